This is an optimization exercise on Yosys and OpenROAD, whose aim is small area, a short achievable clock period and few clock cycles, not a production implementation. RTL that was checked went through simulation tests only; none was proved equivalent to the original. Order is by start time. A run may have started before the one above it ended, and the first run may already hold edits. Not every run is shown, and edits may drop behaviour that the tests do not exercise. Function not checked in runs 5, 6, 12, 13, 23 to 25, 27, 28 and 30 to 32: the RTL went through the layout flow alone.

[flow/config.mk]
export PLATFORM = sky130hd
export DESIGN_NAME = lep_crc16
export DESIGN_NICKNAME = lep_crc16
export VERILOG_FILES = /design/flow/design.v
export SDC_FILE = /design/flow/constraint.sdc
export NUM_CORES = 4
export LEC_CHECK = 0
export CAP_MARGIN = 20
export CORE_MARGIN = 2
export CORE_UTILIZATION = 40
export PLACE_DENSITY = 0.6
export SLEW_MARGIN = 20
[flow/constraint.sdc]
create_clock -name core_clock -period 8.0 [get_ports {clk}]
set_input_delay 1.6000 -clock core_clock [delete_from_list [all_inputs] [get_ports {clk}]]
set_output_delay 1.6000 -clock core_clock [all_outputs]
set_load 0.01 [all_outputs]
[flow/design.v]
module lep_crc16 (
    input  wire        clk,
    input  wire        rst,
    input  wire        host_req,
    input  wire        host_we,
    input  wire [11:0] host_addr,
    input  wire [31:0] host_wdata,
    output reg  [31:0] host_rdata,
    output wire        host_ready,
    output reg         mem_re,
    output reg         mem_we,
    output reg  [9:0]  mem_addr,
    output reg  [3:0]  mem_be,
    output reg  [31:0] mem_wdata,
    input  wire [31:0] mem_rdata
);
    localparam [32:0] BUF_SIZE = 33'd4096;
    localparam [9:0] R_CMD        = 10'h000;
    localparam [9:0] R_STATUS     = 10'h001;
    localparam [9:0] R_CTRL       = 10'h002;
    localparam [9:0] R_SRC_ADDR   = 10'h003;
    localparam [9:0] R_SRC_LEN    = 10'h004;
    localparam [9:0] R_DST_ADDR   = 10'h005;
    localparam [9:0] R_DST_CAP    = 10'h006;
    localparam [9:0] R_OUT_LEN    = 10'h007;
    localparam [9:0] R_CRC_CFG    = 10'h008;
    localparam [9:0] R_CRC_STATE  = 10'h009;
    localparam [9:0] R_CRC_RESULT = 10'h00A;
    localparam [7:0] OP_NOP         = 8'h00;
    localparam [7:0] OP_CRC_INIT    = 8'h01;
    localparam [7:0] OP_CRC_UPDATE  = 8'h02;
    localparam [7:0] OP_CRC_BYTE    = 8'h03;
    localparam [7:0] OP_CRC_COMPUTE = 8'h04;
    localparam [7:0] OP_CRC_STORE   = 8'h05;
    localparam [7:0] OP_CRC_VERIFY  = 8'h06;
    localparam [7:0] OP_DNP3_BLOCKS = 8'h07;
    localparam [3:0] E_OK        = 4'd0;
    localparam [3:0] E_INV_ARG   = 4'd2;
    localparam [3:0] E_BUF_SMALL = 4'd4;
    localparam [3:0] E_NOT_SUPP  = 4'd5;
    localparam [3:0] E_CHECKSUM  = 4'd8;
    localparam [3:0] E_OOB       = 4'd10;
    localparam [2:0] S_IDLE  = 3'd0;
    localparam [2:0] S_EXEC  = 3'd1;
    localparam [2:0] S_RD    = 3'd2;
    localparam [2:0] S_PROC  = 3'd3;
    localparam [2:0] S_WCRC0 = 3'd4;
    localparam [2:0] S_WCRC1 = 3'd5;
    localparam [2:0] S_DONE  = 3'd6;
    function [15:0] crc_poly(input [1:0] v);
        case (v)
            2'd0:    crc_poly = 16'hA001;
            2'd1:    crc_poly = 16'h8408;
            default: crc_poly = 16'hA6BC;
        endcase
    endfunction
    function [15:0] crc_init(input [1:0] v);
        case (v)
            2'd0:    crc_init = 16'hFFFF;
            2'd1:    crc_init = 16'hFFFF;
            default: crc_init = 16'h0000;
        endcase
    endfunction
    function [15:0] crc_xorout(input [1:0] v);
        case (v)
            2'd0:    crc_xorout = 16'h0000;
            2'd1:    crc_xorout = 16'hFFFF;
            default: crc_xorout = 16'hFFFF;
        endcase
    endfunction
    function [15:0] crc_step(input [1:0] v, input [15:0] c, input [7:0] b);
        integer i;
        reg [15:0] r;
        begin
            r = c ^ {8'h00, b};
            for (i = 0; i < 8; i = i + 1)
                r = r[0] ? ((r >> 1) ^ crc_poly(v)) : (r >> 1);
            crc_step = r;
        end
    endfunction
    reg [3:0]  status_err;
    reg [1:0]  ctrl;
    reg [31:0] src_addr, src_len, dst_addr, dst_cap;
    reg [31:0] out_len;
    reg [1:0]  crc_var;
    reg [15:0] crc_c;
    wire [15:0] crc_result = crc_c ^ crc_xorout(crc_var);
    reg [2:0]  state;
    reg [31:0] cmd;
    reg [1:0]  w_var;        
    reg [15:0] w_crc;        
    reg [11:0] rd_ptr;       
    reg [11:0] wr_ptr;       
    reg [12:0] remain;       
    reg [4:0]  blk_cnt;      
    reg [7:0]  exp_lo;       
    reg [1:0]  tail;         
    reg [1:0]  byte_sel;     
    reg [15:0] blk_crc;      
    wire [7:0] opc     = cmd[7:0];
    wire [1:0] cmd_var = cmd[9:8];
    wire [9:0] reg_idx   = host_addr[11:2];
    wire       cmd_write = host_req && host_we && (reg_idx == R_CMD);
    assign host_ready = (state == S_IDLE && !cmd_write) || (state == S_DONE);
    always @(*) begin
        case (reg_idx)
            R_STATUS:     host_rdata = {28'd0, status_err};
            R_CTRL:       host_rdata = {30'd0, ctrl};
            R_SRC_ADDR:   host_rdata = src_addr;
            R_SRC_LEN:    host_rdata = src_len;
            R_DST_ADDR:   host_rdata = dst_addr;
            R_DST_CAP:    host_rdata = dst_cap;
            R_OUT_LEN:    host_rdata = out_len;
            R_CRC_CFG:    host_rdata = {30'd0, crc_var};
            R_CRC_STATE:  host_rdata = {16'd0, crc_c};
            R_CRC_RESULT: host_rdata = {16'd0, crc_result};
            default:      host_rdata = 32'd0;
        endcase
    end
    reg        known_op;
    reg [31:0] allowed;
    always @(*) begin
        known_op = 1'b1;
        allowed  = 32'h0000_00FF;
        case (opc)
            OP_NOP, OP_CRC_UPDATE, OP_CRC_STORE, OP_DNP3_BLOCKS: ;
            OP_CRC_INIT, OP_CRC_COMPUTE, OP_CRC_VERIFY: allowed = 32'h0000_03FF;
            OP_CRC_BYTE: allowed = 32'h00FF_00FF;
            default: begin
                known_op = 1'b0;
            end
        endcase
    end
    wire var_used  = (allowed == 32'h0000_03FF);
    wire bad_bits  = (cmd & ~allowed) != 32'd0;
    wire bad_var   = var_used && (cmd_var == 2'd3);
    wire [32:0] src_end    = {1'b0, src_addr} + {1'b0, src_len};
    wire [33:0] src_end2   = {2'b0, src_addr} + {2'b0, src_len} + 34'd2;
    wire [32:0] dst_end    = {1'b0, dst_addr} + {1'b0, dst_cap};
    wire        src_ok     = src_end  <= BUF_SIZE;
    wire        src2_ok    = src_end2 <= {1'b0, BUF_SIZE};
    wire        dst_ok     = dst_end  <= BUF_SIZE;
    wire [12:0] dnp_n      = src_len[12:0];
    wire [12:0] dnp_blocks = (dnp_n + 13'd15) >> 4;
    wire [13:0] dnp_m      = {1'b0, dnp_n} + {dnp_blocks, 1'b0};
    wire        dnp_fits   = {18'd0, dnp_m} <= dst_cap;
    wire [7:0] rd_byte = mem_rdata[8*byte_sel +: 8];
    always @(*) begin
        mem_re    = 1'b0;
        mem_we    = 1'b0;
        mem_addr  = rd_ptr[11:2];
        mem_be    = 4'd0;
        mem_wdata = 32'd0;
        case (state)
            S_RD: mem_re = 1'b1;
            S_PROC: begin
                if (opc == OP_DNP3_BLOCKS && tail == 2'd0) begin
                    mem_we    = 1'b1;
                    mem_addr  = wr_ptr[11:2];
                    mem_be    = 4'b0001 << wr_ptr[1:0];
                    mem_wdata = {4{rd_byte}};
                end
            end
            S_WCRC0: begin
                mem_we    = 1'b1;
                mem_addr  = wr_ptr[11:2];
                mem_be    = 4'b0001 << wr_ptr[1:0];
                mem_wdata = {4{blk_crc[7:0]}};
            end
            S_WCRC1: begin
                mem_we    = 1'b1;
                mem_addr  = wr_ptr[11:2];
                mem_be    = 4'b0001 << wr_ptr[1:0];
                mem_wdata = {4{blk_crc[15:8]}};
            end
            default: ;
        endcase
    end
    wire [15:0] w_crc_next = crc_step(w_var, w_crc, rd_byte);
    always @(posedge clk) begin
        if (rst) begin
            state      <= S_IDLE;
            status_err <= E_OK;
            ctrl       <= 2'b11;
            src_addr   <= 32'd0;
            src_len    <= 32'd0;
            dst_addr   <= 32'd0;
            dst_cap    <= 32'd0;
            out_len    <= 32'd0;
            crc_var    <= 2'd0;
            crc_c      <= 16'hFFFF;
            cmd        <= 32'd0;
            w_var      <= 2'd0;
            w_crc      <= 16'd0;
            rd_ptr     <= 12'd0;
            wr_ptr     <= 12'd0;
            remain     <= 13'd0;
            blk_cnt    <= 5'd0;
            exp_lo     <= 8'd0;
            tail       <= 2'd0;
            byte_sel   <= 2'd0;
            blk_crc    <= 16'd0;
        end else begin
            case (state)
                S_IDLE: begin
                    if (host_req && host_we) begin
                        case (reg_idx)
                            R_CMD: begin
                                cmd   <= host_wdata;
                                state <= S_EXEC;
                            end
                            R_CTRL:      ctrl     <= host_wdata[1:0];
                            R_SRC_ADDR:  src_addr <= host_wdata;
                            R_SRC_LEN:   src_len  <= host_wdata;
                            R_DST_ADDR:  dst_addr <= host_wdata;
                            R_DST_CAP:   dst_cap  <= host_wdata;
                            R_CRC_CFG:   if (host_wdata[1:0] != 2'd3) crc_var <= host_wdata[1:0];
                            R_CRC_STATE: crc_c    <= host_wdata[15:0];
                            default: ;
                        endcase
                    end
                end
                S_EXEC: begin
                    state  <= S_DONE;
                    rd_ptr <= src_addr[11:0];
                    wr_ptr <= dst_addr[11:0];
                    remain <= src_len[12:0];
                    blk_cnt <= 5'd0;
                    tail   <= 2'd0;
                    if (!known_op) begin
                        status_err <= E_NOT_SUPP;
                    end else if (bad_bits || bad_var) begin
                        status_err <= E_INV_ARG;
                    end else begin
                        case (opc)
                            OP_NOP: status_err <= E_OK;
                            OP_CRC_INIT: begin
                                crc_var    <= cmd_var;
                                crc_c      <= crc_init(cmd_var);
                                status_err <= E_OK;
                            end
                            OP_CRC_BYTE: begin
                                crc_c      <= crc_step(crc_var, crc_c, cmd[23:16]);
                                status_err <= E_OK;
                            end
                            OP_CRC_UPDATE: begin
                                if (!src_ok) status_err <= E_OOB;
                                else begin
                                    w_var <= crc_var;
                                    w_crc <= crc_c;
                                    state <= S_RD;
                                end
                            end
                            OP_CRC_COMPUTE: begin
                                if (!src_ok) status_err <= E_OOB;
                                else begin
                                    w_var <= cmd_var;
                                    w_crc <= crc_init(cmd_var);
                                    state <= S_RD;
                                end
                            end
                            OP_CRC_VERIFY: begin
                                if (!src2_ok) status_err <= E_OOB;
                                else begin
                                    w_var <= cmd_var;
                                    w_crc <= crc_init(cmd_var);
                                    tail  <= 2'd2;
                                    state <= S_RD;
                                end
                            end
                            OP_CRC_STORE: begin
                                if (!dst_ok) status_err <= E_OOB;
                                else if (dst_cap < 32'd2) status_err <= E_BUF_SMALL;
                                else begin
                                    blk_crc <= crc_result;
                                    state   <= S_WCRC0;
                                end
                            end
                            OP_DNP3_BLOCKS: begin
                                if (!src_ok) status_err <= E_OOB;
                                else if (!dst_ok) status_err <= E_OOB;
                                else if (!dnp_fits) status_err <= E_BUF_SMALL;
                                else begin
                                    w_var <= 2'd2;
                                    w_crc <= 16'h0000;
                                    state <= S_RD;
                                end
                            end
                            default: status_err <= E_NOT_SUPP;
                        endcase
                    end
                end
                S_RD: begin
                    if (remain == 13'd0 && tail == 2'd0) begin
                        state <= S_DONE;
                        case (opc)
                            OP_CRC_UPDATE, OP_CRC_COMPUTE: begin
                                crc_var    <= w_var;
                                crc_c      <= w_crc;
                                status_err <= E_OK;
                            end
                            OP_DNP3_BLOCKS: begin
                                if (blk_cnt != 5'd0) begin
                                    blk_crc <= w_crc ^ 16'hFFFF;
                                    state   <= S_WCRC0;
                                end else begin
                                    out_len    <= {18'd0, dnp_m};
                                    status_err <= E_OK;
                                end
                            end
                            default: ;
                        endcase
                    end else begin
                        byte_sel <= rd_ptr[1:0];
                        rd_ptr   <= rd_ptr + 12'd1;
                        state    <= S_PROC;
                    end
                end
                S_PROC: begin
                    state <= S_RD;
                    if (remain != 13'd0) begin
                        remain <= remain - 13'd1;
                        w_crc  <= w_crc_next;
                        if (opc == OP_DNP3_BLOCKS) begin
                            wr_ptr  <= wr_ptr + 12'd1;
                            blk_cnt <= blk_cnt + 5'd1;
                            if (blk_cnt == 5'd15) begin
                                blk_crc <= w_crc_next ^ 16'hFFFF;
                                state   <= S_WCRC0;
                            end
                        end
                    end else begin
                        tail <= tail - 2'd1;
                        if (tail == 2'd2) begin
                            exp_lo <= rd_byte;
                        end else begin
                            state <= S_DONE;
                            if ((w_crc ^ crc_xorout(w_var)) == {rd_byte, exp_lo})
                                status_err <= E_OK;
                            else
                                status_err <= E_CHECKSUM;
                        end
                    end
                end
                S_WCRC0: begin
                    wr_ptr <= wr_ptr + 12'd1;
                    state  <= S_WCRC1;
                end
                S_WCRC1: begin
                    wr_ptr <= wr_ptr + 12'd1;
                    if (opc == OP_CRC_STORE) begin
                        out_len    <= 32'd2;
                        status_err <= E_OK;
                        state      <= S_DONE;
                    end else begin
                        blk_cnt <= 5'd0;
                        w_crc   <= 16'h0000;
                        state   <= S_RD;
                    end
                end
                S_DONE: state <= S_IDLE;
                default: state <= S_IDLE;
            endcase
        end
    end
endmodule
[flow/run.sh]
#!/bin/bash
# synth_recipe.tcl (not shown) runs the flow's synth.tcl, then flattens the netlist and writes it again
# the make line also repeats each setting of config.mk as NAME=value (left out here)
make -C /OpenROAD-flow-scripts/flow DESIGN_CONFIG=/design/flow/config.mk WORK_HOME=/design/flow/orfs CLKGATE_MAP_FILE= SYNTH_SCRIPT=/design/flow/synth_recipe.tcl finish
==> notes.md, run 1 <==
status: timing/DRC/antenna clean
dominant cells by area after synthesis: dfxtp_1 (23%), nand2_1 (8.9%), a21oi_1 (7.8%), ha_1 (6.5%), xnor2_1 (6.1%)
Worst Max-Slew Pin Slew: 1.053 ns
multiplexer share of the synthesized area: 3.112%
clock sinks: 291
FMAX: 141.7 MHz
routed vias/inst: 6.068
Final Setup Violations: 0
XOR/XNOR Fraction of Synth Area: 8.884%
Critical Path AT: 5.46 ns
Nets: 3615
Core ar.: 61600 sq um
share of cells above drive strength 1: 5.124%
fillers: 6238
post-synthesis async set-or-reset flop share: 0%
vias: 25.69k
post-synthesis register bit count: 291
largest area contributor in the netlist: dfxtp_1
Mapped Area: 24850 sq um
HP Class: flip-flop to flip-flop
Fin. Hold Viols: 0
Max-Cap Viols: 0
number of global-route vias before repair: 23.44k
cell with the most instances after synthesis: nand2_1
post-synthesis compound-gate area fraction: 26.88%
adder-cell share of the synthesized area: 9.246%
Startpoint Class: input port
routability cong.: 0.9678
Syn Nets: 3604
Critical-path top delay cell: nor4_1
Avg Cell Area, Syn: 7.392 sq um
Worst-Skew Late Latency: 0.57 ns
sequential-to-total area share from yosys stat: 23.45%
Rows: 91
gr ovfl total: 0
max-slew violation count: 0
Tmin final: 7.057 ns
crit-path max FO: 14
first-pass GRT wire length: 143900 um
Post-Route WL: 95040 um
initial drt markers: 3043
initial antenna violation count: 3
crit path buf inv count: 2
Top delay family on crit path: simple AND/OR/NAND/NOR gates
clock buffer depth: 3
Num CTS Buffers: 36
CTS hold repair buffers: 0
FF/Latch Area: 5827 sq um
Remaining DRCs: 0
Crit Path Class: input port to output pin
Area Overhead vs Synth: 12.69%
H-Tree Depth: 2
Post-CTS Setup Bufs: 0
worst path required time: 6.40 ns
port bufs: 158
synthesized instance count: 3361
HPWL Detailed: 71310 um
largest family of logic cells by synthesized area: compound AO/OA/AOI/OAI gates
top cells by instance count after synthesis: nand2_1 (586), a21oi_1 (387), dfxtp_1 (291)
Synth top area share: 23.45%
main flop type after synthesis: dfxtp_1
CTS resizes: 0
Detailed Routing Iterations Pass 1: 7
Crit path largest cell delay: 0.83 ns
clock slew at reported path FFs: 0.06 ns
Initial Util: 40.33%
synth warn: 1
largest net degree at the start of global routing: 103
setup TNS: 0 ns
RSZ-0062 raised after global routing: false
Max transition margin: 29.14%
Post-synth EDFFs: 0
I/O pins: 161
die area: 64120 sq um
post-synthesis simple-gate area fraction: 22.64%
CP endpoint kind: output pin
die width: 253.2 um
footprint of the multi-input gates: 17630 sq um
worst-path cell chain: clkdlybuf4s50_1, nor4_1, nand2_1, nor2_1, and2_0, nand2_1, nor2_1, a21oi_1, nand3_1, clkdlybuf4s50_1
CTS tree: done
routed len/inst: 22.45 um
Period Utilization, post-route: 88.21%
antenna viol nets, final: 0
die height: 253.2 um
Total Routing Usage GR: 28.84%
synth unique cells: 98
CTS root buf: clkbuf_16
Worst Clk Skew: 0.02782 ns
## path summary, 6_finish.rpt
kind / to / depth (start not counted) / start / slack [ns]
max: host_rdata[14] / 10 / host_addr[7] / 0.94
min: cmd[14] / 2 / cmd[14] / 0.45
max reg2reg: blk_crc[14] / 15 / dst_addr[0] / 1.66
min reg2reg: cmd[14] / 2 / cmd[14] / 0.45
## area by class of cell
type	instances	area share [%]
Tap cell	837	3.740
Inverter	132	1.770
Timing Repair Buffer	195	6.654
Antenna cell	1	0.008938
Clock inverter	12	0.4514
Sequential cell	291	20.81
Clock buffer	50	3.584
Multi-Input combinational cell	2716	62.98
## cells by family after synthesis
kind of cell,Yosys count
AO/OA/AOI/OAI,1030
XOR/XNOR,235
adder cells (fa/ha/maj),164
buffers and inverters,354
flip-flops,291
multiplexers,65
AND/OR/NAND/NOR,1222
## worst min-delay path, stage by stage, from the launching register on
cell	delay (ns)
dfxtp_1	0.30
nand2_1	0.05
a21oi_1	0.05
## registers in the layout, summed over array words and instances (netlist names), named ones only
| register | flops |
|---|---|
| out_len | 14 |
| state | 3 |
| ctrl | 2 |
| w_crc | 16 |
| tail | 2 |
| status_err | 4 |
| crc_var | 2 |
| blk_cnt | 5 |
| crc_c | 16 |
| blk_crc | 16 |
| dst_cap | 32 |
| rd_ptr | 12 |
| remain | 13 |
| dst_addr | 32 |
| wr_ptr | 12 |
| exp_lo | 8 |
| src_len | 32 |
| byte_sel | 2 |
| src_addr | 32 |
| w_var | 2 |
| cmd | 32 |
## cell usage in the layout, fill, tap and decap left out, types with 52 or more instances in the layout
master and count:
a21oi_1 387, a22oi_1 101, clkdlybuf4s50_1 157, dfxtp_1 290
ha_1 130, inv_1 129, nand2_1 585, nand3_1 86
nor2_1 205, nor3_1 53, o211ai_1 52, o21ai_0 142
xnor2_1 171
## per-stage QoR
stage / hold WS [ns] / cells / setup WS, ns / utilization, % / cell area [sq um]
global route: 0.4659 / 4233 / 0.7520 / 45.45 / 28000
CTS: 0.4513 / 4233 / 1.140 / 45.42 / 27980
finish: 0.4497 / 4234 / 0.9432 / 45.45 / 28000
floorplan: 0.4230 / 3361 / 2.943 / - / 24850
detailed placement: 0.4437 / 4171 / 1.159 / 43.58 / 26850
global placement: 0.4371 / 4171 / 1.198 / 43.58 / 26850
## layer usage
layer  GRT usage [%]  wire length, um
met5               0               40
met4           7.422             2455
met3           6.219             9741
met2           42.76            40160
met1           41.94            42640
Testbench counts, summed over its fixed seeds: cycles 376,672.
Power of run 1 is not shown: the default activity estimate is doubtful for this run.
==> inputs of run 2 (changes only) <==
==> flow/design.v (replaced) <==
module lep_crc16 (
    input  wire        clk,
    input  wire        rst,
    input  wire        host_req,
    input  wire        host_we,
    input  wire [11:0] host_addr,
    input  wire [31:0] host_wdata,
    output reg  [31:0] host_rdata,
    output wire        host_ready,
    output wire        mem_re,
    output wire        mem_we,
    output wire [9:0]  mem_addr,
    output reg  [3:0]  mem_be,
    output wire [31:0] mem_wdata,
    input  wire [31:0] mem_rdata
);
    localparam [9:0] R_CMD        = 10'h000;
    localparam [9:0] R_STATUS     = 10'h001;
    localparam [9:0] R_CTRL       = 10'h002;
    localparam [9:0] R_SRC_ADDR   = 10'h003;
    localparam [9:0] R_SRC_LEN    = 10'h004;
    localparam [9:0] R_DST_ADDR   = 10'h005;
    localparam [9:0] R_DST_CAP    = 10'h006;
    localparam [9:0] R_OUT_LEN    = 10'h007;
    localparam [9:0] R_CRC_CFG    = 10'h008;
    localparam [9:0] R_CRC_STATE  = 10'h009;
    localparam [9:0] R_CRC_RESULT = 10'h00A;
    localparam [2:0] OP_NOP     = 3'd0;
    localparam [2:0] OP_INIT    = 3'd1;
    localparam [2:0] OP_UPDATE  = 3'd2;
    localparam [2:0] OP_BYTE    = 3'd3;
    localparam [2:0] OP_COMPUTE = 3'd4;
    localparam [2:0] OP_STORE   = 3'd5;
    localparam [2:0] OP_VERIFY  = 3'd6;
    localparam [2:0] OP_DNP3    = 3'd7;
    localparam [3:0] E_OK        = 4'd0;
    localparam [3:0] E_INV_ARG   = 4'd2;
    localparam [3:0] E_BUF_SMALL = 4'd4;
    localparam [3:0] E_NOT_SUPP  = 4'd5;
    localparam [3:0] E_CHECKSUM  = 4'd8;
    localparam [3:0] E_OOB       = 4'd10;
    localparam [1:0] S_IDLE = 2'd0;
    localparam [1:0] S_EXEC = 2'd1;
    localparam [1:0] S_RUN  = 2'd2;
    function [15:0] s8_0(input [15:0] x);
        begin
            s8_0[0] = ^{x[0], x[1], x[2], x[3], x[4], x[5], x[6], x[7], x[8]};
            s8_0[1] = x[9];
            s8_0[2] = x[10];
            s8_0[3] = x[11];
            s8_0[4] = x[12];
            s8_0[5] = x[13];
            s8_0[6] = ^{x[0], x[14]};
            s8_0[7] = ^{x[0], x[1], x[15]};
            s8_0[8] = ^{x[1], x[2]};
            s8_0[9] = ^{x[2], x[3]};
            s8_0[10] = ^{x[3], x[4]};
            s8_0[11] = ^{x[4], x[5]};
            s8_0[12] = ^{x[5], x[6]};
            s8_0[13] = ^{x[6], x[7]};
            s8_0[14] = ^{x[0], x[1], x[2], x[3], x[4], x[5], x[6]};
            s8_0[15] = ^{x[0], x[1], x[2], x[3], x[4], x[5], x[6], x[7]};
        end
    endfunction
    function [15:0] s16_0(input [15:0] x);
        begin
            s16_0[0] = ^{x[0], x[1], x[3], x[4], x[5], x[6], x[7], x[8], x[9], x[10], x[11], x[12], x[13], x[14], x[15]};
            s16_0[1] = ^{x[2], x[3]};
            s16_0[2] = ^{x[3], x[4]};
            s16_0[3] = ^{x[4], x[5]};
            s16_0[4] = ^{x[5], x[6]};
            s16_0[5] = ^{x[6], x[7]};
            s16_0[6] = ^{x[7], x[8]};
            s16_0[7] = ^{x[8], x[9]};
            s16_0[8] = ^{x[9], x[10]};
            s16_0[9] = ^{x[10], x[11]};
            s16_0[10] = ^{x[11], x[12]};
            s16_0[11] = ^{x[12], x[13]};
            s16_0[12] = ^{x[0], x[13], x[14]};
            s16_0[13] = ^{x[1], x[14], x[15]};
            s16_0[14] = ^{x[1], x[2], x[3], x[4], x[5], x[6], x[7], x[8], x[9], x[10], x[11], x[12], x[13], x[14]};
            s16_0[15] = ^{x[0], x[2], x[3], x[4], x[5], x[6], x[7], x[8], x[9], x[10], x[11], x[12], x[13], x[14], x[15]};
        end
    endfunction
    function [15:0] s8_1(input [15:0] x);
        begin
            s8_1[0] = ^{x[0], x[4], x[8]};
            s8_1[1] = ^{x[1], x[5], x[9]};
            s8_1[2] = ^{x[2], x[6], x[10]};
            s8_1[3] = ^{x[0], x[3], x[7], x[11]};
            s8_1[4] = ^{x[1], x[12]};
            s8_1[5] = ^{x[2], x[13]};
            s8_1[6] = ^{x[3], x[14]};
            s8_1[7] = ^{x[0], x[4], x[15]};
            s8_1[8] = ^{x[0], x[1], x[5]};
            s8_1[9] = ^{x[1], x[2], x[6]};
            s8_1[10] = ^{x[2], x[3], x[7]};
            s8_1[11] = x[3];
            s8_1[12] = ^{x[0], x[4]};
            s8_1[13] = ^{x[1], x[5]};
            s8_1[14] = ^{x[2], x[6]};
            s8_1[15] = ^{x[3], x[7]};
        end
    endfunction
    function [15:0] s16_1(input [15:0] x);
        begin
            s16_1[0] = ^{x[4], x[5], x[8], x[12]};
            s16_1[1] = ^{x[5], x[6], x[9], x[13]};
            s16_1[2] = ^{x[6], x[7], x[10], x[14]};
            s16_1[3] = ^{x[0], x[7], x[8], x[11], x[15]};
            s16_1[4] = ^{x[0], x[1], x[4], x[5], x[9]};
            s16_1[5] = ^{x[1], x[2], x[5], x[6], x[10]};
            s16_1[6] = ^{x[0], x[2], x[3], x[6], x[7], x[11]};
            s16_1[7] = ^{x[0], x[1], x[3], x[4], x[7], x[8], x[12]};
            s16_1[8] = ^{x[0], x[1], x[2], x[4], x[5], x[8], x[9], x[13]};
            s16_1[9] = ^{x[1], x[2], x[3], x[5], x[6], x[9], x[10], x[14]};
            s16_1[10] = ^{x[2], x[3], x[4], x[6], x[7], x[10], x[11], x[15]};
            s16_1[11] = ^{x[0], x[3], x[7], x[11]};
            s16_1[12] = ^{x[0], x[1], x[4], x[8], x[12]};
            s16_1[13] = ^{x[1], x[2], x[5], x[9], x[13]};
            s16_1[14] = ^{x[2], x[3], x[6], x[10], x[14]};
            s16_1[15] = ^{x[3], x[4], x[7], x[11], x[15]};
        end
    endfunction
    function [15:0] s8_2(input [15:0] x);
        begin
            s8_2[0] = ^{x[3], x[4], x[5], x[8]};
            s8_2[1] = ^{x[0], x[4], x[5], x[6], x[9]};
            s8_2[2] = ^{x[0], x[1], x[5], x[6], x[7], x[10]};
            s8_2[3] = ^{x[0], x[1], x[2], x[3], x[4], x[5], x[6], x[7], x[11]};
            s8_2[4] = ^{x[0], x[1], x[2], x[6], x[7], x[12]};
            s8_2[5] = ^{x[1], x[2], x[4], x[5], x[7], x[13]};
            s8_2[6] = ^{x[0], x[2], x[4], x[6], x[14]};
            s8_2[7] = ^{x[1], x[3], x[5], x[7], x[15]};
            s8_2[8] = ^{x[2], x[3], x[5], x[6]};
            s8_2[9] = ^{x[0], x[3], x[4], x[6], x[7]};
            s8_2[10] = ^{x[0], x[1], x[3], x[7]};
            s8_2[11] = ^{x[1], x[2], x[3], x[5]};
            s8_2[12] = ^{x[0], x[2], x[3], x[4], x[6]};
            s8_2[13] = ^{x[0], x[1], x[3], x[4], x[5], x[7]};
            s8_2[14] = ^{x[1], x[2], x[3], x[6]};
            s8_2[15] = ^{x[2], x[3], x[4], x[7]};
        end
    endfunction
    function [15:0] s16_2(input [15:0] x);
        begin
            s16_2[0] = ^{x[1], x[5], x[6], x[7], x[11], x[12], x[13]};
            s16_2[1] = ^{x[0], x[2], x[6], x[7], x[8], x[12], x[13], x[14]};
            s16_2[2] = ^{x[0], x[1], x[3], x[7], x[8], x[9], x[13], x[14], x[15]};
            s16_2[3] = ^{x[0], x[2], x[4], x[5], x[6], x[7], x[8], x[9], x[10], x[11], x[12], x[13], x[14], x[15]};
            s16_2[4] = ^{x[3], x[8], x[9], x[10], x[14], x[15]};
            s16_2[5] = ^{x[1], x[4], x[5], x[6], x[7], x[9], x[10], x[12], x[13], x[15]};
            s16_2[6] = ^{x[0], x[1], x[2], x[8], x[10], x[12], x[14]};
            s16_2[7] = ^{x[1], x[2], x[3], x[9], x[11], x[13], x[15]};
            s16_2[8] = ^{x[0], x[1], x[2], x[3], x[4], x[5], x[6], x[7], x[10], x[11], x[13], x[14]};
            s16_2[9] = ^{x[0], x[1], x[2], x[3], x[4], x[5], x[6], x[7], x[8], x[11], x[12], x[14], x[15]};
            s16_2[10] = ^{x[2], x[3], x[4], x[8], x[9], x[11], x[15]};
            s16_2[11] = ^{x[0], x[1], x[3], x[4], x[6], x[7], x[9], x[10], x[11], x[13]};
            s16_2[12] = ^{x[1], x[2], x[4], x[5], x[7], x[8], x[10], x[11], x[12], x[14]};
            s16_2[13] = ^{x[0], x[2], x[3], x[5], x[6], x[8], x[9], x[11], x[12], x[13], x[15]};
            s16_2[14] = ^{x[3], x[4], x[5], x[9], x[10], x[11], x[14]};
            s16_2[15] = ^{x[0], x[4], x[5], x[6], x[10], x[11], x[12], x[15]};
        end
    endfunction
    localparam [15:0] RES_0 = 16'h0000;
    localparam [15:0] RES_1 = 16'hF0B8;
    localparam [15:0] RES_2 = 16'h66C5;
    function [15:0] crc_init(input [1:0] v);
        crc_init = v[1] ? 16'h0000 : 16'hFFFF;
    endfunction
    function [15:0] crc_xorout(input [1:0] v);
        crc_xorout = (v == 2'd0) ? 16'h0000 : 16'hFFFF;
    endfunction
    reg [3:0]  status_err;
    reg [1:0]  ctrl;
    reg [31:0] src_addr, src_len, dst_addr, dst_cap;
    reg [12:0] out_len;
    reg [1:0]  crc_var;
    reg [15:0] crc_c;
    wire [15:0] crc_result = crc_c ^ crc_xorout(crc_var);
    reg [1:0]  state;
    reg [2:0]  op;         
    reg [1:0]  evar;       
    reg        xdone;      
    reg [3:0]  xerr;       
    reg [15:0] w_crc;      
    reg [31:0] win;        
    reg [2:0]  kw;         
    reg        wlast;      
    reg        wbfin;      
    reg        wv;         
    reg        half;       
    reg [23:0] prev;       
    reg        rv1;        
    reg        primed;     
    reg [12:0] remf;       
    reg [1:0]  blk;        
    reg [9:0]  rd_ptr;     
    reg [9:0]  wa;         
    reg [1:0]  pp;         
    reg [1:0]  st;         
    reg [23:0] ow;         
    reg        crcph;      
    reg        crcfin;     
    reg        flush;      
    reg        vph;        
    wire [9:0] reg_idx   = host_addr[11:2];
    wire       idle      = (state == S_IDLE);
    wire       cmd_write = host_req && host_we && (reg_idx == R_CMD);
    always @(*) begin
        case (reg_idx)
            R_STATUS:     host_rdata = {28'd0, status_err};
            R_CTRL:       host_rdata = {30'd0, ctrl};
            R_SRC_ADDR:   host_rdata = src_addr;
            R_SRC_LEN:    host_rdata = src_len;
            R_DST_ADDR:   host_rdata = dst_addr;
            R_DST_CAP:    host_rdata = dst_cap;
            R_OUT_LEN:    host_rdata = {19'd0, out_len};
            R_CRC_CFG:    host_rdata = {30'd0, crc_var};
            R_CRC_STATE:  host_rdata = {16'd0, crc_c};
            R_CRC_RESULT: host_rdata = {16'd0, crc_result};
            default:      host_rdata = 32'd0;
        endcase
    end
    wire [2:0] d_op     = host_wdata[2:0];
    wire       d_known  = (host_wdata[7:3] == 5'd0);
    wire       d_hasvar = (d_op == OP_INIT) || (d_op == OP_COMPUTE) || (d_op == OP_VERIFY);
    wire       d_badbit = (host_wdata[31:24] != 8'd0) || (host_wdata[15:10] != 6'd0) ||
                          ((d_op != OP_BYTE) && (host_wdata[23:16] != 8'd0)) ||
                          (!d_hasvar && (host_wdata[9:8] != 2'd0));
    wire       d_badvar = d_hasvar && (host_wdata[9:8] == 2'd3);
    wire        src_hz  = (src_addr[31:13] == 19'd0) && (src_len[31:13] == 19'd0);
    wire        dst_hz  = (dst_addr[31:13] == 19'd0) && (dst_cap[31:13] == 19'd0);
    wire [13:0] ssum    = {1'b0, src_addr[12:0]} + {1'b0, src_len[12:0]};
    wire [13:0] dsum    = {1'b0, dst_addr[12:0]} + {1'b0, dst_cap[12:0]};
    wire        src_ok  = src_hz && (ssum <= 14'd4096);
    wire        src2_ok = src_hz && (ssum <= 14'd4094);
    wire        dst_ok  = dst_hz && (dsum <= 14'd4096);
    wire        cap_lt2 = (dst_cap[31:1] == 31'd0);
    wire        empty   = (src_len == 32'd0);
    wire [12:0] dnp_m    = src_len[12:0] + {3'd0, src_len[12:4], 1'b0} +
                           {11'd0, (src_len[3:0] != 4'd0), 1'b0};
    wire        dnp_fits = (dnp_m <= dst_cap[12:0]);
    reg [3:0] d_rerr;
    always @(*) begin
        d_rerr = E_OK;
        case (d_op)
            OP_UPDATE, OP_COMPUTE: if (!src_ok) d_rerr = E_OOB;
            OP_VERIFY:             if (!src2_ok) d_rerr = E_OOB;
            OP_STORE:              if (!dst_ok) d_rerr = E_OOB;
                                   else if (cap_lt2) d_rerr = E_BUF_SMALL;
            OP_DNP3:               if (!src_ok || !dst_ok) d_rerr = E_OOB;
                                   else if (!dnp_fits) d_rerr = E_BUF_SMALL;
            default: ;
        endcase
    end
    wire [3:0] d_err   = !d_known ? E_NOT_SUPP :
                         (d_badbit || d_badvar) ? E_INV_ARG : d_rerr;
    wire       d_xdone = (d_err != E_OK) || (d_op == OP_NOP) || (d_op == OP_INIT) ||
                         (((d_op == OP_UPDATE) || (d_op == OP_COMPUTE) || (d_op == OP_DNP3)) && empty);
    wire is_upd  = (op == OP_UPDATE);
    wire is_cmp  = (op == OP_COMPUTE);
    wire is_byte = (op == OP_BYTE);
    wire is_sto  = (op == OP_STORE);
    wire is_ver  = (op == OP_VERIFY);
    wire is_dnp  = (op == OP_DNP3);
    wire is_strm = is_upd || is_cmp || is_ver || is_dnp;
    wire exec   = (state == S_EXEC);
    wire active = (exec && !xdone) || (state == S_RUN);
    wire [1:0] lo = src_addr[1:0];
    wire k4   = (kw == 3'd4);
    wire k2   = (kw == 3'd2) || ((kw == 3'd3) && !half);
    wire hsel = half;
    wire [15:0] x0  = w_crc ^ win[15:0];
    wire [15:0] y0  = s16_0(x0);
    wire [15:0] y1  = s16_1(x0);
    wire [15:0] y2  = s16_2(x0);
    wire [15:0] z0  = s16_0(y0 ^ win[31:16]);
    wire [15:0] z1  = s16_1(y1 ^ win[31:16]);
    wire [15:0] z2  = s16_2(y2 ^ win[31:16]);
    wire [15:0] x1  = w_crc ^ {8'd0, (hsel ? win[23:16] : win[7:0])};
    wire [15:0] u0  = s8_0(x1);
    wire [15:0] u1  = s8_1(x1);
    wire [15:0] u2  = s8_2(x1);
    wire [15:0] r0  = k4 ? z0 : (k2 ? y0 : u0);
    wire [15:0] r1  = k4 ? z1 : (k2 ? y1 : u1);
    wire [15:0] r2  = k4 ? z2 : (k2 ? y2 : u2);
    wire [15:0] eng = evar[1] ? r2 : (evar[0] ? r1 : r0);
    wire [15:0] res = evar[1] ? RES_2 : (evar[0] ? RES_1 : RES_0);
    wire cons_en  = active && wv && !crcph && !flush && !vph;
    wire consumed = cons_en && !((kw == 3'd3) && !half);
    wire fm_go    = rv1 && active && is_strm && (remf != 13'd0);
    wire formed   = fm_go && (primed || (lo == 2'd0));
    reg  [31:0] fun;
    always @(*) begin
        case (lo)
            2'd0: fun = mem_rdata;
            2'd1: fun = {mem_rdata[7:0],  prev[23:0]};
            2'd2: fun = {mem_rdata[15:0], prev[23:8]};
            default: fun = {mem_rdata[23:0], prev[23:16]};
        endcase
    end
    wire        item_now = active && ((consumed && is_dnp) || crcph);
    wire [2:0]  ki       = crcph ? 3'd2 : kw;
    wire [15:0] crcval   = is_sto ? crc_result : ~w_crc;
    wire [31:0] item     = crcph ? {16'd0, crcval} : win;
    reg  [31:0] rot;
    always @(*) begin
        case (pp)
            2'd0: rot = item;
            2'd1: rot = {item[23:0], item[31:24]};
            2'd2: rot = {item[15:0], item[31:16]};
            default: rot = {item[7:0], item[31:8]};
        endcase
    end
    wire [3:0]  psum     = {2'b00, pp} + {1'b0, ki};
    wire        complete = (psum >= 4'd4);
    wire [31:0] merged   = {rot[31:24],
                            (pp <= 2'd2) ? rot[23:16] : ow[23:16],
                            (pp <= 2'd1) ? rot[15:8]  : ow[15:8],
                            (pp == 2'd0) ? rot[7:0]   : ow[7:0]};
    wire        wr_now   = (item_now && complete) || (active && flush);
    wire        fin_item = active && crcph && (is_sto || crcfin);
    wire wv_next    = formed || (wv && !consumed);
    wire crcph_next = consumed && is_dnp && wbfin;
    wire rd_now     = idle || (active && is_strm && !wr_now && !(wv_next && crcph_next));
    assign mem_re    = rd_now;
    assign mem_we    = wr_now;
    assign mem_addr  = idle ? src_addr[11:2] : (wr_now ? wa : rd_ptr);
    assign mem_wdata = merged;
    always @(*) begin
        mem_be[0] = (st == 2'd0) && (!flush || (pp != 2'd0));
        mem_be[1] = (st <= 2'd1) && (!flush || (pp >= 2'd2));
        mem_be[2] = (st <= 2'd2) && (!flush || (pp == 2'd3));
        mem_be[3] = !flush;
    end
    wire done_exec = exec && (xdone || is_byte || (is_sto && complete && (psum[1:0] == 2'd0)));
    wire done_run  = (state == S_RUN) &&
                     ((consumed && wlast && (is_upd || is_cmp)) || vph || flush ||
                      (fin_item && (psum[1:0] == 2'd0)));
    wire done      = done_exec || done_run;
    assign host_ready = (idle && !cmd_write) || done;
    always @(posedge clk) begin
        rv1 <= rd_now;
        if (rv1) prev <= mem_rdata[31:8];
        if (rst) begin
            state      <= S_IDLE;
            status_err <= E_OK;
            ctrl       <= 2'b11;
            src_addr   <= 32'd0;
            src_len    <= 32'd0;
            dst_addr   <= 32'd0;
            dst_cap    <= 32'd0;
            out_len    <= 13'd0;
            crc_var    <= 2'd0;
            crc_c      <= 16'hFFFF;
        end else if (idle) begin
            if (host_req && host_we) begin
                case (reg_idx)
                    R_CTRL:      ctrl     <= host_wdata[1:0];
                    R_SRC_ADDR:  src_addr <= host_wdata;
                    R_SRC_LEN:   src_len  <= host_wdata;
                    R_DST_ADDR:  dst_addr <= host_wdata;
                    R_DST_CAP:   dst_cap  <= host_wdata;
                    R_CRC_CFG:   if (host_wdata[1:0] != 2'd3) crc_var <= host_wdata[1:0];
                    R_CRC_STATE: crc_c    <= host_wdata[15:0];
                    default: ;
                endcase
            end
            if (cmd_write) state <= S_EXEC;
            op     <= d_op;
            evar   <= ((d_op == OP_UPDATE) || (d_op == OP_BYTE)) ? crc_var :
                      (d_op == OP_DNP3) ? 2'd2 : host_wdata[9:8];
            xdone  <= d_xdone;
            xerr   <= d_err;
            w_crc  <= crc_c;
            win[7:0] <= host_wdata[23:16];
            kw     <= 3'd1;
            wlast  <= 1'b1;
            half   <= 1'b0;
            wv     <= (d_op == OP_BYTE);
            primed <= 1'b0;
            remf   <= src_len[12:0] + ((d_op == OP_VERIFY) ? 13'd2 : 13'd0);
            blk    <= 2'd0;
            rd_ptr <= src_addr[11:2] + 10'd1;
            wa     <= dst_addr[11:2];
            pp     <= dst_addr[1:0];
            st     <= dst_addr[1:0];
            crcph  <= (d_op == OP_STORE);
            crcfin <= 1'b0;
            flush  <= 1'b0;
            vph    <= 1'b0;
        end else begin
            if (exec && xdone) begin
                status_err <= xerr;
                if (xerr == E_OK) begin
                    if (is_cmp || (op == OP_INIT)) begin
                        crc_var <= evar;
                        crc_c   <= crc_init(evar);
                    end
                    if (is_dnp) out_len <= 13'd0;
                end
            end
            if (exec && (is_cmp || is_ver || is_dnp)) w_crc <= crc_init(evar);
            if (rd_now) rd_ptr <= rd_ptr + 10'd1;
            if (fm_go && !primed && (lo != 2'd0)) primed <= 1'b1;
            if (formed) begin
                win   <= fun;
                kw    <= (remf >= 13'd4) ? 3'd4 : remf[2:0];
                wlast <= (remf <= 13'd4);
                wbfin <= (blk == 2'd3) || (remf <= 13'd4);
                blk   <= blk + 2'd1;
                remf  <= (remf <= 13'd4) ? 13'd0 : remf - 13'd4;
            end
            wv <= wv_next;
            if (cons_en) begin
                w_crc <= eng;
                half  <= (kw == 3'd3) && !half;
            end
            if (consumed) begin
                if (wlast && (is_upd || is_cmp || is_byte)) begin
                    crc_c      <= eng;
                    crc_var    <= evar;
                    status_err <= E_OK;
                end
                if (wlast && is_ver) vph <= 1'b1;
                if (crcph_next) begin
                    crcph  <= 1'b1;
                    crcfin <= wlast;
                end
            end
            if (item_now) begin
                pp <= psum[1:0];
                if (complete) begin
                    st <= 2'd0;
                    wa <= wa + 10'd1;
                    ow <= rot[23:0];
                end else begin
                    ow <= merged[23:0];
                end
            end
            if (crcph) begin
                crcph <= 1'b0;
                w_crc <= 16'h0000;
                if (fin_item && (psum[1:0] != 2'd0)) flush <= 1'b1;
            end
            if ((fin_item && (psum[1:0] == 2'd0)) || flush) begin
                status_err <= E_OK;
                out_len    <= is_dnp ? dnp_m : 13'd2;
            end
            if (vph) status_err <= (w_crc == res) ? E_OK : E_CHECKSUM;
            if (exec && !xdone && !done_exec) state <= S_RUN;
            if (done) state <= S_IDLE;
        end
    end
endmodule
==> run 2 against run 1 <==
First-iteration DRC count is 20% lower; final area is 0.28% lower; wire length is 0.41% lower; cell count is 13% lower; critical path type unchanged.
==> notes.md, run 2 <==
largest net degree at the start of global routing: 73 (-29%)
most frequent cells in the layout: nand2_1 (469), xnor2_1 (283), a21oi_1 (253), nor2_1 (189), dfxtp_1 (166)
Avg Cell Area, Syn: 8.595 sq um (+16%)
Detailed Routing Iterations Pass 1: 7 (unchanged)
I/O pins: 161 (unchanged)
Nets: 3041 (-16%)
path length in cells of the critical path: 9 (-1)
final core utilization: 46.34% (+0.89 points)
dominant cells by area after synthesis: edfxtp_1 (19%), dfxtp_1 (14%), xnor2_1 (10%), nand2_1 (7.3%), a21oi_1 (5.2%)
first-pass GRT wire length: 140400 um (-2.4%)
Crit path largest cell delay: 0.70 ns (-0.13 ns)
max-slew violation count: 0 (unchanged)
crit path buf inv count: 3 (+1)
Num CTS Buffers: 39 (+8.3%)
initial drt markers: 2426 (-20%)
FMAX: 152.9 MHz (+7.9%)
Initial Util: 40.32% (about the same)
HPWL Detailed: 70800 um (-0.72%)
sequential-to-total area share from yosys stat: 33.25% (+9.8 points)
Post-CTS Setup Bufs: 0 (unchanged)
share of cells above drive strength 1: 7.713% (+2.6 points)
fillers: 5821 (-6.7%)
initial antenna violation count: 0 (-3)
Mapped Area: 24290 sq um (-2.2%)
routability cong.: 0.9763 (+0.88%)
CTS hold repair buffers: 0 (unchanged)
Finished Layout Cells: 3699 (-13%)
antenna viol nets, final: 0 (unchanged)
Worst Max-Slew Pin Slew: 1.243 ns (+0.1900 ns)
RSZ-0062 raised after global routing: false
HP Class: flip-flop to flip-flop
Max transition margin: 16.35% (-13 points)
worst-path cell chain: clkdlybuf4s50_1, or4_1, nor2_1, nand2_1, nor2_2, buf_4, a22oi_1, nand3_1, clkdlybuf4s50_1
worst path required time: 6.40 ns (about the same)
top cells by instance count after synthesis: nand2_1 (470), xnor2_1 (285), a21oi_1 (254)
Setup crit start: host_addr[7]
Worst-Skew Late Latency: 0.59 ns (+0.02 ns)
footprint of the multi-input gates: 15410 sq um (-13%)
largest area contributor in the netlist: edfxtp_1
Critical-path top delay cell: nor2_2
Total Routing Usage GR: 29.60% (+0.76 points)
die area: 62720 sq um (-2.2%)
Post-Route WL: 94650 um (-0.41%)
Crit Path Class: input port to output pin
CTS tree: done
routed vias/inst: 6.093 (+0.42%)
die width: 250.4 um (-1.1%)
commonest non-fill, non-tap cell in the layout: nand2_1
Core ar.: 60250 sq um (-2.2%)
Startpoint Class: input port
worst reg2reg path endpoint: w_crc[12]
Period Utilization, post-route: 81.73% (-6.5 points)
Remaining DRCs: 0 (unchanged)
Synth top area share: 19.41% (-4.0 points)
status: timing/DRC/antenna clean
R2R Path Start: w_crc[9]
main flop type after synthesis: dfxtp_1
synthesized instance count: 2826 (-16%)
Inst Count DP: 3632 (-13%)
number of global-route vias before repair: 21.52k (-8.2%)
CP endpoint kind: output pin
clock buffer depth: 3 (unchanged)
gr ovfl total: 0 (unchanged)
clock slew at reported path FFs: 0.06 ns (about the same)
Final Setup Violations: 0 (unchanged)
Syn Nets: 2976 (-17%)
vias: 22.54k (-12%)
Top delay family on crit path: simple AND/OR/NAND/NOR gates
Rows: 90 (-1.1%)
Max-Cap Viols: 0 (unchanged)
CP most frequent cell: clkdlybuf4s50_1
synth warn: 1 (unchanged)
Post-synth EDFFs: 157 (+157)
reg2reg setup slack: 2.38 ns (+0.72 ns)
crit-path max FO: 19 (+5)
R2R cell count: 13 (-2)
synth unique cells: 76 (-22%)
die height: 250.4 um (-1.1%)
FF/Latch Area: 8080 sq um (+39%)
Tmin final: 6.538 ns (-0.5184 ns)
H-Tree Depth: 2 (unchanged)
CTS resizes: 0 (unchanged)
CTS root buf: clkbuf_16
post-synthesis async set-or-reset flop share: 0% (unchanged)
setup TNS: 0 ns (unchanged)
port bufs: 158 (unchanged)
Worst Clk Skew: 0.04885 ns (+0.02104 ns)
Fin. Hold Viols: 0 (unchanged)
Critical Path AT: 4.94 ns (-0.52 ns)
post-synthesis register bit count: 325 (+12%)
cell with the most instances after synthesis: nand2_1
CP endpoint: host_rdata[13]
routed len/inst: 25.59 um (+14%)
clock sinks: 325 (+12%)
Antenna Cells: 0 (-1)
Area Overhead vs Synth: 14.94%
==> run 2: changes by cell type after synthesis, sizes merged, moves of 28 or more <==
cell	change
edfxtp	+157
a21oi	-133
ha	-65
o211ai	-32
dfxtp	-123
a22oi	-35
xor2	+91
inv	-74
fa	-28
nand2	-117
xnor2	+143
==> run 2: worst reg2reg max path: cells and delay by family, from the launching register on <==
family,cells,cell delay (ns)
and+or+nand+nor,1,0.93
AOI/OAI and AO/OA,3,0.53
xor gates and xnor gates,9,3.40
DFF,1,0.63
==> run 2: stage by stage <==
step           hold slack (ns)  setup slack [ns]  cell area (sq um)
2_1_floorplan           0.4324             2.889              24290
3_3_place_gp            0.4545             1.581              26590
3_5_place_dp            0.4611             1.560              26590
4_1_cts                 0.4697             1.541              27900
5_1_grt                 0.4855             1.368              27920
6_report                0.4696             1.462              27920
==> run 2: kinds of logic (layout without fill, tap and decap cells) <==
logic type               after synthesis  after routing  share of synthesized area (%)
adder cells (fa/ha/maj)               70             70                          3.760
multiplexers                          79             79                          5.043
AO/OA/AOI/OAI                        735            735                          19.18
AND/OR/NAND/NOR                      910            910                          16.22
XOR/XNOR                             469            469                          18.79
buffers and inverters                238            329                          3.760
flip-flops                           325            325                          33.25
==> run 2: area by class of cell <==
cell class                      count  share of cell area, %
Multi-Input combinational cell   2263                  55.18
Sequential cell                   325                  28.94
Timing Repair Buffer              207                  6.973
Clock buffer                       54                  4.069
Tap cell                          782                  3.505
Inverter                           55                 0.7394
Clock inverter                     13                 0.5916
==> run 2: per-layer routing <==
metal,up-vias,track usage [%],part of all wire [%]
li1,10220,-,-
met1,11010,41.81,43
met2,1129,46.49,45
met3,178,3.897,8.2
met4,0,10.32,3.7
met5,-,0,0
==> run 2: worst min path at each step <==
stage / startpoint / end / slack (ns) / cells past startpoint
floorplan: out_len[1] / out_len[1] / 0.43 / 2
global placement: out_len[1] / out_len[1] / 0.45 / 2
detailed placement: out_len[1] / out_len[1] / 0.46 / 2
CTS: out_len[1] / out_len[1] / 0.47 / 2
global route: out_len[1] / out_len[1] / 0.49 / 2
finish: src_len[20] / src_len[20] / 0.47 / 2
Testbench counts for the RTL of run 2, summed over its fixed seeds: cycles 70,843.
Power of run 2 is not shown: the default activity estimate is doubtful for this run.
==> inputs of run 3 (changes only) <==
--- a/flow/config.mk
+++ b/flow/config.mk
@@ -9,4 +9,5 @@
 export CORE_MARGIN = 2
 export CORE_UTILIZATION = 40
 export PLACE_DENSITY = 0.6
+export SETUP_SLACK_MARGIN = 3.0
 export SLEW_MARGIN = 20
==> run 3 against run 2 <==
Still clean; synthesized area unchanged; core utilization increased by 2.1 points; synthesized cell count unchanged; flip-flop and latch count unchanged; worst hold slack improved by 0.0040 ns; die area unchanged.
==> notes.md, run 3 <==
R2R cell count: 14 (+1)
synthesized instance count: 2826 (unchanged)
CP most frequent cell: buf_6
Tmin final: 5.106 ns (-1.433 ns)
I/O pins: 161 (unchanged)
HP Class: flip-flop to flip-flop
clock slew at reported path FFs: 0.06 ns (about the same)
Post-synth EDFFs: 157 (unchanged)
worst reg2reg path endpoint: w_crc[15]
initial drt markers: 2625 (+8.2%)
vias: 23.00k (+2.0%)
worst path required time: 6.40 ns (about the same)
routed len/inst: 25.88 um (+1.1%)
Post-Route WL: 97550 um (+3.1%)
hold_sp: dst_addr[26]
crit-path max FO: 8 (-11)
Max-Cap Viols: 0 (unchanged)
Crit Path Class: input port to output pin
Core ar.: 60250 sq um (unchanged)
die height: 250.4 um (unchanged)
sequential-to-total area share from yosys stat: 33.25% (unchanged)
status: timing/DRC/antenna clean
Worst Clk Skew: 0.02843 ns (-0.02042 ns)
Crit path largest cell delay: 0.59 ns (-0.11 ns)
dominant cells by area after synthesis: edfxtp_1 (19%), dfxtp_1 (14%), xnor2_1 (10%), nand2_1 (7.3%), a21oi_1 (5.2%)
first-pass GRT wire length: 141700 um (+0.90%)
synth unique cells: 76 (unchanged)
largest area contributor in the netlist: edfxtp_1
setup TNS: 0 ns (unchanged)
initial antenna violation count: 1 (+1)
routability cong.: 0.9856 (+0.95%)
Synth top area share: 19.41% (unchanged)
crit path buf inv count: 4 (+1)
number of global-route vias before repair: 21.71k (+0.89%)
die area: 62720 sq um (unchanged)
Worst-Skew Late Latency: 0.58 ns (about the same)
Mapped Area: 24290 sq um (unchanged)
FMAX: 195.9 MHz (+28%)
Worst Max-Slew Pin Slew: 1.180 ns (-0.06341 ns)
post-synthesis register bit count: 325 (unchanged)
HPWL Detailed: 70470 um (-0.46%)
die width: 250.4 um (unchanged)
Remaining DRCs: 0 (unchanged)
gr ovfl total: 0 (unchanged)
Rows: 90 (unchanged)
Max transition margin: 20.62% (+4.3 points)
CTS root buf: clkbuf_16
CP endpoint kind: output pin
Hold Path Stages: 2 (unchanged)
Critical-path top delay cell: or4_4
CTS tree: done
synth warn: 1 (unchanged)
top cells by instance count after synthesis: nand2_1 (470), xnor2_1 (285), a21oi_1 (254)
R2R Path Start: w_crc[8]
clock buffer depth: 3 (unchanged)
fillers: 5648 (-3.0%)
share of cells above drive strength 1: 13.39% (+5.7 points)
routed vias/inst: 6.100 (+0.11%)
port bufs: 158 (unchanged)
Syn Nets: 2976 (unchanged)
max-slew violation count: 0 (unchanged)
cell with the most instances after synthesis: nand2_1
Nets: 3105 (+2.1%)
CTS hold repair buffers: 0 (unchanged)
largest net degree at the start of global routing: 78 (+6.8%)
reg2reg setup slack: 3.03 ns (+0.65 ns)
clock sinks: 325 (unchanged)
H-Tree Depth: 2 (unchanged)
RSZ-0062 raised after global routing: true
Startpoint Class: input port
Hold Path End: dst_addr[26]
main flop type after synthesis: dfxtp_1
antenna viol nets, final: 0 (unchanged)
Area Overhead vs Synth: 20.19%
Period Utilization, post-route: 63.82% (-18 points)
commonest non-fill, non-tap cell in the layout: nand2_1
Avg Cell Area, Syn: 8.595 sq um (unchanged)
worst-path cell chain: buf_6, or4_4, nor3_4, nor2b_4, buf_6, buf_4, a22oi_1, nand4_1, buf_2
Num CTS Buffers: 40 (+2.6%)
Detailed Routing Iterations Pass 1: 8 (+1)
Critical Path AT: 3.51 ns (-1.43 ns)
Fin. Hold Viols: 0 (unchanged)
Top delay family on crit path: simple AND/OR/NAND/NOR gates
Initial Util: 40.32% (unchanged)
most frequent cells in the layout: nand2_1 (466), xnor2_1 (268), a21oi_1 (249), nor2_1 (181), dfxtp_1 (165)
Final Setup Violations: 0 (unchanged)
Total Routing Usage GR: 29.85% (+0.25 points)
post-synthesis async set-or-reset flop share: 0% (unchanged)
==> run 3: cell counts after synthesis <==
No cell type changed its count.
==> run 3: tightest hold or removal path, delay by kind of cell (launching register included) <==
family	cells	cell delay, ns
flops	1	0.32
simple gates	1	0.05
compound gates	1	0.05
==> run 3: area by class of cell <==
| cell class | count | area (sq um) | area share, % |
|---|---|---|---|
| Multi-Input combinational cell | 2264 | 15980 | 54.72 |
| Sequential cell | 325 | 8082 | 27.68 |
| Timing Repair Buffer | 269 | 2584 | 8.850 |
| Clock buffer | 55 | 1170 | 4.007 |
| Tap cell | 782 | 978.4 | 3.351 |
| Inverter | 55 | 206.4 | 0.7072 |
| Clock inverter | 19 | 196.4 | 0.6729 |
| Antenna cell | 1 | 2.502 | 0.008572 |
==> run 3: stage by stage <==
step / utilization [%] / setup slack (ns) / instance area [sq um] / hold WS (ns) / instances
3_5_place_dp: 44.15 / 1.542 / 26600 / 0.4558 / 3634
5_1_grt: 48.45 / 2.799 / 29190 / 0.4720 / 3769
4_1_cts: 47.52 / 2.877 / 28630 / 0.4659 / 3745
2_1_floorplan: - / 3.041 / 24290 / 0.4324 / 2826
3_3_place_gp: 44.15 / 1.556 / 26600 / 0.4524 / 3634
6_report: 48.46 / 2.894 / 29190 / 0.4736 / 3770
==> run 3: cells by family (layout without fill, tap and decap cells) <==
logic type / after synthesis / after routing / share of synthesized area [%]
mux: 79 / 79 / 5.043
xor+xnor: 469 / 469 / 18.79
buf+inv: 238 / 398 / 3.760
simple gates: 910 / 910 / 16.22
other cells: 0 / 1 / 0
flops: 325 / 325 / 33.25
fa+ha+maj: 70 / 70 / 3.760
compound gates: 735 / 736 / 19.18
==> run 3: worst max path at each step <==
stage                             from        endpoint  slack [ns]  cells after the start
after global placement    host_addr[7]  host_rdata[31]        1.56                      8
after floorplan           host_addr[7]  host_rdata[10]        3.04                      7
after global routing        src_len[0]           xdone        2.80                     22
final                     host_addr[6]   host_rdata[0]        2.89                      9
after CTS                   crc_var[1]   mem_wdata[11]        2.88                      9
after detailed placement  host_addr[7]  host_rdata[13]        1.54                      9
==> run 3: routing by layer <==
metal  GRT usage (%)  wire, um
met1           40.94     40280
met2           47.00     43830
met3           5.019      9135
met4           11.53      4315
met5               0         0
==> run 3: repair_timing <==
action                     4_1_cts  5_1_grt
cloned                           5        5
setup endpoints to repair       81       72
pin swaps                       24       26
gates resized for setup        259       71
setup buffers                   32       19
Power of run 3 is not shown: the default activity estimate is doubtful for this run.
==> inputs of run 4 (changes only) <==
--- a/flow/config.mk
+++ b/flow/config.mk
@@ -5,9 +5,10 @@
 export SDC_FILE = /design/flow/constraint.sdc
 export NUM_CORES = 4
 export LEC_CHECK = 0
+export ABC_CLOCK_PERIOD_IN_PS = 4500
 export CAP_MARGIN = 20
 export CORE_MARGIN = 2
 export CORE_UTILIZATION = 40
 export PLACE_DENSITY = 0.6
-export SETUP_SLACK_MARGIN = 3.0
+export SETUP_SLACK_MARGIN = 3.5
 export SLEW_MARGIN = 20
==> run 4 against run 3 <==
Clock skew grew 0.015 ns; via count up 0.96%; global-route usage up 0.73 points; clock-buffer cell count down 1; highest routed layer unchanged; synthesized area is the same; critical path type unchanged; core utilization up 2.7 points; critical path depth rose by 1; still clean on timing, DRC and antenna; non-clock buffer count increased by 84; maximum frequency up 1.5%; flip-flop and latch count is the same; die area is the same.
==> notes.md, run 4 <==
Post-Route WL: 98550 um (+1.0%)
max-slew violation count: 0 (unchanged)
Tmin final: 5.033 ns (-0.07301 ns)
gr ovfl total: 0 (unchanged)
clock sinks: 325 (unchanged)
die height: 250.4 um (unchanged)
Max-Cap Viols: 0 (unchanged)
H-Tree Depth: 2 (unchanged)
clock slew at reported path FFs: 0.06 ns (about the same)
I/O pins: 161 (unchanged)
Synth top area share: 19.41% (unchanged)
Avg Cell Area, Syn: 8.595 sq um (unchanged)
Place WS: 1.573 ns (+0.03041 ns)
CP endpoint kind: output pin
routed len/inst: 25.61 um (-1.0%)
Final WS setup: 2.967 ns (+0.07301 ns)
Post-DP Area: 26720 sq um (+0.47%)
Crit Path Class: input port to output pin
Worst Max-Slew Pin Slew: 1.099 ns (-0.08046 ns)
Crit path largest cell delay: 0.56 ns (-0.03 ns)
Worst Clk Skew: 0.04376 ns (+0.01533 ns)
Core ar.: 60250 sq um (unchanged)
Initial Util: 40.32% (unchanged)
Critical Path AT: 3.43 ns (-0.08 ns)
Period Utilization, post-route: 62.91% (-0.91 points)
RSZ-0062 raised after global routing: true
CP most frequent cell: buf_6
HP Class: flip-flop to flip-flop
routed vias/inst: 6.032 (-1.1%)
sequential-to-total area share from yosys stat: 33.25% (unchanged)
largest net degree at the start of global routing: 89 (+14%)
commonest non-fill, non-tap cell in the layout: nand2_1
Worst-Skew Late Latency: 0.57 ns (about the same)
cell with the most instances after synthesis: nand2_1
share of cells above drive strength 1: 19.62% (+6.2 points)
initial drt markers: 2843 (+8.3%)
Area Overhead vs Synth: 26.98%
Syn Nets: 2976 (unchanged)
Mapped Area: 24290 sq um (unchanged)
synth warn: 1 (unchanged)
worst path required time: 6.40 ns (about the same)
number of global-route vias before repair: 21.83k (+0.54%)
fillers: 5514 (-2.4%)
HPWL Detailed: 70360 um (-0.16%)
die area: 62720 sq um (unchanged)
main flop type after synthesis: dfxtp_1
Num CTS Buffers: 39 (-2.5%)
Rows: 90 (unchanged)
clock buffer depth: 3 (unchanged)
die width: 250.4 um (unchanged)
CTS tree: done
Fin. Hold Viols: 0 (unchanged)
final core utilization: 51.20% (+2.7 points)
Critical-path top delay cell: or4_4
antenna viol nets, final: 0 (unchanged)
crit-path max FO: 3 (-5)
Nets: 3188 (+2.7%)
status: timing/DRC/antenna clean
port bufs: 158 (unchanged)
initial antenna violation count: 0 (-1)
synth unique cells: 76 (unchanged)
CTS hold repair buffers: 0 (unchanged)
most frequent cells in the layout: nand2_1 (461), xnor2_1 (241), a21oi_1 (237), nor2_1 (176), dfxtp_1 (160)
post-synthesis register bit count: 325 (unchanged)
post-synthesis async set-or-reset flop share: 0% (unchanged)
Total Routing Usage GR: 30.58% (+0.73 points)
largest area contributor in the netlist: edfxtp_1
final design area excluding fillers: 30840 sq um (+5.6%)
Detailed Routing Iterations Pass 1: 9 (+1)
setup TNS: 0 ns (unchanged)
Post-synth EDFFs: 157 (unchanged)
dominant cells by area after synthesis: edfxtp_1 (19%), dfxtp_1 (14%), xnor2_1 (10%), nand2_1 (7.3%), a21oi_1 (5.2%)
CTS root buf: clkbuf_16
Startpoint Class: input port
FMAX: 198.7 MHz (+1.5%)
Remaining DRCs: 0 (unchanged)
worst-path cell chain: buf_8, or4_4, nor3_4, nor2b_4, buf_6, buf_6, a22o_1, a221oi_2, nand4_1, buf_2
Max transition margin: 26.03% (+5.4 points)
Final Setup Violations: 0 (unchanged)
routability cong.: 0.9890 (+0.34%)
top cells by instance count after synthesis: nand2_1 (470), xnor2_1 (285), a21oi_1 (254)
synthesized instance count: 2826 (unchanged)
first-pass GRT wire length: 144300 um (+1.8%)
vias: 23.22k (+0.96%)
run 4: cell counts after synthesis:
No cell type changed its count.
run 4: final cells by class:
| type | count | area [sq um] | share of cell area, % |
|---|---|---|---|
| Antenna cell | 4 | 10.01 | 0.03245 |
| Clock buffer | 54 | 1146 | 3.716 |
| Clock inverter | 12 | 131.4 | 0.4259 |
| Inverter | 55 | 211.5 | 0.6856 |
| Multi-Input combinational cell | 2264 | 16930 | 54.89 |
| Sequential cell | 325 | 8095 | 26.25 |
| Tap cell | 782 | 978.4 | 3.172 |
| Timing Repair Buffer | 353 | 3342 | 10.84 |
run 4: logic make-up (layout without fill, tap and decap cells):
logic type	Yosys count	after routing	synth area share [%]
AOI/OAI and AO/OA	735	736	19.18
xor gates and xnor gates	469	469	18.79
adders and majority gates	70	70	3.760
buffers and inverters	238	474	3.760
DFF	325	325	33.25
muxes	79	79	5.043
other	0	4	0
and+or+nand+nor	910	910	16.22
run 4: metal layers:
layer / share of wire (%) / global-route usage (%) / up-vias
li1: - / - / 10540
met1: 42 / 42.56 / 11240
met2: 45 / 47.83 / 1248
met3: 8.7 / 4.354 / 199
met4: 4.5 / 12.30 / 0
met5: 0 / 0 / -
run 4: repair_timing:
item | 4_1_cts | 5_1_grt
setup buffers | 92 | 47
cloned | 6 | 0
resized for setup | 478 | 95
pin swaps | 69 | 52
endpoints found under the setup margin | 106 | 92
run 4: worst paths after layout:
check	to	startpoint	depth (start not counted)	slack (ns)
min	out_len[1]	out_len[1]	2	0.47
min reg2reg	out_len[1]	out_len[1]	2	0.47
max reg2reg	xdone	src_len[0]	22	3.56
max	host_rdata[1]	host_addr[7]	10	2.97
run 4: stage by stage:
step / hold slack, ns / std cells
finish: 0.4686 / 3849
global route: 0.4833 / 3845
CTS: 0.4660 / 3798
detailed placement: 0.4583 / 3634
global placement: 0.4516 / 3634
floorplan: 0.4324 / 2826
run 4: worst max-delay path, delay by kind of cell:
kind | cells | cell delay, ns
AO/OA/AOI/OAI | 2 | 0.18
buffers and inverters | 4 | 0.52
AND/OR/NAND/NOR | 4 | 1.12
Power of run 4 is not shown: the default activity estimate is doubtful for this run.
==> inputs of run 5 (changes only) <==
--- a/flow/design.v
+++ b/flow/design.v
@@ -5,7 +5,7 @@
     input  wire        host_we,
     input  wire [11:0] host_addr,
     input  wire [31:0] host_wdata,
-    output reg  [31:0] host_rdata,
+    output wire [31:0] host_rdata,
     output wire        host_ready,
     output wire        mem_re,
     output wire        mem_we,
@@ -181,8 +181,7 @@
     reg [1:0]  state;
     reg [2:0]  op;         
     reg [1:0]  evar;       
-    reg        xdone;      
-    reg [3:0]  xerr;       
+    reg        xbad;       
     reg [15:0] w_crc;      
     reg [31:0] win;        
     reg [2:0]  kw;         
@@ -207,21 +206,23 @@
     wire [9:0] reg_idx   = host_addr[11:2];
     wire       idle      = (state == S_IDLE);
     wire       cmd_write = host_req && host_we && (reg_idx == R_CMD);
+    reg [31:0] rd_lo;
     always @(*) begin
-        case (reg_idx)
-            R_STATUS:     host_rdata = {28'd0, status_err};
-            R_CTRL:       host_rdata = {30'd0, ctrl};
-            R_SRC_ADDR:   host_rdata = src_addr;
-            R_SRC_LEN:    host_rdata = src_len;
-            R_DST_ADDR:   host_rdata = dst_addr;
-            R_DST_CAP:    host_rdata = dst_cap;
-            R_OUT_LEN:    host_rdata = {19'd0, out_len};
-            R_CRC_CFG:    host_rdata = {30'd0, crc_var};
-            R_CRC_STATE:  host_rdata = {16'd0, crc_c};
-            R_CRC_RESULT: host_rdata = {16'd0, crc_result};
-            default:      host_rdata = 32'd0;
+        case (host_addr[5:2])
+            4'd1:    rd_lo = {28'd0, status_err};
+            4'd2:    rd_lo = {30'd0, ctrl};
+            4'd3:    rd_lo = src_addr;
+            4'd4:    rd_lo = src_len;
+            4'd5:    rd_lo = dst_addr;
+            4'd6:    rd_lo = dst_cap;
+            4'd7:    rd_lo = {19'd0, out_len};
+            4'd8:    rd_lo = {30'd0, crc_var};
+            4'd9:    rd_lo = {16'd0, crc_c};
+            4'd10:   rd_lo = {16'd0, crc_result};
+            default: rd_lo = 32'd0;
         endcase
     end
+    assign host_rdata = rd_lo & {32{host_addr[11:6] == 6'd0}};
     wire [2:0] d_op     = host_wdata[2:0];
     wire       d_known  = (host_wdata[7:3] == 5'd0);
     wire       d_hasvar = (d_op == OP_INIT) || (d_op == OP_COMPUTE) || (d_op == OP_VERIFY);
@@ -241,23 +242,16 @@
     wire [12:0] dnp_m    = src_len[12:0] + {3'd0, src_len[12:4], 1'b0} +
                            {11'd0, (src_len[3:0] != 4'd0), 1'b0};
     wire        dnp_fits = (dnp_m <= dst_cap[12:0]);
-    reg [3:0] d_rerr;
-    always @(*) begin
-        d_rerr = E_OK;
-        case (d_op)
-            OP_UPDATE, OP_COMPUTE: if (!src_ok) d_rerr = E_OOB;
-            OP_VERIFY:             if (!src2_ok) d_rerr = E_OOB;
-            OP_STORE:              if (!dst_ok) d_rerr = E_OOB;
-                                   else if (cap_lt2) d_rerr = E_BUF_SMALL;
-            OP_DNP3:               if (!src_ok || !dst_ok) d_rerr = E_OOB;
-                                   else if (!dnp_fits) d_rerr = E_BUF_SMALL;
-            default: ;
-        endcase
+    wire [3:0] d_err = !d_known ? E_NOT_SUPP : (d_badbit || d_badvar) ? E_INV_ARG : E_OK;
+    reg f_src_ok, f_src2_ok, f_dst_ok, f_cap_lt2, f_empty, f_fits;
+    always @(posedge clk) begin
+        f_src_ok  <= src_ok;
+        f_src2_ok <= src2_ok;
+        f_dst_ok  <= dst_ok;
+        f_cap_lt2 <= cap_lt2;
+        f_empty   <= empty;
+        f_fits    <= dnp_fits;
     end
-    wire [3:0] d_err   = !d_known ? E_NOT_SUPP :
-                         (d_badbit || d_badvar) ? E_INV_ARG : d_rerr;
-    wire       d_xdone = (d_err != E_OK) || (d_op == OP_NOP) || (d_op == OP_INIT) ||
-                         (((d_op == OP_UPDATE) || (d_op == OP_COMPUTE) || (d_op == OP_DNP3)) && empty);
     wire is_upd  = (op == OP_UPDATE);
     wire is_cmp  = (op == OP_COMPUTE);
     wire is_byte = (op == OP_BYTE);
@@ -266,6 +260,21 @@
     wire is_dnp  = (op == OP_DNP3);
     wire is_strm = is_upd || is_cmp || is_ver || is_dnp;
     wire exec   = (state == S_EXEC);
+    reg [3:0] rerr;
+    always @(*) begin
+        rerr = E_OK;
+        case (op)
+            OP_UPDATE, OP_COMPUTE: if (!f_src_ok) rerr = E_OOB;
+            OP_VERIFY:             if (!f_src2_ok) rerr = E_OOB;
+            OP_STORE:              if (!f_dst_ok) rerr = E_OOB;
+                                   else if (f_cap_lt2) rerr = E_BUF_SMALL;
+            OP_DNP3:               if (!f_src_ok || !f_dst_ok) rerr = E_OOB;
+                                   else if (!f_fits) rerr = E_BUF_SMALL;
+            default: ;
+        endcase
+    end
+    wire xdone = xbad || (rerr != E_OK) || (op == OP_NOP) || (op == OP_INIT) ||
+                 ((is_upd || is_cmp || is_dnp) && f_empty);
     wire active = (exec && !xdone) || (state == S_RUN);
     wire [1:0] lo = src_addr[1:0];
     wire k4   = (kw == 3'd4);
@@ -282,10 +291,13 @@
     wire [15:0] u0  = s8_0(x1);
     wire [15:0] u1  = s8_1(x1);
     wire [15:0] u2  = s8_2(x1);
-    wire [15:0] r0  = k4 ? z0 : (k2 ? y0 : u0);
-    wire [15:0] r1  = k4 ? z1 : (k2 ? y1 : u1);
-    wire [15:0] r2  = k4 ? z2 : (k2 ? y2 : u2);
-    wire [15:0] eng = evar[1] ? r2 : (evar[0] ? r1 : r0);
+    wire k1  = !k4 && !k2;
+    wire sv0 = (evar == 2'd0);
+    wire sv1 = (evar == 2'd1);
+    wire sv2 = evar[1];
+    wire [15:0] eng = ({16{sv0 && k4}} & z0) | ({16{sv0 && k2}} & y0) | ({16{sv0 && k1}} & u0) |
+                      ({16{sv1 && k4}} & z1) | ({16{sv1 && k2}} & y1) | ({16{sv1 && k1}} & u1) |
+                      ({16{sv2 && k4}} & z2) | ({16{sv2 && k2}} & y2) | ({16{sv2 && k1}} & u2);
     wire [15:0] res = evar[1] ? RES_2 : (evar[0] ? RES_1 : RES_0);
     wire cons_en  = active && wv && !crcph && !flush && !vph;
     wire consumed = cons_en && !((kw == 3'd3) && !half);
@@ -302,7 +314,7 @@
     end
     wire        item_now = active && ((consumed && is_dnp) || crcph);
     wire [2:0]  ki       = crcph ? 3'd2 : kw;
-    wire [15:0] crcval   = is_sto ? crc_result : ~w_crc;
+    wire [15:0] crcval   = ~w_crc;
     wire [31:0] item     = crcph ? {16'd0, crcval} : win;
     reg  [31:0] rot;
     always @(*) begin
@@ -367,13 +379,20 @@
                     default: ;
                 endcase
             end
-            if (cmd_write) state <= S_EXEC;
+            if (cmd_write) begin
+                state      <= S_EXEC;
+                status_err <= d_err;
+                if ((d_err == E_OK) && (d_op == OP_INIT)) begin
+                    crc_var <= host_wdata[9:8];
+                    crc_c   <= crc_init(host_wdata[9:8]);
+                end
+            end
             op     <= d_op;
             evar   <= ((d_op == OP_UPDATE) || (d_op == OP_BYTE)) ? crc_var :
                       (d_op == OP_DNP3) ? 2'd2 : host_wdata[9:8];
-            xdone  <= d_xdone;
-            xerr   <= d_err;
-            w_crc  <= crc_c;
+            xbad   <= (d_err != E_OK);
+            w_crc  <= ((d_op == OP_COMPUTE) || (d_op == OP_VERIFY)) ? crc_init(host_wdata[9:8]) :
+                      (d_op == OP_DNP3) ? 16'h0000 : (d_op == OP_STORE) ? ~crc_result : crc_c;
             win[7:0] <= host_wdata[23:16];
             kw     <= 3'd1;
             wlast  <= 1'b1;
@@ -391,17 +410,16 @@
             flush  <= 1'b0;
             vph    <= 1'b0;
         end else begin
-            if (exec && xdone) begin
-                status_err <= xerr;
-                if (xerr == E_OK) begin
-                    if (is_cmp || (op == OP_INIT)) begin
+            if (exec && !xbad) begin
+                if (rerr != E_OK) status_err <= rerr;
+                else if (f_empty) begin
+                    if (is_cmp) begin
                         crc_var <= evar;
                         crc_c   <= crc_init(evar);
                     end
                     if (is_dnp) out_len <= 13'd0;
                 end
             end
-            if (exec && (is_cmp || is_ver || is_dnp)) w_crc <= crc_init(evar);
             if (rd_now) rd_ptr <= rd_ptr + 10'd1;
             if (fm_go && !primed && (lo != 2'd0)) primed <= 1'b1;
             if (formed) begin
@@ -413,15 +431,12 @@
                 remf  <= (remf <= 13'd4) ? 13'd0 : remf - 13'd4;
             end
             wv <= wv_next;
-            if (cons_en) begin
-                w_crc <= eng;
-                half  <= (kw == 3'd3) && !half;
-            end
+            if (cons_en) half <= (kw == 3'd3) && !half;
+            if (cons_en || crcph) w_crc <= eng & {16{cons_en}};
             if (consumed) begin
                 if (wlast && (is_upd || is_cmp || is_byte)) begin
                     crc_c      <= eng;
                     crc_var    <= evar;
-                    status_err <= E_OK;
                 end
                 if (wlast && is_ver) vph <= 1'b1;
                 if (crcph_next) begin
@@ -441,13 +456,10 @@
             end
             if (crcph) begin
                 crcph <= 1'b0;
-                w_crc <= 16'h0000;
                 if (fin_item && (psum[1:0] != 2'd0)) flush <= 1'b1;
             end
-            if ((fin_item && (psum[1:0] == 2'd0)) || flush) begin
-                status_err <= E_OK;
-                out_len    <= is_dnp ? dnp_m : 13'd2;
-            end
+            if ((fin_item && (psum[1:0] == 2'd0)) || flush)
+                out_len <= is_dnp ? dnp_m : 13'd2;
             if (vph) status_err <= (w_crc == res) ? E_OK : E_CHECKSUM;
             if (exec && !xdone && !done_exec) state <= S_RUN;
             if (done) state <= S_IDLE;
==> flow/config.mk (replaced) <==
export PLATFORM = sky130hd
export DESIGN_NAME = lep_crc16
export DESIGN_NICKNAME = lep_crc16
export VERILOG_FILES = /design/flow/design.v
export SDC_FILE = /design/flow/constraint.sdc
export NUM_CORES = 4
export LEC_CHECK = 0
export CAP_MARGIN = 20
export CORE_MARGIN = 2
export CORE_UTILIZATION = 40
export PLACE_DENSITY = 0.6
export SETUP_SLACK_MARGIN = 3.6
export SLEW_MARGIN = 20
==> run 5 against run 4 <==
Still clean on timing, DRC and antenna; first-iteration DRC count shrank 12%; core utilization increased by 0.44 points; synthesized area increased by 0.61%.
==> notes.md, run 5 <==
top cells by instance count after synthesis: nand2_1 (465), a21oi_1 (298), xnor2_1 (294)
Critical Path AT: 3.34 ns (-0.09 ns)
Area Overhead vs Synth: 27.52%
CP endpoint kind: output pin
Remaining DRCs: 0 (unchanged)
Highest Signal Layer: met5
port bufs: 158 (unchanged)
Worst Clk Skew: 0.03636 ns (-0.007402 ns)
share of cells above drive strength 1: 19.26% (-0.36 points)
commonest non-fill, non-tap cell in the layout: nand2_1
largest net degree at the start of global routing: 81 (-9.0%)
HPWL Detailed: 70920 um (+0.80%)
clock sinks: 327 (+0.62%)
Detailed Routing Iterations Pass 1: 7 (-2)
synthesized instance count: 2850 (+0.85%)
first-pass GRT wire length: 147700 um (+2.4%)
metal2 WL: 47110 um (+5.9%)
Max-Cap Viols: 0 (unchanged)
Initial Util: 40.49% (+0.17 points)
Startpoint Class: flip-flop
Period Utilization, post-route: 61.75% (-1.2 points)
sequential-to-total area share from yosys stat: 33.05% (-0.20 points)
Total Routing Usage GR: 31.12% (+0.54 points)
cell with the most instances after synthesis: nand2_1
Tmin final: 4.940 ns (-0.09256 ns)
Rows: 90 (unchanged)
post-synthesis async set-or-reset flop share: 0% (unchanged)
die height: 251.2 um (+0.30%)
sum of routed wire segments on met1: 40390 um (-1.7%)
antenna viol nets, final: 0 (unchanged)
Num CTS Buffers: 39 (unchanged)
most frequent cells in the layout: nand2_1 (459), a21oi_1 (263), xnor2_1 (252), nor2_1 (188), dfxtp_1 (166)
initial drt markers: 2512 (-12%)
Post-Route WL: 101300 um (+2.8%)
Worst Max-Slew Pin Slew: 0.9672 ns (-0.1321 ns)
routability cong.: 0.9750 (-1.4%)
post-synthesis register bit count: 327 (+0.62%)
synth unique cells: 79 (+3.9%)
number of global-route vias before repair: 22.66k (+3.8%)
H-Tree Depth: 2 (unchanged)
clock slew at reported path FFs: 0.06 ns (about the same)
routed len/inst: 26.13 um (+2.1%)
Fin. Hold Viols: 0 (unchanged)
Crit Path Class: flip-flop to output pin
HP Class: flip-flop to flip-flop
CTS root buf: clkbuf_16
Mapped Area: 24440 sq um (+0.61%)
Final Setup Violations: 0 (unchanged)
Post-synth EDFFs: 153 (-2.5%)
largest area contributor in the netlist: edfxtp_1
gr ovfl total: 0 (unchanged)
met3 WL post-DR: 7338 um (-14%)
Nets: 3217 (+0.91%)
RSZ-0062 raised after global routing: true
routed vias/inst: 6.105 (+1.2%)
Min Hold Slack: 0.4746 ns (+0.006009 ns)
Max transition margin: 35.38% (+9.3 points)
setup TNS: 0 ns (unchanged)
main flop type after synthesis: dfxtp_1
max-slew violation count: 0 (unchanged)
CTS tree: done
I/O pins: 161 (unchanged)
Worst-Skew Late Latency: 0.59 ns (+0.02 ns)
Core ar.: 60360 sq um (+0.19%)
dominant cells by area after synthesis: edfxtp_1 (19%), dfxtp_1 (14%), xnor2_1 (11%), nand2_1 (7.1%), a21oi_1 (6.1%)
Synth top area share: 18.80% (-0.61 points)
Avg Cell Area, Syn: 8.575 sq um (-0.24%)
status: timing/DRC/antenna clean
clock buffer depth: 3 (unchanged)
FMAX: 202.4 MHz (+1.9%)
die area: 63090 sq um (+0.60%)
worst path required time: 6.40 ns (about the same)
Syn Nets: 3000 (+0.81%)
synth warn: 1 (unchanged)
die width: 251.2 um (+0.30%)
crit-path max FO: 6 (+3)
initial antenna violation count: 2 (+2)
vias: 23.68k (+2.0%)
[run 5: repair_timing]
action,in CTS,in global routing
pin swaps,41,27
hold buffers,0,0
gates resized for setup,425,143
cloned,9,1
setup buffers,109,43
setup endpoints to repair,114,96
[run 5: critical path, stage by stage, from the launching register on]
cell and delay, ns:
edfxtp_1 0.52, nand2b_4 0.21, o221ai_2 0.16, a21o_1 0.21
nor2b_4 0.06, nor4bb_4 0.16, a21oi_4 0.29, nor3_4 0.07
and3_4 0.18, a311o_1 0.32, a22oi_2 0.24, o21ai_2 0.13
buf_2 0.19
[run 5: routing by layer]
| metal | global-route usage [%] | vias up |
|---|---|---|
| met2 | 51.21 | 1182 |
| li1 | - | 10630 |
| met5 | 0 | - |
| met1 | 39.57 | 11580 |
| met3 | 4.224 | 282 |
| met4 | 17.07 | 2 |
[run 5: logic make-up (layout without fill, tap and decap cells)]
| logic type | Yosys count | after routing | synth area share, % |
|---|---|---|---|
| AO/OA/AOI/OAI | 743 | 743 | 18.71 |
| XOR/XNOR | 461 | 461 | 19.15 |
| adder cells (fa/ha/maj) | 70 | 70 | 3.737 |
| buffers and inverters | 254 | 496 | 3.947 |
| flip-flops | 327 | 327 | 33.05 |
| multiplexers | 75 | 75 | 4.854 |
| other | 0 | 1 | 0 |
| AND/OR/NAND/NOR | 920 | 923 | 16.54 |
[run 5: layout make-up]
class	count	area, sq um
fill	5516	29190
multi-input combinational	2272	17010
sequential	327	8098
timing repair buffer	359	3538
clock buffer	52	1079
tap	782	978.4
inverter	67	292.8
clock inverter	17	157.7
timing repair inverter	1	7.507
antenna	1	2.502
[run 5: through the flow]
| stage | util, % | area, sq um | cells | worst slack (ns) |
|---|---|---|---|---|
| floorplan | - | 24700 | 2850 | 3.576 |
| global placement | 44.49 | 26860 | 3646 | 1.371 |
| detailed placement | 44.49 | 26860 | 3646 | 1.436 |
| CTS | 49.80 | 30060 | 3833 | 3.069 |
| global route | 51.63 | 31160 | 3877 | 2.889 |
| finish | 51.63 | 31160 | 3878 | 3.060 |
[run 5: final timing paths]
kind	startpoint	to	slack, ns	cells past startpoint
worst min-delay path	dst_cap[27]	dst_cap[27]	0.47	2
worst max-delay path	op[0]	host_ready	3.06	12
worst max register to register	op[1]	status_err[2]	3.48	35
worst min register to register	dst_cap[27]	dst_cap[27]	0.47	2
Power of run 5 is not shown: the default activity estimate is doubtful for this run.
==> inputs of run 6 (changes only) <==
--- a/flow/config.mk
+++ b/flow/config.mk
@@ -9,5 +9,5 @@
 export CORE_MARGIN = 2
 export CORE_UTILIZATION = 40
 export PLACE_DENSITY = 0.6
-export SETUP_SLACK_MARGIN = 3.6
+export SETUP_SLACK_MARGIN = 3.0
 export SLEW_MARGIN = 20
==> run 6 against run 5 <==
Wire length is 4.3% lower; core utilization down 3.4 points; flip-flop and latch count stayed put; still clean on timing, DRC and antenna.
==> notes.md, run 6 <==
status: timing/DRC/antenna clean
Syn Nets: 3000 (unchanged)
synthesized instance count: 2850 (unchanged)
Setup crit start: host_addr[11]
CTS root buf: clkbuf_16
Critical Path AT: 3.43 ns (+0.09 ns)
max-slew violation count: 0 (unchanged)
clock buffer depth: 3 (unchanged)
adder-cell share of the synthesized area: 3.737% (unchanged)
Max transition margin: 31.95% (-3.4 points)
post-synthesis simple-gate area fraction: 16.54% (unchanged)
Crit Path Class: input port to output pin
metal2 WL: 45900 um (-2.6%)
Remaining DRCs: 0 (unchanged)
H-Tree Depth: 2 (unchanged)
post-synthesis async set-or-reset flop share: 0% (unchanged)
Tmin final: 5.030 ns (+0.09004 ns)
Finished Layout Cells: 3781 (-2.5%)
Min Hold Slack: 0.4722 ns (-0.002368 ns)
Post-synth EDFFs: 153 (unchanged)
number of global-route vias before repair: 21.95k (-3.2%)
I/O pins: 161 (unchanged)
synth warn: 1 (unchanged)
Area Overhead vs Synth: 19.05%
HP Class: flip-flop to flip-flop
main flop type after synthesis: dfxtp_1
clock slew at reported path FFs: 0.06 ns (about the same)
multiplexer share of the synthesized area: 4.854% (unchanged)
met3 WL post-DR: 7014 um (-4.4%)
die area: 63090 sq um (unchanged)
antenna viol nets, final: 0 (unchanged)
Post-Route WL: 96970 um (-4.3%)
dominant cells by area after synthesis: edfxtp_1 (19%), dfxtp_1 (14%), xnor2_1 (11%), nand2_1 (7.1%), a21oi_1 (6.1%)
routed vias/inst: 6.026 (-1.3%)
Num CTS Buffers: 41 (+5.1%)
first-pass GRT wire length: 144300 um (-2.3%)
commonest non-fill, non-tap cell in the layout: nand2_1
routability cong.: 0.9758 (about the same)
vias: 22.78k (-3.8%)
Highest Signal Layer: met5
share of cells above drive strength 1: 12.67% (-6.6 points)
FMAX: 198.8 MHz (-1.8%)
largest area contributor in the netlist: edfxtp_1
top cells by instance count after synthesis: nand2_1 (465), a21oi_1 (298), xnor2_1 (294)
Mapped Area: 24440 sq um (unchanged)
Synth top area share: 18.80% (unchanged)
routed len/inst: 25.65 um (-1.9%)
Inst Count DP: 3646 (unchanged)
most frequent cells in the layout: nand2_1 (464), xnor2_1 (291), a21oi_1 (283), nor2_1 (192), dfxtp_1 (170)
Avg Cell Area, Syn: 8.575 sq um (unchanged)
final core utilization: 48.20% (-3.4 points)
CTS tree: done
Nets: 3116 (-3.1%)
largest family of logic cells by synthesized area: XOR/XNOR gates
Total Routing Usage GR: 30.22% (-0.90 points)
Fin. Hold Viols: 0 (unchanged)
die width: 251.2 um (unchanged)
post-synthesis register bit count: 327 (unchanged)
Worst-Skew Late Latency: 0.59 ns (about the same)
Rows: 90 (unchanged)
XOR/XNOR Fraction of Synth Area: 19.15% (unchanged)
initial antenna violation count: 1 (-1)
Antenna Cells: 0 (-1)
largest net degree at the start of global routing: 86 (+6.2%)
CP endpoint kind: output pin
worst path required time: 6.40 ns (about the same)
Core ar.: 60360 sq um (unchanged)
Period Utilization, post-route: 62.88% (+1.1 points)
Detailed Routing Iterations Pass 1: 6 (-1)
hold_sp: dst_addr[23]
Max-Cap Viols: 0 (unchanged)
HPWL Detailed: 69960 um (-1.3%)
port bufs: 158 (unchanged)
gr ovfl total: 0 (unchanged)
R2R Path Start: w_crc[8]
RSZ-0062 raised after global routing: true
post-synthesis compound-gate area fraction: 18.71% (unchanged)
crit-path max FO: 5 (-1)
die height: 251.2 um (unchanged)
CTS hold repair buffers: 0 (unchanged)
sequential-to-total area share from yosys stat: 33.05% (unchanged)
setup TNS: 0 ns (unchanged)
synth unique cells: 79 (unchanged)
initial drt markers: 2357 (-6.2%)
cell with the most instances after synthesis: nand2_1
sum of routed wire segments on met1: 39370 um (-2.5%)
Final Setup Violations: 0 (unchanged)
Initial Util: 40.49% (unchanged)
clock sinks: 327 (unchanged)
Worst Clk Skew: 0.04936 ns (+0.01300 ns)
Startpoint Class: input port
Worst Max-Slew Pin Slew: 1.019 ns (+0.05131 ns)
-- run 6: cell counts after synthesis --
No cell type changed its count.
-- run 6: path summary, 6_finish.rpt --
path / to / slack [ns] / cells after the start
max reg2reg: w_crc[15] / 3.08 / 11
max: host_rdata[11] / 2.97 / 10
min reg2reg: dst_addr[23] / 0.47 / 2
min: dst_addr[23] / 0.47 / 2
-- run 6: cell type report --
| class | count | area (sq um) |
|---|---|---|
| inverter | 67 | 255.2 |
| clock buffer | 51 | 1126 |
| sequential | 327 | 8083 |
| fill | 5725 | 31270 |
| timing repair inverter | 1 | 7.507 |
| timing repair buffer | 257 | 2354 |
| tap | 782 | 978.4 |
| clock inverter | 25 | 291.5 |
| multi-input combinational | 2271 | 16000 |
-- run 6: kinds of logic after synthesis --
logic type / after synthesis
buffers and inverters: 254
adders and majority gates: 70
and+or+nand+nor: 920
muxes: 75
xor gates and xnor gates: 461
AOI/OAI and AO/OA: 743
DFF: 327
-- run 6: through the flow --
stage,area [sq um],setup slack [ns]
5_1_grt,29090,2.891
3_3_place_gp,26660,1.470
4_1_cts,28900,2.903
3_5_place_dp,26660,1.474
2_1_floorplan,24440,3.073
6_report,29090,2.970
-- run 6: what timing repair did --
| action | in CTS | in global routing |
|---|---|---|
| gates resized for setup | 274 | 72 |
| pin swaps | 18 | 14 |
| cloned | 8 | 1 |
| endpoints found under the setup margin | 65 | 67 |
| setup buffers | 40 | 10 |
| hold endpoints to repair | 0 | 0 |
-- run 6: critical path: stages --
cell	delay, ns
buf_6	0.09
or4_4	0.53
nor3_4	0.15
buf_6	0.14
nand3_4	0.15
buf_6	0.17
buf_12	0.11
buf_16	0.14
a31oi_4	0.19
buf_6	0.14
-- run 6: per-layer routing --
metal / global-route usage (%) / vias to the layer above
met5: 0 / -
met1: 39.59 / 11100
met2: 50.15 / 1044
met3: 3.696 / 228
li1: - / 10410
met4: 13.28 / 2
Power of run 6 is not shown: the default activity estimate is doubtful for this run.
==> inputs of run 7 (changes only) <==
--- a/flow/design.v
+++ b/flow/design.v
@@ -39,9 +39,6 @@
     localparam [3:0] E_NOT_SUPP  = 4'd5;
     localparam [3:0] E_CHECKSUM  = 4'd8;
     localparam [3:0] E_OOB       = 4'd10;
-    localparam [1:0] S_IDLE = 2'd0;
-    localparam [1:0] S_EXEC = 2'd1;
-    localparam [1:0] S_RUN  = 2'd2;
     function [15:0] s8_0(input [15:0] x);
         begin
             s8_0[0] = ^{x[0], x[1], x[2], x[3], x[4], x[5], x[6], x[7], x[8]};
@@ -178,8 +175,10 @@
     reg [1:0]  crc_var;
     reg [15:0] crc_c;
     wire [15:0] crc_result = crc_c ^ crc_xorout(crc_var);
-    reg [1:0]  state;
-    reg [2:0]  op;         
+    reg        s_idle;     
+    reg        s_exec;     
+    reg        s_run;      
+    reg        o_nop, o_init, o_upd, o_byte, o_cmp, o_sto, o_ver, o_dnp, o_strm;
     reg [1:0]  evar;       
     reg        xbad;       
     reg [15:0] w_crc;      
@@ -204,7 +203,7 @@
     reg        flush;      
     reg        vph;        
     wire [9:0] reg_idx   = host_addr[11:2];
-    wire       idle      = (state == S_IDLE);
+    wire       idle      = s_idle;
     wire       cmd_write = host_req && host_we && (reg_idx == R_CMD);
     reg [31:0] rd_lo;
     always @(*) begin
@@ -252,30 +251,17 @@
         f_empty   <= empty;
         f_fits    <= dnp_fits;
     end
-    wire is_upd  = (op == OP_UPDATE);
-    wire is_cmp  = (op == OP_COMPUTE);
-    wire is_byte = (op == OP_BYTE);
-    wire is_sto  = (op == OP_STORE);
-    wire is_ver  = (op == OP_VERIFY);
-    wire is_dnp  = (op == OP_DNP3);
-    wire is_strm = is_upd || is_cmp || is_ver || is_dnp;
-    wire exec   = (state == S_EXEC);
+    wire exec = s_exec;
     reg [3:0] rerr;
     always @(*) begin
         rerr = E_OK;
-        case (op)
-            OP_UPDATE, OP_COMPUTE: if (!f_src_ok) rerr = E_OOB;
-            OP_VERIFY:             if (!f_src2_ok) rerr = E_OOB;
-            OP_STORE:              if (!f_dst_ok) rerr = E_OOB;
-                                   else if (f_cap_lt2) rerr = E_BUF_SMALL;
-            OP_DNP3:               if (!f_src_ok || !f_dst_ok) rerr = E_OOB;
-                                   else if (!f_fits) rerr = E_BUF_SMALL;
-            default: ;
-        endcase
+        if ((o_upd || o_cmp) && !f_src_ok) rerr = E_OOB;
+        if (o_ver && !f_src2_ok) rerr = E_OOB;
+        if (o_sto) rerr = !f_dst_ok ? E_OOB : f_cap_lt2 ? E_BUF_SMALL : E_OK;
+        if (o_dnp) rerr = (!f_src_ok || !f_dst_ok) ? E_OOB : !f_fits ? E_BUF_SMALL : E_OK;
     end
-    wire xdone = xbad || (rerr != E_OK) || (op == OP_NOP) || (op == OP_INIT) ||
-                 ((is_upd || is_cmp || is_dnp) && f_empty);
-    wire active = (exec && !xdone) || (state == S_RUN);
+    wire xdone = xbad || (rerr != E_OK) || o_nop || o_init || o_byte ||
+                 ((o_upd || o_cmp || o_dnp) && f_empty);
     wire [1:0] lo = src_addr[1:0];
     wire k4   = (kw == 3'd4);
     wire k2   = (kw == 3'd2) || ((kw == 3'd3) && !half);
@@ -299,10 +285,9 @@
                       ({16{sv1 && k4}} & z1) | ({16{sv1 && k2}} & y1) | ({16{sv1 && k1}} & u1) |
                       ({16{sv2 && k4}} & z2) | ({16{sv2 && k2}} & y2) | ({16{sv2 && k1}} & u2);
     wire [15:0] res = evar[1] ? RES_2 : (evar[0] ? RES_1 : RES_0);
-    wire cons_en  = active && wv && !crcph && !flush && !vph;
+    wire cons_en  = wv && !crcph && !flush && !vph && (s_run || (s_exec && !xbad));
     wire consumed = cons_en && !((kw == 3'd3) && !half);
-    wire fm_go    = rv1 && active && is_strm && (remf != 13'd0);
-    wire formed   = fm_go && (primed || (lo == 2'd0));
+    wire formed   = rv1 && o_strm && !s_idle && (remf != 13'd0) && (primed || (lo == 2'd0));
     reg  [31:0] fun;
     always @(*) begin
         case (lo)
@@ -312,10 +297,10 @@
             default: fun = {mem_rdata[23:0], prev[23:16]};
         endcase
     end
-    wire        item_now = active && ((consumed && is_dnp) || crcph);
+    wire        dcons    = consumed && o_dnp;
+    wire        item_now = dcons || crcph;
     wire [2:0]  ki       = crcph ? 3'd2 : kw;
-    wire [15:0] crcval   = ~w_crc;
-    wire [31:0] item     = crcph ? {16'd0, crcval} : win;
+    wire [31:0] item     = crcph ? {16'd0, ~w_crc} : win;
     reg  [31:0] rot;
     always @(*) begin
         case (pp)
@@ -326,19 +311,19 @@
         endcase
     end
     wire [3:0]  psum     = {2'b00, pp} + {1'b0, ki};
-    wire        complete = (psum >= 4'd4);
+    wire        wcomp    = ({2'b00, pp} + {1'b0, kw}) >= 4'd4;
+    wire        complete = crcph ? pp[1] : wcomp;
     wire [31:0] merged   = {rot[31:24],
                             (pp <= 2'd2) ? rot[23:16] : ow[23:16],
                             (pp <= 2'd1) ? rot[15:8]  : ow[15:8],
                             (pp == 2'd0) ? rot[7:0]   : ow[7:0]};
-    wire        wr_now   = (item_now && complete) || (active && flush);
-    wire        fin_item = active && crcph && (is_sto || crcfin);
-    wire wv_next    = formed || (wv && !consumed);
-    wire crcph_next = consumed && is_dnp && wbfin;
-    wire rd_now     = idle || (active && is_strm && !wr_now && !(wv_next && crcph_next));
+    wire        wr_now   = (crcph && pp[1]) || (dcons && wcomp) || flush;
+    wire        fin_item = crcph && crcfin;
+    wire stall  = o_dnp && wbfin && consumed && formed;
+    wire rd_now = !wr_now && !stall;
     assign mem_re    = rd_now;
     assign mem_we    = wr_now;
-    assign mem_addr  = idle ? src_addr[11:2] : (wr_now ? wa : rd_ptr);
+    assign mem_addr  = wr_now ? wa : rd_ptr;
     assign mem_wdata = merged;
     always @(*) begin
         mem_be[0] = (st == 2'd0) && (!flush || (pp != 2'd0));
@@ -346,17 +331,26 @@
         mem_be[2] = (st <= 2'd2) && (!flush || (pp == 2'd3));
         mem_be[3] = !flush;
     end
-    wire done_exec = exec && (xdone || is_byte || (is_sto && complete && (psum[1:0] == 2'd0)));
-    wire done_run  = (state == S_RUN) &&
-                     ((consumed && wlast && (is_upd || is_cmp)) || vph || flush ||
-                      (fin_item && (psum[1:0] == 2'd0)));
+    wire done_exec = s_exec && xdone;
+    wire done_run  = s_run &&
+                     ((consumed && wlast && (o_upd || o_cmp)) || vph || flush ||
+                      (fin_item && (pp == 2'd2)));
     wire done      = done_exec || done_run;
-    assign host_ready = (idle && !cmd_write) || done;
+    assign host_ready = (s_idle && !cmd_write) || done;
+    wire src_wr = s_idle && host_req && host_we && (reg_idx == R_SRC_ADDR);
     always @(posedge clk) begin
         rv1 <= rd_now;
         if (rv1) prev <= mem_rdata[31:8];
+        if (s_idle)
+            rd_ptr <= cmd_write ? rd_ptr + 10'd1 : src_wr ? host_wdata[11:2] : src_addr[11:2];
+        else if (done)
+            rd_ptr <= src_addr[11:2];
+        else if (rd_now)
+            rd_ptr <= rd_ptr + 10'd1;
         if (rst) begin
-            state      <= S_IDLE;
+            s_idle     <= 1'b1;
+            s_exec     <= 1'b0;
+            s_run      <= 1'b0;
             status_err <= E_OK;
             ctrl       <= 2'b11;
             src_addr   <= 32'd0;
@@ -366,7 +360,9 @@
             out_len    <= 13'd0;
             crc_var    <= 2'd0;
             crc_c      <= 16'hFFFF;
-        end else if (idle) begin
+            crcph      <= 1'b0;
+            flush      <= 1'b0;
+        end else if (s_idle) begin
             if (host_req && host_we) begin
                 case (reg_idx)
                     R_CTRL:      ctrl     <= host_wdata[1:0];
@@ -380,14 +376,24 @@
                 endcase
             end
             if (cmd_write) begin
-                state      <= S_EXEC;
+                s_idle     <= 1'b0;
+                s_exec     <= 1'b1;
                 status_err <= d_err;
                 if ((d_err == E_OK) && (d_op == OP_INIT)) begin
                     crc_var <= host_wdata[9:8];
                     crc_c   <= crc_init(host_wdata[9:8]);
                 end
             end
-            op     <= d_op;
+            o_nop  <= (d_op == OP_NOP);
+            o_init <= (d_op == OP_INIT);
+            o_upd  <= (d_op == OP_UPDATE);
+            o_byte <= (d_op == OP_BYTE);
+            o_cmp  <= (d_op == OP_COMPUTE);
+            o_sto  <= (d_op == OP_STORE);
+            o_ver  <= (d_op == OP_VERIFY);
+            o_dnp  <= (d_op == OP_DNP3);
+            o_strm <= (d_op == OP_UPDATE) || (d_op == OP_COMPUTE) || (d_op == OP_VERIFY) ||
+                      (d_op == OP_DNP3);
             evar   <= ((d_op == OP_UPDATE) || (d_op == OP_BYTE)) ? crc_var :
                       (d_op == OP_DNP3) ? 2'd2 : host_wdata[9:8];
             xbad   <= (d_err != E_OK);
@@ -401,27 +407,29 @@
             primed <= 1'b0;
             remf   <= src_len[12:0] + ((d_op == OP_VERIFY) ? 13'd2 : 13'd0);
             blk    <= 2'd0;
-            rd_ptr <= src_addr[11:2] + 10'd1;
             wa     <= dst_addr[11:2];
             pp     <= dst_addr[1:0];
             st     <= dst_addr[1:0];
-            crcph  <= (d_op == OP_STORE);
+            crcph  <= 1'b0;
             crcfin <= 1'b0;
             flush  <= 1'b0;
             vph    <= 1'b0;
         end else begin
-            if (exec && !xbad) begin
+            if (s_exec && !xbad) begin
                 if (rerr != E_OK) status_err <= rerr;
                 else if (f_empty) begin
-                    if (is_cmp) begin
+                    if (o_cmp) begin
                         crc_var <= evar;
                         crc_c   <= crc_init(evar);
                     end
-                    if (is_dnp) out_len <= 13'd0;
+                    if (o_dnp) out_len <= 13'd0;
                 end
             end
-            if (rd_now) rd_ptr <= rd_ptr + 10'd1;
-            if (fm_go && !primed && (lo != 2'd0)) primed <= 1'b1;
+            if (s_exec && o_sto && !xdone) begin
+                crcph  <= 1'b1;
+                crcfin <= 1'b1;
+            end
+            if (rv1 && o_strm && !primed && (lo != 2'd0)) primed <= 1'b1;
             if (formed) begin
                 win   <= fun;
                 kw    <= (remf >= 13'd4) ? 3'd4 : remf[2:0];
@@ -430,16 +438,16 @@
                 blk   <= blk + 2'd1;
                 remf  <= (remf <= 13'd4) ? 13'd0 : remf - 13'd4;
             end
-            wv <= wv_next;
+            wv <= formed || (wv && !consumed);
             if (cons_en) half <= (kw == 3'd3) && !half;
             if (cons_en || crcph) w_crc <= eng & {16{cons_en}};
             if (consumed) begin
-                if (wlast && (is_upd || is_cmp || is_byte)) begin
+                if (wlast && (o_upd || o_cmp || o_byte)) begin
                     crc_c      <= eng;
                     crc_var    <= evar;
                 end
-                if (wlast && is_ver) vph <= 1'b1;
-                if (crcph_next) begin
+                if (wlast && o_ver) vph <= 1'b1;
+                if (o_dnp && wbfin) begin
                     crcph  <= 1'b1;
                     crcfin <= wlast;
                 end
@@ -456,13 +464,21 @@
             end
             if (crcph) begin
                 crcph <= 1'b0;
-                if (fin_item && (psum[1:0] != 2'd0)) flush <= 1'b1;
+                if (fin_item && (pp != 2'd2)) flush <= 1'b1;
             end
-            if ((fin_item && (psum[1:0] == 2'd0)) || flush)
-                out_len <= is_dnp ? dnp_m : 13'd2;
+            if (flush) flush <= 1'b0;
+            if ((fin_item && (pp == 2'd2)) || flush)
+                out_len <= o_dnp ? dnp_m : 13'd2;
             if (vph) status_err <= (w_crc == res) ? E_OK : E_CHECKSUM;
-            if (exec && !xdone && !done_exec) state <= S_RUN;
-            if (done) state <= S_IDLE;
+            if (s_exec && !xdone) begin
+                s_exec <= 1'b0;
+                s_run  <= 1'b1;
+            end
+            if (done) begin
+                s_idle <= 1'b1;
+                s_exec <= 1'b0;
+                s_run  <= 1'b0;
+            end
         end
     end
 endmodule
==> run 7 against run 6 <==
Still clean on timing, DRC and antenna; clock-buffer cell count fell by 3; wire length down 0.84%; setup slack improved by 0.018 ns; via count fell by 1.3%; die area barely moved; synthesized area is essentially flat; core utilization is 0.79 points lower; first-iteration DRC count increased by 20%; cell count down 2.8%; clock skew decreased by 0.030 ns; non-clock buffer count decreased by 29; highest routed layer unchanged.
==> notes.md, run 7 <==
Final Setup Violations: 0 (unchanged)
max-slew violation count: 0 (unchanged)
RSZ-0062 raised after global routing: true
Place WS: 1.576 ns (+0.1012 ns)
top cells by instance count after synthesis: nand2_1 (469), a21oi_1 (292), xnor2_1 (263)
CP endpoint kind: output pin
hold_sp: dst_addr[28]
Worst Max-Slew Pin Slew: 1.176 ns (+0.1574 ns)
antenna viol nets, final: 0 (unchanged)
HP Class: flip-flop to flip-flop
worst path required time: 6.40 ns (about the same)
largest net degree at the start of global routing: 94 (+9.3%)
R2R Path Start: win[4]
Initial Util: 40.51% (about the same)
Post-synth EDFFs: 157 (+2.6%)
port bufs: 158 (unchanged)
Worst-Skew Late Latency: 0.58 ns (about the same)
Max transition margin: 21.31% (-11 points)
post-synthesis async set-or-reset flop share: 0% (unchanged)
final core utilization: 47.42% (-0.79 points)
vias: 22.49k (-1.3%)
Period Utilization, post-route: 62.65% (-0.23 points)
main flop type after synthesis: dfxtp_1
largest area contributor in the netlist: edfxtp_1
Syn Nets: 2909 (-3.0%)
Inst Count DP: 3582 (-1.8%)
Crit Path Class: input port to output pin
I/O pins: 161 (unchanged)
status: timing/DRC/antenna clean
clock sinks: 334 (+2.1%)
clock buffer depth: 3 (unchanged)
XOR/XNOR Fraction of Synth Area: 19.74% (+0.59 points)
Tmin final: 5.012 ns (-0.01838 ns)
Area Overhead vs Synth: 17.03%
Nets: 3010 (-3.4%)
synthesized instance count: 2760 (-3.2%)
H-Tree Depth: 2 (unchanged)
initial drt markers: 2832 (+20%)
dominant cells by area after synthesis: edfxtp_1 (19%), dfxtp_1 (14%), xnor2_1 (9.4%), nand2_1 (7.2%), a21oi_1 (6.0%)
Startpoint Class: input port
adder-cell share of the synthesized area: 3.653% (-0.084 points)
post-synthesis simple-gate area fraction: 15.46% (-1.1 points)
sequential-to-total area share from yosys stat: 33.77% (+0.72 points)
cell with the most instances after synthesis: nand2_1
Final WS setup: 2.988 ns (+0.01838 ns)
Mapped Area: 24450 sq um (about the same)
commonest non-fill, non-tap cell in the layout: nand2_1
FMAX: 199.5 MHz (+0.37%)
Critical Path AT: 3.41 ns (-0.02 ns)
CTS root buf: clkbuf_16
crit-path max FO: 32 (+27)
share of cells above drive strength 1: 11.83% (-0.85 points)
die width: 251.3 um (about the same)
die area: 63130 sq um (about the same)
Total Routing Usage GR: 29.88% (-0.33 points)
Post-Route WL: 96160 um (-0.84%)
initial antenna violation count: 5 (+4)
multiplexer share of the synthesized area: 5.255% (+0.40 points)
number of global-route vias before repair: 21.15k (-3.6%)
Finished Layout Cells: 3676 (-2.8%)
Setup crit start: host_addr[10]
Num CTS Buffers: 41 (unchanged)
first-pass GRT wire length: 141700 um (-1.8%)
Detailed Routing Iterations Pass 1: 8 (+2)
synth warn: 1 (unchanged)
HPWL Detailed: 72350 um (+3.4%)
clock slew at reported path FFs: 0.06 ns (about the same)
Rows: 90 (unchanged)
post-synthesis register bit count: 334 (+2.1%)
routed vias/inst: 6.117 (+1.5%)
largest family of logic cells by synthesized area: XOR/XNOR gates
Synth top area share: 19.28% (+0.48 points)
CTS hold repair buffers: 0 (unchanged)
routability cong.: 0.9991 (+2.4%)
setup TNS: 0 ns (unchanged)
synth unique cells: 79 (unchanged)
Worst Clk Skew: 0.01922 ns (-0.03014 ns)
post-synthesis compound-gate area fraction: 18.29% (-0.42 points)
Remaining DRCs: 0 (unchanged)
Max-Cap Viols: 0 (unchanged)
Avg Cell Area, Syn: 8.860 sq um (+3.3%)
Core ar.: 60360 sq um (unchanged)
gr ovfl total: 0 (unchanged)
die height: 251.3 um (about the same)
CTS tree: done
most frequent cells in the layout: nand2_1 (467), a21oi_1 (283), xnor2_1 (261), dfxtp_1 (173), nor2_1 (163)
routed len/inst: 26.16 um (+2.0%)
Fin. Hold Viols: 0 (unchanged)
-- run 7: cell count changes in the layout (fill, tap and decap cells not counted), moves of 14 or more --
cell             change
buf_2               -30
xnor2_1             -30
nor2_1              -29
o21ai_0             -26
mux2_2              +17
clkdlybuf4s50_1     +16
clkbuf_2            +15
a21boi_0            -14
buf_6               -14
-- run 7: cells by family (layout without fill, tap and decap cells) --
family / after synthesis / count (layout)
AO/OA/AOI/OAI: 723 / 723
buffers and inverters: 226 / 358
other: 0 / 2
adder cells (fa/ha/maj): 69 / 69
XOR/XNOR: 452 / 452
AND/OR/NAND/NOR: 872 / 872
flip-flops: 334 / 334
multiplexers: 84 / 84
-- run 7: area by class of cell --
| type | count | area (sq um) |
|---|---|---|
| Fill cell | 5722 | 31740 |
| Sequential cell | 334 | 8263 |
| Multi-Input combinational cell | 2200 | 15690 |
| Clock inverter | 26 | 299.0 |
| Tap cell | 782 | 978.4 |
| Inverter | 55 | 220.2 |
| Timing Repair Buffer | 228 | 2046 |
| Clock buffer | 48 | 1114 |
| Antenna cell | 2 | 5.005 |
| Timing Repair inverter | 1 | 5.005 |
-- run 7: path summary, 6_finish.rpt --
kind / end / slack, ns / depth (start not counted)
hold reg to reg: dst_addr[28] / 0.47 / 2
hold / removal: dst_addr[28] / 0.47 / 2
setup / recovery: host_rdata[25] / 2.99 / 8
setup reg to reg: w_crc[13] / 3.08 / 11
-- run 7: metrics by stage --
step,hold WS [ns],cell area (sq um)
after detailed placement,0.4649,26740
final,0.4720,28620
after floorplan,0.4316,24450
after CTS,0.4751,28520
after global routing,0.4903,28620
after global placement,0.4520,26720
-- run 7: what timing repair did --
item                                    in CTS  in global routing
endpoints found under the setup margin      90                 54
endpoints found under the hold margin        0                  0
setup buffers                               12                  5
gates cloned                                 1                  0
gates resized for setup                    121                 79
pin swaps                                    8                  6
-- run 7: per-layer routing --
metal	share of wire (%)	up-vias	global-route usage, %
li1	-	10130	-
met1	44	11060	42.98
met2	44	1117	45.90
met3	8.9	171	5.281
met4	3.0	8	8.503
met5	0.049	-	0
-- run 7: critical path, stage by stage --
cell	delay [ns]
clkdlybuf4s50_1	0.40
nor4_1	0.28
nand2_1	0.18
a21oi_2	0.13
nand2_1	0.10
buf_12	0.20
a21oi_1	0.21
dlygate4sd2_1	0.30
Testbench counts for the RTL of run 7, summed over its fixed seeds: cycles 71,064.
Power of run 7 is not shown: the default activity estimate is doubtful for this run.
==> inputs of run 8 (changes only) <==
--- a/flow/config.mk
+++ b/flow/config.mk
@@ -9,5 +9,5 @@
 export CORE_MARGIN = 2
 export CORE_UTILIZATION = 40
 export PLACE_DENSITY = 0.6
-export SETUP_SLACK_MARGIN = 3.0
+export SETUP_SLACK_MARGIN = 3.4
 export SLEW_MARGIN = 20
==> run 8 against run 7 <==
Core utilization is 2.6 points higher; setup slack better by 0.38 ns; wire length is 4.0% higher; die area stayed put.
==> notes.md, run 8 <==
status: timing/DRC/antenna clean
post-synthesis async set-or-reset flop share: 0% (unchanged)
gr busiest metal: met2
Num CTS Buffers: 40 (-2.4%)
Worst Max-Slew Pin Slew: 1.138 ns (-0.03799 ns)
Setup crit start: src_len[1]
Total Routing Usage GR: 30.83% (+0.94 points)
Worst-Skew Late Latency: 0.58 ns (about the same)
Max transition margin: 23.85% (+2.5 points)
Detailed Routing Iterations Pass 1: 6 (-2)
largest net degree at the start of global routing: 94 (unchanged)
Critical Path AT: 5.14 ns (+1.73 ns)
Crit Path Class: flip-flop to flip-flop
Initial Util: 40.51% (unchanged)
GR Layer Usage met3: 4.763% (-0.52 points)
clock slew at reported path FFs: 0.07 ns (about the same)
Post-Route WL: 100000 um (+4.0%)
Mapped Area: 24450 sq um (unchanged)
R2R Path Start: src_len[1]
synth unique cells: 79 (unchanged)
commonest non-fill, non-tap cell in the layout: nand2_1
synth warn: 1 (unchanged)
post-synthesis compound-gate area fraction: 18.29% (unchanged)
CP endpoint: f_fits
clock sinks: 334 (unchanged)
routability cong.: 1.005 (+0.54%)
Synth top area share: 19.28% (unchanged)
fillers: 5609 (-2.0%)
Post-synth EDFFs: 157 (unchanged)
antenna viol nets, final: 0 (unchanged)
CTS root buf: clkbuf_16
clock buffer depth: 3 (unchanged)
most frequent cells in the layout: nand2_1 (461), a21oi_1 (277), xnor2_1 (244), dfxtp_1 (168), edfxtp_1 (157)
die width: 251.3 um (unchanged)
XOR/XNOR Fraction of Synth Area: 19.74% (unchanged)
multiplexer share of the synthesized area: 5.255% (unchanged)
adder-cell share of the synthesized area: 3.653% (unchanged)
FMAX: 215.7 MHz (+8.1%)
crit-path max FO: 7 (-78%)
Core ar.: 60360 sq um (unchanged)
post-synthesis simple-gate area fraction: 15.46% (unchanged)
worst reg2reg path endpoint: f_fits
Nets: 3110 (+3.3%)
port bufs: 158 (unchanged)
sequential-to-total area share from yosys stat: 33.77% (unchanged)
HP Class: flip-flop to flip-flop
setup TNS: 0 ns (unchanged)
Max-Cap Viols: 0 (unchanged)
first-pass GRT wire length: 146000 um (+3.0%)
top cells by instance count after synthesis: nand2_1 (469), a21oi_1 (292), xnor2_1 (263)
RSZ-0062 raised after global routing: true
die area: 63130 sq um (unchanged)
met1 usage: 44.53% (+1.6 points)
GR Util met2: 46.96% (+1.1 points)
die height: 251.3 um (unchanged)
share of cells above drive strength 1: 16.84% (+5.0 points)
synthesized instance count: 2760 (unchanged)
max-slew violation count: 0 (unchanged)
Rows: 90 (unchanged)
Finished Layout Cells: 3776 (+2.7%)
Period Utilization, post-route: 57.95% (-4.7 points)
Startpoint Class: flip-flop
CTS tree: done
final core utilization: 49.97% (+2.6 points)
Inst Count DP: 3577 (-0.14%)
main flop type after synthesis: dfxtp_1
vias: 23.03k (+2.4%)
initial drt markers: 2611 (-7.8%)
Remaining DRCs: 0 (unchanged)
Place WS: 1.604 ns (+0.02844 ns)
reg2reg setup slack: 3.36 ns (+0.28 ns)
number of global-route vias before repair: 21.76k (+2.9%)
Worst Clk Skew: 0.02543 ns (+0.006214 ns)
Avg Cell Area, Syn: 8.860 sq um (unchanged)
R2R cell count: 19 (+8)
CP endpoint kind: flip-flop
HPWL Detailed: 72600 um (+0.34%)
cell with the most instances after synthesis: nand2_1
post-synthesis register bit count: 334 (unchanged)
worst path required time: 8.51 ns (+2.11 ns)
largest area contributor in the netlist: edfxtp_1
largest family of logic cells by synthesized area: XOR/XNOR gates
Syn Nets: 2909 (unchanged)
Final WS setup: 3.364 ns (+0.3757 ns)
Tmin final: 4.636 ns (-0.3757 ns)
I/O pins: 161 (unchanged)
routed len/inst: 26.48 um (+1.2%)
initial antenna violation count: 2 (-3)
Area Overhead vs Synth: 23.34%
routed vias/inst: 6.100 (-0.28%)
gr ovfl total: 0 (unchanged)
H-Tree Depth: 2 (unchanged)
dominant cells by area after synthesis: edfxtp_1 (19%), dfxtp_1 (14%), xnor2_1 (9.4%), nand2_1 (7.2%), a21oi_1 (6.0%)
Final Setup Violations: 0 (unchanged)
CTS hold repair buffers: 0 (unchanged)
Fin. Hold Viols: 0 (unchanged)
[run 8: worst min path at each step]
| stage | cells past startpoint | to | from |
|---|---|---|---|
| after floorplan | 2 | out_len[1] | out_len[1] |
| after global placement | 2 | status_err[0] | status_err[0] |
| after detailed placement | 2 | src_len[24] | src_len[24] |
| after CTS | 2 | src_len[24] | src_len[24] |
| after global routing | 2 | src_len[25] | src_len[25] |
| final | 2 | src_len[24] | src_len[24] |
[run 8: repair_timing]
| item | 4_1_cts | 5_1_grt |
|---|---|---|
| setup buffers | 80 | 32 |
| gates resized for setup | 335 | 67 |
| pin swaps | 47 | 25 |
| gates cloned | 8 | 4 |
| endpoints found under the setup margin | 107 | 69 |
[run 8: routing by layer]
metal  up-vias  wire (um)
met3       193       8740
li1      10350          -
met4         2       3754
met5         -         18
met2      1177      43720
met1     11320      43760
[run 8: cells by family (layout without fill, tap and decap cells)]
logic type,Yosys count,in the layout
muxes,84,84
and+or+nand+nor,872,872
AOI/OAI and AO/OA,723,723
adders and majority gates,69,69
other,0,1
DFF,334,334
buffers and inverters,226,459
xor gates and xnor gates,452,452
[run 8: metrics by stage]
step	cell area, sq um	hold slack, ns
floorplan	24470	0.4316
detailed placement	26710	0.4644
global placement	26700	0.4552
global route	30160	0.4972
finish	30160	0.4700
CTS	29550	0.4713
[run 8: layout make-up]
type | instances | area, sq um | area share (%)
diodes | 1 | 2.502 | 0.008297
clock buffers | 57 | 1167 | 3.871
clock inverters | 17 | 117.6 | 0.3900
inverters | 55 | 237.7 | 0.7882
multi-input cells | 2200 | 16190 | 53.69
flip-flops and latches | 334 | 8272 | 27.43
well taps | 782 | 978.4 | 3.244
repair buffers | 329 | 3186 | 10.56
repair inverters | 1 | 5.005 | 0.01659
[run 8: worst max-delay path: stages, from the launching register on]
cell	delay (ns)
dfxtp_4	0.40
or4_4	0.54
fa_1	0.40
ha_2	0.22
fa_2	0.42
a21oi_2	0.17
nor2_1	0.07
nor2_1	0.14
o21bai_1	0.11
a21oi_2	0.18
o21bai_1	0.10
a21oi_2	0.19
nor2b_1	0.07
o21ai_1	0.18
xnor2_1	0.12
ha_1	0.36
nand4_1	0.09
or4_1	0.49
o21ai_0	0.09
o21a_1	0.21
Power of run 8 is not shown: the default activity estimate is doubtful for this run.
==> inputs of run 9 (changes only) <==
--- a/flow/config.mk
+++ b/flow/config.mk
@@ -5,6 +5,7 @@
 export SDC_FILE = /design/flow/constraint.sdc
 export NUM_CORES = 4
 export LEC_CHECK = 0
+export ABC_CLOCK_PERIOD_IN_PS = 4500
 export CAP_MARGIN = 20
 export CORE_MARGIN = 2
 export CORE_UTILIZATION = 40
==> run 9 against run 8 <==
Clock-buffer cell count did not move; maximum frequency stayed put; worst hold slack did not move; die area stayed put; flip-flop and latch count unchanged; sequential share of layout area stayed put; non-clock buffer count stayed put; wire length stayed put; global-route usage unchanged; critical endpoint unchanged; largest cell class unchanged.
==> notes.md, run 9 <==
Post-synth EDFFs: 157 (unchanged)
Place WS: 1.604 ns (unchanged)
routed vias/inst: 6.100 (unchanged)
routed len/inst: 26.48 um (unchanged)
Fin. Hold Viols: 0 (unchanged)
Tmin final: 4.636 ns (unchanged)
largest net degree at the start of global routing: 94 (unchanged)
H-Tree Depth: 2 (unchanged)
Detailed Routing Iterations Pass 1: 6 (unchanged)
antenna viol nets, final: 0 (unchanged)
status: timing/DRC/antenna clean
Setup crit start: src_len[1]
post-synthesis register bit count: 334 (unchanged)
synth unique cells: 79 (unchanged)
worst path required time: 8.51 ns (about the same)
Max-Cap Viols: 0 (unchanged)
Total Routing Usage GR: 30.83% (unchanged)
synthesized instance count: 2760 (unchanged)
HPWL Detailed: 72600 um (unchanged)
number of global-route vias before repair: 21.76k (unchanged)
Initial Util: 40.51% (unchanged)
CTS tree: done
vias: 23.03k (unchanged)
worst-path cell chain: or4_4, fa_1, ha_2, fa_2, a21oi_2, nor2_1, nor2_1, o21bai_1, a21oi_2, o21bai_1, a21oi_2, nor2b_1, o21ai_1, xnor2_1, ha_1, nand4_1, or4_1, o21ai_0, o21a_1
CTS hold repair buffers: 0 (unchanged)
main flop type after synthesis: dfxtp_1
die area: 63130 sq um (unchanged)
die width: 251.3 um (unchanged)
Startpoint Class: flip-flop
worst reg2reg path endpoint: f_fits
max-slew violation count: 0 (unchanged)
Top delay family on crit path: simple AND/OR/NAND/NOR gates
cell with the most instances after synthesis: nand2_1
R2R Path Start: src_len[1]
FMAX: 215.7 MHz (unchanged)
initial drt markers: 2611 (unchanged)
Syn Nets: 2909 (unchanged)
CP most frequent cell: a21oi_2
Rows: 90 (unchanged)
synth warn: 1 (unchanged)
Critical-path top delay cell: or4_4
most frequent cells in the layout: nand2_1 (461), a21oi_1 (277), xnor2_1 (244), dfxtp_1 (168), edfxtp_1 (157)
Worst Max-Slew Pin Slew: 1.138 ns (unchanged)
CTS root buf: clkbuf_16
clock buffer depth: 3 (unchanged)
first-pass GRT wire length: 146000 um (unchanged)
Nets: 3110 (unchanged)
dominant cells by area after synthesis: edfxtp_1 (19%), dfxtp_1 (14%), xnor2_1 (9.4%), nand2_1 (7.2%), a21oi_1 (6.0%)
clock slew at reported path FFs: 0.07 ns (about the same)
die height: 251.3 um (unchanged)
initial antenna violation count: 2 (unchanged)
sequential-to-total area share from yosys stat: 33.77% (unchanged)
Remaining DRCs: 0 (unchanged)
Final WS setup: 3.364 ns (unchanged)
CP endpoint: f_fits
Final Setup Violations: 0 (unchanged)
Avg Cell Area, Syn: 8.860 sq um (unchanged)
Period Utilization, post-route: 57.95% (unchanged)
routability cong.: 1.005 (unchanged)
Area Overhead vs Synth: 23.34% (unchanged)
footprint of the multi-input gates: 16190 sq um (unchanged)
setup TNS: 0 ns (unchanged)
Mapped Area: 24450 sq um (unchanged)
Min Hold Slack: 0.4700 ns (unchanged)
Crit path largest cell delay: 0.54 ns (about the same)
HP Class: flip-flop to flip-flop
Worst-Skew Late Latency: 0.58 ns (about the same)
share of cells above drive strength 1: 16.84% (unchanged)
gr ovfl total: 0 (unchanged)
R2R cell count: 19 (unchanged)
Crit Path Class: flip-flop to flip-flop
Worst Clk Skew: 0.02543 ns (unchanged)
reg2reg setup slack: 3.36 ns (about the same)
largest area contributor in the netlist: edfxtp_1
RSZ-0062 raised after global routing: true
Max transition margin: 23.85% (unchanged)
Critical Path AT: 5.14 ns (about the same)
commonest non-fill, non-tap cell in the layout: nand2_1
top cells by instance count after synthesis: nand2_1 (469), a21oi_1 (292), xnor2_1 (263)
FF/Latch Area: 8272 sq um (unchanged)
Core ar.: 60360 sq um (unchanged)
Num CTS Buffers: 40 (unchanged)
fillers: 5609 (unchanged)
port bufs: 158 (unchanged)
path length in cells of the critical path: 19 (unchanged)
clock sinks: 334 (unchanged)
I/O pins: 161 (unchanged)
post-synthesis async set-or-reset flop share: 0% (unchanged)
crit-path max FO: 7 (unchanged)
crit path buf inv count: 0 (unchanged)
CP endpoint kind: flip-flop
Synth top area share: 19.28% (unchanged)
Post-Route WL: 100000 um (unchanged)
run 9: cell counts in the layout (fill, tap and decap cells not counted):
No cell type changed its count.
run 9: worst min path at each step:
| stage | start | slack, ns | depth (start not counted) | end |
|---|---|---|---|---|
| detailed placement | src_len[24] | 0.46 | 2 | src_len[24] |
| floorplan | out_len[1] | 0.43 | 2 | out_len[1] |
| global placement | status_err[0] | 0.46 | 2 | status_err[0] |
| global route | src_len[25] | 0.50 | 2 | src_len[25] |
| CTS | src_len[24] | 0.47 | 2 | src_len[24] |
| finish | src_len[24] | 0.47 | 2 | src_len[24] |
run 9: cell families (layout without fill, tap and decap cells):
kind of cell / Yosys count / after routing / share of synthesized area, %
other cells: 0 / 1 / 0
mux: 84 / 84 / 5.255
buf+inv: 226 / 459 / 3.832
xor+xnor: 452 / 452 / 19.74
simple gates: 872 / 872 / 15.46
flops: 334 / 334 / 33.77
fa+ha+maj: 69 / 69 / 3.653
compound gates: 723 / 723 / 18.29
run 9: worst register-to-register path, cell delays in order (launching register included):
cell and delay, ns:
dfxtp_4 0.40, or4_4 0.54, fa_1 0.40, ha_2 0.22, fa_2 0.42, a21oi_2 0.17
nor2_1 0.07, nor2_1 0.14, o21bai_1 0.11, a21oi_2 0.18, o21bai_1 0.10, a21oi_2 0.19
nor2b_1 0.07, o21ai_1 0.18, xnor2_1 0.12, ha_1 0.36, nand4_1 0.09, or4_1 0.49
o21ai_0 0.09, o21a_1 0.21
run 9: metal layers:
metal,GRT usage [%],vias up,wire [um]
met4,10.26,2,3754
li1,-,10350,-
met1,44.53,11320,43760
met2,46.96,1177,43720
met3,4.763,193,8740
met5,0,-,18
run 9: per-stage QoR:
step	util (%)	area [sq um]	cells
3_3_place_gp	44.24	26700	3577
3_5_place_dp	44.25	26710	3577
2_1_floorplan	-	24470	2760
4_1_cts	48.96	29550	3739
5_1_grt	49.97	30160	3776
6_report	49.97	30160	3776
run 9: what timing repair did:
item	4_1_cts	5_1_grt
setup buffers	80	32
resized for setup	335	67
endpoints found under the hold margin	0	0
cloned	8	4
pin swaps	47	25
endpoints found under the setup margin	107	69
run 9: layout make-up:
type | instances | share of cell area, %
flip-flops and latches | 334 | 27.43
inverters | 55 | 0.7882
well taps | 782 | 3.244
repair buffers | 329 | 10.56
diodes | 1 | 0.008297
clock buffers | 57 | 3.871
repair inverters | 1 | 0.01659
multi-input cells | 2200 | 53.69
clock inverters | 17 | 0.3900
Power of run 9 is not shown: the default activity estimate is doubtful for this run.
==> inputs of run 10 (changes only) <==
==> flow/config.mk (replaced) <==
export PLATFORM = sky130hd
export DESIGN_NAME = lep_crc16
export DESIGN_NICKNAME = lep_crc16
export VERILOG_FILES = /design/flow/design.v
export SDC_FILE = /design/flow/constraint.sdc
export NUM_CORES = 4
export LEC_CHECK = 0
export CAP_MARGIN = 20
export CORE_MARGIN = 2
export CORE_UTILIZATION = 65
export CTS_BUF_LIST = sky130_fd_sc_hd__clkbuf_4 sky130_fd_sc_hd__clkbuf_8
export PLACE_DENSITY = 0.8
export SETUP_SLACK_MARGIN = 3.4
export SLEW_MARGIN = 20
==> run 10 against run 9 <==
Critical path depth shrank 12; sequential share of layout area grew 0.60 points; maximum frequency grew 0.38%; wire length shrank 1.3%; setup slack gained 0.017 ns; cell count shrank 7.3%; synthesized cell count is the same; clock skew grew 0.012 ns; die area shrank 38%; worst hold slack lost 0.0018 ns; critical path type is now input port to output pin; highest routed layer is now met4.
==> notes.md, run 10 <==
most frequent cells in the layout: nand2_1 (458), a21oi_1 (267), xnor2_1 (245), dfxtp_1 (167), nor2_1 (158)
gr ovfl total: 0 (unchanged)
CTS tree: done
dominant cells by area after synthesis: edfxtp_1 (19%), dfxtp_1 (14%), xnor2_1 (9.4%), nand2_1 (7.2%), a21oi_1 (6.0%)
R2R cell count: 13 (-6)
H-Tree Depth: 2 (unchanged)
commonest non-fill, non-tap cell in the layout: nand2_1
vias: 24.92k (+8.2%)
Critical Path AT: 3.02 ns (-2.12 ns)
Critical-path top delay cell: a222oi_1
Syn Nets: 2909 (unchanged)
Worst Max-Slew Pin Slew: 1.167 ns (+0.02858 ns)
clock slew at reported path FFs: 0.06 ns (about the same)
worst reg2reg path endpoint: w_crc[12]
Tmin final: 4.619 ns (-0.01741 ns)
max-slew violation count: 0 (unchanged)
Core ar.: 37400 sq um (-38%)
share of cells above drive strength 1: 17.90% (+1.1 points)
Crit path largest cell delay: 0.56 ns (+0.02 ns)
Worst Clk Skew: 0.03697 ns (+0.01153 ns)
R2R Path Start: win[3]
Crit Path Class: input port to output pin
Total Routing Usage GR: 48.04% (+17 points)
Period Utilization, post-route: 57.73% (-0.22 points)
Initial Util: 65.38% (+25 points)
fillers: 2302 (-59%)
routability cong.: 1.088 (+8.3%)
Detailed Routing Iterations Pass 1: 11 (+5)
Nets: 3094 (-0.51%)
Area Overhead vs Synth: 20.83%
initial antenna violation count: 1 (-1)
Synth top area share: 19.28% (unchanged)
largest area contributor in the netlist: edfxtp_1
Max transition margin: 22.23% (-1.6 points)
Final Setup Violations: 0 (unchanged)
Max-Cap Viols: 0 (unchanged)
hold_sp: status_err[0]
largest net degree at the start of global routing: 110 (+17%)
top cells by instance count after synthesis: nand2_1 (469), a21oi_1 (292), xnor2_1 (263)
post-synthesis register bit count: 334 (unchanged)
Hold Path Stages: 2 (unchanged)
Post-synth EDFFs: 157 (unchanged)
Post-Route WL: 98700 um (-1.3%)
cell with the most instances after synthesis: nand2_1
FMAX: 216.5 MHz (+0.38%)
synth unique cells: 79 (unchanged)
Startpoint Class: input port
die height: 198.0 um (-21%)
Worst-Skew Late Latency: 0.68 ns (+0.10 ns)
sequential-to-total area share from yosys stat: 33.77% (unchanged)
setup TNS: 0 ns (unchanged)
Post-DP Area: 26310 sq um (-1.5%)
HPWL Detailed: 66300 um (-8.7%)
clock sinks: 334 (unchanged)
first-pass GRT wire length: 140900 um (-3.5%)
Hold Path End: status_err[0]
routed vias/inst: 7.121 (+17%)
Num CTS Buffers: 54 (+35%)
synthesized instance count: 2760 (unchanged)
Avg Cell Area, Syn: 8.860 sq um (unchanged)
die area: 39190 sq um (-38%)
CTS root buf: clkbuf_8
worst-path cell chain: buf_8, nand2_4, nor3_4, buf_6, a222oi_1, a31oi_4, buf_2
Rows: 71 (-21%)
HP Class: flip-flop to flip-flop
number of global-route vias before repair: 23.17k (+6.5%)
clock buffer depth: 3 (unchanged)
final design area excluding fillers: 29550 sq um (-2.0%)
reg2reg setup slack: 3.44 ns (+0.08 ns)
synth warn: 1 (unchanged)
FF/Latch Area: 8280 sq um (+0.11%)
antenna viol nets, final: 0 (unchanged)
Antenna Cells: 0 (-1)
footprint of the multi-input gates: 16460 sq um (+1.6%)
post-synthesis async set-or-reset flop share: 0% (unchanged)
main flop type after synthesis: dfxtp_1
Fin. Hold Viols: 0 (unchanged)
port bufs: 158 (unchanged)
I/O pins: 161 (unchanged)
initial drt markers: 4188 (+60%)
CTS hold repair buffers: 0 (unchanged)
Remaining DRCs: 0 (unchanged)
RSZ-0062 raised after global routing: true
routed len/inst: 28.20 um (+6.5%)
Mapped Area: 24450 sq um (unchanged)
CP endpoint kind: output pin
status: timing/DRC/antenna clean
crit-path max FO: 15 (+8)
die width: 198.0 um (-21%)
worst path required time: 6.40 ns (-2.11 ns)
## run 10: cell counts after synthesis
No cell type changed its count.
## run 10: worst max-delay path by stage
stage / start / end / slack, ns / cells past startpoint
after floorplan: host_addr[2] / host_rdata[10] / 3.39 / 8
after global placement: host_addr[2] / host_rdata[12] / 1.46 / 9
after detailed placement: host_addr[2] / host_rdata[12] / 1.44 / 9
after CTS: host_addr[9] / host_rdata[12] / 3.35 / 8
after global routing: pp[1] / mem_wdata[11] / 3.35 / 7
final: host_addr[3] / host_rdata[10] / 3.38 / 7
## run 10: cell families after synthesis
group / count (synthesis) / synth area share (%)
muxes: 84 / 5.255
adders and majority gates: 69 / 3.653
DFF: 334 / 33.77
and+or+nand+nor: 872 / 15.46
buffers and inverters: 226 / 3.832
xor gates and xnor gates: 452 / 19.74
AOI/OAI and AO/OA: 723 / 18.29
## run 10: critical path, delay by kind of cell
| kind | cells | cell delay [ns] |
|---|---|---|
| AOI/OAI and AO/OA | 2 | 0.75 |
| and+or+nand+nor | 2 | 0.18 |
| buffers and inverters | 3 | 0.49 |
## run 10: what timing repair did
| action | CTS | global route |
|---|---|---|
| pin swaps | 31 | 29 |
| setup buffers | 50 | 43 |
| gates resized for setup | 359 | 92 |
| endpoints found under the setup margin | 103 | 80 |
| gates cloned | 4 | 3 |
## run 10: through the flow
step           hold slack [ns]  cells  utilization [%]  setup slack (ns)
5_1_grt                 0.4933   3500            79.00             3.354
3_5_place_dp            0.4552   3299            70.36             1.441
4_1_cts                 0.4635   3453            76.62             3.353
2_1_floorplan           0.4316   2760                -             3.392
3_3_place_gp            0.4527   3299            70.36             1.461
6_report                0.4682   3500            79.00             3.381
## run 10: metal layers
metal / wire length [um] / global-route usage (%) / vias up / share of wire [%]
met5: 0 / 0 / - / 0
met4: 9557 / 34.36 / 0 / 9.7
met3: 13520 / 11.00 / 714 / 14
met2: 43460 / 76.03 / 2373 / 44
met1: 32160 / 57.96 / 11530 / 33
li1: - / - / 10310 / -
## run 10: area by class of cell
class | count | area share, %
multi-input cells | 2203 | 55.70
flip-flops and latches | 334 | 28.02
repair buffers | 296 | 9.435
clock buffers | 89 | 3.616
well taps | 511 | 2.164
inverters | 55 | 0.8512
clock inverters | 11 | 0.1948
repair inverters | 1 | 0.01694
Power of run 10 is not shown: the default activity estimate is doubtful for this run.
==> inputs of run 11 (changes only) <==
--- a/flow/config.mk
+++ b/flow/config.mk
@@ -7,8 +7,8 @@
 export LEC_CHECK = 0
 export CAP_MARGIN = 20
 export CORE_MARGIN = 2
-export CORE_UTILIZATION = 65
+export CORE_UTILIZATION = 55
 export CTS_BUF_LIST = sky130_fd_sc_hd__clkbuf_4 sky130_fd_sc_hd__clkbuf_8
-export PLACE_DENSITY = 0.8
-export SETUP_SLACK_MARGIN = 3.4
+export PLACE_DENSITY = 0.7
+export SETUP_SLACK_MARGIN = 3.6
 export SLEW_MARGIN = 20
==> run 11 against run 10 <==
Setup slack worse by 0.027 ns; register-to-register slack better by 0.22 ns; non-clock buffer count up 67; synthesized cell count unchanged; final area up 4.2%.
==> notes.md, run 11 <==
Startpoint Class: input port
Worst-Skew Late Latency: 0.70 ns (+0.02 ns)
Worst Clk Skew: 0.05518 ns (+0.01822 ns)
Avg Cell Area, Syn: 8.860 sq um (unchanged)
routed vias/inst: 6.588 (-7.5%)
Remaining DRCs: 0 (unchanged)
Critical Path AT: 3.05 ns (+0.03 ns)
H-Tree Depth: 2 (unchanged)
share of cells above drive strength 1: 21.14% (+3.2 points)
sequential-to-total area share from yosys stat: 33.77% (unchanged)
final design area excluding fillers: 30790 sq um (+4.2%)
I/O pins: 161 (unchanged)
FMAX: 215.2 MHz (-0.59%)
Total Routing Usage GR: 41.28% (-6.8 points)
routed len/inst: 26.92 um (-4.5%)
Num CTS Buffers: 56 (+3.7%)
synthesized instance count: 2760 (unchanged)
Max-Cap Viols: 0 (unchanged)
Syn Nets: 2909 (unchanged)
Synth top area share: 19.28% (unchanged)
top cells by instance count after synthesis: nand2_1 (469), a21oi_1 (292), xnor2_1 (263)
Rows: 77 (+8.5%)
synth unique cells: 79 (unchanged)
status: timing/DRC/antenna clean
CTS root buf: clkbuf_8
setup TNS: 0 ns (unchanged)
Post-DP Area: 26440 sq um (+0.47%)
gr ovfl total: 0 (unchanged)
Post-Route WL: 98350 um (-0.35%)
die width: 214.9 um (+8.5%)
initial drt markers: 3146 (-25%)
most frequent cells in the layout: nand2_1 (455), a21oi_1 (258), xnor2_1 (241), dfxtp_1 (167), buf_4 (160)
max-slew violation count: 0 (unchanged)
Mapped Area: 24450 sq um (unchanged)
post-synthesis async set-or-reset flop share: 0% (unchanged)
largest area contributor in the netlist: edfxtp_1
main flop type after synthesis: dfxtp_1
CTS tree: done
port bufs: 158 (unchanged)
Post-synth EDFFs: 157 (unchanged)
routability cong.: 1.061 (-2.5%)
Final Setup Violations: 0 (unchanged)
Worst Max-Slew Pin Slew: 1.187 ns (+0.02051 ns)
Detailed Routing Iterations Pass 1: 8 (-3)
Nets: 3163 (+2.2%)
Fin. Hold Viols: 0 (unchanged)
Core ar.: 44030 sq um (+18%)
HPWL Detailed: 69140 um (+4.3%)
Initial Util: 55.54% (-9.8 points)
clock sinks: 334 (unchanged)
footprint of the multi-input gates: 16640 sq um (+1.1%)
die height: 214.9 um (+8.5%)
RSZ-0062 raised after global routing: true
CTS hold repair buffers: 0 (unchanged)
fillers: 3326 (+44%)
Tmin final: 4.646 ns (+0.02743 ns)
cell with the most instances after synthesis: nand2_1
dominant cells by area after synthesis: edfxtp_1 (19%), dfxtp_1 (14%), xnor2_1 (9.4%), nand2_1 (7.2%), a21oi_1 (6.0%)
first-pass GRT wire length: 144600 um (+2.7%)
worst path required time: 6.40 ns (about the same)
clock buffer depth: 3 (unchanged)
antenna viol nets, final: 0 (unchanged)
Max transition margin: 20.13% (-2.1 points)
HP Class: flip-flop to flip-flop
FF/Latch Area: 8280 sq um (unchanged)
CP endpoint kind: output pin
synth warn: 1 (unchanged)
Area Overhead vs Synth: 25.90%
largest net degree at the start of global routing: 84 (-24%)
number of global-route vias before repair: 22.97k (-0.84%)
post-synthesis register bit count: 334 (unchanged)
Period Utilization, post-route: 58.08% (+0.34 points)
vias: 24.07k (-3.4%)
die area: 46160 sq um (+18%)
Crit Path Class: input port to output pin
crit-path max FO: 8 (-7)
clock slew at reported path FFs: 0.06 ns (about the same)
initial antenna violation count: 4 (+3)
commonest non-fill, non-tap cell in the layout: nand2_1
-- run 11: layout make-up --
type	count	area share [%]
multi-input cells	2202	54.04
repair inverters	2	0.04471
diodes	1	0.008128
well taps	592	2.406
flip-flops and latches	334	26.90
clock inverters	14	0.4674
clock buffers	90	3.637
inverters	55	0.8250
repair buffers	363	11.68
-- run 11: metal layers --
| metal | track usage, % | share of wire [%] | vias to the layer above |
|---|---|---|---|
| li1 | - | - | 10440 |
| met1 | 50.45 | 36 | 11440 |
| met2 | 67.92 | 46 | 1726 |
| met3 | 7.573 | 10 | 458 |
| met4 | 25.12 | 7.9 | 4 |
| met5 | 0 | 0.019 | - |
-- run 11: metrics by stage --
step,setup slack [ns],utilization [%],cells,hold slack [ns]
3_3_place_gp,1.410,60.04,3374,0.4530
4_1_cts,3.409,67.85,3599,0.4693
2_1_floorplan,3.608,-,2760,0.4316
6_report,3.354,69.92,3653,0.4724
3_5_place_dp,1.381,60.04,3374,0.4614
5_1_grt,3.321,69.92,3653,0.4986
-- run 11: worst max-delay path, stage by stage --
cell     delay [ns]
buf_6          0.09
nor4_4         0.26
nand2_2        0.15
a21oi_4        0.18
nand2_4        0.13
buf_6          0.16
buf_16         0.15
a21oi_1        0.15
buf_2          0.16
-- run 11: what timing repair did --
item,CTS,global route
gates resized for setup,459,83
setup buffers,111,50
endpoints found under the setup margin,113,97
pin swaps,51,33
gates cloned,10,1
-- run 11: kinds of logic (layout without fill, tap and decap cells) --
| kind of cell | Yosys count | after routing | synth area share [%] |
|---|---|---|---|
| compound gates | 723 | 724 | 18.29 |
| xor+xnor | 452 | 452 | 19.74 |
| fa+ha+maj | 69 | 69 | 3.653 |
| buf+inv | 226 | 524 | 3.832 |
| flops | 334 | 334 | 33.77 |
| mux | 84 | 84 | 5.255 |
| other cells | 0 | 1 | 0 |
| simple gates | 872 | 873 | 15.46 |
-- run 11: worst paths after layout --
path | from | endpoint | slack (ns) | cells after the start
worst max-delay path | host_addr[10] | host_rdata[17] | 3.35 | 9
worst min-delay path | src_len[21] | src_len[21] | 0.47 | 2
worst max register to register | w_crc[0] | w_crc[14] | 3.66 | 12
worst min register to register | src_len[21] | src_len[21] | 0.47 | 2
Power of run 11 is not shown: the default activity estimate is doubtful for this run.
==> inputs of run 12 (changes only) <==
--- a/flow/design.v
+++ b/flow/design.v
@@ -39,126 +39,6 @@
     localparam [3:0] E_NOT_SUPP  = 4'd5;
     localparam [3:0] E_CHECKSUM  = 4'd8;
     localparam [3:0] E_OOB       = 4'd10;
-    function [15:0] s8_0(input [15:0] x);
-        begin
-            s8_0[0] = ^{x[0], x[1], x[2], x[3], x[4], x[5], x[6], x[7], x[8]};
-            s8_0[1] = x[9];
-            s8_0[2] = x[10];
-            s8_0[3] = x[11];
-            s8_0[4] = x[12];
-            s8_0[5] = x[13];
-            s8_0[6] = ^{x[0], x[14]};
-            s8_0[7] = ^{x[0], x[1], x[15]};
-            s8_0[8] = ^{x[1], x[2]};
-            s8_0[9] = ^{x[2], x[3]};
-            s8_0[10] = ^{x[3], x[4]};
-            s8_0[11] = ^{x[4], x[5]};
-            s8_0[12] = ^{x[5], x[6]};
-            s8_0[13] = ^{x[6], x[7]};
-            s8_0[14] = ^{x[0], x[1], x[2], x[3], x[4], x[5], x[6]};
-            s8_0[15] = ^{x[0], x[1], x[2], x[3], x[4], x[5], x[6], x[7]};
-        end
-    endfunction
-    function [15:0] s16_0(input [15:0] x);
-        begin
-            s16_0[0] = ^{x[0], x[1], x[3], x[4], x[5], x[6], x[7], x[8], x[9], x[10], x[11], x[12], x[13], x[14], x[15]};
-            s16_0[1] = ^{x[2], x[3]};
-            s16_0[2] = ^{x[3], x[4]};
-            s16_0[3] = ^{x[4], x[5]};
-            s16_0[4] = ^{x[5], x[6]};
-            s16_0[5] = ^{x[6], x[7]};
-            s16_0[6] = ^{x[7], x[8]};
-            s16_0[7] = ^{x[8], x[9]};
-            s16_0[8] = ^{x[9], x[10]};
-            s16_0[9] = ^{x[10], x[11]};
-            s16_0[10] = ^{x[11], x[12]};
-            s16_0[11] = ^{x[12], x[13]};
-            s16_0[12] = ^{x[0], x[13], x[14]};
-            s16_0[13] = ^{x[1], x[14], x[15]};
-            s16_0[14] = ^{x[1], x[2], x[3], x[4], x[5], x[6], x[7], x[8], x[9], x[10], x[11], x[12], x[13], x[14]};
-            s16_0[15] = ^{x[0], x[2], x[3], x[4], x[5], x[6], x[7], x[8], x[9], x[10], x[11], x[12], x[13], x[14], x[15]};
-        end
-    endfunction
-    function [15:0] s8_1(input [15:0] x);
-        begin
-            s8_1[0] = ^{x[0], x[4], x[8]};
-            s8_1[1] = ^{x[1], x[5], x[9]};
-            s8_1[2] = ^{x[2], x[6], x[10]};
-            s8_1[3] = ^{x[0], x[3], x[7], x[11]};
-            s8_1[4] = ^{x[1], x[12]};
-            s8_1[5] = ^{x[2], x[13]};
-            s8_1[6] = ^{x[3], x[14]};
-            s8_1[7] = ^{x[0], x[4], x[15]};
-            s8_1[8] = ^{x[0], x[1], x[5]};
-            s8_1[9] = ^{x[1], x[2], x[6]};
-            s8_1[10] = ^{x[2], x[3], x[7]};
-            s8_1[11] = x[3];
-            s8_1[12] = ^{x[0], x[4]};
-            s8_1[13] = ^{x[1], x[5]};
-            s8_1[14] = ^{x[2], x[6]};
-            s8_1[15] = ^{x[3], x[7]};
-        end
-    endfunction
-    function [15:0] s16_1(input [15:0] x);
-        begin
-            s16_1[0] = ^{x[4], x[5], x[8], x[12]};
-            s16_1[1] = ^{x[5], x[6], x[9], x[13]};
-            s16_1[2] = ^{x[6], x[7], x[10], x[14]};
-            s16_1[3] = ^{x[0], x[7], x[8], x[11], x[15]};
-            s16_1[4] = ^{x[0], x[1], x[4], x[5], x[9]};
-            s16_1[5] = ^{x[1], x[2], x[5], x[6], x[10]};
-            s16_1[6] = ^{x[0], x[2], x[3], x[6], x[7], x[11]};
-            s16_1[7] = ^{x[0], x[1], x[3], x[4], x[7], x[8], x[12]};
-            s16_1[8] = ^{x[0], x[1], x[2], x[4], x[5], x[8], x[9], x[13]};
-            s16_1[9] = ^{x[1], x[2], x[3], x[5], x[6], x[9], x[10], x[14]};
-            s16_1[10] = ^{x[2], x[3], x[4], x[6], x[7], x[10], x[11], x[15]};
-            s16_1[11] = ^{x[0], x[3], x[7], x[11]};
-            s16_1[12] = ^{x[0], x[1], x[4], x[8], x[12]};
-            s16_1[13] = ^{x[1], x[2], x[5], x[9], x[13]};
-            s16_1[14] = ^{x[2], x[3], x[6], x[10], x[14]};
-            s16_1[15] = ^{x[3], x[4], x[7], x[11], x[15]};
-        end
-    endfunction
-    function [15:0] s8_2(input [15:0] x);
-        begin
-            s8_2[0] = ^{x[3], x[4], x[5], x[8]};
-            s8_2[1] = ^{x[0], x[4], x[5], x[6], x[9]};
-            s8_2[2] = ^{x[0], x[1], x[5], x[6], x[7], x[10]};
-            s8_2[3] = ^{x[0], x[1], x[2], x[3], x[4], x[5], x[6], x[7], x[11]};
-            s8_2[4] = ^{x[0], x[1], x[2], x[6], x[7], x[12]};
-            s8_2[5] = ^{x[1], x[2], x[4], x[5], x[7], x[13]};
-            s8_2[6] = ^{x[0], x[2], x[4], x[6], x[14]};
-            s8_2[7] = ^{x[1], x[3], x[5], x[7], x[15]};
-            s8_2[8] = ^{x[2], x[3], x[5], x[6]};
-            s8_2[9] = ^{x[0], x[3], x[4], x[6], x[7]};
-            s8_2[10] = ^{x[0], x[1], x[3], x[7]};
-            s8_2[11] = ^{x[1], x[2], x[3], x[5]};
-            s8_2[12] = ^{x[0], x[2], x[3], x[4], x[6]};
-            s8_2[13] = ^{x[0], x[1], x[3], x[4], x[5], x[7]};
-            s8_2[14] = ^{x[1], x[2], x[3], x[6]};
-            s8_2[15] = ^{x[2], x[3], x[4], x[7]};
-        end
-    endfunction
-    function [15:0] s16_2(input [15:0] x);
-        begin
-            s16_2[0] = ^{x[1], x[5], x[6], x[7], x[11], x[12], x[13]};
-            s16_2[1] = ^{x[0], x[2], x[6], x[7], x[8], x[12], x[13], x[14]};
-            s16_2[2] = ^{x[0], x[1], x[3], x[7], x[8], x[9], x[13], x[14], x[15]};
-            s16_2[3] = ^{x[0], x[2], x[4], x[5], x[6], x[7], x[8], x[9], x[10], x[11], x[12], x[13], x[14], x[15]};
-            s16_2[4] = ^{x[3], x[8], x[9], x[10], x[14], x[15]};
-            s16_2[5] = ^{x[1], x[4], x[5], x[6], x[7], x[9], x[10], x[12], x[13], x[15]};
-            s16_2[6] = ^{x[0], x[1], x[2], x[8], x[10], x[12], x[14]};
-            s16_2[7] = ^{x[1], x[2], x[3], x[9], x[11], x[13], x[15]};
-            s16_2[8] = ^{x[0], x[1], x[2], x[3], x[4], x[5], x[6], x[7], x[10], x[11], x[13], x[14]};
-            s16_2[9] = ^{x[0], x[1], x[2], x[3], x[4], x[5], x[6], x[7], x[8], x[11], x[12], x[14], x[15]};
-            s16_2[10] = ^{x[2], x[3], x[4], x[8], x[9], x[11], x[15]};
-            s16_2[11] = ^{x[0], x[1], x[3], x[4], x[6], x[7], x[9], x[10], x[11], x[13]};
-            s16_2[12] = ^{x[1], x[2], x[4], x[5], x[7], x[8], x[10], x[11], x[12], x[14]};
-            s16_2[13] = ^{x[0], x[2], x[3], x[5], x[6], x[8], x[9], x[11], x[12], x[13], x[15]};
-            s16_2[14] = ^{x[3], x[4], x[5], x[9], x[10], x[11], x[14]};
-            s16_2[15] = ^{x[0], x[4], x[5], x[6], x[10], x[11], x[12], x[15]};
-        end
-    endfunction
     localparam [15:0] RES_0 = 16'h0000;
     localparam [15:0] RES_1 = 16'hF0B8;
     localparam [15:0] RES_2 = 16'h66C5;
@@ -238,8 +118,10 @@
     wire        dst_ok  = dst_hz && (dsum <= 14'd4096);
     wire        cap_lt2 = (dst_cap[31:1] == 31'd0);
     wire        empty   = (src_len == 32'd0);
-    wire [12:0] dnp_m    = src_len[12:0] + {3'd0, src_len[12:4], 1'b0} +
-                           {11'd0, (src_len[3:0] != 4'd0), 1'b0};
+    function [12:0] dnp_len(input [12:0] n);
+        dnp_len = n + {3'd0, n[12:4], 1'b0} + {11'd0, (n[3:0] != 4'd0), 1'b0};
+    endfunction
+    reg  [12:0] dnp_m;
     wire        dnp_fits = (dnp_m <= dst_cap[12:0]);
     wire [3:0] d_err = !d_known ? E_NOT_SUPP : (d_badbit || d_badvar) ? E_INV_ARG : E_OK;
     reg f_src_ok, f_src2_ok, f_dst_ok, f_cap_lt2, f_empty, f_fits;
@@ -267,23 +149,25 @@
     wire k2   = (kw == 3'd2) || ((kw == 3'd3) && !half);
     wire hsel = half;
     wire [15:0] x0  = w_crc ^ win[15:0];
-    wire [15:0] y0  = s16_0(x0);
-    wire [15:0] y1  = s16_1(x0);
-    wire [15:0] y2  = s16_2(x0);
-    wire [15:0] z0  = s16_0(y0 ^ win[31:16]);
-    wire [15:0] z1  = s16_1(y1 ^ win[31:16]);
-    wire [15:0] z2  = s16_2(y2 ^ win[31:16]);
+    wire [15:0] y0, y1, y2, z0, z1, z2, u0, u1, u2;
     wire [15:0] x1  = w_crc ^ {8'd0, (hsel ? win[23:16] : win[7:0])};
-    wire [15:0] u0  = s8_0(x1);
-    wire [15:0] u1  = s8_1(x1);
-    wire [15:0] u2  = s8_2(x1);
+    lep_crc16_s16_0 m_y0 (.x(x0), .y(y0));
+    lep_crc16_s16_1 m_y1 (.x(x0), .y(y1));
+    lep_crc16_s16_2 m_y2 (.x(x0), .y(y2));
+    lep_crc16_s16_0 m_z0 (.x(y0 ^ win[31:16]), .y(z0));
+    lep_crc16_s16_1 m_z1 (.x(y1 ^ win[31:16]), .y(z1));
+    lep_crc16_s16_2 m_z2 (.x(y2 ^ win[31:16]), .y(z2));
+    lep_crc16_s8_0  m_u0 (.x(x1), .y(u0));
+    lep_crc16_s8_1  m_u1 (.x(x1), .y(u1));
+    lep_crc16_s8_2  m_u2 (.x(x1), .y(u2));
     wire k1  = !k4 && !k2;
     wire sv0 = (evar == 2'd0);
     wire sv1 = (evar == 2'd1);
     wire sv2 = evar[1];
-    wire [15:0] eng = ({16{sv0 && k4}} & z0) | ({16{sv0 && k2}} & y0) | ({16{sv0 && k1}} & u0) |
-                      ({16{sv1 && k4}} & z1) | ({16{sv1 && k2}} & y1) | ({16{sv1 && k1}} & u1) |
-                      ({16{sv2 && k4}} & z2) | ({16{sv2 && k2}} & y2) | ({16{sv2 && k1}} & u2);
+    wire [15:0] eng;
+    lep_crc16_sel m_sel (.z0(z0), .z1(z1), .z2(z2), .y0(y0), .y1(y1), .y2(y2), .u0(u0), .u1(u1), .u2(u2),
+                         .s({sv2 && k1, sv2 && k2, sv2 && k4, sv1 && k1, sv1 && k2, sv1 && k4,
+                             sv0 && k1, sv0 && k2, sv0 && k4}), .o(eng));
     wire [15:0] res = evar[1] ? RES_2 : (evar[0] ? RES_1 : RES_0);
     wire cons_en  = wv && !crcph && !flush && !vph && (s_run || (s_exec && !xbad));
     wire consumed = cons_en && !((kw == 3'd3) && !half);
@@ -360,6 +244,7 @@
             out_len    <= 13'd0;
             crc_var    <= 2'd0;
             crc_c      <= 16'hFFFF;
+            dnp_m      <= 13'd0;
             crcph      <= 1'b0;
             flush      <= 1'b0;
         end else if (s_idle) begin
@@ -367,7 +252,10 @@
                 case (reg_idx)
                     R_CTRL:      ctrl     <= host_wdata[1:0];
                     R_SRC_ADDR:  src_addr <= host_wdata;
-                    R_SRC_LEN:   src_len  <= host_wdata;
+                    R_SRC_LEN:   begin
+                                     src_len  <= host_wdata;
+                                     dnp_m    <= dnp_len(host_wdata[12:0]);
+                                 end
                     R_DST_ADDR:  dst_addr <= host_wdata;
                     R_DST_CAP:   dst_cap  <= host_wdata;
                     R_CRC_CFG:   if (host_wdata[1:0] != 2'd3) crc_var <= host_wdata[1:0];
@@ -482,3 +370,138 @@
         end
     end
 endmodule
+module lep_crc16_sel (
+    input  wire [15:0] z0, z1, z2, y0, y1, y2, u0, u1, u2,
+    input  wire [8:0]  s,
+    output wire [15:0] o
+);
+    assign o = ({16{s[0]}} & z0) | ({16{s[1]}} & y0) | ({16{s[2]}} & u0) |
+               ({16{s[3]}} & z1) | ({16{s[4]}} & y1) | ({16{s[5]}} & u1) |
+               ({16{s[6]}} & z2) | ({16{s[7]}} & y2) | ({16{s[8]}} & u2);
+endmodule
+module lep_crc16_s8_0 (
+    input  wire [15:0] x,
+    output wire [15:0] y
+);
+    assign y[0] = ^{x[0], x[1], x[2], x[3], x[4], x[5], x[6], x[7], x[8]};
+    assign y[1] = x[9];
+    assign y[2] = x[10];
+    assign y[3] = x[11];
+    assign y[4] = x[12];
+    assign y[5] = x[13];
+    assign y[6] = ^{x[0], x[14]};
+    assign y[7] = ^{x[0], x[1], x[15]};
+    assign y[8] = ^{x[1], x[2]};
+    assign y[9] = ^{x[2], x[3]};
+    assign y[10] = ^{x[3], x[4]};
+    assign y[11] = ^{x[4], x[5]};
+    assign y[12] = ^{x[5], x[6]};
+    assign y[13] = ^{x[6], x[7]};
+    assign y[14] = ^{x[0], x[1], x[2], x[3], x[4], x[5], x[6]};
+    assign y[15] = ^{x[0], x[1], x[2], x[3], x[4], x[5], x[6], x[7]};
+endmodule
+module lep_crc16_s16_0 (
+    input  wire [15:0] x,
+    output wire [15:0] y
+);
+    assign y[0] = ^{x[0], x[1], x[3], x[4], x[5], x[6], x[7], x[8], x[9], x[10], x[11], x[12], x[13], x[14], x[15]};
+    assign y[1] = ^{x[2], x[3]};
+    assign y[2] = ^{x[3], x[4]};
+    assign y[3] = ^{x[4], x[5]};
+    assign y[4] = ^{x[5], x[6]};
+    assign y[5] = ^{x[6], x[7]};
+    assign y[6] = ^{x[7], x[8]};
+    assign y[7] = ^{x[8], x[9]};
+    assign y[8] = ^{x[9], x[10]};
+    assign y[9] = ^{x[10], x[11]};
+    assign y[10] = ^{x[11], x[12]};
+    assign y[11] = ^{x[12], x[13]};
+    assign y[12] = ^{x[0], x[13], x[14]};
+    assign y[13] = ^{x[1], x[14], x[15]};
+    assign y[14] = ^{x[1], x[2], x[3], x[4], x[5], x[6], x[7], x[8], x[9], x[10], x[11], x[12], x[13], x[14]};
+    assign y[15] = ^{x[0], x[2], x[3], x[4], x[5], x[6], x[7], x[8], x[9], x[10], x[11], x[12], x[13], x[14], x[15]};
+endmodule
+module lep_crc16_s8_1 (
+    input  wire [15:0] x,
+    output wire [15:0] y
+);
+    assign y[0] = ^{x[0], x[4], x[8]};
+    assign y[1] = ^{x[1], x[5], x[9]};
+    assign y[2] = ^{x[2], x[6], x[10]};
+    assign y[3] = ^{x[0], x[3], x[7], x[11]};
+    assign y[4] = ^{x[1], x[12]};
+    assign y[5] = ^{x[2], x[13]};
+    assign y[6] = ^{x[3], x[14]};
+    assign y[7] = ^{x[0], x[4], x[15]};
+    assign y[8] = ^{x[0], x[1], x[5]};
+    assign y[9] = ^{x[1], x[2], x[6]};
+    assign y[10] = ^{x[2], x[3], x[7]};
+    assign y[11] = x[3];
+    assign y[12] = ^{x[0], x[4]};
+    assign y[13] = ^{x[1], x[5]};
+    assign y[14] = ^{x[2], x[6]};
+    assign y[15] = ^{x[3], x[7]};
+endmodule
+module lep_crc16_s16_1 (
+    input  wire [15:0] x,
+    output wire [15:0] y
+);
+    assign y[0] = ^{x[4], x[5], x[8], x[12]};
+    assign y[1] = ^{x[5], x[6], x[9], x[13]};
+    assign y[2] = ^{x[6], x[7], x[10], x[14]};
+    assign y[3] = ^{x[0], x[7], x[8], x[11], x[15]};
+    assign y[4] = ^{x[0], x[1], x[4], x[5], x[9]};
+    assign y[5] = ^{x[1], x[2], x[5], x[6], x[10]};
+    assign y[6] = ^{x[0], x[2], x[3], x[6], x[7], x[11]};
+    assign y[7] = ^{x[0], x[1], x[3], x[4], x[7], x[8], x[12]};
+    assign y[8] = ^{x[0], x[1], x[2], x[4], x[5], x[8], x[9], x[13]};
+    assign y[9] = ^{x[1], x[2], x[3], x[5], x[6], x[9], x[10], x[14]};
+    assign y[10] = ^{x[2], x[3], x[4], x[6], x[7], x[10], x[11], x[15]};
+    assign y[11] = ^{x[0], x[3], x[7], x[11]};
+    assign y[12] = ^{x[0], x[1], x[4], x[8], x[12]};
+    assign y[13] = ^{x[1], x[2], x[5], x[9], x[13]};
+    assign y[14] = ^{x[2], x[3], x[6], x[10], x[14]};
+    assign y[15] = ^{x[3], x[4], x[7], x[11], x[15]};
+endmodule
+module lep_crc16_s8_2 (
+    input  wire [15:0] x,
+    output wire [15:0] y
+);
+    assign y[0] = ^{x[3], x[4], x[5], x[8]};
+    assign y[1] = ^{x[0], x[4], x[5], x[6], x[9]};
+    assign y[2] = ^{x[0], x[1], x[5], x[6], x[7], x[10]};
+    assign y[3] = ^{x[0], x[1], x[2], x[3], x[4], x[5], x[6], x[7], x[11]};
+    assign y[4] = ^{x[0], x[1], x[2], x[6], x[7], x[12]};
+    assign y[5] = ^{x[1], x[2], x[4], x[5], x[7], x[13]};
+    assign y[6] = ^{x[0], x[2], x[4], x[6], x[14]};
+    assign y[7] = ^{x[1], x[3], x[5], x[7], x[15]};
+    assign y[8] = ^{x[2], x[3], x[5], x[6]};
+    assign y[9] = ^{x[0], x[3], x[4], x[6], x[7]};
+    assign y[10] = ^{x[0], x[1], x[3], x[7]};
+    assign y[11] = ^{x[1], x[2], x[3], x[5]};
+    assign y[12] = ^{x[0], x[2], x[3], x[4], x[6]};
+    assign y[13] = ^{x[0], x[1], x[3], x[4], x[5], x[7]};
+    assign y[14] = ^{x[1], x[2], x[3], x[6]};
+    assign y[15] = ^{x[2], x[3], x[4], x[7]};
+endmodule
+module lep_crc16_s16_2 (
+    input  wire [15:0] x,
+    output wire [15:0] y
+);
+    assign y[0] = ^{x[1], x[5], x[6], x[7], x[11], x[12], x[13]};
+    assign y[1] = ^{x[0], x[2], x[6], x[7], x[8], x[12], x[13], x[14]};
+    assign y[2] = ^{x[0], x[1], x[3], x[7], x[8], x[9], x[13], x[14], x[15]};
+    assign y[3] = ^{x[0], x[2], x[4], x[5], x[6], x[7], x[8], x[9], x[10], x[11], x[12], x[13], x[14], x[15]};
+    assign y[4] = ^{x[3], x[8], x[9], x[10], x[14], x[15]};
+    assign y[5] = ^{x[1], x[4], x[5], x[6], x[7], x[9], x[10], x[12], x[13], x[15]};
+    assign y[6] = ^{x[0], x[1], x[2], x[8], x[10], x[12], x[14]};
+    assign y[7] = ^{x[1], x[2], x[3], x[9], x[11], x[13], x[15]};
+    assign y[8] = ^{x[0], x[1], x[2], x[3], x[4], x[5], x[6], x[7], x[10], x[11], x[13], x[14]};
+    assign y[9] = ^{x[0], x[1], x[2], x[3], x[4], x[5], x[6], x[7], x[8], x[11], x[12], x[14], x[15]};
+    assign y[10] = ^{x[2], x[3], x[4], x[8], x[9], x[11], x[15]};
+    assign y[11] = ^{x[0], x[1], x[3], x[4], x[6], x[7], x[9], x[10], x[11], x[13]};
+    assign y[12] = ^{x[1], x[2], x[4], x[5], x[7], x[8], x[10], x[11], x[12], x[14]};
+    assign y[13] = ^{x[0], x[2], x[3], x[5], x[6], x[8], x[9], x[11], x[12], x[13], x[15]};
+    assign y[14] = ^{x[3], x[4], x[5], x[9], x[10], x[11], x[14]};
+    assign y[15] = ^{x[0], x[4], x[5], x[6], x[10], x[11], x[12], x[15]};
+endmodule
--- a/flow/config.mk
+++ b/flow/config.mk
@@ -10,5 +10,5 @@
 export CORE_UTILIZATION = 55
 export CTS_BUF_LIST = sky130_fd_sc_hd__clkbuf_4 sky130_fd_sc_hd__clkbuf_8
 export PLACE_DENSITY = 0.7
-export SETUP_SLACK_MARGIN = 3.6
+export SETUP_SLACK_MARGIN = 3.4
 export SLEW_MARGIN = 20
==> run 12 against run 11 <==
Largest cell class unchanged; critical path type unchanged; flip-flop and latch count up 12; highest routed layer is now met4; synthesized area up 2.5%; wire length down 2.3%; setup slack worse by 0.28 ns; final area down 1.9%; worst hold slack worse by 0.0092 ns; sequential share of layout area up 1.3 points; register-to-register slack worse by 0.19 ns; first-iteration DRC count down 9.4%.
==> notes.md, run 12 <==
status: timing/DRC/antenna clean
vias: 23.63k (-1.8%)
HP Class: flip-flop to flip-flop
post-synthesis async set-or-reset flop share: 0% (unchanged)
Rows: 78 (+1.3%)
Post-synth EDFFs: 157 (unchanged)
largest net degree at the start of global routing: 97 (+15%)
clock sinks: 346 (+3.6%)
die area: 47280 sq um (+2.4%)
share of cells above drive strength 1: 16.84% (-4.3 points)
die height: 217.4 um (+1.2%)
max-slew violation count: 0 (unchanged)
post-synthesis register bit count: 346 (+3.6%)
CTS tree: done
Finished Layout Cells: 3642 (-0.30%)
Area Overhead vs Synth: 20.55%
FMAX: 203.0 MHz (-5.7%)
clock buffer depth: 3 (unchanged)
R2R cell count: 12 (unchanged)
dominant cells by area after synthesis: edfxtp_1 (19%), dfxtp_1 (15%), xnor2_1 (8.9%), nand2_1 (7.6%), a21oi_1 (6.4%)
Crit Path Class: input port to output pin
main flop type after synthesis: dfxtp_1
Post-Route WL: 96130 um (-2.3%)
routed vias/inst: 6.488 (-1.5%)
final core utilization: 66.85% (-3.1 points)
Syn Nets: 3000 (+3.1%)
H-Tree Depth: 2 (unchanged)
clock slew at reported path FFs: 0.06 ns (about the same)
Worst-Skew Late Latency: 0.67 ns (-0.03 ns)
number of global-route vias before repair: 22.62k (-1.5%)
Final WS setup: 3.074 ns (-0.2799 ns)
die width: 217.4 um (+1.2%)
Fin. Hold Viols: 0 (unchanged)
Critical Path AT: 3.33 ns (+0.28 ns)
CP endpoint kind: output pin
Total Routing Usage GR: 39.97% (-1.3 points)
Final Setup Violations: 0 (unchanged)
synth warn: 1 (unchanged)
Hold Path Stages: 2 (unchanged)
fillers: 3650 (+9.7%)
Place WS: 1.383 ns (+0.002790 ns)
Mapped Area: 25060 sq um (+2.5%)
initial drt markers: 2849 (-9.4%)
most frequent cells in the layout: nand2_1 (505), a21oi_1 (284), xnor2_1 (250), dfxtp_1 (184)
Period Utilization, post-route: 61.58% (+3.5 points)
first-pass GRT wire length: 142000 um (-1.8%)
HPWL Detailed: 69140 um (about the same)
Avg Cell Area, Syn: 8.789 sq um (-0.80%)
Inst Count DP: 3465 (+2.7%)
Synth top area share: 18.82% (-0.46 points)
setup TNS: 0 ns (unchanged)
Remaining DRCs: 0 (unchanged)
initial antenna violation count: 1 (-3)
Core ar.: 45190 sq um (+2.6%)
routability cong.: 1.004 (-5.3%)
sequential-to-total area share from yosys stat: 33.92% (+0.15 points)
top cells by instance count after synthesis: nand2_1 (506), a21oi_1 (319), xnor2_1 (256)
Worst Clk Skew: 0.05462 ns (-0.0005697 ns)
port bufs: 158 (unchanged)
RSZ-0062 raised after global routing: true
Startpoint Class: input port
crit-path max FO: 5 (-3)
largest area contributor in the netlist: edfxtp_1
worst path required time: 6.40 ns (about the same)
CTS root buf: clkbuf_8
Max transition margin: 21.16% (+1.0 points)
I/O pins: 161 (unchanged)
CTS hold repair buffers: 0 (unchanged)
synth unique cells: 78 (-1.3%)
gr ovfl total: 0 (unchanged)
Nets: 3141 (-0.70%)
Initial Util: 55.45% (-0.088 points)
synthesized instance count: 2851 (+3.3%)
Num CTS Buffers: 58 (+3.6%)
Tmin final: 4.926 ns (+0.2799 ns)
Detailed Routing Iterations Pass 1: 8 (unchanged)
Max-Cap Viols: 0 (unchanged)
routed len/inst: 26.39 um (-2.0%)
antenna viol nets, final: 0 (unchanged)
cell with the most instances after synthesis: nand2_1
Worst Max-Slew Pin Slew: 1.153 ns (-0.03434 ns)
commonest non-fill, non-tap cell in the layout: nand2_1
[run 12: worst max-delay path: stages]
cell     delay [ns]
buf_6          0.09
or4_4          0.53
nor3_4         0.20
nand3_4        0.19
buf_12         0.18
buf_16         0.13
buf_12         0.12
a21oi_4        0.14
buf_6          0.12
[run 12: final timing paths]
check | start | endpoint | slack [ns]
worst max register to register | win[6] | w_crc[5] | 3.47
worst min-delay path | out_len[11] | out_len[11] | 0.46
worst max-delay path | host_addr[10] | host_rdata[7] | 3.07
worst min register to register | out_len[11] | out_len[11] | 0.46
[run 12: routing by layer]
metal  share of wire, %  track usage (%)  up-vias
met1                 36            48.42    11260
met4                7.0            23.65        0
met2                 48            67.21     1545
met3                9.1            6.388      370
met5                  0                0        -
li1                   -                -    10450
[run 12: timing repair]
action,CTS,global route
setup buffers,36,19
cloned,11,0
resized for setup,346,87
setup endpoints to repair,102,80
pin swaps,15,14
[run 12: cell type report]
type                       instances  area, sq um  area share (%)
clock inverter                    12        77.57          0.2568
sequential                       346         8512           28.18
inverter                          56        222.7          0.7373
multi-input combinational       2265        16500           54.62
clock buffer                      97         1222           4.047
timing repair buffer             265         2919           9.664
antenna                            1        2.502        0.008285
tap                              600        750.7           2.485
[run 12: cell families after synthesis]
group                    Yosys count  share of synthesized area, %
AND/OR/NAND/NOR                  927                         16.06
buffers and inverters            240                         3.655
XOR/XNOR                         459                         19.46
adder cells (fa/ha/maj)           69                         3.565
AO/OA/AOI/OAI                    713                         17.69
flip-flops                       346                         33.92
multiplexers                      97                         5.653
[run 12: stage by stage]
stage	hold WS, ns	cell area, sq um
5_1_grt	0.4783	30200
3_3_place_gp	0.4412	27060
2_1_floorplan	0.4284	25100
3_5_place_dp	0.4547	27060
6_report	0.4632	30210
4_1_cts	0.4615	29600
Power of run 12 is not shown: the default activity estimate is doubtful for this run.
==> inputs of run 13 (changes only) <==
--- a/flow/config.mk
+++ b/flow/config.mk
@@ -12,3 +12,5 @@
 export PLACE_DENSITY = 0.7
 export SETUP_SLACK_MARGIN = 3.4
 export SLEW_MARGIN = 20
+export SYNTH_HIERARCHICAL = 1
+export SYNTH_MINIMUM_KEEP_SIZE = 0
==> run 13 against run 12 <==
Flip-flop and latch count stayed put; global-route usage fell by 1.4 points; wire length is 0.26% higher; largest cell class unchanged; critical endpoint is now crc_c[3]; final area is 4.4% higher; worst hold slack gained 0.0086 ns; sequential share of layout area shrank 1.2 points; cell count grew 0.85%; critical path depth rose by 5.
==> notes.md, run 13 <==
status: timing/DRC/antenna clean
routed len/inst: 26.24 um (-0.58%)
clock sinks: 346 (unchanged)
Core ar.: 45480 sq um (+0.65%)
clock slew at reported path FFs: 0.06 ns (about the same)
metal2 WL: 44530 um (-2.6%)
FMAX: 210.8 MHz (+3.8%)
Total Routing Usage GR: 38.55% (-1.4 points)
synth warn: 7 (+6)
Post-Route WL: 96380 um (+0.26%)
routed vias/inst: 6.529 (+0.62%)
post-synthesis register bit count: 346 (unchanged)
Detailed Routing Iterations Pass 1: 10 (+2)
Avg Cell Area, Syn: 9.102 sq um (+3.6%)
HP Class: flip-flop to flip-flop
sequential-to-total area share from yosys stat: 33.41% (-0.51 points)
die width: 219.1 um (+0.75%)
synth unique cells: 89 (+14%)
CTS hold repair buffers: 0 (unchanged)
HPWL Detailed: 66090 um (-4.4%)
Critical Path AT: 5.25 ns (+1.92 ns)
sum of routed wire segments on met1: 35750 um (+2.4%)
share of cells above drive strength 1: 21.00% (+4.2 points)
routability cong.: 0.9967 (-0.77%)
die area: 47990 sq um (+1.5%)
setup TNS: 0 ns (unchanged)
first-pass GRT wire length: 138700 um (-2.3%)
I/O pins: 161 (unchanged)
Crit Path Class: flip-flop to flip-flop
dominant cells by area after synthesis: edfxtp_1 (19%), dfxtp_1 (15%), nand2_1 (6.4%), a21oi_1 (6.3%), xnor2_1 (5.9%)
H-Tree Depth: 2 (unchanged)
Post-synth EDFFs: 157 (unchanged)
top cells by instance count after synthesis: nand2_1 (432), a21oi_1 (319), dfxtp_1 (189)
gr ovfl total: 0 (unchanged)
largest area contributor in the netlist: edfxtp_1
Num CTS Buffers: 58 (unchanged)
initial drt markers: 3374 (+18%)
CTS tree: done
main flop type after synthesis: dfxtp_1
RSZ-0062 raised after global routing: true
die height: 219.1 um (+0.75%)
Final Setup Violations: 0 (unchanged)
largest net degree at the start of global routing: 99 (+2.1%)
crit-path max FO: 4 (-1)
Crit path largest cell delay: 0.55 ns (+0.02 ns)
worst-path cell chain: xor2_4, buf_4, xnor3_1, xnor3_2, xnor2_4, xor2_4, xnor3_2, xor3_2, xnor3_1, a221oi_2, nand3_2, nor2_1, a21oi_1, a211o_1
met3 WL post-DR: 9075 um (+3.6%)
Syn Nets: 2944 (-1.9%)
worst path required time: 8.51 ns (+2.11 ns)
Synth top area share: 18.53% (-0.28 points)
Rows: 78 (unchanged)
Critical-path top delay cell: edfxtp_1
commonest non-fill, non-tap cell in the layout: nand2_1
port bufs: 158 (unchanged)
cell with the most instances after synthesis: nand2_1
Mapped Area: 25440 sq um (+1.5%)
Max-Cap Viols: 0 (unchanged)
Area Overhead vs Synth: 23.91%
clock buffer depth: 3 (unchanged)
initial antenna violation count: 2 (+1)
Fin. Hold Viols: 0 (unchanged)
antenna viol nets, final: 0 (unchanged)
synthesized instance count: 2795 (-2.0%)
most frequent cells in the layout: nand2_1 (429), a21oi_1 (303), dfxtp_1 (184), buf_4 (173), edfxtp_1 (157)
Nets: 3177 (+1.1%)
post-synthesis async set-or-reset flop share: 0% (unchanged)
Worst-Skew Late Latency: 0.69 ns (+0.02 ns)
CTS root buf: clkbuf_8
max-slew violation count: 0 (unchanged)
CP endpoint kind: flip-flop
number of global-route vias before repair: 22.29k (-1.4%)
vias: 23.98k (+1.5%)
Startpoint Class: flip-flop
Remaining DRCs: 0 (unchanged)
Worst Max-Slew Pin Slew: 1.219 ns (+0.06591 ns)
Worst Clk Skew: 0.07717 ns (+0.02256 ns)
Highest Signal Layer: met4
Max transition margin: 18.46% (-2.7 points)
Period Utilization, post-route: 59.31% (-2.3 points)
Initial Util: 55.94% (+0.48 points)
Tmin final: 4.744 ns (-0.1816 ns)
## run 13: cell count changes in the layout (fill, tap and decap cells not counted), moves of 19 or more
cell,previous run,this run
buf_4,59,173
buf_6,37,15
xnor3_1,9,33
nand2_1,505,429
a21oi_1,284,303
a211oi_1,38,16
xor2_2,11,37
xnor2_1,250,150
## run 13: worst max-delay path, delay by kind of cell, from the launching register on
| kind | cells | cell delay (ns) |
|---|---|---|
| flip-flops | 1 | 0.55 |
| XOR/XNOR | 8 | 2.83 |
| AND/OR/NAND/NOR | 2 | 0.31 |
| AO/OA/AOI/OAI | 3 | 0.71 |
| buffers and inverters | 1 | 0.17 |
## run 13: metal layers
layer  vias up  GRT usage (%)
li1      10580              -
met2      1546          63.14
met1     11490          48.65
met3       364          5.641
met5         -              0
met4         0          22.45
## run 13: cells by family (layout without fill, tap and decap cells)
logic type	count (synthesis)	in the layout	synth area share, %
multiplexers	110	110	6.084
flip-flops	346	346	33.41
AO/OA/AOI/OAI	742	743	18.86
XOR/XNOR	427	427	19.18
other	0	1	0
AND/OR/NAND/NOR	840	843	14.56
adder cells (fa/ha/maj)	69	69	3.512
buffers and inverters	261	534	4.397
## run 13: area by class of cell
cell class | instances | area (sq um)
inverter | 65 | 247.7
clock inverter | 27 | 188.9
timing repair inverter | 1 | 5.005
multi-input combinational | 2192 | 17440
clock buffer | 77 | 991.0
fill | 3462 | 13960
timing repair buffer | 364 | 3392
tap | 600 | 750.7
antenna | 1 | 2.502
sequential | 346 | 8504
## run 13: path summary, 6_finish.rpt
check	startpoint	endpoint	slack [ns]	cells past startpoint
min	src_len[28]	src_len[28]	0.47	2
max	w_crc[1]	crc_c[3]	3.26	14
max reg2reg	w_crc[1]	crc_c[3]	3.26	14
min reg2reg	src_len[28]	src_len[28]	0.47	2
## run 13: Yosys stat by module, one instance, submodules excluded
module / cells / flip-flops and latches / times used
lep_crc16_s16_0: 29 / 0 / 2
lep_crc16_sel: 93 / 0 / 1
lep_crc16: 2381 / 346 / 1
lep_crc16_s8_0: 20 / 0 / 1
lep_crc16_s8_2: 41 / 0 / 1
lep_crc16_s8_1: 20 / 0 / 1
lep_crc16_s16_2: 55 / 0 / 2
lep_crc16_s16_1: 36 / 0 / 2
## run 13: what timing repair did
item                       CTS  global route
gates cloned                 8             6
gates resized for setup    360           108
setup buffers               78            64
pin swaps                   65            51
setup endpoints to repair  104            81
## run 13: through the flow
stage               std cells  cell area (sq um)  util, %  hold WS [ns]  setup WS [ns]
detailed placement       3412              27460    60.37        0.4625          1.645
finish                   3673              31520    69.31        0.4718          3.256
floorplan                2795              25540        -        0.4414          3.379
global route             3672              31520    69.31        0.4883          3.170
CTS                      3602              30400    66.83        0.4709          3.217
global placement         3412              27460    60.37        0.4516          1.677
Power of run 13 is not shown: the default activity estimate is doubtful for this run.
==> inputs of run 14 (changes only) <==
==> flow/design.v: back to that of run 7 <==
--- a/flow/config.mk
+++ b/flow/config.mk
@@ -10,7 +10,5 @@
 export CORE_UTILIZATION = 55
 export CTS_BUF_LIST = sky130_fd_sc_hd__clkbuf_4 sky130_fd_sc_hd__clkbuf_8
 export PLACE_DENSITY = 0.7
-export SETUP_SLACK_MARGIN = 3.4
+export SETUP_SLACK_MARGIN = 3.3
 export SLEW_MARGIN = 20
-export SYNTH_HIERARCHICAL = 1
-export SYNTH_MINIMUM_KEEP_SIZE = 0
==> run 14 against run 13 <==
Still clean on timing, DRC and antenna; maximum frequency down 0.16%; worst hold slack better by 0.00089 ns; via count down 2.2%; core utilization down 2.5 points; first-iteration DRC count down 13%; non-clock buffer count down 94; setup slack worse by 0.0075 ns; critical endpoint is now mem_wdata[16].
==> notes.md, run 14 <==
vias: 23.46k (-2.2%)
HPWL Detailed: 68450 um (+3.6%)
Nets: 3070 (-3.4%)
CTS hold repair buffers: 0 (unchanged)
post-synthesis register bit count: 334 (-3.5%)
Num CTS Buffers: 55 (-5.2%)
clock slew at reported path FFs: 0.07 ns (about the same)
clock sinks: 334 (-3.5%)
Core ar.: 44030 sq um (-3.2%)
largest area contributor in the netlist: edfxtp_1
die height: 214.9 um (-1.9%)
commonest non-fill, non-tap cell in the layout: nand2_1
Detailed Routing Iterations Pass 1: 8 (-2)
top cells by instance count after synthesis: nand2_1 (469), a21oi_1 (292), xnor2_1 (263)
Max-Cap Viols: 0 (unchanged)
CP endpoint kind: output pin
worst path required time: 6.40 ns (-2.11 ns)
crit-path max FO: 5 (+1)
worst-path cell chain: o21ai_0, a21oi_1, and2_1, a21oi_1, clkdlybuf4s50_1
HP Class: flip-flop to flip-flop
I/O pins: 161 (unchanged)
Rows: 77 (-1.3%)
initial antenna violation count: 0 (-2)
CP most frequent cell: a21oi_1
Worst-Skew Late Latency: 0.72 ns (+0.03 ns)
reg2reg setup slack: 3.34 ns (+0.08 ns)
initial drt markers: 2922 (-13%)
Initial Util: 55.54% (-0.40 points)
most frequent cells in the layout: nand2_1 (459), a21oi_1 (268), xnor2_1 (253), dfxtp_1 (167), nor2_1 (159)
Synth top area share: 19.28% (+0.75 points)
first-pass GRT wire length: 140000 um (+0.95%)
Fin. Hold Viols: 0 (unchanged)
dominant cells by area after synthesis: edfxtp_1 (19%), dfxtp_1 (14%), xnor2_1 (9.4%), nand2_1 (7.2%), a21oi_1 (6.0%)
routed vias/inst: 6.590 (+0.94%)
main flop type after synthesis: dfxtp_1
port bufs: 158 (unchanged)
FMAX: 210.4 MHz (-0.16%)
CTS tree: done
Post-synth EDFFs: 157 (unchanged)
gr ovfl total: 0 (unchanged)
Crit Path Class: flip-flop to output pin
Startpoint Class: flip-flop
Worst Max-Slew Pin Slew: 1.076 ns (-0.1429 ns)
largest net degree at the start of global routing: 89 (-10%)
Final Setup Violations: 0 (unchanged)
share of cells above drive strength 1: 16.45% (-4.5 points)
Syn Nets: 2909 (-1.2%)
Crit path largest cell delay: 0.67 ns (+0.12 ns)
die width: 214.9 um (-1.9%)
synth unique cells: 79 (-11%)
die area: 46160 sq um (-3.8%)
number of global-route vias before repair: 22.15k (-0.63%)
Area Overhead vs Synth: 20.24%
CTS root buf: clkbuf_8
routed len/inst: 26.56 um (+1.2%)
Critical-path top delay cell: o21ai_0
cell with the most instances after synthesis: nand2_1
Antenna Cells: 0 (-1)
post-synthesis async set-or-reset flop share: 0% (unchanged)
H-Tree Depth: 2 (unchanged)
Avg Cell Area, Syn: 8.860 sq um (-2.7%)
Worst Clk Skew: 0.07963 ns (+0.002455 ns)
synth warn: 1 (-6)
antenna viol nets, final: 0 (unchanged)
max-slew violation count: 0 (unchanged)
clock buffer depth: 3 (unchanged)
Critical Path AT: 3.15 ns (-2.10 ns)
Remaining DRCs: 0 (unchanged)
routability cong.: 1.031 (+3.4%)
synthesized instance count: 2760 (-1.3%)
Mapped Area: 24450 sq um (-3.9%)
status: timing/DRC/antenna clean
setup TNS: 0 ns (unchanged)
Post-Route WL: 94520 um (-1.9%)
RSZ-0062 raised after global routing: true
Total Routing Usage GR: 39.80% (+1.3 points)
Period Utilization, post-route: 59.40% (+0.094 points)
Tmin final: 4.752 ns (+0.007480 ns)
fillers: 3625 (+4.7%)
Max transition margin: 28.02% (+9.6 points)
sequential-to-total area share from yosys stat: 33.77% (+0.36 points)
-- run 14: worst paths after layout --
| kind | cells after the start | start | endpoint |
|---|---|---|---|
| worst min register to register | 2 | src_len[27] | src_len[27] |
| worst max-delay path | 5 | w_crc[0] | mem_wdata[16] |
| worst min-delay path | 2 | src_len[27] | src_len[27] |
| worst max register to register | 12 | w_crc[3] | w_crc[12] |
-- run 14: area by class of cell --
class | instances | area [sq um] | share of cell area, %
sequential | 334 | 8270 | 28.13
multi-input combinational | 2204 | 16300 | 55.45
clock inverter | 12 | 182.7 | 0.6213
timing repair buffer | 270 | 2549 | 8.668
clock buffer | 91 | 1115 | 3.791
tap | 592 | 740.7 | 2.519
inverter | 55 | 237.7 | 0.8085
timing repair inverter | 1 | 5.005 | 0.01702
-- run 14: cells by family after synthesis --
group                    after synthesis  share of synthesized area (%)
AO/OA/AOI/OAI                        723                          18.29
XOR/XNOR                             452                          19.74
adder cells (fa/ha/maj)               69                          3.653
buffers and inverters                226                          3.832
flip-flops                           334                          33.77
multiplexers                          84                          5.255
AND/OR/NAND/NOR                      872                          15.46
-- run 14: per-stage QoR --
step	hold WS [ns]	setup WS (ns)	utilization [%]	cells	area [sq um]
after floorplan	0.4316	3.308	-	2760	24460
after global placement	0.4525	1.322	59.96	3379	26400
after detailed placement	0.4595	1.350	59.99	3380	26410
after CTS	0.4709	3.116	65.47	3533	28830
after global routing	0.4869	3.266	66.78	3559	29400
final	0.4727	3.248	66.78	3559	29400
-- run 14: layer usage --
layer / wire, um / vias up / track usage [%]
li1: - / 10260 / -
met1: 35480 / 11260 / 50.60
met2: 43080 / 1577 / 64.22
met3: 8946 / 361 / 5.676
met4: 7007 / 0 / 24.65
met5: 0 / - / 0
-- run 14: repair_timing --
item / CTS / global route
pin swaps: 25 / 20
setup buffers: 44 / 23
gates cloned: 6 / 2
endpoints found under the hold margin: 0 / 0
setup endpoints to repair: 98 / 61
resized for setup: 307 / 79
-- run 14: worst max-delay path, delay by kind of cell (launching register included) --
family | cells | cell delay [ns]
AOI/OAI and AO/OA | 3 | 1.02
buffers and inverters | 1 | 0.58
DFF | 1 | 0.63
and+or+nand+nor | 1 | 0.20
Testbench counts for the RTL of run 14, summed over its fixed seeds: cycles 71,064.
Power of run 14 is not shown: the default activity estimate is doubtful for this run.
==> inputs of run 15 (changes only) <==
--- a/flow/config.mk
+++ b/flow/config.mk
@@ -10,5 +10,5 @@
 export CORE_UTILIZATION = 55
 export CTS_BUF_LIST = sky130_fd_sc_hd__clkbuf_4 sky130_fd_sc_hd__clkbuf_8
 export PLACE_DENSITY = 0.7
-export SETUP_SLACK_MARGIN = 3.3
+export SETUP_SLACK_MARGIN = 3.4
 export SLEW_MARGIN = 20
==> run 15 against run 14 <==
Still clean; cell count increased by 0.79%; maximum frequency rose by 1.7%; non-clock buffer count up 29; setup slack improved by 0.080 ns; worst hold slack improved by 0.0040 ns; final area up 1.0%; clock skew fell by 0.066 ns; register-to-register slack better by 0.06 ns; critical path depth grew 2; first-iteration DRC count is 23% higher; via count rose by 0.30%; critical path type is now input port to output pin.
==> notes.md, run 15 <==
Fin. Hold Viols: 0 (unchanged)
die width: 214.9 um (unchanged)
setup TNS: 0 ns (unchanged)
max-slew violation count: 0 (unchanged)
Syn Nets: 2909 (unchanged)
Crit path largest cell delay: 0.63 ns (-0.04 ns)
hold_sp: dst_addr[20]
CTS hold repair buffers: 0 (unchanged)
RSZ-0062 raised after global routing: true
clock buffer depth: 3 (unchanged)
fillers: 3547 (-2.2%)
CP endpoint kind: output pin
Period Utilization, post-route: 58.40% (-1.0 points)
Final Setup Violations: 0 (unchanged)
Num CTS Buffers: 54 (-1.8%)
Detailed Routing Iterations Pass 1: 8 (unchanged)
worst-path cell chain: buf_16, nand2_8, nor3_4, buf_12, a222oi_1, a31oi_4, buf_6
worst path required time: 6.40 ns (about the same)
crit path buf inv count: 3 (+2)
Worst Clk Skew: 0.01404 ns (-0.06559 ns)
Hold Path End: dst_addr[20]
gr ovfl total: 0 (unchanged)
Max transition margin: 31.90% (+3.9 points)
Mapped Area: 24450 sq um (unchanged)
clock slew at reported path FFs: 0.06 ns (about the same)
largest area contributor in the netlist: edfxtp_1
worst reg2reg path endpoint: f_fits
CTS tree: done
port bufs: 158 (unchanged)
R2R cell count: 19 (+7)
routed vias/inst: 6.559 (-0.48%)
Total Routing Usage GR: 39.44% (-0.36 points)
Worst-Skew Late Latency: 0.67 ns (-0.05 ns)
dominant cells by area after synthesis: edfxtp_1 (19%), dfxtp_1 (14%), xnor2_1 (9.4%), nand2_1 (7.2%), a21oi_1 (6.0%)
first-pass GRT wire length: 138100 um (-1.3%)
Critical-path top delay cell: a222oi_1
Max-Cap Viols: 0 (unchanged)
routed len/inst: 26.56 um (about the same)
post-synthesis async set-or-reset flop share: 0% (unchanged)
Initial Util: 55.54% (unchanged)
Tmin final: 4.672 ns (-0.08011 ns)
Rows: 77 (unchanged)
R2R Path Start: src_len[0]
Hold Path Stages: 2 (unchanged)
Post-synth EDFFs: 157 (unchanged)
path length in cells of the critical path: 7 (+2)
CTS root buf: clkbuf_8
Crit Path Class: input port to output pin
antenna viol nets, final: 0 (unchanged)
vias: 23.53k (+0.30%)
most frequent cells in the layout: nand2_1 (458), a21oi_1 (269), xnor2_1 (249), dfxtp_1 (167), nor2_1 (158)
sequential-to-total area share from yosys stat: 33.77% (unchanged)
Post-DP Area: 26370 sq um (-0.15%)
Worst Max-Slew Pin Slew: 1.018 ns (-0.05805 ns)
reg2reg setup slack: 3.40 ns (+0.06 ns)
Area Overhead vs Synth: 21.47%
initial drt markers: 3588 (+23%)
status: timing/DRC/antenna clean
cell with the most instances after synthesis: nand2_1
Nets: 3098 (+0.91%)
synth warn: 1 (unchanged)
Min Hold Slack: 0.4767 ns (+0.004018 ns)
Critical Path AT: 3.07 ns (-0.08 ns)
main flop type after synthesis: dfxtp_1
synthesized instance count: 2760 (unchanged)
clock sinks: 334 (unchanged)
initial antenna violation count: 1 (+1)
die area: 46160 sq um (unchanged)
crit-path max FO: 6 (+1)
number of global-route vias before repair: 22.01k (-0.63%)
final design area excluding fillers: 29700 sq um (+1.0%)
routability cong.: 0.9952 (-3.4%)
FMAX: 214.0 MHz (+1.7%)
share of cells above drive strength 1: 17.57% (+1.1 points)
H-Tree Depth: 2 (unchanged)
die height: 214.9 um (unchanged)
Core ar.: 44030 sq um (unchanged)
Startpoint Class: input port
Post-Route WL: 95270 um (+0.80%)
Remaining DRCs: 0 (unchanged)
top cells by instance count after synthesis: nand2_1 (469), a21oi_1 (292), xnor2_1 (263)
largest net degree at the start of global routing: 93 (+4.5%)
Avg Cell Area, Syn: 8.860 sq um (unchanged)
commonest non-fill, non-tap cell in the layout: nand2_1
Top delay family on crit path: compound AO/OA/AOI/OAI gates
HPWL Detailed: 68430 um (about the same)
Synth top area share: 19.28% (unchanged)
I/O pins: 161 (unchanged)
HP Class: flip-flop to flip-flop
post-synthesis register bit count: 334 (unchanged)
synth unique cells: 79 (unchanged)
[run 15: cell counts after synthesis]
Identical to the previous run, type by type.
[run 15: logic make-up (layout without fill, tap and decap cells)]
family	count (synthesis)	after routing	share of synthesized area, %
simple gates	872	874	15.46
xor+xnor	452	452	19.74
flops	334	334	33.77
mux	84	84	5.255
compound gates	723	724	18.29
fa+ha+maj	69	69	3.653
other cells	0	1	0
buf+inv	226	457	3.832
[run 15: worst max path at each step]
stage            startpoint              to  slack [ns]
2_1_floorplan  host_addr[2]  host_rdata[10]        3.39
3_3_place_gp   host_addr[2]  host_rdata[12]        1.27
3_5_place_dp   host_addr[2]  host_rdata[12]        1.23
4_1_cts               crcph     mem_addr[4]        3.26
5_1_grt          src_len[0]          f_fits        3.22
6_report       host_addr[2]   host_rdata[2]        3.33
[run 15: layer usage]
layer	global-route usage (%)	vias up	part of all wire, %
li1	-	10310	-
met1	48.85	11240	37
met2	63.80	1571	45
met5	0	-	0
met4	25.25	0	7.9
met3	6.921	408	9.8
[run 15: layout make-up]
type                    count  area [sq um]  area share (%)
inverters                  55         261.5          0.8804
multi-input cells        2203         16380           55.13
well taps                 592         740.7           2.494
clock inverters            25         195.2          0.6571
repair inverters            2         13.76         0.04634
repair buffers            299          2893           9.739
diodes                      1         2.502        0.008425
clock buffers              76         945.9           3.184
flip-flops and latches    334          8275           27.86
[run 15: timing repair]
| item | 4_1_cts | 5_1_grt |
|---|---|---|
| pin swaps | 27 | 39 |
| setup buffers | 52 | 46 |
| setup endpoints to repair | 105 | 68 |
| gates cloned | 6 | 6 |
| resized for setup | 303 | 125 |
[run 15: per-stage QoR]
stage          setup WS, ns  std cells  utilization [%]
4_1_cts               3.257       3533            65.42
3_5_place_dp          1.226       3374            59.90
5_1_grt               3.219       3587            67.46
2_1_floorplan         3.392       2760                -
3_3_place_gp          1.265       3374            59.88
6_report              3.328       3587            67.46
[run 15: worst min-delay path: stages, from the launching register on]
cell     delay, ns
dfxtp_1       0.32
nand2_1       0.05
a21oi_1       0.05
Power of run 15 is not shown: the default activity estimate is doubtful for this run.
==> inputs of run 16 (changes only) <==
--- a/flow/config.mk
+++ b/flow/config.mk
@@ -8,7 +8,7 @@
 export CAP_MARGIN = 20
 export CORE_MARGIN = 2
 export CORE_UTILIZATION = 55
-export CTS_BUF_LIST = sky130_fd_sc_hd__clkbuf_4 sky130_fd_sc_hd__clkbuf_8
+export CTS_BUF_LIST = sky130_fd_sc_hd__clkbuf_8
 export PLACE_DENSITY = 0.7
 export SETUP_SLACK_MARGIN = 3.4
 export SLEW_MARGIN = 20
==> run 16 against run 15 <==
Global-route usage about the same; flip-flop and latch count unchanged; maximum frequency increased by 0.26%; sequential share of layout area increased by 0.094 points; worst hold slack about the same; register-to-register slack got worse by 0.06 ns; clock skew increased by 0.0067 ns; wire length decreased by 0.97%; cell count decreased by 0.11%; clock-buffer cell count decreased by 16.
==> notes.md, run 16 <==
clock slew at reported path FFs: 0.06 ns (about the same)
Synth top area share: 19.28% (unchanged)
Critical-path top delay cell: edfxtp_1
Detailed Routing Iterations Pass 1: 8 (unchanged)
FMAX: 214.6 MHz (+0.26%)
die height: 214.9 um (unchanged)
Fin. Hold Viols: 0 (unchanged)
most frequent cells in the layout: nand2_1 (458), a21oi_1 (268), xnor2_1 (248), dfxtp_1 (167), nor2_1 (158)
synth warn: 1 (unchanged)
CP endpoint kind: flip-flop
R2R cell count: 11 (-8)
hold_sp: dst_addr[20]
sequential-to-total area share from yosys stat: 33.77% (unchanged)
Worst-Skew Late Latency: 0.67 ns (about the same)
met3 WL post-DR: 9079 um (-2.3%)
Total Routing Usage GR: 39.42% (about the same)
sum of routed wire segments on met1: 34950 um (-0.52%)
max-slew violation count: 0 (unchanged)
Max-Cap Viols: 0 (unchanged)
die area: 46160 sq um (unchanged)
initial drt markers: 3179 (-11%)
reg2reg setup slack: 3.34 ns (-0.06 ns)
gr ovfl total: 0 (unchanged)
R2R Path Start: w_crc[8]
Crit path largest cell delay: 0.73 ns (+0.10 ns)
worst-path cell chain: xnor2_4, xnor2_2, xor2_1, xnor2_1, xnor3_1, xnor2_1, nor2_1, a2111oi_1, o21ai_0, a21oi_1, o22ai_1
Area Overhead vs Synth: 21.06%
antenna viol nets, final: 0 (unchanged)
Critical Path AT: 5.04 ns (+1.97 ns)
Rows: 77 (unchanged)
I/O pins: 161 (unchanged)
post-synthesis async set-or-reset flop share: 0% (unchanged)
Mapped Area: 24450 sq um (unchanged)
clock buffer depth: 3 (unchanged)
Final Setup Violations: 0 (unchanged)
Core ar.: 44030 sq um (unchanged)
die width: 214.9 um (unchanged)
Nets: 3094 (-0.13%)
Worst Max-Slew Pin Slew: 1.103 ns (+0.08570 ns)
CTS hold repair buffers: 0 (unchanged)
Worst Clk Skew: 0.02078 ns (+0.006741 ns)
Max transition margin: 26.17% (-5.7 points)
Setup crit start: w_crc[8]
Period Utilization, post-route: 58.25% (-0.15 points)
first-pass GRT wire length: 138200 um (about the same)
share of cells above drive strength 1: 16.99% (-0.58 points)
Highest Signal Layer: met5
port bufs: 158 (unchanged)
worst reg2reg path endpoint: w_crc[7]
Avg Cell Area, Syn: 8.860 sq um (unchanged)
Num CTS Buffers: 54 (unchanged)
metal2 WL: 42920 um (-0.94%)
CP most frequent cell: xnor2_1
post-synthesis register bit count: 334 (unchanged)
setup TNS: 0 ns (unchanged)
Post-synth EDFFs: 157 (unchanged)
dominant cells by area after synthesis: edfxtp_1 (19%), dfxtp_1 (14%), xnor2_1 (9.4%), nand2_1 (7.2%), a21oi_1 (6.0%)
crit path buf inv count: 0 (-3)
main flop type after synthesis: dfxtp_1
largest area contributor in the netlist: edfxtp_1
Place WS: 1.226 ns (unchanged)
initial antenna violation count: 2 (+1)
CP endpoint: w_crc[7]
HPWL Detailed: 68430 um (unchanged)
HP Class: flip-flop to flip-flop
vias: 23.43k (-0.43%)
Tmin final: 4.660 ns (-0.01201 ns)
path length in cells of the critical path: 11 (+4)
commonest non-fill, non-tap cell in the layout: nand2_1
Remaining DRCs: 0 (unchanged)
synthesized instance count: 2760 (unchanged)
CTS tree: done
H-Tree Depth: 2 (unchanged)
worst path required time: 8.38 ns (+1.98 ns)
routed len/inst: 26.33 um (-0.86%)
Post-Route WL: 94350 um (-0.97%)
synth unique cells: 79 (unchanged)
CTS root buf: clkbuf_8
cell with the most instances after synthesis: nand2_1
crit-path max FO: 6 (unchanged)
Top delay family on crit path: XOR/XNOR gates
Syn Nets: 2909 (unchanged)
RSZ-0062 raised after global routing: true
status: timing/DRC/antenna clean
final core utilization: 67.24% (-0.23 points)
routed vias/inst: 6.538 (-0.32%)
top cells by instance count after synthesis: nand2_1 (469), a21oi_1 (292), xnor2_1 (263)
Crit Path Class: flip-flop to flip-flop
routability cong.: 0.9952 (unchanged)
number of global-route vias before repair: 22.05k (+0.20%)
Initial Util: 55.54% (unchanged)
Startpoint Class: flip-flop
Min Hold Slack: 0.4766 ns (-0.0001610 ns)
clock sinks: 334 (unchanged)
largest net degree at the start of global routing: 93 (unchanged)
Final WS setup: 3.340 ns (+0.01201 ns)
[run 16: changes by cell type in the layout (fill, tap and decap cells not counted), sizes merged]
cell	change
buf	-3
clkbuf	-17
inv	+16
[run 16: area by class of cell]
type                       instances  area, sq um
antenna                            1        2.502
clock buffer                      60        825.8
clock inverter                    41        255.2
fill                            3559        14430
inverter                          55        261.5
multi-input combinational       2203        16390
sequential                       334         8275
tap                              592        740.7
timing repair buffer             295         2843
timing repair inverter             2        13.76
[run 16: worst register-to-register path, cell delays in order, from the launching register on]
cell       delay [ns]
edfxtp_1         0.73
xnor2_4          0.25
xnor2_2          0.51
xor2_1           0.16
xnor2_1          0.55
xnor3_1          0.50
xnor2_1          0.22
nor2_1           0.10
a2111oi_1        0.63
o21ai_0          0.28
a21oi_1          0.31
o22ai_1          0.13
[run 16: how the worst min path moves through the flow]
stage	to	slack [ns]	cells after the start
floorplan	out_len[1]	0.43	2
global placement	src_len[29]	0.45	2
detailed placement	status_err[0]	0.46	2
CTS	src_len[22]	0.47	2
global route	dst_addr[29]	0.49	2
finish	dst_addr[20]	0.48	2
[run 16: kinds of logic after synthesis]
group / synth area share, %
xor+xnor: 19.74
flops: 33.77
simple gates: 15.46
mux: 5.255
fa+ha+maj: 3.653
compound gates: 18.29
buf+inv: 3.832
[run 16: per-stage QoR]
stage                     cell area, sq um  cells
after floorplan                      24470   2760
after global placement               26370   3374
after detailed placement             26370   3374
after CTS                            28740   3533
after global routing                 29600   3583
final                                29600   3583
[run 16: what timing repair did]
item / 4_1_cts / 5_1_grt
pin swaps: 27 / 38
endpoints found under the setup margin: 105 / 68
setup buffers: 52 / 43
gates resized for setup: 303 / 123
gates cloned: 6 / 5
[run 16: layer usage]
layer	up-vias	global-route usage [%]
met3	404	7.049
met2	1560	63.29
met4	2	25.76
li1	10300	-
met1	11160	48.92
met5	-	0
Power of run 16 is not shown: the default activity estimate is doubtful for this run.
==> inputs of run 17 (changes only) <==
==> flow/config.mk (replaced) <==
export PLATFORM = sky130hd
export DESIGN_NAME = lep_crc16
export DESIGN_NICKNAME = lep_crc16
export VERILOG_FILES = /design/flow/design.v
export SDC_FILE = /design/flow/constraint.sdc
export NUM_CORES = 4
export LEC_CHECK = 0
export CAP_MARGIN = 5
export CORE_MARGIN = 2
export CORE_UTILIZATION = 55
export CTS_BUF_LIST = sky130_fd_sc_hd__clkbuf_4 sky130_fd_sc_hd__clkbuf_8
export PLACE_DENSITY = 0.7
export SETUP_SLACK_MARGIN = 3.4
export SLEW_MARGIN = 5
==> run 17 against run 16 <==
Still clean on timing, DRC and antenna; worst hold slack worse by 0.00060 ns; clock skew rose by 0.0033 ns; register-to-register slack gained 0.08 ns; cell count shrank 0.20%; clock-buffer cell count grew 11; die area unchanged; wire length is 0.11% lower; critical endpoint is now mem_addr[4].
==> notes.md, run 17 <==
top cells by instance count after synthesis: nand2_1 (469), a21oi_1 (292), xnor2_1 (263)
most frequent cells in the layout: nand2_1 (461), a21oi_1 (264), xnor2_1 (246), dfxtp_1 (167), nor2_1 (159)
dominant cells by area after synthesis: edfxtp_1 (19%), dfxtp_1 (14%), xnor2_1 (9.4%), nand2_1 (7.2%), a21oi_1 (6.0%)
clock sinks: 334 (unchanged)
crit-path max FO: 11 (+5)
H-Tree Depth: 2 (unchanged)
largest area contributor in the netlist: edfxtp_1
RSZ-0062 raised after global routing: true
Mapped Area: 24450 sq um (unchanged)
FMAX: 210.9 MHz (-1.7%)
XOR/XNOR Fraction of Synth Area: 19.74% (unchanged)
routed len/inst: 26.35 um (about the same)
Synth top area share: 19.28% (unchanged)
worst path required time: 6.40 ns (-1.98 ns)
multiplexer share of the synthesized area: 5.255% (unchanged)
synth unique cells: 79 (unchanged)
I/O pins: 161 (unchanged)
Nets: 3088 (-0.19%)
Post-Route WL: 94250 um (-0.11%)
antenna viol nets, final: 0 (unchanged)
Area Overhead vs Synth: 20.48%
Num CTS Buffers: 53 (-1.9%)
post-synthesis simple-gate area fraction: 15.46% (unchanged)
routed vias/inst: 6.509 (-0.44%)
die height: 214.9 um (unchanged)
CP endpoint kind: output pin
clock buffer depth: 3 (unchanged)
die width: 214.9 um (unchanged)
Critical Path AT: 3.14 ns (-1.90 ns)
commonest non-fill, non-tap cell in the layout: nand2_1
largest family of logic cells by synthesized area: XOR/XNOR gates
Critical-path top delay cell: clkdlybuf4s50_1
setup TNS: 0 ns (unchanged)
HPWL Detailed: 68300 um (-0.19%)
synthesized instance count: 2760 (unchanged)
Final Setup Violations: 0 (unchanged)
largest net degree at the start of global routing: 93 (unchanged)
sequential-to-total area share from yosys stat: 33.77% (unchanged)
R2R cell count: 19 (+8)
Top delay family on crit path: buffers and inverters
gr ovfl total: 0 (unchanged)
cell with the most instances after synthesis: nand2_1
Tmin final: 4.741 ns (+0.08136 ns)
Avg Cell Area, Syn: 8.860 sq um (unchanged)
Hold Path End: dst_addr[29]
status: timing/DRC/antenna clean
CTS tree: done
max-slew violation count: 0 (unchanged)
Startpoint Class: flip-flop
Post-synth EDFFs: 157 (unchanged)
Max transition margin: 12.89% (-13 points)
R2R Path Start: src_len[1]
Worst-Skew Late Latency: 0.65 ns (-0.02 ns)
Detailed Routing Iterations Pass 1: 9 (+1)
hold_sp: dst_addr[29]
post-synthesis register bit count: 334 (unchanged)
CTS hold repair buffers: 0 (unchanged)
CTS root buf: clkbuf_8
initial drt markers: 3340 (+5.1%)
post-synthesis async set-or-reset flop share: 0% (unchanged)
post-synthesis compound-gate area fraction: 18.29% (unchanged)
Core ar.: 44030 sq um (unchanged)
port bufs: 158 (unchanged)
Fin. Hold Viols: 0 (unchanged)
number of global-route vias before repair: 22.37k (+1.4%)
Period Utilization, post-route: 59.27% (+1.0 points)
Syn Nets: 2909 (unchanged)
Crit path largest cell delay: 0.48 ns (-0.25 ns)
share of cells above drive strength 1: 17.07% (+0.079 points)
main flop type after synthesis: dfxtp_1
Max-Cap Viols: 0 (unchanged)
Worst Max-Slew Pin Slew: 1.304 ns (+0.2005 ns)
Rows: 77 (unchanged)
reg2reg setup slack: 3.42 ns (+0.08 ns)
routability cong.: 0.9952 (unchanged)
adder-cell share of the synthesized area: 3.653% (unchanged)
die area: 46160 sq um (unchanged)
Hold Path Stages: 2 (unchanged)
Total Routing Usage GR: 39.65% (+0.23 points)
clock slew at reported path FFs: 0.07 ns (about the same)
worst reg2reg path endpoint: f_fits
first-pass GRT wire length: 139500 um (+0.95%)
Remaining DRCs: 0 (unchanged)
crit path buf inv count: 3 (+3)
Initial Util: 55.54% (unchanged)
Crit Path Class: flip-flop to output pin
HP Class: flip-flop to flip-flop
vias: 23.28k (-0.63%)
initial antenna violation count: 4 (+2)
synth warn: 1 (unchanged)
worst-path cell chain: nor2_4, o2111ai_4, a31oi_4, inv_1, o311ai_4, buf_12, mux2_2, clkdlybuf4s50_1
Worst Clk Skew: 0.02403 ns (+0.003250 ns)
## run 17: through the flow
stage          setup slack [ns]  hold slack [ns]  std cells  cell area [sq um]  util (%)
6_report                  3.259           0.4760       3576              29460     66.91
5_1_grt                   3.170           0.4907       3576              29460     66.91
4_1_cts                   3.271           0.4710       3544              28830     65.48
3_5_place_dp              1.255           0.4618       3374              26370     59.88
3_3_place_gp              1.265           0.4549       3374              26370     59.88
2_1_floorplan             3.392           0.4316       2760              24470         -
## run 17: kinds of logic (layout without fill, tap and decap cells)
| group | count (synthesis) | in the layout |
|---|---|---|
| buf+inv | 226 | 445 |
| simple gates | 872 | 875 |
| compound gates | 723 | 723 |
| mux | 84 | 84 |
| xor+xnor | 452 | 452 |
| fa+ha+maj | 69 | 69 |
| other cells | 0 | 2 |
| flops | 334 | 334 |
## run 17: repair_timing
| item | CTS | global route |
|---|---|---|
| setup buffers | 67 | 28 |
| cloned | 5 | 2 |
| pin swaps | 45 | 21 |
| gates resized for setup | 318 | 87 |
| setup endpoints to repair | 103 | 80 |
## run 17: worst max path at each step
stage	startpoint	end	slack [ns]	cells past startpoint
global route	src_len[1]	f_fits	3.17	19
global placement	host_addr[2]	host_rdata[12]	1.27	9
floorplan	host_addr[2]	host_rdata[10]	3.39	8
CTS	xbad	mem_addr[4]	3.27	8
finish	xbad	mem_addr[4]	3.26	8
detailed placement	host_addr[2]	host_rdata[12]	1.26	9
## run 17: worst min-delay path, cell delays in order, from the launching register on
cell and delay, ns:
dfxtp_1 0.32, nand2_1 0.06, a21oi_1 0.05
## run 17: layout make-up
class | count | area, sq um
multi-input cells | 2203 | 16360
fillers | 3538 | 14570
flip-flops and latches | 334 | 8273
repair buffers | 290 | 2701
clock buffers | 71 | 883.3
well taps | 592 | 740.7
inverters | 55 | 261.5
clock inverters | 27 | 226.5
repair inverters | 2 | 13.76
diodes | 2 | 5.005
## run 17: layer usage
metal / global-route usage (%) / vias to the layer above / part of all wire, %
met4: 26.02 / 4 / 7.6
met1: 48.92 / 11060 / 37
met2: 64.05 / 1549 / 46
met5: 0 / - / 0.025
met3: 6.978 / 380 / 9.8
li1: - / 10280 / -
Power of run 17 is not shown: the default activity estimate is doubtful for this run.
==> inputs of run 18 (changes only) <==
--- a/flow/design.v
+++ b/flow/design.v
@@ -341,7 +341,9 @@
     always @(posedge clk) begin
         rv1 <= rd_now;
         if (rv1) prev <= mem_rdata[31:8];
-        if (s_idle)
+        if (rst)
+            rd_ptr <= 10'd0;
+        else if (s_idle)
             rd_ptr <= cmd_write ? rd_ptr + 10'd1 : src_wr ? host_wdata[11:2] : src_addr[11:2];
         else if (done)
             rd_ptr <= src_addr[11:2];
--- a/flow/config.mk
+++ b/flow/config.mk
@@ -5,10 +5,10 @@
 export SDC_FILE = /design/flow/constraint.sdc
 export NUM_CORES = 4
 export LEC_CHECK = 0
-export CAP_MARGIN = 5
+export CAP_MARGIN = 20
 export CORE_MARGIN = 2
 export CORE_UTILIZATION = 55
 export CTS_BUF_LIST = sky130_fd_sc_hd__clkbuf_4 sky130_fd_sc_hd__clkbuf_8
 export PLACE_DENSITY = 0.7
 export SETUP_SLACK_MARGIN = 3.4
-export SLEW_MARGIN = 5
+export SLEW_MARGIN = 20
==> run 18 against run 17 <==
Still clean on timing, DRC and antenna; wire length down 0.24%; first-iteration DRC count shrank 6.5%; synthesized area is essentially flat; setup slack got worse by 0.12 ns; cell count up 0.87%; die area is essentially flat; flip-flop and latch count is the same; non-clock buffer count shrank 2; worst hold slack got worse by 0.0020 ns; synthesized cell count up 1.4%; critical path type is now input port to output pin.
==> notes.md, run 18 <==
status: timing/DRC/antenna clean
GR Layer Usage met3: 6.624% (-0.35 points)
H-Tree Depth: 2 (unchanged)
Remaining DRCs: 0 (unchanged)
Avg Cell Area, Syn: 8.742 sq um (-1.3%)
Post-DP Area: 26490 sq um (+0.47%)
Crit Path Class: input port to output pin
antenna viol nets, final: 0 (unchanged)
Worst Max-Slew Pin Slew: 1.096 ns (-0.2082 ns)
worst path required time: 6.40 ns (about the same)
Nets: 3114 (+0.84%)
RSZ-0062 raised after global routing: true
Max-Cap Viols: 0 (unchanged)
Synth top area share: 18.04% (-1.2 points)
Mapped Area: 24470 sq um (about the same)
Final Setup Violations: 0 (unchanged)
max-slew violation count: 0 (unchanged)
largest area contributor in the netlist: edfxtp_1
synthesized instance count: 2799 (+1.4%)
crit-path max FO: 6 (-5)
FMAX: 205.7 MHz (-2.5%)
CTS hold repair buffers: 0 (unchanged)
synth warn: 1 (unchanged)
Post-synth EDFFs: 147 (-6.4%)
synth unique cells: 75 (-5.1%)
CTS root buf: clkbuf_8
Num CTS Buffers: 57 (+7.5%)
routability cong.: 1.030 (+3.5%)
number of global-route vias before repair: 22.40k (+0.14%)
sequential-to-total area share from yosys stat: 33.34% (-0.43 points)
routed len/inst: 26.07 um (-1.1%)
Worst-Skew Late Latency: 0.67 ns (+0.02 ns)
dominant cells by area after synthesis: edfxtp_1 (18%), dfxtp_1 (15%), xnor2_1 (8.8%), nand2_1 (7.2%), a21oi_1 (6.1%)
routed vias/inst: 6.438 (-1.1%)
CP endpoint kind: output pin
HPWL Detailed: 67630 um (-0.98%)
Period Utilization, post-route: 60.78% (+1.5 points)
Rows: 77 (unchanged)
final design area excluding fillers: 29520 sq um (+0.20%)
Area Overhead vs Synth: 20.65%
reg2reg setup slack: 3.44 ns (+0.02 ns)
Tmin final: 4.863 ns (+0.1213 ns)
port bufs: 158 (unchanged)
met1 usage: 48.99% (+0.071 points)
Startpoint Class: input port
Post-Route WL: 94020 um (-0.24%)
initial drt markers: 3123 (-6.5%)
first-pass GRT wire length: 139700 um (+0.15%)
initial antenna violation count: 2 (-2)
Core ar.: 44030 sq um (unchanged)
gr ovfl total: 0 (unchanged)
largest net degree at the start of global routing: 81 (-13%)
HP Class: flip-flop to flip-flop
Detailed Routing Iterations Pass 1: 12 (+3)
die height: 214.9 um (about the same)
Worst Clk Skew: 0.05912 ns (+0.03510 ns)
CTS tree: done
share of cells above drive strength 1: 17.39% (+0.32 points)
Total Routing Usage GR: 39.64% (about the same)
Fin. Hold Viols: 0 (unchanged)
clock buffer depth: 3 (unchanged)
Syn Nets: 2948 (+1.3%)
clock sinks: 334 (unchanged)
I/O pins: 161 (unchanged)
setup TNS: 0 ns (unchanged)
cell with the most instances after synthesis: nand2_1
die area: 46190 sq um (about the same)
gr busiest metal: met2
main flop type after synthesis: dfxtp_1
post-synthesis async set-or-reset flop share: 0% (unchanged)
GR Util met2: 65.65% (+1.6 points)
final core utilization: 67.05% (+0.14 points)
top cells by instance count after synthesis: nand2_1 (470), a21oi_1 (296), xnor2_1 (247)
vias: 23.22k (-0.23%)
most frequent cells in the layout: nand2_1 (464), a21oi_1 (271), xnor2_1 (235), dfxtp_1 (179), edfxtp_1 (147)
Initial Util: 55.57% (about the same)
Max transition margin: 25.07% (+12 points)
Critical Path AT: 3.26 ns (+0.12 ns)
commonest non-fill, non-tap cell in the layout: nand2_1
clock slew at reported path FFs: 0.05 ns (-0.02 ns)
die width: 214.9 um (about the same)
post-synthesis register bit count: 334 (unchanged)
==> run 18: final timing paths <==
kind / start / cells past startpoint / end
max: host_addr[11] / 9 / host_rdata[5]
min: dst_cap[22] / 2 / dst_cap[22]
max reg2reg: w_crc[12] / 11 / w_crc[5]
min reg2reg: dst_cap[22] / 2 / dst_cap[22]
==> run 18: cell families after synthesis <==
| group | count (synthesis) | share of synthesized area, % |
|---|---|---|
| compound gates | 738 | 18.91 |
| flops | 334 | 33.34 |
| buf+inv | 253 | 3.943 |
| xor+xnor | 446 | 19.22 |
| simple gates | 874 | 15.63 |
| fa+ha+maj | 69 | 3.651 |
| mux | 85 | 5.308 |
==> run 18: area by class of cell <==
type | count | area (sq um)
Inverter | 70 | 279.0
Fill cell | 3620 | 14510
Timing Repair inverter | 1 | 5.005
Timing Repair Buffer | 288 | 2700
Tap cell | 592 | 740.7
Multi-Input combinational cell | 2213 | 16350
Antenna cell | 2 | 5.005
Clock inverter | 18 | 151.4
Sequential cell | 334 | 8173
Clock buffer | 89 | 1112
==> run 18: worst max-delay path: stages <==
cell,delay [ns]
buf_6,0.09
or4_4,0.53
nor3_4,0.17
buf_6,0.13
nand3_4,0.08
buf_12,0.16
buf_12,0.14
a31oi_4,0.20
buf_6,0.13
==> run 18: metrics by stage <==
stage | worst slack [ns] | hold slack, ns | std cells
5_1_grt | 3.112 | 0.4949 | 3607
2_1_floorplan | 3.373 | 0.4321 | 2799
3_3_place_gp | 1.717 | 0.4568 | 3409
3_5_place_dp | 1.725 | 0.4641 | 3409
6_report | 3.137 | 0.4740 | 3607
4_1_cts | 3.089 | 0.4723 | 3563
==> run 18: timing repair <==
item / in CTS / in global routing
pin swaps: 18 / 15
gates cloned: 7 / 1
endpoints found under the setup margin: 106 / 78
setup buffers: 40 / 41
gates resized for setup: 328 / 77
==> run 18: metal layers <==
layer,up-vias,share of wire [%]
li1,10390,-
met1,11000,37
met3,378,9.0
met4,0,7.0
met5,-,0
met2,1450,47
Testbench counts for the RTL of run 18, summed over its fixed seeds: cycles 71,064.
Power of run 18 is not shown: the default activity estimate is doubtful for this run.
==> inputs of run 19 (changes only) <==
--- a/flow/config.mk
+++ b/flow/config.mk
@@ -7,8 +7,7 @@
 export LEC_CHECK = 0
 export CAP_MARGIN = 20
 export CORE_MARGIN = 2
-export CORE_UTILIZATION = 55
-export CTS_BUF_LIST = sky130_fd_sc_hd__clkbuf_4 sky130_fd_sc_hd__clkbuf_8
-export PLACE_DENSITY = 0.7
+export CORE_UTILIZATION = 40
+export PLACE_DENSITY = 0.6
 export SETUP_SLACK_MARGIN = 3.4
 export SLEW_MARGIN = 20
==> run 19 against run 18 <==
Sequential share of layout area down 0.29 points; flip-flop and latch count unchanged; non-clock buffer count down 14; critical path depth down 1; worst hold slack about the same; cell count up 3.8%; wire length up 2.2%; final area up 1.1%; global-route usage down 10 points; synthesized area unchanged; clock skew down 0.030 ns; register-to-register slack about the same.
==> notes.md, run 19 <==
CTS root buf: clkbuf_16
number of global-route vias before repair: 21.83k (-2.5%)
Syn Nets: 2948 (unchanged)
Remaining DRCs: 0 (unchanged)
antenna viol nets, final: 0 (unchanged)
FF/Latch Area: 8174 sq um (about the same)
Mapped Area: 24470 sq um (unchanged)
main flop type after synthesis: dfxtp_1
Period Utilization, post-route: 60.91% (+0.13 points)
top cells by instance count after synthesis: nand2_1 (470), a21oi_1 (296), xnor2_1 (247)
worst-path cell chain: buf_6, or4_4, nor3_4, nand3_4, buf_6, buf_16, a31oi_4, buf_6
Post-synth EDFFs: 147 (unchanged)
post-synthesis register bit count: 334 (unchanged)
clock slew at reported path FFs: 0.06 ns (about the same)
dominant cells by area after synthesis: edfxtp_1 (18%), dfxtp_1 (15%), xnor2_1 (8.8%), nand2_1 (7.2%), a21oi_1 (6.1%)
Avg Cell Area, Syn: 8.742 sq um (unchanged)
Startpoint Class: input port
fillers: 5645 (+56%)
Core ar.: 60470 sq um (+37%)
CTS hold repair buffers: 0 (unchanged)
Worst Max-Slew Pin Slew: 1.099 ns (+0.002828 ns)
die width: 251.3 um (+17%)
die area: 63170 sq um (+37%)
setup TNS: 0 ns (unchanged)
Critical Path AT: 3.27 ns (about the same)
die height: 251.3 um (+17%)
status: timing/DRC/antenna clean
share of cells above drive strength 1: 15.30% (-2.1 points)
Area Overhead vs Synth: 21.94%
RSZ-0062 raised after global routing: true
HP Class: flip-flop to flip-flop
Fin. Hold Viols: 0 (unchanged)
Detailed Routing Iterations Pass 1: 7 (-5)
Nets: 3081 (-1.1%)
max-slew violation count: 0 (unchanged)
first-pass GRT wire length: 141600 um (+1.3%)
Post-Route WL: 96060 um (+2.2%)
Rows: 90 (+17%)
routed len/inst: 25.66 um (-1.5%)
H-Tree Depth: 2 (unchanged)
routed vias/inst: 6.121 (-4.9%)
Top delay family on crit path: simple AND/OR/NAND/NOR gates
Worst-Skew Late Latency: 0.59 ns (-0.08 ns)
CTS tree: done
Max-Cap Viols: 0 (unchanged)
CP most frequent cell: buf_6
Initial Util: 40.46% (-15 points)
gr ovfl total: 0 (unchanged)
Worst Clk Skew: 0.02958 ns (-0.02954 ns)
clock buffer depth: 3 (unchanged)
HPWL Detailed: 69850 um (+3.3%)
Crit path largest cell delay: 0.54 ns (about the same)
Final Setup Violations: 0 (unchanged)
Antenna Cells: 0 (-2)
cell with the most instances after synthesis: nand2_1
commonest non-fill, non-tap cell in the layout: nand2_1
port bufs: 158 (unchanged)
Synth top area share: 18.04% (unchanged)
crit path buf inv count: 4 (-1)
synth unique cells: 75 (unchanged)
initial antenna violation count: 2 (unchanged)
worst path required time: 6.40 ns (about the same)
Critical-path top delay cell: or4_4
Max transition margin: 25.61% (+0.54 points)
Crit Path Class: input port to output pin
FMAX: 205.2 MHz (-0.22%)
clock sinks: 334 (unchanged)
synthesized instance count: 2799 (unchanged)
routability cong.: 0.9952 (-3.4%)
initial drt markers: 2711 (-13%)
vias: 22.91k (-1.3%)
CP endpoint kind: output pin
largest net degree at the start of global routing: 86 (+6.2%)
most frequent cells in the layout: nand2_1 (467), a21oi_1 (271), xnor2_1 (236), dfxtp_1 (178), edfxtp_1 (147)
post-synthesis async set-or-reset flop share: 0% (unchanged)
largest area contributor in the netlist: edfxtp_1
synth warn: 1 (unchanged)
footprint of the multi-input gates: 16370 sq um (+0.11%)
crit-path max FO: 6 (unchanged)
I/O pins: 161 (unchanged)
Total Routing Usage GR: 29.62% (-10 points)
sequential-to-total area share from yosys stat: 33.34% (unchanged)
Tmin final: 4.873 ns (+0.01057 ns)
Num CTS Buffers: 39 (-32%)
==> run 19: cell counts after synthesis <==
Identical to the previous run, type by type.
==> run 19: worst reg2reg max path: stages (launching register included) <==
cell	delay, ns
edfxtp_1	0.62
xnor2_4	0.46
xnor2_4	0.24
xnor3_1	0.49
xnor3_2	0.47
xnor2_4	0.35
xnor2_4	0.17
xnor2_2	0.27
xor2_1	0.24
xnor2_1	0.14
nor2_1	0.09
a2111oi_4	0.51
o22ai_1	0.22
==> run 19: final timing paths <==
path              cells after the start     startpoint  slack (ns)        endpoint
setup / recovery                      8  host_addr[11]        3.13  host_rdata[11]
hold / removal                        2  status_err[0]        0.47   status_err[0]
setup reg to reg                     12       w_crc[8]        3.44        w_crc[4]
hold reg to reg                       2  status_err[0]        0.47   status_err[0]
==> run 19: timing repair <==
item	CTS	global route
setup endpoints to repair	102	71
setup buffers	40	29
pin swaps	18	20
gates resized for setup	327	70
cloned	6	0
==> run 19: cell type report <==
type	instances	area share [%]
multi-input cells	2212	54.87
flip-flops and latches	334	27.40
repair buffers	274	9.037
clock buffers	53	3.594
well taps	782	3.279
inverters	70	0.9351
clock inverters	17	0.8722
repair inverters	1	0.01677
==> run 19: kinds of logic (layout without fill, tap and decap cells) <==
family | Yosys count | in the layout | share of synthesized area (%)
fa+ha+maj | 69 | 69 | 3.651
mux | 85 | 85 | 5.308
xor+xnor | 446 | 446 | 19.22
buf+inv | 253 | 415 | 3.943
flops | 334 | 334 | 33.34
simple gates | 874 | 874 | 15.63
compound gates | 738 | 738 | 18.91
==> run 19: per-layer routing <==
layer	global-route usage, %	wire [um]	part of all wire (%)	up-vias
met1	39.54	39970	42	11240
met2	47.44	44080	46	1121
met5	0	7	0.0073	-
met3	4.773	7461	7.8	235
met4	12.94	4544	4.7	2
li1	-	-	-	10310
==> run 19: metrics by stage <==
step	hold WS, ns	instances	instance area [sq um]	setup WS (ns)	utilization [%]
floorplan	0.4321	2799	24510	3.373	-
global placement	0.4528	3597	26710	1.572	44.18
detailed placement	0.4593	3598	26720	1.567	44.19
CTS	0.4669	3714	29250	3.016	48.37
global route	0.4993	3743	29840	3.072	49.34
finish	0.4738	3743	29840	3.127	49.34
Power of run 19 is not shown: the default activity estimate is doubtful for this run.
==> inputs of run 20 (changes only) <==
--- a/flow/config.mk
+++ b/flow/config.mk
@@ -7,7 +7,8 @@
 export LEC_CHECK = 0
 export CAP_MARGIN = 20
 export CORE_MARGIN = 2
-export CORE_UTILIZATION = 40
-export PLACE_DENSITY = 0.6
-export SETUP_SLACK_MARGIN = 3.4
+export CORE_UTILIZATION = 55
+export CTS_BUF_LIST = sky130_fd_sc_hd__clkbuf_4 sky130_fd_sc_hd__clkbuf_8
+export PLACE_DENSITY = 0.7
+export SETUP_SLACK_MARGIN = 3.5
 export SLEW_MARGIN = 20
==> run 20 against run 19 <==
Maximum frequency grew 2.3%; sequential share of layout area shrank 0.23 points; critical path depth grew 1; global-route usage grew 11 points; via count grew 3.2%; synthesized area is the same; critical endpoint is now host_ready; largest cell class unchanged; highest routed layer is now met4.
==> notes.md, run 20 <==
status: timing/DRC/antenna clean
vias: 23.65k (+3.2%)
Worst-Skew Late Latency: 0.67 ns (+0.08 ns)
Tmin final: 4.765 ns (-0.1079 ns)
FMAX: 209.9 MHz (+2.3%)
Startpoint Class: input port
synth unique cells: 75 (unchanged)
R2R cell count: 12 (unchanged)
share of cells above drive strength 1: 18.91% (+3.6 points)
Area Overhead vs Synth: 23.01%
cell with the most instances after synthesis: nand2_1
Period Utilization, post-route: 59.56% (-1.3 points)
Detailed Routing Iterations Pass 1: 9 (+2)
H-Tree Depth: 2 (unchanged)
number of global-route vias before repair: 22.58k (+3.4%)
Rows: 77 (-14%)
Hold Path Stages: 2 (unchanged)
R2R Path Start: w_crc[4]
Critical Path AT: 3.17 ns (-0.10 ns)
Num CTS Buffers: 55 (+41%)
Core ar.: 44030 sq um (-27%)
clock buffer depth: 3 (unchanged)
HP Class: flip-flop to flip-flop
clock slew at reported path FFs: 0.06 ns (about the same)
gr ovfl total: 0 (unchanged)
initial antenna violation count: 0 (-2)
port bufs: 158 (unchanged)
antenna viol nets, final: 0 (unchanged)
Mapped Area: 24470 sq um (unchanged)
Total Routing Usage GR: 40.71% (+11 points)
Max-Cap Viols: 0 (unchanged)
die width: 214.9 um (-14%)
initial drt markers: 3145 (+16%)
Avg Cell Area, Syn: 8.742 sq um (unchanged)
Syn Nets: 2948 (unchanged)
routability cong.: 1.020 (+2.5%)
Max transition margin: 21.81% (-3.8 points)
clock sinks: 334 (unchanged)
CP endpoint kind: output pin
footprint of the multi-input gates: 16560 sq um (+1.1%)
setup TNS: 0 ns (unchanged)
Place WS: 1.552 ns (-0.01506 ns)
post-synthesis async set-or-reset flop share: 0% (unchanged)
I/O pins: 161 (unchanged)
commonest non-fill, non-tap cell in the layout: nand2_1
top cells by instance count after synthesis: nand2_1 (470), a21oi_1 (296), xnor2_1 (247)
hold_sp: src_addr[17]
most frequent cells in the layout: nand2_1 (465), a21oi_1 (269), xnor2_1 (228), dfxtp_1 (178), edfxtp_1 (147)
Remaining DRCs: 0 (unchanged)
Final WS setup: 3.235 ns (+0.1079 ns)
die area: 46190 sq um (-27%)
CTS tree: done
max-slew violation count: 0 (unchanged)
RSZ-0062 raised after global routing: true
Post-synth EDFFs: 147 (unchanged)
die height: 214.9 um (-14%)
fillers: 3516 (-38%)
synth warn: 1 (unchanged)
Initial Util: 55.57% (+15 points)
sequential-to-total area share from yosys stat: 33.34% (unchanged)
worst path required time: 6.40 ns (about the same)
post-synthesis register bit count: 334 (unchanged)
main flop type after synthesis: dfxtp_1
Worst Max-Slew Pin Slew: 1.169 ns (+0.07002 ns)
largest area contributor in the netlist: edfxtp_1
Post-Route WL: 96340 um (+0.29%)
dominant cells by area after synthesis: edfxtp_1 (18%), dfxtp_1 (15%), xnor2_1 (8.8%), nand2_1 (7.2%), a21oi_1 (6.1%)
CTS root buf: clkbuf_8
largest net degree at the start of global routing: 83 (-3.5%)
routed len/inst: 26.50 um (+3.3%)
routed vias/inst: 6.505 (+6.3%)
Final Setup Violations: 0 (unchanged)
synthesized instance count: 2799 (unchanged)
FF/Latch Area: 8177 sq um (about the same)
first-pass GRT wire length: 142900 um (+0.91%)
Fin. Hold Viols: 0 (unchanged)
Synth top area share: 18.04% (unchanged)
Nets: 3145 (+2.1%)
crit-path max FO: 2 (-4)
Crit Path Class: input port to output pin
Worst Clk Skew: 0.04131 ns (+0.01173 ns)
Setup crit start: host_addr[10]
HPWL Detailed: 69020 um (-1.2%)
-- run 20: changes by cell type in the layout (fill, tap and decap cells not counted), moves of 6 or more --
cell / change
dlygate4sd2_1: -8
clkbuf_4: +18
clkbuf_8: +64
clkbuf_1: -9
buf_4: +32
xnor2_1: -8
clkbuf_16: -38
buf_2: +6
buf_12: +7
-- run 20: routing by layer --
| layer | wire length [um] | GRT usage [%] | vias up | share of wire, % |
|---|---|---|---|---|
| li1 | - | - | 10450 | - |
| met1 | 35010 | 50.62 | 11250 | 36 |
| met2 | 44980 | 66.40 | 1591 | 47 |
| met3 | 9262 | 6.454 | 362 | 9.6 |
| met4 | 7088 | 25.49 | 0 | 7.4 |
| met5 | 0 | 0 | - | 0 |
-- run 20: path summary, 6_finish.rpt --
kind | slack (ns) | end
setup / recovery | 3.23 | host_ready
hold reg to reg | 0.48 | src_addr[17]
setup reg to reg | 3.54 | w_crc[6]
hold / removal | 0.48 | src_addr[17]
-- run 20: worst max-delay path, cell delays in order --
cell,delay (ns)
buf_6,0.09
or4_4,0.53
nor3_4,0.18
buf_4,0.15
and3_4,0.20
nand3_4,0.11
nand2_4,0.10
nand2b_4,0.08
buf_6,0.13
-- run 20: logic make-up after synthesis --
family | synth area share [%]
DFF | 33.34
and+or+nand+nor | 15.63
adders and majority gates | 3.651
xor gates and xnor gates | 19.22
AOI/OAI and AO/OA | 18.91
buffers and inverters | 3.943
muxes | 5.308
-- run 20: stage by stage --
stage | hold WS, ns | area (sq um) | utilization, % | instances
after detailed placement | 0.4630 | 26650 | 60.53 | 3411
after floorplan | 0.4321 | 24670 | - | 2799
after global routing | 0.4963 | 30090 | 68.35 | 3633
after CTS | 0.4720 | 29350 | 66.67 | 3593
after global placement | 0.4569 | 26630 | 60.48 | 3410
final | 0.4752 | 30100 | 68.36 | 3635
-- run 20: area by class of cell --
| type | count | share of cell area (%) |
|---|---|---|
| Multi-Input combinational cell | 2212 | 55.02 |
| Sequential cell | 334 | 27.17 |
| Timing Repair Buffer | 322 | 10.44 |
| Clock buffer | 86 | 3.538 |
| Tap cell | 592 | 2.461 |
| Inverter | 70 | 0.9270 |
| Clock inverter | 16 | 0.4199 |
| Timing Repair inverter | 1 | 0.01663 |
| Antenna cell | 2 | 0.01663 |
-- run 20: repair_timing --
action,CTS,global route
hold buffers,0,0
resized for setup,347,96
setup buffers,74,39
hold endpoints to repair,0,0
cloned,6,1
pin swaps,34,16
setup endpoints to repair,118,82
Power of run 20 is not shown: the default activity estimate is doubtful for this run.
==> inputs of run 21 (changes only) <==
--- a/flow/config.mk
+++ b/flow/config.mk
@@ -9,6 +9,6 @@
 export CORE_MARGIN = 2
 export CORE_UTILIZATION = 55
 export CTS_BUF_LIST = sky130_fd_sc_hd__clkbuf_4 sky130_fd_sc_hd__clkbuf_8
-export PLACE_DENSITY = 0.7
-export SETUP_SLACK_MARGIN = 3.5
+export PLACE_DENSITY = 0.65
+export SETUP_SLACK_MARGIN = 3.4
 export SLEW_MARGIN = 20
==> run 21 against run 20 <==
First-iteration DRC count grew 4.9%; still clean on timing, DRC and antenna; core utilization shrank 0.81 points; cell count shrank 0.55%; maximum frequency is essentially flat; die area is the same; synthesized area is the same; global-route usage shrank 1.4 points.
==> notes.md, run 21 <==
status: timing/DRC/antenna clean
Synth top area share: 18.04% (unchanged)
routed vias/inst: 6.499 (about the same)
H-Tree Depth: 2 (unchanged)
initial drt markers: 3299 (+4.9%)
post-synthesis async set-or-reset flop share: 0% (unchanged)
Mapped Area: 24470 sq um (unchanged)
crit-path max FO: 7 (+5)
Rows: 77 (unchanged)
share of cells above drive strength 1: 17.21% (-1.7 points)
Worst-Skew Late Latency: 0.66 ns (about the same)
CTS tree: done
CTS hold repair buffers: 0 (unchanged)
sequential-to-total area share from yosys stat: 33.34% (unchanged)
first-pass GRT wire length: 138200 um (-3.3%)
Startpoint Class: input port
Tmin final: 4.768 ns (+0.002900 ns)
Period Utilization, post-route: 59.60% (about the same)
routability cong.: 1.021 (about the same)
FMAX: 209.7 MHz (about the same)
Total Routing Usage GR: 39.35% (-1.4 points)
post-synthesis register bit count: 334 (unchanged)
Remaining DRCs: 0 (unchanged)
HPWL Detailed: 68060 um (-1.4%)
metal2 WL: 43160 um (-4.0%)
gr ovfl total: 0 (unchanged)
Syn Nets: 2948 (unchanged)
synth unique cells: 75 (unchanged)
clock buffer depth: 3 (unchanged)
top cells by instance count after synthesis: nand2_1 (470), a21oi_1 (296), xnor2_1 (247)
number of global-route vias before repair: 22.29k (-1.3%)
largest net degree at the start of global routing: 90 (+8.4%)
Nets: 3124 (-0.67%)
initial antenna violation count: 2 (+2)
Worst Max-Slew Pin Slew: 1.181 ns (+0.01201 ns)
Worst Clk Skew: 0.04208 ns (+0.0007747 ns)
Post-synth EDFFs: 147 (unchanged)
Area Overhead vs Synth: 21.55%
synth warn: 1 (unchanged)
Detailed Routing Iterations Pass 1: 9 (unchanged)
RSZ-0062 raised after global routing: true
fillers: 3508 (-0.23%)
Max-Cap Viols: 0 (unchanged)
Initial Util: 55.57% (unchanged)
Num CTS Buffers: 56 (+1.8%)
sum of routed wire segments on met1: 34240 um (-2.2%)
met3 WL post-DR: 8893 um (-4.0%)
clock slew at reported path FFs: 0.06 ns (about the same)
setup TNS: 0 ns (unchanged)
Fin. Hold Viols: 0 (unchanged)
Post-DP Area: 26550 sq um (-0.37%)
I/O pins: 161 (unchanged)
Inst Count DP: 3417 (+0.18%)
max-slew violation count: 0 (unchanged)
Post-Route WL: 93610 um (-2.8%)
Avg Cell Area, Syn: 8.742 sq um (unchanged)
Max transition margin: 19.26% (-2.5 points)
commonest non-fill, non-tap cell in the layout: nand2_1
die area: 46190 sq um (unchanged)
dominant cells by area after synthesis: edfxtp_1 (18%), dfxtp_1 (15%), xnor2_1 (8.8%), nand2_1 (7.2%), a21oi_1 (6.1%)
Highest Signal Layer: met4
CP endpoint kind: output pin
final design area excluding fillers: 29740 sq um (-1.2%)
Final Setup Violations: 0 (unchanged)
Crit Path Class: input port to output pin
Core ar.: 44030 sq um (unchanged)
antenna viol nets, final: 0 (unchanged)
Finished Layout Cells: 3615 (-0.55%)
synthesized instance count: 2799 (unchanged)
die height: 214.9 um (unchanged)
Critical Path AT: 3.17 ns (about the same)
routed len/inst: 25.90 um (-2.3%)
final core utilization: 67.55% (-0.81 points)
cell with the most instances after synthesis: nand2_1
main flop type after synthesis: dfxtp_1
largest area contributor in the netlist: edfxtp_1
reg2reg setup slack: 3.34 ns (-0.20 ns)
port bufs: 158 (unchanged)
CTS root buf: clkbuf_8
HP Class: flip-flop to flip-flop
most frequent cells in the layout: nand2_1 (466), a21oi_1 (272), xnor2_1 (232), dfxtp_1 (179), edfxtp_1 (147)
vias: 23.49k (-0.64%)
clock sinks: 334 (unchanged)
worst path required time: 6.40 ns (about the same)
die width: 214.9 um (unchanged)
[run 21: cell counts after synthesis]
Identical to the previous run, type by type.
[run 21: metrics by stage]
| step | worst slack, ns | hold slack (ns) |
|---|---|---|
| 2_1_floorplan | 3.373 | 0.4321 |
| 3_3_place_gp | 1.691 | 0.4594 |
| 3_5_place_dp | 1.682 | 0.4660 |
| 4_1_cts | 3.209 | 0.4735 |
| 5_1_grt | 3.186 | 0.4856 |
| 6_report | 3.232 | 0.4737 |
[run 21: kinds of logic after synthesis]
group           Yosys count  share of synthesized area (%)
xor+xnor                446                          19.22
buf+inv                 253                          3.943
fa+ha+maj                69                          3.651
flops                   334                          33.34
mux                      85                          5.308
simple gates            874                          15.63
compound gates          738                          18.91
[run 21: cell type report]
| class | instances | area (sq um) | area share [%] |
|---|---|---|---|
| Sequential cell | 334 | 8175 | 27.49 |
| Clock inverter | 15 | 153.9 | 0.5175 |
| Timing Repair Buffer | 300 | 2905 | 9.769 |
| Antenna cell | 2 | 5.005 | 0.01683 |
| Clock buffer | 89 | 1131 | 3.803 |
| Tap cell | 592 | 740.7 | 2.491 |
| Inverter | 70 | 275.3 | 0.9255 |
| Multi-Input combinational cell | 2213 | 16350 | 54.99 |
[run 21: final timing paths]
path                      from            end  depth (start not counted)
setup reg to reg     w_crc[13]       w_crc[4]                         12
hold / removal    dst_addr[20]   dst_addr[20]                          2
hold reg to reg   dst_addr[20]   dst_addr[20]                          2
setup / recovery  host_addr[9]  host_rdata[4]                          8
[run 21: worst max-delay path, cell delays in order]
cell	delay (ns)
buf_6	0.09
or4_4	0.53
nor3_4	0.18
nand3_2	0.14
buf_12	0.18
buf_8	0.14
a31oi_4	0.17
buf_6	0.13
[run 21: timing repair]
action / in CTS / in global routing
setup buffers: 42 / 46
cloned: 2 / 1
pin swaps: 22 / 25
endpoints found under the setup margin: 108 / 75
gates resized for setup: 319 / 56
[run 21: metal layers]
metal  up-vias  track usage (%)
met1     11220            48.37
met3       391            6.100
met2      1472            64.52
met4         0            25.51
li1      10410                -
met5         -                0
Power of run 21 is not shown: the default activity estimate is doubtful for this run.
==> inputs of run 22 (changes only) <==
--- a/flow/config.mk
+++ b/flow/config.mk
@@ -7,8 +7,8 @@
 export LEC_CHECK = 0
 export CAP_MARGIN = 20
 export CORE_MARGIN = 2
-export CORE_UTILIZATION = 55
+export CORE_UTILIZATION = 50
 export CTS_BUF_LIST = sky130_fd_sc_hd__clkbuf_4 sky130_fd_sc_hd__clkbuf_8
-export PLACE_DENSITY = 0.65
+export PLACE_DENSITY = 0.7
 export SETUP_SLACK_MARGIN = 3.4
 export SLEW_MARGIN = 20
==> run 22 against run 21 <==
Still clean; flip-flop and latch count is the same; non-clock buffer count down 1; first-iteration DRC count decreased by 21%; worst hold slack worse by 0.00075 ns; critical path depth increased by 1; wire length is 2.9% higher; clock skew about the same; synthesized area stayed put; register-to-register slack better by 0.08 ns; global-route usage decreased by 2.0 points; setup slack worse by 0.11 ns; clock-buffer cell count is 12 lower; critical path type unchanged.
==> notes.md, run 22 <==
routed len/inst: 26.39 um (+1.9%)
Crit Path Class: input port to output pin
Total Routing Usage GR: 37.33% (-2.0 points)
Synth top area share: 18.04% (unchanged)
Critical Path AT: 3.28 ns (+0.11 ns)
GR Util met2: 59.30% (-5.2 points)
Fin. Hold Viols: 0 (unchanged)
status: timing/DRC/antenna clean
die width: 225.2 um (+4.8%)
routability cong.: 1.025 (+0.44%)
share of cells above drive strength 1: 17.26% (+0.043 points)
clock slew at reported path FFs: 0.06 ns (about the same)
Mapped Area: 24470 sq um (unchanged)
synth warn: 1 (unchanged)
CTS tree: done
number of global-route vias before repair: 22.28k (-0.067%)
main flop type after synthesis: dfxtp_1
Worst Clk Skew: 0.04180 ns (-0.0002788 ns)
Tmin final: 4.880 ns (+0.1122 ns)
die height: 225.2 um (+4.8%)
Post-synth EDFFs: 147 (unchanged)
Area Overhead vs Synth: 21.30%
first-pass GRT wire length: 142000 um (+2.8%)
Num CTS Buffers: 57 (+1.8%)
port bufs: 158 (unchanged)
Remaining DRCs: 0 (unchanged)
crit-path max FO: 5 (-2)
Finished Layout Cells: 3648 (+0.91%)
met1 usage: 48.14% (-0.23 points)
initial antenna violation count: 0 (-2)
H-Tree Depth: 2 (unchanged)
setup TNS: 0 ns (unchanged)
clock sinks: 334 (unchanged)
HP Class: flip-flop to flip-flop
die area: 50720 sq um (+9.8%)
synthesized instance count: 2799 (unchanged)
Rows: 81 (+5.2%)
Inst Count DP: 3445 (+0.82%)
I/O pins: 161 (unchanged)
Post-Route WL: 96290 um (+2.9%)
synth unique cells: 75 (unchanged)
top cells by instance count after synthesis: nand2_1 (470), a21oi_1 (296), xnor2_1 (247)
routed vias/inst: 6.447 (-0.80%)
post-synthesis async set-or-reset flop share: 0% (unchanged)
most frequent cells in the layout: nand2_1 (467), a21oi_1 (272), xnor2_1 (235), dfxtp_1 (178), edfxtp_1 (147)
Startpoint Class: input port
GR Layer Usage met3: 6.115% (+0.014 points)
HPWL Detailed: 69440 um (+2.0%)
RSZ-0062 raised after global routing: true
gr busiest metal: met2
gr ovfl total: 0 (unchanged)
initial drt markers: 2622 (-21%)
Final Setup Violations: 0 (unchanged)
worst path required time: 6.40 ns (about the same)
Worst-Skew Late Latency: 0.70 ns (+0.04 ns)
sequential-to-total area share from yosys stat: 33.34% (unchanged)
Period Utilization, post-route: 61.00% (+1.4 points)
cell with the most instances after synthesis: nand2_1
Worst Max-Slew Pin Slew: 1.181 ns (+0.0009376 ns)
CP endpoint kind: output pin
CTS root buf: clkbuf_8
post-synthesis register bit count: 334 (unchanged)
FMAX: 204.9 MHz (-2.3%)
Core ar.: 48650 sq um (+10%)
Avg Cell Area, Syn: 8.742 sq um (unchanged)
dominant cells by area after synthesis: edfxtp_1 (18%), dfxtp_1 (15%), xnor2_1 (8.8%), nand2_1 (7.2%), a21oi_1 (6.1%)
Initial Util: 50.30% (-5.3 points)
vias: 23.52k (+0.10%)
clock buffer depth: 3 (unchanged)
Detailed Routing Iterations Pass 1: 9 (unchanged)
Max transition margin: 20.51% (+1.2 points)
Nets: 3126 (+0.064%)
largest area contributor in the netlist: edfxtp_1
max-slew violation count: 0 (unchanged)
Max-Cap Viols: 0 (unchanged)
largest net degree at the start of global routing: 89 (-1.1%)
antenna viol nets, final: 0 (unchanged)
commonest non-fill, non-tap cell in the layout: nand2_1
Syn Nets: 2948 (unchanged)
run 22: cell counts after synthesis:
Identical to the previous run, type by type.
run 22: critical path, stage by stage:
cell     delay (ns)
buf_6          0.09
or4_4          0.54
nor3_4         0.18
buf_6          0.13
nand3_4        0.10
buf_12         0.18
buf_16         0.15
a31oi_4        0.17
buf_6          0.13
run 22: routing by layer:
metal	up-vias	share of wire (%)
li1	10400	-
met1	11360	38
met2	1461	46
met3	294	9.7
met4	0	6.4
met5	-	0
run 22: timing repair:
action                                  4_1_cts  5_1_grt
resized for setup                           335       66
hold buffers                                  0        0
gates cloned                                  9        0
endpoints found under the setup margin      105       83
setup buffers                                36       50
pin swaps                                    20       21
run 22: metrics by stage:
| step | area [sq um] | hold WS, ns | util [%] | setup WS (ns) |
|---|---|---|---|---|
| global route | 29680 | 0.4871 | 61.01 | 3.070 |
| global placement | 26570 | 0.4585 | 54.62 | 1.449 |
| detailed placement | 26570 | 0.4587 | 54.62 | 1.444 |
| finish | 29680 | 0.4729 | 61.01 | 3.120 |
| floorplan | 24510 | 0.4321 | - | 3.373 |
| CTS | 28920 | 0.4702 | 59.44 | 3.099 |
run 22: kinds of logic (layout without fill, tap and decap cells):
logic type / Yosys count / after routing / share of synthesized area, %
xor gates and xnor gates: 446 / 446 / 19.22
muxes: 85 / 85 / 5.308
buffers and inverters: 253 / 478 / 3.943
other: 0 / 1 / 0
and+or+nand+nor: 874 / 875 / 15.63
adders and majority gates: 69 / 69 / 3.651
DFF: 334 / 334 / 33.34
AOI/OAI and AO/OA: 738 / 738 / 18.91
run 22: layout make-up:
class | instances | area (sq um)
fill | 4174 | 18970
inverter | 70 | 279.0
timing repair buffer | 299 | 2883
clock inverter | 30 | 209.0
antenna | 1 | 2.502
tap | 622 | 778.2
multi-input combinational | 2213 | 16380
timing repair inverter | 2 | 13.76
clock buffer | 77 | 965.9
sequential | 334 | 8172
run 22: worst paths after layout:
check	start	end	slack (ns)	depth (start not counted)
max	host_addr[8]	host_rdata[14]	3.12	9
min	rd_ptr[7]	rd_ptr[7]	0.47	2
max reg2reg	w_crc[10]	crc_c[13]	3.42	12
min reg2reg	rd_ptr[7]	rd_ptr[7]	0.47	2
Power of run 22 is not shown: the default activity estimate is doubtful for this run.
==> inputs of run 23 (changes only) <==
--- a/flow/design.v
+++ b/flow/design.v
@@ -205,23 +205,23 @@
     wire [9:0] reg_idx   = host_addr[11:2];
     wire       idle      = s_idle;
     wire       cmd_write = host_req && host_we && (reg_idx == R_CMD);
-    reg [31:0] rd_lo;
-    always @(*) begin
-        case (host_addr[5:2])
-            4'd1:    rd_lo = {28'd0, status_err};
-            4'd2:    rd_lo = {30'd0, ctrl};
-            4'd3:    rd_lo = src_addr;
-            4'd4:    rd_lo = src_len;
-            4'd5:    rd_lo = dst_addr;
-            4'd6:    rd_lo = dst_cap;
-            4'd7:    rd_lo = {19'd0, out_len};
-            4'd8:    rd_lo = {30'd0, crc_var};
-            4'd9:    rd_lo = {16'd0, crc_c};
-            4'd10:   rd_lo = {16'd0, crc_result};
-            default: rd_lo = 32'd0;
-        endcase
-    end
-    assign host_rdata = rd_lo & {32{host_addr[11:6] == 6'd0}};
+    wire [10:1] rsel;
+    genvar gi;
+    generate
+        for (gi = 1; gi <= 10; gi = gi + 1) begin : g_rsel
+            assign rsel[gi] = (reg_idx == gi);
+        end
+    endgenerate
+    assign host_rdata = ({32{rsel[1]}}  & {28'd0, status_err}) |
+                        ({32{rsel[2]}}  & {30'd0, ctrl}) |
+                        ({32{rsel[3]}}  & src_addr) |
+                        ({32{rsel[4]}}  & src_len) |
+                        ({32{rsel[5]}}  & dst_addr) |
+                        ({32{rsel[6]}}  & dst_cap) |
+                        ({32{rsel[7]}}  & {19'd0, out_len}) |
+                        ({32{rsel[8]}}  & {30'd0, crc_var}) |
+                        ({32{rsel[9]}}  & {16'd0, crc_c}) |
+                        ({32{rsel[10]}} & {16'd0, crc_result});
     wire [2:0] d_op     = host_wdata[2:0];
     wire       d_known  = (host_wdata[7:3] == 5'd0);
     wire       d_hasvar = (d_op == OP_INIT) || (d_op == OP_COMPUTE) || (d_op == OP_VERIFY);
@@ -336,7 +336,7 @@
                      ((consumed && wlast && (o_upd || o_cmp)) || vph || flush ||
                       (fin_item && (pp == 2'd2)));
     wire done      = done_exec || done_run;
-    assign host_ready = (s_idle && !cmd_write) || done;
+    assign host_ready = done || (s_idle && (!host_we || (reg_idx != R_CMD)));
     wire src_wr = s_idle && host_req && host_we && (reg_idx == R_SRC_ADDR);
     always @(posedge clk) begin
         rv1 <= rd_now;
--- a/flow/config.mk
+++ b/flow/config.mk
@@ -7,7 +7,7 @@
 export LEC_CHECK = 0
 export CAP_MARGIN = 20
 export CORE_MARGIN = 2
-export CORE_UTILIZATION = 50
+export CORE_UTILIZATION = 55
 export CTS_BUF_LIST = sky130_fd_sc_hd__clkbuf_4 sky130_fd_sc_hd__clkbuf_8
 export PLACE_DENSITY = 0.7
 export SETUP_SLACK_MARGIN = 3.4
==> run 23 against run 22 <==
Still clean on timing, DRC and antenna; die area fell by 9.8%; non-clock buffer count fell by 12; wire length fell by 2.8%; critical endpoint is now host_rdata[6].
==> notes.md, run 23 <==
first-pass GRT wire length: 137200 um (-3.4%)
antenna viol nets, final: 0 (unchanged)
CP most frequent cell: buf_6
HPWL Detailed: 66760 um (-3.9%)
Mapped Area: 24230 sq um (-0.97%)
CTS root buf: clkbuf_8
Critical-path top delay cell: or4_4
Post-synth EDFFs: 147 (unchanged)
die width: 213.9 um (-5.0%)
Crit path largest cell delay: 0.52 ns (-0.02 ns)
Worst Clk Skew: 0.05197 ns (+0.01017 ns)
port bufs: 158 (unchanged)
I/O pins: 161 (unchanged)
Worst-Skew Late Latency: 0.68 ns (-0.02 ns)
Fin. Hold Viols: 0 (unchanged)
clock sinks: 334 (unchanged)
H-Tree Depth: 2 (unchanged)
clock slew at reported path FFs: 0.06 ns (about the same)
initial drt markers: 2936 (+12%)
CP endpoint kind: output pin
crit-path max FO: 7 (+2)
Area Overhead vs Synth: 20.90%
routed vias/inst: 6.523 (+1.2%)
HP Class: flip-flop to flip-flop
Crit Path Class: input port to output pin
Critical Path AT: 3.66 ns (+0.38 ns)
synth unique cells: 74 (-1.3%)
post-synthesis register bit count: 334 (unchanged)
largest area contributor in the netlist: edfxtp_1
Synth top area share: 18.22% (+0.18 points)
Rows: 76 (-6.2%)
vias: 23.29k (-0.95%)
dominant cells by area after synthesis: edfxtp_1 (18%), dfxtp_1 (15%), xnor2_1 (9.5%), nand2_1 (6.8%), a21oi_1 (6.3%)
Total Routing Usage GR: 39.14% (+1.8 points)
synthesized instance count: 2764 (-1.3%)
worst-path cell chain: buf_6, or4_4, or3b_4, buf_6, or3_4, nor2_2, a21oi_1, nand3_1, buf_2
setup TNS: 0 ns (unchanged)
gr ovfl total: 0 (unchanged)
Worst Max-Slew Pin Slew: 1.097 ns (-0.08464 ns)
Core ar.: 43270 sq um (-11%)
routability cong.: 1.011 (-1.4%)
max-slew violation count: 0 (unchanged)
Period Utilization, post-route: 65.75% (+4.7 points)
Avg Cell Area, Syn: 8.767 sq um (+0.29%)
number of global-route vias before repair: 22.11k (-0.76%)
FMAX: 190.1 MHz (-7.2%)
Num CTS Buffers: 57 (unchanged)
Detailed Routing Iterations Pass 1: 7 (-2)
fillers: 3383 (-19%)
Nets: 3088 (-1.2%)
share of cells above drive strength 1: 17.39% (+0.13 points)
Initial Util: 56.01% (+5.7 points)
die height: 213.9 um (-5.0%)
worst path required time: 6.40 ns (about the same)
initial antenna violation count: 1 (+1)
Post-Route WL: 93590 um (-2.8%)
top cells by instance count after synthesis: nand2_1 (436), a21oi_1 (306), xnor2_1 (264)
Tmin final: 5.260 ns (+0.3799 ns)
clock buffer depth: 3 (unchanged)
most frequent cells in the layout: nand2_1 (433), a21oi_1 (290), xnor2_1 (251), dfxtp_1 (179), edfxtp_1 (147)
Remaining DRCs: 0 (unchanged)
Final Setup Violations: 0 (unchanged)
synth warn: 1 (unchanged)
CTS tree: done
Startpoint Class: input port
CTS hold repair buffers: 0 (unchanged)
sequential-to-total area share from yosys stat: 33.67% (+0.33 points)
largest net degree at the start of global routing: 93 (+4.5%)
status: timing/DRC/antenna clean
RSZ-0062 raised after global routing: true
Syn Nets: 2913 (-1.2%)
post-synthesis async set-or-reset flop share: 0% (unchanged)
cell with the most instances after synthesis: nand2_1
commonest non-fill, non-tap cell in the layout: nand2_1
Max transition margin: 26.88% (+6.4 points)
die area: 45750 sq um (-9.8%)
Max-Cap Viols: 0 (unchanged)
main flop type after synthesis: dfxtp_1
reg2reg setup slack: 3.47 ns (+0.05 ns)
routed len/inst: 26.21 um (-0.70%)
-- run 23: changes by cell type in the layout (fill, tap and decap cells not counted), moves of 9 or more --
cell	previous run	this run
xor2_1	125	113
buf_2	14	30
buf_6	27	16
xnor2_1	235	251
nor3_1	21	35
clkbuf_8	63	73
nand2_1	467	433
a22oi_1	76	65
a21oi_4	17	2
buf_4	120	98
nor3b_1	5	14
a21oi_1	272	290
-- run 23: metrics by stage --
stage | util, % | cells | instance area, sq um | hold WS, ns | setup slack [ns]
after floorplan | - | 2764 | 24360 | 0.4359 | 3.031
after global placement | 60.79 | 3373 | 26300 | 0.4559 | 1.547
after detailed placement | 60.81 | 3373 | 26310 | 0.4636 | 1.503
after CTS | 65.63 | 3524 | 28390 | 0.4737 | 2.760
after global routing | 67.71 | 3570 | 29290 | 0.4922 | 2.691
final | 67.71 | 3571 | 29300 | 0.4753 | 2.740
-- run 23: kinds of logic after synthesis --
logic type,after synthesis,synth area share (%)
adder cells (fa/ha/maj),69,3.687
XOR/XNOR,445,19.11
AND/OR/NAND/NOR,870,15.93
flip-flops,334,33.67
buffers and inverters,246,3.873
multiplexers,84,5.370
AO/OA/AOI/OAI,716,18.36
-- run 23: metal layers --
layer / part of all wire [%] / vias up / track usage [%]
li1: - / 10280 / -
met4: 7.9 / 0 / 26.46
met3: 9.6 / 427 / 6.532
met2: 46 / 1549 / 63.67
met1: 36 / 11040 / 47.83
met5: 0 / - / 0
-- run 23: cell type report --
class | instances | area (sq um) | share of cell area (%)
Clock inverter | 16 | 214.0 | 0.7303
Inverter | 73 | 274.0 | 0.9353
Antenna cell | 1 | 2.502 | 0.008542
Clock buffer | 89 | 1125 | 3.839
Tap cell | 585 | 732.0 | 2.498
Timing Repair Buffer | 287 | 2716 | 9.272
Multi-Input combinational cell | 2186 | 16060 | 54.82
Sequential cell | 334 | 8173 | 27.90
-- run 23: critical path: cells and delay by family --
kind | cells | cell delay [ns]
buffers and inverters | 3 | 0.38
AO/OA/AOI/OAI | 1 | 0.04
AND/OR/NAND/NOR | 5 | 1.63
-- run 23: path summary, 6_finish.rpt --
| path | depth (start not counted) | from | endpoint |
|---|---|---|---|
| min | 2 | dst_addr[13] | dst_addr[13] |
| max | 9 | host_addr[8] | host_rdata[6] |
| min reg2reg | 2 | dst_addr[13] | dst_addr[13] |
| max reg2reg | 10 | win[10] | w_crc[4] |
-- run 23: what timing repair did --
action,CTS,global route
pin swaps,34,36
endpoints found under the setup margin,92,60
cloned,5,2
gates resized for setup,249,95
setup buffers,41,43
Power of run 23 is not shown: the default activity estimate is doubtful for this run.
==> inputs of run 24 (changes only) <==
--- a/flow/config.mk
+++ b/flow/config.mk
@@ -9,6 +9,6 @@
 export CORE_MARGIN = 2
 export CORE_UTILIZATION = 55
 export CTS_BUF_LIST = sky130_fd_sc_hd__clkbuf_4 sky130_fd_sc_hd__clkbuf_8
-export PLACE_DENSITY = 0.7
+export PLACE_DENSITY = 0.65
 export SETUP_SLACK_MARGIN = 3.4
 export SLEW_MARGIN = 20
==> run 24 against run 23 <==
Still clean on timing, DRC and antenna; clock skew decreased by 0.0034 ns; register-to-register slack worse by 0.03 ns; critical path depth grew 1; die area unchanged; first-iteration DRC count increased by 7.9%; non-clock buffer count up 7; via count decreased by 1.1%; largest cell class unchanged.
==> notes.md, run 24 <==
status: timing/DRC/antenna clean
Finished Layout Cells: 3578 (+0.20%)
I/O pins: 161 (unchanged)
antenna viol nets, final: 0 (unchanged)
HPWL Detailed: 64940 um (-2.7%)
Worst Max-Slew Pin Slew: 1.034 ns (-0.06258 ns)
RSZ-0062 raised after global routing: true
Avg Cell Area, Syn: 8.767 sq um (unchanged)
most frequent cells in the layout: nand2_1 (432), a21oi_1 (300), xnor2_1 (252), dfxtp_1 (179), nor2_1 (148)
initial antenna violation count: 0 (-1)
main flop type after synthesis: dfxtp_1
Detailed Routing Iterations Pass 1: 8 (+1)
Final Setup Violations: 0 (unchanged)
Critical-path top delay cell: or4_4
CTS hold repair buffers: 0 (unchanged)
HP Class: flip-flop to flip-flop
CP most frequent cell: buf_4
die area: 45750 sq um (unchanged)
die height: 213.9 um (unchanged)
post-synthesis register bit count: 334 (unchanged)
vias: 23.04k (-1.1%)
Synth top area share: 18.22% (unchanged)
Period Utilization, post-route: 65.50% (-0.26 points)
Startpoint Class: input port
routed vias/inst: 6.439 (-1.3%)
Mapped Area: 24230 sq um (unchanged)
CP endpoint kind: output pin
Worst-Skew Late Latency: 0.68 ns (about the same)
worst path required time: 6.40 ns (about the same)
dominant cells by area after synthesis: edfxtp_1 (18%), dfxtp_1 (15%), xnor2_1 (9.5%), nand2_1 (6.8%), a21oi_1 (6.3%)
clock buffer depth: 3 (unchanged)
commonest non-fill, non-tap cell in the layout: nand2_1
Num CTS Buffers: 56 (-1.8%)
largest area contributor in the netlist: edfxtp_1
share of cells above drive strength 1: 16.51% (-0.88 points)
routability cong.: 0.9749 (-3.6%)
Critical Path AT: 3.64 ns (-0.02 ns)
die width: 213.9 um (unchanged)
routed len/inst: 25.53 um (-2.6%)
initial drt markers: 3167 (+7.9%)
Inst Count DP: 3381 (+0.24%)
synthesized instance count: 2764 (unchanged)
Worst Clk Skew: 0.04857 ns (-0.003396 ns)
Rows: 76 (unchanged)
Max-Cap Viols: 0 (unchanged)
Initial Util: 56.01% (unchanged)
FMAX: 190.9 MHz (+0.39%)
cell with the most instances after synthesis: nand2_1
clock sinks: 334 (unchanged)
Nets: 3094 (+0.19%)
top cells by instance count after synthesis: nand2_1 (436), a21oi_1 (306), xnor2_1 (264)
synth unique cells: 74 (unchanged)
Syn Nets: 2913 (unchanged)
Fin. Hold Viols: 0 (unchanged)
Crit path largest cell delay: 0.53 ns (about the same)
Post-Route WL: 91360 um (-2.4%)
max-slew violation count: 0 (unchanged)
Remaining DRCs: 0 (unchanged)
gr ovfl total: 0 (unchanged)
CTS tree: done
port bufs: 158 (unchanged)
Max transition margin: 30.65% (+3.8 points)
CTS root buf: clkbuf_8
post-synthesis async set-or-reset flop share: 0% (unchanged)
Post-synth EDFFs: 147 (unchanged)
H-Tree Depth: 2 (unchanged)
Total Routing Usage GR: 38.46% (-0.69 points)
reg2reg setup slack: 3.44 ns (-0.03 ns)
Tmin final: 5.240 ns (-0.02052 ns)
clock slew at reported path FFs: 0.06 ns (about the same)
first-pass GRT wire length: 134900 um (-1.7%)
Area Overhead vs Synth: 19.32%
worst-path cell chain: buf_6, or4_4, or3b_4, buf_4, buf_4, a21oi_4, buf_12, a21oi_1, nand3_1, buf_2
largest net degree at the start of global routing: 90 (-3.2%)
fillers: 3550 (+4.9%)
number of global-route vias before repair: 21.84k (-1.2%)
sequential-to-total area share from yosys stat: 33.67% (unchanged)
setup TNS: 0 ns (unchanged)
Core ar.: 43270 sq um (unchanged)
synth warn: 1 (unchanged)
Crit Path Class: input port to output pin
final core utilization: 66.83% (-0.89 points)
crit-path max FO: 16 (+9)
==> run 24: kinds of logic after synthesis <==
kind of cell | after synthesis | share of synthesized area [%]
buffers and inverters | 246 | 3.873
flip-flops | 334 | 33.67
XOR/XNOR | 445 | 19.11
AND/OR/NAND/NOR | 870 | 15.93
AO/OA/AOI/OAI | 716 | 18.36
adder cells (fa/ha/maj) | 69 | 3.687
multiplexers | 84 | 5.370
==> run 24: stage by stage <==
| step | hold slack, ns | setup WS, ns | cell area (sq um) |
|---|---|---|---|
| floorplan | 0.4359 | 3.031 | 24360 |
| global placement | 0.4575 | 1.510 | 26340 |
| detailed placement | 0.4610 | 1.450 | 26350 |
| CTS | 0.4724 | 2.760 | 28470 |
| global route | 0.4940 | 2.734 | 28910 |
| finish | 0.4694 | 2.760 | 28910 |
==> run 24: critical path: cells and delay by family <==
family                 cells  cell delay (ns)
AOI/OAI and AO/OA          2             0.22
buffers and inverters      5             0.71
and+or+nand+nor            3             1.10
==> run 24: area by class of cell <==
class                      count  area, sq um  area share (%)
multi-input combinational   2186        15780           54.58
sequential                   334         8170           28.26
timing repair buffer         294         2723           9.416
clock buffer                  86         1077           3.726
tap                          585        732.0           2.531
inverter                      73        274.0          0.9477
clock inverter                19        155.1          0.5366
antenna                        1        2.502        0.008655
==> run 24: final timing paths <==
kind                              startpoint        endpoint  cells past startpoint
worst max register to register      w_crc[8]        w_crc[6]                     12
worst min-delay path             dst_cap[27]     dst_cap[27]                      2
worst max-delay path            host_addr[8]  host_rdata[15]                     10
worst min register to register   dst_cap[27]     dst_cap[27]                      2
==> run 24: what timing repair did <==
action                                  in CTS  in global routing
cloned                                       4                  1
gates resized for setup                    236                 57
pin swaps                                   46                 16
setup buffers                               57                 28
endpoints found under the setup margin      89                 57
==> run 24: per-layer routing <==
metal	routed length, um	track usage (%)	up-vias
li1	-	-	10300
met1	33610	48.40	10910
met2	42160	62.42	1482
met3	9118	5.978	355
met4	6469	23.40	0
met5	0	0	-
Power of run 24 is not shown: the default activity estimate is doubtful for this run.
==> inputs of run 25 (changes only) <==
--- a/flow/design.v
+++ b/flow/design.v
@@ -205,23 +205,23 @@
     wire [9:0] reg_idx   = host_addr[11:2];
     wire       idle      = s_idle;
     wire       cmd_write = host_req && host_we && (reg_idx == R_CMD);
-    wire [10:1] rsel;
-    genvar gi;
-    generate
-        for (gi = 1; gi <= 10; gi = gi + 1) begin : g_rsel
-            assign rsel[gi] = (reg_idx == gi);
-        end
-    endgenerate
-    assign host_rdata = ({32{rsel[1]}}  & {28'd0, status_err}) |
-                        ({32{rsel[2]}}  & {30'd0, ctrl}) |
-                        ({32{rsel[3]}}  & src_addr) |
-                        ({32{rsel[4]}}  & src_len) |
-                        ({32{rsel[5]}}  & dst_addr) |
-                        ({32{rsel[6]}}  & dst_cap) |
-                        ({32{rsel[7]}}  & {19'd0, out_len}) |
-                        ({32{rsel[8]}}  & {30'd0, crc_var}) |
-                        ({32{rsel[9]}}  & {16'd0, crc_c}) |
-                        ({32{rsel[10]}} & {16'd0, crc_result});
+    reg [31:0] rd_lo;
+    always @(*) begin
+        case (host_addr[5:2])
+            4'd1:    rd_lo = {28'd0, status_err};
+            4'd2:    rd_lo = {30'd0, ctrl};
+            4'd3:    rd_lo = src_addr;
+            4'd4:    rd_lo = src_len;
+            4'd5:    rd_lo = dst_addr;
+            4'd6:    rd_lo = dst_cap;
+            4'd7:    rd_lo = {19'd0, out_len};
+            4'd8:    rd_lo = {30'd0, crc_var};
+            4'd9:    rd_lo = {16'd0, crc_c};
+            4'd10:   rd_lo = {16'd0, crc_result};
+            default: rd_lo = 32'd0;
+        endcase
+    end
+    assign host_rdata = rd_lo & {32{host_addr[11:6] == 6'd0}};
     wire [2:0] d_op     = host_wdata[2:0];
     wire       d_known  = (host_wdata[7:3] == 5'd0);
     wire       d_hasvar = (d_op == OP_INIT) || (d_op == OP_COMPUTE) || (d_op == OP_VERIFY);
==> run 25 against run 24 <==
Synthesized area rose by 0.31%; clock-buffer cell count fell by 4; final area rose by 1.3%; non-clock buffer count fell by 16; cell count fell by 0.34%; clock skew fell by 0.012 ns; register-to-register slack improved by 0.02 ns; critical endpoint is now host_rdata[12].
==> notes.md, run 25 <==
Area Overhead vs Synth: 20.44%
antenna viol nets, final: 0 (unchanged)
Finished Layout Cells: 3566 (-0.34%)
worst-path cell chain: buf_6, or4_4, nor3_4, buf_6, nand2_4, buf_12, buf_16, buf_12, a31oi_4, buf_6
I/O pins: 161 (unchanged)
die width: 214.2 um (+0.15%)
first-pass GRT wire length: 138200 um (+2.4%)
Core ar.: 43930 sq um (+1.5%)
final core utilization: 66.64% (-0.19 points)
Final Setup Violations: 0 (unchanged)
vias: 23.02k (-0.095%)
Total Routing Usage GR: 39.51% (+1.1 points)
Nets: 3078 (-0.52%)
main flop type after synthesis: dfxtp_1
crit path buf inv count: 6 (+1)
Synth top area share: 18.16% (-0.057 points)
Max-Cap Viols: 0 (unchanged)
post-synthesis async set-or-reset flop share: 0% (unchanged)
Syn Nets: 2923 (+0.34%)
Crit path largest cell delay: 0.54 ns (about the same)
routed vias/inst: 6.455 (+0.24%)
sequential-to-total area share from yosys stat: 33.56% (-0.11 points)
dominant cells by area after synthesis: edfxtp_1 (18%), dfxtp_1 (15%), xnor2_1 (9.9%), nand2_1 (6.8%), a21oi_1 (6.0%)
Rows: 77 (+1.3%)
Antenna Cells: 0 (-1)
GR Util met2: 64.51% (+2.1 points)
number of global-route vias before repair: 22.27k (+2.0%)
Critical Path AT: 3.30 ns (-0.34 ns)
Max transition margin: 15.26% (-15 points)
top cells by instance count after synthesis: nand2_1 (443), a21oi_1 (291), xnor2_1 (274)
met1 usage: 49.15% (+0.75 points)
RSZ-0062 raised after global routing: true
Remaining DRCs: 0 (unchanged)
Worst Max-Slew Pin Slew: 1.259 ns (+0.2252 ns)
Detailed Routing Iterations Pass 1: 7 (-1)
CTS tree: done
commonest non-fill, non-tap cell in the layout: nand2_1
gr busiest metal: met2
Avg Cell Area, Syn: 8.763 sq um (about the same)
Mapped Area: 24310 sq um (+0.31%)
Num CTS Buffers: 57 (+1.8%)
HP Class: flip-flop to flip-flop
clock buffer depth: 3 (unchanged)
status: timing/DRC/antenna clean
GR Layer Usage met3: 6.199% (+0.22 points)
cell with the most instances after synthesis: nand2_1
clock slew at reported path FFs: 0.06 ns (about the same)
Critical-path top delay cell: or4_4
Period Utilization, post-route: 61.26% (-4.2 points)
max-slew violation count: 0 (unchanged)
Initial Util: 55.33% (-0.67 points)
synthesized instance count: 2774 (+0.36%)
HPWL Detailed: 67650 um (+4.2%)
die area: 45890 sq um (+0.31%)
Startpoint Class: input port
Inst Count DP: 3391 (+0.30%)
routed len/inst: 26.26 um (+2.8%)
synth unique cells: 80 (+8.1%)
largest net degree at the start of global routing: 93 (+3.3%)
setup TNS: 0 ns (unchanged)
Fin. Hold Viols: 0 (unchanged)
Post-Route WL: 93630 um (+2.5%)
Post-synth EDFFs: 147 (unchanged)
CP endpoint kind: output pin
post-synthesis register bit count: 334 (unchanged)
Top delay family on crit path: buffers and inverters
initial drt markers: 3029 (-4.4%)
crit-path max FO: 5 (-11)
largest area contributor in the netlist: edfxtp_1
CTS root buf: clkbuf_8
worst path required time: 6.40 ns (about the same)
share of cells above drive strength 1: 16.78% (+0.27 points)
clock sinks: 334 (unchanged)
routability cong.: 1.014 (+4.0%)
gr ovfl total: 0 (unchanged)
Crit Path Class: input port to output pin
H-Tree Depth: 2 (unchanged)
Worst-Skew Late Latency: 0.68 ns (about the same)
most frequent cells in the layout: nand2_1 (440), a21oi_1 (269), xnor2_1 (258), dfxtp_1 (179), nor2_1 (167)
CP most frequent cell: buf_6
initial antenna violation count: 1 (+1)
die height: 214.2 um (+0.15%)
Worst Clk Skew: 0.03681 ns (-0.01177 ns)
port bufs: 158 (unchanged)
Min Hold Slack: 0.4743 ns (+0.004871 ns)
Tmin final: 4.901 ns (-0.3391 ns)
CTS hold repair buffers: 0 (unchanged)
FMAX: 204.1 MHz (+6.9%)
synth warn: 1 (unchanged)
==> run 25: path summary, 6_finish.rpt <==
| check | depth (start not counted) | slack (ns) | startpoint | endpoint |
|---|---|---|---|---|
| setup / recovery | 10 | 3.10 | host_addr[11] | host_rdata[12] |
| hold / removal | 2 | 0.47 | dst_addr[20] | dst_addr[20] |
| hold reg to reg | 2 | 0.47 | dst_addr[20] | dst_addr[20] |
| setup reg to reg | 12 | 3.46 | w_crc[11] | w_crc[3] |
==> run 25: cells by family (layout without fill, tap and decap cells) <==
logic type | count (synthesis) | in the layout | synth area share [%]
flops | 334 | 334 | 33.56
mux | 96 | 96 | 5.888
simple gates | 857 | 857 | 15.41
buf+inv | 247 | 447 | 4.226
fa+ha+maj | 69 | 69 | 3.675
compound gates | 737 | 737 | 19.23
xor+xnor | 434 | 434 | 18.01
==> run 25: final cells by class <==
| cell class | count | area [sq um] |
|---|---|---|
| clock buffers | 82 | 1028 |
| clock inverters | 22 | 212.7 |
| fillers | 3622 | 14660 |
| inverters | 65 | 249.0 |
| multi-input cells | 2193 | 16180 |
| flip-flops and latches | 334 | 8170 |
| well taps | 592 | 740.7 |
| repair buffers | 278 | 2693 |
==> run 25: timing repair <==
item	in CTS	in global routing
setup buffers	37	28
pin swaps	22	16
setup endpoints to repair	101	86
gates resized for setup	332	79
cloned	3	1
==> run 25: tightest hold or removal path: stages, from the launching register on <==
cell     delay [ns]
dfxtp_1        0.32
nand2_1        0.05
a21oi_1        0.05
==> run 25: stage by stage <==
stage	instance area (sq um)	setup slack, ns
2_1_floorplan	24360	3.397
6_report	29280	3.099
5_1_grt	29280	3.068
3_5_place_dp	26280	1.648
4_1_cts	28570	2.974
3_3_place_gp	26280	1.630
==> run 25: routing by layer <==
layer  wire length (um)  up-vias  part of all wire, %
met4               6982        2                  7.5
met5                 14        -                0.015
met1              35110    11000                   37
met2              43210     1331                   46
met3               8310      359                  8.9
li1                   -    10320                    -
Power of run 25 is not shown: the default activity estimate is doubtful for this run.
==> inputs of run 26 (changes only) <==
--- a/flow/design.v
+++ b/flow/design.v
@@ -205,6 +205,8 @@
     wire [9:0] reg_idx   = host_addr[11:2];
     wire       idle      = s_idle;
     wire       cmd_write = host_req && host_we && (reg_idx == R_CMD);
+    reg        rsv;
+    wire       addr_hz = (host_addr[11:6] == 6'd0);
     reg [31:0] rd_lo;
     always @(*) begin
         case (host_addr[5:2])
@@ -221,7 +223,7 @@
             default: rd_lo = 32'd0;
         endcase
     end
-    assign host_rdata = rd_lo & {32{host_addr[11:6] == 6'd0}};
+    assign host_rdata = rd_lo & {32{!rsv}};
     wire [2:0] d_op     = host_wdata[2:0];
     wire       d_known  = (host_wdata[7:3] == 5'd0);
     wire       d_hasvar = (d_op == OP_INIT) || (d_op == OP_COMPUTE) || (d_op == OP_VERIFY);
@@ -336,11 +338,12 @@
                      ((consumed && wlast && (o_upd || o_cmp)) || vph || flush ||
                       (fin_item && (pp == 2'd2)));
     wire done      = done_exec || done_run;
-    assign host_ready = done || (s_idle && (!host_we || (reg_idx != R_CMD)));
+    assign host_ready = done || (s_idle && (host_we ? (reg_idx != R_CMD) : (addr_hz || rsv)));
     wire src_wr = s_idle && host_req && host_we && (reg_idx == R_SRC_ADDR);
     always @(posedge clk) begin
         rv1 <= rd_now;
         if (rv1) prev <= mem_rdata[31:8];
+        rsv <= !rst && s_idle && host_req && !host_we && !addr_hz && !rsv;
         if (rst)
             rd_ptr <= 10'd0;
         else if (s_idle)
==> run 26 against run 25 <==
Flip-flop and latch count grew 1; register-to-register slack improved by 0.02 ns; worst hold slack better by 0.0033 ns; clock skew increased by 0.016 ns; wire length rose by 0.24%; synthesized cell count is 0.54% higher; clock-buffer cell count is 3 higher; core utilization about the same; die area is 0.52% higher; still clean on timing, DRC and antenna; first-iteration DRC count fell by 3.5%; highest routed layer unchanged; maximum frequency is 4.7% higher.
==> notes.md, run 26 <==
Remaining DRCs: 0 (unchanged)
gr ovfl total: 0 (unchanged)
setup TNS: 0 ns (unchanged)
final design area excluding fillers: 29340 sq um (+0.21%)
CTS root buf: clkbuf_8
number of global-route vias before repair: 22.34k (+0.31%)
CP endpoint kind: output pin
RSZ-0062 raised after global routing: true
Max transition margin: 21.69% (+6.4 points)
Min Hold Slack: 0.4776 ns (+0.003329 ns)
fillers: 3579 (-1.2%)
FMAX: 213.6 MHz (+4.7%)
largest net degree at the start of global routing: 81 (-13%)
post-synthesis register bit count: 335 (+0.30%)
Startpoint Class: input port
antenna viol nets, final: 0 (unchanged)
I/O pins: 161 (unchanged)
max-slew violation count: 0 (unchanged)
HPWL Detailed: 65940 um (-2.5%)
Worst Clk Skew: 0.05260 ns (+0.01580 ns)
Fin. Hold Viols: 0 (unchanged)
status: timing/DRC/antenna clean
Post-DP Area: 26340 sq um (+0.23%)
largest area contributor in the netlist: edfxtp_1
cell with the most instances after synthesis: nand2_1
Detailed Routing Iterations Pass 1: 10 (+3)
vias: 23.46k (+1.9%)
Initial Util: 55.51% (+0.17 points)
initial antenna violation count: 1 (unchanged)
Mapped Area: 24440 sq um (+0.54%)
Post-Route WL: 93860 um (+0.24%)
first-pass GRT wire length: 137000 um (-0.85%)
Worst-Skew Late Latency: 0.67 ns (about the same)
sequential-to-total area share from yosys stat: 33.46% (-0.097 points)
share of cells above drive strength 1: 16.87% (+0.087 points)
gr busiest metal: met2
die height: 214.8 um (+0.26%)
die area: 46130 sq um (+0.52%)
clock slew at reported path FFs: 0.06 ns (about the same)
clock buffer depth: 3 (unchanged)
Synth top area share: 18.06% (-0.097 points)
routed len/inst: 26.00 um (-0.98%)
Post-synth EDFFs: 147 (unchanged)
Final Setup Violations: 0 (unchanged)
synth warn: 1 (unchanged)
Total Routing Usage GR: 38.80% (-0.71 points)
main flop type after synthesis: dfxtp_1
dominant cells by area after synthesis: edfxtp_1 (18%), dfxtp_1 (15%), xnor2_1 (9.7%), nand2_1 (6.9%), a21oi_1 (5.9%)
Crit Path Class: input port to output pin
CTS hold repair buffers: 0 (unchanged)
Rows: 77 (unchanged)
post-synthesis async set-or-reset flop share: 0% (unchanged)
H-Tree Depth: 2 (unchanged)
synthesized instance count: 2789 (+0.54%)
port bufs: 158 (unchanged)
GR Layer Usage met3: 6.270% (+0.072 points)
Max-Cap Viols: 0 (unchanged)
synth unique cells: 91 (+14%)
met1 usage: 47.40% (-1.8 points)
CTS tree: done
final core utilization: 66.63% (about the same)
Avg Cell Area, Syn: 8.762 sq um (about the same)
crit-path max FO: 8 (+3)
commonest non-fill, non-tap cell in the layout: nand2_1
initial drt markers: 2924 (-3.5%)
Tmin final: 4.682 ns (-0.2187 ns)
Antenna Cells: 0 (unchanged)
Syn Nets: 2938 (+0.51%)
GR Util met2: 64.70% (+0.19 points)
top cells by instance count after synthesis: nand2_1 (452), a21oi_1 (288), xnor2_1 (272)
Area Overhead vs Synth: 20.05%
routed vias/inst: 6.499 (+0.68%)
Period Utilization, post-route: 58.52% (-2.7 points)
die width: 214.8 um (+0.26%)
HP Class: flip-flop to flip-flop
worst path required time: 6.40 ns (about the same)
routability cong.: 1.054 (+4.0%)
clock sinks: 335 (+0.30%)
Num CTS Buffers: 56 (-1.8%)
Core ar.: 44030 sq um (+0.22%)
Critical Path AT: 3.08 ns (-0.22 ns)
most frequent cells in the layout: nand2_1 (451), a21oi_1 (280), xnor2_1 (262), dfxtp_1 (180), edfxtp_1 (147)
Nets: 3120 (+1.4%)
Worst Max-Slew Pin Slew: 1.175 ns (-0.08482 ns)
[run 26: cell type report]
cell class | instances | area [sq um] | area share, %
Timing Repair Buffer | 302 | 2939 | 10.02
Clock inverter | 20 | 203.9 | 0.6952
Tap cell | 592 | 740.7 | 2.525
Sequential cell | 335 | 8193 | 27.93
Clock buffer | 85 | 1051 | 3.582
Inverter | 63 | 237.7 | 0.8103
Multi-Input combinational cell | 2213 | 15970 | 54.44
[run 26: path summary, 6_finish.rpt]
path | start | to | slack [ns] | cells after the start
setup reg to reg | w_crc[15] | w_crc[5] | 3.48 | 11
setup / recovery | host_addr[5] | host_rdata[1] | 3.32 | 9
hold / removal | dst_addr[21] | dst_addr[21] | 0.48 | 2
hold reg to reg | dst_addr[21] | dst_addr[21] | 0.48 | 2
[run 26: per-layer routing]
metal | vias up | wire length [um]
li1 | 10400 | -
met1 | 11250 | 34250
met2 | 1435 | 43410
met3 | 375 | 9021
met4 | 2 | 7157
met5 | - | 13
[run 26: kinds of logic after synthesis]
kind of cell | after synthesis | synth area share [%]
flops | 335 | 33.46
compound gates | 749 | 19.16
fa+ha+maj | 69 | 3.656
buf+inv | 246 | 4.045
xor+xnor | 451 | 18.88
simple gates | 849 | 15.34
mux | 90 | 5.447
[run 26: worst max-delay path, cell delays in order]
cell and delay, ns:
buf_16 0.12, nand2b_4 0.18, buf_12 0.15, nor3_4 0.18, buf_6 0.15, buf_12 0.12, a222oi_1 0.07, a31oi_1 0.30
buf_2 0.21
[run 26: stage by stage]
stage	instances	worst slack, ns
floorplan	2789	3.407
global placement	3394	1.663
detailed placement	3394	1.623
CTS	3557	3.200
global route	3610	3.286
finish	3610	3.318
[run 26: timing repair]
item | CTS | global route
gates cloned | 7 | 1
pin swaps | 50 | 47
setup endpoints to repair | 95 | 89
setup buffers | 51 | 50
gates resized for setup | 248 | 100
Testbench counts for the RTL of run 26, summed over its fixed seeds: cycles 71,064.
Power of run 26 is not shown: the default activity estimate is doubtful for this run.
==> inputs of run 27 (changes only) <==
--- a/flow/design.v
+++ b/flow/design.v
@@ -240,8 +240,10 @@
     wire        dst_ok  = dst_hz && (dsum <= 14'd4096);
     wire        cap_lt2 = (dst_cap[31:1] == 31'd0);
     wire        empty   = (src_len == 32'd0);
-    wire [12:0] dnp_m    = src_len[12:0] + {3'd0, src_len[12:4], 1'b0} +
-                           {11'd0, (src_len[3:0] != 4'd0), 1'b0};
+    function [12:0] dnp_len(input [12:0] n);
+        dnp_len = n + {3'd0, n[12:4], 1'b0} + {11'd0, (n[3:0] != 4'd0), 1'b0};
+    endfunction
+    reg  [12:0] dnp_m;
     wire        dnp_fits = (dnp_m <= dst_cap[12:0]);
     wire [3:0] d_err = !d_known ? E_NOT_SUPP : (d_badbit || d_badvar) ? E_INV_ARG : E_OK;
     reg f_src_ok, f_src2_ok, f_dst_ok, f_cap_lt2, f_empty, f_fits;
@@ -313,7 +315,8 @@
         endcase
     end
     wire [3:0]  psum     = {2'b00, pp} + {1'b0, ki};
-    wire        wcomp    = ({2'b00, pp} + {1'b0, kw}) >= 4'd4;
+    wire        wcomp    = (kw == 3'd4) || ((pp == 2'd3) && (kw != 3'd0)) ||
+                           ((pp == 2'd2) && (kw >= 3'd2)) || ((pp == 2'd1) && (kw == 3'd3));
     wire        complete = crcph ? pp[1] : wcomp;
     wire [31:0] merged   = {rot[31:24],
                             (pp <= 2'd2) ? rot[23:16] : ow[23:16],
@@ -365,6 +368,7 @@
             out_len    <= 13'd0;
             crc_var    <= 2'd0;
             crc_c      <= 16'hFFFF;
+            dnp_m      <= 13'd0;
             crcph      <= 1'b0;
             flush      <= 1'b0;
         end else if (s_idle) begin
@@ -372,7 +376,10 @@
                 case (reg_idx)
                     R_CTRL:      ctrl     <= host_wdata[1:0];
                     R_SRC_ADDR:  src_addr <= host_wdata;
-                    R_SRC_LEN:   src_len  <= host_wdata;
+                    R_SRC_LEN:   begin
+                                     src_len  <= host_wdata;
+                                     dnp_m    <= dnp_len(host_wdata[12:0]);
+                                 end
                     R_DST_ADDR:  dst_addr <= host_wdata;
                     R_DST_CAP:   dst_cap  <= host_wdata;
                     R_CRC_CFG:   if (host_wdata[1:0] != 2'd3) crc_var <= host_wdata[1:0];
==> run 27 against run 26 <==
Wire length grew 0.97%; sequential share of layout area grew 0.27 points; non-clock buffer count shrank 7; die area grew 1.3%; register-to-register slack gained 0.02 ns; setup slack lost 0.14 ns; clock-buffer cell count grew 5; flip-flop and latch count grew 12; worst hold slack lost 0.0025 ns; first-iteration DRC count grew 13%; still clean on timing, DRC and antenna.
==> notes.md, run 27 <==
clock sinks: 347 (+3.6%)
HP Class: flip-flop to flip-flop
footprint of the multi-input gates: 16190 sq um (+1.3%)
synth warn: 1 (unchanged)
Area Overhead vs Synth: 20.73%
fillers: 3650 (+2.0%)
Avg Cell Area, Syn: 8.700 sq um (-0.71%)
Finished Layout Cells: 3670 (+1.7%)
gr ovfl total: 0 (unchanged)
Nets: 3174 (+1.7%)
port bufs: 158 (unchanged)
Crit path largest cell delay: 0.54 ns (+0.24 ns)
Period Utilization, post-route: 60.24% (+1.7 points)
post-synthesis async set-or-reset flop share: 0% (unchanged)
largest area contributor in the netlist: edfxtp_1
antenna viol nets, final: 0 (unchanged)
Mapped Area: 24770 sq um (+1.4%)
initial drt markers: 3292 (+13%)
Detailed Routing Iterations Pass 1: 7 (-3)
Final Setup Violations: 0 (unchanged)
I/O pins: 161 (unchanged)
Crit Path Class: input port to output pin
Rows: 77 (unchanged)
Total Routing Usage GR: 39.49% (+0.69 points)
CP endpoint kind: output pin
first-pass GRT wire length: 140600 um (+2.6%)
H-Tree Depth: 2 (unchanged)
Top delay family on crit path: compound AO/OA/AOI/OAI gates
clock buffer depth: 3 (unchanged)
CTS root buf: clkbuf_8
Core ar.: 44320 sq um (+0.66%)
die height: 216.2 um (+0.66%)
crit path buf inv count: 6 (+1)
Tmin final: 4.819 ns (+0.1373 ns)
crit-path max FO: 3 (-5)
routed vias/inst: 6.497 (about the same)
Post-Route WL: 94770 um (+0.97%)
Max transition margin: 32.22% (+11 points)
cell with the most instances after synthesis: nand2_1
number of global-route vias before repair: 23.12k (+3.5%)
die width: 216.2 um (+0.66%)
FMAX: 207.5 MHz (-2.8%)
main flop type after synthesis: dfxtp_1
Worst Clk Skew: 0.07079 ns (+0.01819 ns)
worst-path cell chain: buf_12, nand2b_4, buf_6, buf_12, nor2_4, buf_6, buf_6, a222oi_1, a31oi_4, buf_6
CTS tree: done
routability cong.: 1.003 (-4.9%)
HPWL Detailed: 65640 um (-0.45%)
largest net degree at the start of global routing: 105 (+30%)
Worst Max-Slew Pin Slew: 1.017 ns (-0.1579 ns)
Critical Path AT: 3.22 ns (+0.14 ns)
top cells by instance count after synthesis: nand2_1 (507), a21oi_1 (313), xnor2_1 (276)
max-slew violation count: 0 (unchanged)
Synth top area share: 17.82% (-0.24 points)
most frequent cells in the layout: nand2_1 (505), a21oi_1 (307), xnor2_1 (265), dfxtp_1 (194), nor2_1 (157)
initial antenna violation count: 3 (+2)
Inst Count DP: 3453 (+1.7%)
Startpoint Class: input port
dominant cells by area after synthesis: edfxtp_1 (18%), dfxtp_1 (16%), xnor2_1 (9.8%), nand2_1 (7.7%), a21oi_1 (6.3%)
CP most frequent cell: buf_6
setup TNS: 0 ns (unchanged)
vias: 23.84k (+1.6%)
Remaining DRCs: 0 (unchanged)
Fin. Hold Viols: 0 (unchanged)
commonest non-fill, non-tap cell in the layout: nand2_1
die area: 46750 sq um (+1.3%)
share of cells above drive strength 1: 16.03% (-0.83 points)
Num CTS Buffers: 59 (+5.4%)
Initial Util: 55.89% (+0.38 points)
sequential-to-total area share from yosys stat: 33.99% (+0.52 points)
Syn Nets: 2995 (+1.9%)
clock slew at reported path FFs: 0.06 ns (about the same)
synth unique cells: 80 (-12%)
Worst-Skew Late Latency: 0.69 ns (+0.02 ns)
worst path required time: 6.40 ns (about the same)
Critical-path top delay cell: a222oi_1
FF/Latch Area: 8431 sq um (+2.9%)
Max-Cap Viols: 0 (unchanged)
post-synthesis register bit count: 347 (+3.6%)
CTS hold repair buffers: 0 (unchanged)
Post-synth EDFFs: 147 (unchanged)
RSZ-0062 raised after global routing: true
final core utilization: 67.48% (+0.84 points)
synthesized instance count: 2847 (+2.1%)
status: timing/DRC/antenna clean
routed len/inst: 25.82 um (-0.68%)
-- run 27: changes by cell type after synthesis, sizes merged, moves of 11 or more --
cell	previous run	this run
a22o	5	18
dfxtp	188	200
nand2	453	507
o21ai	132	112
nor2	149	167
a211oi	44	33
a21oi	288	313
-- run 27: final cells by class --
cell class | count | area share [%]
multi-input combinational | 2262 | 54.13
clock buffer | 90 | 3.849
antenna | 3 | 0.02510
sequential | 347 | 28.19
tap | 592 | 2.477
inverter | 61 | 0.7908
clock inverter | 20 | 0.6192
timing repair buffer | 295 | 9.921
-- run 27: stage by stage --
step / setup WS, ns / cell area, sq um / hold slack [ns]
after floorplan: 3.378 / 24790 / 0.4357
after CTS: 3.323 / 29540 / 0.4725
after detailed placement: 1.643 / 26730 / 0.4644
final: 3.181 / 29900 / 0.4751
after global routing: 3.155 / 29900 / 0.4950
after global placement: 1.686 / 26730 / 0.4532
-- run 27: timing repair --
| action | in CTS | in global routing |
|---|---|---|
| gates resized for setup | 261 | 71 |
| hold endpoints to repair | 0 | 0 |
| gates cloned | 10 | 1 |
| pin swaps | 58 | 27 |
| setup endpoints to repair | 89 | 62 |
| setup buffers | 73 | 19 |
-- run 27: path summary, 6_finish.rpt --
check | from | endpoint | slack [ns] | cells after the start
setup / recovery | host_addr[5] | host_rdata[0] | 3.18 | 10
hold / removal | src_len[27] | src_len[27] | 0.48 | 2
setup reg to reg | win[5] | w_crc[13] | 3.50 | 11
hold reg to reg | src_len[27] | src_len[27] | 0.48 | 2
-- run 27: logic make-up after synthesis --
| family | Yosys count | synth area share [%] |
|---|---|---|
| XOR/XNOR | 453 | 18.90 |
| AO/OA/AOI/OAI | 733 | 18.48 |
| flip-flops | 347 | 33.99 |
| multiplexers | 89 | 5.400 |
| adder cells (fa/ha/maj) | 68 | 3.556 |
| AND/OR/NAND/NOR | 916 | 15.98 |
| buffers and inverters | 241 | 3.703 |
-- run 27: per-layer routing --
metal  track usage [%]  routed length [um]  up-vias
met4             26.48                8018        0
li1                  -                   -    10550
met2             64.64               43310     1514
met3             6.639                9102      404
met1             47.94               34340    11370
met5                 0                   0        -
-- run 27: tightest hold or removal path: stages, from the launching register on --
cell     delay [ns]
dfxtp_1        0.32
nand2_1        0.06
a21oi_1        0.05
Power of run 27 is not shown: the default activity estimate is doubtful for this run.
==> inputs of run 28 (changes only) <==
--- a/flow/design.v
+++ b/flow/design.v
@@ -240,10 +240,8 @@
     wire        dst_ok  = dst_hz && (dsum <= 14'd4096);
     wire        cap_lt2 = (dst_cap[31:1] == 31'd0);
     wire        empty   = (src_len == 32'd0);
-    function [12:0] dnp_len(input [12:0] n);
-        dnp_len = n + {3'd0, n[12:4], 1'b0} + {11'd0, (n[3:0] != 4'd0), 1'b0};
-    endfunction
-    reg  [12:0] dnp_m;
+    wire [12:0] dnp_m    = src_len[12:0] + {3'd0, src_len[12:4], 1'b0} +
+                           {11'd0, (src_len[3:0] != 4'd0), 1'b0};
     wire        dnp_fits = (dnp_m <= dst_cap[12:0]);
     wire [3:0] d_err = !d_known ? E_NOT_SUPP : (d_badbit || d_badvar) ? E_INV_ARG : E_OK;
     reg f_src_ok, f_src2_ok, f_dst_ok, f_cap_lt2, f_empty, f_fits;
@@ -315,7 +313,7 @@
         endcase
     end
     wire [3:0]  psum     = {2'b00, pp} + {1'b0, ki};
-    wire        wcomp    = (kw == 3'd4) || ((pp == 2'd3) && (kw != 3'd0)) ||
+    wire        wcomp    = (kw == 3'd4) || (pp == 2'd3) ||
                            ((pp == 2'd2) && (kw >= 3'd2)) || ((pp == 2'd1) && (kw == 3'd3));
     wire        complete = crcph ? pp[1] : wcomp;
     wire [31:0] merged   = {rot[31:24],
@@ -368,7 +366,6 @@
             out_len    <= 13'd0;
             crc_var    <= 2'd0;
             crc_c      <= 16'hFFFF;
-            dnp_m      <= 13'd0;
             crcph      <= 1'b0;
             flush      <= 1'b0;
         end else if (s_idle) begin
@@ -376,10 +373,7 @@
                 case (reg_idx)
                     R_CTRL:      ctrl     <= host_wdata[1:0];
                     R_SRC_ADDR:  src_addr <= host_wdata;
-                    R_SRC_LEN:   begin
-                                     src_len  <= host_wdata;
-                                     dnp_m    <= dnp_len(host_wdata[12:0]);
-                                 end
+                    R_SRC_LEN:   src_len  <= host_wdata;
                     R_DST_ADDR:  dst_addr <= host_wdata;
                     R_DST_CAP:   dst_cap  <= host_wdata;
                     R_CRC_CFG:   if (host_wdata[1:0] != 2'd3) crc_var <= host_wdata[1:0];
==> run 28 against run 27 <==
Worst hold slack worse by 0.0031 ns; via count is 1.1% higher; flip-flop and latch count down 12; synthesized area is 1.3% lower; clock-buffer cell count decreased by 2; sequential share of layout area is 0.75 points lower; die area shrank 1.2%.
==> notes.md, run 28 <==
first-pass GRT wire length: 140800 um (+0.13%)
Detailed Routing Iterations Pass 1: 10 (+3)
routed vias/inst: 6.673 (+2.7%)
Max transition margin: 23.33% (-8.9 points)
Min Hold Slack: 0.4720 ns (-0.003084 ns)
Hold Path End: src_addr[25]
final core utilization: 67.77% (+0.30 points)
Synth top area share: 18.05% (+0.23 points)
vias: 24.10k (+1.1%)
Avg Cell Area, Syn: 8.849 sq um (+1.7%)
share of cells above drive strength 1: 18.35% (+2.3 points)
synth warn: 1 (unchanged)
hold_sp: src_addr[25]
CTS hold repair buffers: 0 (unchanged)
commonest non-fill, non-tap cell in the layout: nand2_1
clock buffer depth: 3 (unchanged)
I/O pins: 161 (unchanged)
routability cong.: 1.021 (+1.8%)
Critical Path AT: 3.11 ns (-0.11 ns)
Setup crit start: host_addr[3]
CP endpoint kind: output pin
Num CTS Buffers: 58 (-1.7%)
cell with the most instances after synthesis: nand2_1
Mapped Area: 24460 sq um (-1.3%)
largest area contributor in the netlist: edfxtp_1
max-slew violation count: 0 (unchanged)
sequential-to-total area share from yosys stat: 33.44% (-0.55 points)
worst reg2reg path endpoint: w_crc[2]
Total Routing Usage GR: 40.11% (+0.62 points)
Place WS: 1.579 ns (-0.06460 ns)
Worst Clk Skew: 0.07858 ns (+0.007790 ns)
die area: 46170 sq um (-1.2%)
routed len/inst: 27.20 um (+5.3%)
worst path required time: 6.40 ns (about the same)
dominant cells by area after synthesis: edfxtp_1 (18%), dfxtp_1 (15%), xnor2_1 (9.2%), nand2_1 (6.9%), a21oi_1 (5.8%)
R2R Path Start: w_crc[4]
fillers: 3410 (-6.6%)
Initial Util: 55.55% (-0.34 points)
clock sinks: 335 (-3.5%)
initial drt markers: 3690 (+12%)
initial antenna violation count: 0 (-3)
Startpoint Class: input port
Syn Nets: 2912 (-2.8%)
Fin. Hold Viols: 0 (unchanged)
RSZ-0062 raised after global routing: true
port bufs: 158 (unchanged)
crit-path max FO: 7 (+4)
Final Setup Violations: 0 (unchanged)
gr ovfl total: 0 (unchanged)
antenna viol nets, final: 0 (unchanged)
Final WS setup: 3.293 ns (+0.1122 ns)
Nets: 3119 (-1.7%)
H-Tree Depth: 2 (unchanged)
Tmin final: 4.707 ns (-0.1122 ns)
Remaining DRCs: 0 (unchanged)
die height: 214.9 um (-0.62%)
clock slew at reported path FFs: 0.06 ns (about the same)
Area Overhead vs Synth: 22.00%
Worst Max-Slew Pin Slew: 1.150 ns (+0.1333 ns)
R2R cell count: 11 (unchanged)
status: timing/DRC/antenna clean
Hold Path Stages: 2 (unchanged)
die width: 214.9 um (-0.62%)
Rows: 77 (unchanged)
largest net degree at the start of global routing: 96 (-8.6%)
Period Utilization, post-route: 58.84% (-1.4 points)
number of global-route vias before repair: 22.64k (-2.1%)
reg2reg setup slack: 3.47 ns (-0.03 ns)
CTS tree: done
Post-Route WL: 98210 um (+3.6%)
Worst-Skew Late Latency: 0.71 ns (+0.02 ns)
post-synthesis register bit count: 335 (-3.5%)
Antenna Cells: 0 (-3)
top cells by instance count after synthesis: nand2_1 (449), a21oi_1 (284), xnor2_1 (258)
HPWL Detailed: 67130 um (+2.3%)
Core ar.: 44030 sq um (-0.65%)
synthesized instance count: 2764 (-2.9%)
Crit Path Class: input port to output pin
synth unique cells: 79 (-1.3%)
most frequent cells in the layout: nand2_1 (446), a21oi_1 (279), xnor2_1 (246), dfxtp_1 (182), nor2_1 (157)
CTS root buf: clkbuf_8
HP Class: flip-flop to flip-flop
main flop type after synthesis: dfxtp_1
Post-synth EDFFs: 147 (unchanged)
Max-Cap Viols: 0 (unchanged)
setup TNS: 0 ns (unchanged)
post-synthesis async set-or-reset flop share: 0% (unchanged)
FMAX: 212.5 MHz (+2.4%)
[run 28: worst max-delay path by stage]
stage	endpoint	slack, ns	cells after the start
finish	host_rdata[2]	3.29	8
global route	host_rdata[10]	3.29	9
CTS	host_rdata[13]	3.28	7
detailed placement	host_rdata[13]	1.58	7
global placement	host_rdata[13]	1.59	7
floorplan	host_rdata[10]	3.42	7
[run 28: kinds of logic after synthesis]
logic type	after synthesis	synth area share (%)
AO/OA/AOI/OAI	731	18.93
XOR/XNOR	446	19.44
adder cells (fa/ha/maj)	68	3.601
buffers and inverters	245	3.832
flip-flops	335	33.44
multiplexers	94	5.637
AND/OR/NAND/NOR	845	15.12
[run 28: per-stage QoR]
stage	cell area, sq um	instances
global route	29840	3611
detailed placement	26460	3377
floorplan	24470	2764
global placement	26460	3377
finish	29840	3611
CTS	28850	3549
[run 28: layout make-up]
type | count | area (sq um) | area share, %
timing repair inverter | 2 | 10.01 | 0.03354
sequential | 335 | 8188 | 27.44
inverter | 62 | 246.5 | 0.8260
clock buffer | 88 | 1117 | 3.744
timing repair buffer | 325 | 3217 | 10.78
multi-input combinational | 2187 | 16110 | 53.99
tap | 592 | 740.7 | 2.482
clock inverter | 20 | 209.0 | 0.7002
[run 28: timing repair]
item,CTS,global route
gates resized for setup,293,90
setup endpoints to repair,109,67
setup buffers,55,58
pin swaps,41,30
cloned,9,4
[run 28: critical path: stages]
cell and delay, ns:
buf_12 0.12, nor2b_4 0.13, and2_4 0.18, buf_12 0.14
buf_6 0.11, a222oi_1 0.46, a31oi_4 0.19, buf_6 0.16
[run 28: layer usage]
metal,vias to the layer above,wire length [um],global-route usage (%)
li1,10380,-,-
met5,-,0,0
met4,0,9184,28.13
met3,567,9993,7.049
met1,11340,34410,48.31
met2,1810,44620,65.33
Power of run 28 is not shown: the default activity estimate is doubtful for this run.
==> inputs of run 29 (changes only) <==
--- a/flow/design.v
+++ b/flow/design.v
@@ -313,8 +313,7 @@
         endcase
     end
     wire [3:0]  psum     = {2'b00, pp} + {1'b0, ki};
-    wire        wcomp    = (kw == 3'd4) || (pp == 2'd3) ||
-                           ((pp == 2'd2) && (kw >= 3'd2)) || ((pp == 2'd1) && (kw == 3'd3));
+    wire        wcomp    = ({2'b00, pp} + {1'b0, kw}) >= 4'd4;
     wire        complete = crcph ? pp[1] : wcomp;
     wire [31:0] merged   = {rot[31:24],
                             (pp <= 2'd2) ? rot[23:16] : ow[23:16],
--- a/flow/config.mk
+++ b/flow/config.mk
@@ -9,6 +9,6 @@
 export CORE_MARGIN = 2
 export CORE_UTILIZATION = 55
 export CTS_BUF_LIST = sky130_fd_sc_hd__clkbuf_4 sky130_fd_sc_hd__clkbuf_8
-export PLACE_DENSITY = 0.65
+export PLACE_DENSITY = 0.7
 export SETUP_SLACK_MARGIN = 3.4
 export SLEW_MARGIN = 20
==> run 29 against run 28 <==
Still clean on timing, DRC and antenna; worst hold slack gained 0.0014 ns; flip-flop and latch count unchanged; wire length down 4.3%; setup slack got worse by 0.16 ns; clock-buffer cell count is 17 lower; clock skew decreased by 0.020 ns; sequential share of layout area rose by 0.58 points.
==> notes.md, run 29 <==
Antenna Cells: 0 (unchanged)
worst reg2reg path endpoint: crc_c[6]
Tmin final: 4.871 ns (+0.1643 ns)
Post-Route WL: 93980 um (-4.3%)
Fin. Hold Viols: 0 (unchanged)
Core ar.: 44030 sq um (unchanged)
synthesized instance count: 2789 (+0.90%)
top cells by instance count after synthesis: nand2_1 (452), a21oi_1 (288), xnor2_1 (272)
Max-Cap Viols: 0 (unchanged)
port bufs: 158 (unchanged)
Post-synth EDFFs: 147 (unchanged)
Crit Path Class: input port to output pin
R2R Path Start: win[20]
Synth top area share: 18.06% (about the same)
setup TNS: 0 ns (unchanged)
Nets: 3116 (-0.096%)
sequential-to-total area share from yosys stat: 33.46% (about the same)
fillers: 3639 (+6.7%)
Initial Util: 55.51% (about the same)
die area: 46130 sq um (about the same)
crit-path max FO: 2 (-5)
Rows: 77 (unchanged)
most frequent cells in the layout: nand2_1 (451), a21oi_1 (282), xnor2_1 (261), dfxtp_1 (179), edfxtp_1 (147)
CTS hold repair buffers: 0 (unchanged)
CTS root buf: clkbuf_8
CP endpoint kind: output pin
HPWL Detailed: 67590 um (+0.68%)
die height: 214.8 um (about the same)
routability cong.: 1.034 (+1.3%)
cell with the most instances after synthesis: nand2_1
Startpoint Class: input port
synth unique cells: 91 (+15%)
hold_sp: dst_addr[29]
gr ovfl total: 0 (unchanged)
clock buffer depth: 3 (unchanged)
clock slew at reported path FFs: 0.06 ns (about the same)
Worst Max-Slew Pin Slew: 1.085 ns (-0.06467 ns)
share of cells above drive strength 1: 15.89% (-2.5 points)
FMAX: 205.3 MHz (-3.4%)
Worst Clk Skew: 0.05904 ns (-0.01954 ns)
post-synthesis async set-or-reset flop share: 0% (unchanged)
commonest non-fill, non-tap cell in the layout: nand2_1
main flop type after synthesis: dfxtp_1
Num CTS Buffers: 57 (-1.7%)
Detailed Routing Iterations Pass 1: 10 (unchanged)
number of global-route vias before repair: 22.34k (-1.3%)
Area Overhead vs Synth: 19.68%
dominant cells by area after synthesis: edfxtp_1 (18%), dfxtp_1 (15%), xnor2_1 (9.7%), nand2_1 (6.9%), a21oi_1 (5.9%)
HP Class: flip-flop to flip-flop
antenna viol nets, final: 0 (unchanged)
die width: 214.8 um (about the same)
final core utilization: 66.43% (-1.3 points)
clock sinks: 335 (unchanged)
RSZ-0062 raised after global routing: true
routed vias/inst: 6.501 (-2.6%)
reg2reg setup slack: 3.52 ns (+0.05 ns)
first-pass GRT wire length: 138900 um (-1.3%)
largest net degree at the start of global routing: 87 (-9.4%)
vias: 23.45k (-2.7%)
post-synthesis register bit count: 335 (unchanged)
Critical Path AT: 3.27 ns (+0.16 ns)
Worst-Skew Late Latency: 0.67 ns (-0.04 ns)
status: timing/DRC/antenna clean
initial antenna violation count: 1 (+1)
H-Tree Depth: 2 (unchanged)
max-slew violation count: 0 (unchanged)
Syn Nets: 2938 (+0.89%)
Remaining DRCs: 0 (unchanged)
Hold Path End: dst_addr[29]
R2R cell count: 11 (unchanged)
Setup crit start: host_addr[10]
Hold Path Stages: 2 (unchanged)
CTS tree: done
worst path required time: 6.40 ns (about the same)
routed len/inst: 26.06 um (-4.2%)
I/O pins: 161 (unchanged)
Max transition margin: 27.37% (+4.0 points)
Period Utilization, post-route: 60.89% (+2.1 points)
Mapped Area: 24440 sq um (about the same)
Avg Cell Area, Syn: 8.762 sq um (-0.98%)
largest area contributor in the netlist: edfxtp_1
Total Routing Usage GR: 39.46% (-0.66 points)
initial drt markers: 3512 (-4.8%)
synth warn: 1 (unchanged)
Final Setup Violations: 0 (unchanged)
run 29: changes by cell type after synthesis, sizes merged, moves of 6 or more:
cell / previous run / this run
a221oi: 25 / 14
a22oi: 75 / 66
and2: 20 / 14
and3: 17 / 25
mux2: 30 / 24
nand3: 42 / 51
nor2: 163 / 149
nor3: 30 / 36
o21ai: 101 / 132
o221ai: 17 / 11
or2: 8 / 2
xnor2: 296 / 310
xnor3: 24 / 12
run 29: final cells by class:
class	instances	area [sq um]	area share, %
repair buffers	300	2943	10.06
multi-input cells	2210	15940	54.51
inverters	63	237.7	0.8128
flip-flops and latches	335	8194	28.02
clock buffers	71	933.4	3.191
clock inverters	36	256.5	0.8770
well taps	592	740.7	2.533
run 29: worst max-delay path, cell delays in order:
cell and delay [ns]:
buf_6 0.09, or4_4 0.54, nor3_4 0.31, nor3_1 0.10, a31oi_1 0.25, a21o_1 0.22, buf_2 0.15
run 29: kinds of logic (layout without fill, tap and decap cells):
group / after synthesis / after routing / share of synthesized area [%]
simple gates: 849 / 849 / 15.34
compound gates: 749 / 751 / 19.16
xor+xnor: 451 / 451 / 18.88
flops: 335 / 335 / 33.46
buf+inv: 246 / 470 / 4.045
mux: 90 / 90 / 5.447
fa+ha+maj: 69 / 69 / 3.656
run 29: metrics by stage:
stage	area, sq um	hold slack, ns	setup slack, ns	instances
floorplan	24460	0.4315	3.407	2789
global placement	26340	0.4572	1.855	3394
detailed placement	26340	0.4629	1.804	3394
CTS	28470	0.4721	3.143	3551
global route	29250	0.4951	3.101	3607
finish	29250	0.4734	3.129	3607
run 29: timing repair:
| action | CTS | global route |
|---|---|---|
| gates resized for setup | 207 | 108 |
| cloned | 6 | 3 |
| pin swaps | 34 | 44 |
| setup buffers | 44 | 52 |
| setup endpoints to repair | 99 | 86 |
run 29: worst max-delay path by stage:
stage                           endpoint  slack (ns)  depth (start not counted)
final                         host_ready        3.13                          7
after floorplan           host_rdata[12]        3.41                          6
after global placement     host_rdata[3]        1.85                          5
after CTS                     host_ready        3.14                          7
after global routing          host_ready        3.10                          7
after detailed placement  host_rdata[13]        1.80                          7
run 29: layer usage:
| layer | part of all wire (%) | GRT usage [%] | vias to the layer above |
|---|---|---|---|
| met5 | 0.015 | 0 | - |
| met2 | 47 | 65.94 | 1514 |
| met4 | 7.1 | 22.99 | 2 |
| met1 | 36 | 48.64 | 11170 |
| li1 | - | - | 10410 |
| met3 | 9.4 | 5.817 | 356 |
Testbench counts for the RTL of run 29, summed over its fixed seeds: cycles 71,064.
Power of run 29 is not shown: the default activity estimate is doubtful for this run.
==> inputs of run 30 (changes only) <==
--- a/flow/design.v
+++ b/flow/design.v
@@ -206,24 +206,29 @@
     wire       idle      = s_idle;
     wire       cmd_write = host_req && host_we && (reg_idx == R_CMD);
     reg        rsv;
+    reg  [3:0] raddr;
     wire       addr_hz = (host_addr[11:6] == 6'd0);
-    reg [31:0] rd_lo;
+    wire       fast_hit = addr_hz && ((host_addr[5:2] == 4'd1) || (host_addr[5:2] == 4'd7) ||
+                                      (host_addr[5:2] == 4'd9) || (host_addr[5:2] == 4'd10));
+    wire [15:0] rd_fast = host_addr[5] ? (host_addr[3] ? {crc_result} : {crc_c}) :
+                                         (host_addr[3] ? {3'd0, out_len} : {12'd0, status_err});
+    reg [31:0] rd_slow;
     always @(*) begin
-        case (host_addr[5:2])
-            4'd1:    rd_lo = {28'd0, status_err};
-            4'd2:    rd_lo = {30'd0, ctrl};
-            4'd3:    rd_lo = src_addr;
-            4'd4:    rd_lo = src_len;
-            4'd5:    rd_lo = dst_addr;
-            4'd6:    rd_lo = dst_cap;
-            4'd7:    rd_lo = {19'd0, out_len};
-            4'd8:    rd_lo = {30'd0, crc_var};
-            4'd9:    rd_lo = {16'd0, crc_c};
-            4'd10:   rd_lo = {16'd0, crc_result};
-            default: rd_lo = 32'd0;
+        case (raddr)
+            4'd1:    rd_slow = {28'd0, status_err};
+            4'd2:    rd_slow = {30'd0, ctrl};
+            4'd3:    rd_slow = src_addr;
+            4'd4:    rd_slow = src_len;
+            4'd5:    rd_slow = dst_addr;
+            4'd6:    rd_slow = dst_cap;
+            4'd7:    rd_slow = {19'd0, out_len};
+            4'd8:    rd_slow = {30'd0, crc_var};
+            4'd9:    rd_slow = {16'd0, crc_c};
+            4'd10:   rd_slow = {16'd0, crc_result};
+            default: rd_slow = 32'd0;
         endcase
     end
-    assign host_rdata = rd_lo & {32{!rsv}};
+    assign host_rdata = rsv ? rd_slow : {16'd0, rd_fast};
     wire [2:0] d_op     = host_wdata[2:0];
     wire       d_known  = (host_wdata[7:3] == 5'd0);
     wire       d_hasvar = (d_op == OP_INIT) || (d_op == OP_COMPUTE) || (d_op == OP_VERIFY);
@@ -338,12 +343,13 @@
                      ((consumed && wlast && (o_upd || o_cmp)) || vph || flush ||
                       (fin_item && (pp == 2'd2)));
     wire done      = done_exec || done_run;
-    assign host_ready = done || (s_idle && (host_we ? (reg_idx != R_CMD) : (addr_hz || rsv)));
+    assign host_ready = done || (s_idle && (host_we ? (reg_idx != R_CMD) : (fast_hit || rsv)));
     wire src_wr = s_idle && host_req && host_we && (reg_idx == R_SRC_ADDR);
     always @(posedge clk) begin
         rv1 <= rd_now;
         if (rv1) prev <= mem_rdata[31:8];
-        rsv <= !rst && s_idle && host_req && !host_we && !addr_hz && !rsv;
+        rsv   <= !rst && s_idle && host_req && !host_we && !fast_hit && !rsv;
+        raddr <= addr_hz ? host_addr[5:2] : 4'd0;
         if (rst)
             rd_ptr <= 10'd0;
         else if (s_idle)
==> run 30 against run 29 <==
Still clean; maximum frequency grew 2.6%; first-iteration DRC count fell by 7.6%; wire length up 5.4%; clock skew shrank 0.022 ns; die area up 4.1%; cell count rose by 3.1%; setup slack improved by 0.13 ns; critical endpoint unchanged.
==> notes.md, run 30 <==
Core ar.: 45580 sq um (+3.5%)
Post-Route WL: 99010 um (+5.4%)
Worst Clk Skew: 0.03712 ns (-0.02192 ns)
HPWL Detailed: 70630 um (+4.5%)
vias: 24.38k (+4.0%)
Initial Util: 55.86% (+0.35 points)
final design area excluding fillers: 30100 sq um (+2.9%)
post-synthesis register bit count: 339 (+1.2%)
setup TNS: 0 ns (unchanged)
FMAX: 210.7 MHz (+2.6%)
I/O pins: 161 (unchanged)
cell with the most instances after synthesis: nand2_1
worst path required time: 6.40 ns (about the same)
largest net degree at the start of global routing: 94 (+8.0%)
routability cong.: 1.017 (-1.7%)
gr busiest metal: met2
Avg Cell Area, Syn: 8.692 sq um (-0.81%)
dominant cells by area after synthesis: edfxtp_1 (17%), dfxtp_1 (15%), xnor2_1 (10%), nand2_1 (6.7%), a21oi_1 (5.9%)
Setup crit start: host_addr[9]
synthesized instance count: 2929 (+5.0%)
synth warn: 1 (unchanged)
Fin. Hold Viols: 0 (unchanged)
Max transition margin: 18.70% (-8.7 points)
Worst Max-Slew Pin Slew: 1.204 ns (+0.1188 ns)
Startpoint Class: input port
Mapped Area: 25460 sq um (+4.2%)
die area: 48020 sq um (+4.1%)
GR Layer Usage met3: 7.082% (+1.3 points)
RSZ-0062 raised after global routing: true
CTS hold repair buffers: 0 (unchanged)
first-pass GRT wire length: 145800 um (+4.9%)
crit-path max FO: 2 (unchanged)
Crit Path Class: input port to output pin
CP endpoint kind: output pin
met1 usage: 49.66% (+1.0 points)
Max-Cap Viols: 0 (unchanged)
post-synthesis async set-or-reset flop share: 0% (unchanged)
clock slew at reported path FFs: 0.06 ns (about the same)
R2R Path Start: w_crc[12]
hold_sp: dst_cap[31]
Total Routing Usage GR: 40.68% (+1.2 points)
antenna viol nets, final: 0 (unchanged)
initial antenna violation count: 1 (unchanged)
initial drt markers: 3245 (-7.6%)
Area Overhead vs Synth: 18.21%
clock sinks: 339 (+1.2%)
Rows: 78 (+1.3%)
Worst-Skew Late Latency: 0.70 ns (+0.03 ns)
Tmin final: 4.746 ns (-0.1251 ns)
die height: 219.1 um (+2.0%)
GR Util met2: 66.54% (+0.60 points)
Final Setup Violations: 0 (unchanged)
CTS tree: done
Syn Nets: 3078 (+4.8%)
most frequent cells in the layout: nand2_1 (454), a21oi_1 (295), xnor2_1 (275), nor2_1 (182), dfxtp_1 (181)
Critical Path AT: 3.15 ns (-0.12 ns)
fillers: 3667 (+0.77%)
Place WS: 2.035 ns (+0.2313 ns)
footprint of the multi-input gates: 16760 sq um (+5.1%)
routed vias/inst: 6.557 (+0.85%)
H-Tree Depth: 2 (unchanged)
Post-DP Area: 27380 sq um (+4.0%)
FF/Latch Area: 8282 sq um (+1.1%)
synth unique cells: 82 (-9.9%)
top cells by instance count after synthesis: nand2_1 (456), a21oi_1 (298), xnor2_1 (297)
largest area contributor in the netlist: edfxtp_1
die width: 219.1 um (+2.0%)
Post-synth EDFFs: 147 (unchanged)
commonest non-fill, non-tap cell in the layout: nand2_1
port bufs: 158 (unchanged)
gr ovfl total: 0 (unchanged)
share of cells above drive strength 1: 14.89% (-1.0 points)
routed len/inst: 26.63 um (+2.2%)
Remaining DRCs: 0 (unchanged)
Num CTS Buffers: 57 (unchanged)
Detailed Routing Iterations Pass 1: 8 (-2)
max-slew violation count: 0 (unchanged)
status: timing/DRC/antenna clean
Final WS setup: 3.254 ns (+0.1251 ns)
Synth top area share: 17.34% (-0.72 points)
number of global-route vias before repair: 23.32k (+4.4%)
Nets: 3219 (+3.3%)
sequential-to-total area share from yosys stat: 32.44% (-1.0 points)
Period Utilization, post-route: 59.33% (-1.6 points)
HP Class: flip-flop to flip-flop
clock buffer depth: 3 (unchanged)
CTS root buf: clkbuf_8
main flop type after synthesis: dfxtp_1
==> run 30: cell count changes after synthesis, moves of 11 or more <==
cell / change
mux2_2: +15
nor2_1: +43
clkbuf_1: +13
o22ai_1: +25
o21ai_0: -25
xnor2_1: +25
xnor3_1: +14
xor2_1: -22
xnor2_2: -11
nor3_1: +19
o221ai_1: +14
mux2i_1: +19
a31oi_1: -21
==> run 30: area by class of cell <==
cell class | instances | area share (%)
multi-input cells | 2314 | 55.69
flip-flops and latches | 339 | 27.52
repair buffers | 285 | 9.213
clock buffers | 84 | 3.592
well taps | 600 | 2.494
inverters | 73 | 0.9437
clock inverters | 22 | 0.5405
diodes | 1 | 0.008315
==> run 30: final timing paths <==
check	endpoint	slack, ns	cells after the start
max	host_ready	3.25	7
min	dst_cap[31]	0.47	2
min reg2reg	dst_cap[31]	0.47	2
max reg2reg	w_crc[0]	3.43	12
==> run 30: logic make-up after synthesis <==
| logic type | count (synthesis) | synth area share (%) |
|---|---|---|
| xor+xnor | 458 | 18.80 |
| fa+ha+maj | 69 | 3.509 |
| mux | 128 | 6.994 |
| flops | 339 | 32.44 |
| compound gates | 747 | 18.27 |
| simple gates | 911 | 15.66 |
| buf+inv | 277 | 4.335 |
==> run 30: stage by stage <==
step / instances / hold WS [ns] / utilization [%]
after global routing: 3717 / 0.4877 / 66.03
after CTS: 3702 / 0.4708 / 65.40
final: 3718 / 0.4688 / 66.03
after global placement: 3533 / 0.4528 / 60.07
after detailed placement: 3533 / 0.4604 / 60.08
after floorplan: 2929 / 0.4373 / -
==> run 30: timing repair <==
item,4_1_cts,5_1_grt
setup buffers,57,13
gates resized for setup,150,64
cloned,6,0
endpoints found under the setup margin,117,61
pin swaps,18,8
==> run 30: critical path, stage by stage <==
cell and delay (ns):
clkdlybuf4s50_1 0.42, nor2_2 0.15, nand3_2 0.09, or3_4 0.41, o41ai_2 0.23, o21bai_1 0.11
clkbuf_2 0.14
==> run 30: layer usage <==
metal	wire, um	share of wire, %
met1	36560	37
met2	45440	46
met3	9412	9.5
met4	7585	7.7
met5	11	0.011
Power of run 30 is not shown: the default activity estimate is doubtful for this run.
==> inputs of run 31 (changes only) <==
--- a/flow/config.mk
+++ b/flow/config.mk
@@ -9,6 +9,6 @@
 export CORE_MARGIN = 2
 export CORE_UTILIZATION = 55
 export CTS_BUF_LIST = sky130_fd_sc_hd__clkbuf_4 sky130_fd_sc_hd__clkbuf_8
-export PLACE_DENSITY = 0.7
+export PLACE_DENSITY = 0.65
 export SETUP_SLACK_MARGIN = 3.4
 export SLEW_MARGIN = 20
==> run 31 against run 30 <==
Still clean on timing, DRC and antenna; clock-buffer cell count is 1 higher; core utilization is 0.052 points lower; wire length is 3.5% higher.
==> notes.md, run 31 <==
status: timing/DRC/antenna clean
crit-path max FO: 6 (+4)
Crit Path Class: flip-flop to output pin
routed vias/inst: 6.674 (+1.8%)
number of global-route vias before repair: 23.75k (+1.8%)
port bufs: 158 (unchanged)
synth warn: 1 (unchanged)
CP endpoint kind: output pin
top cells by instance count after synthesis: nand2_1 (456), a21oi_1 (298), xnor2_1 (297)
Nets: 3199 (-0.62%)
CTS hold repair buffers: 0 (unchanged)
gr ovfl total: 0 (unchanged)
clock sinks: 339 (unchanged)
Remaining DRCs: 0 (unchanged)
worst-path cell chain: buf_12, ha_4, a311o_2, nand3_2, o211ai_1, buf_4, buf_8, mux2_2, dlygate4sd2_1
Max-Cap Viols: 0 (unchanged)
H-Tree Depth: 2 (unchanged)
dominant cells by area after synthesis: edfxtp_1 (17%), dfxtp_1 (15%), xnor2_1 (10%), nand2_1 (6.7%), a21oi_1 (5.9%)
routability cong.: 1.011 (-0.62%)
Avg Cell Area, Syn: 8.692 sq um (unchanged)
post-synthesis async set-or-reset flop share: 0% (unchanged)
Rows: 78 (unchanged)
Max transition margin: 24.22% (+5.5 points)
footprint of the multi-input gates: 16720 sq um (-0.23%)
routed len/inst: 27.70 um (+4.0%)
fillers: 3622 (-1.2%)
die height: 219.1 um (unchanged)
synthesized instance count: 2929 (unchanged)
commonest non-fill, non-tap cell in the layout: nand2_1
largest net degree at the start of global routing: 99 (+5.3%)
clock slew at reported path FFs: 0.06 ns (about the same)
FMAX: 216.3 MHz (+2.6%)
Synth top area share: 17.34% (unchanged)
worst path required time: 6.40 ns (about the same)
R2R Path Start: w_crc[12]
setup TNS: 0 ns (unchanged)
sequential-to-total area share from yosys stat: 32.44% (unchanged)
Post-synth EDFFs: 147 (unchanged)
Worst Max-Slew Pin Slew: 1.133 ns (-0.07166 ns)
reg2reg setup slack: 3.48 ns (+0.05 ns)
antenna viol nets, final: 0 (unchanged)
die area: 48020 sq um (unchanged)
die width: 219.1 um (unchanged)
HPWL Detailed: 73490 um (+4.0%)
Syn Nets: 3078 (unchanged)
Initial Util: 55.86% (unchanged)
synth unique cells: 82 (unchanged)
Critical Path AT: 3.02 ns (-0.13 ns)
RSZ-0062 raised after global routing: true
CTS tree: done
Area Overhead vs Synth: 18.12% (about the same)
initial antenna violation count: 3 (+2)
FF/Latch Area: 8275 sq um (about the same)
cell with the most instances after synthesis: nand2_1
vias: 24.68k (+1.2%)
Detailed Routing Iterations Pass 1: 8 (unchanged)
HP Class: flip-flop to flip-flop
CTS root buf: clkbuf_8
Period Utilization, post-route: 57.80% (-1.5 points)
Crit path largest cell delay: 0.44 ns (+0.02 ns)
max-slew violation count: 0 (unchanged)
initial drt markers: 3493 (+7.6%)
largest area contributor in the netlist: edfxtp_1
first-pass GRT wire length: 150900 um (+3.5%)
share of cells above drive strength 1: 14.43% (-0.46 points)
Post-Route WL: 102400 um (+3.5%)
Hold Path End: src_len[26]
Critical-path top delay cell: edfxtp_1
Mapped Area: 25460 sq um (unchanged)
Hold Path Stages: 2 (unchanged)
Final Setup Violations: 0 (unchanged)
clock buffer depth: 3 (unchanged)
worst reg2reg path endpoint: w_crc[10]
Antenna Cells: 0 (-1)
Tmin final: 4.624 ns (-0.1220 ns)
Core ar.: 45580 sq um (unchanged)
I/O pins: 161 (unchanged)
Worst-Skew Late Latency: 0.69 ns (about the same)
Num CTS Buffers: 58 (+1.8%)
Worst Clk Skew: 0.04583 ns (+0.008707 ns)
Fin. Hold Viols: 0 (unchanged)
R2R cell count: 12 (unchanged)
main flop type after synthesis: dfxtp_1
hold_sp: src_len[26]
Total Routing Usage GR: 42.26% (+1.6 points)
Startpoint Class: flip-flop
most frequent cells in the layout: nand2_1 (454), a21oi_1 (294), xnor2_1 (278), dfxtp_1 (184), nor2_1 (178)
post-synthesis register bit count: 339 (unchanged)
==> run 31: cell families (layout without fill, tap and decap cells) <==
kind of cell / after synthesis / after routing / share of synthesized area [%]
AOI/OAI and AO/OA: 747 / 747 / 18.27
xor gates and xnor gates: 458 / 458 / 18.80
adders and majority gates: 69 / 69 / 3.509
buffers and inverters: 277 / 445 / 4.335
DFF: 339 / 339 / 32.44
muxes: 128 / 128 / 6.994
and+or+nand+nor: 911 / 912 / 15.66
==> run 31: timing repair <==
action / in CTS / in global routing
hold endpoints to repair: 0 / 0
cloned: 5 / 0
setup buffers: 35 / 16
setup endpoints to repair: 119 / 57
resized for setup: 163 / 59
pin swaps: 22 / 15
==> run 31: layout make-up <==
| type | count | area share [%] |
|---|---|---|
| Clock buffer | 85 | 3.641 |
| Sequential cell | 339 | 27.52 |
| Inverter | 73 | 0.9320 |
| Multi-Input combinational cell | 2314 | 55.60 |
| Timing Repair Buffer | 264 | 8.709 |
| Clock inverter | 23 | 1.098 |
| Tap cell | 600 | 2.496 |
==> run 31: how the worst max path moves through the flow <==
stage	slack, ns	startpoint	cells after the start	end
2_1_floorplan	3.57	host_addr[5]	5	host_rdata[10]
3_3_place_gp	2.04	pp[1]	9	host_ready
3_5_place_dp	1.99	host_addr[5]	5	host_rdata[11]
4_1_cts	3.28	host_addr[7]	7	host_ready
5_1_grt	3.32	pp[1]	9	mem_addr[0]
6_report	3.38	pp[1]	9	mem_addr[0]
==> run 31: routing by layer <==
metal / vias up / part of all wire [%] / track usage (%) / wire (um)
met3: 451 / 10 / 8.371 / 10600
met2: 1815 / 46 / 69.34 / 47300
met5: - / 0 / 0 / 0
met4: 0 / 8.5 / 29.01 / 8707
met1: 11680 / 35 / 50.01 / 35830
li1: 10740 / - / - / -
==> run 31: worst max-delay path, delay by kind of cell (launching register included) <==
| family | cells | cell delay (ns) |
|---|---|---|
| DFF | 1 | 0.44 |
| buffers and inverters | 4 | 0.83 |
| muxes | 1 | 0.28 |
| adders and majority gates | 1 | 0.22 |
| AOI/OAI and AO/OA | 2 | 0.50 |
| and+or+nand+nor | 1 | 0.10 |
==> run 31: per-stage QoR <==
stage | instance area [sq um] | utilization [%] | instances | worst slack, ns | hold WS [ns]
floorplan | 25460 | - | 2929 | 3.571 | 0.4373
global placement | 27380 | 60.07 | 3533 | 2.039 | 0.4535
detailed placement | 27380 | 60.07 | 3533 | 1.989 | 0.4648
CTS | 29680 | 65.13 | 3681 | 3.276 | 0.4722
global route | 30070 | 65.98 | 3698 | 3.317 | 0.4911
finish | 30070 | 65.98 | 3698 | 3.376 | 0.4740
Power of run 31 is not shown: the default activity estimate is doubtful for this run.
==> inputs of run 32 (changes only) <==
--- a/flow/config.mk
+++ b/flow/config.mk
@@ -10,5 +10,5 @@
 export CORE_UTILIZATION = 55
 export CTS_BUF_LIST = sky130_fd_sc_hd__clkbuf_4 sky130_fd_sc_hd__clkbuf_8
 export PLACE_DENSITY = 0.65
-export SETUP_SLACK_MARGIN = 3.4
+export SETUP_SLACK_MARGIN = 3.55
 export SLEW_MARGIN = 20
==> run 32 against run 31 <==
Via count is 1.9% higher; clock skew rose by 0.0017 ns; non-clock buffer count is 44 higher; highest routed layer is now met5; final area increased by 2.6%; critical endpoint is now mem_re.
==> notes.md, run 32 <==
Synth top area share: 17.34% (unchanged)
Tmin final: 4.545 ns (-0.07893 ns)
Total Routing Usage GR: 42.52% (+0.26 points)
setup TNS: 0 ns (unchanged)
Core ar.: 45580 sq um (unchanged)
clock sinks: 339 (unchanged)
share of cells above drive strength 1: 17.22% (+2.8 points)
first-pass GRT wire length: 151700 um (+0.51%)
Hold Path Stages: 2 (unchanged)
hold_sp: src_len[26]
crit-path max FO: 6 (unchanged)
Period Utilization, post-route: 56.82% (-0.99 points)
dominant cells by area after synthesis: edfxtp_1 (17%), dfxtp_1 (15%), xnor2_1 (10%), nand2_1 (6.7%), a21oi_1 (5.9%)
synth warn: 1 (unchanged)
footprint of the multi-input gates: 17040 sq um (+1.9%)
number of global-route vias before repair: 23.92k (+0.74%)
initial drt markers: 3707 (+6.1%)
Syn Nets: 3078 (unchanged)
Critical-path top delay cell: edfxtp_1
die area: 48020 sq um (unchanged)
reg2reg setup slack: 3.55 ns (+0.07 ns)
synth unique cells: 82 (unchanged)
routed len/inst: 28.08 um (+1.4%)
CP endpoint kind: output pin
most frequent cells in the layout: nand2_1 (453), a21oi_1 (294), xnor2_1 (268), dfxtp_1 (179), nor2_1 (177)
clock buffer depth: 3 (unchanged)
Fin. Hold Viols: 0 (unchanged)
worst-path cell chain: buf_12, ha_4, a311o_2, nand3_2, o211ai_1, buf_4, buf_8, a41oi_4, buf_6
main flop type after synthesis: dfxtp_1
commonest non-fill, non-tap cell in the layout: nand2_1
Post-synth EDFFs: 147 (unchanged)
fillers: 3494 (-3.5%)
max-slew violation count: 0 (unchanged)
Final Setup Violations: 0 (unchanged)
R2R cell count: 12 (unchanged)
synthesized instance count: 2929 (unchanged)
Worst Max-Slew Pin Slew: 1.150 ns (+0.01738 ns)
initial antenna violation count: 3 (unchanged)
largest area contributor in the netlist: edfxtp_1
status: timing/DRC/antenna clean
HP Class: flip-flop to flip-flop
top cells by instance count after synthesis: nand2_1 (456), a21oi_1 (298), xnor2_1 (297)
cell with the most instances after synthesis: nand2_1
worst path required time: 6.40 ns (about the same)
CTS hold repair buffers: 0 (unchanged)
Crit path largest cell delay: 0.46 ns (+0.02 ns)
Max-Cap Viols: 0 (unchanged)
FMAX: 220.0 MHz (+1.7%)
Crit Path Class: flip-flop to output pin
sequential-to-total area share from yosys stat: 32.44% (unchanged)
vias: 25.14k (+1.9%)
routability cong.: 1.011 (unchanged)
largest net degree at the start of global routing: 99 (unchanged)
RSZ-0062 raised after global routing: true
Initial Util: 55.86% (unchanged)
clock slew at reported path FFs: 0.07 ns (about the same)
Mapped Area: 25460 sq um (unchanged)
CTS tree: done
port bufs: 158 (unchanged)
R2R Path Start: w_crc[12]
Nets: 3243 (+1.4%)
Worst-Skew Late Latency: 0.70 ns (about the same)
Avg Cell Area, Syn: 8.692 sq um (unchanged)
Rows: 78 (unchanged)
Critical Path AT: 2.95 ns (-0.07 ns)
Post-Route WL: 105100 um (+2.6%)
FF/Latch Area: 8284 sq um (+0.11%)
HPWL Detailed: 73490 um (unchanged)
gr ovfl total: 0 (unchanged)
Hold Path End: src_len[26]
Max transition margin: 22.92% (-1.3 points)
Remaining DRCs: 0 (unchanged)
crit path buf inv count: 4 (unchanged)
worst reg2reg path endpoint: w_crc[10]
post-synthesis async set-or-reset flop share: 0% (unchanged)
antenna viol nets, final: 0 (unchanged)
die width: 219.1 um (unchanged)
post-synthesis register bit count: 339 (unchanged)
path length in cells of the critical path: 9 (unchanged)
die height: 219.1 um (unchanged)
Num CTS Buffers: 58 (unchanged)
H-Tree Depth: 2 (unchanged)
Area Overhead vs Synth: 21.14%
I/O pins: 161 (unchanged)
Startpoint Class: flip-flop
Top delay family on crit path: compound AO/OA/AOI/OAI gates
routed vias/inst: 6.719 (+0.67%)
Worst Clk Skew: 0.04758 ns (+0.001749 ns)
Antenna Cells: 0 (unchanged)
CTS root buf: clkbuf_8
Detailed Routing Iterations Pass 1: 9 (+1)
[run 32: timing repair]
action                     CTS  global route
setup buffers               49            43
setup endpoints to repair  121            85
pin swaps                   28            20
resized for setup          247           107
gates cloned                 6             2
[run 32: layout make-up]
class	instances	share of cell area, %
repair buffers	308	9.928
inverters	73	0.9088
flip-flops and latches	339	26.86
well taps	600	2.434
multi-input cells	2314	55.25
clock buffers	85	3.550
clock inverters	23	1.071
[run 32: stage by stage]
| stage | worst slack [ns] | instances | util, % | instance area, sq um | hold slack, ns |
|---|---|---|---|---|---|
| after global routing | 3.455 | 3742 | 67.67 | 30840 | 0.4911 |
| after detailed placement | 1.989 | 3533 | 60.07 | 27380 | 0.4648 |
| after floorplan | 3.571 | 2929 | - | 25460 | 0.4373 |
| final | 3.455 | 3742 | 67.67 | 30840 | 0.4731 |
| after CTS | 3.378 | 3696 | 65.84 | 30010 | 0.4722 |
| after global placement | 2.039 | 3533 | 60.07 | 27380 | 0.4535 |
[run 32: cells by family after synthesis]
| kind of cell | share of synthesized area, % |
|---|---|
| adder cells (fa/ha/maj) | 3.509 |
| AO/OA/AOI/OAI | 18.27 |
| flip-flops | 32.44 |
| buffers and inverters | 4.335 |
| multiplexers | 6.994 |
| AND/OR/NAND/NOR | 15.66 |
| XOR/XNOR | 18.80 |
[run 32: layer usage]
| layer | vias to the layer above | part of all wire [%] | GRT usage, % |
|---|---|---|---|
| met5 | - | 0.012 | 0 |
| met4 | 2 | 9.2 | 29.44 |
| met3 | 583 | 11 | 8.371 |
| met2 | 1992 | 46 | 69.98 |
| met1 | 11750 | 34 | 50.08 |
| li1 | 10810 | - | - |
[run 32: worst reg2reg max path, cell delays in order, from the launching register on]
cell and delay [ns]:
edfxtp_1 0.74, xnor2_4 0.23, buf_12 0.21, xnor2_2 0.30
xnor2_1 0.18, xnor3_1 0.49, xnor2_2 0.45, xor2_1 0.15
xnor2_1 0.40, xnor2_1 0.15, a221o_1 0.40, a21oi_1 0.30
o22ai_1 0.16
[run 32: how the worst max path moves through the flow]
stage / start / endpoint / slack, ns
floorplan: host_addr[5] / host_rdata[10] / 3.57
global placement: pp[1] / host_ready / 2.04
detailed placement: host_addr[5] / host_rdata[11] / 1.99
CTS: host_addr[6] / host_ready / 3.38
global route: kw[2] / mem_re / 3.46
finish: pp[1] / mem_re / 3.45
Power of run 32 is not shown: the default activity estimate is doubtful for this run.
==> inputs of run 33 (changes only) <==
==> flow/design.v: back to that of run 26 <==
--- a/flow/config.mk
+++ b/flow/config.mk
@@ -10,5 +10,5 @@
 export CORE_UTILIZATION = 55
 export CTS_BUF_LIST = sky130_fd_sc_hd__clkbuf_4 sky130_fd_sc_hd__clkbuf_8
 export PLACE_DENSITY = 0.65
-export SETUP_SLACK_MARGIN = 3.55
+export SETUP_SLACK_MARGIN = 3.5
 export SLEW_MARGIN = 20
==> run 33 against run 32 <==
Still clean; cell count is 2.7% lower; global-route usage is 2.9 points lower; wire length down 9.3%; die area down 3.9%; clock skew decreased by 0.0093 ns; core utilization decreased by 0.26 points; highest routed layer unchanged.
==> notes.md, run 33 <==
multiplexer share of the synthesized area: 5.447% (-1.5 points)
Initial Util: 55.51% (-0.35 points)
Area Overhead vs Synth: 21.44%
antenna viol nets, final: 0 (unchanged)
CP endpoint kind: output pin
routability cong.: 1.032 (+2.1%)
HPWL Detailed: 67120 um (-8.7%)
CTS hold repair buffers: 0 (unchanged)
Startpoint Class: input port
Max-Cap Viols: 0 (unchanged)
initial drt markers: 3375 (-9.0%)
R2R Path Start: win[9]
CTS tree: done
die height: 214.8 um (-2.0%)
number of global-route vias before repair: 22.43k (-6.2%)
I/O pins: 161 (unchanged)
die width: 214.8 um (-2.0%)
top cells by instance count after synthesis: nand2_1 (452), a21oi_1 (288), xnor2_1 (272)
reg2reg setup slack: 3.59 ns (+0.04 ns)
Hold Path End: rd_ptr[7]
Total Routing Usage GR: 39.60% (-2.9 points)
dominant cells by area after synthesis: edfxtp_1 (18%), dfxtp_1 (15%), xnor2_1 (9.7%), nand2_1 (6.9%), a21oi_1 (5.9%)
CTS root buf: clkbuf_8
Post-synth EDFFs: 147 (unchanged)
largest family of logic cells by synthesized area: compound AO/OA/AOI/OAI gates
Hold Path Stages: 2 (unchanged)
post-synthesis register bit count: 335 (-1.2%)
Mapped Area: 24440 sq um (-4.0%)
sequential-to-total area share from yosys stat: 33.46% (+1.0 points)
met1 usage: 48.92% (-1.2 points)
cell with the most instances after synthesis: nand2_1
GR Layer Usage met3: 5.916% (-2.5 points)
post-synthesis simple-gate area fraction: 15.34% (-0.31 points)
gr busiest metal: met2
largest area contributor in the netlist: edfxtp_1
initial antenna violation count: 2 (-1)
Worst-Skew Late Latency: 0.67 ns (-0.03 ns)
Period Utilization, post-route: 58.77% (+2.0 points)
Syn Nets: 2938 (-4.5%)
worst path required time: 6.40 ns (about the same)
synthesized instance count: 2789 (-4.8%)
worst reg2reg path endpoint: w_crc[11]
Fin. Hold Viols: 0 (unchanged)
max-slew violation count: 0 (unchanged)
most frequent cells in the layout: nand2_1 (450), a21oi_1 (274), xnor2_1 (258), dfxtp_1 (178), edfxtp_1 (147)
Final Setup Violations: 0 (unchanged)
Max transition margin: 26.24% (+3.3 points)
RSZ-0062 raised after global routing: true
first-pass GRT wire length: 139300 um (-8.2%)
Worst Clk Skew: 0.03823 ns (-0.009349 ns)
status: timing/DRC/antenna clean
HP Class: flip-flop to flip-flop
crit-path max FO: 5 (-1)
main flop type after synthesis: dfxtp_1
adder-cell share of the synthesized area: 3.656% (+0.15 points)
Detailed Routing Iterations Pass 1: 13 (+4)
clock buffer depth: 3 (unchanged)
R2R cell count: 12 (unchanged)
Num CTS Buffers: 58 (unchanged)
synth warn: 1 (unchanged)
GR Util met2: 65.45% (-4.5 points)
share of cells above drive strength 1: 18.71% (+1.5 points)
Min Hold Slack: 0.4692 ns (-0.003917 ns)
Tmin final: 4.702 ns (+0.1564 ns)
Avg Cell Area, Syn: 8.762 sq um (+0.81%)
die area: 46130 sq um (-3.9%)
setup TNS: 0 ns (unchanged)
hold_sp: rd_ptr[7]
Remaining DRCs: 0 (unchanged)
Critical Path AT: 3.10 ns (+0.15 ns)
synth unique cells: 91 (+11%)
commonest non-fill, non-tap cell in the layout: nand2_1
XOR/XNOR Fraction of Synth Area: 18.88% (+0.083 points)
post-synthesis compound-gate area fraction: 19.16% (+0.90 points)
gr ovfl total: 0 (unchanged)
FMAX: 212.7 MHz (-3.3%)
routed len/inst: 26.19 um (-6.7%)
Core ar.: 44030 sq um (-3.4%)
Rows: 77 (-1.3%)
Worst Max-Slew Pin Slew: 1.098 ns (-0.05197 ns)
Crit Path Class: input port to output pin
clock slew at reported path FFs: 0.06 ns (about the same)
Nets: 3150 (-2.9%)
largest net degree at the start of global routing: 82 (-17%)
port bufs: 158 (unchanged)
clock sinks: 335 (-1.2%)
Post-Route WL: 95330 um (-9.3%)
H-Tree Depth: 2 (unchanged)
vias: 23.85k (-5.2%)
post-synthesis async set-or-reset flop share: 0% (unchanged)
Synth top area share: 18.06% (+0.72 points)
routed vias/inst: 6.551 (-2.5%)
-- run 33: repair_timing --
action | 4_1_cts | 5_1_grt
gates cloned | 6 | 3
pin swaps | 55 | 58
setup buffers | 66 | 64
endpoints found under the setup margin | 111 | 95
resized for setup | 316 | 118
-- run 33: stage by stage --
step           util (%)  cell area (sq um)  std cells  setup slack (ns)
2_1_floorplan         -              24470       2789             3.502
3_5_place_dp      59.82              26340       3394             1.725
4_1_cts           65.09              28660       3572             3.308
6_report          67.40              29680       3640             3.298
5_1_grt           67.40              29670       3639             3.293
3_3_place_gp      59.82              26340       3394             1.752
-- run 33: cells by family after synthesis --
family | after synthesis
and+or+nand+nor | 849
AOI/OAI and AO/OA | 749
DFF | 335
adders and majority gates | 69
xor gates and xnor gates | 451
buffers and inverters | 246
muxes | 90
-- run 33: per-layer routing --
layer  share of wire (%)  wire [um]
met5               0.014         13
met4                 7.6       7230
met3                 9.5       9019
met2                  47      44330
met1                  36      34730
-- run 33: worst max-delay path by stage --
stage                 start        endpoint  depth (start not counted)
4_1_cts               pp[1]          mem_re                         10
2_1_floorplan  host_addr[2]   host_rdata[9]                          8
6_report       host_addr[5]   host_rdata[0]                          8
3_3_place_gp   host_addr[4]  host_rdata[14]                          6
5_1_grt        host_addr[5]   host_rdata[0]                          8
3_5_place_dp   host_addr[4]  host_rdata[14]                          6
-- run 33: critical path: stages --
cell and delay (ns):
buf_12 0.09, nand2b_4 0.20, buf_6 0.13, nor2_4 0.06, buf_4 0.15, a222oi_1 0.45, a31oi_2 0.22, buf_2 0.19
-- run 33: final cells by class --
| cell class | instances | area (sq um) |
|---|---|---|
| inverters | 63 | 241.5 |
| diodes | 1 | 2.502 |
| repair buffers | 332 | 3112 |
| multi-input cells | 2210 | 16120 |
| repair inverters | 1 | 7.507 |
| well taps | 592 | 740.7 |
| fillers | 3523 | 14350 |
| clock inverters | 15 | 162.7 |
| clock buffers | 91 | 1096 |
| flip-flops and latches | 335 | 8195 |
Testbench counts for the RTL of run 33, summed over its fixed seeds: cycles 71,064.
Power of run 33 is not shown: the default activity estimate is doubtful for this run.
==> inputs of run 34 (changes only) <==
--- a/flow/config.mk
+++ b/flow/config.mk
@@ -9,6 +9,6 @@
 export CORE_MARGIN = 2
 export CORE_UTILIZATION = 55
 export CTS_BUF_LIST = sky130_fd_sc_hd__clkbuf_4 sky130_fd_sc_hd__clkbuf_8
-export PLACE_DENSITY = 0.65
-export SETUP_SLACK_MARGIN = 3.5
+export PLACE_DENSITY = 0.6
+export SETUP_SLACK_MARGIN = 3.4
 export SLEW_MARGIN = 20
==> run 34 against run 33 <==
Still clean on timing, DRC and antenna; non-clock buffer count down 45; sequential share of layout area rose by 0.55 points; synthesized cell count unchanged; cell count fell by 1.2%.
==> notes.md, run 34 <==
status: timing/DRC/antenna clean
sum of routed wire segments on met1: 33690 um (-3.0%)
port bufs: 158 (unchanged)
clock sinks: 335 (unchanged)
vias: 23.51k (-1.4%)
met3 WL post-DR: 9605 um (+6.5%)
clock buffer depth: 3 (unchanged)
Syn Nets: 2938 (unchanged)
Synth top area share: 18.06% (unchanged)
Detailed Routing Iterations Pass 1: 9 (-4)
Max-Cap Viols: 0 (unchanged)
post-synthesis async set-or-reset flop share: 0% (unchanged)
dominant cells by area after synthesis: edfxtp_1 (18%), dfxtp_1 (15%), xnor2_1 (9.7%), nand2_1 (6.9%), a21oi_1 (5.9%)
largest net degree at the start of global routing: 89 (+8.5%)
Startpoint Class: input port
Post-Route WL: 94180 um (-1.2%)
Rows: 77 (unchanged)
HPWL Detailed: 66520 um (-0.89%)
cell with the most instances after synthesis: nand2_1
synth unique cells: 91 (unchanged)
share of cells above drive strength 1: 16.28% (-2.4 points)
RSZ-0062 raised after global routing: true
Min Hold Slack: 0.4717 ns (+0.002523 ns)
Max transition margin: 25.67% (-0.57 points)
metal2 WL: 43310 um (-2.3%)
synthesized instance count: 2789 (unchanged)
largest area contributor in the netlist: edfxtp_1
CTS tree: done
CTS root buf: clkbuf_8
Crit Path Class: input port to output pin
routed vias/inst: 6.539 (-0.18%)
max-slew violation count: 0 (unchanged)
Area Overhead vs Synth: 19.07%
initial antenna violation count: 2 (unchanged)
gr ovfl total: 0 (unchanged)
Remaining DRCs: 0 (unchanged)
die width: 214.8 um (unchanged)
H-Tree Depth: 2 (unchanged)
initial drt markers: 2970 (-12%)
Post-synth EDFFs: 147 (unchanged)
fillers: 3631 (+3.1%)
Mapped Area: 24440 sq um (unchanged)
top cells by instance count after synthesis: nand2_1 (452), a21oi_1 (288), xnor2_1 (272)
Core ar.: 44030 sq um (unchanged)
HP Class: flip-flop to flip-flop
routed len/inst: 26.19 um (about the same)
worst path required time: 6.40 ns (about the same)
Worst Clk Skew: 0.04595 ns (+0.007726 ns)
sequential-to-total area share from yosys stat: 33.46% (unchanged)
setup TNS: 0 ns (unchanged)
Worst Max-Slew Pin Slew: 1.115 ns (+0.01697 ns)
final core utilization: 66.09% (-1.3 points)
CP endpoint kind: output pin
Nets: 3104 (-1.5%)
Initial Util: 55.51% (unchanged)
Finished Layout Cells: 3596 (-1.2%)
clock slew at reported path FFs: 0.06 ns (about the same)
antenna viol nets, final: 0 (unchanged)
I/O pins: 161 (unchanged)
die area: 46130 sq um (unchanged)
Fin. Hold Viols: 0 (unchanged)
Final Setup Violations: 0 (unchanged)
Avg Cell Area, Syn: 8.762 sq um (unchanged)
Period Utilization, post-route: 58.47% (-0.30 points)
crit-path max FO: 11 (+6)
Tmin final: 4.677 ns (-0.02426 ns)
synth warn: 1 (unchanged)
first-pass GRT wire length: 138900 um (-0.25%)
Inst Count DP: 3395 (+0.029%)
commonest non-fill, non-tap cell in the layout: nand2_1
post-synthesis register bit count: 335 (unchanged)
main flop type after synthesis: dfxtp_1
die height: 214.8 um (unchanged)
routability cong.: 1.007 (-2.5%)
Highest Signal Layer: met5
Num CTS Buffers: 57 (-1.7%)
Total Routing Usage GR: 39.52% (-0.081 points)
most frequent cells in the layout: nand2_1 (451), a21oi_1 (282), xnor2_1 (259), dfxtp_1 (178), edfxtp_1 (147)
Critical Path AT: 3.08 ns (-0.02 ns)
number of global-route vias before repair: 22.35k (-0.36%)
Worst-Skew Late Latency: 0.67 ns (about the same)
FMAX: 213.8 MHz (+0.52%)
-- run 34: cell counts after synthesis --
No cell type changed its count.
-- run 34: final timing paths --
check | start | endpoint | slack (ns) | cells past startpoint
setup / recovery | host_addr[4] | host_rdata[1] | 3.32 | 8
setup reg to reg | w_crc[8] | w_crc[5] | 3.47 | 12
hold reg to reg | dst_addr[28] | dst_addr[28] | 0.47 | 2
hold / removal | dst_addr[28] | dst_addr[28] | 0.47 | 2
-- run 34: layout make-up --
cell class | instances | area, sq um | share of cell area, %
Multi-Input combinational cell | 2211 | 15920 | 54.72
Sequential cell | 335 | 8195 | 28.16
Timing Repair Buffer | 287 | 2725 | 9.365
Clock buffer | 95 | 1170 | 4.020
Tap cell | 592 | 740.7 | 2.545
Inverter | 63 | 241.5 | 0.8299
Clock inverter | 12 | 100.1 | 0.3440
Antenna cell | 1 | 2.502 | 0.008600
-- run 34: per-stage QoR --
step                      setup slack (ns)  area, sq um
after floorplan                      3.407        24460
after global placement               1.669        26340
after CTS                            3.187        28570
final                                3.323        29100
after detailed placement             1.624        26340
after global routing                 3.282        29100
-- run 34: per-layer routing --
| metal | GRT usage [%] | up-vias |
|---|---|---|
| met2 | 64.03 | 1564 |
| met5 | 0 | - |
| met3 | 7.516 | 414 |
| met4 | 26.53 | 2 |
| li1 | - | 10370 |
| met1 | 47.98 | 11160 |
-- run 34: critical path, stage by stage --
cell,delay (ns)
buf_6,0.17
nand2b_4,0.23
nor2_4,0.07
buf_4,0.14
buf_4,0.14
a222oi_1,0.35
a31oi_2,0.19
buf_2,0.18
-- run 34: logic make-up after synthesis --
| logic type | share of synthesized area [%] |
|---|---|
| adder cells (fa/ha/maj) | 3.656 |
| flip-flops | 33.46 |
| AND/OR/NAND/NOR | 15.34 |
| XOR/XNOR | 18.88 |
| multiplexers | 5.447 |
| AO/OA/AOI/OAI | 19.16 |
| buffers and inverters | 4.045 |
-- run 34: timing repair --
action	in CTS	in global routing
cloned	5	3
endpoints found under the hold margin	0	0
pin swaps	42	31
gates resized for setup	231	108
setup endpoints to repair	95	71
hold buffers	0	0
setup buffers	50	34
Power of run 34 is not shown: the default activity estimate is doubtful for this run.

## port drivers added, routing unchanged
How much do the figures lean on ideal ports? The routed layouts below were timed once more, with nothing changed but the port constraints.
Step 1 (the two cells are an assumption about what drives the block):
set clk [get_ports {clk}]
set_driving_cell -lib_cell sky130_fd_sc_hd__clkbuf_16 $clk
set_driving_cell -lib_cell sky130_fd_sc_hd__buf_2 [delete_from_list [all_inputs] $clk]
Step 2, shift: input delay + t, output delay - t, t = (earliest + latest rising clock arrival at the registers) / 2. This alone moves slack from input paths to output paths.
Slacks: ideal / step 1 / step 2; pairs: ideal / step 1.
| run | t (ns) | slack for setup (ns) | worst setup path at the end | slew at the worst register clock pin (ns) | worst data-port slew with drivers (ns) |
|---|---|---|---|---|---|
| run 1 | 0.611 | 0.943 / 0.919 / 0.919 | input to output | 0.06 / 0.06 | 0.04 |
| run 2 | 0.623 | 1.462 / 1.442 / 1.442 | input to output | 0.07 / 0.07 | 0.05 |
| run 3 | 0.625 | 2.894 / 2.862 / 2.862 | input to output | 0.07 / 0.07 | 0.06 |
| run 4 | 0.616 | 2.967 / 2.929 / 2.929 | input to output | 0.07 / 0.07 | 0.05 |
| run 5 | 0.632 | 3.060 / 2.995 / 3.164 | input to output | 0.07 / 0.07 | 0.09 |
| run 6 | 0.634 | 2.970 / 2.939 / 2.634 | input to register | 0.07 / 0.07 | 0.05 |
| run 7 | 0.643 | 2.988 / 2.968 / 2.661 | input to register | 0.07 / 0.07 | 0.11 |
| run 8 | 0.637 | 3.364 / 3.256 / 3.006 | input to register | 0.07 / 0.07 | 0.18 |
| run 9 | 0.637 | 3.364 / 3.256 / 3.006 | input to register | 0.07 / 0.07 | 0.18 |
| run 10 | 0.712 | 3.381 / 3.328 / 2.724 | input to register | 0.07 / 0.07 | 0.06 |
| run 11 | 0.732 | 3.354 / 3.323 / 3.117 | input to register | 0.08 / 0.08 | 0.08 |
| run 12 | 0.699 | 3.074 / 3.043 / 2.917 | input to register | 0.07 / 0.07 | 0.05 |
| run 13 | 0.706 | 3.256 / 3.256 / 2.886 | input to register | 0.07 / 0.07 | 0.10 |
| run 14 | 0.738 | 3.248 / 3.191 / 2.870 | input to register | 0.07 / 0.07 | 0.08 |
| run 15 | 0.717 | 3.328 / 3.268 / 2.865 | input to register | 0.07 / 0.07 | 0.09 |
| run 16 | 0.716 | 3.340 / 3.286 / 2.850 | input to register | 0.07 / 0.07 | 0.09 |
| run 17 | 0.700 | 3.259 / 3.197 / 2.985 | input to register | 0.07 / 0.07 | 0.14 |
| run 18 | 0.689 | 3.137 / 3.107 / 3.049 | input to register | 0.07 / 0.07 | 0.10 |
| run 19 | 0.635 | 3.127 / 3.096 / 3.026 | input to register | 0.07 / 0.07 | 0.05 |
| run 20 | 0.712 | 3.235 / 3.204 / 2.864 | input to register | 0.07 / 0.07 | 0.06 |
| run 21 | 0.697 | 3.232 / 3.201 / 3.000 | input to register | 0.07 / 0.07 | 0.06 |
| run 22 | 0.732 | 3.120 / 3.084 / 2.828 | input to register | 0.09 / 0.09 | 0.05 |
| run 23 | 0.712 | 2.740 / 2.706 / 2.706 | input to output | 0.07 / 0.07 | 0.10 |
| run 24 | 0.709 | 2.760 / 2.727 / 2.727 | input to output | 0.07 / 0.07 | 0.10 |
| run 25 | 0.714 | 3.099 / 3.067 / 3.064 | input to register | 0.07 / 0.07 | 0.06 |
| run 26 | 0.702 | 3.318 / 3.248 / 3.029 | input to register | 0.07 / 0.07 | 0.10 |
| run 27 | 0.716 | 3.181 / 3.087 / 2.833 | input to register | 0.08 / 0.08 | 0.09 |
| run 28 | 0.724 | 3.293 / 3.194 / 3.039 | input to register | 0.07 / 0.07 | 0.17 |
| run 29 | 0.697 | 3.129 / 3.096 / 2.969 | input to register | 0.07 / 0.07 | 0.11 |
| run 30 | 0.738 | 3.254 / 3.221 / 2.910 | input to register | 0.08 / 0.08 | 0.10 |
| run 31 | 0.731 | 3.376 / 3.314 / 2.949 | input to register | 0.07 / 0.07 | 0.08 |
| run 32 | 0.737 | 3.455 / 3.397 / 2.938 | input to register | 0.08 / 0.08 | 0.09 |
| run 33 | 0.711 | 3.298 / 3.237 / 3.026 | input to register | 0.07 / 0.07 | 0.07 |
| run 34 | 0.707 | 3.323 / 3.215 / 2.972 | input to register | 0.07 / 0.07 | 0.16 |
After both steps every run listed still meets setup and hold. The setup slack of run 10, which loses most, moves by -0.053 ns with the drivers and by -0.657 ns with both steps.
